This design comes from an exercise in tuning for small area, a short achievable clock period and few clock cycles per item on the open sky130 flow, not from production work.
Function was checked by simulation only, so behaviour that the tests miss may differ from the original.
The runs stand in the order in which they began. Some may have run side by side, so a run need not build on the results above it, and the first need not be the original design.
The series may have gaps, and a smaller design here may also do less where the tests do not look.
Power figures rest on the tool's default switching activity, not on a simulated workload.

**constraint.sdc**
```tcl
create_clock -name core_clock -period 12.0 [get_ports {clk}]
set_input_delay 2.4000 -clock core_clock [delete_from_list [all_inputs] [get_ports {clk}]]
set_output_delay 2.4000 -clock core_clock [all_outputs]
set_load 0.01 [all_outputs]
```
**config.mk**
```make
export PLATFORM = sky130hd
export DESIGN_NAME = pvga_draw
export DESIGN_NICKNAME = pvga_draw
export VERILOG_FILES = /design/flow/design.v
export SDC_FILE = /design/flow/constraint.sdc
export NUM_CORES = 4
export LEC_CHECK = 0
export CAP_MARGIN = 20
export CORE_MARGIN = 2
export CORE_UTILIZATION = 40
export SLEW_MARGIN = 20
```
**design.v**
```verilog
module pvga_draw (
    input  wire        clk,
    input  wire        rst,           
    input  wire        cmd_we,        
    input  wire [31:0] cmd_a,
    input  wire [31:0] cmd_b,
    input  wire [31:0] fb_base,
    input  wire [2:0]  err_clr,       
    output reg         busy,
    output reg         err_busy,
    output reg         err_op,
    output reg         err_coord,
    output reg         mem_req,
    output reg         mem_we,
    output reg  [31:0] mem_addr,
    output reg  [31:0] mem_wdata,
    input  wire        mem_gnt,
    input  wire        mem_rvalid,
    input  wire [31:0] mem_rdata
);
    localparam [3:0] OP_NOP = 4'h0, OP_PIXEL = 4'h1, OP_FILL = 4'h2,
                     OP_HLINE = 4'h3, OP_VLINE = 4'h4;
    localparam [14:0] FB_LAST = 15'd30719;
    localparam [2:0] S_IDLE  = 3'd0,
                     S_SETUP = 3'd1,
                     S_RREQ  = 3'd2,
                     S_RWAIT = 3'd3,
                     S_WREQ  = 3'd4,
                     S_NEXT  = 3'd5;
    wire [3:0]         a_op = cmd_a[31:28];
    wire signed [11:0] a_xa = cmd_a[11:0];
    wire signed [11:0] a_ya = cmd_a[23:12];
    wire signed [11:0] a_yb = cmd_b[23:12];
    wire a_is_draw = (a_op == OP_PIXEL) || (a_op == OP_FILL) ||
                     (a_op == OP_HLINE) || (a_op == OP_VLINE);
    wire a_is_rsvd = (a_op >= 4'h7);
    wire a_x_ok  = (a_xa >= 0) && (a_xa < 640);
    wire a_ya_ok = (a_ya >= 0) && (a_ya < 480);
    wire a_yb_ok = (a_yb >= 0) && (a_yb < 480);
    reg a_coord_ok;
    always @(*) begin
        case (a_op)
            OP_PIXEL: a_coord_ok = a_x_ok && a_ya_ok;
            OP_VLINE: a_coord_ok = a_x_ok && a_ya_ok && a_yb_ok;
            default:  a_coord_ok = 1'b1;
        endcase
    end
    reg [2:0]  state;
    reg [3:0]  c_op;
    reg [2:0]  c_col;
    reg [31:0] c_base;
    reg signed [11:0] c_xa, c_ya, c_xb, c_yb;
    function [9:0] clamp_x(input signed [11:0] v);
        if (v < 0)        clamp_x = 10'd0;
        else if (v > 639) clamp_x = 10'd639;
        else              clamp_x = v[9:0];
    endfunction
    function [8:0] clamp_y(input signed [11:0] v);
        if (v < 0)        clamp_y = 9'd0;
        else if (v > 479) clamp_y = 9'd479;
        else              clamp_y = v[8:0];
    endfunction
    function [14:0] word_index(input [9:0] x, input [8:0] y);
        reg [14:0] q;
        begin
            q = {y, 6'd0} + (x / 10);
            word_index = (q == 15'd0) ? FB_LAST : q - 15'd1;
        end
    endfunction
    function [4:0] bit_pos(input [9:0] x);
        bit_pos = 5'd3 * (x % 10);
    endfunction
    reg [9:0] s_x1, s_x2;
    reg [8:0] s_y1, s_y2;
    always @(*) begin
        s_x1 = c_xa[9:0];
        s_x2 = c_xa[9:0];
        s_y1 = c_ya[8:0];
        s_y2 = c_ya[8:0];
        if (c_op == OP_HLINE) begin
            s_x1 = clamp_x(c_xa);
            s_x2 = clamp_x(c_xb);
            if (s_x1 > s_x2) begin
                s_x1 = clamp_x(c_xb);
                s_x2 = clamp_x(c_xa);
            end
            s_y1 = clamp_y(c_ya);
            s_y2 = s_y1;
        end else if (c_op == OP_VLINE) begin
            if (c_ya > c_yb) begin
                s_y1 = c_yb[8:0];
                s_y2 = c_ya[8:0];
            end else begin
                s_y2 = c_yb[8:0];
            end
        end
    end
    wire [14:0] s_k1 = word_index(s_x1, s_y1);
    wire [14:0] s_k2 = word_index(s_x2, s_y1);
    wire [4:0]  s_p1 = bit_pos(s_x1);
    wire [4:0]  s_p2 = bit_pos(s_x2);
    wire [29:0] fillword = {10{c_col}};
    localparam [2:0] K_SINGLE = 3'd0,    
                     K_FILL   = 3'd1,    
                     K_HWORD  = 3'd2,    
                     K_HFIRST = 3'd3,    
                     K_HMID   = 3'd4,    
                     K_HLAST  = 3'd5,    
                     K_VLINE  = 3'd6;    
    reg [2:0]  kind;
    reg [14:0] k_cur;       
    reg [14:0] k_end;       
    reg [4:0]  p_cur;       
    reg [4:0]  p_end;       
    reg [8:0]  rows_left;   
    reg        uop_rmw;     
    reg [29:0] uop_mask;
    reg [29:0] uop_bits;
    wire [14:0] k_inc    = (k_cur == FB_LAST) ? 15'd0 : k_cur + 15'd1;
    wire [15:0] k_str    = {1'b0, k_cur} + 16'd64;
    wire [14:0] k_stride = (k_str >= 16'd30720) ? k_str - 16'd30720 : k_str[14:0];
    wire [29:0] mask_px  = 30'd7 << p_cur;
    wire [29:0] mask_1st = 30'h3FFFFFFF & ~((30'd1 << s_p1) - 30'd1);
    wire [29:0] mask_lst = (30'd1 << (p_end + 5'd3)) - 30'd1;
    wire [31:0] merged = (mem_rdata & ~{2'b00, uop_mask}) | {2'b00, uop_bits & uop_mask};
    always @(posedge clk) begin
        if (rst) begin
            state     <= S_IDLE;
            busy      <= 1'b0;
            err_busy  <= 1'b0;
            err_op    <= 1'b0;
            err_coord <= 1'b0;
            mem_req   <= 1'b0;
            mem_we    <= 1'b0;
            mem_addr  <= 32'd0;
            mem_wdata <= 32'd0;
            c_op      <= OP_NOP;
            c_col     <= 3'd0;
            c_base    <= 32'd0;
            c_xa      <= 12'd0;
            c_ya      <= 12'd0;
            c_xb      <= 12'd0;
            c_yb      <= 12'd0;
            kind      <= K_SINGLE;
            k_cur     <= 15'd0;
            k_end     <= 15'd0;
            p_cur     <= 5'd0;
            p_end     <= 5'd0;
            rows_left <= 9'd0;
            uop_rmw   <= 1'b0;
            uop_mask  <= 30'd0;
            uop_bits  <= 30'd0;
        end else begin
            if (err_clr[0]) err_busy  <= 1'b0;
            if (err_clr[1]) err_op    <= 1'b0;
            if (err_clr[2]) err_coord <= 1'b0;
            if (cmd_we) begin
                if (a_is_rsvd) begin
                    err_op <= 1'b1;
                end else if (a_is_draw) begin
                    if (busy) begin
                        err_busy <= 1'b1;
                    end else if (!a_coord_ok) begin
                        err_coord <= 1'b1;
                    end else begin
                        busy   <= 1'b1;
                        state  <= S_SETUP;
                        c_op   <= a_op;
                        c_col  <= cmd_a[27:25];
                        c_base <= {fb_base[31:2], 2'b00};
                        c_xa   <= cmd_a[11:0];
                        c_ya   <= cmd_a[23:12];
                        c_xb   <= cmd_b[11:0];
                        c_yb   <= cmd_b[23:12];
                    end
                end
            end
            case (state)
                S_SETUP: begin
                    uop_bits <= fillword;
                    case (c_op)
                        OP_PIXEL: begin
                            kind     <= K_SINGLE;
                            k_cur    <= s_k1;
                            uop_rmw  <= 1'b1;
                            uop_mask <= 30'd7 << s_p1;
                        end
                        OP_FILL: begin
                            kind     <= K_FILL;
                            k_cur    <= 15'd0;
                            uop_rmw  <= 1'b0;
                            uop_mask <= 30'h3FFFFFFF;
                        end
                        OP_HLINE: begin
                            k_cur <= s_k1;
                            k_end <= s_k2;
                            p_cur <= s_p1;
                            p_end <= s_p2;
                            uop_rmw <= 1'b1;
                            if (s_k1 == s_k2) begin
                                kind     <= K_HWORD;
                                uop_mask <= 30'd7 << s_p1;
                            end else begin
                                kind     <= K_HFIRST;
                                uop_mask <= mask_1st;
                            end
                        end
                        default: begin  
                            kind      <= K_VLINE;
                            k_cur     <= s_k1;
                            p_cur     <= s_p1;
                            rows_left <= s_y2 - s_y1;
                            uop_rmw   <= 1'b1;
                            uop_mask  <= 30'd7 << s_p1;
                        end
                    endcase
                    state <= S_NEXT;
                end
                S_NEXT: begin
                    mem_req  <= 1'b1;
                    mem_addr <= c_base + {15'd0, k_cur, 2'b00};
                    if (uop_rmw) begin
                        mem_we <= 1'b0;
                        state  <= S_RREQ;
                    end else begin
                        mem_we    <= 1'b1;
                        mem_wdata <= {2'b00, uop_bits};
                        state     <= S_WREQ;
                    end
                end
                S_RREQ: begin
                    if (mem_gnt) begin
                        mem_req <= 1'b0;
                        state   <= S_RWAIT;
                    end
                end
                S_RWAIT: begin
                    if (mem_rvalid) begin
                        mem_req   <= 1'b1;
                        mem_we    <= 1'b1;
                        mem_wdata <= merged;
                        state     <= S_WREQ;
                    end
                end
                S_WREQ: begin
                    if (mem_gnt) begin
                        mem_req <= 1'b0;
                        mem_we  <= 1'b0;
                        state <= S_NEXT;
                        case (kind)
                            K_SINGLE: begin
                                state <= S_IDLE;
                                busy  <= 1'b0;
                            end
                            K_FILL: begin
                                if (k_cur == FB_LAST) begin
                                    state <= S_IDLE;
                                    busy  <= 1'b0;
                                end
                                k_cur <= k_inc;
                            end
                            K_HWORD: begin
                                if (p_cur == p_end) begin
                                    state <= S_IDLE;
                                    busy  <= 1'b0;
                                end
                                p_cur    <= p_cur + 5'd3;
                                uop_mask <= mask_px << 3;
                            end
                            K_HFIRST, K_HMID: begin
                                k_cur <= k_inc;
                                if (k_inc == k_end) begin
                                    kind     <= K_HLAST;
                                    uop_rmw  <= 1'b1;
                                    uop_mask <= mask_lst;
                                end else begin
                                    kind     <= K_HMID;
                                    uop_rmw  <= 1'b0;
                                    uop_mask <= 30'h3FFFFFFF;
                                end
                            end
                            K_HLAST: begin
                                state <= S_IDLE;
                                busy  <= 1'b0;
                            end
                            default: begin  
                                if (rows_left == 9'd0) begin
                                    state <= S_IDLE;
                                    busy  <= 1'b0;
                                end
                                rows_left <= rows_left - 9'd1;
                                k_cur     <= k_stride;
                            end
                        endcase
                    end
                end
                default: ;
            endcase
        end
    end
endmodule
```
**run.sh**
```bash
#!/bin/bash
# synth_recipe.tcl (not shown) runs the flow's synth.tcl, then flattens the netlist and writes it again
# the make line also repeats each setting of config.mk as NAME=value (left out here)
make -C /OpenROAD-flow-scripts/flow DESIGN_CONFIG=/design/flow/config.mk WORK_HOME=/design/flow/orfs CLKGATE_MAP_FILE= SYNTH_SCRIPT=/design/flow/synth_recipe.tcl finish
```
==> results by group, run 1 <==
Run status
  • Outcome: no timing/DRC/antenna violations

Logic synthesis
  • Top FF cell, synth: dfxtp_1
  • Top cells by area, synth: dfxtp_1 23%, nand2_1 7.7%, nor2_1 6.3%, a21oi_1 6.3%, ha_1 4.9%
  • Post-synth ARST share: 0%
  • #FFs+latches synth: 242
  • Syn Area/Cell: 7.06 um^2
  • Netlist Area Pre-Place: 20600 um^2
  • Ys Warns: 1
  • Top-count cell post-synth: nand2_1
  • Post-synth EDFFs: 0
  • Share of the yosys chip area belonging to registers: 23.5%
  • Synth cell count leaders: 421 x nand2_1, 348 x nor2_1, 260 x a21oi_1
  • Leading area contributor after synthesis: dfxtp_1
  • Netlist cell types: 112
  • Synth top area share: 23.5%
  • Cell count after synthesis: 2922

Worst hold path
  • Hold crit path type: reg2reg

Floorplan
  • Rows: 83
  • Total core area: 51100 um^2
  • Die width: 231 um
  • Die height: 231 um
  • Die ar.: 53400 um^2
  • Ports: 206
  • Starting Density: 40.4%

Place
  • GP Congestion: 0.948
  • PortBufs: 192
  • Placed Cells: 3661
  • DP Wirelength: 52.3 mm
  • DP Area: 23100 um^2
  • Dpl ws: 484 ps

STA
  • Slew @ Worst Pin: 1000 ps
  • Final setup viols: 0
  • Fin crit period: 11060 ps
  • RSZ-0062 raised after global routing: false
  • Period utilization: 92.2%
  • Setup slack after layout: 941 ps
  • Worst relative slew slack: 33.4%
  • Fmax: 0.0904 GHz
  • Worst Skew: 25.5 ps
  • Post-route setup TNS: 0 ps
  • Hold_ws: 450 ps
  • Final Hold Fails: 0
  • Slew Limit Fails: 0

Finish
  • P&R area growth vs syn: 17.2%
  • Ant. Diodes: 0
  • # nets final: 3232
  • Layout cell share with drive strength beyond 1: 7.61%
  • Layout Cells excl Fill: 3714
  • Design area: 24200 um^2

Clock tree
  • Post-CTS setup buffers: 0
  • TritonCTS buffer count: 29
  • Clock buffer depth: 3
  • Worst-path clk slew: 60 ps
  • CTS root buffer: clkbuf_16
  • Skew-Pair Late Insertion Delay: 570 ps
  • H-tree depth: 1
  • Clock Sinks: 242
  • CTS tree: done

Global route
  • Largest net degree at the start of global routing: 96
  • Most used routing layer: met2
  • Initial antenna violation count: 0
  • Met2 Usage GRT: 42.8%
  • Gr ovfl total: 0
  • First-pass GRT wire length: 111 mm
  • M1 GR Usage: 33.2%
  • Number of global-route vias before repair: 20700
  • GRT met3 Usage: 3.01%
  • Total GRT Usage: 25.2%

Routing
  • WL final: 69.8 mm
  • Via count: 22000
  • Detailed-route DRC error count: 0
  • Vias per Instance: 5.93
  • Initial drt markers: 1775
  • Routed Antenna Nets: 0
  • Drt pass-1 iters: 5
  • Drt wl/cell: 18.8 um

Worst setup path
  • Setup crit end kind: flop
  • Top Family by Delay on Critical Path: compound AO/OA/AOI/OAI gates
  • CP Buf/Inv Count: 3
  • Crit path arrival time: 11470 ps
  • Setup CP Type: reg2reg
  • Worst endpoint required time: 12410 ps
  • CP startpoint kind: flop
  • Crit-path max FO: 12
  • CP max stage cell: mux2i_4
  • Max incr delay on CP: 470 ps

Flow run
  • Max-cap violation count: 0

Power and ir drop
  • Lkg Pwr: 8.79 nW
  • Power per cell area: 264 nW/um^2
  • Peak supply drop: 0.820 mV
-- what timing repair did --
action	4_1_cts	5_1_grt
gates resized for setup	0	7
endpoints found under the setup margin	0	27
hold buffers	0	0
-- layout make-up --
class,instances,area (um^2)
fillers,5236,26900
multi-input cells,2388,14700
flip-flops and latches,242,4840
repair buffers,269,2500
well taps,680,851
clock buffers,38,820
inverters,82,308
clock inverters,15,166
-- layer usage --
layer  share of wire, %  up-vias
met5                  0        -
met4                3.3        0
li1                   -    10800
met1                 44    10400
met2                 48      717
met3                5.4      142
-- worst register-to-register path, delay by kind of cell (launching register included) --
kind,cells,cell delay [ps]
adders and majority gates,4,1240
and+or+nand+nor,17,3480
AOI/OAI and AO/OA,15,4150
xor gates and xnor gates,2,410
DFF,1,350
buffers and inverters,3,490
muxes,2,790
-- flip-flops by register name, indices dropped and copies added, names as in the netlist, 3 cells and up --
name / count
mem_addr: 30
c_ya: 12
kind: 3
uop_bits: 3
p_end: 5
c_xa: 12
k_end: 15
uop_mask: 30
p_cur: 5
c_xb: 12
k_cur: 15
mem_wdata: 32
c_op: 4
c_col: 3
c_yb: 12
c_base: 30
rows_left: 9
state: 3
-- power breakdown --
group | total [mW] | switching (mW) | internal (mW)
logic | 4.54 | 2.93 | 1.61
clock network | 0.911 | 0.367 | 0.544
registers | 0.932 | 0.0753 | 0.857
total | 6.38 | 3.37 | 3.01
-- worst paths after layout --
path | from | end | slack (ps) | cells past startpoint
worst max-delay path | c_xa[8]$_SDFFE_PP0P_ | uop_mask[10]$_SDFFE_PP0P_ | 940 | 43
worst min-delay path | mem_addr[10]$_SDFFE_PP0P_ | mem_addr[10]$_SDFFE_PP0P_ | 450 | 2
worst max register to register | c_xa[8]$_SDFFE_PP0P_ | uop_mask[10]$_SDFFE_PP0P_ | 940 | 43
worst min register to register | mem_addr[10]$_SDFFE_PP0P_ | mem_addr[10]$_SDFFE_PP0P_ | 450 | 2
-- cell usage in the layout (no fill, tap or decap), types with 29 or more instances in the layout --
cell             instances
nor3_1                  85
dfxtp_1                242
and3_1                  29
xnor2_1                 73
nand2_1                421
a311oi_1                49
buf_4                   77
nand3_1                 82
a21oi_1                260
a211oi_1                58
ha_1                    80
a21o_1                  29
a31oi_1                 31
o21ai_0                170
clkdlybuf4s50_1        191
xor2_1                  55
mux2i_1                 33
inv_1                   81
o211ai_1                38
nor2_1                 348
clkbuf_16               29
-- metrics by stage --
step / util [%] / power (mW)
2_1_floorplan: - / 4.03
3_3_place_gp: 45.3 / 5.34
3_5_place_dp: 45.3 / 5.37
4_1_cts: 47.2 / 6.30
5_1_grt: 47.3 / 6.79
6_report: 47.3 / 6.38
-- cells by family (layout without fill, tap and decap cells) --
| kind of cell | count (synthesis) | in the layout | share of synthesized area (%) |
|---|---|---|---|
| compound gates | 945 | 945 | 31.1 |
| fa+ha+maj | 87 | 87 | 5.40 |
| other cells | 1 | 2 | 0.0182 |
| flops | 242 | 242 | 23.5 |
| buf+inv | 293 | 404 | 5.83 |
| xor+xnor | 132 | 132 | 5.78 |
| simple gates | 1179 | 1179 | 26.2 |
| mux | 43 | 43 | 2.17 |
Testbench counts, summed over its fixed seeds: cycles 116,208, items 2,000.
==> inputs of run 2 (changes only) <==
==> design.v (replaced) <==
module pvga_draw (
    input  wire        clk,
    input  wire        rst,           
    input  wire        cmd_we,        
    input  wire [31:0] cmd_a,
    input  wire [31:0] cmd_b,
    input  wire [31:0] fb_base,
    input  wire [2:0]  err_clr,       
    output reg         busy,
    output reg         err_busy,
    output reg         err_op,
    output reg         err_coord,
    output reg         mem_req,
    output reg         mem_we,
    output wire [31:0] mem_addr,
    output wire [31:0] mem_wdata,
    input  wire        mem_gnt,
    input  wire        mem_rvalid,
    input  wire [31:0] mem_rdata
);
    localparam [2:0] P_IDLE = 3'd0, P_S1 = 3'd1, P_S2 = 3'd2,
                     P_A = 3'd3,     
                     P_B = 3'd4,     
                     P_C = 3'd5,     
                     P_M = 3'd6;     
    wire [3:0]         a_op = cmd_a[31:28];
    wire signed [11:0] a_xa = cmd_a[11:0];
    wire signed [11:0] a_ya = cmd_a[23:12];
    wire signed [11:0] a_yb = cmd_b[23:12];
    wire a_is_draw = (a_op >= 4'd1) && (a_op <= 4'd4);
    wire a_is_rsvd = (a_op >= 4'h7);
    wire a_x_ok  = (a_xa >= 0) && (a_xa < 640);
    wire a_ya_ok = (a_ya >= 0) && (a_ya < 480);
    wire a_yb_ok = (a_yb >= 0) && (a_yb < 480);
    wire a_coord_ok = (a_op == 4'd1) ? (a_x_ok && a_ya_ok) :
                      (a_op == 4'd4) ? (a_x_ok && a_ya_ok && a_yb_ok) : 1'b1;
    wire accept = cmd_we && a_is_draw && !busy && a_coord_ok;
    reg [2:0]  ph;
    reg        t_hl, t_vl, t_fill;  
    reg [2:0]  col;
    reg [11:0] xa_r, xb_r, ya_r;
    reg [8:0]  yb_r;
    reg [5:0]  q1;
    reg [3:0]  r1, r2;
    reg [5:0]  q2;
    reg [8:0]  yk;
    reg [14:0] cnt;
    reg [6:0]  stride;
    reg        multi;             
    reg        wrap;              
    reg        at0;               
    reg        wv;                
    reg        nxd;               
    reg [29:0] addr;              
    reg [31:0] wbuf;
    assign mem_addr  = {addr, 2'b00};
    wire [29:0] fillword = {10{col}};
    assign mem_wdata = (ph == P_M) ? {2'b00, fillword} : wbuf;
    function [9:0] clamp_x(input [11:0] v);
        if (v[11])                 clamp_x = 10'd0;
        else if (v[10:0] > 11'd639) clamp_x = 10'd639;
        else                       clamp_x = v[9:0];
    endfunction
    function [8:0] clamp_y(input [11:0] v);
        if (v[11])                 clamp_y = 9'd0;
        else if (v[10:0] > 11'd479) clamp_y = 9'd479;
        else                       clamp_y = v[8:0];
    endfunction
    function [5:0] div10(input [9:0] x);
        reg [17:0] p;
        begin
            p = {8'd0, x} + {6'd0, x, 2'd0} + {5'd0, x, 3'd0} + {2'd0, x, 6'd0} + {1'd0, x, 7'd0};
            div10 = p[16:11];
        end
    endfunction
    wire [9:0] cxa = clamp_x(xa_r);
    wire [9:0] cxb = clamp_x(xb_r);
    wire [5:0] qa = div10(cxa);
    wire [5:0] qb = div10(cxb);
    wire [3:0] ra = cxa[3:0] - {qa[2:0], 3'd0} - {qa[2:0], 1'd0};
    wire [3:0] rb = cxb[3:0] - {qb[2:0], 3'd0} - {qb[2:0], 1'd0};
    wire signed [11:0] sxa = xa_r;
    wire signed [11:0] sxb = xb_r;
    wire       swap = t_hl && (sxa > sxb);
    wire       yswap = t_vl && (yb_r < ya_r[8:0]);
    wire [8:0] ydiff = yswap ? (ya_r[8:0] - yb_r) : (yb_r - ya_r[8:0]);
    wire [14:0] j1   = {yk, q1};
    wire        j1z  = (j1 == 15'd0);
    wire [6:0]  hspan = {1'b0, q2} - {1'b0, q1};
    wire first_cap = multi && at0 && !wv;
    wire [3:0] m_lo = (multi && !first_cap) ? 4'd0 : r1;
    wire [3:0] m_hi = (multi && first_cap)  ? 4'd9 : r2;
    reg  [31:0] merged;
    integer s;
    always @(*) begin
        merged = mem_rdata;
        for (s = 0; s < 10; s = s + 1)
            if ((s[3:0] >= m_lo) && (s[3:0] <= m_hi))
                merged[3*s +: 3] = col;
    end
    wire wr_go  = (ph == P_C) && mem_req && mem_gnt;
    wire cap    = mem_rvalid && (!wv || wr_go);
    wire drop   = mem_rvalid && wv && !wr_go;
    wire more   = t_hl ? (multi && at0) : (cnt != 15'd0);
    wire cnt_ge2 = (cnt[14:1] != 14'd0);
    wire cnt_one = (cnt == 15'd1);
    reg [2:0] nph;       
    reg       ndone;     
    reg [2:0] dsel;      
    always @(*) begin
        nph = ph; ndone = 1'b0; dsel = 3'd0;
        case (ph)
            P_A: if (more) begin nph = P_B; dsel = 3'd1; end
                 else      begin nph = P_C; dsel = 3'd0; end
            P_B: begin nph = P_C; dsel = 3'd2; end
            P_C: begin
                if (!more)                        begin ndone = 1'b1; end
                else if (t_hl && cnt != 15'd0)    begin nph = P_M; dsel = 3'd4; end
                else if (nxd)                     begin nph = P_A; dsel = 3'd1; end
                else if (!t_hl && cnt_ge2)        begin nph = P_B; dsel = 3'd3; end
                else                              begin nph = P_C; dsel = 3'd1; end
            end
            P_M: begin
                dsel = 3'd4;
                if (cnt_one) begin
                    if (t_fill)   ndone = 1'b1;
                    else if (nxd) nph = P_A;
                    else          nph = P_C;
                end
            end
            default: ;
        endcase
    end
    reg [10:0] dlo;
    reg        dneg;
    always @(*) begin
        case (dsel)
            3'd1:    begin dlo = {4'd0, stride};        dneg = 1'b0; end
            3'd2:    begin dlo = ~{4'd0, stride};       dneg = 1'b1; end
            3'd3:    begin dlo = {3'd0, stride, 1'b0};  dneg = 1'b0; end
            3'd4:    begin dlo = 11'd1;                 dneg = 1'b0; end
            default: begin dlo = 11'd0;                 dneg = 1'b0; end
        endcase
    end
    wire fix = wrap && at0 && (dsel != 3'd0);
    reg [15:0] delta;
    reg        cin;
    always @(*) begin
        cin = 1'b0;
        case (ph)
            P_S1: delta = 16'hFFFF;                                
            P_S2: delta = t_fill ? 16'd1 : (j1z ? 16'd30720 : {1'b0, j1});
            default: begin
                cin = dneg;
                if (!fix)      delta = {{5{dneg}}, dlo};
                else if (dneg) delta = {5'b01110, dlo};            
                else           delta = {5'b10001, dlo};            
            end
        endcase
    end
    wire [29:0] addr_nx = addr + {{14{delta[15]}}, delta} + {29'd0, cin};
    wire go = mem_req && mem_gnt;
    always @(posedge clk) begin
        if (rst) begin
            ph        <= P_IDLE;
            busy      <= 1'b0;
            err_busy  <= 1'b0;
            err_op    <= 1'b0;
            err_coord <= 1'b0;
            mem_req   <= 1'b0;
            mem_we    <= 1'b0;
        end else begin
            if (err_clr[0]) err_busy  <= 1'b0;
            if (err_clr[1]) err_op    <= 1'b0;
            if (err_clr[2]) err_coord <= 1'b0;
            if (cmd_we) begin
                if (a_is_rsvd) err_op <= 1'b1;
                else if (a_is_draw) begin
                    if (busy) err_busy <= 1'b1;
                    else if (!a_coord_ok) err_coord <= 1'b1;
                end
            end
            case (ph)
                P_IDLE: if (accept) begin
                    busy <= 1'b1;
                    ph   <= P_S1;
                end
                P_S1: ph <= P_S2;
                P_S2: begin
                    ph      <= t_fill ? P_M : P_A;
                    mem_req <= 1'b1;
                    mem_we  <= t_fill;
                end
                default: begin
                    if (go) begin
                        if (ndone) begin
                            ph      <= P_IDLE;
                            busy    <= 1'b0;
                            mem_req <= 1'b0;
                            mem_we  <= 1'b0;
                        end else begin
                            ph      <= nph;
                            mem_we  <= (nph == P_C) || (nph == P_M);
                            mem_req <= (nph != P_C) || (cap || (wv && !wr_go));
                        end
                    end else if (ph == P_C) begin
                        mem_req <= cap || wv;
                    end
                end
            endcase
        end
    end
    always @(posedge clk) begin
        if (!busy) begin
            xa_r   <= cmd_a[11:0];
            ya_r   <= cmd_a[23:12];
            xb_r   <= cmd_b[11:0];
            yb_r   <= cmd_b[20:12];
            col    <= cmd_a[27:25];
            t_hl   <= (cmd_a[31:28] == 4'd3);
            t_fill <= (cmd_a[31:28] == 4'd2);
            t_vl   <= (cmd_a[31:28] == 4'd4);
            addr   <= fb_base[31:2];
        end else begin
            if (ph == P_S1 || ph == P_S2 || go)
                addr <= addr_nx;
        end
        if (ph == P_S1) begin
            q1 <= swap ? qb : qa;
            r1 <= swap ? rb : ra;
            q2 <= swap ? qa : qb;
            r2 <= t_hl ? (swap ? ra : rb) : ra;
            yk <= (t_hl || !yswap) ? clamp_y(ya_r) : yb_r;
            cnt <= t_fill ? 15'd30720 : (t_vl ? {6'd0, ydiff} : 15'd0);
        end
        if (ph == P_S2) begin
            stride <= t_hl ? hspan : 7'd64;
            multi  <= t_hl && (q1 != q2);
            if (t_hl) cnt <= {9'd0, hspan[5:0] - 6'd1};
            wrap   <= j1z && !t_fill;
            at0    <= 1'b1;
            wv     <= 1'b0;
            nxd    <= 1'b0;
        end else begin
            if (cap) wbuf <= merged;
            wv <= cap || (wv && !wr_go);
            if (go && (ph == P_C) && more) at0 <= 1'b0;
            if (drop) nxd <= 1'b1;
            if (go && nph == P_A && !ndone) nxd <= 1'b0;
            if (go && ((ph == P_C && !t_hl) || ph == P_M)) cnt <= cnt - 15'd1;
        end
    end
endmodule
==> run 2 against run 1 <==
Compared with the run above:
- wire length decreased by 49%
- flip-flop and latch count down 64
- fmax grew 81%
- largest power group unchanged
- die area down 32%
- via count shrank 49%
- total power down 35%
- synthesized cell count is 51% lower
- critical path depth down 24
- global-route usage fell by 5.3 points
- sequential share of layout area rose by 10 points
- clock power decreased by 35%
==> results by group, run 2 <==
Run status
  • Outcome: no timing/DRC/antenna violations

Logic synthesis
  • #FFs+latches synth: 178 (-26%)
  • Netlist cell types: 81 (-28%)
  • Share of the yosys chip area belonging to registers: 36.5% (+13 points)
  • Synth top area share: 32.6% (+9.2 points)
  • Top-count cell post-synth: nand2_1
  • Cell count after synthesis: 1446 (-51%)
  • Ys Warns: 1 (unchanged)
  • Netlist Area Pre-Place: 13900 um^2 (-33%)
  • Post-synth ARST share: 0% (unchanged)
  • Synth cell count leaders: 179 x nand2_1, 151 x edfxtp_1, 127 x ha_1
  • Top FF cell, synth: edfxtp_1
  • Top cells by area, synth: edfxtp_1 33%, ha_1 11%, fa_1 6.2%, nand2_1 4.8%, mux2_2 4.1%
  • Leading area contributor after synthesis: edfxtp_1
  • Syn Area/Cell: 9.61 um^2 (+36%)
  • Post-synth EDFFs: 151 (+151)

Floorplan
  • Die ar.: 36200 um^2 (-32%)
  • Ports: 206 (unchanged)
  • Starting Density: 40.4% (+0.049 points)
  • Die width: 190 um (-18%)
  • Die height: 190 um (-18%)
  • Total core area: 34400 um^2 (-33%)
  • Rows: 68 (-18%)

Routing
  • Detailed-route DRC error count: 0 (unchanged)
  • Vias per Instance: 5.41 (-8.7%)
  • Drt wl/cell: 17.0 um (-9.4%)
  • Drt pass-1 iters: 5 (unchanged)
  • Via count: 11300 (-49%)
  • WL final: 35.6 mm (-49%)
  • Initial drt markers: 693 (-61%)
  • Routed Antenna Nets: 0 (unchanged)

STA
  • Post-route setup TNS: 0 ps (unchanged)
  • Worst Skew: 11.5 ps (-13.9 ps)
  • RSZ-0062 raised after global routing: false
  • Fin crit period: 6110 ps (-4950 ps)
  • Period utilization: 50.9% (-41 points)
  • Fmax: 0.164 GHz (+81%)
  • Worst relative slew slack: 29.2% (-4.2 points)
  • Setup slack after layout: 5890 ps (+4950 ps)
  • Final Hold Fails: 0 (unchanged)
  • Final setup viols: 0 (unchanged)
  • Slew @ Worst Pin: 1060 ps (+56.7 ps)
  • Slew Limit Fails: 0 (unchanged)

Worst setup path
  • CP max stage cell: fa_1
  • Setup CP Type: reg2reg
  • Reg2Reg Depth: 19 (-56%)
  • Crit path arrival time: 6300 ps (-5170 ps)
  • CP startpoint kind: flop
  • Crit-path max FO: 7 (-5)
  • R2R setup slack: 5890 ps (+4950 ps)
  • Cell chain of the critical path: o21a_1 -> or2_2 -> o21ai_0 -> inv_1 -> fa_1 -> fa_1 -> fa_1 -> ha_1 -> a21o_1 -> a2111oi_0 -> o31a_1 -> o31ai_1 -> a21oi_1 -> ha_1 -> nand2_1 -> nand3b_1 -> xnor2_1 -> xnor2_1 -> mux2i_1
  • Max incr delay on CP: 590 ps (+120 ps)
  • Setup crit end kind: flop
  • Worst endpoint required time: 12180 ps (-230 ps)
  • RR Endpoint: r1[3]$_DFFE_PP_
  • CP most frequent cell: fa_1
  • Worst r2r src: xb_r[8]$_DFFE_PN_
  • CP Buf/Inv Count: 1 (-2)
  • Top Family by Delay on Critical Path: adder cells

Clock tree
  • Clock Sinks: 178 (-26%)
  • Post-CTS setup buffers: 0 (unchanged)
  • Worst-path clk slew: 70 ps (about the same)
  • CTS root buffer: clkbuf_16
  • TritonCTS buffer count: 17 (-41%)
  • CTS Hold Bufs: 0 (unchanged)
  • Skew-Pair Late Insertion Delay: 460 ps (-110 ps)
  • Post-CTS resize count: 0 (unchanged)
  • H-tree depth: 4 (+3)
  • Clock buffer depth: 2 (-1)
  • CTS tree: done

Global route
  • Number of global-route vias before repair: 11200 (-46%)
  • Total GRT Usage: 20.0% (-5.3 points)
  • Initial antenna violation count: 0 (unchanged)
  • First-pass GRT wire length: 57.3 mm (-48%)
  • Largest net degree at the start of global routing: 59 (-39%)
  • Gr ovfl total: 0 (unchanged)

Worst hold path
  • Hold EP: cnt[10]$_DFF_P_
  • Hold depth: 2 (unchanged)
  • Hold crit path type: reg2reg
  • Hold Path Origin: cnt[10]$_DFF_P_

Finish
  • # nets final: 1928 (-40%)
  • Number of flip-flops in the largest register: 32 (unchanged)
  • Largest regs: wbuf (32), addr (30), cnt (15)
  • Most common cell after layout, fill and taps aside: clkdlybuf4s50_1
  • Layout cell share with drive strength beyond 1: 7.40% (-0.21 points)
  • Commonest non-fill, non-tap cells in the layout: 192 x clkdlybuf4s50_1, 178 x nand2_1, 151 x edfxtp_1, 127 x ha_1, 121 x inv_1
  • Ant. Diodes: 0 (unchanged)
  • Biggest register: wbuf
  • P&R area growth vs syn: 21.6%

Power and ir drop
  • Peak supply drop: 0.134 mV (-84%)
  • Lkg Pwr: 7.10 nW (-19%)
  • Power per cell area: 246 nW/um^2 (-6.7%)

Place
  • PortBufs: 192 (unchanged)
  • GP Congestion: 0.895 (-5.7%)
  • DP Wirelength: 27.2 mm (-48%)
  • Dpl ws: 5890 ps (+5410 ps)

Flow run
  • Max-cap violation count: 0 (unchanged)
==> run 2: report_power, final <==
| group | switching, mW | internal, mW | leakage [nW] |
|---|---|---|---|
| Sequential | 0.135 | 0.906 | 1.72 |
| Combinational | 1.44 | 1.10 | 5.08 |
| Clock | 0.264 | 0.324 | 0.300 |
==> run 2: layer usage <==
| metal | global-route usage, % | vias to the layer above | wire length, um |
|---|---|---|---|
| met1 | 27.3 | 5354 | 16800 |
| li1 | - | 5608 | - |
| met2 | 32.3 | 312 | 16300 |
| met5 | 0 | - | 0 |
| met3 | 3.88 | 43 | 1900 |
| met4 | 5.40 | 0 | 565 |
==> run 2: tightest hold or removal path, stage by stage, from the launching register on <==
cell and delay (ps):
dfxtp_1 320, nand2_1 50, o31ai_1 60
==> run 2: layout make-up <==
cell class	instances	area (um^2)
Sequential cell	178	5080
Timing Repair Buffer	203	2000
Clock inverter	12	145
Fill cell	3275	17500
Clock buffer	20	457
Multi-Input combinational cell	1099	8180
Inverter	123	462
Tap cell	455	569
==> run 2: worst max path at each step <==
stage | slack (ps) | end | cells after the start | startpoint
floorplan | 6550 | r1[3]$_DFFE_PP_ | 20 | xb_r[8]$_DFFE_PN_
finish | 5890 | r1[3]$_DFFE_PP_ | 19 | xb_r[8]$_DFFE_PN_
CTS | 5870 | r1[3]$_DFFE_PP_ | 19 | xb_r[8]$_DFFE_PN_
global route | 5490 | r1[3]$_DFFE_PP_ | 19 | xb_r[8]$_DFFE_PN_
detailed placement | 5890 | r1[3]$_DFFE_PP_ | 19 | xb_r[8]$_DFFE_PN_
global placement | 5970 | r2[3]$_DFFE_PP_ | 19 | xb_r[8]$_DFFE_PN_
==> run 2: cell families after synthesis <==
family,after synthesis,synth area share (%)
other,1,0.0270
multiplexers,82,6.40
flip-flops,178,36.5
AO/OA/AOI/OAI,333,16.0
XOR/XNOR,52,3.28
buffers and inverters,170,4.66
AND/OR/NAND/NOR,460,15.4
adder cells (fa/ha/maj),170,17.6
==> run 2: through the flow <==
stage	util (%)	instance area [um^2]	instances	power (mW)	hold WS, ps
final	49.2	16900	2090	4.16	463
after global routing	49.2	16900	2090	4.54	487
after CTS	49.1	16900	2090	4.17	463
after detailed placement	47.4	16300	2058	3.56	438
after global placement	47.4	16300	2058	3.51	429
after floorplan	-	13900	1447	2.87	416
Testbench counts for the RTL of run 2, summed over its fixed seeds: cycles 61,411, items 2,000.
==> inputs of run 3 (changes only) <==
==> design.v (replaced) <==
module pvga_draw (
    input  wire        clk,
    input  wire        rst,           
    input  wire        cmd_we,        
    input  wire [31:0] cmd_a,
    input  wire [31:0] cmd_b,
    input  wire [31:0] fb_base,
    input  wire [2:0]  err_clr,       
    output reg         busy,
    output reg         err_busy,
    output reg         err_op,
    output reg         err_coord,
    output reg         mem_req,
    output reg         mem_we,
    output wire [31:0] mem_addr,
    output wire [31:0] mem_wdata,
    input  wire        mem_gnt,
    input  wire        mem_rvalid,
    input  wire [31:0] mem_rdata
);
    localparam [2:0] P_IDLE = 3'd0, P_S1 = 3'd1, P_S2 = 3'd2, P_S3 = 3'd3,
                     P_A = 3'd4,     
                     P_B = 3'd5,     
                     P_C = 3'd6,     
                     P_M = 3'd7;     
    wire [3:0]         a_op = cmd_a[31:28];
    wire signed [11:0] a_xa = cmd_a[11:0];
    wire signed [11:0] a_ya = cmd_a[23:12];
    wire signed [11:0] a_yb = cmd_b[23:12];
    wire a_is_draw = (a_op >= 4'd1) && (a_op <= 4'd4);
    wire a_is_rsvd = (a_op >= 4'h7);
    wire a_x_ok  = (a_xa >= 0) && (a_xa < 640);
    wire a_ya_ok = (a_ya >= 0) && (a_ya < 480);
    wire a_yb_ok = (a_yb >= 0) && (a_yb < 480);
    wire a_coord_ok = (a_op == 4'd1) ? (a_x_ok && a_ya_ok) :
                      (a_op == 4'd4) ? (a_x_ok && a_ya_ok && a_yb_ok) : 1'b1;
    wire accept = cmd_we && a_is_draw && !busy && a_coord_ok;
    reg [2:0]  ph;
    reg        t_hl, t_vl, t_fill;    
    reg [2:0]  col;
    reg [11:0] rx1, rx2;      
    reg [11:0] ry1;           
    reg [8:0]  ry2;           
    reg [5:0]  cnth;          
    reg [7:0]  stride;        
    reg        multi;         
    reg        wrap;          
    reg        at0;           
    reg        wv;            
    reg        nxd;           
    reg [29:0] addr;          
    reg [31:0] wbuf;
    assign mem_addr  = {addr, 2'b00};
    assign mem_wdata = wbuf;
    wire [14:0] cnt = {cnth, ry2};
    wire [5:0]  q1 = rx1[9:4];
    wire [3:0]  r1 = rx1[3:0];
    wire [5:0]  q2 = rx2[9:4];
    wire [3:0]  r2 = rx2[3:0];
    wire [8:0]  y1 = ry1[8:0];
    function [9:0] clamp_x(input [11:0] v);
        if (v[11])                  clamp_x = 10'd0;
        else if (v[10:0] > 11'd639) clamp_x = 10'd639;
        else                        clamp_x = v[9:0];
    endfunction
    function [8:0] clamp_y(input [11:0] v);
        if (v[11])                  clamp_y = 9'd0;
        else if (v[10:0] > 11'd479) clamp_y = 9'd479;
        else                        clamp_y = v[8:0];
    endfunction
    wire signed [11:0] sxa = rx1;
    wire signed [11:0] sxb = rx2;
    wire [9:0] cxa = clamp_x(rx1);
    wire [9:0] cxb = clamp_x(rx2);
    wire       swap  = sxa > sxb;
    wire [9:0] x1c = (t_hl && swap) ? cxb : cxa;
    wire [9:0] x2c = !t_hl ? cxa : (swap ? cxa : cxb);
    wire       yswap = t_vl && (ry2 < ry1[8:0]);
    wire [8:0] ydiff = yswap ? (ry1[8:0] - ry2) : (ry2 - ry1[8:0]);
    wire [5:0] qa = rx1[9:0] / 10;
    wire [3:0] ra = rx1[9:0] % 10;
    wire [5:0] qb = rx2[9:0] / 10;
    wire [3:0] rb = rx2[9:0] % 10;
    wire [6:0] hspan = {1'b0, q2} - {1'b0, q1};       
    wire       s3_multi = t_hl && (q1 != q2);
    wire       j1z = (y1 == 9'd0) && (q1 == 6'd0);
    wire       s3_mids = s3_multi && (hspan[5:1] != 5'd0);
    wire       row0 = at0 && !wv;
    wire       mfull = (ph == P_S3);
    wire [3:0] m_lo = (multi && row0)  ? 4'd0 : r1;
    wire [3:0] m_hi = (multi && !row0) ? 4'd9 : r2;
    reg  [31:0] merged;
    integer s;
    always @(*) begin
        merged = {mem_rdata[31:30] & {2{!mfull}}, mem_rdata[29:0]};
        for (s = 0; s < 10; s = s + 1)
            if (mfull || ((s[3:0] >= m_lo) && (s[3:0] <= m_hi)))
                merged[3*s +: 3] = col;
    end
    wire go     = mem_req && mem_gnt;
    wire wr_go  = (ph == P_C) && go;
    wire cap    = mem_rvalid && (!wv || wr_go);
    wire drop   = mem_rvalid && wv && !wr_go;
    wire cnt_nz  = (cnt != 15'd0);
    wire cnt_ge2 = (cnt[14:1] != 14'd0);
    wire cnt_one = (cnt == 15'd1);
    wire more    = t_hl ? (multi && at0) : cnt_nz;
    reg [2:0] nph;       
    reg       ndone;     
    reg [2:0] dsel;      
    always @(*) begin
        nph = ph; ndone = 1'b0; dsel = 3'd0;
        case (ph)
            P_A: if (more) begin nph = P_B; dsel = 3'd1; end
                 else      begin nph = P_C; dsel = 3'd0; end
            P_B: begin nph = P_C; dsel = 3'd2; end
            P_C: begin
                if (!more)                  ndone = 1'b1;
                else if (nxd)               begin nph = P_A; dsel = 3'd1; end
                else if (!t_hl && cnt_ge2)  begin nph = P_B; dsel = 3'd3; end
                else                        begin nph = P_C; dsel = 3'd1; end
            end
            P_M: begin
                dsel = 3'd4;
                if (cnt_one) begin
                    if (t_fill) ndone = 1'b1;
                    else        nph = P_A;
                end
            end
            default: ;
        endcase
    end
    reg [10:0] dlo;
    reg        dneg;
    always @(*) begin
        case (dsel)
            3'd1:    begin dlo = {{3{stride[7]}}, stride};        dneg = stride[7];  end
            3'd2:    begin dlo = ~{{3{stride[7]}}, stride};       dneg = !stride[7]; end
            3'd3:    begin dlo = {{2{stride[7]}}, stride, 1'b0};  dneg = stride[7];  end
            3'd4:    begin dlo = 11'd1;                           dneg = 1'b0;       end
            default: begin dlo = 11'd0;                           dneg = 1'b0;       end
        endcase
    end
    wire rmw_move = (dsel != 3'd0) && (dsel != 3'd4);
    wire fix = wrap && rmw_move && (t_hl || at0);
    reg [15:0] delta;
    reg        cin;
    always @(*) begin
        cin = 1'b0;
        case (ph)
            P_S1: delta = 16'hFFFF;                                    
            P_S2: delta = t_fill ? 16'd0 : {1'b0, y1, 6'd0};           
            P_S3: begin                                                
                cin   = t_fill || s3_multi;
                delta = t_fill ? 16'd0 : ((j1z && !s3_multi) ? 16'd30720 : {10'd0, q1});
            end
            default: begin
                cin = (dsel == 3'd2);
                if (!fix)      delta = {{5{dneg}}, dlo};
                else if (dneg) delta = {5'b01110, dlo};
                else           delta = {5'b10001, dlo};
            end
        endcase
    end
    wire [29:0] opb = {{14{delta[15]}}, delta};
    reg  [29:0] kg, kp, kgn, kpn;
    integer i, l;
    always @(*) begin
        kg = addr & opb;
        kp = addr ^ opb;
        kg[0] = kg[0] | (kp[0] & cin);
        for (l = 1; l < 32; l = l * 2) begin
            kgn = kg; kpn = kp;
            for (i = l; i < 30; i = i + 1) begin
                kgn[i] = kg[i] | (kp[i] & kg[i-l]);
                kpn[i] = kp[i] & kp[i-l];
            end
            kg = kgn; kp = kpn;
        end
    end
    wire [29:0] addr_nx = (addr ^ opb) ^ {kg[28:0], cin};
    always @(posedge clk) begin
        if (rst) begin
            ph        <= P_IDLE;
            busy      <= 1'b0;
            err_busy  <= 1'b0;
            err_op    <= 1'b0;
            err_coord <= 1'b0;
            mem_req   <= 1'b0;
            mem_we    <= 1'b0;
        end else begin
            if (err_clr[0]) err_busy  <= 1'b0;
            if (err_clr[1]) err_op    <= 1'b0;
            if (err_clr[2]) err_coord <= 1'b0;
            if (cmd_we) begin
                if (a_is_rsvd) err_op <= 1'b1;
                else if (a_is_draw) begin
                    if (busy) err_busy <= 1'b1;
                    else if (!a_coord_ok) err_coord <= 1'b1;
                end
            end
            case (ph)
                P_IDLE: if (accept) begin
                    busy <= 1'b1;
                    ph   <= P_S1;
                end
                P_S1: ph <= P_S2;
                P_S2: ph <= P_S3;
                P_S3: begin
                    mem_req <= 1'b1;
                    if (t_fill || s3_mids) begin
                        ph     <= P_M;
                        mem_we <= 1'b1;
                    end else begin
                        ph     <= P_A;
                        mem_we <= 1'b0;
                    end
                end
                default: begin
                    if (go) begin
                        if (ndone) begin
                            ph      <= P_IDLE;
                            busy    <= 1'b0;
                            mem_req <= 1'b0;
                            mem_we  <= 1'b0;
                        end else begin
                            ph      <= nph;
                            mem_we  <= (nph == P_C) || (nph == P_M);
                            mem_req <= (nph != P_C) || cap || (wv && !wr_go);
                        end
                    end else if (ph == P_C) begin
                        mem_req <= cap || wv;
                    end
                end
            endcase
        end
    end
    always @(posedge clk) begin
        if (!busy) begin
            rx1    <= cmd_a[11:0];
            ry1    <= cmd_a[23:12];
            rx2    <= cmd_b[11:0];
            ry2    <= cmd_b[20:12];
            col    <= cmd_a[27:25];
            t_hl   <= (cmd_a[31:28] == 4'd3);
            t_vl   <= (cmd_a[31:28] == 4'd4);
            t_fill <= (cmd_a[31:28] == 4'd2);
            addr   <= fb_base[31:2];
        end else begin
            if (ph == P_S1 || ph == P_S2 || ph == P_S3 || go)
                addr <= addr_nx;
        end
        case (ph)
            P_S1: begin
                rx1  <= {2'b00, x1c};
                rx2  <= {2'b00, x2c};
                ry1  <= {3'b000, (t_hl || !yswap) ? clamp_y(ry1) : ry2};
                ry2  <= t_vl ? ydiff : 9'd0;
                cnth <= t_fill ? 6'd60 : 6'd0;       
            end
            P_S2: begin
                rx1 <= {2'b00, qa, ra};
                rx2 <= {2'b00, qb, rb};
            end
            P_S3: begin
                stride <= t_hl ? (~{1'b0, hspan} + 8'd1) : 8'd64;
                multi  <= s3_multi;
                if (t_hl) ry2 <= {3'd0, hspan[5:0] - 6'd1};
                wrap   <= j1z && !t_fill;
                at0    <= 1'b1;
                wv     <= 1'b0;
                nxd    <= 1'b0;
                wbuf   <= merged;                    
            end
            default: begin
                if (cap) wbuf <= merged;
                wv <= cap || (wv && !wr_go);
                if (wr_go && more) at0 <= 1'b0;
                if (drop) nxd <= 1'b1;
                if (go && nph == P_A && !ndone) nxd <= 1'b0;
                if (go && ((ph == P_C && !t_hl) || ph == P_M)) begin
                    ry2  <= cnt[8:0] - 9'd1;
                    cnth <= cnt[14:9] - {5'd0, (cnt[8:0] == 9'd0)};
                end
            end
        endcase
    end
endmodule
==> run 3 against run 2 <==
Compared with the run above:
- sequential share of layout area shrank 4.8 points
- largest cell class unchanged
- largest power group unchanged
- core utilization grew 0.20 points
- die area shrank 6.1%
- total power grew 22%
- critical path type unchanged
- global-route usage grew 4.5 points
- combinational power grew about 40%
- still clean
- wire length grew 18%
==> results by group, run 3 <==
Finish
  • Ant. Diodes: 0 (unchanged)
  • Layout filler cell count: 3065 (-6.4%)
  • Number of flip-flops in the largest register: 32 (unchanged)
  • Layout Utilization: 49.3% (+0.20 points)
  • Layout cell share with drive strength beyond 1: 10.3% (+2.9 points)
  • # nets final: 1855 (-3.8%)
  • Biggest register: wbuf
  • Largest regs: wbuf (32), addr (30)
  • P&R area growth vs syn: 22.3%
  • Design area: 15900 um^2 (-5.7%)
  • Most common cell after layout, fill and taps aside: clkdlybuf4s50_1
  • Commonest non-fill, non-tap cells in the layout: 192 x clkdlybuf4s50_1, 135 x nor2_1, 127 x a21oi_1, 120 x edfxtp_1, 108 x nand2_1

STA
  • Slew @ Worst Pin: 1040 ps (-21.1 ps)
  • Final setup viols: 0 (unchanged)
  • Post-route setup TNS: 0 ps (unchanged)
  • Hold_ws: 483 ps (+19.9 ps)
  • RSZ-0062 raised after global routing: false
  • Fmax: 0.151 GHz (-7.7%)
  • Worst relative slew slack: 30.3% (+1.1 points)
  • Final Hold Fails: 0 (unchanged)
  • Fin crit period: 6620 ps (+508 ps)
  • Slew Limit Fails: 0 (unchanged)
  • Period utilization: 55.2% (+4.2 points)
  • Worst Skew: 8.11 ps (-3.42 ps)

Routing
  • Initial drt markers: 816 (+18%)
  • Via count: 12500 (+10%)
  • Vias per Instance: 5.93 (+9.6%)
  • Routed Antenna Nets: 0 (unchanged)
  • Drt wl/cell: 20.0 um (+18%)
  • Detailed-route DRC error count: 0 (unchanged)
  • Drt pass-1 iters: 5 (unchanged)
  • WL final: 42.0 mm (+18%)

Clock tree
  • Clock buffer depth: 2 (unchanged)
  • Clock Sinks: 141 (-21%)
  • Skew-Pair Late Insertion Delay: 440 ps (-20 ps)
  • CTS Hold Bufs: 0 (unchanged)
  • H-tree depth: 4 (unchanged)
  • CTS root buffer: clkbuf_16
  • Worst-path clk slew: 70 ps (about the same)
  • Post-CTS setup buffers: 0 (unchanged)
  • TritonCTS buffer count: 17 (unchanged)
  • CTS tree: done
  • Post-CTS resize count: 0 (unchanged)

Logic synthesis
  • Ys Warns: 1 (unchanged)
  • Adder-Cell Fraction of Synth Area: 7.91% (-9.7 points)
  • Simple-gate area share of the yosys netlist: 19.1% (+3.7 points)
  • Post-synth EDFFs: 120 (-21%)
  • Top cells by area, synth: edfxtp_1 28%, ha_1 6.7%, mux2_2 5.6%, a21oi_1 4.9%, nor2_1 3.9%
  • Syn Area/Cell: 8.74 um^2 (-9.0%)
  • Top-count cell post-synth: nor2_1
  • Top FF cell, synth: edfxtp_1
  • Netlist cell types: 113 (+40%)
  • Synth cell count leaders: 135 x nor2_1, 127 x a21oi_1, 120 x edfxtp_1
  • Synth top area share: 27.7% (-5.0 points)
  • Netlist Area Pre-Place: 13000 um^2 (-6.2%)
  • Leading area contributor after synthesis: edfxtp_1
  • Cell count after synthesis: 1490 (+3.0%)
  • Compound-gate portion of the synthesized area: 24.2% (+8.1 points)
  • #FFs+latches synth: 141 (-21%)
  • Main combinational cell family by area after synthesis: compound AO/OA/AOI/OAI gates
  • XOR/XNOR share of the synthesized area: 4.43% (+1.1 points)
  • Post-synth ARST share: 0% (unchanged)
  • Share of the yosys chip area belonging to registers: 30.9% (-5.6 points)
  • Mux share of post-synthesis cell area: 8.39% (+2.0 points)

Global route
  • First-pass GRT wire length: 65.0 mm (+13%)
  • Initial antenna violation count: 0 (unchanged)
  • Largest net degree at the start of global routing: 57 (-3.4%)
  • Number of global-route vias before repair: 11900 (+6.7%)
  • Total GRT Usage: 24.5% (+4.5 points)
  • Gr ovfl total: 0 (unchanged)

Worst setup path
  • CP startpoint kind: flop
  • Worst endpoint required time: 12200 ps (+20 ps)
  • Setup crit end kind: flop
  • Crit path arrival time: 6820 ps (+520 ps)
  • Setup CP Type: reg2reg
  • Crit-path max FO: 24 (+17)

Place
  • DP Wirelength: 31.5 mm (+16%)
  • DP Area: 15300 um^2 (-6.0%)
  • PortBufs: 192 (unchanged)
  • GP Congestion: 0.909 (+1.6%)

Run status
  • Outcome: no timing/DRC/antenna violations

Power and ir drop
  • Peak supply drop: 0.181 mV (+35%)
  • Power per cell area: 319 nW/um^2 (+30%)
  • Lkg Pwr: 6.00 nW (-15%)

Floorplan
  • Die width: 184 um (-3.1%)
  • Ports: 206 (unchanged)
  • Total core area: 32300 um^2 (-6.1%)
  • Die height: 184 um (-3.1%)
  • Die ar.: 34000 um^2 (-6.1%)
  • Rows: 66 (-2.9%)
  • Starting Density: 40.3% (-0.072 points)

Flow run
  • Max-cap violation count: 0 (unchanged)

Worst hold path
  • Hold crit path type: reg2reg
run 3: per-stage QoR:
step	power (mW)	worst slack [ps]	cells
after floorplan	3.58	6730	1491
after global placement	4.43	5510	2066
after detailed placement	4.46	5540	2067
after CTS	5.06	5490	2099
after global routing	5.49	4970	2099
final	5.09	5380	2099
run 3: critical path, cell delays in order, from the launching register on:
cell and delay [ps]:
dfxtp_1 880, inv_1 420, nor2_1 570, nand2_1 590, nor2_1 620, nand2_1 130
a21oi_1 210, ha_1 300, a21oi_1 220, nor2_1 70, nor2_1 130, o211ai_1 100
a221o_1 350, a221o_1 390, a21oi_1 200, o21ai_0 140, a31o_2 280, a31o_2 240
a21oi_1 170, xnor2_1 80, mux2_2 260
run 3: power breakdown:
part           switching, mW  internal (mW)
combinational           2.10           1.46
clock                  0.228          0.349
sequential             0.229          0.721
run 3: final cells by class:
class	count	area (um^2)	area share, %
clock inverter	13	188	1.18
inverter	76	288	1.81
clock buffer	19	433	2.72
multi-input combinational	1194	8350	52.4
tap	442	553	3.47
timing repair buffer	214	2090	13.1
sequential	141	4030	25.3
run 3: logic make-up (layout without fill, tap and decap cells):
kind of cell,Yosys count,in the layout
xor+xnor,65,65
other cells,1,2
buf+inv,156,322
compound gates,472,472
mux,101,101
fa+ha+maj,80,80
simple gates,474,474
flops,141,141
run 3: routing by layer:
metal  part of all wire [%]  global-route usage (%)  vias up
met5                      0                       0        -
met3                    6.0                    3.91       84
met4                    3.5                    10.6        0
met2                     47                    39.7      464
met1                     43                    32.2     5967
li1                       -                       -     5938
run 3: final timing paths:
check / startpoint / to / slack, ps / depth (start not counted)
setup / recovery: ph[1]$_SDFFE_PP0P_ / addr[29]$_DFFE_PP_ / 5380 / 20
hold reg to reg: err_op$_SDFF_PP0_ / err_op$_SDFF_PP0_ / 480 / 2
hold / removal: err_op$_SDFF_PP0_ / err_op$_SDFF_PP0_ / 480 / 2
setup reg to reg: ph[1]$_SDFFE_PP0P_ / addr[29]$_DFFE_PP_ / 5380 / 20
Testbench counts for the RTL of run 3, summed over its fixed seeds: cycles 63,265, items 2,000.
==> inputs of run 4 (changes only) <==
--- a/config.mk
+++ b/config.mk
@@ -7,2 +7,3 @@
 export LEC_CHECK = 0
+export ABC_AREA = 1
 export CAP_MARGIN = 20
==> run 4 against run 3 <==
Compared with the run above:
- still clean on timing, DRC and antenna
- synthesized area down 4.0%
- synthesized cell count up 14%
- first-iteration DRC count up 28%
- sequential power down 29%
- wire length down 11%
- critical path type unchanged
- critical endpoint is now addr[27]$_DFFE_PP_
==> results by group, run 4 <==
Routing
  • Detailed-route DRC error count: 0 (unchanged)
  • Drt wl/cell: 16.3 um (-19%)
  • WL final: 37.3 mm (-11%)
  • Drt pass-1 iters: 6 (+1)
  • Routed Antenna Nets: 0 (unchanged)
  • Vias per Instance: 5.26 (-11%)
  • Initial drt markers: 1042 (+28%)
  • Via count: 12100 (-3.1%)

Logic synthesis
  • Post-synth ARST share: 0% (unchanged)
  • Simple-gate area share of the yosys netlist: 29.7% (+11 points)
  • XOR/XNOR share of the synthesized area: 4.13% (-0.30 points)
  • Compound-gate portion of the synthesized area: 14.3% (-9.9 points)
  • Post-synth EDFFs: 120 (unchanged)
  • Top FF cell, synth: edfxtp_1
  • Synth top area share: 28.8% (+1.2 points)
  • Share of the yosys chip area belonging to registers: 32.2% (+1.3 points)
  • Netlist cell types: 61 (-46%)
  • Adder-Cell Fraction of Synth Area: 7.81% (-0.10 points)
  • Ys Warns: 1 (unchanged)
  • Syn Area/Cell: 7.36 um^2 (-16%)
  • Top-count cell post-synth: nand2_1
  • Top cells by area, synth: edfxtp_1 29%, nand2_1 13%, ha_1 7.0%, inv_1 6.8%, o21ai_0 4.8%
  • Mux share of post-synthesis cell area: 2.70% (-5.7 points)
  • Synth cell count leaders: 419 x nand2_1, 227 x inv_1, 121 x o21ai_0
  • Netlist Area Pre-Place: 12500 um^2 (-4.0%)
  • Leading area contributor after synthesis: edfxtp_1
  • Main combinational cell family by area after synthesis: simple AND/OR/NAND/NOR gates
  • Cell count after synthesis: 1698 (+14%)
  • #FFs+latches synth: 141 (unchanged)

Finish
  • Number of flip-flops in the largest register: 32 (unchanged)
  • Commonest non-fill, non-tap cells in the layout: 419 x nand2_1, 227 x inv_1, 192 x clkdlybuf4s50_1, 121 x o21ai_0, 120 x edfxtp_1
  • P&R area growth vs syn: 23.6%
  • Biggest register: wbuf
  • Design area: 15500 um^2 (-3.0%)
  • Ant. Diodes: 0 (unchanged)
  • Largest regs: wbuf (32), addr (30)
  • Most common cell after layout, fill and taps aside: nand2_1
  • Layout cell share with drive strength beyond 1: 9.18% (-1.1 points)
  • Layout filler cell count: 3037 (-0.91%)
  • # nets final: 2094 (+13%)

Clock tree
  • H-tree depth: 4 (unchanged)
  • Clock buffer depth: 2 (unchanged)
  • CTS tree: done
  • Post-CTS resize count: 0 (unchanged)
  • Skew-Pair Late Insertion Delay: 430 ps (about the same)
  • TritonCTS buffer count: 17 (unchanged)
  • CTS Hold Bufs: 0 (unchanged)
  • CTS root buffer: clkbuf_16
  • Worst-path clk slew: 70 ps (about the same)
  • Post-CTS setup buffers: 0 (unchanged)
  • Clock Sinks: 141 (unchanged)

Power and ir drop
  • Peak supply drop: 0.114 mV (-37%)
  • Lkg Pwr: 6.92 nW (+15%)
  • Power per cell area: 211 nW/um^2 (-34%)
  • Power, Total: 3.27 mW (-36%)

Worst setup path
  • Setup crit end kind: flop
  • CP startpoint: cnth[2]$_DFFE_PP_
  • R2R setup slack: 5520 ps (+140 ps)
  • Crit-path max FO: 8 (-67%)
  • Worst endpoint required time: 12160 ps (-40 ps)
  • CP startpoint kind: flop
  • CP max stage cell: nor4_1
  • Max incr delay on CP: 560 ps (-320 ps)
  • Setup CP Type: reg2reg
  • Worst Setup EP: addr[27]$_DFFE_PP_
  • Reg2Reg Depth: 37 (+85%)
  • CP most frequent cell: nand2_1
  • Crit path arrival time: 6640 ps (-180 ps)
  • Worst r2r src: cnth[2]$_DFFE_PP_
  • RR Endpoint: addr[27]$_DFFE_PP_

Place
  • PortBufs: 192 (unchanged)
  • DP Wirelength: 29.0 mm (-8.1%)
  • GP Congestion: 0.901 (-0.88%)
  • DP Area: 14800 um^2 (-3.1%)

STA
  • Period utilization: 54.0% (-1.2 points)
  • Final setup viols: 0 (unchanged)
  • Final Hold Fails: 0 (unchanged)
  • Slew Limit Fails: 0 (unchanged)
  • Slew @ Worst Pin: 865 ps (-171 ps)
  • Post-route setup TNS: 0 ps (unchanged)
  • Worst relative slew slack: 42.2% (+12 points)
  • Fin crit period: 6480 ps (-143 ps)
  • Fmax: 0.154 GHz (+2.2%)
  • Worst Skew: 16.3 ps (+8.24 ps)
  • RSZ-0062 raised after global routing: false

Floorplan
  • Starting Density: 40.8% (+0.42 points)
  • Die height: 181 um (-2.0%)
  • Die ar.: 32700 um^2 (-3.9%)
  • Total core area: 30700 um^2 (-5.0%)
  • Rows: 64 (-3.0%)
  • Ports: 206 (unchanged)
  • Die width: 181 um (-2.0%)

Worst hold path
  • Hold Path Origin: err_coord$_SDFF_PP0_
  • Hold crit path type: reg2reg

Flow run
  • Max-cap violation count: 0 (unchanged)

Global route
  • Number of global-route vias before repair: 11300 (-5.4%)
  • Largest net degree at the start of global routing: 51 (-11%)
  • Gr ovfl total: 0 (unchanged)
  • Initial antenna violation count: 1 (+1)
  • First-pass GRT wire length: 59.0 mm (-9.2%)
  • Total GRT Usage: 22.4% (-2.1 points)

Run status
  • Outcome: no timing/DRC/antenna violations
==> run 4: cell count changes after synthesis, moves of 20 or more <==
| cell | change |
|---|---|
| inv_1 | +156 |
| nand2_1 | +311 |
| mux2_2 | -35 |
| nand3_2 | +20 |
| nand3_1 | +63 |
| nand2_2 | +22 |
| nand4_1 | +21 |
| a211oi_1 | -21 |
| xnor2_1 | -24 |
| mux2i_1 | -36 |
| o21ai_0 | +21 |
==> run 4: area by class of cell <==
class / instances / area, um^2 / share of cell area (%)
Tap cell: 396 / 495 / 3.21
Clock buffer: 17 / 425 / 2.75
Inverter: 251 / 952 / 6.16
Multi-Input combinational cell: 1267 / 7360 / 47.6
Sequential cell: 141 / 4020 / 26.0
Clock inverter: 15 / 174 / 1.13
Timing Repair Buffer: 205 / 2030 / 13.1
==> run 4: worst max-delay path, delay by kind of cell, from the launching register on <==
kind | cells | cell delay, ps
compound gates | 10 | 2010
xor+xnor | 1 | 150
fa+ha+maj | 1 | 210
buf+inv | 4 | 610
flops | 1 | 420
simple gates | 21 | 2790
==> run 4: how the worst min path moves through the flow <==
stage                                end  slack [ps]  cells past startpoint
floorplan           err_coord$_SDFF_PP0_         480                      2
global placement    err_coord$_SDFF_PP0_         450                      2
detailed placement     err_op$_SDFF_PP0_         460                      2
CTS                 err_coord$_SDFF_PP0_         470                      2
global route           err_op$_SDFF_PP0_         490                      2
finish              err_coord$_SDFF_PP0_         470                      2
==> run 4: cells by family (layout without fill, tap and decap cells) <==
kind of cell / count (synthesis) / in the layout
buffers and inverters: 291 / 488
AND/OR/NAND/NOR: 790 / 790
AO/OA/AOI/OAI: 311 / 311
adder cells (fa/ha/maj): 75 / 75
flip-flops: 141 / 141
XOR/XNOR: 59 / 59
other: 1 / 2
multiplexers: 30 / 30
==> run 4: power by group <==
| part | internal, mW | leakage, nW | switching [mW] |
|---|---|---|---|
| Sequential | 0.601 | 1.36 | 0.0729 |
| Combinational | 0.730 | 5.27 | 1.30 |
| Clock | 0.315 | 0.289 | 0.248 |
| Total | 1.65 | 6.92 | 1.62 |
==> run 4: stage by stage <==
stage | std cells | utilization (%) | setup slack, ps | hold slack [ps]
2_1_floorplan | 1699 | - | 6390 | 481
3_3_place_gp | 2259 | 48.4 | 5730 | 454
3_5_place_dp | 2259 | 48.4 | 5630 | 456
4_1_cts | 2291 | 50.3 | 5580 | 467
5_1_grt | 2292 | 50.4 | 4950 | 493
6_report | 2292 | 50.4 | 5520 | 465
==> run 4: per-layer routing <==
metal / global-route usage [%] / part of all wire (%)
met1: 30.5 / 46
met2: 37.6 / 47
met3: 2.94 / 5.6
met4: 5.42 / 1.6
met5: 0 / 0
==> inputs of run 5 (changes only) <==
==> flow/run.sh (new file) <==
#!/bin/bash
set -euo pipefail
export SETUP_SLACK_MARGIN=8
export TNS_END_PERCENT=100
bash standard.sh > standard_flow.log 2>&1
==> standard.sh (new file) <==
#!/bin/bash
# synth_recipe.tcl (not shown) runs the flow's synth.tcl, then flattens the netlist and writes it again
# the make line also repeats each setting of config.mk as NAME=value (left out here)
make -C /OpenROAD-flow-scripts/flow DESIGN_CONFIG=/design/flow/config.mk WORK_HOME=/design/flow/orfs CLKGATE_MAP_FILE= SYNTH_SCRIPT=/design/flow/synth_recipe.tcl "${@:-finish}"
removed: run.sh
==> run 5 against run 4 <==
Compared with the run above:
- setup slack improved by 1500 ps
- largest cell class unchanged
- flip-flop and latch count did not move
- critical path type unchanged
- hold slack improved by 9.5 ps
- critical endpoint is now addr[22]$_DFFE_PP_
- synthesized cell count did not move
==> results by group, run 5 <==
Run status
  • Outcome: no timing/DRC/antenna violations

Worst setup path
  • Setup crit end kind: flop
  • CP max stage cell: edfxtp_1
  • CP most frequent cell: nand2_2
  • Max incr delay on CP: 370 ps (-190 ps)
  • Reg2Reg Depth: 35 (-5.4%)
  • Worst r2r src: t_hl$_DFFE_PN_
  • CP startpoint: t_hl$_DFFE_PN_
  • Crit path arrival time: 5140 ps (-1500 ps)
  • Crit-path max FO: 17 (+9)
  • CP startpoint kind: flop
  • Setup CP Type: reg2reg
  • Worst endpoint required time: 12170 ps (about the same)

Floorplan
  • Total core area: 30700 um^2 (unchanged)
  • Die ar.: 32700 um^2 (unchanged)
  • Die height: 181 um (unchanged)
  • Rows: 64 (unchanged)
  • Ports: 206 (unchanged)
  • Die width: 181 um (unchanged)
  • Starting Density: 40.8% (unchanged)

Logic synthesis
  • Leading area contributor after synthesis: edfxtp_1
  • Post-synth ARST share: 0% (unchanged)
  • Share of the yosys chip area belonging to registers: 32.2% (unchanged)
  • #FFs+latches synth: 141 (unchanged)
  • Post-synth EDFFs: 120 (unchanged)
  • Netlist Area Pre-Place: 12500 um^2 (unchanged)
  • Top-count cell post-synth: nand2_1
  • Syn Area/Cell: 7.36 um^2 (unchanged)
  • Cell count after synthesis: 1698 (unchanged)
  • Synth top area share: 28.8% (unchanged)
  • Ys Warns: 1 (unchanged)
  • Top cells by area, synth: edfxtp_1 29%, nand2_1 13%, ha_1 7.0%, inv_1 6.8%, o21ai_0 4.8%
  • Top FF cell, synth: edfxtp_1
  • Synth cell count leaders: 419 x nand2_1, 227 x inv_1, 121 x o21ai_0
  • Netlist cell types: 61 (unchanged)

Finish
  • Layout cell share with drive strength beyond 1: 25.1% (+16 points)
  • Design area: 17700 um^2 (+14%)
  • Most common cell after layout, fill and taps aside: nand2_1
  • Largest regs: wbuf (32), addr (30)
  • Commonest non-fill, non-tap cells in the layout: 344 x nand2_1, 205 x inv_1, 187 x clkdlybuf4s50_1, 134 x buf_4, 120 x edfxtp_1
  • P&R area growth vs syn: 41.5%
  • Layout Cells excl Fill: 2428 (+5.9%)
  • Ant. Diodes: 0 (unchanged)
  • Number of flip-flops in the largest register: 32 (unchanged)
  • Biggest register: wbuf
  • # nets final: 2230 (+6.5%)

Clock tree
  • Clock buffer depth: 2 (unchanged)
  • Clock Sinks: 141 (unchanged)
  • CTS tree: done
  • H-tree depth: 4 (unchanged)
  • TritonCTS buffer count: 17 (unchanged)
  • Skew-Pair Late Insertion Delay: 440 ps (about the same)
  • Worst-path clk slew: 70 ps (about the same)
  • CTS Hold Bufs: 0 (unchanged)
  • CTS root buffer: clkbuf_16

STA
  • Final setup viols: 0 (unchanged)
  • Worst Skew: 13.8 ps (-2.56 ps)
  • Fin crit period: 4970 ps (-1510 ps)
  • Period utilization: 41.4% (-13 points)
  • Post-route setup TNS: 0 ps (unchanged)
  • Final Hold Fails: 0 (unchanged)
  • Hold_ws: 475 ps (+9.49 ps)
  • RSZ-0062 raised after global routing: true
  • Slew @ Worst Pin: 935 ps (+70.3 ps)
  • Worst relative slew slack: 37.4% (-4.7 points)
  • Slew Limit Fails: 0 (unchanged)
  • Fmax: 0.201 GHz (+30%)

Place
  • Placed Cells: 2257 (-0.089%)
  • GP Congestion: 0.909 (+0.92%)
  • DP Area: 15000 um^2 (+1.3%)
  • DP Wirelength: 29.2 mm (+0.86%)
  • PortBufs: 192 (unchanged)

Worst hold path
  • Hold Path Origin: err_coord$_SDFF_PP0_
  • Hold crit path type: reg2reg
  • Hold depth: 2 (unchanged)

Routing
  • Detailed-route DRC error count: 0 (unchanged)
  • Via count: 13000 (+7.4%)
  • WL final: 42.1 mm (+13%)
  • Initial drt markers: 940 (-9.8%)
  • Drt wl/cell: 17.3 um (+6.4%)
  • Routed Antenna Nets: 0 (unchanged)
  • Vias per Instance: 5.34 (+1.4%)
  • Drt pass-1 iters: 5 (-1)

Power and ir drop
  • Lkg Pwr: 7.83 nW (+13%)
  • Power per cell area: 232 nW/um^2 (+9.9%)
  • Peak supply drop: 0.140 mV (+23%)

Global route
  • Total GRT Usage: 24.3% (+2.0 points)
  • Number of global-route vias before repair: 12300 (+9.4%)
  • First-pass GRT wire length: 64.2 mm (+8.8%)
  • Initial antenna violation count: 0 (-1)
  • Gr ovfl total: 0 (unchanged)
  • Largest net degree at the start of global routing: 58 (+14%)

Flow run
  • Max-cap violation count: 0 (unchanged)
run 5: critical path: cells and delay by family, from the launching register on:
| family | cells | cell delay, ps |
|---|---|---|
| simple gates | 15 | 1490 |
| fa+ha+maj | 2 | 730 |
| flops | 1 | 370 |
| xor+xnor | 1 | 140 |
| buf+inv | 11 | 1320 |
| compound gates | 6 | 610 |
run 5: worst paths after layout:
kind	endpoint	slack, ps
setup / recovery	addr[22]$_DFFE_PP_	7030
hold / removal	err_coord$_SDFF_PP0_	470
setup reg to reg	addr[22]$_DFFE_PP_	7030
hold reg to reg	err_coord$_SDFF_PP0_	470
run 5: kinds of logic (layout without fill, tap and decap cells):
group,Yosys count,after routing,synth area share [%]
AO/OA/AOI/OAI,311,311,14.3
XOR/XNOR,59,59,4.13
adder cells (fa/ha/maj),75,75,7.81
buffers and inverters,291,619,9.19
flip-flops,141,141,32.2
multiplexers,30,30,2.70
other,1,2,0.0300
AND/OR/NAND/NOR,790,795,29.7
run 5: cell type report:
| cell class | count | area [um^2] |
|---|---|---|
| inverter | 251 | 993 |
| clock inverter | 13 | 123 |
| tap | 396 | 495 |
| clock buffer | 19 | 454 |
| multi-input combinational | 1272 | 8520 |
| sequential | 141 | 4050 |
| timing repair buffer | 336 | 3060 |
| fill | 2779 | 13000 |
run 5: through the flow:
stage,utilization (%),worst slack [ps],power [mW]
final,57.7,7030,4.11
after global routing,57.7,6720,4.42
after CTS,54.4,6930,3.60
after detailed placement,49.0,6310,2.74
after global placement,49.0,6480,2.71
after floorplan,-,7370,2.34
run 5: where the power goes:
part / internal (mW) / switching, mW
clock network: 0.303 / 0.246
registers: 0.603 / 0.0722
logic: 1.16 / 1.72
run 5: timing repair:
item,4_1_cts,5_1_grt
gates cloned,3,2
endpoints found under the setup margin,53,61
pin swaps,70,65
setup buffers,84,50
gates resized for setup,96,151
run 5: routing by layer:
layer | GRT usage, % | up-vias | wire length, um
li1 | - | 6393 | -
met1 | 32.7 | 6034 | 18800
met2 | 39.6 | 467 | 19400
met3 | 5.22 | 65 | 2960
met4 | 6.71 | 0 | 928
met5 | 0 | - | 0
==> inputs of run 6 (changes only) <==
==> design.v (replaced) <==
module pvga_draw (
    input  wire        clk,
    input  wire        rst,           
    input  wire        cmd_we,        
    input  wire [31:0] cmd_a,
    input  wire [31:0] cmd_b,
    input  wire [31:0] fb_base,
    input  wire [2:0]  err_clr,       
    output reg         busy,
    output reg         err_busy,
    output reg         err_op,
    output reg         err_coord,
    output reg         mem_req,
    output reg         mem_we,
    output wire [31:0] mem_addr,
    output wire [31:0] mem_wdata,
    input  wire        mem_gnt,
    input  wire        mem_rvalid,
    input  wire [31:0] mem_rdata
);
    wire [3:0]         a_op = cmd_a[31:28];
    wire signed [11:0] a_xa = cmd_a[11:0];
    wire signed [11:0] a_ya = cmd_a[23:12];
    wire signed [11:0] a_yb = cmd_b[23:12];
    wire a_is_draw = (a_op >= 4'd1) && (a_op <= 4'd4);
    wire a_is_rsvd = (a_op >= 4'h7);
    wire a_x_ok  = (a_xa >= 0) && (a_xa < 640);
    wire a_ya_ok = (a_ya >= 0) && (a_ya < 480);
    wire a_yb_ok = (a_yb >= 0) && (a_yb < 480);
    wire a_coord_ok = (a_op == 4'd1) ? (a_x_ok && a_ya_ok) :
                      (a_op == 4'd4) ? (a_x_ok && a_ya_ok && a_yb_ok) : 1'b1;
    wire accept = cmd_we && a_is_draw && !busy && a_coord_ok;
    function [9:0] clamp_x(input [11:0] v);
        if (v[11])                  clamp_x = 10'd0;
        else if (v[10:0] > 11'd639) clamp_x = 10'd639;
        else                        clamp_x = v[9:0];
    endfunction
    function [8:0] clamp_y(input [11:0] v);
        if (v[11])                  clamp_y = 9'd0;
        else if (v[10:0] > 11'd479) clamp_y = 9'd479;
        else                        clamp_y = v[8:0];
    endfunction
    reg        p_s1, p_s2;    
    reg        p_a;           
    reg        p_b;           
    reg        p_c;           
    reg        p_m;           
    reg        t_hl, t_vl, t_fill;    
    reg [2:0]  col;
    reg [9:0]  rx1, rx2;      
    reg [8:0]  ry1;           
    reg [8:0]  ry2;           
    reg [5:0]  cnth;          
    reg [6:0]  stride;        
    reg        multi;         
    reg        wrap;          
    reg        at0;           
    reg        wv;            
    reg        nxd;           
    reg [29:0] addr;          
    reg [31:0] wbuf;
    assign mem_addr  = {addr, 2'b00};
    assign mem_wdata = wbuf;
    wire [14:0] cnt = {cnth, ry2};
    wire [5:0]  q1 = rx1[9:4];
    wire [3:0]  r1 = rx1[3:0];
    wire [5:0]  q2 = rx2[9:4];
    wire [3:0]  r2 = rx2[3:0];
    wire       swap  = t_hl && (rx2 < rx1);
    wire [5:0] qa = rx1 / 10;
    wire [3:0] ra = rx1 % 10;
    wire [5:0] qb = rx2 / 10;
    wire [3:0] rb = rx2 % 10;
    wire       yswap = t_vl && (ry2 < ry1);
    wire [8:0] ydiff = yswap ? (ry1 - ry2) : (ry2 - ry1);
    wire [8:0] y1m1  = yswap ? (ry2 - 9'd1) : (ry1 - 9'd1);
    wire       y1z   = (ry1 == 9'd0) || (t_vl && ry2 == 9'd0);
    wire       xa_lt10 = (rx1 < 10'd10);
    wire       xb_lt10 = (rx2 < 10'd10);
    wire       s1_wrap = y1z && (xa_lt10 || (t_hl && xb_lt10));
    wire [5:0] hspan = q2 - q1;                  
    wire       s2_multi = t_hl && (q1 != q2);
    wire       row0 = at0 && !wv;
    wire       mfull = p_s2 || p_c;              
    wire [3:0] m_lo = (multi && !row0) ? 4'd0 : r1;
    wire [3:0] m_hi = (multi && row0)  ? 4'd9 : r2;
    reg  [31:0] merged;
    reg  [31:0] fillw;
    integer s;
    always @(*) begin
        merged = mem_rdata;
        for (s = 0; s < 10; s = s + 1)
            if ((s[3:0] >= m_lo) && (s[3:0] <= m_hi))
                merged[3*s +: 3] = col;
        fillw = {2'b00, {10{col}}};
    end
    wire go     = mem_req && mem_gnt;
    wire wr_go  = p_c && go;
    wire cap    = mem_rvalid && (!wv || wr_go);
    wire drop   = mem_rvalid && wv && !wr_go;
    wire cnt_nz  = (cnt != 15'd0);
    wire cnt_ge2 = (cnt[14:1] != 14'd0);
    wire cnt_one = (cnt == 15'd1);
    wire more    = t_hl ? (multi && at0) : cnt_nz;
    wire a_to_b  = p_a && more;
    wire a_to_c  = p_a && !more;
    wire c_done  = p_c && !more && !cnt_nz;
    wire c_to_m  = p_c && !more && cnt_nz;
    wire c_to_a  = p_c && more && nxd;
    wire c_to_b  = p_c && more && !nxd && !t_hl && cnt_ge2;
    wire c_to_c  = p_c && more && !nxd && !(!t_hl && cnt_ge2);
    wire m_done  = p_m && cnt_one;
    wire done    = c_done || m_done;
    wire n_a = c_to_a;
    wire n_b = a_to_b || c_to_b;
    wire n_c = a_to_c || p_b || c_to_c;
    wire n_m = c_to_m || (p_m && !cnt_one);
    wire d_ps  = a_to_b || c_to_a || c_to_c;
    wire d_ms  = p_b;
    wire d_2s  = c_to_b;
    wire d_m1  = c_to_m || (p_m && !t_fill);
    wire d_p1  = p_m && t_fill;
    wire fix   = wrap && at0 && (d_ps || d_ms || d_2s);
    reg [15:0] delta;
    reg        cin;
    always @(*) begin
        cin   = 1'b0;
        delta = 16'd0;
        if (p_s1) begin
            if (t_fill)     delta = 16'd0;
            else if (!y1z)  delta = {1'b0, y1m1, 6'h3F};                    
            else if (s1_wrap) delta = 16'd30719;
            else            delta = 16'hFFFF;
        end else if (p_s2) begin
            delta = t_fill ? 16'd0 : {10'd0, q1};
        end else begin
            if (d_ps)      delta = {9'd0, stride};
            else if (d_2s) delta = {8'd0, stride, 1'b0};
            else if (d_ms) begin delta = ~{9'd0, stride}; cin = 1'b1; end
            else if (d_m1) delta = 16'hFFFF;
            else if (d_p1) delta = 16'd1;
            if (fix) delta = d_ms ? delta + 16'd30720 : delta - 16'd30720;
        end
    end
    wire [29:0] opb = {{14{delta[15]}}, delta};
    reg  [29:0] kg, kp, kgn, kpn;
    integer i, l;
    always @(*) begin
        kg = addr & opb;
        kp = addr ^ opb;
        kg[0] = kg[0] | (kp[0] & cin);
        for (l = 1; l < 32; l = l * 2) begin
            kgn = kg; kpn = kp;
            for (i = l; i < 30; i = i + 1) begin
                kgn[i] = kg[i] | (kp[i] & kg[i-l]);
                kpn[i] = kp[i] & kp[i-l];
            end
            kg = kgn; kp = kpn;
        end
    end
    wire [29:0] addr_nx = (addr ^ opb) ^ {kg[28:0], cin};
    wire run = p_a || p_b || p_c || p_m;
    always @(posedge clk) begin
        if (rst) begin
            busy      <= 1'b0;
            err_busy  <= 1'b0;
            err_op    <= 1'b0;
            err_coord <= 1'b0;
            mem_req   <= 1'b0;
            mem_we    <= 1'b0;
            p_s1 <= 1'b0; p_s2 <= 1'b0;
            p_a  <= 1'b0; p_b  <= 1'b0; p_c <= 1'b0; p_m <= 1'b0;
        end else begin
            if (err_clr[0]) err_busy  <= 1'b0;
            if (err_clr[1]) err_op    <= 1'b0;
            if (err_clr[2]) err_coord <= 1'b0;
            if (cmd_we) begin
                if (a_is_rsvd) err_op <= 1'b1;
                else if (a_is_draw) begin
                    if (busy) err_busy <= 1'b1;
                    else if (!a_coord_ok) err_coord <= 1'b1;
                end
            end
            if (accept) busy <= 1'b1;
            p_s1 <= accept;
            p_s2 <= p_s1;
            if (p_s2) begin
                mem_req <= 1'b1;
                mem_we  <= t_fill;
                p_m     <= t_fill;
                p_a     <= !t_fill;
            end
            if (run) begin
                if (go) begin
                    p_a <= n_a; p_b <= n_b; p_c <= n_c; p_m <= n_m;
                    if (done) begin
                        busy    <= 1'b0;
                        mem_req <= 1'b0;
                        mem_we  <= 1'b0;
                    end else begin
                        mem_we  <= n_c || n_m;
                        mem_req <= !n_c || cap || (wv && !wr_go);
                    end
                end else if (p_c) begin
                    mem_req <= cap || wv;
                end
            end
        end
    end
    always @(posedge clk) begin
        if (!busy) begin
            rx1    <= clamp_x(cmd_a[11:0]);
            ry1    <= clamp_y(cmd_a[23:12]);
            rx2    <= clamp_x(cmd_b[11:0]);
            ry2    <= cmd_b[20:12];
            col    <= cmd_a[27:25];
            t_hl   <= (cmd_a[31:28] == 4'd3);
            t_vl   <= (cmd_a[31:28] == 4'd4);
            t_fill <= (cmd_a[31:28] == 4'd2);
            addr   <= fb_base[31:2];
        end else begin
            if (p_s1 || p_s2 || go)
                addr <= addr_nx;
        end
        if (p_s1) begin
            rx1  <= {swap ? qb : qa, swap ? rb : ra};
            rx2  <= t_hl ? {swap ? qa : qb, swap ? ra : rb} : {qa, ra};
            ry2  <= t_vl ? ydiff : 9'd0;
            cnth <= t_fill ? 6'd60 : 6'd0;       
            wrap <= !t_fill && s1_wrap;
        end
        if (p_s2) begin
            stride <= t_hl ? {1'b0, hspan} : 7'd64;
            multi  <= s2_multi;
            if (t_hl) ry2 <= s2_multi ? {3'd0, hspan - 6'd1} : 9'd0;
            at0    <= 1'b1;
            wv     <= 1'b0;
            nxd    <= 1'b0;
            wbuf   <= fillw;
        end else begin
            if (cap) wbuf <= merged;
            else if (wr_go && c_to_m) wbuf <= fillw;
            wv <= cap || (wv && !wr_go);
            if (wr_go && more) at0 <= 1'b0;
            if (drop) nxd <= 1'b1;
            if (go && n_a) nxd <= 1'b0;
            if (go && ((p_c && !t_hl) || p_m)) begin
                ry2  <= cnt[8:0] - 9'd1;
                cnth <= cnt[14:9] - {5'd0, (cnt[8:0] == 9'd0)};
            end
        end
    end
endmodule
==> run.sh (new file) <==
#!/bin/bash
# synth_recipe.tcl (not shown) runs the flow's synth.tcl, then flattens the netlist and writes it again
# the make line also repeats each setting of config.mk as NAME=value (left out here)
make -C /OpenROAD-flow-scripts/flow DESIGN_CONFIG=/design/flow/config.mk WORK_HOME=/design/flow/orfs CLKGATE_MAP_FILE= SYNTH_SCRIPT=/design/flow/synth_recipe.tcl finish
removed: flow/run.sh
removed: standard.sh
==> run 6 against run 5 <==
Compared with the run above:
- fmax decreased by 29%
- core utilization is 7.2 points lower
- final cell count down 7.9%
- sequential share of layout area grew 2.4 points
- register-to-register slack worse by 2000 ps
- largest cell class unchanged
==> results by group, run 6 <==
Place
  • PortBufs: 192 (unchanged)
  • DP Wirelength: 27.9 mm (-4.7%)
  • Dpl ws: 5130 ps (-1170 ps)
  • GP Congestion: 0.907 (-0.27%)

Worst setup path
  • Crit path depth: 46 (+31%)
  • RR Endpoint: addr[28]$_DFFE_PP_
  • R2R setup slack: 5030 ps (-2000 ps)
  • Setup CP Type: reg2reg
  • Worst endpoint required time: 12160 ps (about the same)
  • Reg2Reg Depth: 46 (+31%)
  • Worst r2r src: ry2[0]$_DFF_P_
  • Setup crit end kind: flop
  • Crit-path max FO: 13 (-4)
  • Crit path arrival time: 7140 ps (+2000 ps)
  • CP startpoint kind: flop
  • CP max stage cell: fa_1
  • Top Family by Delay on Critical Path: simple AND/OR/NAND/NOR gates
  • CP Buf/Inv Count: 9 (-2)
  • Max incr delay on CP: 390 ps (+20 ps)

Logic synthesis
  • Share of the yosys chip area belonging to registers: 31.6% (-0.57 points)
  • Syn Area/Cell: 7.26 um^2 (-1.5%)
  • Synth cell count leaders: 361 x nand2_1, 202 x inv_1, 170 x nor2_1
  • Netlist cell types: 68 (+11%)
  • Top-count cell post-synth: nand2_1
  • Top FF cell, synth: edfxtp_1
  • Synth top area share: 26.2% (-2.6 points)
  • Top cells by area, synth: edfxtp_1 26%, nand2_1 11%, ha_1 6.6%, inv_1 6.4%, dfxtp_1 5.4%
  • Leading area contributor after synthesis: edfxtp_1
  • Cell count after synthesis: 1641 (-3.4%)
  • Netlist Area Pre-Place: 11900 um^2 (-4.8%)
  • Post-synth EDFFs: 104 (-13%)
  • Post-synth ARST share: 0% (unchanged)
  • #FFs+latches synth: 136 (-3.5%)
  • Ys Warns: 1 (unchanged)

Floorplan
  • Total core area: 29500 um^2 (-3.9%)
  • Die height: 177 um (-2.4%)
  • Rows: 63 (-1.6%)
  • Ports: 206 (unchanged)
  • Die width: 177 um (-2.4%)
  • Die ar.: 31200 um^2 (-4.7%)
  • Starting Density: 40.4% (-0.38 points)

Worst hold path
  • Hold depth: 2 (unchanged)
  • Hold crit path type: reg2reg
  • Hold Path Origin: err_coord$_SDFF_PP0_
  • Hold EP: err_coord$_SDFF_PP0_

Clock tree
  • Clock buffer depth: 2 (unchanged)
  • Clock Sinks: 136 (-3.5%)
  • TritonCTS buffer count: 17 (unchanged)
  • Skew-Pair Late Insertion Delay: 440 ps (about the same)
  • CTS Hold Bufs: 0 (unchanged)
  • Post-CTS setup buffers: 0 (-100%)
  • Worst-path clk slew: 70 ps (about the same)
  • H-tree depth: 4 (unchanged)
  • CTS tree: done
  • CTS root buffer: clkbuf_16
  • Post-CTS resize count: 0 (-100%)

STA
  • Fmax: 0.143 GHz (-29%)
  • Period utilization: 58.1% (+17 points)
  • Final Hold Fails: 0 (unchanged)
  • Slew @ Worst Pin: 964 ps (+28.9 ps)
  • Worst Skew: 18.4 ps (+4.66 ps)
  • Slew Limit Fails: 0 (unchanged)
  • Setup slack after layout: 5030 ps (-2000 ps)
  • Final setup viols: 0 (unchanged)
  • Fin crit period: 6970 ps (+2000 ps)
  • RSZ-0062 raised after global routing: false
  • Post-route setup TNS: 0 ps (unchanged)
  • Worst relative slew slack: 35.7% (-1.8 points)

Finish
  • Ant. Diodes: 0 (unchanged)
  • Commonest non-fill, non-tap cells in the layout: 361 x nand2_1, 202 x inv_1, 192 x clkdlybuf4s50_1, 170 x nor2_1, 126 x a21oi_1
  • Most common cell after layout, fill and taps aside: nand2_1
  • Biggest register: wbuf
  • # nets final: 2036 (-8.7%)
  • Number of flip-flops in the largest register: 32 (unchanged)
  • Layout cell share with drive strength beyond 1: 8.51% (-17 points)
  • Largest regs: wbuf (32), addr (30)
  • P&R area growth vs syn: 24.9%

Global route
  • Total GRT Usage: 23.2% (-1.1 points)
  • Initial antenna violation count: 0 (unchanged)
  • Gr ovfl total: 0 (unchanged)
  • Largest net degree at the start of global routing: 42 (-28%)
  • Number of global-route vias before repair: 11200 (-9.1%)
  • First-pass GRT wire length: 57.5 mm (-10%)

Routing
  • Routed Antenna Nets: 0 (unchanged)
  • Via count: 11700 (-9.9%)
  • Initial drt markers: 923 (-1.8%)
  • WL final: 35.7 mm (-15%)
  • Drt pass-1 iters: 6 (+1)
  • Drt wl/cell: 16.0 um (-7.8%)
  • Vias per Instance: 5.23 (-2.1%)
  • Detailed-route DRC error count: 0 (unchanged)

Power and ir drop
  • Clk pwr share: 21.1% (+7.7 points)
  • Reg power frac: 22.2% (+5.8 points)
  • Lkg Pwr: 6.69 nW (-15%)
  • P_sw: 1.27 mW (-38%)
  • Int Pwr: 1.45 mW (-30%)
  • Logic pwr share: 56.7% (-14 points)
  • Peak supply drop: 0.116 mV (-17%)
  • Power per cell area: 183 nW/um^2 (-21%)
  • Switching Share: 46.7% (-3.0 points)

Run status
  • Outcome: no timing/DRC/antenna violations

Flow run
  • Max-cap violation count: 0 (unchanged)
-- run 6: final cells by class --
type                            count  area (um^2)
Multi-Input combinational cell   1249         7140
Inverter                          228          867
Tap cell                          390          488
Fill cell                        2903        14600
Clock buffer                       18          429
Clock inverter                     14          200
Timing Repair Buffer              200         1980
Sequential cell                   136         3760
-- run 6: cells by family (layout without fill, tap and decap cells) --
family	Yosys count	count (layout)	synth area share [%]
DFF	136	136	31.6
adders and majority gates	68	68	7.46
muxes	3	3	0.252
and+or+nand+nor	778	778	31.2
xor gates and xnor gates	65	65	4.78
other	1	2	0.0315
buffers and inverters	257	460	8.52
AOI/OAI and AO/OA	333	333	16.2
-- run 6: worst min-delay path: stages, from the launching register on --
cell and delay (ps):
dfxtp_1 310, nand2_1 60, a21oi_1 50
-- run 6: worst max-delay path by stage --
stage	endpoint	from	slack [ps]
final	addr[28]$_DFFE_PP_	ry2[0]$_DFF_P_	5030
after global routing	addr[28]$_DFFE_PP_	ry2[0]$_DFF_P_	4150
after CTS	addr[28]$_DFFE_PP_	ry2[0]$_DFF_P_	5060
after detailed placement	addr[28]$_DFFE_PP_	ry2[0]$_DFF_P_	5130
after global placement	addr[28]$_DFFE_PP_	ry2[0]$_DFF_P_	5200
after floorplan	addr[28]$_DFFE_PP_	ry2[1]$_DFF_P_	6270
-- run 6: per-layer routing --
metal	routed length, um	global-route usage, %	vias up
met5	0	0	-
met4	643	5.85	0
met3	2510	4.93	36
met2	16000	37.3	371
met1	16500	31.8	5342
li1	-	-	5930
-- run 6: power by group through the flow --
| stage | sequential, mW | combinational, mW | clock [mW] |
|---|---|---|---|
| floorplan | 0.603 | 1.20 | 0 |
| global placement | 0.611 | 1.50 | 0 |
| detailed placement | 0.612 | 1.53 | 0 |
| CTS | 0.602 | 1.53 | 0.582 |
| global route | 0.608 | 1.76 | 0.602 |
| finish | 0.603 | 1.54 | 0.574 |
-- run 6: per-stage QoR --
stage	cells	power [mW]	hold WS [ps]	instance area, um^2	utilization, %
after floorplan	1642	1.80	463	11900	-
after global placement	2203	2.12	456	14200	48.3
after detailed placement	2203	2.14	460	14200	48.3
after CTS	2235	2.72	469	14900	50.4
after global routing	2235	2.97	495	14900	50.4
final	2235	2.72	466	14900	50.4
Testbench counts for the RTL of run 6, summed over its fixed seeds: cycles 61,411, items 2,000.
==> inputs of run 7 (changes only) <==
==> flow/run.sh (new file) <==
#!/bin/bash
set -euo pipefail
export SETUP_SLACK_MARGIN=8
export TNS_END_PERCENT=100
bash standard.sh > standard_flow.log 2>&1
==> standard.sh (new file) <==
#!/bin/bash
# synth_recipe.tcl (not shown) runs the flow's synth.tcl, then flattens the netlist and writes it again
# the make line also repeats each setting of config.mk as NAME=value (left out here)
make -C /OpenROAD-flow-scripts/flow DESIGN_CONFIG=/design/flow/config.mk WORK_HOME=/design/flow/orfs CLKGATE_MAP_FILE= SYNTH_SCRIPT=/design/flow/synth_recipe.tcl "${@:-finish}"
removed: run.sh
==> run 7 against run 6 <==
Compared with the run above:
- still clean
- register-to-register slack better by 1200 ps
- non-clock buffer count grew 149
- clock power up 4.7%
- flip-flop and latch count stayed put
- largest cell class unchanged
- largest power group unchanged
==> results by group, run 7 <==
Run status
  • Outcome: no timing/DRC/antenna violations

Power and ir drop
  • Lkg Pwr: 7.69 nW (+15%)
  • Logic pwr share: 62.6% (+5.9 points)
  • Peak supply drop: 0.119 mV (+2.2%)
  • Int Pwr: 1.72 mW (+19%)
  • Switching Share: 46.7% (-0.088 points)
  • P_sw: 1.50 mW (+18%)
  • Reg power frac: 18.7% (-3.5 points)
  • Power per cell area: 188 nW/um^2 (+2.7%)
  • Clk pwr share: 18.7% (-2.4 points)

Global route
  • First-pass GRT wire length: 60.5 mm (+5.3%)
  • Largest net degree at the start of global routing: 41 (-2.4%)
  • Number of global-route vias before repair: 11800 (+5.2%)
  • Total GRT Usage: 24.5% (+1.2 points)
  • Gr ovfl total: 0 (unchanged)
  • Initial antenna violation count: 0 (unchanged)

Routing
  • Detailed-route DRC error count: 0 (unchanged)
  • Drt pass-1 iters: 5 (-1)
  • Drt wl/cell: 16.8 um (+5.4%)
  • Via count: 12700 (+8.5%)
  • Top layer in use: met4
  • M1 WL: 17.3 mm (+4.5%)
  • Vias per Instance: 5.31 (+1.6%)
  • Initial drt markers: 946 (+2.5%)
  • Routed wl met2: 18.9 mm (+18%)
  • Met3 WL: 3.12 mm (+24%)
  • Routed Antenna Nets: 0 (unchanged)
  • WL final: 40.2 mm (+13%)

Worst setup path
  • Top Family by Delay on Critical Path: simple AND/OR/NAND/NOR gates
  • Worst endpoint required time: 12180 ps (+20 ps)
  • Setup CP Type: reg2reg
  • CP startpoint kind: flop
  • CP Buf/Inv Count: 17 (+8)
  • CP max stage cell: fa_2
  • Max incr delay on CP: 410 ps (+20 ps)
  • Crit-path max FO: 3 (-10)
  • Setup crit end kind: flop
  • Crit path arrival time: 5990 ps (-1150 ps)

Finish
  • Most common cell after layout, fill and taps aside: nand2_1
  • Layout cell share with drive strength beyond 1: 23.5% (+15 points)
  • Largest regs: wbuf (32), addr (30)
  • Commonest non-fill, non-tap cells in the layout: 303 x nand2_1, 192 x clkdlybuf4s50_1, 180 x inv_1, 154 x nor2_1, 130 x buf_4
  • # nets final: 2188 (+7.5%)
  • P&R area growth vs syn: 44.0%
  • Ant. Diodes: 0 (unchanged)
  • Biggest register: wbuf
  • Number of flip-flops in the largest register: 32 (unchanged)
  • Layout Cells excl Fill: 2387 (+6.8%)

Place
  • GP Congestion: 0.893 (-1.5%)
  • PortBufs: 192 (unchanged)
  • Placed Cells: 2203 (unchanged)
  • DP Wirelength: 28.1 mm (+1.0%)

Clock tree
  • CTS root buffer: clkbuf_16
  • Clock buffer depth: 2 (unchanged)
  • Worst-path clk slew: 70 ps (about the same)
  • H-tree depth: 4 (unchanged)
  • Skew-Pair Late Insertion Delay: 440 ps (about the same)
  • Clock Sinks: 136 (unchanged)
  • TritonCTS buffer count: 17 (unchanged)
  • CTS tree: done

Logic synthesis
  • Ys Warns: 1 (unchanged)
  • Top FF cell, synth: edfxtp_1
  • Top-count cell post-synth: nand2_1
  • #FFs+latches synth: 136 (unchanged)
  • Synth cell count leaders: 361 x nand2_1, 202 x inv_1, 170 x nor2_1
  • Netlist cell types: 68 (unchanged)
  • Leading area contributor after synthesis: edfxtp_1
  • Post-synth ARST share: 0% (unchanged)
  • Top cells by area, synth: edfxtp_1 26%, nand2_1 11%, ha_1 6.6%, inv_1 6.4%, dfxtp_1 5.4%
  • Netlist Area Pre-Place: 11900 um^2 (unchanged)
  • Synth top area share: 26.2% (unchanged)
  • Post-synth EDFFs: 104 (unchanged)
  • Share of the yosys chip area belonging to registers: 31.6% (unchanged)
  • Cell count after synthesis: 1641 (unchanged)
  • Syn Area/Cell: 7.26 um^2 (unchanged)

Floorplan
  • Ports: 206 (unchanged)
  • Starting Density: 40.4% (unchanged)
  • Die height: 177 um (unchanged)
  • Die ar.: 31200 um^2 (unchanged)
  • Rows: 63 (unchanged)
  • Total core area: 29500 um^2 (unchanged)
  • Die width: 177 um (unchanged)

STA
  • Slew Limit Fails: 0 (unchanged)
  • Final Hold Fails: 0 (unchanged)
  • Final setup viols: 0 (unchanged)
  • Slew @ Worst Pin: 1070 ps (+107 ps)
  • Period utilization: 48.4% (-9.7 points)
  • Fin crit period: 5810 ps (-1160 ps)
  • Fmax: 0.172 GHz (+20%)
  • RSZ-0062 raised after global routing: true
  • Worst Skew: 16.8 ps (-1.68 ps)
  • Worst relative slew slack: 28.6% (-7.1 points)
  • Post-route setup TNS: 0 ps (unchanged)

Flow run
  • Max-cap violation count: 0 (unchanged)

Worst hold path
  • Hold crit path type: reg2reg
run 7: final cells by class:
cell class                 instances  area [um^2]
clock buffer                      18          429
clock inverter                    14          223
fill                            2675        12300
inverter                         228          903
multi-input combinational       1251         8080
sequential                       136         3780
tap                              390          488
timing repair buffer             349         3230
timing repair inverter             1         7.51
run 7: worst paths after layout:
path	from	endpoint	slack [ps]	cells after the start
worst max-delay path	ry2[5]$_DFF_P_	addr[24]$_DFFE_PP_	6190	48
worst min-delay path	err_coord$_SDFF_PP0_	err_coord$_SDFF_PP0_	470	2
worst max register to register	ry2[5]$_DFF_P_	addr[24]$_DFFE_PP_	6190	48
worst min register to register	err_coord$_SDFF_PP0_	err_coord$_SDFF_PP0_	470	2
run 7: cells by family after synthesis:
group | count (synthesis) | share of synthesized area (%)
flip-flops | 136 | 31.6
multiplexers | 3 | 0.252
XOR/XNOR | 65 | 4.78
buffers and inverters | 257 | 8.52
adder cells (fa/ha/maj) | 68 | 7.46
other | 1 | 0.0315
AO/OA/AOI/OAI | 333 | 16.2
AND/OR/NAND/NOR | 778 | 31.2
run 7: what timing repair did:
action | CTS | global route
pin swaps | 85 | 114
resized for setup | 121 | 129
setup endpoints to repair | 112 | 115
endpoints found under the hold margin | 0 | 0
hold buffers | 0 | 0
setup buffers | 81 | 67
gates cloned | 2 | 2
run 7: layer usage:
layer  up-vias  track usage [%]
li1       6269                -
met1      5908             32.3
met2       435             40.7
met4         0             7.13
met3        61             4.72
met5         -                0
run 7: worst register-to-register path, delay by kind of cell, from the launching register on:
family / cells / cell delay [ps]
flip-flops: 1 / 350
adder cells (fa/ha/maj): 2 / 640
AO/OA/AOI/OAI: 8 / 970
XOR/XNOR: 1 / 130
AND/OR/NAND/NOR: 20 / 1830
buffers and inverters: 17 / 1630
run 7: power groups by stage:
stage	clock, mW	sequential [mW]	combinational [mW]
2_1_floorplan	0	0.603	1.23
3_3_place_gp	0	0.612	1.54
3_5_place_dp	0	0.612	1.56
4_1_cts	0.607	0.600	1.82
5_1_grt	0.624	0.606	2.23
6_report	0.601	0.601	2.01
run 7: stage by stage:
step	power [mW]	hold WS [ps]	area (um^2)	setup WS (ps)	util (%)
global route	3.46	479	17100	5880	58.1
finish	3.22	465	17100	6190	58.1
global placement	2.15	457	14400	5290	48.7
floorplan	1.83	463	12000	6640	-
CTS	3.03	466	16100	6460	54.7
detailed placement	2.17	455	14400	5240	48.7
==> inputs of run 8 (changes only) <==
--- a/design.v
+++ b/design.v
@@ -42,3 +42,3 @@
     endfunction
-    reg        p_s1, p_s2;    
+    reg        p_s1, p_h, p_s2;    
     reg        p_a;           
@@ -52,4 +52,2 @@
     reg [8:0]  ry2;           
-    reg [5:0]  cnth;          
-    reg [6:0]  stride;        
     reg        multi;         
@@ -59,2 +57,3 @@
     reg        nxd;           
+    reg        f_nz, f_ge2, f_one;    
     reg [29:0] addr;          
@@ -63,3 +62,4 @@
     assign mem_wdata = wbuf;
-    wire [14:0] cnt = {cnth, ry2};
+    wire [14:0] cnt = {t_fill ? rx1[5:0] : 6'd0, ry2};
+    wire [5:0]  sm1 = t_hl ? ry2[5:0] : 6'd63;
     wire [5:0]  q1 = rx1[9:4];
@@ -68,10 +68,10 @@
     wire [3:0]  r2 = rx2[3:0];
-    wire       swap  = t_hl && (rx2 < rx1);
-    wire [5:0] qa = rx1 / 10;
-    wire [3:0] ra = rx1 % 10;
-    wire [5:0] qb = rx2 / 10;
-    wire [3:0] rb = rx2 % 10;
-    wire       yswap = t_vl && (ry2 < ry1);
-    wire [8:0] ydiff = yswap ? (ry1 - ry2) : (ry2 - ry1);
-    wire [8:0] y1m1  = yswap ? (ry2 - 9'd1) : (ry1 - 9'd1);
+    wire       swap  = rx2 < rx1;
+    wire [9:0] dvi = p_s2 ? rx2 : rx1;
+    wire [5:0] qd = dvi / 10;
+    wire [3:0] rd = dvi % 10;
+    wire [9:0] dy    = {1'b0, ry2} - {1'b0, ry1};
+    wire       yswap = t_vl && dy[9];
+    wire [8:0] ydiff = dy[9] ? (~dy[8:0] + 9'd1) : dy[8:0];
+    wire [8:0] y1    = yswap ? ry2 : ry1;
     wire       y1z   = (ry1 == 9'd0) || (t_vl && ry2 == 9'd0);
@@ -80,4 +80,5 @@
     wire       s1_wrap = y1z && (xa_lt10 || (t_hl && xb_lt10));
-    wire [5:0] hspan = q2 - q1;                  
-    wire       s2_multi = t_hl && (q1 != q2);
+    wire [5:0] hspan_m1 = qd + ~q1;              
+    wire       s2_multi = t_hl && (q1 != qd);
+    wire [5:0] q1m1 = q1 - 6'd1;
     wire       row0 = at0 && !wv;
@@ -100,5 +101,6 @@
     wire drop   = mem_rvalid && wv && !wr_go;
-    wire cnt_nz  = (cnt != 15'd0);
-    wire cnt_ge2 = (cnt[14:1] != 14'd0);
-    wire cnt_one = (cnt == 15'd1);
+    wire cnt_nz  = f_nz;
+    wire cnt_ge2 = f_ge2;
+    wire cnt_one = f_one;
+    wire cnt_dec = go && ((p_c && !t_hl) || p_m);
     wire more    = t_hl ? (multi && at0) : cnt_nz;
@@ -129,15 +131,14 @@
         if (p_s1) begin
-            if (t_fill)     delta = 16'd0;
-            else if (!y1z)  delta = {1'b0, y1m1, 6'h3F};                    
-            else if (s1_wrap) delta = 16'd30719;
-            else            delta = 16'hFFFF;
+            if (t_fill)       delta = 16'd0;
+            else if (s1_wrap) delta = 16'd30720;
+            else              delta = {1'b0, y1, 6'd0};                   
         end else if (p_s2) begin
-            delta = t_fill ? 16'd0 : {10'd0, q1};
-        end else begin
-            if (d_ps)      delta = {9'd0, stride};
-            else if (d_2s) delta = {8'd0, stride, 1'b0};
-            else if (d_ms) begin delta = ~{9'd0, stride}; cin = 1'b1; end
+            delta = t_fill ? 16'd0 : {{10{q1 == 6'd0}}, q1m1};           
+        end else begin
+            if (d_ps)      begin delta = {10'd0, sm1};       cin = 1'b1; end
+            else if (d_2s) begin delta = {9'd0, sm1, 1'b1};  cin = 1'b1; end
+            else if (d_ms) delta = ~{10'd0, sm1};
             else if (d_m1) delta = 16'hFFFF;
             else if (d_p1) delta = 16'd1;
-            if (fix) delta = d_ms ? delta + 16'd30720 : delta - 16'd30720;
+            if (fix) delta[15:11] = d_ms ? 5'b01110 : 5'b10001;         
         end
@@ -170,3 +171,3 @@
             mem_we    <= 1'b0;
-            p_s1 <= 1'b0; p_s2 <= 1'b0;
+            p_s1 <= 1'b0; p_h <= 1'b0; p_s2 <= 1'b0;
             p_a  <= 1'b0; p_b  <= 1'b0; p_c <= 1'b0; p_m <= 1'b0;
@@ -185,3 +186,4 @@
             p_s1 <= accept;
-            p_s2 <= p_s1;
+            p_h  <= p_s1 && t_hl;
+            p_s2 <= (p_s1 && !t_hl) || p_h;
             if (p_s2) begin
@@ -210,2 +212,13 @@
     always @(posedge clk) begin
+        if (p_s2 || (p_a && t_hl)) begin
+            f_nz  <= (cnt != 15'd0);
+            f_ge2 <= (cnt[14:1] != 14'd0);
+            f_one <= (cnt == 15'd1);
+        end else if (cnt_dec) begin
+            f_nz  <= (cnt[14:1] != 14'd0);
+            f_ge2 <= (cnt > 15'd2);
+            f_one <= (cnt == 15'd2);
+        end
+    end
+    always @(posedge clk) begin
         if (!busy) begin
@@ -225,12 +238,18 @@
         if (p_s1) begin
-            rx1  <= {swap ? qb : qa, swap ? rb : ra};
-            rx2  <= t_hl ? {swap ? qa : qb, swap ? ra : rb} : {qa, ra};
+            if (t_hl) begin
+                rx1 <= swap ? rx2 : rx1;
+                rx2 <= swap ? rx1 : rx2;
+            end else begin
+                rx1 <= {qd, rd};
+                rx2 <= {qd, rd};
+            end
             ry2  <= t_vl ? ydiff : 9'd0;
-            cnth <= t_fill ? 6'd60 : 6'd0;       
+            if (t_fill) rx1[5:0] <= 6'd60;       
             wrap <= !t_fill && s1_wrap;
         end
+        if (p_h) rx1 <= {qd, rd};
         if (p_s2) begin
-            stride <= t_hl ? {1'b0, hspan} : 7'd64;
+            if (t_hl) rx2 <= {qd, rd};
             multi  <= s2_multi;
-            if (t_hl) ry2 <= s2_multi ? {3'd0, hspan - 6'd1} : 9'd0;
+            if (t_hl) ry2 <= s2_multi ? {3'd0, hspan_m1} : 9'd0;
             at0    <= 1'b1;
@@ -246,5 +265,5 @@
             if (go && n_a) nxd <= 1'b0;
-            if (go && ((p_c && !t_hl) || p_m)) begin
-                ry2  <= cnt[8:0] - 9'd1;
-                cnth <= cnt[14:9] - {5'd0, (cnt[8:0] == 9'd0)};
+            if (cnt_dec) begin
+                ry2  <= ry2 - 9'd1;
+                if (ry2 == 9'd0) rx1[5:0] <= rx1[5:0] - 6'd1;
             end
==> run.sh (new file) <==
#!/bin/bash
# synth_recipe.tcl (not shown) runs the flow's synth.tcl, then flattens the netlist and writes it again
# the make line also repeats each setting of config.mk as NAME=value (left out here)
make -C /OpenROAD-flow-scripts/flow DESIGN_CONFIG=/design/flow/config.mk WORK_HOME=/design/flow/orfs CLKGATE_MAP_FILE= SYNTH_SCRIPT=/design/flow/synth_recipe.tcl finish
removed: flow/run.sh
removed: standard.sh
==> run 8 against run 7 <==
Compared with the run above:
- final cell count is 14% lower
- hold slack improved by 6.7 ps
- clock power down 12%
- critical path depth shrank 12
- synthesized cell count down 8.2%
- core utilization shrank 7.3 points
- global-route usage fell by 0.69 points
- via count is 14% lower
- setup slack got worse by 930 ps
- critical endpoint is now addr[29]$_DFFE_PP_
==> results by group, run 8 <==
Run status
  • Outcome: no timing/DRC/antenna violations

Clock tree
  • Clock buffer depth: 2 (unchanged)
  • H-tree depth: 4 (unchanged)
  • CTS tree: done
  • CTS root buffer: clkbuf_16
  • Clock Sinks: 127 (-6.6%)
  • Worst-path clk slew: 70 ps (about the same)
  • Post-CTS resize count: 0 (-100%)
  • Post-CTS setup buffers: 0 (-100%)
  • Skew-Pair Late Insertion Delay: 440 ps (about the same)
  • TritonCTS buffer count: 17 (unchanged)
  • CTS Hold Bufs: 0 (unchanged)

Logic synthesis
  • Top FF cell, synth: edfxtp_1
  • Leading area contributor after synthesis: edfxtp_1
  • #FFs+latches synth: 127 (-6.6%)
  • Netlist Area Pre-Place: 10800 um^2 (-9.6%)
  • Ys Warns: 1 (unchanged)
  • Cell count after synthesis: 1507 (-8.2%)
  • Top cells by area, synth: edfxtp_1 23%, nand2_1 10%, dfxtp_1 8.0%, o21ai_0 6.9%, ha_1 6.9%
  • Post-synth ARST share: 0% (unchanged)
  • Post-synth EDFFs: 84 (-19%)
  • Top-count cell post-synth: nand2_1
  • Synth cell count leaders: 288 x nand2_1, 179 x inv_1, 170 x nor2_1
  • Synth top area share: 23.4% (-2.8 points)
  • Share of the yosys chip area belonging to registers: 31.4% (-0.19 points)
  • Syn Area/Cell: 7.15 um^2 (-1.5%)
  • Netlist cell types: 62 (-8.8%)

Routing
  • Vias per Instance: 5.35 (+0.78%)
  • Detailed-route DRC error count: 0 (unchanged)
  • Routed Antenna Nets: 0 (unchanged)
  • Initial drt markers: 1049 (+11%)
  • Drt wl/cell: 16.5 um (-1.8%)
  • Drt pass-1 iters: 6 (+1)
  • WL final: 33.8 mm (-16%)
  • Via count: 10900 (-14%)

Global route
  • Total GRT Usage: 23.8% (-0.69 points)
  • First-pass GRT wire length: 53.6 mm (-11%)
  • Number of global-route vias before repair: 10300 (-13%)
  • Gr ovfl total: 0 (unchanged)
  • Largest net degree at the start of global routing: 74 (+80%)
  • Initial antenna violation count: 2 (+2)

Finish
  • # nets final: 1887 (-14%)
  • Ant. Diodes: 0 (unchanged)
  • Design area: 13600 um^2 (-21%)
  • Most common cell after layout, fill and taps aside: nand2_1
  • Layout Cells excl Fill: 2042 (-14%)
  • Layout filler cell count: 2700 (+0.93%)
  • Biggest register: wbuf
  • Sequential cell area: 3380 um^2 (-10%)
  • Number of flip-flops in the largest register: 32 (unchanged)
  • Layout cell share with drive strength beyond 1: 6.64% (-17 points)
  • P&R area growth vs syn: 26.3%
  • Commonest non-fill, non-tap cells in the layout: 288 x nand2_1, 192 x clkdlybuf4s50_1, 178 x inv_1, 169 x nor2_1, 148 x o21ai_0
  • Area of the multi-input gates: 6460 um^2 (-20%)
  • Largest regs: wbuf (32), addr (30)
  • Layout Utilization: 50.9% (-7.3 points)

Worst setup path
  • Top Family by Delay on Critical Path: compound AO/OA/AOI/OAI gates
  • CP startpoint kind: flop
  • Crit path arrival time: 6900 ps (+910 ps)
  • Max incr delay on CP: 620 ps (+210 ps)
  • R2R setup slack: 5260 ps (-930 ps)
  • CP max stage cell: clkinv_1
  • CP Buf/Inv Count: 5 (-12)
  • Setup CP Type: reg2reg
  • Worst endpoint required time: 12150 ps (-30 ps)
  • Crit-path max FO: 35 (+32)
  • Setup crit end kind: flop
  • CP most frequent cell: nor2_1

STA
  • Post-route setup TNS: 0 ps (unchanged)
  • Fin crit period: 6740 ps (+932 ps)
  • Period utilization: 56.2% (+7.8 points)
  • Worst relative slew slack: 35.8% (+7.2 points)
  • RSZ-0062 raised after global routing: false
  • Fmax: 0.148 GHz (-14%)
  • Slew Limit Fails: 0 (unchanged)
  • Final setup viols: 0 (unchanged)
  • Worst Skew: 16.1 ps (-0.673 ps)
  • Final Hold Fails: 0 (unchanged)
  • Slew @ Worst Pin: 950 ps (-120 ps)

Floorplan
  • Starting Density: 40.3% (-0.092 points)
  • Die height: 168 um (-4.8%)
  • Rows: 60 (-4.8%)
  • Ports: 206 (unchanged)
  • Die width: 168 um (-4.8%)
  • Die ar.: 28300 um^2 (-9.3%)
  • Total core area: 26700 um^2 (-9.3%)

Place
  • DP Area: 13000 um^2 (-9.5%)
  • GP Congestion: 0.896 (+0.35%)
  • PortBufs: 192 (unchanged)
  • Placed Cells: 2010 (-8.8%)
  • DP Wirelength: 25.7 mm (-8.5%)

Worst hold path
  • Hold crit path type: reg2reg

Power and ir drop
  • Lkg Pwr: 5.99 nW (-22%)
  • Power, Total: 2.22 mW (-31%)
  • Peak supply drop: 0.0837 mV (-30%)
  • Power per cell area: 163 nW/um^2 (-13%)

Flow run
  • Max-cap violation count: 0 (unchanged)
[run 8: changes by cell type after synthesis, moves of 13 or more]
cell / before / now
nand2_1: 361 / 288
o21ai_0: 113 / 149
inv_1: 202 / 179
nand4_1: 40 / 17
edfxtp_1: 104 / 84
nand2_2: 30 / 12
o221ai_1: 18 / 5
[run 8: cells by family after synthesis]
kind of cell,share of synthesized area (%)
AO/OA/AOI/OAI,20.5
XOR/XNOR,4.64
adder cells (fa/ha/maj),7.60
buffers and inverters,8.70
flip-flops,31.4
other,0.0348
AND/OR/NAND/NOR,27.1
[run 8: final timing paths]
check	startpoint	end	depth (start not counted)
min reg2reg	err_op$_SDFF_PP0_	err_op$_SDFF_PP0_	2
max reg2reg	t_hl$_DFFE_PN_	addr[29]$_DFFE_PP_	36
max	t_hl$_DFFE_PN_	addr[29]$_DFFE_PP_	36
min	err_op$_SDFF_PP0_	err_op$_SDFF_PP0_	2
[run 8: tightest hold or removal path, delay by kind of cell (launching register included)]
family / cells / cell delay, ps
simple gates: 1 / 60
flops: 1 / 310
compound gates: 1 / 60
[run 8: routing by layer]
metal / track usage [%] / vias to the layer above / share of wire [%]
li1: - / 5515 / -
met1: 30.8 / 4935 / 43
met2: 38.9 / 422 / 45
met3: 6.82 / 52 / 9.2
met4: 6.75 / 2 / 2.1
met5: 0 / - / 0.039
[run 8: power breakdown]
part	switching [mW]	total (mW)	internal (mW)
Combinational	0.731	1.14	0.411
Clock	0.248	0.527	0.279
Sequential	0.0424	0.553	0.511
Total	1.02	2.22	1.20
[run 8: cell type report]
type                    count  share of cell area [%]
clock buffers              17                    3.13
clock inverters            15                    1.23
inverters                 202                    5.58
multi-input cells        1141                    47.5
flip-flops and latches    127                    24.9
well taps                 341                    3.14
repair buffers            199                    14.5
[run 8: per-stage QoR]
stage,setup WS [ps],hold slack (ps)
floorplan,6640,476
global placement,5440,458
detailed placement,5350,459
CTS,5320,473
global route,4490,489
finish,5260,472
Testbench counts for the RTL of run 8, summed over its fixed seeds: cycles 62,097, items 2,000.
==> inputs of run 9 (changes only) <==
==> flow/run.sh (new file) <==
#!/bin/bash
set -euo pipefail
export SETUP_SLACK_MARGIN=7.5
export TNS_END_PERCENT=100
bash standard.sh > standard_flow.log 2>&1
==> standard.sh (new file) <==
#!/bin/bash
# synth_recipe.tcl (not shown) runs the flow's synth.tcl, then flattens the netlist and writes it again
# the make line also repeats each setting of config.mk as NAME=value (left out here)
make -C /OpenROAD-flow-scripts/flow DESIGN_CONFIG=/design/flow/config.mk WORK_HOME=/design/flow/orfs CLKGATE_MAP_FILE= SYNTH_SCRIPT=/design/flow/synth_recipe.tcl "${@:-finish}"
removed: run.sh
==> run 9 against run 8 <==
Compared with the run above:
- still clean on timing, DRC and antenna
- hold slack got worse by 1.8 ps
- clock skew barely moved
- sequential share of layout area decreased by 2.7 points
- combinational power is 34% higher
- register-to-register slack gained 1400 ps
- sequential power increased by 0.7%
- global-route usage increased by 1.3 points
- via count up 6.3%
- highest routed layer is now met4
==> results by group, run 9 <==
STA
  • Post-route setup TNS: 0 ps (unchanged)
  • Final Hold Fails: 0 (unchanged)
  • Fmax: 0.186 GHz (+25%)
  • RSZ-0062 raised after global routing: true
  • Hold_ws: 470 ps (-1.75 ps)
  • Worst relative slew slack: 31.0% (-4.8 points)
  • Period utilization: 44.8% (-11 points)
  • Slew @ Worst Pin: 1020 ps (+71.3 ps)
  • Worst Skew: 16.3 ps (+0.220 ps)
  • Setup slack after layout: 6620 ps (+1370 ps)
  • Final setup viols: 0 (unchanged)
  • Slew Limit Fails: 0 (unchanged)
  • Fin crit period: 5380 ps (-1370 ps)

Floorplan
  • Die width: 168 um (unchanged)
  • Die height: 168 um (unchanged)
  • Rows: 60 (unchanged)
  • Total core area: 26700 um^2 (unchanged)
  • Starting Density: 40.3% (unchanged)
  • Ports: 206 (unchanged)
  • Die ar.: 28300 um^2 (unchanged)

Clock tree
  • CTS root buffer: clkbuf_16
  • H-tree depth: 4 (unchanged)
  • Clock Sinks: 127 (unchanged)
  • CTS tree: done
  • Clock buffer depth: 2 (unchanged)
  • Skew-Pair Late Insertion Delay: 440 ps (about the same)
  • Worst-path clk slew: 70 ps (about the same)
  • TritonCTS buffer count: 17 (unchanged)

Logic synthesis
  • Synth cell count leaders: 288 x nand2_1, 179 x inv_1, 170 x nor2_1
  • Top cells by area, synth: edfxtp_1 23%, nand2_1 10%, dfxtp_1 8.0%, o21ai_0 6.9%, ha_1 6.9%
  • Leading area contributor after synthesis: edfxtp_1
  • Post-synth EDFFs: 84 (unchanged)
  • Share of the yosys chip area belonging to registers: 31.4% (unchanged)
  • Top FF cell, synth: edfxtp_1
  • Netlist cell types: 62 (unchanged)
  • Compound-gate portion of the synthesized area: 20.5% (unchanged)
  • #FFs+latches synth: 127 (unchanged)
  • Netlist Area Pre-Place: 10800 um^2 (unchanged)
  • Syn Area/Cell: 7.15 um^2 (unchanged)
  • Adder-Cell Fraction of Synth Area: 7.60% (unchanged)
  • Post-synth ARST share: 0% (unchanged)
  • Simple-gate area share of the yosys netlist: 27.1% (unchanged)
  • XOR/XNOR share of the synthesized area: 4.64% (unchanged)
  • Mux share of post-synthesis cell area: 0% (unchanged)
  • Synth top area share: 23.4% (unchanged)
  • Ys Warns: 1 (unchanged)
  • Top-count cell post-synth: nand2_1
  • Cell count after synthesis: 1507 (unchanged)
  • Main combinational cell family by area after synthesis: simple AND/OR/NAND/NOR gates

Power and ir drop
  • Lkg Pwr: 6.69 nW (+12%)
  • Peak supply drop: 0.102 mV (+22%)
  • Power per cell area: 172 nW/um^2 (+5.1%)

Worst setup path
  • Setup crit end kind: flop
  • CP startpoint kind: flop
  • CP max stage cell: o21ai_0
  • Max incr delay on CP: 730 ps (+110 ps)
  • Crit path arrival time: 5700 ps (-1200 ps)
  • Worst r2r src: p_s2$_SDFF_PP0_
  • Setup CP Type: reg2reg
  • CP startpoint: p_s2$_SDFF_PP0_
  • Crit-path max FO: 11 (-69%)
  • Worst endpoint required time: 12320 ps (+170 ps)

Finish
  • Design area: 15300 um^2 (+12%)
  • # nets final: 1993 (+5.6%)
  • Biggest register: wbuf
  • Ant. Diodes: 0 (unchanged)
  • Layout Cells excl Fill: 2148 (+5.2%)
  • Layout cell share with drive strength beyond 1: 19.1% (+13 points)
  • Largest regs: wbuf (32), addr (30)
  • Most common cell after layout, fill and taps aside: nand2_1
  • Commonest non-fill, non-tap cells in the layout: 254 x nand2_1, 192 x clkdlybuf4s50_1, 164 x inv_1, 155 x nor2_1, 124 x a21oi_1
  • P&R area growth vs syn: 41.9%
  • Number of flip-flops in the largest register: 32 (unchanged)

Run status
  • Outcome: no timing/DRC/antenna violations

Place
  • GP Congestion: 0.892 (-0.38%)
  • Placed Cells: 2011 (+0.050%)
  • DP Area: 13100 um^2 (+1.1%)
  • DP Wirelength: 26.1 mm (+1.3%)
  • PortBufs: 192 (unchanged)
  • Dpl ws: 5580 ps (+229 ps)

Routing
  • Drt pass-1 iters: 5 (-1)
  • Detailed-route DRC error count: 0 (unchanged)
  • Via count: 11600 (+6.3%)
  • Initial drt markers: 838 (-20%)
  • Vias per Instance: 5.41 (+1.0%)
  • Drt wl/cell: 16.9 um (+2.4%)
  • Routed Antenna Nets: 0 (unchanged)
  • WL final: 36.3 mm (+7.7%)

Flow run
  • Max-cap violation count: 0 (unchanged)

Global route
  • Largest net degree at the start of global routing: 74 (unchanged)
  • Total GRT Usage: 25.1% (+1.3 points)
  • Initial antenna violation count: 0 (-2)
  • First-pass GRT wire length: 56.4 mm (+5.3%)
  • Number of global-route vias before repair: 11200 (+8.6%)
  • Gr ovfl total: 0 (unchanged)

Worst hold path
  • Hold crit path type: reg2reg
  • Hold Path Origin: err_op$_SDFF_PP0_
-- run 9: path summary, 6_finish.rpt --
path                  endpoint  slack (ps)  cells after the start
max reg2reg     ry2[2]$_DFF_P_        6620                     30
max             ry2[2]$_DFF_P_        6620                     30
min reg2reg  err_op$_SDFF_PP0_         470                      2
min          err_op$_SDFF_PP0_         470                      2
-- run 9: final cells by class --
type                       instances  area [um^2]
fill                            2513        11400
multi-input combinational       1144         7170
sequential                       127         3390
timing repair buffer             302         2910
inverter                         202          792
tap                              341          427
clock buffer                      17          425
clock inverter                    15          165
-- run 9: routing by layer --
metal  track usage (%)  wire length [um]  vias to the layer above
met5                 0                 0                        -
met4              7.76               950                        0
met3              4.91              2630                       66
met2              43.4             17600                      419
met1              31.6             15200                     5408
li1                  -                 -                     5720
-- run 9: worst max-delay path: cells and delay by family, from the launching register on --
kind,cells,cell delay (ps)
DFF,1,370
and+or+nand+nor,22,2920
buffers and inverters,5,660
adders and majority gates,1,320
AOI/OAI and AO/OA,2,1010
-- run 9: report_power, final --
part           leakage [nW]  switching, mW  internal [mW]  total (mW)
Combinational          5.20          0.903          0.629        1.53
Clock                 0.290          0.238          0.296       0.534
Sequential             1.20         0.0455          0.511       0.557
Total                  6.69           1.19           1.44        2.62
-- run 9: through the flow --
step | util (%) | power, mW
detailed placement | 49.2 | 1.72
global placement | 49.2 | 1.71
CTS | 54.5 | 2.47
floorplan | - | 1.45
finish | 57.2 | 2.62
global route | 57.2 | 2.81
-- run 9: kinds of logic after synthesis --
family	count (synthesis)
AO/OA/AOI/OAI	385
AND/OR/NAND/NOR	634
flip-flops	127
XOR/XNOR	57
adder cells (fa/ha/maj)	63
buffers and inverters	240
other	1
-- run 9: repair_timing --
item | in CTS | in global routing
resized for setup | 86 | 99
endpoints found under the setup margin | 49 | 63
setup buffers | 59 | 41
pin swaps | 63 | 78
hold buffers | 0 | 0
gates cloned | 5 | 0
==> inputs of run 10 (changes only) <==
--- a/design.v
+++ b/design.v
@@ -42,3 +42,3 @@
     endfunction
-    reg        p_s1, p_h, p_s2;    
+    reg        p_s1, p_h, p_s2, p_h2;    
     reg        p_a;           
@@ -48,2 +48,4 @@
     reg        t_hl, t_vl, t_fill;    
+    reg        t_nhl;         
+    reg        more;          
     reg [2:0]  col;
@@ -58,8 +60,10 @@
     reg        f_nz, f_ge2, f_one;    
-    reg [29:0] addr;          
+    reg [14:0] alo;
+    reg [14:0] ahi, ahi1;     
+    reg        cf;
     reg [31:0] wbuf;
-    assign mem_addr  = {addr, 2'b00};
+    assign mem_addr  = {cf ? ahi1 : ahi, alo, 2'b00};
     assign mem_wdata = wbuf;
     wire [14:0] cnt = {t_fill ? rx1[5:0] : 6'd0, ry2};
-    wire [5:0]  sm1 = t_hl ? ry2[5:0] : 6'd63;
+    wire [5:0]  sm1 = ry2[5:0] | {6{t_nhl}};
     wire [5:0]  q1 = rx1[9:4];
@@ -69,5 +73,5 @@
     wire       swap  = rx2 < rx1;
-    wire [9:0] dvi = p_s2 ? rx2 : rx1;
-    wire [5:0] qd = dvi / 10;
-    wire [3:0] rd = dvi % 10;
+    wire [5:0] qd = rx1 / 10;
+    wire [3:0] rd = rx1 % 10;
+    wire [5:0] q1s2 = t_hl ? rx2[9:4] : rx1[9:4];    
     wire [9:0] dy    = {1'b0, ry2} - {1'b0, ry1};
@@ -80,5 +84,5 @@
     wire       s1_wrap = y1z && (xa_lt10 || (t_hl && xb_lt10));
-    wire [5:0] hspan_m1 = qd + ~q1;              
-    wire       s2_multi = t_hl && (q1 != qd);
-    wire [5:0] q1m1 = q1 - 6'd1;
+    wire [5:0] hspan_m1 = q2 + ~q1;              
+    wire       s2_multi = t_hl && (q1s2 != qd);
+    wire [5:0] q1m1 = q1s2 - 6'd1;
     wire       row0 = at0 && !wv;
@@ -105,3 +109,2 @@
     wire cnt_dec = go && ((p_c && !t_hl) || p_m);
-    wire more    = t_hl ? (multi && at0) : cnt_nz;
     wire a_to_b  = p_a && more;
@@ -111,4 +114,4 @@
     wire c_to_a  = p_c && more && nxd;
-    wire c_to_b  = p_c && more && !nxd && !t_hl && cnt_ge2;
-    wire c_to_c  = p_c && more && !nxd && !(!t_hl && cnt_ge2);
+    wire c_to_b  = p_c && more && !nxd && cnt_ge2;      
+    wire c_to_c  = p_c && more && !nxd && !cnt_ge2;
     wire m_done  = p_m && cnt_one;
@@ -135,3 +138,3 @@
         end else if (p_s2) begin
-            delta = t_fill ? 16'd0 : {{10{q1 == 6'd0}}, q1m1};           
+            delta = t_fill ? 16'd0 : {{10{q1s2 == 6'd0}}, q1m1};         
         end else begin
@@ -145,19 +148,4 @@
     end
-    wire [29:0] opb = {{14{delta[15]}}, delta};
-    reg  [29:0] kg, kp, kgn, kpn;
-    integer i, l;
-    always @(*) begin
-        kg = addr & opb;
-        kp = addr ^ opb;
-        kg[0] = kg[0] | (kp[0] & cin);
-        for (l = 1; l < 32; l = l * 2) begin
-            kgn = kg; kpn = kp;
-            for (i = l; i < 30; i = i + 1) begin
-                kgn[i] = kg[i] | (kp[i] & kg[i-l]);
-                kpn[i] = kp[i] & kp[i-l];
-            end
-            kg = kgn; kp = kpn;
-        end
-    end
-    wire [29:0] addr_nx = (addr ^ opb) ^ {kg[28:0], cin};
+    wire [15:0] lo_sum = {1'b0, alo} + {1'b0, delta[14:0]} + {15'd0, cin};
+    wire        cf_nx  = delta[15] ? (cf && lo_sum[15]) : (cf || lo_sum[15]);
     wire run = p_a || p_b || p_c || p_m;
@@ -171,3 +159,3 @@
             mem_we    <= 1'b0;
-            p_s1 <= 1'b0; p_h <= 1'b0; p_s2 <= 1'b0;
+            p_s1 <= 1'b0; p_h <= 1'b0; p_s2 <= 1'b0; p_h2 <= 1'b0;
             p_a  <= 1'b0; p_b  <= 1'b0; p_c <= 1'b0; p_m <= 1'b0;
@@ -188,3 +176,4 @@
             p_s2 <= (p_s1 && !t_hl) || p_h;
-            if (p_s2) begin
+            p_h2 <= p_s2 && t_hl;
+            if ((p_s2 && !t_hl) || p_h2) begin
                 mem_req <= 1'b1;
@@ -212,5 +201,9 @@
     always @(posedge clk) begin
-        if (p_s2 || (p_a && t_hl)) begin
+        if (p_s2 && t_hl) begin
+            f_nz  <= 1'b0;
+            f_ge2 <= 1'b0;
+            f_one <= 1'b0;
+        end else if (p_s2 || (p_b && t_hl)) begin
             f_nz  <= (cnt != 15'd0);
-            f_ge2 <= (cnt[14:1] != 14'd0);
+            f_ge2 <= !t_hl && (cnt[14:1] != 14'd0);
             f_one <= (cnt == 15'd1);
@@ -230,9 +223,15 @@
             t_hl   <= (cmd_a[31:28] == 4'd3);
+            t_nhl  <= (cmd_a[31:28] != 4'd3);
             t_vl   <= (cmd_a[31:28] == 4'd4);
             t_fill <= (cmd_a[31:28] == 4'd2);
-            addr   <= fb_base[31:2];
-        end else begin
-            if (p_s1 || p_s2 || go)
-                addr <= addr_nx;
-        end
+            alo    <= fb_base[16:2];
+            ahi    <= fb_base[31:17];
+            cf     <= 1'b0;
+        end else begin
+            if (p_s1 || p_s2 || go) begin
+                alo <= lo_sum[14:0];
+                cf  <= cf_nx;
+            end
+        end
+        if (p_s1) ahi1 <= ahi + 15'd1;
         if (p_s1) begin
@@ -249,7 +248,14 @@
         end
-        if (p_h) rx1 <= {qd, rd};
+        if (p_h) begin
+            rx1 <= rx2;
+            rx2 <= {qd, rd};
+        end
+        if (p_h2) ry2 <= multi ? {3'd0, hspan_m1} : 9'd0;
         if (p_s2) begin
-            if (t_hl) rx2 <= {qd, rd};
+            if (t_hl) begin
+                rx1 <= rx2;
+                rx2 <= {qd, rd};
+            end
             multi  <= s2_multi;
-            if (t_hl) ry2 <= s2_multi ? {3'd0, hspan_m1} : 9'd0;
+            more   <= t_hl ? s2_multi : (cnt != 15'd0);
             at0    <= 1'b1;
@@ -263,2 +269,3 @@
             if (wr_go && more) at0 <= 1'b0;
+            if (wr_go) more <= t_nhl && cnt_ge2;
             if (drop) nxd <= 1'b1;
--- a/flow/run.sh
+++ b/flow/run.sh
@@ -4,2 +4,3 @@
 export TNS_END_PERCENT=100
+export BUFFER_PORTS_ARGS="-buffer_cell sky130_fd_sc_hd__buf_1"
 bash standard.sh > standard_flow.log 2>&1
--- a/config.mk
+++ b/config.mk
@@ -9,4 +9,4 @@
 export CAP_MARGIN = 20
-export CORE_MARGIN = 2
-export CORE_UTILIZATION = 40
+export CORE_AREA = 2 2 166.08 166.08
+export DIE_AREA = 0 0 168.08 168.08
 export SLEW_MARGIN = 20
==> run 10 against run 9 <==
Compared with the run above:
- still clean on timing, DRC and antenna
- core utilization shrank 7.0 points
- cell area is 12% lower
- critical path depth increased by 2
- synthesized cell count decreased by 0.80%
- fmax grew 22%
- sequential share of layout area grew 6.8 points
==> results by group, run 10 <==
Routing
  • Detailed-route DRC error count: 0 (unchanged)
  • Vias per Instance: 5.42 (+0.24%)
  • Routed Antenna Nets: 0 (unchanged)
  • Via count: 11300 (-3.0%)
  • WL final: 34.7 mm (-4.6%)
  • Initial drt markers: 844 (+0.72%)
  • Drt wl/cell: 16.7 um (-1.3%)
  • Drt pass-1 iters: 5 (unchanged)

Floorplan
  • Die ar.: 28300 um^2 (unchanged)
  • Ports: 206 (unchanged)
  • Starting Density: 40.8% (+0.53 points)
  • Die height: 168 um (unchanged)
  • Rows: 60 (unchanged)
  • Total core area: 26700 um^2 (unchanged)
  • Die width: 168 um (unchanged)

Logic synthesis
  • Share of the yosys chip area belonging to registers: 35.4% (+4.0 points)
  • Syn Area/Cell: 7.30 um^2 (+2.1%)
  • Cell count after synthesis: 1495 (-0.80%)
  • Top-count cell post-synth: nand2_1
  • Post-synth EDFFs: 94 (+12%)
  • Leading area contributor after synthesis: edfxtp_1
  • Netlist Area Pre-Place: 10900 um^2 (+1.3%)
  • Top FF cell, synth: edfxtp_1
  • Synth top area share: 25.9% (+2.4 points)
  • Netlist cell types: 61 (-1.6%)
  • Post-synth ARST share: 0% (unchanged)
  • #FFs+latches synth: 146 (+15%)
  • Synth cell count leaders: 292 x nand2_1, 184 x inv_1, 157 x nor2_1
  • Ys Warns: 1 (unchanged)
  • Top cells by area, synth: edfxtp_1 26%, nand2_1 10%, dfxtp_1 9.5%, o21ai_0 6.5%, inv_1 6.3%

Clock tree
  • CTS root buffer: clkbuf_16
  • Skew-Pair Late Insertion Delay: 440 ps (about the same)
  • H-tree depth: 4 (unchanged)
  • Worst-path clk slew: 70 ps (about the same)
  • CTS tree: done
  • Clock Sinks: 146 (+15%)
  • Clock buffer depth: 2 (unchanged)
  • TritonCTS buffer count: 17 (unchanged)

STA
  • Fin crit period: 4410 ps (-964 ps)
  • RSZ-0062 raised after global routing: true
  • Setup slack after layout: 7590 ps (+964 ps)
  • Worst Skew: 12.2 ps (-4.12 ps)
  • Fmax: 0.227 GHz (+22%)
  • Period utilization: 36.8% (-8.0 points)
  • Post-route setup TNS: 0 ps (unchanged)
  • Worst relative slew slack: 33.1% (+2.1 points)
  • Final Hold Fails: 0 (unchanged)
  • Slew Limit Fails: 0 (unchanged)
  • Slew @ Worst Pin: 1000 ps (-21.3 ps)
  • Final setup viols: 0 (unchanged)

Worst setup path
  • Crit-path max FO: 8 (-3)
  • Worst endpoint required time: 12170 ps (-150 ps)
  • Setup CP Type: reg2reg
  • Setup crit end kind: flop
  • Crit path arrival time: 4580 ps (-1120 ps)
  • CP max stage cell: dfxtp_4
  • CP most frequent cell: nand2_2
  • CP startpoint kind: flop
  • Max incr delay on CP: 350 ps (-380 ps)

Place
  • GP Congestion: 0.906 (+1.5%)
  • Dpl ws: 6570 ps (+988 ps)
  • DP Area: 11900 um^2 (-9.1%)
  • DP Wirelength: 25.3 mm (-3.1%)
  • PortBufs: 192 (unchanged)
  • Placed Cells: 1991 (-0.99%)

Finish
  • Layout Cells excl Fill: 2078 (-3.3%)
  • Most common cell after layout, fill and taps aside: nand2_1
  • Biggest register: wbuf
  • Layout filler cell count: 2699 (+7.4%)
  • P&R area growth vs syn: 22.9%
  • Number of flip-flops in the largest register: 32 (unchanged)
  • # nets final: 1907 (-4.3%)
  • Design area: 13400 um^2 (-12%)
  • Layout cell share with drive strength beyond 1: 13.7% (-5.4 points)
  • Ant. Diodes: 0 (unchanged)
  • Commonest non-fill, non-tap cells in the layout: 268 x nand2_1, 192 x buf_1, 176 x inv_1, 147 x nor2_1, 132 x o21ai_0

Flow run
  • Max-cap violation count: 0 (unchanged)

Power and ir drop
  • Lkg Pwr: 5.76 nW (-14%)
  • Power per cell area: 166 nW/um^2 (-3.1%)
  • Peak supply drop: 0.0787 mV (-23%)

Global route
  • First-pass GRT wire length: 54.1 mm (-4.0%)
  • Number of global-route vias before repair: 10600 (-4.9%)
  • Total GRT Usage: 23.9% (-1.1 points)
  • Largest net degree at the start of global routing: 80 (+8.1%)
  • Initial antenna violation count: 0 (unchanged)
  • Gr ovfl total: 0 (unchanged)

Run status
  • Outcome: no timing/DRC/antenna violations

Worst hold path
  • Hold crit path type: reg2reg
==> run 10: metal layers <==
metal	wire length (um)	share of wire, %	GRT usage [%]	vias up
met5	0	0	0	-
met4	1070	3.1	8.25	0
met3	2380	6.9	3.83	74
met2	16300	47	40.8	439
met1	14900	43	30.9	5177
li1	-	-	-	5572
==> run 10: final cells by class <==
| type | count | area (um^2) | share of cell area [%] |
|---|---|---|---|
| clock buffers | 17 | 425 | 3.17 |
| clock inverters | 14 | 148 | 1.10 |
| inverters | 204 | 795 | 5.92 |
| multi-input cells | 1100 | 6510 | 48.5 |
| flip-flops and latches | 146 | 3880 | 29.0 |
| well taps | 341 | 427 | 3.18 |
| repair buffers | 256 | 1230 | 9.15 |
==> run 10: worst max-delay path: cells and delay by family, from the launching register on <==
family                     cells  cell delay, ps
and+or+nand+nor               21            2600
buffers and inverters          5             410
AOI/OAI and AO/OA              4             390
DFF                            1             350
adders and majority gates      1             220
xor gates and xnor gates       1             180
==> run 10: timing repair <==
action,in CTS,in global routing
endpoints found under the setup margin,18,17
pin swaps,40,47
resized for setup,61,73
setup buffers,42,14
hold buffers,0,0
==> run 10: report_power, final <==
group          switching (mW)  internal (mW)  total (mW)
clock                   0.256          0.293       0.548
sequential             0.0486          0.579       0.628
combinational           0.653          0.403        1.06
==> run 10: kinds of logic after synthesis <==
family          count (synthesis)  synth area share [%]
mux                             3                 0.310
fa+ha+maj                      46                  5.55
simple gates                  619                  25.7
buf+inv                       250                  8.74
xor+xnor                       51                  4.09
flops                         146                  35.4
compound gates                379                  20.2
other cells                     1                0.0344
==> run 10: final timing paths <==
path,start,end,slack [ps],depth (start not counted)
max,rx1[7]$_DFF_P_,more$_DFFE_PP_,7590,32
min,err_coord$_SDFF_PP0_,err_coord$_SDFF_PP0_,480,2
max reg2reg,rx1[7]$_DFF_P_,more$_DFFE_PP_,7590,32
min reg2reg,err_coord$_SDFF_PP0_,err_coord$_SDFF_PP0_,480,2
==> run 10: metrics by stage <==
step	util [%]	hold slack [ps]	power, mW
floorplan	-	462	1.27
global placement	44.7	454	1.45
detailed placement	44.7	464	1.46
CTS	48.8	477	2.15
global route	50.2	500	2.37
finish	50.2	476	2.23
Testbench counts for the RTL of run 10, summed over its fixed seeds: cycles 62,783, items 2,000.
==> inputs of run 11 (changes only) <==
--- a/config.mk
+++ b/config.mk
@@ -10,2 +10,3 @@
 export CORE_AREA = 2 2 166.08 166.08
+export CTS_BUF_LIST = sky130_fd_sc_hd__clkbuf_4 sky130_fd_sc_hd__clkbuf_8
 export DIE_AREA = 0 0 168.08 168.08
==> run 11 against run 10 <==
Compared with the run above:
- synthesized cell count stayed put
- critical path type unchanged
- fmax is 0.71% higher
- setup slack better by 31 ps
- critical endpoint unchanged
- sequential power hardly changed
- non-clock buffer count is 7 higher
- wire length is 0.37% lower
- global-route usage is 0.12 points lower
- total power is 4.2% lower
- critical path depth is 4 lower
- register-to-register slack better by 30 ps
- clock power is 26% lower
==> results by group, run 11 <==
Run status
  • Outcome: no timing/DRC/antenna violations

Worst setup path
  • CP most frequent cell: nand2_4
  • Setup crit end kind: flop
  • Crit-path max FO: 8 (unchanged)
  • Max incr delay on CP: 400 ps (+50 ps)
  • Crit path arrival time: 4570 ps (about the same)
  • Setup CP Type: reg2reg
  • CP startpoint kind: flop
  • CP max stage cell: dfxtp_4
  • Worst endpoint required time: 12190 ps (+20 ps)

Clock tree
  • TritonCTS buffer count: 17 (unchanged)
  • Clock buffer depth: 2 (unchanged)
  • CTS root buffer: clkbuf_8
  • H-tree depth: 4 (unchanged)
  • Clock Sinks: 146 (unchanged)
  • Worst-path clk slew: 90 ps (+20 ps)
  • Skew-Pair Late Insertion Delay: 470 ps (+30 ps)
  • CTS tree: done
  • CTS Hold Bufs: 0 (unchanged)

Floorplan
  • Rows: 60 (unchanged)
  • Total core area: 26700 um^2 (unchanged)
  • Die width: 168 um (unchanged)
  • Die height: 168 um (unchanged)
  • Die ar.: 28300 um^2 (unchanged)
  • Starting Density: 40.8% (unchanged)
  • Ports: 206 (unchanged)

Logic synthesis
  • Synth cell count leaders: 292 x nand2_1, 184 x inv_1, 157 x nor2_1
  • #FFs+latches synth: 146 (unchanged)
  • Leading area contributor after synthesis: edfxtp_1
  • Synth top area share: 25.9% (unchanged)
  • Post-synth EDFFs: 94 (unchanged)
  • Share of the yosys chip area belonging to registers: 35.4% (unchanged)
  • Post-synth ARST share: 0% (unchanged)
  • Cell count after synthesis: 1495 (unchanged)
  • Ys Warns: 1 (unchanged)
  • Syn Area/Cell: 7.30 um^2 (unchanged)
  • Netlist Area Pre-Place: 10900 um^2 (unchanged)
  • Top-count cell post-synth: nand2_1
  • Top FF cell, synth: edfxtp_1
  • Top cells by area, synth: edfxtp_1 26%, nand2_1 10%, dfxtp_1 9.5%, o21ai_0 6.5%, inv_1 6.3%
  • Netlist cell types: 61 (unchanged)

STA
  • Worst Skew: 21.0 ps (+8.80 ps)
  • Slew @ Worst Pin: 976 ps (-24.5 ps)
  • Setup slack after layout: 7620 ps (+30.9 ps)
  • Post-route setup TNS: 0 ps (unchanged)
  • Fin crit period: 4380 ps (-30.9 ps)
  • Fmax: 0.228 GHz (+0.71%)
  • Slew Limit Fails: 0 (unchanged)
  • Period utilization: 36.5% (-0.26 points)
  • Final Hold Fails: 0 (unchanged)
  • RSZ-0062 raised after global routing: true
  • Worst relative slew slack: 34.7% (+1.6 points)
  • Final setup viols: 0 (unchanged)

Global route
  • Total GRT Usage: 23.8% (-0.12 points)
  • Initial antenna violation count: 0 (unchanged)
  • Number of global-route vias before repair: 10600 (-0.17%)
  • Largest net degree at the start of global routing: 80 (unchanged)
  • First-pass GRT wire length: 54.0 mm (-0.29%)
  • Gr ovfl total: 0 (unchanged)

Routing
  • Drt wl/cell: 16.6 um (-0.71%)
  • WL final: 34.6 mm (-0.37%)
  • Initial drt markers: 903 (+7.0%)
  • Routed Antenna Nets: 0 (unchanged)
  • Detailed-route DRC error count: 0 (unchanged)
  • Via count: 11200 (-0.25%)
  • Drt pass-1 iters: 5 (unchanged)
  • Vias per Instance: 5.39 (-0.58%)

Finish
  • Ant. Diodes: 0 (unchanged)
  • Layout filler cell count: 2731 (+1.2%)
  • Commonest non-fill, non-tap cells in the layout: 270 x nand2_1, 192 x buf_1, 174 x inv_1, 148 x nor2_1, 132 x o21ai_0
  • Biggest register: wbuf
  • Number of flip-flops in the largest register: 32 (unchanged)
  • # nets final: 1914 (+0.37%)
  • Layout Utilization: 49.7% (-0.51 points)
  • Layout cell share with drive strength beyond 1: 14.1% (+0.40 points)
  • Most common cell after layout, fill and taps aside: nand2_1
  • P&R area growth vs syn: 21.7%

Flow run
  • Max-cap violation count: 0 (unchanged)

Power and ir drop
  • Power per cell area: 161 nW/um^2 (-3.2%)
  • Peak supply drop: 0.0818 mV (+4.0%)
  • Lkg Pwr: 5.69 nW (-1.1%)

Worst hold path
  • Hold crit path type: reg2reg

Place
  • PortBufs: 192 (unchanged)
  • GP Congestion: 0.906 (unchanged)
  • Dpl ws: 6570 ps (unchanged)
  • DP Wirelength: 25.3 mm (unchanged)
run 11: cell types whose count changed in the layout (fill, tap and decap cells not counted), sizes merged:
cell    before  now
buf        256  262
clkbuf      17   18
run 11: critical path: cells and delay by family (launching register included):
| kind | cells | cell delay [ps] |
|---|---|---|
| compound gates | 4 | 450 |
| xor+xnor | 1 | 170 |
| buf+inv | 3 | 450 |
| flops | 1 | 400 |
| simple gates | 20 | 2620 |
run 11: final timing paths:
check                       startpoint                   end  slack [ps]  depth (start not counted)
setup / recovery        rx1[9]$_DFF_P_        more$_DFFE_PP_        7620                         28
hold / removal    err_coord$_SDFF_PP0_  err_coord$_SDFF_PP0_         480                          2
setup reg to reg        rx1[9]$_DFF_P_        more$_DFFE_PP_        7620                         28
hold reg to reg   err_coord$_SDFF_PP0_  err_coord$_SDFF_PP0_         480                          2
run 11: cell type report:
type	count	area (um^2)	area share (%)
multi-input combinational	1100	6520	49.1
clock buffer	17	234	1.76
timing repair buffer	263	1270	9.57
clock inverter	14	148	1.11
inverter	204	792	5.96
tap	341	427	3.21
sequential	146	3880	29.3
run 11: logic make-up (layout without fill, tap and decap cells):
| logic type | count (synthesis) | in the layout | synth area share (%) |
|---|---|---|---|
| mux | 3 | 3 | 0.310 |
| simple gates | 619 | 619 | 25.7 |
| flops | 146 | 146 | 35.4 |
| other cells | 1 | 2 | 0.0344 |
| xor+xnor | 51 | 51 | 4.09 |
| compound gates | 379 | 379 | 20.2 |
| fa+ha+maj | 46 | 46 | 5.55 |
| buf+inv | 250 | 498 | 8.74 |
run 11: per-layer routing:
| metal | wire length, um | up-vias | track usage (%) |
|---|---|---|---|
| met3 | 2270 | 55 | 3.67 |
| met4 | 883 | 0 | 7.57 |
| met1 | 15100 | 5206 | 31.1 |
| met2 | 16300 | 396 | 40.7 |
| li1 | - | 5577 | - |
| met5 | 0 | - | 0 |
run 11: through the flow:
stage	instances	total power, mW	hold WS [ps]	instance area [um^2]
after floorplan	1496	1.27	462	10900
after global placement	1991	1.45	454	11900
after detailed placement	1991	1.46	464	11900
after CTS	2061	2.01	481	12800
after global routing	2085	2.28	504	13300
final	2085	2.14	480	13300
run 11: report_power, final:
part | switching [mW] | internal, mW | total [mW]
registers | 0.0485 | 0.579 | 0.627
clock network | 0.237 | 0.171 | 0.408
logic | 0.675 | 0.429 | 1.10
run 11: what timing repair did:
item / 4_1_cts / 5_1_grt
hold endpoints to repair: 0 / 0
setup buffers: 39 / 24
setup endpoints to repair: 18 / 16
pin swaps: 38 / 47
gates cloned: 0 / 0
gates resized for setup: 59 / 76
==> inputs of run 12 (changes only) <==
--- a/flow/run.sh
+++ b/flow/run.sh
@@ -2,3 +2,3 @@
 set -euo pipefail
-export SETUP_SLACK_MARGIN=7.5
+export SETUP_SLACK_MARGIN=8
 export TNS_END_PERCENT=100
==> run 12 against run 11 <==
Compared with the run above:
- cell area is 2.9% higher
- total power grew 4.2%
- via count rose by 1.0%
- register-to-register slack got worse by 130 ps
- clock-buffer cell count up 1
- sequential share of layout area down 0.76 points
- fmax is 2.9% lower
- final cell count grew 1.2%
- die area did not move
- flip-flop and latch count unchanged
- clock power up 4%
- critical path depth rose by 4
- critical path type unchanged
- highest routed layer unchanged
==> results by group, run 12 <==
Routing
  • Via count: 11300 (+1.0%)
  • Initial drt markers: 764 (-15%)
  • WL final: 35.3 mm (+2.2%)
  • Detailed-route DRC error count: 0 (unchanged)
  • Routed Antenna Nets: 0 (unchanged)
  • Vias per Instance: 5.38 (-0.17%)
  • Drt pass-1 iters: 5 (unchanged)
  • Drt wl/cell: 16.7 um (+0.99%)

Run status
  • Outcome: no timing/DRC/antenna violations

Logic synthesis
  • Post-synth EDFFs: 94 (unchanged)
  • Share of the yosys chip area belonging to registers: 35.4% (unchanged)
  • Netlist Area Pre-Place: 10900 um^2 (unchanged)
  • Cell count after synthesis: 1495 (unchanged)
  • Top-count cell post-synth: nand2_1
  • Post-synth ARST share: 0% (unchanged)
  • Ys Warns: 1 (unchanged)
  • #FFs+latches synth: 146 (unchanged)
  • Synth cell count leaders: 292 x nand2_1, 184 x inv_1, 157 x nor2_1
  • Synth top area share: 25.9% (unchanged)
  • Top cells by area, synth: edfxtp_1 26%, nand2_1 10%, dfxtp_1 9.5%, o21ai_0 6.5%, inv_1 6.3%
  • Netlist cell types: 61 (unchanged)
  • Top FF cell, synth: edfxtp_1
  • Leading area contributor after synthesis: edfxtp_1
  • Syn Area/Cell: 7.30 um^2 (unchanged)

Power and ir drop
  • Lkg Pwr: 5.85 nW (+2.8%)
  • Power per cell area: 163 nW/um^2 (+1.3%)
  • Peak supply drop: 0.0853 mV (+4.3%)
  • Power, Total: 2.23 mW (+4.2%)

Finish
  • Biggest register: wbuf
  • Layout Utilization: 51.1% (+1.4 points)
  • Commonest non-fill, non-tap cells in the layout: 274 x nand2_1, 192 x buf_1, 176 x inv_1, 136 x nor2_1, 127 x o21ai_0
  • Most common cell after layout, fill and taps aside: nand2_1
  • P&R area growth vs syn: 25.2%
  • Number of flip-flops in the largest register: 32 (unchanged)
  • # nets final: 1938 (+1.3%)
  • Design area: 13700 um^2 (+2.9%)
  • Layout Cells excl Fill: 2110 (+1.2%)
  • Ant. Diodes: 0 (unchanged)
  • Layout cell share with drive strength beyond 1: 17.0% (+2.9 points)

Clock tree
  • TritonCTS buffer count: 17 (unchanged)
  • Worst-path clk slew: 90 ps (about the same)
  • H-tree depth: 4 (unchanged)
  • Skew-Pair Late Insertion Delay: 480 ps (about the same)
  • CTS root buffer: clkbuf_8
  • CTS Hold Bufs: 0 (unchanged)
  • Clock buffer depth: 2 (unchanged)
  • CTS tree: done
  • Clock Sinks: 146 (unchanged)

Place
  • PortBufs: 192 (unchanged)
  • DP Wirelength: 25.3 mm (+0.29%)
  • Placed Cells: 1989 (-0.10%)
  • GP Congestion: 0.908 (+0.15%)
  • DP Area: 12100 um^2 (+0.99%)
  • Dpl ws: 6820 ps (+250 ps)

STA
  • Period utilization: 37.6% (+1.1 points)
  • Fin crit period: 4510 ps (+132 ps)
  • RSZ-0062 raised after global routing: true
  • Final setup viols: 0 (unchanged)
  • Slew Limit Fails: 0 (unchanged)
  • Worst Skew: 17.4 ps (-3.59 ps)
  • Final Hold Fails: 0 (unchanged)
  • Setup slack after layout: 7490 ps (-132 ps)
  • Slew @ Worst Pin: 1020 ps (+41.6 ps)
  • Hold_ws: 472 ps (-7.51 ps)
  • Fmax: 0.222 GHz (-2.9%)
  • Post-route setup TNS: 0 ps (unchanged)
  • Worst relative slew slack: 31.9% (-2.8 points)

Global route
  • Gr ovfl total: 0 (unchanged)
  • Initial antenna violation count: 0 (unchanged)
  • Largest net degree at the start of global routing: 62 (-23%)
  • Total GRT Usage: 24.5% (+0.72 points)
  • Number of global-route vias before repair: 10900 (+3.3%)
  • First-pass GRT wire length: 55.6 mm (+3.0%)

Worst setup path
  • Crit path arrival time: 4720 ps (+150 ps)
  • CP most frequent cell: nand2_2
  • Setup crit end kind: flop
  • Max incr delay on CP: 380 ps (-20 ps)
  • Setup CP Type: reg2reg
  • Top Family by Delay on Critical Path: simple AND/OR/NAND/NOR gates
  • Worst endpoint required time: 12210 ps (+20 ps)
  • CP max stage cell: dfxtp_4
  • Crit-path max FO: 7 (-1)
  • CP Buf/Inv Count: 3 (unchanged)
  • CP startpoint kind: flop

Flow run
  • Max-cap violation count: 0 (unchanged)

Floorplan
  • Starting Density: 40.8% (unchanged)
  • Die height: 168 um (unchanged)
  • Rows: 60 (unchanged)
  • Die width: 168 um (unchanged)
  • Ports: 206 (unchanged)
  • Die ar.: 28300 um^2 (unchanged)
  • Total core area: 26700 um^2 (unchanged)

Worst hold path
  • Hold crit path type: reg2reg
## run 12: tightest hold or removal path, delay by kind of cell (launching register included)
kind             cells  cell delay [ps]
AO/OA/AOI/OAI        1               50
flip-flops           1              320
AND/OR/NAND/NOR      1               60
## run 12: final timing paths
path / startpoint / cells after the start / to / slack [ps]
setup / recovery: rx1[7]$_DFF_P_ / 32 / more$_DFFE_PP_ / 7490
hold reg to reg: err_op$_SDFF_PP0_ / 2 / err_op$_SDFF_PP0_ / 470
setup reg to reg: rx1[7]$_DFF_P_ / 32 / more$_DFFE_PP_ / 7490
hold / removal: err_op$_SDFF_PP0_ / 2 / err_op$_SDFF_PP0_ / 470
## run 12: repair_timing
item,CTS,global route
endpoints found under the setup margin,53,49
gates resized for setup,80,72
setup buffers,59,29
pin swaps,48,60
gates cloned,1,0
## run 12: layout make-up
cell class / count / area, um^2
tap: 341 / 427
clock buffer: 18 / 241
sequential: 146 / 3890
multi-input combinational: 1101 / 6670
clock inverter: 14 / 166
timing repair buffer: 286 / 1470
inverter: 204 / 790
fill: 2636 / 13100
## run 12: per-layer routing
metal  wire length (um)  vias to the layer above  track usage [%]
li1                   -                     5634                -
met5                  0                        -                0
met4               1260                        0             9.45
met1              14700                     5200             30.5
met2              17000                      427             42.4
met3               2400                       88             4.47
## run 12: logic make-up after synthesis
family,share of synthesized area (%)
buf+inv,8.74
compound gates,20.2
fa+ha+maj,5.55
other cells,0.0344
mux,0.310
simple gates,25.7
flops,35.4
xor+xnor,4.09
## run 12: where the power goes
group	total, mW	switching [mW]	internal (mW)	leakage (nW)
clock	0.425	0.230	0.194	0.199
sequential	0.626	0.0473	0.579	1.36
combinational	1.18	0.692	0.488	4.29
==> inputs of run 13 (changes only) <==
--- a/flow/run.sh
+++ b/flow/run.sh
@@ -2,3 +2,3 @@
 set -euo pipefail
-export SETUP_SLACK_MARGIN=8
+export SETUP_SLACK_MARGIN=8.5
 export TNS_END_PERCENT=100
==> run 13 against run 12 <==
Compared with the run above:
- still clean on timing, DRC and antenna
- via count rose by 2.1%
- flip-flop and latch count did not move
- wire length rose by 2.6%
- core utilization rose by 3.4 points
- synthesized cell count did not move
- total power fell by 0.42%
- hold slack improved by 1.0 ps
- sequential share of layout area fell by 1.7 points
- critical path type unchanged
==> results by group, run 13 <==
Run status
  • Outcome: no timing/DRC/antenna violations

Floorplan
  • Total core area: 26700 um^2 (unchanged)
  • Die ar.: 28300 um^2 (unchanged)
  • Die height: 168 um (unchanged)
  • Ports: 206 (unchanged)
  • Die width: 168 um (unchanged)
  • Starting Density: 40.8% (unchanged)
  • Rows: 60 (unchanged)

Routing
  • Drt pass-1 iters: 5 (unchanged)
  • Drt wl/cell: 16.8 um (+0.41%)
  • Routed Antenna Nets: 0 (unchanged)
  • Detailed-route DRC error count: 0 (unchanged)
  • Initial drt markers: 806 (+5.5%)
  • WL final: 36.3 mm (+2.6%)
  • Via count: 11600 (+2.1%)
  • Vias per Instance: 5.37 (-0.13%)

Place
  • PortBufs: 192 (unchanged)
  • Dpl ws: 6770 ps (-49.5 ps)
  • GP Congestion: 0.880 (-3.1%)
  • DP Wirelength: 25.3 mm (about the same)

Power and ir drop
  • Reg power frac: 28.2% (about the same)
  • Lkg Pwr: 6.33 nW (+8.1%)
  • Peak supply drop: 0.0887 mV (+4.0%)
  • Int Pwr: 1.22 mW (-3.0%)
  • Clk pwr share: 17.9% (-1.1 points)
  • Switching Share: 45.0% (+1.5 points)
  • Power per cell area: 152 nW/um^2 (-6.7%)
  • Logic pwr share: 53.9% (+1.0 points)
  • P_sw: 998 uW (+3.0%)

STA
  • Post-route setup TNS: 0 ps (unchanged)
  • Worst relative slew slack: 46.7% (+15 points)
  • Slew @ Worst Pin: 797 ps (-220 ps)
  • RSZ-0062 raised after global routing: true
  • Final Hold Fails: 0 (unchanged)
  • Slew Limit Fails: 0 (unchanged)
  • Worst Skew: 18.7 ps (+1.30 ps)
  • Period utilization: 36.8% (-0.80 points)
  • Fmax: 0.226 GHz (+2.2%)
  • Setup slack after layout: 7580 ps (+95.7 ps)
  • Final setup viols: 0 (unchanged)
  • Fin crit period: 4420 ps (-95.7 ps)

Logic synthesis
  • Leading area contributor after synthesis: edfxtp_1
  • Netlist cell types: 61 (unchanged)
  • Top-count cell post-synth: nand2_1
  • Post-synth EDFFs: 94 (unchanged)
  • #FFs+latches synth: 146 (unchanged)
  • Adder-Cell Fraction of Synth Area: 5.55% (unchanged)
  • Top cells by area, synth: edfxtp_1 26%, nand2_1 10%, dfxtp_1 9.5%, o21ai_0 6.5%, inv_1 6.3%
  • Share of the yosys chip area belonging to registers: 35.4% (unchanged)
  • Synth top area share: 25.9% (unchanged)
  • Top FF cell, synth: edfxtp_1
  • Cell count after synthesis: 1495 (unchanged)
  • Syn Area/Cell: 7.30 um^2 (unchanged)
  • Compound-gate portion of the synthesized area: 20.2% (unchanged)
  • Synth cell count leaders: 292 x nand2_1, 184 x inv_1, 157 x nor2_1
  • XOR/XNOR share of the synthesized area: 4.09% (unchanged)
  • Post-synth ARST share: 0% (unchanged)
  • Main combinational cell family by area after synthesis: simple AND/OR/NAND/NOR gates
  • Simple-gate area share of the yosys netlist: 25.7% (unchanged)
  • Mux share of post-synthesis cell area: 0.310% (unchanged)
  • Ys Warns: 1 (unchanged)
  • Netlist Area Pre-Place: 10900 um^2 (unchanged)

Finish
  • Biggest register: wbuf
  • Number of flip-flops in the largest register: 32 (unchanged)
  • Commonest non-fill, non-tap cells in the layout: 246 x nand2_1, 173 x buf_1, 165 x inv_1, 128 x nor2_1, 110 x buf_4
  • Layout cell share with drive strength beyond 1: 24.1% (+7.1 points)
  • Most common cell after layout, fill and taps aside: nand2_1
  • # nets final: 1985 (+2.4%)
  • Ant. Diodes: 0 (unchanged)
  • P&R area growth vs syn: 33.6%

Worst setup path
  • Setup CP Type: reg2reg
  • R2R setup slack: 7580 ps (+100 ps)
  • CP max stage cell: dfxtp_4
  • CP most frequent cell: nand2_4
  • Max incr delay on CP: 370 ps (about the same)
  • Reg2Reg Depth: 32 (unchanged)
  • Crit path arrival time: 4620 ps (-100 ps)
  • Worst endpoint required time: 12200 ps (about the same)
  • Worst r2r src: rx1[7]$_DFF_P_
  • Setup crit end kind: flop
  • Crit-path max FO: 7 (unchanged)
  • RR Endpoint: more$_DFFE_PP_
  • CP startpoint kind: flop

Worst hold path
  • Hold crit path type: reg2reg
  • Hold EP: err_op$_SDFF_PP0_
  • Hold depth: 2 (unchanged)
  • Hold Path Origin: err_op$_SDFF_PP0_

Global route
  • Largest net degree at the start of global routing: 59 (-4.8%)
  • Initial antenna violation count: 0 (unchanged)
  • Number of global-route vias before repair: 10900 (-0.58%)
  • First-pass GRT wire length: 55.5 mm (-0.29%)
  • Total GRT Usage: 24.6% (+0.080 points)
  • Gr ovfl total: 0 (unchanged)

Clock tree
  • CTS root buffer: clkbuf_8
  • H-tree depth: 4 (unchanged)
  • Clock Sinks: 146 (unchanged)
  • Worst-path clk slew: 100 ps (about the same)
  • CTS tree: done
  • Clock buffer depth: 2 (unchanged)
  • TritonCTS buffer count: 17 (unchanged)
  • Skew-Pair Late Insertion Delay: 480 ps (about the same)

Flow run
  • Max-cap violation count: 0 (unchanged)
## run 13: cell families (layout without fill, tap and decap cells)
kind of cell,Yosys count,after routing
AO/OA/AOI/OAI,379,379
XOR/XNOR,51,51
adder cells (fa/ha/maj),46,46
buffers and inverters,250,570
flip-flops,146,146
multiplexers,3,3
other,1,2
AND/OR/NAND/NOR,619,619
## run 13: what timing repair did
action,4_1_cts,5_1_grt
resized for setup,143,136
hold buffers,0,0
setup buffers,76,57
gates cloned,1,1
setup endpoints to repair,120,120
pin swaps,70,103
## run 13: how the worst max path moves through the flow
stage / from / endpoint / slack (ps) / depth (start not counted)
after floorplan: mem_gnt / wbuf[0]$_DFFE_PP_ / 7550 / 2
after global placement: rx1[8]$_DFF_P_ / more$_DFFE_PP_ / 6830 / 29
after detailed placement: rx1[8]$_DFF_P_ / more$_DFFE_PP_ / 6770 / 29
after CTS: rx1[7]$_DFF_P_ / more$_DFFE_PP_ / 7690 / 31
after global routing: rx1[7]$_DFF_P_ / more$_DFFE_PP_ / 7320 / 34
final: rx1[7]$_DFF_P_ / more$_DFFE_PP_ / 7580 / 32
## run 13: power by group through the flow
stage	clock, mW	combinational [mW]	sequential [mW]
2_1_floorplan	0	0.708	0.620
3_3_place_gp	0	0.867	0.635
3_5_place_dp	0	0.880	0.636
4_1_cts	0.403	1.03	0.624
5_1_grt	0.421	1.31	0.631
6_report	0.397	1.20	0.626
## run 13: cell type report
type | count | area [um^2]
Fill cell | 2538 | 12100
Multi-Input combinational cell | 1100 | 7020
Sequential cell | 146 | 3900
Timing Repair Buffer | 334 | 2060
Inverter | 204 | 797
Tap cell | 341 | 427
Clock buffer | 18 | 241
Clock inverter | 14 | 136
## run 13: critical path, delay by kind of cell, from the launching register on
kind | cells | cell delay, ps
adders and majority gates | 1 | 200
AOI/OAI and AO/OA | 5 | 620
DFF | 1 | 370
xor gates and xnor gates | 1 | 190
buffers and inverters | 4 | 340
and+or+nand+nor | 21 | 2380
## run 13: per-layer routing
metal  GRT usage, %  share of wire (%)  vias up
li1               -                  -     5746
met1           31.2                 42     5396
met2           41.7                 49      375
met3           4.72                6.1       70
met4           9.22                2.9        0
met5              0                  0        -
## run 13: stage by stage
step / util (%) / hold slack (ps) / cells / power, mW / cell area, um^2
2_1_floorplan: - / 461 / 1496 / 1.33 / 11300
3_3_place_gp: 45.8 / 455 / 1990 / 1.50 / 12200
3_5_place_dp: 45.8 / 461 / 1990 / 1.52 / 12200
4_1_cts: 51.1 / 478 / 2099 / 2.06 / 13600
5_1_grt: 54.6 / 500 / 2157 / 2.36 / 14600
6_report: 54.6 / 473 / 2157 / 2.22 / 14600
==> inputs of run 14 (changes only) <==
--- a/design.v
+++ b/design.v
@@ -85,3 +85,3 @@
     wire [5:0] hspan_m1 = q2 + ~q1;              
-    wire       s2_multi = t_hl && (q1s2 != qd);
+    wire       h2_multi = (q1 != q2);                
     wire [5:0] q1m1 = q1s2 - 6'd1;
@@ -252,3 +252,7 @@
         end
-        if (p_h2) ry2 <= multi ? {3'd0, hspan_m1} : 9'd0;
+        if (p_h2) begin
+            ry2   <= h2_multi ? {3'd0, hspan_m1} : 9'd0;
+            multi <= h2_multi;
+            more  <= h2_multi;
+        end
         if (p_s2) begin
@@ -258,4 +262,4 @@
             end
-            multi  <= s2_multi;
-            more   <= t_hl ? s2_multi : (cnt != 15'd0);
+            multi  <= 1'b0;
+            more   <= !t_hl && (cnt != 15'd0);
             at0    <= 1'b1;
--- a/flow/run.sh
+++ b/flow/run.sh
@@ -2,3 +2,3 @@
 set -euo pipefail
-export SETUP_SLACK_MARGIN=8.5
+export SETUP_SLACK_MARGIN=7.5
 export TNS_END_PERCENT=100
==> run 14 against run 13 <==
Compared with the run above:
- still clean on timing, DRC and antenna
- critical path depth increased by 4
- die area unchanged
- combinational power decreased by 7%
- synthesized area decreased by 0.79%
- first-iteration DRC count increased by 4.6%
- sequential share of layout area increased by 2.7 points
- flip-flop and latch count unchanged
- hold slack improved by 3.7 ps
- sequential power about the same
- global-route usage decreased by 1.6 points
- clock skew decreased by 0.71 ps
- core utilization decreased by 5.5 points
- critical endpoint is now rx1[3]$_DFF_P_
==> results by group, run 14 <==
Global route
  • First-pass GRT wire length: 52.3 mm (-5.7%)
  • Total GRT Usage: 23.0% (-1.6 points)
  • Initial antenna violation count: 0 (unchanged)
  • Largest net degree at the start of global routing: 60 (+1.7%)
  • Gr ovfl total: 0 (unchanged)
  • Number of global-route vias before repair: 10300 (-5.3%)

Worst setup path
  • Setup CP Type: reg2reg
  • CP startpoint kind: flop
  • R2R setup slack: 7510 ps (-70 ps)
  • Max incr delay on CP: 370 ps (about the same)
  • CP max stage cell: dfxtp_4
  • Setup crit end kind: flop
  • RR Endpoint: rx1[3]$_DFF_P_
  • Worst endpoint required time: 12370 ps (+170 ps)
  • CP startpoint: rx1[7]$_DFF_P_
  • Crit-path max FO: 8 (+1)
  • CP most frequent cell: nand2_1
  • Worst r2r src: rx1[7]$_DFF_P_
  • Crit path arrival time: 4850 ps (+230 ps)
  • Reg2Reg Depth: 36 (+13%)

STA
  • Fmax: 0.223 GHz (-1.5%)
  • Final Hold Fails: 0 (unchanged)
  • Post-route setup TNS: 0 ps (unchanged)
  • Worst Skew: 18.0 ps (-0.714 ps)
  • Worst relative slew slack: 31.2% (-15 points)
  • Fin crit period: 4490 ps (+67.2 ps)
  • Period utilization: 37.4% (+0.56 points)
  • Slew Limit Fails: 0 (unchanged)
  • Hold_ws: 477 ps (+3.72 ps)
  • Final setup viols: 0 (unchanged)
  • RSZ-0062 raised after global routing: true
  • Slew @ Worst Pin: 1030 ps (+231 ps)

Logic synthesis
  • Top cells by area, synth: edfxtp_1 26%, nand2_1 11%, dfxtp_1 9.8%, inv_1 6.4%, o21ai_0 5.8%
  • Adder-Cell Fraction of Synth Area: 5.59% (+0.044 points)
  • Netlist Area Pre-Place: 10800 um^2 (-0.79%)
  • XOR/XNOR share of the synthesized area: 3.88% (-0.21 points)
  • Top FF cell, synth: edfxtp_1
  • Simple-gate area share of the yosys netlist: 25.0% (-0.67 points)
  • Share of the yosys chip area belonging to registers: 35.6% (+0.19 points)
  • Post-synth ARST share: 0% (unchanged)
  • #FFs+latches synth: 146 (unchanged)
  • Synth cell count leaders: 314 x nand2_1, 184 x inv_1, 141 x nor2_1
  • Cell count after synthesis: 1470 (-1.7%)
  • Compound-gate portion of the synthesized area: 17.8% (-2.4 points)
  • Synth top area share: 25.8% (-0.071 points)
  • Syn Area/Cell: 7.36 um^2 (+0.90%)
  • Top-count cell post-synth: nand2_1
  • Ys Warns: 1 (unchanged)
  • Netlist cell types: 53 (-13%)
  • Leading area contributor after synthesis: edfxtp_1
  • Mux share of post-synthesis cell area: 3.54% (+3.2 points)
  • Post-synth EDFFs: 93 (-1.1%)
  • Main combinational cell family by area after synthesis: simple AND/OR/NAND/NOR gates

Place
  • Placed Cells: 1972 (-0.90%)
  • PortBufs: 192 (unchanged)
  • DP Area: 11900 um^2 (-3.0%)
  • GP Congestion: 0.899 (+2.1%)
  • DP Wirelength: 24.1 mm (-4.9%)

Finish
  • Number of flip-flops in the largest register: 32 (unchanged)
  • Design area: 13100 um^2 (-10%)
  • Most common cell after layout, fill and taps aside: nand2_1
  • Biggest register: wbuf
  • Layout filler cell count: 2705 (+6.6%)
  • # nets final: 1884 (-5.1%)
  • Ant. Diodes: 0 (unchanged)
  • Layout Cells excl Fill: 2055 (-4.7%)
  • P&R area growth vs syn: 21.2%
  • Commonest non-fill, non-tap cells in the layout: 279 x nand2_1, 192 x buf_1, 178 x inv_1, 134 x nor2_1, 119 x o21ai_0
  • Layout cell share with drive strength beyond 1: 14.9% (-9.1 points)

Power and ir drop
  • Lkg Pwr: 5.62 nW (-11%)
  • Power, Total: 2.14 mW (-3.7%)
  • Peak supply drop: 0.0991 mV (+12%)
  • Power per cell area: 163 nW/um^2 (+7.0%)

Floorplan
  • Rows: 60 (unchanged)
  • Ports: 206 (unchanged)
  • Die ar.: 28300 um^2 (unchanged)
  • Total core area: 26700 um^2 (unchanged)
  • Die width: 168 um (unchanged)
  • Die height: 168 um (unchanged)
  • Starting Density: 40.5% (-0.32 points)

Routing
  • Initial drt markers: 843 (+4.6%)
  • Drt pass-1 iters: 6 (+1)
  • Drt wl/cell: 16.2 um (-3.4%)
  • Vias per Instance: 5.39 (+0.30%)
  • WL final: 33.4 mm (-8.0%)
  • Routed Antenna Nets: 0 (unchanged)
  • Via count: 11100 (-4.4%)
  • Detailed-route DRC error count: 0 (unchanged)

Worst hold path
  • Hold crit path type: reg2reg
  • Hold Path Origin: wbuf[30]$_SDFFE_PP0P_
  • Hold depth: 2 (unchanged)
  • Hold EP: wbuf[30]$_SDFFE_PP0P_

Clock tree
  • Clock buffer depth: 2 (unchanged)
  • H-tree depth: 4 (unchanged)
  • Clock Sinks: 146 (unchanged)
  • Skew-Pair Late Insertion Delay: 470 ps (about the same)
  • TritonCTS buffer count: 17 (unchanged)
  • CTS Hold Bufs: 0 (unchanged)
  • CTS tree: done
  • Worst-path clk slew: 90 ps (about the same)
  • CTS root buffer: clkbuf_8

Flow run
  • Max-cap violation count: 0 (unchanged)

Run status
  • Outcome: no timing/DRC/antenna violations
==> run 14: cells by family after synthesis <==
logic type / Yosys count
AOI/OAI and AO/OA: 334
xor gates and xnor gates: 48
adders and majority gates: 46
buffers and inverters: 243
DFF: 146
muxes: 34
other: 1
and+or+nand+nor: 618
==> run 14: how the worst max path moves through the flow <==
| stage | to |
|---|---|
| floorplan | wbuf[0]$_DFFE_PP_ |
| detailed placement | rx1[2]$_DFF_P_ |
| global route | rx1[1]$_DFF_P_ |
| global placement | rx1[2]$_DFF_P_ |
| finish | rx1[3]$_DFF_P_ |
| CTS | rx1[2]$_DFF_P_ |
==> run 14: per-stage QoR <==
stage,utilization (%),worst slack (ps)
final,49.1,7510
after global routing,49.1,7190
after CTS,47.3,7490
after detailed placement,44.4,6740
after global placement,44.4,6850
after floorplan,-,7500
==> run 14: layout make-up <==
class | instances | area, um^2 | area share (%)
multi-input combinational | 1084 | 6470 | 49.3
sequential | 146 | 3870 | 29.5
clock buffer | 18 | 241 | 1.84
inverter | 204 | 792 | 6.04
timing repair buffer | 249 | 1170 | 8.89
tap | 341 | 427 | 3.25
clock inverter | 13 | 151 | 1.15
==> run 14: worst max-delay path: cells and delay by family, from the launching register on <==
family                     cells  cell delay [ps]
adders and majority gates      1              250
and+or+nand+nor               27             2910
xor gates and xnor gates       1              100
AOI/OAI and AO/OA              1              160
DFF                            1              370
buffers and inverters          6              590
==> run 14: timing repair <==
| action | in CTS | in global routing |
|---|---|---|
| setup endpoints to repair | 15 | 24 |
| gates resized for setup | 48 | 84 |
| gates cloned | 2 | 0 |
| setup buffers | 27 | 23 |
| pin swaps | 29 | 50 |
==> run 14: power by group <==
group	switching [mW]	internal, mW	leakage [nW]
logic	0.679	0.427	4.07
registers	0.0482	0.579	1.36
clock network	0.216	0.190	0.199
total	0.943	1.20	5.62
==> run 14: routing by layer <==
| metal | wire (um) | track usage [%] | up-vias | share of wire, % |
|---|---|---|---|---|
| li1 | - | - | 5479 | - |
| met4 | 784 | 6.75 | 0 | 2.3 |
| met5 | 0 | 0 | - | 0 |
| met2 | 15100 | 37.9 | 440 | 45 |
| met3 | 2290 | 3.93 | 59 | 6.9 |
| met1 | 15100 | 31.2 | 5094 | 45 |
Testbench counts for the RTL of run 14, summed over its fixed seeds: cycles 62,783, items 2,000.
==> inputs of run 15 (changes only) <==
--- a/flow/run.sh
+++ b/flow/run.sh
@@ -2,3 +2,3 @@
 set -euo pipefail
-export SETUP_SLACK_MARGIN=7.5
+export SETUP_SLACK_MARGIN=7.0
 export TNS_END_PERCENT=100
==> run 15 against run 14 <==
Compared with the run above:
- still clean on timing, DRC and antenna
- sequential share of layout area rose by 1.3 points
- global-route usage fell by 0.65 points
- first-iteration DRC count rose by 0.71%
- final cell count fell by 1.8%
- setup slack got worse by 190 ps
==> results by group, run 15 <==
Floorplan
  • Starting Density: 40.5% (unchanged)
  • Die height: 168 um (unchanged)
  • Die ar.: 28300 um^2 (unchanged)
  • Rows: 60 (unchanged)
  • Die width: 168 um (unchanged)
  • Ports: 206 (unchanged)
  • Total core area: 26700 um^2 (unchanged)

Routing
  • Detailed-route DRC error count: 0 (unchanged)
  • Vias per Instance: 5.36 (-0.57%)
  • Initial drt markers: 849 (+0.71%)
  • Drt pass-1 iters: 5 (-1)
  • Routed Antenna Nets: 0 (unchanged)
  • WL final: 32.4 mm (-2.8%)
  • Drt wl/cell: 16.1 um (-1.0%)
  • Via count: 10800 (-2.3%)

Logic synthesis
  • Top-count cell post-synth: nand2_1
  • Adder-Cell Fraction of Synth Area: 5.59% (unchanged)
  • Synth cell count leaders: 314 x nand2_1, 184 x inv_1, 141 x nor2_1
  • Simple-gate area share of the yosys netlist: 25.0% (unchanged)
  • Netlist Area Pre-Place: 10800 um^2 (unchanged)
  • #FFs+latches synth: 146 (unchanged)
  • Synth top area share: 25.8% (unchanged)
  • Syn Area/Cell: 7.36 um^2 (unchanged)
  • Post-synth ARST share: 0% (unchanged)
  • Share of the yosys chip area belonging to registers: 35.6% (unchanged)
  • Main combinational cell family by area after synthesis: simple AND/OR/NAND/NOR gates
  • Ys Warns: 1 (unchanged)
  • Post-synth EDFFs: 93 (unchanged)
  • Compound-gate portion of the synthesized area: 17.8% (unchanged)
  • Mux share of post-synthesis cell area: 3.54% (unchanged)
  • Cell count after synthesis: 1470 (unchanged)
  • XOR/XNOR share of the synthesized area: 3.88% (unchanged)
  • Top cells by area, synth: edfxtp_1 26%, nand2_1 11%, dfxtp_1 9.8%, inv_1 6.4%, o21ai_0 5.8%
  • Leading area contributor after synthesis: edfxtp_1
  • Top FF cell, synth: edfxtp_1
  • Netlist cell types: 53 (unchanged)

Clock tree
  • Worst-path clk slew: 90 ps (about the same)
  • Clock Sinks: 146 (unchanged)
  • CTS tree: done
  • TritonCTS buffer count: 17 (unchanged)
  • Clock buffer depth: 2 (unchanged)
  • CTS Hold Bufs: 0 (unchanged)
  • H-tree depth: 4 (unchanged)
  • CTS root buffer: clkbuf_8
  • Skew-Pair Late Insertion Delay: 470 ps (about the same)

STA
  • Slew Limit Fails: 0 (unchanged)
  • Final setup viols: 0 (unchanged)
  • Fmax: 0.214 GHz (-4.1%)
  • Worst relative slew slack: 29.6% (-1.6 points)
  • Slew @ Worst Pin: 1050 ps (+24.0 ps)
  • Fin crit period: 4670 ps (+190 ps)
  • Final Hold Fails: 0 (unchanged)
  • Worst Skew: 23.2 ps (+5.20 ps)
  • Setup slack after layout: 7330 ps (-190 ps)
  • Post-route setup TNS: 0 ps (unchanged)
  • Hold_ws: 470 ps (-6.63 ps)
  • RSZ-0062 raised after global routing: true
  • Period utilization: 39.0% (+1.6 points)

Global route
  • Largest net degree at the start of global routing: 76 (+27%)
  • GRT met3 Usage: 3.29% (-0.63 points)
  • Met2 Usage GRT: 37.0% (-0.88 points)
  • M1 GR Usage: 30.9% (-0.36 points)
  • Number of global-route vias before repair: 9972 (-3.2%)
  • Initial antenna violation count: 0 (unchanged)
  • Gr ovfl total: 0 (unchanged)
  • First-pass GRT wire length: 50.8 mm (-2.8%)
  • Total GRT Usage: 22.4% (-0.65 points)
  • Most used routing layer: met2

Worst setup path
  • CP startpoint kind: flop
  • CP max stage cell: dfxtp_4
  • CP Buf/Inv Count: 5 (-1)
  • Setup CP Type: reg2reg
  • Top Family by Delay on Critical Path: simple AND/OR/NAND/NOR gates
  • Worst r2r src: rx1[8]$_DFF_P_
  • Setup crit end kind: flop
  • Crit path arrival time: 5040 ps (+190 ps)
  • CP most frequent cell: nand2_1
  • Max incr delay on CP: 380 ps (about the same)
  • Crit-path max FO: 9 (+1)
  • Worst endpoint required time: 12370 ps (about the same)
  • CP startpoint: rx1[8]$_DFF_P_

Power and ir drop
  • Power per cell area: 155 nW/um^2 (-4.7%)
  • Lkg Pwr: 5.39 nW (-4.1%)
  • Peak supply drop: 0.0874 mV (-12%)

Finish
  • P&R area growth vs syn: 15.8%
  • Most common cell after layout, fill and taps aside: nand2_1
  • Number of flip-flops in the largest register: 32 (unchanged)
  • Biggest register: wbuf
  • Ant. Diodes: 0 (unchanged)
  • Design area: 12500 um^2 (-4.5%)
  • Layout filler cell count: 2799 (+3.5%)
  • # nets final: 1847 (-2.0%)
  • Layout cell share with drive strength beyond 1: 9.59% (-5.3 points)
  • Commonest non-fill, non-tap cells in the layout: 306 x nand2_1, 192 x buf_1, 183 x inv_1, 137 x nor2_1, 125 x o21ai_0

Place
  • PortBufs: 192 (unchanged)
  • DP Area: 11900 um^2 (about the same)
  • DP Wirelength: 24.1 mm (about the same)
  • Dpl ws: 6730 ps (-11.7 ps)
  • GP Congestion: 0.902 (+0.34%)

Flow run
  • Max-cap violation count: 0 (unchanged)

Run status
  • Outcome: no timing/DRC/antenna violations

Worst hold path
  • Hold Path Origin: err_coord$_SDFF_PP0_
  • Hold crit path type: reg2reg
## run 15: cell types whose count changed in the layout (fill, tap and decap cells not counted), moves of 6 or more
cell	change
o21ai_1	-6
buf_4	-33
nand2_1	+27
nand3_2	-7
nand3_1	+10
o21ai_0	+6
nand2_2	-14
nand2_4	-11
## run 15: layout make-up
type	count	area (um^2)	area share (%)
Inverter	204	773	6.17
Multi-Input combinational cell	1084	6190	49.4
Clock inverter	14	160	1.28
Sequential cell	146	3860	30.8
Tap cell	341	427	3.41
Clock buffer	18	248	1.98
Timing Repair Buffer	212	871	6.95
## run 15: worst min-delay path, stage by stage (launching register included)
cell	delay, ps
dfxtp_1	320
nand2_1	60
a21oi_1	50
## run 15: timing repair
| item | in CTS | in global routing |
|---|---|---|
| pin swaps | 0 | 15 |
| gates cloned | 1 | 1 |
| setup buffers | 1 | 12 |
| resized for setup | 1 | 36 |
| endpoints found under the setup margin | 9 | 11 |
## run 15: logic make-up after synthesis
logic type,Yosys count
and+or+nand+nor,618
AOI/OAI and AO/OA,334
buffers and inverters,243
DFF,146
xor gates and xnor gates,48
adders and majority gates,46
muxes,34
other,1
## run 15: per-layer routing
metal  up-vias  wire, um
met5         -         0
met2       369     14800
met1      5002     15100
li1       5408         -
met4         0       597
met3        37      1980
## run 15: report_power, final
part	leakage (nW)	internal, mW	switching [mW]
Clock	0.211	0.181	0.233
Combinational	3.82	0.319	0.587
Sequential	1.35	0.579	0.0484
Total	5.39	1.08	0.868
## run 15: per-stage QoR
step / instances / util [%] / power (mW)
after floorplan: 1471 / - / 1.26
after global routing: 2019 / 46.9 / 2.10
after global placement: 1972 / 44.4 / 1.43
final: 2019 / 46.9 / 1.95
after detailed placement: 1972 / 44.4 / 1.45
after CTS: 2006 / 46.0 / 1.87
## run 15: final timing paths
kind	cells after the start	end	slack, ps
hold / removal	2	err_coord$_SDFF_PP0_	470
setup / recovery	36	rx1[2]$_DFF_P_	7330
setup reg to reg	36	rx1[2]$_DFF_P_	7330
hold reg to reg	2	err_coord$_SDFF_PP0_	470
==> inputs of run 16 (changes only) <==
--- a/design.v
+++ b/design.v
@@ -73,4 +73,113 @@
     wire       swap  = rx2 < rx1;
-    wire [5:0] qd = rx1 / 10;
-    wire [3:0] rd = rx1 % 10;
+    wire [3:0] da = rx1[9:6];
+    wire [4:0] dtv = {1'b0, rx1[5:2]} + {1'b0, da};           
+    wire [6:0] tt = {dtv, rx1[1:0]};
+    reg  [3:0] dt, mt;
+    always @(*) begin
+        case (tt)
+            7'd0: begin dt = 4'd0; mt = 4'd0; end
+            7'd1: begin dt = 4'd0; mt = 4'd1; end
+            7'd2: begin dt = 4'd0; mt = 4'd2; end
+            7'd3: begin dt = 4'd0; mt = 4'd3; end
+            7'd4: begin dt = 4'd0; mt = 4'd4; end
+            7'd5: begin dt = 4'd0; mt = 4'd5; end
+            7'd6: begin dt = 4'd0; mt = 4'd6; end
+            7'd7: begin dt = 4'd0; mt = 4'd7; end
+            7'd8: begin dt = 4'd0; mt = 4'd8; end
+            7'd9: begin dt = 4'd0; mt = 4'd9; end
+            7'd10: begin dt = 4'd1; mt = 4'd0; end
+            7'd11: begin dt = 4'd1; mt = 4'd1; end
+            7'd12: begin dt = 4'd1; mt = 4'd2; end
+            7'd13: begin dt = 4'd1; mt = 4'd3; end
+            7'd14: begin dt = 4'd1; mt = 4'd4; end
+            7'd15: begin dt = 4'd1; mt = 4'd5; end
+            7'd16: begin dt = 4'd1; mt = 4'd6; end
+            7'd17: begin dt = 4'd1; mt = 4'd7; end
+            7'd18: begin dt = 4'd1; mt = 4'd8; end
+            7'd19: begin dt = 4'd1; mt = 4'd9; end
+            7'd20: begin dt = 4'd2; mt = 4'd0; end
+            7'd21: begin dt = 4'd2; mt = 4'd1; end
+            7'd22: begin dt = 4'd2; mt = 4'd2; end
+            7'd23: begin dt = 4'd2; mt = 4'd3; end
+            7'd24: begin dt = 4'd2; mt = 4'd4; end
+            7'd25: begin dt = 4'd2; mt = 4'd5; end
+            7'd26: begin dt = 4'd2; mt = 4'd6; end
+            7'd27: begin dt = 4'd2; mt = 4'd7; end
+            7'd28: begin dt = 4'd2; mt = 4'd8; end
+            7'd29: begin dt = 4'd2; mt = 4'd9; end
+            7'd30: begin dt = 4'd3; mt = 4'd0; end
+            7'd31: begin dt = 4'd3; mt = 4'd1; end
+            7'd32: begin dt = 4'd3; mt = 4'd2; end
+            7'd33: begin dt = 4'd3; mt = 4'd3; end
+            7'd34: begin dt = 4'd3; mt = 4'd4; end
+            7'd35: begin dt = 4'd3; mt = 4'd5; end
+            7'd36: begin dt = 4'd3; mt = 4'd6; end
+            7'd37: begin dt = 4'd3; mt = 4'd7; end
+            7'd38: begin dt = 4'd3; mt = 4'd8; end
+            7'd39: begin dt = 4'd3; mt = 4'd9; end
+            7'd40: begin dt = 4'd4; mt = 4'd0; end
+            7'd41: begin dt = 4'd4; mt = 4'd1; end
+            7'd42: begin dt = 4'd4; mt = 4'd2; end
+            7'd43: begin dt = 4'd4; mt = 4'd3; end
+            7'd44: begin dt = 4'd4; mt = 4'd4; end
+            7'd45: begin dt = 4'd4; mt = 4'd5; end
+            7'd46: begin dt = 4'd4; mt = 4'd6; end
+            7'd47: begin dt = 4'd4; mt = 4'd7; end
+            7'd48: begin dt = 4'd4; mt = 4'd8; end
+            7'd49: begin dt = 4'd4; mt = 4'd9; end
+            7'd50: begin dt = 4'd5; mt = 4'd0; end
+            7'd51: begin dt = 4'd5; mt = 4'd1; end
+            7'd52: begin dt = 4'd5; mt = 4'd2; end
+            7'd53: begin dt = 4'd5; mt = 4'd3; end
+            7'd54: begin dt = 4'd5; mt = 4'd4; end
+            7'd55: begin dt = 4'd5; mt = 4'd5; end
+            7'd56: begin dt = 4'd5; mt = 4'd6; end
+            7'd57: begin dt = 4'd5; mt = 4'd7; end
+            7'd58: begin dt = 4'd5; mt = 4'd8; end
+            7'd59: begin dt = 4'd5; mt = 4'd9; end
+            7'd60: begin dt = 4'd6; mt = 4'd0; end
+            7'd61: begin dt = 4'd6; mt = 4'd1; end
+            7'd62: begin dt = 4'd6; mt = 4'd2; end
+            7'd63: begin dt = 4'd6; mt = 4'd3; end
+            7'd64: begin dt = 4'd6; mt = 4'd4; end
+            7'd65: begin dt = 4'd6; mt = 4'd5; end
+            7'd66: begin dt = 4'd6; mt = 4'd6; end
+            7'd67: begin dt = 4'd6; mt = 4'd7; end
+            7'd68: begin dt = 4'd6; mt = 4'd8; end
+            7'd69: begin dt = 4'd6; mt = 4'd9; end
+            7'd70: begin dt = 4'd7; mt = 4'd0; end
+            7'd71: begin dt = 4'd7; mt = 4'd1; end
+            7'd72: begin dt = 4'd7; mt = 4'd2; end
+            7'd73: begin dt = 4'd7; mt = 4'd3; end
+            7'd74: begin dt = 4'd7; mt = 4'd4; end
+            7'd75: begin dt = 4'd7; mt = 4'd5; end
+            7'd76: begin dt = 4'd7; mt = 4'd6; end
+            7'd77: begin dt = 4'd7; mt = 4'd7; end
+            7'd78: begin dt = 4'd7; mt = 4'd8; end
+            7'd79: begin dt = 4'd7; mt = 4'd9; end
+            7'd80: begin dt = 4'd8; mt = 4'd0; end
+            7'd81: begin dt = 4'd8; mt = 4'd1; end
+            7'd82: begin dt = 4'd8; mt = 4'd2; end
+            7'd83: begin dt = 4'd8; mt = 4'd3; end
+            7'd84: begin dt = 4'd8; mt = 4'd4; end
+            7'd85: begin dt = 4'd8; mt = 4'd5; end
+            7'd86: begin dt = 4'd8; mt = 4'd6; end
+            7'd87: begin dt = 4'd8; mt = 4'd7; end
+            7'd88: begin dt = 4'd8; mt = 4'd8; end
+            7'd89: begin dt = 4'd8; mt = 4'd9; end
+            7'd90: begin dt = 4'd9; mt = 4'd0; end
+            7'd91: begin dt = 4'd9; mt = 4'd1; end
+            7'd92: begin dt = 4'd9; mt = 4'd2; end
+            7'd93: begin dt = 4'd9; mt = 4'd3; end
+            7'd94: begin dt = 4'd9; mt = 4'd4; end
+            7'd95: begin dt = 4'd9; mt = 4'd5; end
+            7'd96: begin dt = 4'd9; mt = 4'd6; end
+            7'd97: begin dt = 4'd9; mt = 4'd7; end
+            7'd98: begin dt = 4'd9; mt = 4'd8; end
+            7'd99: begin dt = 4'd9; mt = 4'd9; end
+            default: begin dt = 4'd0; mt = 4'd0; end
+        endcase
+    end
+    wire [5:0] qd = {1'b0, da, 1'b0} + {da, 2'b0} + {2'b0, dt};
+    wire [3:0] rd = mt;
     wire [5:0] q1s2 = t_hl ? rx2[9:4] : rx1[9:4];    
--- a/flow/run.sh
+++ b/flow/run.sh
@@ -2,3 +2,3 @@
 set -euo pipefail
-export SETUP_SLACK_MARGIN=7.0
+export SETUP_SLACK_MARGIN=7.5
 export TNS_END_PERCENT=100
==> run 16 against run 15 <==
Compared with the run above:
- core utilization is 0.075 points higher
- sequential share of layout area down 0.089 points
- non-clock buffer count decreased by 13
- register-to-register slack gained 590 ps
- sequential power barely moved
- clock-buffer cell count decreased by 1
- synthesized area grew 3.3%
- clock power is 1% lower
- setup slack improved by 490 ps
- first-iteration DRC count grew 9.9%
- largest power group is now registers
- highest routed layer unchanged
- cell area grew 0.16%
- still clean on timing, DRC and antenna
==> results by group, run 16 <==
STA
  • Final setup viols: 0 (unchanged)
  • Worst relative slew slack: 48.2% (+19 points)
  • Slew Limit Fails: 0 (unchanged)
  • Post-route setup TNS: 0 ps (unchanged)
  • Period utilization: 34.9% (-4.1 points)
  • Slew @ Worst Pin: 777 ps (-275 ps)
  • Final Hold Fails: 0 (unchanged)
  • Worst Skew: 32.0 ps (+8.76 ps)
  • Fmax: 0.239 GHz (+12%)
  • Fin crit period: 4190 ps (-487 ps)
  • RSZ-0062 raised after global routing: false

Finish
  • Biggest register: wbuf
  • Most common cell after layout, fill and taps aside: nand2_1
  • # nets final: 1946 (+5.4%)
  • Commonest non-fill, non-tap cells in the layout: 377 x nand2_1, 192 x buf_1, 179 x inv_1, 148 x o21ai_0, 145 x nor2_1
  • P&R area growth vs syn: 12.2%
  • Layout cell share with drive strength beyond 1: 5.75% (-3.8 points)
  • Ant. Diodes: 0 (unchanged)
  • Number of flip-flops in the largest register: 32 (unchanged)
  • Layout filler cell count: 2841 (+1.5%)

Logic synthesis
  • Post-synth ARST share: 0% (unchanged)
  • Synth cell count leaders: 378 x nand2_1, 180 x inv_1, 148 x o21ai_0
  • Post-synth EDFFs: 93 (unchanged)
  • Top cells by area, synth: edfxtp_1 25%, nand2_1 13%, dfxtp_1 9.5%, o21ai_0 6.6%, ha_1 6.5%
  • Leading area contributor after synthesis: edfxtp_1
  • Top-count cell post-synth: nand2_1
  • Ys Warns: 1 (unchanged)
  • Share of the yosys chip area belonging to registers: 34.5% (-1.1 points)
  • Cell count after synthesis: 1572 (+6.9%)
  • Synth top area share: 25.0% (-0.83 points)
  • #FFs+latches synth: 146 (unchanged)
  • Netlist Area Pre-Place: 11200 um^2 (+3.3%)
  • Syn Area/Cell: 7.11 um^2 (-3.4%)
  • Top FF cell, synth: edfxtp_1
  • Netlist cell types: 56 (+5.7%)

Power and ir drop
  • Peak supply drop: 0.0662 mV (-24%)
  • Lkg Pwr: 5.43 nW (+0.76%)
  • Power, Total: 1.59 mW (-19%)
  • Power per cell area: 126 nW/um^2 (-19%)

Clock tree
  • TritonCTS buffer count: 17 (unchanged)
  • Clock buffer depth: 2 (unchanged)
  • Skew-Pair Late Insertion Delay: 490 ps (+20 ps)
  • CTS root buffer: clkbuf_8
  • CTS tree: done
  • CTS Hold Bufs: 0 (unchanged)
  • H-tree depth: 4 (unchanged)
  • Clock Sinks: 146 (unchanged)
  • Worst-path clk slew: 90 ps (about the same)

Global route
  • Gr ovfl total: 0 (unchanged)
  • Number of global-route vias before repair: 10400 (+4.7%)
  • First-pass GRT wire length: 53.5 mm (+5.2%)
  • Largest net degree at the start of global routing: 53 (-30%)
  • Total GRT Usage: 23.6% (+1.2 points)
  • Initial antenna violation count: 0 (unchanged)

Routing
  • Drt pass-1 iters: 9 (+4)
  • Detailed-route DRC error count: 0 (unchanged)
  • Vias per Instance: 5.31 (-0.96%)
  • Initial drt markers: 933 (+9.9%)
  • Via count: 11100 (+2.9%)
  • WL final: 33.5 mm (+3.3%)
  • Drt wl/cell: 16.0 um (-0.63%)
  • Routed Antenna Nets: 0 (unchanged)

Worst setup path
  • CP most frequent cell: nand2_1
  • Cell chain of the critical path: inv_1 -> nand2_1 -> nand2_1 -> buf_1
  • Max incr delay on CP: 680 ps (+300 ps)
  • Setup CP Type: reg2out
  • Worst endpoint required time: 9600 ps (-2770 ps)
  • Crit path arrival time: 1790 ps (-3250 ps)
  • CP startpoint kind: flop
  • Top Family by Delay on Critical Path: flip-flops
  • Crit-path max FO: 29 (+20)
  • CP max stage cell: dfxtp_2
  • Setup crit end kind: primary output
  • CP Buf/Inv Count: 2 (-3)

Floorplan
  • Total core area: 26700 um^2 (unchanged)
  • Rows: 60 (unchanged)
  • Die width: 168 um (unchanged)
  • Die ar.: 28300 um^2 (unchanged)
  • Ports: 206 (unchanged)
  • Starting Density: 41.8% (+1.3 points)
  • Die height: 168 um (unchanged)

Place
  • GP Congestion: 0.903 (+0.19%)
  • DP Wirelength: 25.3 mm (+5.2%)
  • PortBufs: 192 (unchanged)

Flow run
  • Max-cap violation count: 0 (unchanged)

Run status
  • Outcome: no timing/DRC/antenna violations

Worst hold path
  • Hold crit path type: reg2reg
## run 16: layout make-up
class | count | area (um^2) | area share, %
clock buffers | 17 | 234 | 1.86
repair buffers | 199 | 777 | 6.19
flip-flops and latches | 146 | 3860 | 30.7
inverters | 199 | 751 | 5.98
multi-input cells | 1181 | 6330 | 50.4
well taps | 341 | 427 | 3.40
clock inverters | 15 | 178 | 1.42
## run 16: per-layer routing
metal	GRT usage (%)	routed length (um)
met4	6.48	595
met1	29.8	14800
met3	3.36	1700
met2	42.1	16400
met5	0	0
## run 16: per-stage QoR
step / worst slack (ps) / utilization (%) / hold WS [ps] / instance area (um^2) / std cells
after global routing: 7570 / 47.0 / 501 / 12500 / 2098
final: 7810 / 47.0 / 479 / 12500 / 2098
after detailed placement: 7730 / 45.4 / 454 / 12100 / 2065
after global placement: 7790 / 45.4 / 454 / 12100 / 2065
after floorplan: 7540 / - / 459 / 11200 / 1573
after CTS: 7730 / 46.9 / 479 / 12500 / 2097
## run 16: worst reg2reg max path: stages, from the launching register on
cell and delay, ps:
dfxtp_1 580, inv_1 250, fa_1 1000, nand2_1 200, inv_1 100, nand2_1 90
a21oi_1 230, fa_1 470, ha_1 300, nand3_1 80, nand2_1 90, xor2_1 150
inv_1 70, o21ai_0 70, inv_1 110, nand2_1 50, nand3_1 60, o21ai_0 90
## run 16: where the power goes
group          internal (mW)  leakage (nW)  switching (mW)
Sequential             0.577          1.35          0.0465
Combinational          0.188          3.87           0.365
Clock                  0.161         0.205           0.249
Total                  0.926          5.43           0.661
## run 16: path summary, 6_finish.rpt
path	from	endpoint	slack, ps	depth (start not counted)
max	cf$_SDFFE_PN0P_	mem_addr[19]	7810	4
min	err_op$_SDFF_PP0_	err_op$_SDFF_PP0_	480	2
max reg2reg	rx1[3]$_DFF_P_	rx2[9]$_DFF_P_	7920	17
min reg2reg	err_op$_SDFF_PP0_	err_op$_SDFF_PP0_	480	2
## run 16: cell families (layout without fill, tap and decap cells)
logic type      after synthesis  count (layout)  synth area share, %
simple gates                711             711                 27.5
compound gates              367             367                 18.3
buf+inv                     246             430                 9.05
flops                       146             146                 34.5
fa+ha+maj                    66              66                 7.92
xor+xnor                     35              35                 2.74
other cells                   1               2               0.0335
## run 16: repair_timing
item,4_1_cts,5_1_grt
gates resized for setup,1,1
setup endpoints to repair,3,5
setup buffers,0,1
Testbench counts for the RTL of run 16, summed over its fixed seeds: cycles 62,783, items 2,000.
==> inputs of run 17 (changes only) <==
--- a/design.v
+++ b/design.v
@@ -76,108 +76,4 @@
     wire [6:0] tt = {dtv, rx1[1:0]};
-    reg  [3:0] dt, mt;
-    always @(*) begin
-        case (tt)
-            7'd0: begin dt = 4'd0; mt = 4'd0; end
-            7'd1: begin dt = 4'd0; mt = 4'd1; end
-            7'd2: begin dt = 4'd0; mt = 4'd2; end
-            7'd3: begin dt = 4'd0; mt = 4'd3; end
-            7'd4: begin dt = 4'd0; mt = 4'd4; end
-            7'd5: begin dt = 4'd0; mt = 4'd5; end
-            7'd6: begin dt = 4'd0; mt = 4'd6; end
-            7'd7: begin dt = 4'd0; mt = 4'd7; end
-            7'd8: begin dt = 4'd0; mt = 4'd8; end
-            7'd9: begin dt = 4'd0; mt = 4'd9; end
-            7'd10: begin dt = 4'd1; mt = 4'd0; end
-            7'd11: begin dt = 4'd1; mt = 4'd1; end
-            7'd12: begin dt = 4'd1; mt = 4'd2; end
-            7'd13: begin dt = 4'd1; mt = 4'd3; end
-            7'd14: begin dt = 4'd1; mt = 4'd4; end
-            7'd15: begin dt = 4'd1; mt = 4'd5; end
-            7'd16: begin dt = 4'd1; mt = 4'd6; end
-            7'd17: begin dt = 4'd1; mt = 4'd7; end
-            7'd18: begin dt = 4'd1; mt = 4'd8; end
-            7'd19: begin dt = 4'd1; mt = 4'd9; end
-            7'd20: begin dt = 4'd2; mt = 4'd0; end
-            7'd21: begin dt = 4'd2; mt = 4'd1; end
-            7'd22: begin dt = 4'd2; mt = 4'd2; end
-            7'd23: begin dt = 4'd2; mt = 4'd3; end
-            7'd24: begin dt = 4'd2; mt = 4'd4; end
-            7'd25: begin dt = 4'd2; mt = 4'd5; end
-            7'd26: begin dt = 4'd2; mt = 4'd6; end
-            7'd27: begin dt = 4'd2; mt = 4'd7; end
-            7'd28: begin dt = 4'd2; mt = 4'd8; end
-            7'd29: begin dt = 4'd2; mt = 4'd9; end
-            7'd30: begin dt = 4'd3; mt = 4'd0; end
-            7'd31: begin dt = 4'd3; mt = 4'd1; end
-            7'd32: begin dt = 4'd3; mt = 4'd2; end
-            7'd33: begin dt = 4'd3; mt = 4'd3; end
-            7'd34: begin dt = 4'd3; mt = 4'd4; end
-            7'd35: begin dt = 4'd3; mt = 4'd5; end
-            7'd36: begin dt = 4'd3; mt = 4'd6; end
-            7'd37: begin dt = 4'd3; mt = 4'd7; end
-            7'd38: begin dt = 4'd3; mt = 4'd8; end
-            7'd39: begin dt = 4'd3; mt = 4'd9; end
-            7'd40: begin dt = 4'd4; mt = 4'd0; end
-            7'd41: begin dt = 4'd4; mt = 4'd1; end
-            7'd42: begin dt = 4'd4; mt = 4'd2; end
-            7'd43: begin dt = 4'd4; mt = 4'd3; end
-            7'd44: begin dt = 4'd4; mt = 4'd4; end
-            7'd45: begin dt = 4'd4; mt = 4'd5; end
-            7'd46: begin dt = 4'd4; mt = 4'd6; end
-            7'd47: begin dt = 4'd4; mt = 4'd7; end
-            7'd48: begin dt = 4'd4; mt = 4'd8; end
-            7'd49: begin dt = 4'd4; mt = 4'd9; end
-            7'd50: begin dt = 4'd5; mt = 4'd0; end
-            7'd51: begin dt = 4'd5; mt = 4'd1; end
-            7'd52: begin dt = 4'd5; mt = 4'd2; end
-            7'd53: begin dt = 4'd5; mt = 4'd3; end
-            7'd54: begin dt = 4'd5; mt = 4'd4; end
-            7'd55: begin dt = 4'd5; mt = 4'd5; end
-            7'd56: begin dt = 4'd5; mt = 4'd6; end
-            7'd57: begin dt = 4'd5; mt = 4'd7; end
-            7'd58: begin dt = 4'd5; mt = 4'd8; end
-            7'd59: begin dt = 4'd5; mt = 4'd9; end
-            7'd60: begin dt = 4'd6; mt = 4'd0; end
-            7'd61: begin dt = 4'd6; mt = 4'd1; end
-            7'd62: begin dt = 4'd6; mt = 4'd2; end
-            7'd63: begin dt = 4'd6; mt = 4'd3; end
-            7'd64: begin dt = 4'd6; mt = 4'd4; end
-            7'd65: begin dt = 4'd6; mt = 4'd5; end
-            7'd66: begin dt = 4'd6; mt = 4'd6; end
-            7'd67: begin dt = 4'd6; mt = 4'd7; end
-            7'd68: begin dt = 4'd6; mt = 4'd8; end
-            7'd69: begin dt = 4'd6; mt = 4'd9; end
-            7'd70: begin dt = 4'd7; mt = 4'd0; end
-            7'd71: begin dt = 4'd7; mt = 4'd1; end
-            7'd72: begin dt = 4'd7; mt = 4'd2; end
-            7'd73: begin dt = 4'd7; mt = 4'd3; end
-            7'd74: begin dt = 4'd7; mt = 4'd4; end
-            7'd75: begin dt = 4'd7; mt = 4'd5; end
-            7'd76: begin dt = 4'd7; mt = 4'd6; end
-            7'd77: begin dt = 4'd7; mt = 4'd7; end
-            7'd78: begin dt = 4'd7; mt = 4'd8; end
-            7'd79: begin dt = 4'd7; mt = 4'd9; end
-            7'd80: begin dt = 4'd8; mt = 4'd0; end
-            7'd81: begin dt = 4'd8; mt = 4'd1; end
-            7'd82: begin dt = 4'd8; mt = 4'd2; end
-            7'd83: begin dt = 4'd8; mt = 4'd3; end
-            7'd84: begin dt = 4'd8; mt = 4'd4; end
-            7'd85: begin dt = 4'd8; mt = 4'd5; end
-            7'd86: begin dt = 4'd8; mt = 4'd6; end
-            7'd87: begin dt = 4'd8; mt = 4'd7; end
-            7'd88: begin dt = 4'd8; mt = 4'd8; end
-            7'd89: begin dt = 4'd8; mt = 4'd9; end
-            7'd90: begin dt = 4'd9; mt = 4'd0; end
-            7'd91: begin dt = 4'd9; mt = 4'd1; end
-            7'd92: begin dt = 4'd9; mt = 4'd2; end
-            7'd93: begin dt = 4'd9; mt = 4'd3; end
-            7'd94: begin dt = 4'd9; mt = 4'd4; end
-            7'd95: begin dt = 4'd9; mt = 4'd5; end
-            7'd96: begin dt = 4'd9; mt = 4'd6; end
-            7'd97: begin dt = 4'd9; mt = 4'd7; end
-            7'd98: begin dt = 4'd9; mt = 4'd8; end
-            7'd99: begin dt = 4'd9; mt = 4'd9; end
-            default: begin dt = 4'd0; mt = 4'd0; end
-        endcase
-    end
+    wire [3:0] dt = tt / 10;
+    wire [3:0] mt = tt % 10;
     wire [5:0] qd = {1'b0, da, 1'b0} + {da, 2'b0} + {2'b0, dt};
==> run 17 against run 16 <==
Compared with the run above:
- still clean
- combinational power is 5.8% higher
- wire length shrank 6.5%
- via count is 7.5% lower
- cell area decreased by 3.7%
- hold slack worse by 3.4 ps
- die area is the same
- register-to-register slack worse by 140 ps
- final cell count down 7.1%
- largest cell class unchanged
==> results by group, run 17 <==
Run status
  • Outcome: no timing/DRC/antenna violations

Finish
  • P&R area growth vs syn: 14.9%
  • Commonest non-fill, non-tap cells in the layout: 258 x nand2_1, 192 x buf_1, 188 x inv_1, 157 x o21ai_0, 139 x nor2_1
  • Layout filler cell count: 2775 (-2.3%)
  • Most common cell after layout, fill and taps aside: nand2_1
  • Number of flip-flops in the largest register: 32 (unchanged)
  • Layout Cells excl Fill: 1950 (-7.1%)
  • Layout cell share with drive strength beyond 1: 6.28% (+0.53 points)
  • Ant. Diodes: 0 (unchanged)
  • Biggest register: wbuf
  • # nets final: 1795 (-7.8%)

Power and ir drop
  • P_sw: 649 uW (-1.7%)
  • Reg power frac: 38.4% (-0.9 points)
  • Power per cell area: 135 nW/um^2 (+6.4%)
  • Int Pwr: 976 uW (+5.5%)
  • Logic pwr share: 36.0% (+1.1 points)
  • Peak supply drop: 0.0743 mV (+12%)
  • Clk pwr share: 25.5% (-0.3 points)
  • Lkg Pwr: 5.20 nW (-4.3%)
  • Switching Share: 39.9% (-1.7 points)

Logic synthesis
  • Leading area contributor after synthesis: edfxtp_1
  • Top-count cell post-synth: nand2_1
  • Top cells by area, synth: edfxtp_1 27%, dfxtp_1 10%, nand2_1 9.2%, o21ai_0 7.5%, inv_1 6.8%
  • Adder-Cell Fraction of Synth Area: 8.07% (+0.15 points)
  • Synth cell count leaders: 259 x nand2_1, 191 x inv_1, 158 x o21ai_0
  • Netlist Area Pre-Place: 10500 um^2 (-6.0%)
  • #FFs+latches synth: 146 (unchanged)
  • Top FF cell, synth: edfxtp_1
  • Netlist cell types: 58 (+3.6%)
  • Syn Area/Cell: 7.47 um^2 (+5.0%)
  • Simple-gate area share of the yosys netlist: 21.6% (-6.0 points)
  • Post-synth EDFFs: 93 (unchanged)
  • Mux share of post-synthesis cell area: 0% (unchanged)
  • Ys Warns: 1 (unchanged)
  • Post-synth ARST share: 0% (unchanged)
  • XOR/XNOR share of the synthesized area: 3.82% (+1.1 points)
  • Main combinational cell family by area after synthesis: simple AND/OR/NAND/NOR gates
  • Synth top area share: 26.6% (+1.6 points)
  • Cell count after synthesis: 1408 (-10%)
  • Share of the yosys chip area belonging to registers: 36.7% (+2.2 points)
  • Compound-gate portion of the synthesized area: 21.1% (+2.8 points)

Floorplan
  • Rows: 60 (unchanged)
  • Starting Density: 39.3% (-2.5 points)
  • Total core area: 26700 um^2 (unchanged)
  • Ports: 206 (unchanged)
  • Die width: 168 um (unchanged)
  • Die ar.: 28300 um^2 (unchanged)
  • Die height: 168 um (unchanged)

STA
  • Final setup viols: 0 (unchanged)
  • Period utilization: 35.3% (+0.37 points)
  • Slew @ Worst Pin: 961 ps (+184 ps)
  • Fin crit period: 4230 ps (+44.8 ps)
  • Post-route setup TNS: 0 ps (unchanged)
  • Slew Limit Fails: 0 (unchanged)
  • Fmax: 0.236 GHz (-1.1%)
  • Worst Skew: 20.9 ps (-11.1 ps)
  • Final Hold Fails: 0 (unchanged)
  • Worst relative slew slack: 35.7% (-12 points)
  • RSZ-0062 raised after global routing: true

Worst setup path
  • Cell chain of the critical path: buf_1 -> nand2_2 -> nor2_1 -> inv_1 -> nand2_1 -> inv_1 -> nor2_1 -> inv_1 -> nor2_2 -> o21ai_0 -> nor2_1 -> a21oi_1
  • Crit-path max FO: 11 (-62%)
  • Crit path arrival time: 4420 ps (+2630 ps)
  • Top Family by Delay on Critical Path: simple AND/OR/NAND/NOR gates
  • Max incr delay on CP: 420 ps (-260 ps)
  • Setup CP Type: in2reg
  • CP Buf/Inv Count: 4 (+2)
  • CP startpoint kind: primary input
  • CP max stage cell: nor2_2
  • Worst endpoint required time: 12190 ps (+2590 ps)
  • R2R setup slack: 7780 ps (-140 ps)
  • Setup crit end kind: flop

Routing
  • Vias per Instance: 5.28 (-0.45%)
  • Routed Antenna Nets: 0 (unchanged)
  • Detailed-route DRC error count: 0 (unchanged)
  • Drt pass-1 iters: 6 (-3)
  • Via count: 10300 (-7.5%)
  • Initial drt markers: 875 (-6.2%)
  • Drt wl/cell: 16.1 um (+0.62%)
  • WL final: 31.3 mm (-6.5%)

Clock tree
  • Skew-Pair Late Insertion Delay: 470 ps (-20 ps)
  • CTS tree: done
  • Worst-path clk slew: 80 ps (about the same)
  • Clock Sinks: 146 (unchanged)
  • TritonCTS buffer count: 17 (unchanged)
  • H-tree depth: 4 (unchanged)
  • Clock buffer depth: 2 (unchanged)
  • CTS Hold Bufs: 0 (unchanged)
  • CTS root buffer: clkbuf_8

Worst hold path
  • Hold crit path type: reg2reg

Global route
  • Largest net degree at the start of global routing: 58 (+9.4%)
  • First-pass GRT wire length: 50.2 mm (-6.1%)
  • Gr ovfl total: 0 (unchanged)
  • Total GRT Usage: 22.2% (-1.4 points)
  • Number of global-route vias before repair: 9782 (-6.3%)
  • Initial antenna violation count: 0 (unchanged)

Place
  • PortBufs: 192 (unchanged)
  • Placed Cells: 1910 (-7.5%)
  • DP Wirelength: 23.9 mm (-5.5%)
  • GP Congestion: 0.909 (+0.60%)

Flow run
  • Max-cap violation count: 0 (unchanged)
run 17: cell types whose count changed in the layout (fill, tap and decap cells not counted), moves of 9 or more:
cell     change
o21ai_0      +9
nand2_1    -119
inv_1        +9
o21ai_1     -17
nand3_1     -45
o22ai_1     +13
run 17: power groups by stage:
stage                     registers [mW]  clock network (mW)  logic (mW)
after floorplan                    0.621                   0       0.437
after CTS                          0.623               0.420       0.579
final                              0.625               0.415       0.585
after global placement             0.635                   0       0.566
after global routing               0.630               0.441       0.669
after detailed placement           0.636                   0       0.572
run 17: tightest hold or removal path, delay by kind of cell (launching register included):
| family | cells | cell delay [ps] |
|---|---|---|
| flops | 1 | 310 |
| compound gates | 1 | 70 |
| buf+inv | 1 | 40 |
run 17: logic make-up after synthesis:
kind of cell	after synthesis
xor gates and xnor gates	45
and+or+nand+nor	525
buffers and inverters	241
adders and majority gates	63
other	1
DFF	146
AOI/OAI and AO/OA	387
run 17: layout make-up:
| class | count | area, um^2 | share of cell area (%) |
|---|---|---|---|
| timing repair buffer | 206 | 826 | 6.84 |
| multi-input combinational | 1022 | 5800 | 48.0 |
| inverter | 203 | 764 | 6.33 |
| tap | 341 | 427 | 3.53 |
| clock inverter | 15 | 171 | 1.42 |
| sequential | 146 | 3860 | 32.0 |
| clock buffer | 17 | 234 | 1.94 |
run 17: path summary, 6_finish.rpt:
check                             start               endpoint  depth (start not counted)
setup reg to reg         rx1[2]$_DFF_P_         rx1[8]$_DFF_P_                         23
hold reg to reg   wbuf[30]$_SDFFE_PP0P_  wbuf[30]$_SDFFE_PP0P_                          2
setup / recovery                mem_gnt      wbuf[4]$_DFFE_PP_                         12
hold / removal    wbuf[30]$_SDFFE_PP0P_  wbuf[30]$_SDFFE_PP0P_                          2
run 17: timing repair:
action | in CTS | in global routing
pin swaps | 0 | 2
gates cloned | 0 | 0
gates resized for setup | 4 | 19
setup buffers | 1 | 7
hold endpoints to repair | 0 | 0
setup endpoints to repair | 12 | 13
run 17: per-stage QoR:
stage	setup WS, ps	hold slack (ps)	util [%]	instance area [um^2]	power, mW
CTS	7450	479	44.8	12000	1.62
global placement	7020	457	43.2	11600	1.20
detailed placement	6950	461	43.2	11600	1.21
global route	7370	505	45.2	12100	1.74
finish	7770	475	45.2	12100	1.63
floorplan	7510	446	-	10500	1.06
run 17: per-layer routing:
layer | vias to the layer above | track usage, % | share of wire [%]
met5 | - | 0 | 0
met4 | 0 | 6.18 | 2.1
met3 | 45 | 3.55 | 6.0
met2 | 344 | 36.7 | 46
met1 | 4716 | 30.1 | 46
li1 | 5194 | - | -
Testbench counts for the RTL of run 17, summed over its fixed seeds: cycles 62,783, items 2,000.
==> inputs of run 18 (changes only) <==
--- a/design.v
+++ b/design.v
@@ -205,2 +205,6 @@
     end
+    wire wb_fill = p_s2 || (p_c && !more && cnt_nz && wv);
+    always @(posedge clk)
+        if (p_s2 || cap || (wr_go && c_to_m))
+            wbuf <= wb_fill ? fillw : merged;
     always @(posedge clk) begin
@@ -272,6 +276,3 @@
             nxd    <= 1'b0;
-            wbuf   <= fillw;
-        end else begin
-            if (cap) wbuf <= merged;
-            else if (wr_go && c_to_m) wbuf <= fillw;
+        end else begin
             wv <= cap || (wv && !wr_go);
--- a/flow/run.sh
+++ b/flow/run.sh
@@ -2,3 +2,3 @@
 set -euo pipefail
-export SETUP_SLACK_MARGIN=7.5
+export SETUP_SLACK_MARGIN=7.8
 export TNS_END_PERCENT=100
==> run 18 against run 17 <==
Compared with the run above:
- still clean
- largest cell class unchanged
- sequential share of layout area is essentially flat
- clock-buffer cell count did not move
- critical path depth shrank 10
==> results by group, run 18 <==
Place
  • GP Congestion: 0.911 (+0.22%)
  • PortBufs: 192 (unchanged)
  • DP Area: 11500 um^2 (-0.67%)
  • DP Wirelength: 22.7 mm (-5.1%)

Routing
  • Routed Antenna Nets: 0 (unchanged)
  • Drt wl/cell: 15.7 um (-2.5%)
  • Initial drt markers: 691 (-21%)
  • Vias per Instance: 5.26 (-0.50%)
  • Drt pass-1 iters: 6 (unchanged)
  • WL final: 30.4 mm (-2.8%)
  • Via count: 10200 (-0.81%)
  • Detailed-route DRC error count: 0 (unchanged)

Clock tree
  • TritonCTS buffer count: 17 (unchanged)
  • Clock Sinks: 146 (unchanged)
  • H-tree depth: 4 (unchanged)
  • Worst-path clk slew: 110 ps (+30 ps)
  • CTS tree: done
  • Skew-Pair Late Insertion Delay: 470 ps (about the same)
  • Clock buffer depth: 2 (unchanged)
  • CTS root buffer: clkbuf_8

Floorplan
  • Ports: 206 (unchanged)
  • Starting Density: 39.1% (-0.22 points)
  • Total core area: 26700 um^2 (unchanged)
  • Die height: 168 um (unchanged)
  • Die width: 168 um (unchanged)
  • Rows: 60 (unchanged)
  • Die ar.: 28300 um^2 (unchanged)

Global route
  • First-pass GRT wire length: 47.5 mm (-5.4%)
  • Gr ovfl total: 0 (unchanged)
  • Initial antenna violation count: 1 (+1)
  • Total GRT Usage: 21.0% (-1.2 points)
  • Largest net degree at the start of global routing: 83 (+43%)
  • Number of global-route vias before repair: 9517 (-2.7%)

Finish
  • Layout filler cell count: 2754 (-0.76%)
  • Biggest register: wbuf
  • # nets final: 1788 (-0.39%)
  • Layout cell share with drive strength beyond 1: 8.61% (+2.3 points)
  • Design area: 12200 um^2 (+1.0%)
  • P&R area growth vs syn: 16.7%
  • Commonest non-fill, non-tap cells in the layout: 239 x nand2_1, 192 x buf_1, 183 x inv_1, 146 x o21ai_0, 142 x nor2_1
  • Number of flip-flops in the largest register: 32 (unchanged)
  • Most common cell after layout, fill and taps aside: nand2_1

STA
  • Fin crit period: 4080 ps (-151 ps)
  • Period utilization: 34.0% (-1.3 points)
  • Worst relative slew slack: 34.6% (-1.1 points)
  • Slew @ Worst Pin: 981 ps (+20.0 ps)
  • Worst Skew: 24.9 ps (+4.05 ps)
  • RSZ-0062 raised after global routing: true
  • Slew Limit Fails: 0 (unchanged)
  • Final setup viols: 0 (unchanged)
  • Post-route setup TNS: 0 ps (unchanged)
  • Fmax: 0.245 GHz (+3.7%)
  • Hold_ws: 481 ps (+5.87 ps)
  • Final Hold Fails: 0 (unchanged)

Worst setup path
  • Crit-path max FO: 28 (+17)
  • Setup CP Type: reg2out
  • Worst endpoint required time: 9600 ps (-2590 ps)
  • Setup crit end kind: primary output
  • CP startpoint kind: flop
  • Crit path arrival time: 1680 ps (-2740 ps)

Power and ir drop
  • Lkg Pwr: 5.21 nW (+0.36%)
  • Power, Total: 1.66 mW (+2.3%)
  • Peak supply drop: 0.0587 mV (-21%)
  • Power per cell area: 136 nW/um^2 (+1.3%)

Run status
  • Outcome: no timing/DRC/antenna violations

Logic synthesis
  • Netlist cell types: 52 (-10%)
  • Leading area contributor after synthesis: edfxtp_1
  • Post-synth EDFFs: 95 (+2.2%)
  • Top-count cell post-synth: nand2_1
  • Cell count after synthesis: 1389 (-1.3%)
  • Top cells by area, synth: edfxtp_1 27%, dfxtp_1 9.8%, nand2_1 8.7%, o21ai_0 7.3%, inv_1 6.8%
  • Post-synth ARST share: 0% (unchanged)
  • Top FF cell, synth: edfxtp_1
  • #FFs+latches synth: 146 (unchanged)
  • Netlist Area Pre-Place: 10500 um^2 (-0.55%)
  • Share of the yosys chip area belonging to registers: 37.0% (+0.39 points)
  • Synth cell count leaders: 243 x nand2_1, 189 x inv_1, 153 x o21ai_0
  • Ys Warns: 1 (unchanged)
  • Synth top area share: 27.3% (+0.72 points)
  • Syn Area/Cell: 7.53 um^2 (+0.81%)

Flow run
  • Max-cap violation count: 0 (unchanged)

Worst hold path
  • Hold crit path type: reg2reg
## run 18: metal layers
metal / up-vias / GRT usage [%] / part of all wire [%]
li1: 5133 / - / -
met1: 4689 / 27.3 / 44
met2: 353 / 35.5 / 47
met3: 41 / 3.95 / 6.6
met4: 0 / 6.18 / 1.7
met5: - / 0 / 0
## run 18: cell type report
cell class	count	area, um^2	area share, %
clock buffers	17	234	1.92
flip-flops and latches	146	3900	31.9
repair buffers	217	920	7.54
diodes	1	2.50	0.0205
inverters	200	762	6.24
clock inverters	15	179	1.47
well taps	341	427	3.50
multi-input cells	1007	5780	47.4
## run 18: power by group
group / internal, mW / total (mW) / switching, mW
Combinational: 0.227 / 0.632 / 0.405
Sequential: 0.584 / 0.627 / 0.0431
Clock: 0.160 / 0.405 / 0.245
## run 18: worst max-delay path, stage by stage (launching register included)
cell and delay (ps):
dfxtp_2 670, mux2_2 400, buf_1 130
## run 18: repair_timing
| item | 4_1_cts | 5_1_grt |
|---|---|---|
| gates resized for setup | 7 | 54 |
| setup endpoints to repair | 26 | 18 |
| pin swaps | 0 | 12 |
| hold buffers | 0 | 0 |
| setup buffers | 1 | 17 |
| cloned | 0 | 0 |
## run 18: path summary, 6_finish.rpt
check,startpoint,end,slack [ps],cells after the start
worst max-delay path,cf$_SDFFE_PN0P_,mem_addr[28],7920,2
worst min-delay path,err_op$_SDFF_PP0_,err_op$_SDFF_PP0_,480,2
worst max register to register,more$_DFFE_PP_,alo[14]$_DFFE_PP_,7940,27
worst min register to register,err_op$_SDFF_PP0_,err_op$_SDFF_PP0_,480,2
## run 18: metrics by stage
| stage | utilization [%] | setup WS (ps) | std cells |
|---|---|---|---|
| after floorplan | - | 7980 | 1390 |
| after global placement | 42.9 | 7150 | 1892 |
| after detailed placement | 42.9 | 7110 | 1892 |
| after CTS | 44.6 | 7550 | 1925 |
| after global routing | 45.7 | 7570 | 1943 |
| final | 45.7 | 7920 | 1944 |
## run 18: cells by family (layout without fill, tap and decap cells)
kind of cell | after synthesis | count (layout) | synth area share, %
other | 1 | 3 | 0.0359
AOI/OAI and AO/OA | 364 | 364 | 19.7
xor gates and xnor gates | 45 | 45 | 3.84
DFF | 146 | 146 | 37.0
muxes | 4 | 4 | 0.431
and+or+nand+nor | 529 | 529 | 21.8
buffers and inverters | 237 | 449 | 9.03
adders and majority gates | 63 | 63 | 8.11
Testbench counts for the RTL of run 18, summed over its fixed seeds: cycles 62,783, items 2,000.
==> inputs of run 19 (changes only) <==
--- a/flow/run.sh
+++ b/flow/run.sh
@@ -2,3 +2,3 @@
 set -euo pipefail
-export SETUP_SLACK_MARGIN=7.8
+export SETUP_SLACK_MARGIN=8.0
 export TNS_END_PERCENT=100
==> run 19 against run 18 <==
Compared with the run above:
- still clean
- first-iteration DRC count is 30% higher
- clock skew shrank 1.3 ps
- flip-flop and latch count stayed put
- largest power group unchanged
- highest routed layer unchanged
==> results by group, run 19 <==
Logic synthesis
  • Ys Warns: 1 (unchanged)
  • Cell count after synthesis: 1389 (unchanged)
  • Leading area contributor after synthesis: edfxtp_1
  • Netlist cell types: 52 (unchanged)
  • Synth top area share: 27.3% (unchanged)
  • Share of the yosys chip area belonging to registers: 37.0% (unchanged)
  • Top cells by area, synth: edfxtp_1 27%, dfxtp_1 9.8%, nand2_1 8.7%, o21ai_0 7.3%, inv_1 6.8%
  • #FFs+latches synth: 146 (unchanged)
  • Syn Area/Cell: 7.53 um^2 (unchanged)
  • Top-count cell post-synth: nand2_1
  • Netlist Area Pre-Place: 10500 um^2 (unchanged)
  • Post-synth ARST share: 0% (unchanged)
  • Synth cell count leaders: 243 x nand2_1, 189 x inv_1, 153 x o21ai_0
  • Post-synth EDFFs: 95 (unchanged)
  • Top FF cell, synth: edfxtp_1

Worst setup path
  • RR Endpoint: alo[14]$_DFFE_PP_
  • Cell chain of the critical path: buf_6 -> o21ai_0 -> buf_1
  • Setup crit end kind: primary output
  • Crit path arrival time: 1540 ps (-140 ps)
  • CP startpoint kind: flop
  • R2R setup slack: 8150 ps (+210 ps)
  • Worst endpoint required time: 9600 ps (about the same)
  • CP startpoint: cf$_SDFFE_PN0P_
  • Worst r2r src: more$_DFFE_PP_
  • Reg2Reg Depth: 27 (unchanged)
  • Max incr delay on CP: 440 ps (-230 ps)
  • Crit-path max FO: 15 (-46%)
  • Setup CP Type: reg2out
  • CP max stage cell: dfxtp_4

Power and ir drop
  • Power per cell area: 136 nW/um^2 (-0.50%)
  • Clk pwr share: 23.9% (-0.4 points)
  • Switching Share: 41.8% (+0.17 points)
  • Int Pwr: 995 uW (+2.5%)
  • Peak supply drop: 0.0733 mV (+25%)
  • Power, Total: 1.71 mW (+2.8%)
  • Logic pwr share: 39.5% (+1.5 points)
  • Reg power frac: 36.7% (-1.0 points)
  • P_sw: 715 uW (+3.2%)
  • Lkg Pwr: 5.36 nW (+2.8%)

Worst hold path
  • Hold Path Origin: err_op$_SDFF_PP0_
  • Hold depth: 2 (unchanged)
  • Hold EP: err_op$_SDFF_PP0_
  • Hold crit path type: reg2reg

STA
  • Slew @ Worst Pin: 988 ps (+7.29 ps)
  • Final Hold Fails: 0 (unchanged)
  • Fin crit period: 3940 ps (-139 ps)
  • Slew Limit Fails: 0 (unchanged)
  • Fmax: 0.254 GHz (+3.5%)
  • Period utilization: 32.9% (-1.2 points)
  • Setup slack after layout: 8060 ps (+139 ps)
  • Post-route setup TNS: 0 ps (unchanged)
  • Worst Skew: 23.7 ps (-1.28 ps)
  • Worst relative slew slack: 34.1% (-0.49 points)
  • Final setup viols: 0 (unchanged)
  • RSZ-0062 raised after global routing: true

Global route
  • Total GRT Usage: 21.5% (+0.52 points)
  • Gr ovfl total: 0 (unchanged)
  • Largest net degree at the start of global routing: 83 (unchanged)
  • First-pass GRT wire length: 48.7 mm (+2.7%)
  • Initial antenna violation count: 0 (-1)
  • Number of global-route vias before repair: 9656 (+1.5%)

Finish
  • Layout Utilization: 47.2% (+1.5 points)
  • Layout filler cell count: 2711 (-1.6%)
  • Layout cell share with drive strength beyond 1: 12.6% (+3.9 points)
  • Area of the multi-input gates: 5970 um^2 (+3.2%)
  • Biggest register: wbuf
  • Sequential cell area: 3910 um^2 (+0.22%)
  • Most common cell after layout, fill and taps aside: nand2_1
  • Commonest non-fill, non-tap cells in the layout: 234 x nand2_1, 192 x buf_1, 174 x inv_1, 139 x nor2_1, 139 x o21ai_0
  • Number of flip-flops in the largest register: 32 (unchanged)
  • P&R area growth vs syn: 20.5%
  • # nets final: 1810 (+1.2%)
  • Ant. Diodes: 0 (-1)

Clock tree
  • Clock Sinks: 146 (unchanged)
  • H-tree depth: 4 (unchanged)
  • Clock buffer depth: 2 (unchanged)
  • TritonCTS buffer count: 17 (unchanged)
  • CTS root buffer: clkbuf_8
  • Worst-path clk slew: 120 ps (about the same)
  • Skew-Pair Late Insertion Delay: 470 ps (about the same)
  • CTS tree: done

Place
  • PortBufs: 192 (unchanged)
  • Dpl ws: 7140 ps (+24.9 ps)
  • GP Congestion: 0.925 (+1.5%)
  • DP Wirelength: 22.5 mm (-0.64%)

Routing
  • Drt pass-1 iters: 6 (unchanged)
  • Initial drt markers: 900 (+30%)
  • Detailed-route DRC error count: 0 (unchanged)
  • Via count: 10300 (+1.3%)
  • Routed Antenna Nets: 0 (unchanged)
  • WL final: 31.0 mm (+1.8%)
  • Vias per Instance: 5.27 (+0.20%)
  • Drt wl/cell: 15.8 um (+0.70%)

Floorplan
  • Die height: 168 um (unchanged)
  • Total core area: 26700 um^2 (unchanged)
  • Rows: 60 (unchanged)
  • Ports: 206 (unchanged)
  • Die width: 168 um (unchanged)
  • Die ar.: 28300 um^2 (unchanged)
  • Starting Density: 39.1% (unchanged)

Flow run
  • Max-cap violation count: 0 (unchanged)

Run status
  • Outcome: no timing/DRC/antenna violations
[run 19: kinds of logic after synthesis]
logic type,after synthesis,share of synthesized area (%)
buffers and inverters,237,9.03
AOI/OAI and AO/OA,364,19.7
other,1,0.0359
xor gates and xnor gates,45,3.84
DFF,146,37.0
and+or+nand+nor,529,21.8
adders and majority gates,63,8.11
muxes,4,0.431
[run 19: metrics by stage]
| step | area, um^2 | cells | hold slack (ps) |
|---|---|---|---|
| floorplan | 10500 | 1390 | 459 |
| global placement | 11500 | 1892 | 453 |
| detailed placement | 11500 | 1892 | 456 |
| CTS | 12000 | 1931 | 473 |
| global route | 12600 | 1965 | 522 |
| finish | 12600 | 1965 | 473 |
[run 19: power by group through the flow]
stage	combinational [mW]	sequential, mW	clock [mW]
final	0.674	0.627	0.408
after global routing	0.766	0.632	0.433
after CTS	0.617	0.626	0.417
after detailed placement	0.602	0.638	0
after global placement	0.593	0.638	0
after floorplan	0.464	0.624	0
[run 19: layout make-up]
| class | count | share of cell area, % |
|---|---|---|
| well taps | 341 | 3.38 |
| multi-input cells | 1007 | 47.4 |
| flip-flops and latches | 146 | 31.0 |
| repair buffers | 239 | 8.83 |
| inverters | 200 | 6.08 |
| clock inverters | 15 | 1.50 |
| clock buffers | 17 | 1.86 |
[run 19: timing repair]
item | CTS | global route
pin swaps | 3 | 30
hold buffers | 0 | 0
endpoints found under the setup margin | 30 | 21
resized for setup | 23 | 98
setup buffers | 7 | 33
[run 19: worst max path at each step]
stage / to / slack, ps / depth (start not counted)
floorplan: wbuf[0]$_DFFE_PP_ / 8100 / 6
global placement: alo[14]$_DFFE_PP_ / 7150 / 23
detailed placement: alo[14]$_DFFE_PP_ / 7140 / 23
CTS: alo[14]$_DFFE_PP_ / 7920 / 29
global route: alo[14]$_DFFE_PP_ / 7930 / 27
finish: mem_addr[17] / 8060 / 3
[run 19: critical path: cells and delay by family, from the launching register on]
| family | cells | cell delay (ps) |
|---|---|---|
| DFF | 1 | 440 |
| buffers and inverters | 2 | 370 |
| AOI/OAI and AO/OA | 1 | 260 |
[run 19: routing by layer]
metal	share of wire, %	vias to the layer above	routed length [um]	track usage (%)
li1	-	5179	-	-
met1	45	4720	13900	29.2
met4	1.9	0	582	6.33
met3	6.5	50	2020	2.89
met5	0	-	0	0
met2	47	398	14500	35.9
==> inputs of run 20 (changes only) <==
--- a/flow/run.sh
+++ b/flow/run.sh
@@ -2,3 +2,3 @@
 set -euo pipefail
-export SETUP_SLACK_MARGIN=8.0
+export SETUP_SLACK_MARGIN=8.3
 export TNS_END_PERCENT=100
==> run 20 against run 19 <==
Compared with the run above:
- critical path depth unchanged
- setup slack improved by 53 ps
- final cell count grew 1.2%
- synthesized cell count unchanged
- clock-buffer cell count unchanged
- highest routed layer unchanged
==> results by group, run 20 <==
Run status
  • Outcome: no timing/DRC/antenna violations

Routing
  • Drt pass-1 iters: 5 (-1)
  • Initial drt markers: 729 (-19%)
  • Via count: 10500 (+1.9%)
  • Vias per Instance: 5.30 (+0.74%)
  • Routed Antenna Nets: 0 (unchanged)
  • WL final: 32.4 mm (+4.6%)
  • Detailed-route DRC error count: 0 (unchanged)
  • Drt wl/cell: 16.3 um (+3.4%)

Finish
  • Biggest register: wbuf
  • # nets final: 1833 (+1.3%)
  • Design area: 13200 um^2 (+4.6%)
  • P&R area growth vs syn: 26.0%
  • Number of flip-flops in the largest register: 32 (unchanged)
  • Sequential cell area: 3920 um^2 (+0.26%)
  • Ant. Diodes: 0 (unchanged)
  • Area of the multi-input gates: 6250 um^2 (+4.6%)
  • Layout cell share with drive strength beyond 1: 18.0% (+5.4 points)
  • Most common cell after layout, fill and taps aside: nand2_1
  • Layout filler cell count: 2675 (-1.3%)
  • Commonest non-fill, non-tap cells in the layout: 219 x nand2_1, 177 x buf_1, 169 x inv_1, 132 x nor2_1, 117 x o21ai_0

Logic synthesis
  • Ys Warns: 1 (unchanged)
  • Top-count cell post-synth: nand2_1
  • #FFs+latches synth: 146 (unchanged)
  • Leading area contributor after synthesis: edfxtp_1
  • Post-synth ARST share: 0% (unchanged)
  • Syn Area/Cell: 7.53 um^2 (unchanged)
  • Share of the yosys chip area belonging to registers: 37.0% (unchanged)
  • Cell count after synthesis: 1389 (unchanged)
  • Top cells by area, synth: edfxtp_1 27%, dfxtp_1 9.8%, nand2_1 8.7%, o21ai_0 7.3%, inv_1 6.8%
  • Synth top area share: 27.3% (unchanged)
  • Synth cell count leaders: 243 x nand2_1, 189 x inv_1, 153 x o21ai_0
  • Netlist Area Pre-Place: 10500 um^2 (unchanged)
  • Top FF cell, synth: edfxtp_1
  • Post-synth EDFFs: 95 (unchanged)
  • Netlist cell types: 52 (unchanged)

Worst setup path
  • Worst endpoint required time: 9600 ps (about the same)
  • Worst r2r src: t_hl$_DFFE_PN_
  • CP startpoint: cf$_SDFFE_PN0P_
  • RR Endpoint: alo[14]$_DFFE_PP_
  • Reg2Reg Depth: 24 (-11%)
  • Crit path arrival time: 1490 ps (-50 ps)
  • Setup crit end kind: primary output
  • Crit-path max FO: 5 (-10)
  • CP startpoint kind: flop
  • Setup CP Type: reg2out
  • R2R setup slack: 8220 ps (+70 ps)
  • Worst Setup EP: mem_addr[20]

STA
  • Final Hold Fails: 0 (unchanged)
  • Fin crit period: 3890 ps (-53.2 ps)
  • RSZ-0062 raised after global routing: true
  • Worst relative slew slack: 35.7% (+1.6 points)
  • Slew @ Worst Pin: 964 ps (-23.6 ps)
  • Period utilization: 32.4% (-0.44 points)
  • Fmax: 0.257 GHz (+1.4%)
  • Slew Limit Fails: 0 (unchanged)
  • Worst Skew: 25.4 ps (+1.70 ps)
  • Final setup viols: 0 (unchanged)
  • Post-route setup TNS: 0 ps (unchanged)

Clock tree
  • Clock Sinks: 146 (unchanged)
  • CTS tree: done
  • Worst-path clk slew: 120 ps (about the same)
  • H-tree depth: 4 (unchanged)
  • CTS root buffer: clkbuf_8
  • CTS Hold Bufs: 0 (unchanged)
  • Clock buffer depth: 2 (unchanged)
  • TritonCTS buffer count: 17 (unchanged)
  • Skew-Pair Late Insertion Delay: 480 ps (about the same)

Place
  • DP Wirelength: 22.8 mm (+1.1%)
  • PortBufs: 192 (unchanged)
  • DP Area: 11500 um^2 (+0.27%)
  • GP Congestion: 0.916 (-0.90%)

Floorplan
  • Total core area: 26700 um^2 (unchanged)
  • Die height: 168 um (unchanged)
  • Starting Density: 39.1% (unchanged)
  • Die width: 168 um (unchanged)
  • Die ar.: 28300 um^2 (unchanged)
  • Rows: 60 (unchanged)
  • Ports: 206 (unchanged)

Global route
  • Initial antenna violation count: 0 (unchanged)
  • Number of global-route vias before repair: 9932 (+2.9%)
  • Largest net degree at the start of global routing: 83 (unchanged)
  • Total GRT Usage: 22.2% (+0.72 points)
  • First-pass GRT wire length: 50.2 mm (+3.1%)
  • Gr ovfl total: 0 (unchanged)

Power and ir drop
  • Power per cell area: 136 nW/um^2 (+0.40%)
  • Peak supply drop: 0.0608 mV (-17%)
  • Lkg Pwr: 5.62 nW (+4.9%)

Flow run
  • Max-cap violation count: 0 (unchanged)

Worst hold path
  • Hold crit path type: reg2reg
  • Hold Path Origin: err_coord$_SDFF_PP0_
[run 20: cell counts after synthesis]
No cell type changed its count.
[run 20: timing repair]
| item | 4_1_cts | 5_1_grt |
|---|---|---|
| setup buffers | 29 | 34 |
| pin swaps | 25 | 59 |
| resized for setup | 123 | 118 |
| setup endpoints to repair | 77 | 59 |
| cloned | 0 | 1 |
[run 20: report_power, final]
group          internal (mW)  total (mW)  switching (mW)
registers              0.584       0.629          0.0455
logic                  0.294       0.743           0.450
clock network          0.177       0.422           0.245
total                   1.05        1.79           0.740
[run 20: per-layer routing]
layer,global-route usage (%),part of all wire (%),vias up
met5,0,0,-
met1,28.8,43,4863
met3,3.48,6.8,59
li1,-,-,5215
met4,7.27,2.6,0
met2,37.9,48,409
[run 20: layout make-up]
type / instances / share of cell area (%)
timing repair buffer: 262 / 10.6
inverter: 200 / 5.86
sequential: 146 / 29.7
tap: 341 / 3.24
clock inverter: 15 / 1.41
multi-input combinational: 1007 / 47.4
clock buffer: 17 / 1.78
[run 20: cells by family (layout without fill, tap and decap cells)]
kind of cell	after synthesis	after routing	share of synthesized area [%]
AOI/OAI and AO/OA	364	364	19.7
and+or+nand+nor	529	529	21.8
adders and majority gates	63	63	8.11
muxes	4	4	0.431
xor gates and xnor gates	45	45	3.84
DFF	146	146	37.0
other	1	2	0.0359
buffers and inverters	237	494	9.03
[run 20: worst max-delay path, stage by stage, from the launching register on]
cell and delay (ps):
dfxtp_4 430, buf_12 150, mux2_4 310, buf_6 120
[run 20: how the worst min path moves through the flow]
stage,end,slack (ps),cells after the start
floorplan,multi$_SDFFE_PP0P_,460,2
global placement,err_op$_SDFF_PP0_,460,2
detailed placement,err_coord$_SDFF_PP0_,460,2
CTS,err_coord$_SDFF_PP0_,480,2
global route,err_coord$_SDFF_PP0_,500,2
finish,err_coord$_SDFF_PP0_,480,2
[run 20: metrics by stage]
| stage | hold slack, ps | instances | util, % | total power, mW | worst slack (ps) |
|---|---|---|---|---|---|
| final | 480 | 1988 | 49.3 | 1.79 | 8110 |
| after global routing | 504 | 1988 | 49.3 | 1.91 | 7940 |
| after CTS | 484 | 1952 | 46.6 | 1.72 | 8140 |
| after detailed placement | 461 | 1891 | 43.1 | 1.24 | 7190 |
| after global placement | 456 | 1891 | 43.1 | 1.23 | 7200 |
| after floorplan | 459 | 1390 | - | 1.09 | 8220 |
==> inputs of run 21 (changes only) <==
--- a/flow/run.sh
+++ b/flow/run.sh
@@ -2,3 +2,3 @@
 set -euo pipefail
-export SETUP_SLACK_MARGIN=8.3
+export SETUP_SLACK_MARGIN=8.6
 export TNS_END_PERCENT=100
==> run 21 against run 20 <==
Compared with the run above:
- clock-buffer cell count unchanged
- critical path depth is 23 higher
- highest routed layer unchanged
- clock power increased by 4%
- synthesized area did not move
- non-clock buffer count is 34 higher
==> results by group, run 21 <==
Run status
  • Outcome: no timing/DRC/antenna violations

Logic synthesis
  • Leading area contributor after synthesis: edfxtp_1
  • Netlist cell types: 52 (unchanged)
  • Synth top area share: 27.3% (unchanged)
  • Syn Area/Cell: 7.53 um^2 (unchanged)
  • Synth cell count leaders: 243 x nand2_1, 189 x inv_1, 153 x o21ai_0
  • Post-synth ARST share: 0% (unchanged)
  • Post-synth EDFFs: 95 (unchanged)
  • #FFs+latches synth: 146 (unchanged)
  • Ys Warns: 1 (unchanged)
  • Cell count after synthesis: 1389 (unchanged)
  • Top cells by area, synth: edfxtp_1 27%, dfxtp_1 9.8%, nand2_1 8.7%, o21ai_0 7.3%, inv_1 6.8%
  • Top-count cell post-synth: nand2_1
  • Share of the yosys chip area belonging to registers: 37.0% (unchanged)
  • Netlist Area Pre-Place: 10500 um^2 (unchanged)
  • Top FF cell, synth: edfxtp_1

Floorplan
  • Die width: 168 um (unchanged)
  • Starting Density: 39.1% (unchanged)
  • Total core area: 26700 um^2 (unchanged)
  • Die ar.: 28300 um^2 (unchanged)
  • Ports: 206 (unchanged)
  • Rows: 60 (unchanged)
  • Die height: 168 um (unchanged)

Clock tree
  • CTS tree: done
  • H-tree depth: 4 (unchanged)
  • Worst-path clk slew: 100 ps (-20 ps)
  • CTS root buffer: clkbuf_8
  • Skew-Pair Late Insertion Delay: 490 ps (about the same)
  • Clock Sinks: 146 (unchanged)
  • Clock buffer depth: 2 (unchanged)
  • TritonCTS buffer count: 17 (unchanged)

Routing
  • Vias per Instance: 5.29 (-0.30%)
  • Via count: 10700 (+1.5%)
  • Drt wl/cell: 16.5 um (+1.2%)
  • Drt pass-1 iters: 6 (+1)
  • Detailed-route DRC error count: 0 (unchanged)
  • Initial drt markers: 943 (+29%)
  • WL final: 33.4 mm (+3.0%)
  • Routed Antenna Nets: 0 (unchanged)

Finish
  • Commonest non-fill, non-tap cells in the layout: 213 x nand2_1, 166 x inv_1, 135 x nor2_1, 131 x buf_1, 103 x o21ai_0
  • Biggest register: wbuf
  • Number of flip-flops in the largest register: 32 (unchanged)
  • P&R area growth vs syn: 31.2%
  • # nets final: 1868 (+1.9%)
  • Layout cell share with drive strength beyond 1: 23.6% (+5.6 points)
  • Ant. Diodes: 0 (unchanged)
  • Layout Cells excl Fill: 2023 (+1.8%)
  • Design area: 13700 um^2 (+4.1%)
  • Most common cell after layout, fill and taps aside: nand2_1

Place
  • GP Congestion: 0.899 (-1.9%)
  • DP Area: 11600 um^2 (+1.2%)
  • Placed Cells: 1891 (unchanged)
  • DP Wirelength: 22.9 mm (+0.65%)
  • PortBufs: 192 (unchanged)

STA
  • Fmax: 0.259 GHz (+0.88%)
  • Worst Skew: 24.3 ps (-1.09 ps)
  • Final Hold Fails: 0 (unchanged)
  • Final setup viols: 0 (unchanged)
  • Slew Limit Fails: 0 (unchanged)
  • Slew @ Worst Pin: 1000 ps (+36.9 ps)
  • Fin crit period: 3860 ps (-33.9 ps)
  • Worst relative slew slack: 33.3% (-2.5 points)
  • RSZ-0062 raised after global routing: true
  • Post-route setup TNS: 0 ps (unchanged)
  • Period utilization: 32.1% (-0.28 points)

Worst setup path
  • CP most frequent cell: nand2_1
  • CP startpoint kind: flop
  • Setup crit end kind: flop
  • Worst r2r src: t_hl$_DFFE_PN_
  • Crit-path max FO: 6 (+1)
  • Crit path arrival time: 4060 ps (+2570 ps)
  • Max incr delay on CP: 460 ps (+30 ps)
  • Crit path depth: 26 (+23)
  • Reg2Reg Depth: 26 (+8.3%)
  • CP startpoint: t_hl$_DFFE_PN_
  • Top Family by Delay on Critical Path: compound AO/OA/AOI/OAI gates
  • Worst endpoint required time: 12210 ps (+2610 ps)
  • CP max stage cell: edfxtp_1
  • Setup CP Type: reg2reg
  • CP Buf/Inv Count: 5 (+3)

Flow run
  • Max-cap violation count: 0 (unchanged)

Global route
  • Total GRT Usage: 23.1% (+0.91 points)
  • First-pass GRT wire length: 52.0 mm (+3.5%)
  • Largest net degree at the start of global routing: 83 (unchanged)
  • Initial antenna violation count: 0 (unchanged)
  • Gr ovfl total: 0 (unchanged)
  • Number of global-route vias before repair: 10000 (+1.0%)

Power and ir drop
  • Power per cell area: 140 nW/um^2 (+2.9%)
  • Lkg Pwr: 5.98 nW (+6.4%)
  • Peak supply drop: 0.0623 mV (+2.5%)
  • Power, Total: 1.92 mW (+7.0%)

Worst hold path
  • Hold Path Origin: err_coord$_SDFF_PP0_
  • Hold crit path type: reg2reg
  • Hold depth: 2 (unchanged)
==> run 21: cell counts after synthesis <==
Identical to the previous run, type by type.
==> run 21: what timing repair did <==
action | 4_1_cts | 5_1_grt
setup buffers | 63 | 34
cloned | 2 | 1
gates resized for setup | 140 | 146
hold buffers | 0 | 0
endpoints found under the setup margin | 135 | 96
pin swaps | 40 | 63
==> run 21: where the power goes <==
part	switching, mW	total, mW	internal (mW)
registers	0.0446	0.628	0.584
logic	0.503	0.856	0.353
clock network	0.254	0.437	0.182
total	0.802	1.92	1.12
==> run 21: kinds of logic (layout without fill, tap and decap cells) <==
family | count (synthesis) | count (layout) | share of synthesized area [%]
other | 1 | 2 | 0.0359
DFF | 146 | 146 | 37.0
adders and majority gates | 63 | 63 | 8.11
and+or+nand+nor | 529 | 529 | 21.8
xor gates and xnor gates | 45 | 45 | 3.84
buffers and inverters | 237 | 528 | 9.03
muxes | 4 | 4 | 0.431
AOI/OAI and AO/OA | 364 | 365 | 19.7
==> run 21: metal layers <==
metal	vias up	wire length, um	track usage, %
met3	62	2340	3.78
met1	4935	14500	30.8
met4	0	924	7.76
li1	5296	-	-
met5	-	0	0
met2	407	15600	38.3
==> run 21: cell type report <==
cell class                      instances  area [um^2]
Fill cell                            2625        13000
Multi-Input combinational cell       1008         6420
Sequential cell                       146         3920
Timing Repair Buffer                  296         1740
Inverter                              200          777
Tap cell                              341          427
Clock buffer                           17          234
Clock inverter                         15          205
==> run 21: path summary, 6_finish.rpt <==
| check | to | slack, ps |
|---|---|---|
| worst min register to register | err_coord$_SDFF_PP0_ | 480 |
| worst max-delay path | alo[14]$_DFFE_PP_ | 8140 |
| worst min-delay path | err_coord$_SDFF_PP0_ | 480 |
| worst max register to register | alo[14]$_DFFE_PP_ | 8140 |
==> run 21: worst register-to-register path: cells and delay by family, from the launching register on <==
family / cells / cell delay (ps)
buffers and inverters: 5 / 590
flip-flops: 1 / 460
adder cells (fa/ha/maj): 1 / 310
AND/OR/NAND/NOR: 10 / 820
XOR/XNOR: 2 / 360
AO/OA/AOI/OAI: 8 / 1040
==> run 21: metrics by stage <==
| stage | utilization (%) | setup slack [ps] | hold slack [ps] |
|---|---|---|---|
| floorplan | - | 8220 | 459 |
| global placement | 43.6 | 7240 | 456 |
| detailed placement | 43.6 | 7170 | 461 |
| CTS | 48.6 | 8140 | 483 |
| global route | 51.3 | 7890 | 510 |
| finish | 51.3 | 8140 | 483 |
==> inputs of run 22 (changes only) <==
--- a/design.v
+++ b/design.v
@@ -52,3 +52,2 @@
     reg [9:0]  rx1, rx2;      
-    reg [8:0]  ry1;           
     reg [8:0]  ry2;           
@@ -81,2 +80,3 @@
     wire [5:0] q1s2 = t_hl ? rx2[9:4] : rx1[9:4];    
+    wire [8:0] ry1   = wbuf[8:0];
     wire [9:0] dy    = {1'b0, ry2} - {1'b0, ry1};
@@ -207,3 +207,5 @@
     always @(posedge clk)
-        if (p_s2 || cap || (wr_go && c_to_m))
+        if (!busy)
+            wbuf[8:0] <= clamp_y(cmd_a[23:12]);
+        else if (p_s2 || cap || (wr_go && c_to_m))
             wbuf <= wb_fill ? fillw : merged;
@@ -227,3 +229,2 @@
             rx1    <= clamp_x(cmd_a[11:0]);
-            ry1    <= clamp_y(cmd_a[23:12]);
             rx2    <= clamp_x(cmd_b[11:0]);
--- a/flow/run.sh
+++ b/flow/run.sh
@@ -2,3 +2,3 @@
 set -euo pipefail
-export SETUP_SLACK_MARGIN=8.6
+export SETUP_SLACK_MARGIN=8.0
 export TNS_END_PERCENT=100
==> run 22 against run 21 <==
Compared with the run above:
- still clean
- synthesized cell count down 1.8%
- total power down 10%
- flip-flop and latch count down 9
- setup slack worse by 110 ps
- fmax down 2.8%
- clock skew down 4.8 ps
- clock power down 16%
- non-clock buffer count down 54
- register-to-register slack worse by 110 ps
- sequential power down 4.8%
- highest routed layer unchanged
==> results by group, run 22 <==
Run status
  • Outcome: no timing/DRC/antenna violations

STA
  • Final setup viols: 0 (unchanged)
  • Final Hold Fails: 0 (unchanged)
  • Worst Skew: 19.5 ps (-4.83 ps)
  • Fmax: 0.252 GHz (-2.8%)
  • Fin crit period: 3970 ps (+112 ps)
  • Slew Limit Fails: 0 (unchanged)
  • Period utilization: 33.1% (+0.93 points)
  • Slew @ Worst Pin: 822 ps (-179 ps)
  • Worst relative slew slack: 44.6% (+11 points)
  • RSZ-0062 raised after global routing: true
  • Hold_ws: 473 ps (-10.3 ps)
  • Post-route setup TNS: 0 ps (unchanged)

Routing
  • Drt wl/cell: 17.3 um (+5.0%)
  • WL final: 33.7 mm (+1.1%)
  • Via count: 10500 (-2.3%)
  • Routed Antenna Nets: 0 (unchanged)
  • Detailed-route DRC error count: 0 (unchanged)
  • Vias per Instance: 5.37 (+1.6%)
  • Drt pass-1 iters: 6 (unchanged)
  • Initial drt markers: 759 (-20%)

Place
  • PortBufs: 192 (unchanged)
  • DP Area: 11300 um^2 (-3.0%)
  • GP Congestion: 0.938 (+4.3%)
  • DP Wirelength: 25.3 mm (+10%)
  • Placed Cells: 1871 (-1.1%)

Global route
  • Gr ovfl total: 0 (unchanged)
  • Largest net degree at the start of global routing: 47 (-43%)
  • Initial antenna violation count: 1 (+1)
  • First-pass GRT wire length: 51.4 mm (-1.2%)
  • Number of global-route vias before repair: 9893 (-1.4%)
  • Total GRT Usage: 23.0% (-0.080 points)

Logic synthesis
  • Synth top area share: 25.2% (-2.0 points)
  • Share of the yosys chip area belonging to registers: 35.2% (-1.8 points)
  • Leading area contributor after synthesis: edfxtp_1
  • Post-synth EDFFs: 86 (-9.5%)
  • Top cells by area, synth: edfxtp_1 25%, dfxtp_1 10%, nand2_1 8.8%, o21ai_0 8.0%, ha_1 6.7%
  • Post-synth ARST share: 0% (unchanged)
  • Ys Warns: 1 (unchanged)
  • #FFs+latches synth: 137 (-6.2%)
  • Top FF cell, synth: edfxtp_1
  • Netlist cell types: 53 (+1.9%)
  • Syn Area/Cell: 7.50 um^2 (-0.35%)
  • Synth cell count leaders: 241 x nand2_1, 172 x inv_1, 163 x o21ai_0
  • Top-count cell post-synth: nand2_1
  • Netlist Area Pre-Place: 10200 um^2 (-2.1%)
  • Cell count after synthesis: 1364 (-1.8%)

Power and ir drop
  • Peak supply drop: 0.0766 mV (+23%)
  • Power per cell area: 139 nW/um^2 (-0.82%)
  • Lkg Pwr: 5.24 nW (-12%)
  • Power, Total: 1.73 mW (-10%)

Worst setup path
  • CP most frequent cell: nand2_1
  • Top Family by Delay on Critical Path: simple AND/OR/NAND/NOR gates
  • Worst endpoint required time: 12190 ps (-20 ps)
  • Setup crit end kind: flop
  • CP Buf/Inv Count: 3 (-2)
  • Crit path arrival time: 4160 ps (+100 ps)
  • CP max stage cell: edfxtp_1
  • Cell chain of the critical path: inv_2 -> ha_1 -> inv_1 -> nor4_2 -> nand3_1 -> nand2_2 -> nor2_4 -> o21ai_0 -> a21oi_1 -> a2bb2oi_2 -> ha_4 -> nand2_1 -> o21ai_2 -> a21oi_1 -> o21bai_1 -> nand3_1 -> nand2_1 -> nand2_1 -> inv_1 -> nor2_2 -> nor2_1 -> nor2_1 -> xor2_1 -> o21ai_1
  • Max incr delay on CP: 440 ps (-20 ps)
  • Crit-path max FO: 5 (-1)
  • CP startpoint kind: flop
  • Setup CP Type: reg2reg

Finish
  • P&R area growth vs syn: 21.4%
  • Commonest non-fill, non-tap cells in the layout: 233 x nand2_1, 192 x buf_1, 158 x inv_1, 145 x o21ai_0, 121 x nor2_1
  • Most common cell after layout, fill and taps aside: nand2_1
  • Number of flip-flops in the largest register: 32 (unchanged)
  • Area of the multi-input gates: 6170 um^2 (-3.8%)
  • Design area: 12400 um^2 (-9.4%)
  • Biggest register: wbuf
  • Sequential cell area: 3620 um^2 (-7.4%)
  • Layout Cells excl Fill: 1947 (-3.8%)
  • # nets final: 1791 (-4.1%)
  • Layout filler cell count: 2707 (+3.1%)
  • Layout cell share with drive strength beyond 1: 14.1% (-9.5 points)

Floorplan
  • Rows: 60 (unchanged)
  • Ports: 206 (unchanged)
  • Total core area: 26700 um^2 (unchanged)
  • Starting Density: 38.3% (-0.84 points)
  • Die ar.: 28300 um^2 (unchanged)
  • Die width: 168 um (unchanged)
  • Die height: 168 um (unchanged)

Worst hold path
  • Hold crit path type: reg2reg

Clock tree
  • H-tree depth: 4 (unchanged)
  • Clock Sinks: 137 (-6.2%)
  • CTS tree: done
  • Worst-path clk slew: 100 ps (about the same)
  • Clock buffer depth: 2 (unchanged)
  • CTS root buffer: clkbuf_8
  • Skew-Pair Late Insertion Delay: 470 ps (-20 ps)
  • TritonCTS buffer count: 17 (unchanged)

Flow run
  • Max-cap violation count: 0 (unchanged)
==> run 22: cell count changes in the layout (fill, tap and decap cells not counted), sizes merged, moves of 3 or more <==
cell,delta
clkbuf,-40
nor2,-22
a21oi,-17
buf,-14
inv,-14
mux2,+13
o21ai,+12
edfxtp,-9
nand2,+4
o221ai,-4
clkinv,+3
nor4,+3
o211ai,+3
==> run 22: cell families (layout without fill, tap and decap cells) <==
| kind of cell | count (synthesis) | after routing | synth area share, % |
|---|---|---|---|
| and+or+nand+nor | 508 | 508 | 21.5 |
| adders and majority gates | 63 | 63 | 8.29 |
| AOI/OAI and AO/OA | 369 | 369 | 20.7 |
| other | 1 | 3 | 0.0366 |
| muxes | 17 | 17 | 1.87 |
| xor gates and xnor gates | 46 | 46 | 4.01 |
| DFF | 137 | 137 | 35.2 |
| buffers and inverters | 223 | 463 | 8.35 |
==> run 22: worst register-to-register path, cell delays in order, from the launching register on <==
cell and delay [ps]:
edfxtp_1 440, inv_2 90, ha_1 360, inv_1 100, nor4_2 410, nand3_1 140, nand2_2 120, nor2_4 70
o21ai_0 170, a21oi_1 100, a2bb2oi_2 170, ha_4 310, nand2_1 60, o21ai_2 140, a21oi_1 90, o21bai_1 210
nand3_1 100, nand2_1 80, nand2_1 50, inv_1 90, nor2_2 50, nor2_1 80, nor2_1 60, xor2_1 150
o21ai_1 70
==> run 22: area by class of cell <==
class / count / share of cell area (%)
sequential: 137 / 29.2
inverter: 189 / 5.81
multi-input combinational: 1005 / 49.7
tap: 341 / 3.44
antenna: 1 / 0.0201
clock inverter: 15 / 1.03
clock buffer: 17 / 1.88
timing repair buffer: 242 / 8.93
==> run 22: final timing paths <==
path	from	to	slack (ps)	cells past startpoint
worst min register to register	err_coord$_SDFF_PP0_	err_coord$_SDFF_PP0_	470	2
worst max-delay path	wbuf[8]$_DFFE_PP_	alo[14]$_DFFE_PP_	8030	24
worst max register to register	wbuf[8]$_DFFE_PP_	alo[14]$_DFFE_PP_	8030	24
worst min-delay path	err_coord$_SDFF_PP0_	err_coord$_SDFF_PP0_	470	2
==> run 22: what timing repair did <==
action / 4_1_cts / 5_1_grt
gates resized for setup: 42 / 92
setup buffers: 12 / 31
endpoints found under the setup margin: 35 / 20
pin swaps: 6 / 35
hold buffers: 0 / 0
==> run 22: routing by layer <==
layer,part of all wire (%),vias up,wire length [um],track usage (%)
li1,-,5140,-,-
met1,43,4837,14500,29.8
met2,46,423,15600,38.2
met3,8.3,58,2800,5.57
met4,2.6,0,862,7.08
met5,0,-,0,0
==> run 22: through the flow <==
| stage | utilization (%) | setup WS (ps) |
|---|---|---|
| after floorplan | - | 8000 |
| after global placement | 42.3 | 6970 |
| after detailed placement | 42.3 | 6910 |
| after CTS | 44.4 | 8000 |
| after global routing | 46.5 | 7710 |
| final | 46.5 | 8030 |
==> run 22: where the power goes <==
group	switching [mW]	total, mW	internal (mW)
clock	0.203	0.366	0.163
combinational	0.480	0.762	0.282
sequential	0.0514	0.598	0.546
total	0.734	1.73	0.991
Testbench counts for the RTL of run 22, summed over its fixed seeds: cycles 62,783, items 2,000.
==> inputs of run 23 (changes only) <==
--- a/config.mk
+++ b/config.mk
@@ -9,5 +9,5 @@
 export CAP_MARGIN = 20
-export CORE_AREA = 2 2 166.08 166.08
+export CORE_AREA = 2 2 148.42 148.42
 export CTS_BUF_LIST = sky130_fd_sc_hd__clkbuf_4 sky130_fd_sc_hd__clkbuf_8
-export DIE_AREA = 0 0 168.08 168.08
+export DIE_AREA = 0 0 150.42 150.42
 export SLEW_MARGIN = 20
==> run 23 against run 22 <==
Compared with the run above:
- synthesized area unchanged
- still clean on timing, DRC and antenna
- critical path type unchanged
- clock skew about the same
- core utilization up 12 points
==> results by group, run 23 <==
Clock tree
  • Worst-path clk slew: 90 ps (about the same)
  • Clock buffer depth: 2 (unchanged)
  • Skew-Pair Late Insertion Delay: 470 ps (about the same)
  • CTS root buffer: clkbuf_8
  • TritonCTS buffer count: 17 (unchanged)
  • H-tree depth: 4 (unchanged)
  • Clock Sinks: 137 (unchanged)
  • CTS tree: done

Worst setup path
  • Setup CP Type: reg2reg
  • Top Family by Delay on Critical Path: buffers and inverters
  • CP Buf/Inv Count: 5 (+2)
  • Crit-path max FO: 25 (+20)
  • Crit path arrival time: 4180 ps (+20 ps)
  • CP max stage cell: dfxtp_4
  • CP most frequent cell: nor2_1
  • Cell chain of the critical path: buf_4 -> clkinv_1 -> buf_4 -> nor2_1 -> inv_1 -> o21ai_0 -> ha_1 -> a21oi_1 -> nand2_1 -> nand2_1 -> inv_1 -> nor2_1 -> nor2_1 -> nor2_1 -> xor2_1 -> o21ai_0
  • CP startpoint kind: flop
  • Max incr delay on CP: 580 ps (+140 ps)
  • Setup crit end kind: flop
  • Worst endpoint required time: 12190 ps (about the same)

Finish
  • Commonest non-fill, non-tap cells in the layout: 230 x nand2_1, 192 x buf_1, 165 x inv_1, 148 x o21ai_0, 122 x nor2_1
  • P&R area growth vs syn: 19.8%
  • Area of the multi-input gates: 6170 um^2 (unchanged)
  • Sequential cell area: 3630 um^2 (+0.17%)
  • # nets final: 1782 (-0.50%)
  • Layout cell share with drive strength beyond 1: 13.5% (-0.60 points)
  • Number of flip-flops in the largest register: 32 (unchanged)
  • Layout filler cell count: 2038 (-25%)
  • Layout Cells excl Fill: 1870 (-4.0%)
  • Biggest register: wbuf
  • Ant. Diodes: 0 (-1)
  • Most common cell after layout, fill and taps aside: nand2_1

Power and ir drop
  • Peak supply drop: 0.125 mV (+63%)
  • Reg power frac: 34.8% (+0.2 points)
  • Clk pwr share: 21.6% (+0.4 points)
  • Switching Share: 42.3% (-0.20 points)
  • Lkg Pwr: 5.21 nW (-0.60%)
  • Power, Total: 1.72 mW (-0.28%)
  • P_sw: 729 uW (-0.75%)
  • Logic pwr share: 43.6% (-0.5 points)
  • Int Pwr: 992 uW (about the same)
  • Power per cell area: 140 nW/um^2 (+1.0%)

STA
  • Post-route setup TNS: 0 ps (unchanged)
  • RSZ-0062 raised after global routing: true
  • Setup slack after layout: 8010 ps (-22.8 ps)
  • Fin crit period: 3990 ps (+22.8 ps)
  • Final Hold Fails: 0 (unchanged)
  • Slew @ Worst Pin: 865 ps (+42.7 ps)
  • Period utilization: 33.2% (+0.19 points)
  • Slew Limit Fails: 0 (unchanged)
  • Final setup viols: 0 (unchanged)
  • Fmax: 0.251 GHz (-0.57%)
  • Worst relative slew slack: 42.4% (-2.3 points)
  • Worst Skew: 19.0 ps (-0.452 ps)

Logic synthesis
  • Synth top area share: 25.2% (unchanged)
  • Netlist cell types: 53 (unchanged)
  • Top FF cell, synth: edfxtp_1
  • Synth cell count leaders: 241 x nand2_1, 172 x inv_1, 163 x o21ai_0
  • Leading area contributor after synthesis: edfxtp_1
  • Ys Warns: 1 (unchanged)
  • Share of the yosys chip area belonging to registers: 35.2% (unchanged)
  • Post-synth EDFFs: 86 (unchanged)
  • Netlist Area Pre-Place: 10200 um^2 (unchanged)
  • Cell count after synthesis: 1364 (unchanged)
  • Syn Area/Cell: 7.50 um^2 (unchanged)
  • Top-count cell post-synth: nand2_1
  • Post-synth ARST share: 0% (unchanged)
  • Top cells by area, synth: edfxtp_1 25%, dfxtp_1 10%, nand2_1 8.8%, o21ai_0 8.0%, ha_1 6.7%
  • #FFs+latches synth: 137 (unchanged)

Routing
  • Drt pass-1 iters: 5 (-1)
  • Detailed-route DRC error count: 0 (unchanged)
  • Routed Antenna Nets: 0 (unchanged)
  • Vias per Instance: 5.50 (+2.4%)
  • WL final: 31.7 mm (-6.1%)
  • Via count: 10300 (-1.6%)
  • Drt wl/cell: 16.9 um (-2.2%)
  • Initial drt markers: 784 (+3.3%)

Run status
  • Outcome: no timing/DRC/antenna violations

Place
  • Placed Cells: 1803 (-3.6%)
  • PortBufs: 192 (unchanged)
  • Dpl ws: 6980 ps (+68.3 ps)
  • DP Wirelength: 23.5 mm (-7.1%)
  • GP Congestion: 0.886 (-5.5%)

Floorplan
  • Die width: 150 um (-11%)
  • Die ar.: 22600 um^2 (-20%)
  • Rows: 53 (-12%)
  • Ports: 206 (unchanged)
  • Starting Density: 48.7% (+10 points)
  • Die height: 150 um (-11%)
  • Total core area: 21000 um^2 (-21%)

Global route
  • Initial antenna violation count: 0 (-1)
  • Total GRT Usage: 27.1% (+4.0 points)
  • Gr ovfl total: 0 (unchanged)
  • Largest net degree at the start of global routing: 74 (+57%)
  • Number of global-route vias before repair: 9479 (-4.2%)
  • First-pass GRT wire length: 48.0 mm (-6.6%)

Worst hold path
  • Hold crit path type: reg2reg

Flow run
  • Max-cap violation count: 0 (unchanged)
run 23: cell counts after synthesis:
Identical to the previous run, type by type.
run 23: cell families after synthesis:
family | synth area share [%]
AOI/OAI and AO/OA | 20.7
xor gates and xnor gates | 4.01
adders and majority gates | 8.29
buffers and inverters | 8.35
DFF | 35.2
muxes | 1.87
other | 0.0366
and+or+nand+nor | 21.5
run 23: path summary, 6_finish.rpt:
| check | depth (start not counted) | startpoint | slack, ps | endpoint |
|---|---|---|---|---|
| hold reg to reg | 2 | err_coord$_SDFF_PP0_ | 470 | err_coord$_SDFF_PP0_ |
| setup / recovery | 16 | p_s1$_SDFF_PP0_ | 8010 | alo[14]$_DFFE_PP_ |
| hold / removal | 2 | err_coord$_SDFF_PP0_ | 470 | err_coord$_SDFF_PP0_ |
| setup reg to reg | 16 | p_s1$_SDFF_PP0_ | 8010 | alo[14]$_DFFE_PP_ |
run 23: cell type report:
type / count / area share (%)
clock inverters: 14 / 1.02
inverters: 189 / 5.84
repair buffers: 233 / 8.45
clock buffers: 17 / 1.91
multi-input cells: 1005 / 50.4
well taps: 275 / 2.81
flip-flops and latches: 137 / 29.6
run 23: worst reg2reg max path: stages, from the launching register on:
cell	delay, ps
dfxtp_4	580
buf_4	370
clkinv_1	350
buf_4	340
nor2_1	260
inv_1	240
o21ai_0	350
ha_1	350
a21oi_1	190
nand2_1	90
nand2_1	60
inv_1	50
nor2_1	80
nor2_1	50
nor2_1	140
xor2_1	160
o21ai_0	80
run 23: per-layer routing:
layer / vias up / GRT usage, % / part of all wire (%)
met4: 0 / 9.15 / 2.7
met3: 53 / 4.06 / 5.3
met2: 338 / 46.1 / 49
met1: 4769 / 35.1 / 43
li1: 5126 / - / -
met5: - / 0 / 0
run 23: per-stage QoR:
step	utilization, %	cell area, um^2	hold WS [ps]
2_1_floorplan	-	10200	459
4_1_cts	55.8	11700	474
6_report	58.3	12300	472
5_1_grt	58.3	12300	497
3_3_place_gp	53.3	11200	458
3_5_place_dp	53.3	11200	461
run 23: repair_timing:
item / in CTS / in global routing
endpoints found under the setup margin: 33 / 16
gates resized for setup: 37 / 86
setup buffers: 10 / 26
hold buffers: 0 / 0
pin swaps: 8 / 31
gates cloned: 0 / 0
run 23: power groups by stage:
stage               Combinational, mW  Clock, mW  Sequential, mW
global route                    0.844      0.391           0.603
detailed placement              0.666          0           0.607
finish                          0.751      0.371           0.599
CTS                             0.686      0.375           0.594
global placement                0.660          0           0.606
floorplan                       0.513          0           0.588
==> inputs of run 24 (changes only) <==
--- a/flow/run.sh
+++ b/flow/run.sh
@@ -2,3 +2,3 @@
 set -euo pipefail
-export SETUP_SLACK_MARGIN=8.0
+export SETUP_SLACK_MARGIN=7.8
 export TNS_END_PERCENT=100
--- a/config.mk
+++ b/config.mk
@@ -9,5 +9,5 @@
 export CAP_MARGIN = 20
-export CORE_AREA = 2 2 148.42 148.42
+export CORE_AREA = 2 2 166.08 166.08
 export CTS_BUF_LIST = sky130_fd_sc_hd__clkbuf_4 sky130_fd_sc_hd__clkbuf_8
-export DIE_AREA = 0 0 150.42 150.42
+export DIE_AREA = 0 0 168.08 168.08
 export SLEW_MARGIN = 20
==> run 24 against run 23 <==
Compared with the run above:
- combinational power down 2%
- via count up 1.3%
- global-route usage down 4.6 points
- sequential power about the same
- non-clock buffer count down 8
- clock power up 4%
- synthesized area unchanged
- cell area down 0.37%
- largest cell class unchanged
==> results by group, run 24 <==
Floorplan
  • Rows: 60 (+13%)
  • Total core area: 26700 um^2 (+27%)
  • Die width: 168 um (+12%)
  • Die ar.: 28300 um^2 (+25%)
  • Ports: 206 (unchanged)
  • Die height: 168 um (+12%)
  • Starting Density: 38.3% (-10 points)

Global route
  • Number of global-route vias before repair: 9371 (-1.1%)
  • Initial antenna violation count: 0 (unchanged)
  • First-pass GRT wire length: 50.2 mm (+4.7%)
  • Largest net degree at the start of global routing: 74 (unchanged)
  • Gr ovfl total: 0 (unchanged)
  • Total GRT Usage: 22.5% (-4.6 points)

Logic synthesis
  • Netlist cell types: 53 (unchanged)
  • Cell count after synthesis: 1364 (unchanged)
  • Top FF cell, synth: edfxtp_1
  • Synth top area share: 25.2% (unchanged)
  • Top cells by area, synth: edfxtp_1 25%, dfxtp_1 10%, nand2_1 8.8%, o21ai_0 8.0%, ha_1 6.7%
  • Post-synth EDFFs: 86 (unchanged)
  • Ys Warns: 1 (unchanged)
  • Post-synth ARST share: 0% (unchanged)
  • #FFs+latches synth: 137 (unchanged)
  • Share of the yosys chip area belonging to registers: 35.2% (unchanged)
  • Leading area contributor after synthesis: edfxtp_1
  • Syn Area/Cell: 7.50 um^2 (unchanged)
  • Synth cell count leaders: 241 x nand2_1, 172 x inv_1, 163 x o21ai_0
  • Top-count cell post-synth: nand2_1
  • Netlist Area Pre-Place: 10200 um^2 (unchanged)

Worst setup path
  • Top Family by Delay on Critical Path: simple AND/OR/NAND/NOR gates
  • Cell chain of the critical path: buf_1 -> nand2_1 -> nor2_1 -> inv_1 -> o22ai_1 -> inv_1 -> nor2_1 -> inv_2 -> o21ai_0 -> a22oi_1 -> nand2_1 -> nand2_1
  • Worst endpoint required time: 12370 ps (+180 ps)
  • CP max stage cell: nor2_1
  • Crit-path max FO: 9 (-64%)
  • CP startpoint kind: primary input
  • Crit path depth: 12 (-4)
  • CP most frequent cell: nand2_1
  • Setup CP Type: in2reg
  • Max incr delay on CP: 340 ps (-240 ps)
  • Crit path arrival time: 4470 ps (+290 ps)
  • Setup crit end kind: flop
  • CP Buf/Inv Count: 4 (-1)
  • Reg2Reg Depth: 27 (+11)

STA
  • Post-route setup TNS: 0 ps (unchanged)
  • Period utilization: 34.2% (+0.91 points)
  • Fin crit period: 4100 ps (+110 ps)
  • Fmax: 0.244 GHz (-2.7%)
  • RSZ-0062 raised after global routing: true
  • Hold_ws: 470 ps (-1.63 ps)
  • Final Hold Fails: 0 (unchanged)
  • Slew Limit Fails: 0 (unchanged)
  • Slew @ Worst Pin: 897 ps (+32.7 ps)
  • Worst Skew: 16.3 ps (-2.66 ps)
  • Worst relative slew slack: 40.2% (-2.2 points)
  • Final setup viols: 0 (unchanged)

Finish
  • P&R area growth vs syn: 19.4%
  • Biggest register: wbuf
  • Number of flip-flops in the largest register: 32 (unchanged)
  • # nets final: 1774 (-0.45%)
  • Most common cell after layout, fill and taps aside: nand2_1
  • Commonest non-fill, non-tap cells in the layout: 235 x nand2_1, 192 x buf_1, 163 x inv_1, 150 x o21ai_0, 123 x nor2_1
  • Ant. Diodes: 0 (unchanged)
  • Layout cell share with drive strength beyond 1: 12.2% (-1.3 points)

Place
  • DP Wirelength: 24.8 mm (+5.6%)
  • PortBufs: 192 (unchanged)
  • GP Congestion: 0.956 (+7.9%)

Routing
  • Drt wl/cell: 17.1 um (+0.83%)
  • Vias per Instance: 5.40 (-1.8%)
  • Initial drt markers: 808 (+3.1%)
  • WL final: 32.9 mm (+4.0%)
  • Via count: 10400 (+1.3%)
  • Detailed-route DRC error count: 0 (unchanged)
  • Routed Antenna Nets: 0 (unchanged)
  • Drt pass-1 iters: 6 (+1)

Clock tree
  • H-tree depth: 4 (unchanged)
  • Skew-Pair Late Insertion Delay: 470 ps (about the same)
  • CTS root buffer: clkbuf_8
  • Clock Sinks: 137 (unchanged)
  • CTS tree: done
  • TritonCTS buffer count: 17 (unchanged)
  • Worst-path clk slew: 90 ps (about the same)
  • Clock buffer depth: 2 (unchanged)

Power and ir drop
  • Lkg Pwr: 5.15 nW (-1.1%)
  • Peak supply drop: 0.0764 mV (-39%)
  • Power per cell area: 140 nW/um^2 (about the same)
  • Power, Total: 1.71 mW (-0.34%)

Worst hold path
  • Hold crit path type: reg2reg
  • Hold depth: 2 (unchanged)

Run status
  • Outcome: no timing/DRC/antenna violations

Flow run
  • Max-cap violation count: 0 (unchanged)
==> run 24: path summary, 6_finish.rpt <==
path | start | endpoint | slack [ps]
max | mem_gnt | rx1[2]$_DFF_P_ | 7900
min reg2reg | err_coord$_SDFF_PP0_ | err_coord$_SDFF_PP0_ | 470
min | err_coord$_SDFF_PP0_ | err_coord$_SDFF_PP0_ | 470
max reg2reg | rx1[6]$_DFF_P_ | rx1[8]$_DFF_P_ | 8040
==> run 24: logic make-up (layout without fill, tap and decap cells) <==
group / Yosys count / in the layout / share of synthesized area [%]
other cells: 1 / 2 / 0.0366
xor+xnor: 46 / 46 / 4.01
buf+inv: 223 / 446 / 8.35
simple gates: 508 / 508 / 21.5
compound gates: 369 / 369 / 20.7
fa+ha+maj: 63 / 63 / 8.29
flops: 137 / 137 / 35.2
mux: 17 / 17 / 1.87
==> run 24: layout make-up <==
class	count	area, um^2
Clock buffer	18	241
Sequential cell	137	3620
Tap cell	341	427
Inverter	189	718
Fill cell	2736	14500
Multi-Input combinational cell	1005	6090
Clock inverter	14	138
Timing Repair Buffer	225	975
==> run 24: per-layer routing <==
layer | vias to the layer above | wire length, um | track usage [%]
met3 | 48 | 2520 | 4.84
li1 | 5112 | - | -
met2 | 411 | 15200 | 36.3
met4 | 0 | 631 | 5.36
met5 | - | 0 | 0
met1 | 4851 | 14600 | 30.8
==> run 24: power breakdown <==
| part | leakage (nW) | switching [mW] | internal, mW |
|---|---|---|---|
| Combinational | 3.69 | 0.464 | 0.269 |
| Clock | 0.190 | 0.213 | 0.171 |
| Sequential | 1.27 | 0.0509 | 0.546 |
| Total | 5.15 | 0.728 | 0.987 |
==> run 24: stage by stage <==
stage	instance area (um^2)	instances	util, %	setup slack [ps]
floorplan	10200	1365	-	7990
detailed placement	11300	1868	42.2	6990
CTS	11700	1906	43.9	7770
finish	12200	1929	45.7	7900
global placement	11300	1868	42.2	7020
global route	12200	1929	45.7	7710
==> run 24: worst register-to-register path, stage by stage (launching register included) <==
cell	delay (ps)
dfxtp_2	370
ha_4	180
fa_2	430
xnor2_4	220
nand3_4	120
ha_1	300
inv_2	70
nand2_2	60
nand2_4	70
nand2_2	60
inv_2	80
nand2_4	70
nand2_1	80
nand2_2	60
inv_2	60
nand2_2	80
nand2_4	100
ha_1	150
ha_2	180
inv_1	60
fa_1	410
xnor2_1	140
inv_1	70
o21ai_1	70
a21oi_1	120
o21ai_0	100
nand3_1	80
o21ai_0	80
==> run 24: what timing repair did <==
action                                  CTS  global route
resized for setup                        15            87
pin swaps                                 1            28
endpoints found under the setup margin   25            13
hold buffers                              0             0
setup buffers                             6            23
==> inputs of run 25 (changes only) <==
--- a/design.v
+++ b/design.v
@@ -52,2 +52,3 @@
     reg [9:0]  rx1, rx2;      
+    reg [8:0]  ry1;           
     reg [8:0]  ry2;           
@@ -80,3 +81,2 @@
     wire [5:0] q1s2 = t_hl ? rx2[9:4] : rx1[9:4];    
-    wire [8:0] ry1   = wbuf[8:0];
     wire [9:0] dy    = {1'b0, ry2} - {1'b0, ry1};
@@ -207,5 +207,3 @@
     always @(posedge clk)
-        if (!busy)
-            wbuf[8:0] <= clamp_y(cmd_a[23:12]);
-        else if (p_s2 || cap || (wr_go && c_to_m))
+        if (p_s2 || cap || (wr_go && c_to_m))
             wbuf <= wb_fill ? fillw : merged;
@@ -229,2 +227,3 @@
             rx1    <= clamp_x(cmd_a[11:0]);
+            ry1    <= clamp_y(cmd_a[23:12]);
             rx2    <= clamp_x(cmd_b[11:0]);
--- a/flow/run.sh
+++ b/flow/run.sh
@@ -2,3 +2,3 @@
 set -euo pipefail
-export SETUP_SLACK_MARGIN=7.8
+export SETUP_SLACK_MARGIN=8.0
 export TNS_END_PERCENT=100
--- a/config.mk
+++ b/config.mk
@@ -12,2 +12,3 @@
 export DIE_AREA = 0 0 168.08 168.08
+export PLACE_DENSITY = 0.7
 export SLEW_MARGIN = 20
==> run 25 against run 24 <==
Compared with the run above:
- core utilization up 1.0 points
- sequential share of layout area rose by 1.6 points
- sequential power rose by 5.4%
- critical path type is now reg2reg
==> results by group, run 25 <==
Logic synthesis
  • Top-count cell post-synth: nand2_1
  • Top cells by area, synth: edfxtp_1 27%, dfxtp_1 9.8%, nand2_1 8.7%, o21ai_0 7.3%, inv_1 6.8%
  • Post-synth ARST share: 0% (unchanged)
  • Cell count after synthesis: 1389 (+1.8%)
  • Synth cell count leaders: 243 x nand2_1, 189 x inv_1, 153 x o21ai_0
  • Syn Area/Cell: 7.53 um^2 (+0.35%)
  • Top FF cell, synth: edfxtp_1
  • Ys Warns: 1 (unchanged)
  • Synth top area share: 27.3% (+2.0 points)
  • Netlist Area Pre-Place: 10500 um^2 (+2.2%)
  • #FFs+latches synth: 146 (+6.6%)
  • Netlist cell types: 52 (-1.9%)
  • Share of the yosys chip area belonging to registers: 37.0% (+1.8 points)
  • Post-synth EDFFs: 95 (+10%)
  • Leading area contributor after synthesis: edfxtp_1

Finish
  • # nets final: 1803 (+1.6%)
  • Layout Cells excl Fill: 1958 (+1.5%)
  • Layout filler cell count: 2626 (-4.0%)
  • Biggest register: wbuf
  • Commonest non-fill, non-tap cells in the layout: 231 x nand2_1, 192 x buf_1, 172 x inv_1, 138 x nor2_1, 138 x o21ai_0
  • Layout cell share with drive strength beyond 1: 12.1% (-0.095 points)
  • Most common cell after layout, fill and taps aside: nand2_1
  • Design area: 12500 um^2 (+2.2%)
  • Number of flip-flops in the largest register: 32 (unchanged)
  • Ant. Diodes: 0 (unchanged)
  • P&R area growth vs syn: 19.4% (about the same)

Worst setup path
  • CP max stage cell: edfxtp_1
  • R2R setup slack: 8060 ps (+20 ps)
  • Max incr delay on CP: 480 ps (+140 ps)
  • Setup CP Type: reg2reg
  • Setup crit end kind: flop
  • CP startpoint kind: flop
  • Crit path arrival time: 4130 ps (-340 ps)
  • Top Family by Delay on Critical Path: simple AND/OR/NAND/NOR gates
  • Worst endpoint required time: 12190 ps (-180 ps)
  • Reg2Reg Depth: 27 (unchanged)
  • CP Buf/Inv Count: 1 (-3)
  • Crit path depth: 27 (+15)
  • CP most frequent cell: nand2_2
  • Crit-path max FO: 5 (-4)

Floorplan
  • Die ar.: 28300 um^2 (unchanged)
  • Total core area: 26700 um^2 (unchanged)
  • Die width: 168 um (unchanged)
  • Starting Density: 39.1% (+0.84 points)
  • Ports: 206 (unchanged)
  • Rows: 60 (unchanged)
  • Die height: 168 um (unchanged)

Worst hold path
  • Hold depth: 2 (unchanged)
  • Hold crit path type: reg2reg

Global route
  • Total GRT Usage: 21.7% (-0.74 points)
  • Gr ovfl total: 0 (unchanged)
  • Number of global-route vias before repair: 9944 (+6.1%)
  • Largest net degree at the start of global routing: 83 (+12%)
  • First-pass GRT wire length: 49.5 mm (-1.4%)
  • Initial antenna violation count: 0 (unchanged)

Place
  • PortBufs: 192 (unchanged)
  • GP Congestion: 0.909 (-4.9%)
  • Placed Cells: 1891 (+1.2%)
  • DP Area: 11500 um^2 (+1.8%)
  • DP Wirelength: 23.2 mm (-6.4%)

STA
  • Fin crit period: 3940 ps (-159 ps)
  • Slew @ Worst Pin: 959 ps (+61.3 ps)
  • Final Hold Fails: 0 (unchanged)
  • Fmax: 0.254 GHz (+4.0%)
  • Period utilization: 32.8% (-1.3 points)
  • RSZ-0062 raised after global routing: true
  • Slew Limit Fails: 0 (unchanged)
  • Final setup viols: 0 (unchanged)
  • Post-route setup TNS: 0 ps (unchanged)
  • Worst relative slew slack: 36.1% (-4.1 points)
  • Worst Skew: 20.8 ps (+4.47 ps)

Routing
  • WL final: 31.7 mm (-3.7%)
  • Detailed-route DRC error count: 0 (unchanged)
  • Vias per Instance: 5.38 (-0.40%)
  • Routed Antenna Nets: 0 (unchanged)
  • Initial drt markers: 718 (-11%)
  • Via count: 10500 (+1.1%)
  • Drt wl/cell: 16.2 um (-5.2%)
  • Drt pass-1 iters: 7 (+1)

Run status
  • Outcome: no timing/DRC/antenna violations

Clock tree
  • CTS root buffer: clkbuf_8
  • TritonCTS buffer count: 17 (unchanged)
  • Clock buffer depth: 2 (unchanged)
  • Skew-Pair Late Insertion Delay: 470 ps (about the same)
  • CTS Hold Bufs: 0 (unchanged)
  • CTS tree: done
  • H-tree depth: 4 (unchanged)
  • Clock Sinks: 146 (+6.6%)
  • Worst-path clk slew: 100 ps (about the same)

Power and ir drop
  • Lkg Pwr: 5.30 nW (+3.0%)
  • Power per cell area: 137 nW/um^2 (-2.7%)
  • Peak supply drop: 0.0819 mV (+7.3%)

Flow run
  • Max-cap violation count: 0 (unchanged)
## run 25: cell families after synthesis
family                   share of synthesized area (%)
multiplexers                                     0.431
AND/OR/NAND/NOR                                   21.8
other                                           0.0359
adder cells (fa/ha/maj)                           8.11
flip-flops                                        37.0
XOR/XNOR                                          3.84
AO/OA/AOI/OAI                                     19.7
buffers and inverters                             9.03
## run 25: final timing paths
kind,to,startpoint
hold / removal,err_coord$_SDFF_PP0_,err_coord$_SDFF_PP0_
setup reg to reg,alo[14]$_DFFE_PP_,more$_DFFE_PP_
hold reg to reg,err_coord$_SDFF_PP0_,err_coord$_SDFF_PP0_
setup / recovery,alo[14]$_DFFE_PP_,more$_DFFE_PP_
## run 25: power by group
group	leakage [nW]	internal [mW]	switching [mW]
Sequential	1.36	0.584	0.0449
Clock	0.201	0.158	0.248
Combinational	3.75	0.248	0.422
## run 25: routing by layer
metal,up-vias,track usage [%],wire length (um)
met4,0,7.31,633
met1,4932,27.3,13400
met3,47,4.02,2160
met2,393,37.7,15500
met5,-,0,0
li1,5164,-,-
## run 25: final cells by class
type / instances / area, um^2 / area share [%]
tap: 341 / 427 / 3.42
sequential: 146 / 3900 / 31.2
clock buffer: 17 / 234 / 1.87
timing repair buffer: 232 / 1050 / 8.42
clock inverter: 15 / 159 / 1.27
multi-input combinational: 1007 / 5940 / 47.6
inverter: 200 / 773 / 6.19
## run 25: tightest hold or removal path: cells and delay by family (launching register included)
kind	cells	cell delay, ps
simple gates	1	60
compound gates	1	60
flops	1	320
## run 25: per-stage QoR
stage | setup WS, ps | hold slack, ps | utilization (%) | power [mW]
2_1_floorplan | 8100 | 459 | - | 1.09
5_1_grt | 7810 | 503 | 46.7 | 1.82
3_3_place_gp | 7260 | 459 | 42.9 | 1.22
4_1_cts | 7950 | 477 | 44.8 | 1.65
6_report | 8060 | 480 | 46.7 | 1.71
3_5_place_dp | 7250 | 456 | 42.9 | 1.24
## run 25: what timing repair did
item                                    CTS  global route
resized for setup                        26            94
pin swaps                                 4            42
setup buffers                             5            29
cloned                                    0             0
endpoints found under the setup margin   31            14
Testbench counts for the RTL of run 25, summed over its fixed seeds: cycles 62,783, items 2,000.
==> inputs of run 26 (changes only) <==
--- a/design.v
+++ b/design.v
@@ -52,3 +52,2 @@
     reg [9:0]  rx1, rx2;      
-    reg [8:0]  ry1;           
     reg [8:0]  ry2;           
@@ -81,2 +80,3 @@
     wire [5:0] q1s2 = t_hl ? rx2[9:4] : rx1[9:4];    
+    wire [8:0] ry1   = wbuf[8:0];
     wire [9:0] dy    = {1'b0, ry2} - {1'b0, ry1};
@@ -207,3 +207,5 @@
     always @(posedge clk)
-        if (p_s2 || cap || (wr_go && c_to_m))
+        if (!busy)
+            wbuf[8:0] <= clamp_y(cmd_a[23:12]);
+        else if (p_s2 || cap || (wr_go && c_to_m))
             wbuf <= wb_fill ? fillw : merged;
@@ -227,3 +229,2 @@
             rx1    <= clamp_x(cmd_a[11:0]);
-            ry1    <= clamp_y(cmd_a[23:12]);
             rx2    <= clamp_x(cmd_b[11:0]);
--- a/flow/run.sh
+++ b/flow/run.sh
@@ -2,3 +2,3 @@
 set -euo pipefail
-export SETUP_SLACK_MARGIN=8.0
+export SETUP_SLACK_MARGIN=8.1
 export TNS_END_PERCENT=100
--- a/config.mk
+++ b/config.mk
@@ -12,3 +12,2 @@
 export DIE_AREA = 0 0 168.08 168.08
-export PLACE_DENSITY = 0.7
 export SLEW_MARGIN = 20
==> run 26 against run 25 <==
Compared with the run above:
- die area did not move
- largest power group unchanged
- synthesized area fell by 2.1%
- wire length rose by 6.1%
- clock power rose by 3%
- critical path type is now reg2out
- combinational power rose by 17%
- total power rose by 5.6%
- largest cell class unchanged
- via count fell by 0.77%
- highest routed layer unchanged
- flip-flop and latch count fell by 9
- register-to-register slack improved by 160 ps
- critical path depth fell by 24
==> results by group, run 26 <==
Run status
  • Outcome: no timing/DRC/antenna violations

Power and ir drop
  • P_sw: 745 uW (+4.2%)
  • Power, Total: 1.80 mW (+5.6%)
  • Reg power frac: 33.2% (-3.7 points)
  • Lkg Pwr: 5.30 nW (-0.13%)
  • Clk pwr share: 23.2% (-0.6 points)
  • Logic pwr share: 43.6% (+4.3 points)
  • Switching Share: 41.4% (-0.55 points)
  • Peak supply drop: 0.0668 mV (-18%)
  • Power per cell area: 143 nW/um^2 (+4.3%)
  • Int Pwr: 1.06 mW (+6.6%)

Place
  • DP Area: 11300 um^2 (-1.7%)
  • Dpl ws: 7000 ps (-245 ps)
  • Placed Cells: 1868 (-1.2%)
  • PortBufs: 192 (unchanged)
  • GP Congestion: 0.911 (+0.21%)
  • DP Wirelength: 25.1 mm (+8.0%)

Floorplan
  • Total core area: 26700 um^2 (unchanged)
  • Die ar.: 28300 um^2 (unchanged)
  • Die height: 168 um (unchanged)
  • Ports: 206 (unchanged)
  • Starting Density: 38.3% (-0.84 points)
  • Rows: 60 (unchanged)
  • Die width: 168 um (unchanged)

STA
  • Slew Limit Fails: 0 (unchanged)
  • Worst Skew: 15.8 ps (-4.99 ps)
  • Setup slack after layout: 8190 ps (+127 ps)
  • Post-route setup TNS: 0 ps (unchanged)
  • Fin crit period: 3810 ps (-127 ps)
  • RSZ-0062 raised after global routing: true
  • Slew @ Worst Pin: 756 ps (-203 ps)
  • Period utilization: 31.8% (-1.1 points)
  • Hold_ws: 465 ps (-15.6 ps)
  • Final Hold Fails: 0 (unchanged)
  • Final setup viols: 0 (unchanged)
  • Fmax: 0.262 GHz (+3.3%)
  • Worst relative slew slack: 49.5% (+13 points)

Logic synthesis
  • Share of the yosys chip area belonging to registers: 35.2% (-1.8 points)
  • Synth cell count leaders: 241 x nand2_1, 172 x inv_1, 163 x o21ai_0
  • Ys Warns: 1 (unchanged)
  • Simple-gate area share of the yosys netlist: 21.5% (-0.28 points)
  • Top cells by area, synth: edfxtp_1 25%, dfxtp_1 10%, nand2_1 8.8%, o21ai_0 8.0%, ha_1 6.7%
  • Top-count cell post-synth: nand2_1
  • Leading area contributor after synthesis: edfxtp_1
  • Adder-Cell Fraction of Synth Area: 8.29% (+0.18 points)
  • Netlist Area Pre-Place: 10200 um^2 (-2.1%)
  • Netlist cell types: 53 (+1.9%)
  • Syn Area/Cell: 7.50 um^2 (-0.35%)
  • Post-synth EDFFs: 86 (-9.5%)
  • Top FF cell, synth: edfxtp_1
  • Mux share of post-synthesis cell area: 1.87% (+1.4 points)
  • Synth top area share: 25.2% (-2.0 points)
  • Post-synth ARST share: 0% (unchanged)
  • Cell count after synthesis: 1364 (-1.8%)
  • XOR/XNOR share of the synthesized area: 4.01% (+0.17 points)
  • Compound-gate portion of the synthesized area: 20.7% (+1.0 points)
  • Main combinational cell family by area after synthesis: simple AND/OR/NAND/NOR gates
  • #FFs+latches synth: 137 (-6.2%)

Clock tree
  • CTS root buffer: clkbuf_8
  • CTS tree: done
  • H-tree depth: 4 (unchanged)
  • Worst-path clk slew: 80 ps (-20 ps)
  • Skew-Pair Late Insertion Delay: 460 ps (about the same)
  • Clock Sinks: 137 (-6.2%)
  • Clock buffer depth: 2 (unchanged)
  • TritonCTS buffer count: 17 (unchanged)

Worst setup path
  • R2R setup slack: 8220 ps (+160 ps)
  • Setup crit end kind: primary output
  • Crit path arrival time: 1410 ps (-2720 ps)
  • Crit-path max FO: 10 (+5)
  • Worst endpoint required time: 9600 ps (-2590 ps)
  • CP startpoint kind: flop
  • Setup CP Type: reg2out

Finish
  • Layout Utilization: 47.3% (+0.56 points)
  • Commonest non-fill, non-tap cells in the layout: 226 x nand2_1, 192 x buf_1, 157 x inv_1, 139 x o21ai_0, 121 x nor2_1
  • Layout cell share with drive strength beyond 1: 15.5% (+3.4 points)
  • Area of the multi-input gates: 6290 um^2 (+5.9%)
  • # nets final: 1793 (-0.55%)
  • Layout filler cell count: 2739 (+4.3%)
  • Biggest register: wbuf
  • Ant. Diodes: 0 (unchanged)
  • Layout Cells excl Fill: 1948 (-0.51%)
  • Sequential cell area: 3630 um^2 (-7.0%)
  • Number of flip-flops in the largest register: 32 (unchanged)
  • Design area: 12600 um^2 (+1.2%)
  • P&R area growth vs syn: 23.5%
  • Most common cell after layout, fill and taps aside: nand2_1

Routing
  • Drt wl/cell: 17.3 um (+6.7%)
  • Via count: 10500 (-0.77%)
  • Drt pass-1 iters: 5 (-2)
  • WL final: 33.7 mm (+6.1%)
  • Vias per Instance: 5.37 (-0.26%)
  • Routed Antenna Nets: 0 (unchanged)
  • Initial drt markers: 842 (+17%)
  • Detailed-route DRC error count: 0 (unchanged)

Global route
  • Number of global-route vias before repair: 9977 (+0.33%)
  • First-pass GRT wire length: 52.1 mm (+5.3%)
  • Total GRT Usage: 23.3% (+1.6 points)
  • Largest net degree at the start of global routing: 50 (-40%)
  • Initial antenna violation count: 0 (unchanged)
  • Gr ovfl total: 0 (unchanged)

Flow run
  • Max-cap violation count: 0 (unchanged)

Worst hold path
  • Hold crit path type: reg2reg
==> run 26: cell families (layout without fill, tap and decap cells) <==
kind of cell | after synthesis | after routing
simple gates | 508 | 508
compound gates | 369 | 369
buf+inv | 223 | 465
flops | 137 | 137
fa+ha+maj | 63 | 63
xor+xnor | 46 | 46
mux | 17 | 17
other cells | 1 | 2
==> run 26: cell type report <==
| type | instances | area share (%) |
|---|---|---|
| flip-flops and latches | 137 | 28.7 |
| repair buffers | 244 | 9.05 |
| inverters | 189 | 5.71 |
| clock inverters | 15 | 1.50 |
| well taps | 341 | 3.38 |
| multi-input cells | 1005 | 49.8 |
| clock buffers | 17 | 1.85 |
==> run 26: final timing paths <==
check | from | endpoint | cells after the start
worst max-delay path | cf$_SDFFE_PN0P_ | mem_addr[30] | 3
worst min-delay path | err_op$_SDFF_PP0_ | err_op$_SDFF_PP0_ | 2
worst max register to register | rx1[6]$_DFF_P_ | rx2[7]$_DFF_P_ | 20
worst min register to register | err_op$_SDFF_PP0_ | err_op$_SDFF_PP0_ | 2
==> run 26: power by group through the flow <==
| stage | clock [mW] | sequential [mW] | combinational [mW] |
|---|---|---|---|
| after detailed placement | 0 | 0.606 | 0.669 |
| after global routing | 0.444 | 0.602 | 0.880 |
| after global placement | 0 | 0.606 | 0.658 |
| after floorplan | 0 | 0.588 | 0.514 |
| after CTS | 0.425 | 0.594 | 0.704 |
| final | 0.417 | 0.598 | 0.786 |
==> run 26: timing repair <==
item | 4_1_cts | 5_1_grt
setup endpoints to repair | 38 | 27
hold buffers | 0 | 0
setup buffers | 19 | 29
resized for setup | 62 | 101
endpoints found under the hold margin | 0 | 0
pin swaps | 10 | 36
cloned | 0 | 0
==> run 26: layer usage <==
layer / vias to the layer above / wire [um] / part of all wire (%) / track usage, %
met2: 423 / 15800 / 47 / 39.0
met3: 51 / 2530 / 7.5 / 4.84
li1: 5153 / - / - / -
met4: 0 / 728 / 2.2 / 6.67
met5: - / 0 / 0 / 0
met1: 4828 / 14600 / 43 / 30.5
==> run 26: critical path, cell delays in order, from the launching register on <==
cell     delay, ps
dfxtp_4        390
buf_12         150
o21ai_0        230
buf_1          190
Testbench counts for the RTL of run 26, summed over its fixed seeds: cycles 62,783, items 2,000.

-- separate check: timing with driven ports --
In the flow no input, the clock included, has a driving cell. The finished layouts below were timed again as built, in two steps. Step 1 assumes that a clkbuf_16 drives the clock port and a buf_2 every other input. Step 2 moves the port delays by t, midway between the first and last clock arrival at a register: inputs arrive t later, outputs are due t later. That takes back most of the time a late clock gives input paths. Slacks: ideal / step 1 / step 2; pairs: ideal / step 1.
run | t, ns | setup slack, ns | worst setup path after step 2 | cell pins on the clock port's net
run 1 | 0.618 | 0.941 / 0.941 / 0.941 | register to register | 1
run 2 | 0.500 | 5.887 / 5.887 / 5.887 | register to register | 1
run 3 | 0.490 | 5.378 / 5.378 / 5.378 | register to register | 1
run 4 | 0.473 | 5.521 / 5.521 / 5.521 | register to register | 1
run 5 | 0.481 | 7.029 / 7.029 / 7.029 | register to register | 1
run 6 | 0.475 | 5.025 / 5.025 / 5.025 | register to register | 1
run 7 | 0.482 | 6.187 / 6.187 / 6.187 | register to register | 1
run 8 | 0.481 | 5.255 / 5.255 / 5.255 | register to register | 1
run 9 | 0.476 | 6.624 / 6.624 / 6.624 | register to register | 1
run 10 | 0.481 | 7.588 / 7.588 / 7.414 | input to register | 1
run 11 | 0.506 | 7.619 / 7.608 / 7.426 | input to register | 1
run 12 | 0.510 | 7.486 / 7.486 / 7.486 | register to register | 1
run 13 | 0.512 | 7.582 / 7.582 / 7.582 | register to register | 1
run 14 | 0.502 | 7.515 / 7.515 / 7.341 | input to register | 1
run 15 | 0.498 | 7.325 / 7.325 / 6.926 | input to register | 1
run 16 | 0.526 | 7.812 / 7.764 / 7.749 | input to register | 1
run 17 | 0.501 | 7.767 / 7.768 / 7.267 | input to register | 1
run 18 | 0.497 | 7.918 / 7.876 / 7.572 | input to register | 1
run 19 | 0.504 | 8.058 / 8.013 / 7.700 | input to register | 1
run 20 | 0.510 | 8.111 / 8.065 / 7.751 | input to register | 1
run 21 | 0.526 | 8.145 / 8.125 / 8.116 | input to register | 1
run 22 | 0.504 | 8.033 / 8.033 / 7.650 | input to register | 1
run 23 | 0.508 | 8.010 / 8.010 / 7.688 | input to register | 1
run 24 | 0.509 | 7.900 / 7.879 / 7.370 | input to register | 1
run 25 | 0.497 | 8.059 / 8.054 / 7.657 | input to register | 1
run 26 | 0.499 | 8.186 / 8.139 / 7.782 | input to register | 1
After both steps setup and hold are still met in every run listed. The setup slack of run 24, which loses most, moves by -0.021 ns with the drivers and by -0.530 ns with both steps.
